Context: an optimization exercise on an open-source flow, tuned for small area, a short achievable clock period and few clock cycles. The choices shown serve that exercise and are no tape-out recipe.
At most, simulation tests tie the RTL to the original design; equivalence was not proved.
Runs are listed by start time; runs that overlapped did not see each other's results, and the first one shown may already differ from the original design.
Some runs may be left out. An edit can pass the tests and still lose a function that they never use.
Function not checked in runs 2, 3, 13, 14, 16, 17, 19 to 21, 35, 39 and 40: the RTL went through the layout flow alone.

`flow/constraint.sdc`:
```
create_clock -name core_clock -period 4.0 [get_ports {clk}]
set_input_delay 0.8000 -clock core_clock [delete_from_list [all_inputs] [get_ports {clk}]]
set_output_delay 0.8000 -clock core_clock [all_outputs]
set_load 0.01 [all_outputs]
```
`flow/design.v`:
```
module t1_crc16_byte (
    input  wire [15:0] crc_in,
    input  wire [7:0]  data,
    output reg  [15:0] crc_out
);
    integer i;
    always @* begin
        crc_out = crc_in ^ {8'h00, data};
        for (i = 0; i < 8; i = i + 1) begin
            if (crc_out[0])
                crc_out = (crc_out >> 1) ^ 16'h8408;
            else
                crc_out = crc_out >> 1;
        end
    end
endmodule
module t1_check (
    input  wire       cksum_ok,
    input  wire [7:0] pcb,
    input  wire [7:0] len,
    input  wire       ns_slave,
    input  wire       ns_master,
    input  wire       orig_chained,
    input  wire [7:0] last_tx_pcb,
    output reg  [2:0] code
);
    wire is_i = (pcb[7] == 1'b0);
    wire is_r = (pcb[7:6] == 2'b10);
    wire [3:0] stype = pcb[3:0];
    reg rsv_ok;
    always @* begin
        if (is_i)      rsv_ok = (pcb & 8'h1F) == 8'h00;
        else if (is_r) rsv_ok = (pcb & 8'h6C) == 8'h00;
        else           rsv_ok = (pcb & 8'h10) == 8'h00;
    end
    reg len_ok;
    always @* begin
        if (len == 8'd255)
            len_ok = 1'b0;
        else if (is_i)
            len_ok = 1'b1;                  
        else if (is_r)
            len_ok = (len == 8'd0);
        else begin
            case (stype)
                4'h1, 4'h3: len_ok = (len == 8'd1);
                4'h0, 4'h2: len_ok = (len == 8'd0);
                4'hF:       len_ok = 1'b1;
                default:    len_ok = 1'b0;
            endcase
        end
    end
    reg seq_ok;
    always @* begin
        if (is_i)
            seq_ok = (pcb[6] == ns_slave);
        else if (is_r)
            seq_ok = orig_chained || (pcb[4] == ns_master);
        else
            seq_ok = 1'b1;
    end
    wire sent_s_req = (last_tx_pcb[7:6] == 2'b11) && !last_tx_pcb[5];
    wire match_ok   = !sent_s_req || (pcb == (last_tx_pcb | 8'h20));
    always @* begin
        if (!cksum_ok)      code = 3'd1;
        else if (!rsv_ok)   code = 3'd2;
        else if (!len_ok)   code = 3'd3;
        else if (!seq_ok)   code = 3'd4;
        else if (!match_ok) code = 3'd5;
        else                code = 3'd0;
    end
endmodule
module t1_tx_framer (
    input  wire       clk,
    input  wire       rst,
    input  wire       in_valid,
    output wire       in_ready,
    input  wire [7:0] in_data,
    input  wire       in_crc,
    output reg        out_valid,
    input  wire       out_ready,
    output reg  [7:0] out_data,
    output reg        out_last
);
    localparam S_NAD  = 3'd0;
    localparam S_PCB  = 3'd1;
    localparam S_LEN  = 3'd2;
    localparam S_DATA = 3'd3;
    localparam S_CK0  = 3'd4;
    localparam S_CK1  = 3'd5;
    reg  [2:0]  state;
    reg         use_crc;
    reg  [7:0]  remaining;
    reg  [15:0] crc_acc;
    reg  [7:0]  lrc_acc;
    wire [15:0] crc_next;
    t1_crc16_byte u_crc (.crc_in(state == S_NAD ? 16'hFFFF : crc_acc),
                         .data(in_data), .crc_out(crc_next));
    wire out_free   = !out_valid || out_ready;
    wire take_input = (state == S_NAD || state == S_PCB || state == S_LEN ||
                       state == S_DATA);
    assign in_ready = take_input && out_free;
    wire in_fire    = in_valid && in_ready;
    always @(posedge clk) begin
        if (rst) begin
            state     <= S_NAD;
            out_valid <= 1'b0;
            out_last  <= 1'b0;
        end else begin
            if (out_valid && out_ready)
                out_valid <= 1'b0;
            if (in_fire) begin
                out_valid <= 1'b1;
                out_data  <= in_data;
                out_last  <= 1'b0;
                crc_acc   <= crc_next;
                case (state)
                    S_NAD: begin
                        use_crc <= in_crc;
                        lrc_acc <= in_data;
                        state   <= S_PCB;
                    end
                    S_PCB: begin
                        lrc_acc <= lrc_acc ^ in_data;
                        state   <= S_LEN;
                    end
                    S_LEN: begin
                        lrc_acc   <= lrc_acc ^ in_data;
                        remaining <= in_data;
                        state     <= (in_data == 8'd0) ? S_CK0 : S_DATA;
                    end
                    default: begin
                        lrc_acc   <= lrc_acc ^ in_data;
                        remaining <= remaining - 8'd1;
                        if (remaining == 8'd1)
                            state <= S_CK0;
                    end
                endcase
            end else if (state == S_CK0 && out_free) begin
                out_valid <= 1'b1;
                if (use_crc) begin
                    out_data <= ~crc_acc[7:0];
                    out_last <= 1'b0;
                    state    <= S_CK1;
                end else begin
                    out_data <= lrc_acc;
                    out_last <= 1'b1;
                    state    <= S_NAD;
                end
            end else if (state == S_CK1 && out_free) begin
                out_valid <= 1'b1;
                out_data  <= ~crc_acc[15:8];
                out_last  <= 1'b1;
                state     <= S_NAD;
            end
        end
    end
endmodule
module t1_rx_deframer (
    input  wire        clk,
    input  wire        rst,
    input  wire        in_valid,
    output wire        in_ready,
    input  wire [7:0]  in_data,
    input  wire        in_crc,
    input  wire        ns_slave,
    input  wire        ns_master,
    input  wire        orig_chained,
    input  wire [7:0]  last_tx_pcb,
    output reg         data_valid,
    input  wire        data_ready,
    output reg  [7:0]  data_out,
    output reg         stat_valid,
    input  wire        stat_ready,
    output reg  [7:0]  stat_nad,
    output reg  [7:0]  stat_pcb,
    output reg  [7:0]  stat_len,
    output wire [1:0]  stat_kind,
    output wire [15:0] stat_cksum,
    output wire [2:0]  stat_code
);
    localparam R_NAD  = 3'd0;
    localparam R_PCB  = 3'd1;
    localparam R_LEN  = 3'd2;
    localparam R_DATA = 3'd3;
    localparam R_CK0  = 3'd4;
    localparam R_CK1  = 3'd5;
    localparam R_STAT = 3'd6;
    reg  [2:0]  state;
    reg         use_crc;
    reg  [7:0]  remaining;
    reg  [15:0] crc_acc;
    reg  [7:0]  lrc_acc;
    reg  [7:0]  ck_lo;
    reg  [7:0]  ck_hi;
    reg         ctx_ns_slave;
    reg         ctx_ns_master;
    reg         ctx_orig_chained;
    reg  [7:0]  ctx_last_tx_pcb;
    wire [15:0] crc_next;
    t1_crc16_byte u_crc (.crc_in(state == R_NAD ? 16'hFFFF : crc_acc),
                         .data(in_data), .crc_out(crc_next));
    wire forward = (state == R_DATA) && (stat_len - remaining != 8'd254);
    assign in_ready = (state == R_STAT) ? 1'b0 :
                      (forward ? (!data_valid || data_ready) : 1'b1);
    wire in_fire = in_valid && in_ready;
    always @(posedge clk) begin
        if (rst) begin
            state      <= R_NAD;
            data_valid <= 1'b0;
            stat_valid <= 1'b0;
        end else begin
            if (data_valid && data_ready)
                data_valid <= 1'b0;
            if (stat_valid && stat_ready) begin
                stat_valid <= 1'b0;
                state      <= R_NAD;
            end
            if (in_fire) begin
                crc_acc <= crc_next;
                case (state)
                    R_NAD: begin
                        stat_nad         <= in_data;
                        lrc_acc          <= in_data;
                        use_crc          <= in_crc;
                        ctx_ns_slave     <= ns_slave;
                        ctx_ns_master    <= ns_master;
                        ctx_orig_chained <= orig_chained;
                        ctx_last_tx_pcb  <= last_tx_pcb;
                        state            <= R_PCB;
                    end
                    R_PCB: begin
                        stat_pcb <= in_data;
                        lrc_acc  <= lrc_acc ^ in_data;
                        state    <= R_LEN;
                    end
                    R_LEN: begin
                        stat_len  <= in_data;
                        remaining <= in_data;
                        lrc_acc   <= lrc_acc ^ in_data;
                        state     <= (in_data == 8'd0) ? R_CK0 : R_DATA;
                    end
                    R_DATA: begin
                        lrc_acc   <= lrc_acc ^ in_data;
                        remaining <= remaining - 8'd1;
                        if (forward) begin
                            data_valid <= 1'b1;
                            data_out   <= in_data;
                        end
                        if (remaining == 8'd1)
                            state <= R_CK0;
                    end
                    R_CK0: begin
                        crc_acc <= crc_acc;
                        ck_lo   <= in_data;
                        ck_hi   <= 8'h00;
                        if (use_crc) begin
                            state <= R_CK1;
                        end else begin
                            state      <= R_STAT;
                            stat_valid <= 1'b1;
                        end
                    end
                    R_CK1: begin
                        crc_acc    <= crc_acc;
                        ck_hi      <= in_data;
                        state      <= R_STAT;
                        stat_valid <= 1'b1;
                    end
                    default: ;
                endcase
            end
        end
    end
    wire cksum_ok = use_crc ? ({ck_hi, ck_lo} == ~crc_acc)
                            : (ck_lo == lrc_acc);
    assign stat_kind  = stat_pcb[7] ? (stat_pcb[6] ? 2'd2 : 2'd1) : 2'd0;
    assign stat_cksum = {ck_hi, ck_lo};
    t1_check u_check (
        .cksum_ok    (cksum_ok),
        .pcb         (stat_pcb),
        .len         (stat_len),
        .ns_slave    (ctx_ns_slave),
        .ns_master   (ctx_ns_master),
        .orig_chained(ctx_orig_chained),
        .last_tx_pcb (ctx_last_tx_pcb),
        .code        (stat_code)
    );
endmodule
module t1_codec (
    input  wire        clk,
    input  wire        rst,
    input  wire        tx_in_valid,
    output wire        tx_in_ready,
    input  wire [7:0]  tx_in_data,
    input  wire        tx_in_crc,
    output wire        tx_out_valid,
    input  wire        tx_out_ready,
    output wire [7:0]  tx_out_data,
    output wire        tx_out_last,
    input  wire        rx_in_valid,
    output wire        rx_in_ready,
    input  wire [7:0]  rx_in_data,
    input  wire        rx_in_crc,
    input  wire        rx_ns_slave,
    input  wire        rx_ns_master,
    input  wire        rx_orig_chained,
    input  wire [7:0]  rx_last_tx_pcb,
    output wire        rx_data_valid,
    input  wire        rx_data_ready,
    output wire [7:0]  rx_data,
    output wire        rx_stat_valid,
    input  wire        rx_stat_ready,
    output wire [7:0]  rx_stat_nad,
    output wire [7:0]  rx_stat_pcb,
    output wire [7:0]  rx_stat_len,
    output wire [1:0]  rx_stat_kind,
    output wire [15:0] rx_stat_cksum,
    output wire [2:0]  rx_stat_code
);
    t1_tx_framer u_tx (
        .clk      (clk),
        .rst      (rst),
        .in_valid (tx_in_valid),
        .in_ready (tx_in_ready),
        .in_data  (tx_in_data),
        .in_crc   (tx_in_crc),
        .out_valid(tx_out_valid),
        .out_ready(tx_out_ready),
        .out_data (tx_out_data),
        .out_last (tx_out_last)
    );
    t1_rx_deframer u_rx (
        .clk         (clk),
        .rst         (rst),
        .in_valid    (rx_in_valid),
        .in_ready    (rx_in_ready),
        .in_data     (rx_in_data),
        .in_crc      (rx_in_crc),
        .ns_slave    (rx_ns_slave),
        .ns_master   (rx_ns_master),
        .orig_chained(rx_orig_chained),
        .last_tx_pcb (rx_last_tx_pcb),
        .data_valid  (rx_data_valid),
        .data_ready  (rx_data_ready),
        .data_out    (rx_data),
        .stat_valid  (rx_stat_valid),
        .stat_ready  (rx_stat_ready),
        .stat_nad    (rx_stat_nad),
        .stat_pcb    (rx_stat_pcb),
        .stat_len    (rx_stat_len),
        .stat_kind   (rx_stat_kind),
        .stat_cksum  (rx_stat_cksum),
        .stat_code   (rx_stat_code)
    );
endmodule
```
`flow/run.sh`:
```
#!/bin/bash
# synth_recipe.tcl (not shown) runs the flow's synth.tcl, then flattens the netlist and writes it again
# the make line also repeats each setting of config.mk as NAME=value (left out here)
make -C /OpenROAD-flow-scripts/flow DESIGN_CONFIG=/design/flow/config.mk WORK_HOME=/design/flow/orfs CLKGATE_MAP_FILE= SYNTH_SCRIPT=/design/flow/synth_recipe.tcl finish
```
`flow/config.mk`:
```
export PLATFORM = sky130hd
export DESIGN_NAME = t1_codec
export DESIGN_NICKNAME = t1_codec
export VERILOG_FILES = /design/flow/design.v
export SDC_FILE = /design/flow/constraint.sdc
export NUM_CORES = 4
export LEC_CHECK = 0
export CAP_MARGIN = 20
export CORE_MARGIN = 2
export CORE_UTILIZATION = 40
export SLEW_MARGIN = 20
```
==> results of run 1 <==
## through the flow
stage	utilization, %	cells	hold slack (ns)
after floorplan	-	618	0.531
after global placement	48.8	940	0.555
after global routing	52.2	972	0.586
final	52.2	972	0.561
after detailed placement	48.8	940	0.557
after CTS	52.2	972	0.567
## final cells by class
type                    count  area share, %
clock inverters             8          0.870
flip-flops and latches    143           46.3
repair buffers            118           12.6
multi-input cells         439           30.8
well taps                 225           3.11
inverters                  15          0.622
clock buffers              24           5.65
## placed cells by master, fill, tap and decap left out, drive strengths merged, types with 2 or more instances in the layout
cell	instances
nor2	77
nor3	14
a21oi	42
nand3b	6
nand2	58
xor2	37
and2	12
a22o	3
nor4	7
clkinv	2
buf	16
nand4	8
clkinvlp	4
or4	2
edfxtp	133
o211ai	2
nand3	7
inv	16
dfxtp	10
xnor2	89
nor2b	6
a31oi	2
o21ai	27
or3	3
nand2b	4
clkdlybuf4s50	102
a21o	3
clkbuf	24
nor3b	4
a221oi	2
ha	11
## worst min-delay path by stage
stage | start | cells past startpoint | slack, ns | to
4_1_cts | u_tx.out_last | 2 | 0.57 | u_tx.out_last
6_report | u_tx.out_last | 2 | 0.56 | u_tx.out_last
2_1_floorplan | u_tx.out_last | 2 | 0.53 | u_tx.out_last
3_5_place_dp | u_tx.out_last | 2 | 0.56 | u_tx.out_last
5_1_grt | u_rx.stat_valid | 1 | 0.59 | u_rx.stat_valid
3_3_place_gp | u_rx.stat_valid | 1 | 0.56 | u_rx.stat_valid
## logic make-up (layout without fill, tap and decap cells)
logic type               after synthesis  count (layout)  share of synthesized area (%)
AO/OA/AOI/OAI                         90              90                           7.26
XOR/XNOR                             126             126                           15.6
adder cells (fa/ha/maj)               11              11                           1.93
buffers and inverters                 36             165                           2.12
flip-flops                           143             143                           58.8
multiplexers                           1               1                          0.158
AND/OR/NAND/NOR                      211             211                           14.2
## routing by layer
layer  track usage, %  share of wire [%]  vias up
li1                 -                  -     2407
met1             24.9                 46     2357
met2             31.2                 48      128
met3             4.34                4.5       10
met4             4.12               0.68        0
met5                0                  0        -
## worst min-delay path, stage by stage (launching register included)
cell       delay [ns]
dfxtp_1          0.32
a21oi_1          0.12
a2111oi_0        0.07
==> results_dict.tcl, run 1 <==
set metrics [dict create \
    end_kind "output port" \
    start_kind "register" \
    cts_tree "done" \
    crit_start "u_rx.remaining[1]" \
    final_antenna_net_count 0 \
    routedWlPerCell_um 17.6 \
    cts_num_sinks 143 \
    grt_start_max_net_pins 25 \
    crit_required_ns 3.20 \
    post-route-period-util_pct 92.3 \
    diodes 0 \
    top_regs "u_rx.crc_acc x16, u_tx.crc_acc x16" \
    drive_above_1_share_pct 7.76 \
    final_cell_area_um2 9060 \
    cp_slowest_stage_delay_ns 0.54 \
    rows 48 \
    cp_cell_sequence "inv_1, ha_1, nor2b_1, o211ai_1, and3_1, o211ai_1, o21ai_2, and2_1, clkdlybuf4s50_1" \
    run_status "timing/DRC/antenna clean" \
    cp_common_cell "o211ai_1" \
    nFillCells 1497 \
    slowest_stage "clkdlybuf4s50_1" \
    reg2reg_depth 9 \
    dieArea_um2 18900 \
    io_buffer_count 102 \
    clockBufferDepth 2 \
    start_util_pct 41.1 \
    hp-class "reg -> reg" \
    yosysSeqAreaShare_pct 58.8 \
    syn_to_final_growth_pct 26.9 \
    drc 0 \
    worstSetupPathType "reg -> out" \
    synth_common_cells "edfxtp_1 (133), xnor2_1 (88), nor2_1 (76)" \
    slew_viol_final 0 \
    placed_area_um2 8470 \
    first_pass_iters 5 \
    cap_violations 0 \
    antenna_found_initial 0 \
    grt_pass1_wl_um 26200 \
    synth.most_common_cell "edfxtp_1" \
    numCtsBuffers 17 \
    synth_edf_count 133 \
    synth.distinct_cells 53 \
    slew_headroom_pct 42.6 \
    max_freq_ghz 0.271 \
    arrival_ns 2.89 \
    finalWeightedCongestion 0.869 \
    rsz0062_at_grt "false" \
    grt_usage_pct 18.7 \
    timing.final.crit_period_ns 3.69 \
    root_buffer "clkbuf_16" \
    clk_pin_slew_ns 0.06 \
    grt.overflow.total 0 \
    synth_warnings 4 \
    die_h_um 138 \
    num-nets-final 781 \
    cp_top_family "buffers and inverters" \
    crit_fanout 5 \
    viasPerCell 5.04 \
    seqCellArea_um2 4190 \
    synth_area_leaders "edfxtp_1 (56%), xnor2_1 (11%), xor2_1 (4.5%)" \
    hold_viol_final 0 \
    regToRegEndpoint "u_rx.lrc_acc[2]" \
    worstReg2RegStart "u_rx.remaining[1]" \
    cts_resized 0 \
    worst_pin_slew_ns 0.858 \
    cts_setup_buffers 0 \
    synth_largest_area_cell "edfxtp_1" \
    crit_cells 9 \
    cp_num_buf_inv 2 \
    clk_latency_ns 0.42 \
    tns_ns 0 \
    setup_viol 0 \
    synth_nets 665 \
    finalWirelength_um 17100 \
    multi_input_area_um2 2790 \
    grt_pass1_vias 4789 \
    synth_flop_cell "edfxtp_1" \
    synth_top_area_share_pct 56.0 \
    cts_htree_levels 4 \
    fin_skew_ns 0.00747 \
    vias 4902 \
    syn_area_per_cell_um2 11.6 \
    fin_ws_ns 0.308 \
    crit_end "rx_in_ready" \
    syn-cell-area_um2 7140 \
    dp_slack_ns 0.776 \
    dp_hpwl_um 12100 \
    r2r_slack_ns 1.08 \
    ctsHoldBuffers 0 \
    pin_count 103 \
    drtIter0Drc 348 \
    synth-async-reset-ratio_pct 0 \
    die_w_um 138 \
    netlist_instances 618 \
    core-area_um2 17400 \
    synth_seq_cells 143 \
]
Testbench counts, summed over its fixed seeds: cycles 17,809.
Power of run 1 is not shown: the default activity estimate is doubtful for this run.
==> run 2: changes to the inputs <==
==> flow/design.v (replaced) <==
module t1_crc16_byte (
    input  wire [15:0] crc_in,
    input  wire [7:0]  data,
    output reg  [15:0] crc_out
);
    integer i;
    always @* begin
        crc_out = crc_in ^ {8'h00, data};
        for (i = 0; i < 8; i = i + 1) begin
            if (crc_out[0])
                crc_out = (crc_out >> 1) ^ 16'h8408;
            else
                crc_out = crc_out >> 1;
        end
    end
endmodule
module t1_check_pcb (
    input  wire [7:0] pcb,
    input  wire       ns_slave,
    input  wire       ns_master,
    input  wire       orig_chained,
    input  wire [7:0] last_tx_pcb,
    output reg  [2:0] code
);
    wire is_i = !pcb[7];
    wire is_r = pcb[7] && !pcb[6];
    wire rsv_ok = is_i ? (pcb[4:0] == 5'd0) :
                  is_r ? (pcb[6:5] == 2'd0 && pcb[3:2] == 2'd0) :
                         !pcb[4];
    wire seq_ok = is_i ? (pcb[6] == ns_slave) :
                  is_r ? (orig_chained || (pcb[4] == ns_master)) :
                         1'b1;
    wire sent_s_req = (last_tx_pcb[7:6] == 2'b11) && !last_tx_pcb[5];
    wire match_ok   = !sent_s_req || (pcb == (last_tx_pcb | 8'h20));
    always @* begin
        if (!rsv_ok)        code = 3'd2;
        else if (!seq_ok)   code = 3'd4;
        else if (!match_ok) code = 3'd5;
        else                code = 3'd0;
    end
endmodule
module t1_check_len (
    input  wire [7:0] pcb,
    input  wire [7:0] len,
    output reg        len_ok
);
    always @* begin
        if (len == 8'd255)
            len_ok = 1'b0;
        else if (!pcb[7])
            len_ok = 1'b1;                  
        else if (!pcb[6])
            len_ok = (len == 8'd0);
        else begin
            case (pcb[3:0])
                4'h1, 4'h3: len_ok = (len == 8'd1);
                4'h0, 4'h2: len_ok = (len == 8'd0);
                4'hF:       len_ok = 1'b1;
                default:    len_ok = 1'b0;
            endcase
        end
    end
endmodule
module t1_tx_framer (
    input  wire       clk,
    input  wire       rst,
    input  wire       in_valid,
    output wire       in_ready,
    input  wire [7:0] in_data,
    input  wire       in_crc,
    output reg        out_valid,
    input  wire       out_ready,
    output reg  [7:0] out_data,
    output reg        out_last
);
    localparam S_NAD  = 3'd0;
    localparam S_PCB  = 3'd1;
    localparam S_LEN  = 3'd2;
    localparam S_DATA = 3'd3;
    localparam S_CK0  = 3'd4;
    localparam S_CK1  = 3'd5;
    reg  [2:0]  state;
    reg         use_crc;
    reg  [7:0]  remaining;
    reg  [15:0] acc;
    reg         pend;
    reg  [7:0]  k;
    reg         k_crc;
    reg         k_empty;
    assign in_ready = k_empty;
    wire in_fire  = in_valid && k_empty;
    wire out_free = !out_valid || out_ready;
    wire hdr      = !state[2];                
    wire [7:0] b    = k_empty ? in_data : k;
    wire       bcrc = k_empty ? in_crc  : k_crc;
    wire load_b   = hdr && out_free && (in_fire || !k_empty);
    wire load_ck  = !hdr && out_free;
    wire [15:0] crc_next;
    t1_crc16_byte u_crc (.crc_in(acc), .data(out_data), .crc_out(crc_next));
    wire [15:0] acc_eff = !pend   ? acc :
                          use_crc ? crc_next : {acc[15:8], acc[7:0] ^ out_data};
    always @(posedge clk) begin
        if (rst) begin
            state     <= S_NAD;
            out_valid <= 1'b0;
            out_last  <= 1'b0;
            pend      <= 1'b0;
            acc       <= 16'hFFFF;
            k_empty   <= 1'b1;
        end else begin
            acc  <= acc_eff;
            pend <= 1'b0;
            if (out_free)
                out_valid <= 1'b0;
            if (in_fire && !load_b) begin
                k       <= in_data;
                k_crc   <= in_crc;
                k_empty <= 1'b0;
            end
            if (load_b) begin
                k_empty   <= 1'b1;
                out_valid <= 1'b1;
                out_data  <= b;
                out_last  <= 1'b0;
                pend      <= 1'b1;
                case (state)
                    S_NAD: begin
                        use_crc <= bcrc;
                        state   <= S_PCB;
                    end
                    S_PCB: state <= S_LEN;
                    S_LEN: begin
                        remaining <= b;
                        state     <= (b == 8'd0) ? S_CK0 : S_DATA;
                    end
                    default: begin
                        remaining <= remaining - 8'd1;
                        if (remaining == 8'd1)
                            state <= S_CK0;
                    end
                endcase
            end
            if (load_ck) begin
                out_valid <= 1'b1;
                if (state == S_CK0) begin
                    out_data <= ~acc_eff[7:0];
                    out_last <= !use_crc;
                    if (use_crc) begin
                        state <= S_CK1;
                    end else begin
                        state <= S_NAD;
                        acc   <= 16'hFFFF;
                    end
                end else begin
                    out_data <= ~acc_eff[15:8];
                    out_last <= 1'b1;
                    state    <= S_NAD;
                    acc      <= 16'hFFFF;
                end
            end
        end
    end
endmodule
module t1_rx_deframer (
    input  wire        clk,
    input  wire        rst,
    input  wire        in_valid,
    output wire        in_ready,
    input  wire [7:0]  in_data,
    input  wire        in_crc,
    input  wire        ns_slave,
    input  wire        ns_master,
    input  wire        orig_chained,
    input  wire [7:0]  last_tx_pcb,
    output wire        data_valid,
    input  wire        data_ready,
    output wire [7:0]  data_out,
    output reg         stat_valid,
    input  wire        stat_ready,
    output reg  [7:0]  stat_nad,
    output reg  [7:0]  stat_pcb,
    output reg  [7:0]  stat_len,
    output reg  [1:0]  stat_kind,
    output wire [15:0] stat_cksum,
    output reg  [2:0]  stat_code
);
    localparam R_NAD  = 3'd0;
    localparam R_PCB  = 3'd1;
    localparam R_LEN  = 3'd2;
    localparam R_DATA = 3'd3;
    localparam R_DROP = 3'd4;
    localparam R_CK0  = 3'd5;
    localparam R_CK1  = 3'd6;
    reg  [7:0]  h;
    reg         hv;
    reg  [7:0]  s;
    reg         s_empty;
    reg  [2:0]  state;
    reg         use_crc;
    reg  [7:0]  remaining;
    reg  [15:0] acc;
    reg         lo_ok;
    assign in_ready   = s_empty;
    assign data_out   = h;
    assign data_valid = hv && (state == R_DATA);
    assign stat_cksum = acc;
    wire in_fire   = in_valid && s_empty;
    wire stat_free = !stat_valid || stat_ready;
    wire cons = hv && ((state == R_NAD)  ? stat_free :
                       (state == R_DATA) ? data_ready : 1'b1);
    wire        mode     = (state == R_NAD) ? in_crc : use_crc;
    wire [15:0] acc_base = (state == R_NAD) ? 16'hFFFF : acc;
    wire [15:0] crc_next;
    t1_crc16_byte u_crc (.crc_in(acc_base), .data(h), .crc_out(crc_next));
    wire [15:0] acc_next = mode ? crc_next : {acc_base[15:8], acc_base[7:0] ^ h};
    wire [2:0] pcb_code;
    t1_check_pcb u_chk_pcb (
        .pcb         (h),
        .ns_slave    (ns_slave),
        .ns_master   (ns_master),
        .orig_chained(orig_chained),
        .last_tx_pcb (last_tx_pcb),
        .code        (pcb_code)
    );
    wire len_ok;
    t1_check_len u_chk_len (.pcb(stat_pcb), .len(h), .len_ok(len_ok));
    wire lo_match = (h == ~acc[7:0]);
    wire hi_match = (h == ~acc[15:8]);
    always @(posedge clk) begin
        if (rst) begin
            hv         <= 1'b0;
            s_empty    <= 1'b1;
            state      <= R_NAD;
            stat_valid <= 1'b0;
        end else begin
            if (cons || !hv) begin
                if (!s_empty) begin
                    h       <= s;
                    s_empty <= 1'b1;
                end else begin
                    h  <= in_data;
                    hv <= in_fire;
                end
            end else if (in_fire) begin
                s       <= in_data;
                s_empty <= 1'b0;
            end
            if (stat_valid && stat_ready)
                stat_valid <= 1'b0;
            if (cons) begin
                case (state)
                    R_NAD: begin
                        stat_nad <= h;
                        use_crc  <= in_crc;
                        acc      <= acc_next;
                        state    <= R_PCB;
                    end
                    R_PCB: begin
                        stat_pcb  <= h;
                        stat_kind <= {h[7] & h[6], h[7] & ~h[6]};
                        stat_code <= pcb_code;
                        acc       <= acc_next;
                        state     <= R_LEN;
                    end
                    R_LEN: begin
                        stat_len  <= h;
                        remaining <= {h[7:1], h[0] & ~(&h)};
                        if (stat_code != 3'd2 && !len_ok)
                            stat_code <= 3'd3;
                        acc       <= acc_next;
                        state     <= (h == 8'd0) ? R_CK0 : R_DATA;
                    end
                    R_DATA: begin
                        acc       <= acc_next;
                        remaining <= remaining - 8'd1;
                        if (remaining == 8'd1)
                            state <= (&stat_len) ? R_DROP : R_CK0;
                    end
                    R_DROP: begin
                        acc   <= acc_next;
                        state <= R_CK0;
                    end
                    R_CK0: begin
                        lo_ok     <= lo_match;
                        acc[7:0]  <= h;
                        if (use_crc) begin
                            state <= R_CK1;
                        end else begin
                            acc[15:8]  <= 8'h00;
                            if (!lo_match)
                                stat_code <= 3'd1;
                            stat_valid <= 1'b1;
                            state      <= R_NAD;
                        end
                    end
                    default: begin
                        acc[15:8]  <= h;
                        if (!(lo_ok && hi_match))
                            stat_code <= 3'd1;
                        stat_valid <= 1'b1;
                        state      <= R_NAD;
                    end
                endcase
            end
        end
    end
endmodule
module t1_codec (
    input  wire        clk,
    input  wire        rst,
    input  wire        tx_in_valid,
    output wire        tx_in_ready,
    input  wire [7:0]  tx_in_data,
    input  wire        tx_in_crc,
    output wire        tx_out_valid,
    input  wire        tx_out_ready,
    output wire [7:0]  tx_out_data,
    output wire        tx_out_last,
    input  wire        rx_in_valid,
    output wire        rx_in_ready,
    input  wire [7:0]  rx_in_data,
    input  wire        rx_in_crc,
    input  wire        rx_ns_slave,
    input  wire        rx_ns_master,
    input  wire        rx_orig_chained,
    input  wire [7:0]  rx_last_tx_pcb,
    output wire        rx_data_valid,
    input  wire        rx_data_ready,
    output wire [7:0]  rx_data,
    output wire        rx_stat_valid,
    input  wire        rx_stat_ready,
    output wire [7:0]  rx_stat_nad,
    output wire [7:0]  rx_stat_pcb,
    output wire [7:0]  rx_stat_len,
    output wire [1:0]  rx_stat_kind,
    output wire [15:0] rx_stat_cksum,
    output wire [2:0]  rx_stat_code
);
    t1_tx_framer u_tx (
        .clk      (clk),
        .rst      (rst),
        .in_valid (tx_in_valid),
        .in_ready (tx_in_ready),
        .in_data  (tx_in_data),
        .in_crc   (tx_in_crc),
        .out_valid(tx_out_valid),
        .out_ready(tx_out_ready),
        .out_data (tx_out_data),
        .out_last (tx_out_last)
    );
    t1_rx_deframer u_rx (
        .clk         (clk),
        .rst         (rst),
        .in_valid    (rx_in_valid),
        .in_ready    (rx_in_ready),
        .in_data     (rx_in_data),
        .in_crc      (rx_in_crc),
        .ns_slave    (rx_ns_slave),
        .ns_master   (rx_ns_master),
        .orig_chained(rx_orig_chained),
        .last_tx_pcb (rx_last_tx_pcb),
        .data_valid  (rx_data_valid),
        .data_ready  (rx_data_ready),
        .data_out    (rx_data),
        .stat_valid  (rx_stat_valid),
        .stat_ready  (rx_stat_ready),
        .stat_nad    (rx_stat_nad),
        .stat_pcb    (rx_stat_pcb),
        .stat_len    (rx_stat_len),
        .stat_kind   (rx_stat_kind),
        .stat_cksum  (rx_stat_cksum),
        .stat_code   (rx_stat_code)
    );
endmodule
==> run 2 against run 1 <==
Clock skew hardly changed. Sequential share of layout area fell by 7.2 points. First-iteration DRC count is 18% higher. Hold slack worse by 0.049 ns. Core utilization decreased by 0.71 points. Count of clock-buffer cells in the layout fell by 6. Non-clock buffer count is 5 lower. Sequential cell count down 17.
==> results_dict.tcl, run 2 <==
set metrics [dict create \
    synth.distinct_cells 65 \
    crit_required_ns 3.20 \
    dp_hpwl_um 13400 \
    cts_resized 0 \
    cts_setup_buffers 0 \
    setup_viol 0 \
    num-nets-final 806 \
    clockBufferDepth 2 \
    finalWirelength_um 19000 \
    grt_start_max_net_pins 25 \
    finalWeightedCongestion 0.804 \
    synth.most_common_cell "edfxtp_1" \
    cap_violations 0 \
    synth_flop_cell "edfxtp_1" \
    final_cells 1004 \
    max_freq_ghz 0.317 \
    timing.final.crit_period_ns 3.15 \
    synth-async-reset-ratio_pct 0 \
    synth_largest_area_cell "edfxtp_1" \
    grt_pass1_wl_um 29800 \
    drive_above_1_share_pct 8.34 \
    cts_tree "done" \
    diodes 0 \
    die_w_um 138 \
    dp_slack_ns 0.678 \
    place.detailed.instances 972 \
    viasPerCell 5.61 \
    vias 5632 \
    syn_area_per_cell_um2 10.5 \
    synth_nets 720 \
    fin_skew_ns 0.00761 \
    syn-cell-area_um2 7130 \
    fin_ws_ns 0.846 \
    cp_top_family "buffers and inverters" \
    slew_viol_final 0 \
    pin_count 103 \
    antenna_found_initial 0 \
    slew_headroom_pct 33.0 \
    worst_pin_slew_ns 0.998 \
    start_util_pct 41.1 \
    synth_seq_cells 126 \
    drc 0 \
    synth_area_leaders "edfxtp_1 (41%), dfxtp_1 (8.1%), xor2_1 (5.2%)" \
    crit_fanout 21 \
    arrival_ns 2.35 \
    grt.overflow.total 0 \
    io_buffer_count 102 \
    synth_common_cells "edfxtp_1 (97), nand2_1 (69), nor2_1 (51)" \
    die_h_um 138 \
    rows 48 \
    top_regs "u_rx.acc x16, u_tx.acc x16" \
    drtIter0Drc 411 \
    placed_area_um2 8340 \
    clk_latency_ns 0.42 \
    grt_usage_pct 20.7 \
    hp-class "reg -> reg" \
    ctsHoldBuffers 0 \
    hold_viol_final 0 \
    routedWlPerCell_um 19.0 \
    start_kind "register" \
    numCtsBuffers 17 \
    r2r_slack_ns 1.24 \
    cp_cell_sequence "nand3b_1, buf_4, nor2_1, clkdlybuf4s50_1" \
    worstSetupPathType "reg -> out" \
    cp_num_buf_inv 2 \
    cts_htree_levels 4 \
    netlist_instances 680 \
    core-area_um2 17400 \
    final_antenna_net_count 0 \
    syn_to_final_growth_pct 25.2 \
    final_cell_area_um2 8930 \
    clk_pin_slew_ns 0.06 \
    synth_edf_count 97 \
    rsz0062_at_grt "false" \
    final_cell_mix "clkdlybuf4s50_1 (102), edfxtp_1 (97), nand2_1 (69)" \
    synth_top_area_share_pct 40.8 \
    end_kind "output port" \
    cts_num_sinks 126 \
    synth_warnings 5 \
    dieArea_um2 18900 \
    post-route-period-util_pct 78.9 \
    tns_ns 0 \
    cp_slowest_stage_delay_ns 0.79 \
    yosysSeqAreaShare_pct 49.0 \
    grt_pass1_vias 5614 \
    run_status "timing/DRC/antenna clean" \
    root_buffer "clkbuf_16" \
    slowest_stage "dfxtp_1" \
    first_pass_iters 5 \
    layout_commonest_cell "clkdlybuf4s50_1" \
]
==> run 2: area by class of cell <==
cell class	instances	area [um^2]
fill	1553	8420
sequential	126	3490
multi-input combinational	488	3390
timing repair buffer	113	1100
clock buffer	18	429
tap	225	282
clock inverter	14	155
inverter	20	75.1
==> run 2: through the flow <==
step                      utilization, %  hold WS (ns)
after global routing                51.5         0.527
after detailed placement            48.1         0.490
after floorplan                        -         0.446
after global placement              48.1         0.484
final                               51.5         0.511
after CTS                           51.4         0.508
==> run 2: worst reg2reg max path: stages (launching register included) <==
cell      delay, ns
dfxtp_1        0.79
nand2b_1       0.45
nor2_1         0.21
nand2_1        0.19
nand3_1        0.14
inv_1          0.36
and4_1         0.33
==> run 2: cells by family (layout without fill, tap and decap cells) <==
family	Yosys count	in the layout	synth area share [%]
simple gates	208	208	14.2
flops	126	126	49.0
buf+inv	66	165	3.53
mux	25	25	3.79
fa+ha+maj	4	4	0.702
compound gates	153	153	14.1
xor+xnor	98	98	14.7
==> run 2: layer usage <==
layer / routed length, um / vias up / share of wire [%] / GRT usage [%]
li1: - / 2661 / - / -
met1: 8500 / 2749 / 45 / 27.8
met2: 9160 / 204 / 48 / 33.3
met3: 1140 / 18 / 6.0 / 4.97
met4: 226 / 0 / 1.2 / 6.13
met5: 0 / - / 0 / 0
==> run 2: path summary, 6_finish.rpt <==
kind / start / cells after the start / endpoint
worst max-delay path: u_rx.state[1] / 4 / rx_data_valid
worst min-delay path: u_rx.stat_valid / 2 / u_rx.stat_valid
worst max register to register: u_rx.state[1] / 6 / u_rx.stat_code[0]
worst min register to register: u_rx.stat_valid / 2 / u_rx.stat_valid
Power of run 2 is not shown: the default activity estimate is doubtful for this run.
==> run 3: changes to the inputs <==
--- a/flow/config.mk
+++ b/flow/config.mk
@@ -7,2 +7,3 @@
 export LEC_CHECK = 0
+export ABC_CLOCK_PERIOD_IN_PS = 1500
 export CAP_MARGIN = 20
@@ -10,2 +11,3 @@
 export CORE_UTILIZATION = 40
+export SETUP_SLACK_MARGIN = 2.3
 export SLEW_MARGIN = 20
==> run 3 against run 2 <==
Final area increased by 27%. Hold slack improved by 0.0074 ns. Count of clock-buffer cells in the layout increased by 1. Die area unchanged. Core utilization increased by 14 points. Global-route usage increased by 4.4 points. First-iteration DRC count increased by 69%. Area after synthesis unchanged. Clock skew increased by 0.0012 ns.
==> results_dict.tcl, run 3 <==
set metrics [dict create \
    numCtsBuffers 17 \
    dp_hpwl_um 13900 \
    slew_headroom_pct 60.6 \
    finalWirelength_um 24500 \
    crit_fanout 6 \
    num-nets-final 971 \
    grt.overflow.total 0 \
    ctsHoldBuffers 0 \
    cp_cell_sequence "buf_12, buf_6, or4b_4, a21o_4, buf_12, nand2_8, nor3_4, clkbuf_16" \
    synth_nets 720 \
    diodes 0 \
    fin_skew_ns 0.00881 \
    drc 0 \
    slew_viol_final 0 \
    crit_required_ns 4.19 \
    cp_common_cell "buf_12" \
    worstSetupPathType "reg -> reg" \
    tns_ns 0 \
    hold_viol_final 0 \
    clockBufferDepth 2 \
    cts_num_sinks 126 \
    run_status "timing/DRC/antenna clean" \
    finalWeightedCongestion 0.800 \
    viasPerCell 5.69 \
    die_w_um 138 \
    synth.most_common_cell "edfxtp_1" \
    final_cell_mix "buf_4 (102), edfxtp_1 (97), buf_6 (72)" \
    synth_edf_count 97 \
    first_pass_iters 6 \
    io_buffer_count 102 \
    cp_slowest_stage_delay_ns 0.54 \
    pin_count 103 \
    synth.distinct_cells 65 \
    syn-cell-area_um2 7130 \
    antenna_found_initial 0 \
    max_freq_ghz 0.475 \
    clk_pin_slew_ns 0.06 \
    routedWlPerCell_um 20.9 \
    drive_above_1_share_pct 44.6 \
    netlist_instances 680 \
    arrival_ns 2.30 \
    timing.final.crit_period_ns 2.11 \
    grt_pass1_vias 6385 \
    synth_flop_cell "edfxtp_1" \
    synth_warnings 5 \
    clk_latency_ns 0.42 \
    synth-async-reset-ratio_pct 0 \
    synth_common_cells "edfxtp_1 (97), nand2_1 (69), nor2_1 (51)" \
    nFillCells 1253 \
    synth_top_area_share_pct 40.8 \
    fin_ws_ns 1.89 \
    vias 6652 \
    rows 48 \
    grt_usage_pct 25.1 \
    top_regs "u_rx.acc x16, u_tx.acc x16" \
    post-route-period-util_pct 52.7 \
    dieArea_um2 18900 \
    start_util_pct 41.1 \
    hp-class "reg -> reg" \
    yosysSeqAreaShare_pct 49.0 \
    start_kind "register" \
    worst_pin_slew_ns 0.592 \
    cap_violations 0 \
    core-area_um2 17400 \
    die_h_um 138 \
    grt_start_max_net_pins 20 \
    syn_area_per_cell_um2 10.5 \
    cts_htree_levels 4 \
    synth_largest_area_cell "edfxtp_1" \
    layout_commonest_cell "buf_4" \
    setup_viol 0 \
    end_kind "register" \
    synth_seq_cells 126 \
    drtIter0Drc 695 \
    rsz0062_at_grt "true" \
    slowest_stage "or4b_4" \
    dp_slack_ns 1.09 \
    grt_pass1_wl_um 35700 \
    syn_to_final_growth_pct 58.8 \
    final_antenna_net_count 0 \
    cts_tree "done" \
    root_buffer "clkbuf_16" \
    synth_area_leaders "edfxtp_1 (41%), dfxtp_1 (8.1%), xor2_1 (5.2%)" \
]
## run 3: cell counts after synthesis
No cell type changed its count.
## run 3: stage by stage
step	area (um^2)	utilization, %	instances	hold WS (ns)
4_1_cts	10500	60.3	1130	0.483
5_1_grt	11300	65.3	1169	0.527
3_3_place_gp	8580	49.4	972	0.459
2_1_floorplan	7480	-	680	0.445
3_5_place_dp	8580	49.4	972	0.479
6_report	11300	65.3	1169	0.519
## run 3: cell type report
type	count	area [um^2]	area share, %
Clock inverter	13	100	0.883
Clock buffer	19	433	3.82
Inverter	20	82.6	0.729
Multi-Input combinational cell	488	4330	38.2
Tap cell	225	282	2.48
Timing Repair Buffer	278	2580	22.8
Sequential cell	126	3530	31.1
## run 3: worst paths after layout
path / from / endpoint / slack [ns] / depth (start not counted)
setup / recovery: u_rx.state[0] / u_rx.stat_pcb[4] / 1.89 / 8
hold / removal: u_tx.out_last / u_tx.out_last / 0.52 / 2
setup reg to reg: u_rx.state[0] / u_rx.stat_pcb[4] / 1.89 / 8
hold reg to reg: u_tx.out_last / u_tx.out_last / 0.52 / 2
## run 3: critical path, delay by kind of cell, from the launching register on
| family | cells | cell delay [ns] |
|---|---|---|
| and+or+nand+nor | 3 | 0.70 |
| buffers and inverters | 4 | 0.55 |
| DFF | 1 | 0.36 |
| AOI/OAI and AO/OA | 1 | 0.26 |
## run 3: kinds of logic (layout without fill, tap and decap cells)
family / after synthesis / in the layout / share of synthesized area, %
XOR/XNOR: 98 / 98 / 14.7
multiplexers: 25 / 25 / 3.79
buffers and inverters: 66 / 330 / 3.53
AND/OR/NAND/NOR: 208 / 208 / 14.2
flip-flops: 126 / 126 / 49.0
adder cells (fa/ha/maj): 4 / 4 / 0.702
AO/OA/AOI/OAI: 153 / 153 / 14.1
## run 3: what timing repair did
action	4_1_cts	5_1_grt
setup endpoints to repair	221	180
setup buffers	123	38
pin swaps	57	71
resized for setup	426	108
cloned	3	1
## run 3: routing by layer
metal	GRT usage [%]	vias to the layer above	wire length, um
met2	38.2	309	11700
met1	35.9	3297	10500
met4	8.25	0	408
met5	0	-	0
met3	5.08	34	1880
li1	-	3012	-
Power of run 3 is not shown: the default activity estimate is doubtful for this run.
==> run 4: changes to the inputs <==
--- a/flow/design.v
+++ b/flow/design.v
@@ -174,3 +174,3 @@
     input  wire [7:0]  last_tx_pcb,
-    output wire        data_valid,
+    output reg         data_valid,
     input  wire        data_ready,
@@ -186,9 +186,3 @@
 );
-    localparam R_NAD  = 3'd0;
-    localparam R_PCB  = 3'd1;
-    localparam R_LEN  = 3'd2;
-    localparam R_DATA = 3'd3;
-    localparam R_DROP = 3'd4;
-    localparam R_CK0  = 3'd5;
-    localparam R_CK1  = 3'd6;
+    reg st_nad, st_pcb, st_len, st_data, st_drop, st_ck0, st_ck1;
     reg  [7:0]  h;
@@ -197,3 +191,2 @@
     reg         s_empty;
-    reg  [2:0]  state;
     reg         use_crc;
@@ -201,6 +194,4 @@
     reg  [15:0] acc;
-    reg         lo_ok;
     assign in_ready   = s_empty;
     assign data_out   = h;
-    assign data_valid = hv && (state == R_DATA);
     assign stat_cksum = acc;
@@ -208,6 +199,7 @@
     wire stat_free = !stat_valid || stat_ready;
-    wire cons = hv && ((state == R_NAD)  ? stat_free :
-                       (state == R_DATA) ? data_ready : 1'b1);
-    wire        mode     = (state == R_NAD) ? in_crc : use_crc;
-    wire [15:0] acc_base = (state == R_NAD) ? 16'hFFFF : acc;
+    wire cons = hv && (st_nad ? stat_free : st_data ? data_ready : 1'b1);
+    wire last = (st_ck0 && !use_crc) || st_ck1;
+    wire data_end = (remaining == 8'd1);
+    wire        mode     = st_nad ? in_crc : use_crc;
+    wire [15:0] acc_base = acc | {16{st_nad}};
     wire [15:0] crc_next;
@@ -226,4 +218,4 @@
     t1_check_len u_chk_len (.pcb(stat_pcb), .len(h), .len_ok(len_ok));
-    wire lo_match = (h == ~acc[7:0]);
-    wire hi_match = (h == ~acc[15:8]);
+    wire ck_match = (h == ~(st_ck0 ? acc[7:0] : acc[15:8]));
+    wire hv_next = (cons || !hv) ? (!s_empty || in_fire) : 1'b1;
     always @(posedge clk) begin
@@ -232,4 +224,11 @@
             s_empty    <= 1'b1;
-            state      <= R_NAD;
+            st_nad     <= 1'b1;
+            st_pcb     <= 1'b0;
+            st_len     <= 1'b0;
+            st_data    <= 1'b0;
+            st_drop    <= 1'b0;
+            st_ck0     <= 1'b0;
+            st_ck1     <= 1'b0;
             stat_valid <= 1'b0;
+            data_valid <= 1'b0;
         end else begin
@@ -241,3 +240,2 @@
                     h  <= in_data;
-                    hv <= in_fire;
                 end
@@ -247,2 +245,3 @@
             end
+            hv <= hv_next;
             if (stat_valid && stat_ready)
@@ -250,56 +249,43 @@
             if (cons) begin
-                case (state)
-                    R_NAD: begin
-                        stat_nad <= h;
-                        use_crc  <= in_crc;
-                        acc      <= acc_next;
-                        state    <= R_PCB;
-                    end
-                    R_PCB: begin
-                        stat_pcb  <= h;
-                        stat_kind <= {h[7] & h[6], h[7] & ~h[6]};
-                        stat_code <= pcb_code;
-                        acc       <= acc_next;
-                        state     <= R_LEN;
-                    end
-                    R_LEN: begin
-                        stat_len  <= h;
-                        remaining <= {h[7:1], h[0] & ~(&h)};
-                        if (stat_code != 3'd2 && !len_ok)
-                            stat_code <= 3'd3;
-                        acc       <= acc_next;
-                        state     <= (h == 8'd0) ? R_CK0 : R_DATA;
-                    end
-                    R_DATA: begin
-                        acc       <= acc_next;
-                        remaining <= remaining - 8'd1;
-                        if (remaining == 8'd1)
-                            state <= (&stat_len) ? R_DROP : R_CK0;
-                    end
-                    R_DROP: begin
-                        acc   <= acc_next;
-                        state <= R_CK0;
-                    end
-                    R_CK0: begin
-                        lo_ok     <= lo_match;
-                        acc[7:0]  <= h;
-                        if (use_crc) begin
-                            state <= R_CK1;
-                        end else begin
-                            acc[15:8]  <= 8'h00;
-                            if (!lo_match)
-                                stat_code <= 3'd1;
-                            stat_valid <= 1'b1;
-                            state      <= R_NAD;
-                        end
-                    end
-                    default: begin
-                        acc[15:8]  <= h;
-                        if (!(lo_ok && hi_match))
-                            stat_code <= 3'd1;
-                        stat_valid <= 1'b1;
-                        state      <= R_NAD;
-                    end
-                endcase
+                st_nad  <= last;
+                st_pcb  <= st_nad;
+                st_len  <= st_pcb;
+                st_data <= (st_len && h != 8'd0) || (st_data && !data_end);
+                st_drop <= st_data && data_end && (&stat_len);
+                st_ck0  <= (st_len && h == 8'd0) || (st_data && data_end && !(&stat_len)) ||
+                           st_drop;
+                st_ck1  <= st_ck0 && use_crc;
+                if (last)
+                    stat_valid <= 1'b1;
             end
+            data_valid <= hv_next && (cons ? ((st_len && h != 8'd0) || (st_data && !data_end))
+                                           : st_data);
+            if (cons && !(st_ck0 || st_ck1))
+                acc <= acc_next;
+            if (cons && st_nad) begin
+                stat_nad <= h;
+                use_crc  <= in_crc;
+            end
+            if (cons && st_pcb) begin
+                stat_pcb  <= h;
+                stat_kind <= {h[7] & h[6], h[7] & ~h[6]};
+                stat_code <= pcb_code;
+            end
+            if (cons && st_len) begin
+                stat_len  <= h;
+                remaining <= {h[7:1], h[0] & ~(&h)};
+                if (stat_code != 3'd2 && !len_ok)
+                    stat_code <= 3'd3;
+            end
+            if (cons && st_data)
+                remaining <= remaining - 8'd1;
+            if (cons && st_ck0) begin
+                acc[7:0] <= h;
+                if (!use_crc)
+                    acc[15:8] <= 8'h00;
+            end
+            if (cons && st_ck1)
+                acc[15:8] <= h;
+            if (cons && (st_ck0 || st_ck1) && !ck_match)
+                stat_code <= 3'd1;
         end
--- a/flow/config.mk
+++ b/flow/config.mk
@@ -7,3 +7,2 @@
 export LEC_CHECK = 0
-export ABC_CLOCK_PERIOD_IN_PS = 1500
 export CAP_MARGIN = 20
@@ -11,3 +10,3 @@
 export CORE_UTILIZATION = 40
-export SETUP_SLACK_MARGIN = 2.3
+export SETUP_SLACK_MARGIN = 2.0
 export SLEW_MARGIN = 20
==> run 4 against run 3 <==
Synthesized cell count decreased by 1.9%. First-iteration DRC count decreased by 32%. Wire length shrank 16%. Global-route usage is 2.7 points lower. Setup slack lost 0.030 ns. Clock skew down 0.0017 ns. Count of clock-buffer cells in the layout fell by 2. Maximum frequency fell by 1.4%. Register-to-register slack lost 0.02 ns. Critical path depth fell by 2. Largest cell class unchanged.
==> results_dict.tcl, run 4 <==
set metrics [dict create \
    run_status "timing/DRC/antenna clean" \
    synth_common_cells "edfxtp_1 (96), xnor2_1 (67), nand2_1 (64)" \
    grt_pass1_vias 5856 \
    cts_htree_levels 4 \
    multi_input_area_um2 3610 \
    syn_to_final_growth_pct 43.0 \
    synth_warnings 5 \
    start_util_pct 40.4 \
    cap_violations 0 \
    syn_area_per_cell_um2 10.4 \
    dp_hpwl_um 12500 \
    crit_fanout 8 \
    synth_area_leaders "edfxtp_1 (42%), dfxtp_1 (9.8%), xnor2_1 (8.5%)" \
    end_kind "register" \
    diodes 0 \
    numCtsBuffers 17 \
    ctsHoldBuffers 0 \
    worstSetupPathType "in -> reg" \
    synth-async-reset-ratio_pct 0 \
    final_cell_mix "edfxtp_1 (96), dlygate4sd2_1 (67), buf_4 (67)" \
    grt.overflow.total 0 \
    die_w_um 136 \
    final_antenna_net_count 0 \
    drtIter0Drc 472 \
    viasPerCell 5.52 \
    clk_pin_slew_ns 0.06 \
    fin_util_pct 57.8 \
    clockBufferDepth 2 \
    antenna_found_initial 0 \
    top_regs "u_rx.acc x16, u_tx.acc x16" \
    first_pass_iters 5 \
    hp-class "reg -> reg" \
    finalWeightedCongestion 0.847 \
    max_freq_ghz 0.468 \
    synth_edf_count 96 \
    grt_start_max_net_pins 21 \
    io_buffer_count 102 \
    synth_nets 707 \
    core-area_um2 17100 \
    finalWirelength_um 20500 \
    rows 48 \
    clk_latency_ns 0.43 \
    die_h_um 136 \
    fin_skew_ns 0.00716 \
    layout_commonest_cell "edfxtp_1" \
    synth_seq_cells 130 \
    slew_headroom_pct 54.7 \
    arrival_ns 2.28 \
    synth.most_common_cell "edfxtp_1" \
    synth.distinct_cells 57 \
    post-route-period-util_pct 53.4 \
    nFillCells 1452 \
    grt_usage_pct 22.4 \
    crit_required_ns 4.14 \
    hold_viol_final 0 \
    worst_pin_slew_ns 0.672 \
    setup_viol 0 \
    pin_count 103 \
    rsz0062_at_grt "true" \
    whs_ns 0.489 \
    num-nets-final 878 \
    timing.final.crit_period_ns 2.14 \
    netlist_instances 667 \
    root_buffer "clkbuf_16" \
    dp_slack_ns 0.900 \
    synth_largest_area_cell "edfxtp_1" \
    slew_viol_final 0 \
    vias 5935 \
    cts_num_sinks 130 \
    seqCellArea_um2 3580 \
    tns_ns 0 \
    synth_top_area_share_pct 41.7 \
    routedWlPerCell_um 19.0 \
    cts_tree "done" \
    drc 0 \
    start_kind "input port" \
    yosysSeqAreaShare_pct 51.5 \
    drive_above_1_share_pct 25.1 \
    synth_flop_cell "edfxtp_1" \
    grt_pass1_wl_um 31600 \
    dieArea_um2 18400 \
    fin_ws_ns 1.86 \
    syn-cell-area_um2 6920 \
]
[run 4: per-layer routing]
layer | up-vias | routed length, um | global-route usage (%)
met4 | 0 | 514 | 8.74
met2 | 248 | 10100 | 38.2
met5 | - | 0 | 0
met3 | 45 | 1280 | 4.90
met1 | 2860 | 8560 | 28.0
li1 | 2782 | - | -
[run 4: cell families after synthesis]
kind of cell | after synthesis | share of synthesized area (%)
and+or+nand+nor | 226 | 16.0
AOI/OAI and AO/OA | 134 | 12.0
DFF | 130 | 51.5
xor gates and xnor gates | 80 | 10.3
buffers and inverters | 53 | 3.44
muxes | 40 | 6.04
adders and majority gates | 4 | 0.723
[run 4: repair_timing]
item	CTS	global route
setup endpoints to repair	200	84
pin swaps	26	34
resized for setup	142	79
cloned	1	2
setup buffers	55	26
[run 4: cell type report]
cell class | instances | share of cell area (%)
clock buffer | 17 | 4.30
clock inverter | 15 | 1.74
inverter | 12 | 0.493
multi-input combinational | 484 | 36.5
sequential | 130 | 36.2
tap | 225 | 2.84
timing repair buffer | 193 | 18.0
[run 4: final timing paths]
check | depth (start not counted) | to | slack, ns | from
max | 6 | u_rx.acc[7] | 1.86 | rx_data_ready
min | 2 | u_tx.out_last | 0.49 | u_tx.out_last
max reg2reg | 6 | u_rx.acc[7] | 1.87 | u_rx.st_nad
min reg2reg | 2 | u_tx.out_last | 0.49 | u_tx.out_last
[run 4: metrics by stage]
| step | cell area, um^2 | instances |
|---|---|---|
| 6_report | 9900 | 1076 |
| 5_1_grt | 9900 | 1076 |
| 3_5_place_dp | 8130 | 960 |
| 4_1_cts | 9330 | 1048 |
| 3_3_place_gp | 8130 | 960 |
| 2_1_floorplan | 6970 | 667 |
[run 4: worst max-delay path, stage by stage]
cell             delay, ns
clkdlybuf4s15_1       0.22
nor3b_4               0.07
or3b_4                0.42
or3_4                 0.46
a21oi_4               0.16
buf_12                0.14
Testbench counts for the RTL of run 4, summed over its fixed seeds: cycles 17,575.
Power of run 4 is not shown: the default activity estimate is doubtful for this run.
==> run 5: changes to the inputs <==
--- a/flow/config.mk
+++ b/flow/config.mk
@@ -10,3 +10,3 @@
 export CORE_UTILIZATION = 40
-export SETUP_SLACK_MARGIN = 2.0
+export SETUP_SLACK_MARGIN = 2.3
 export SLEW_MARGIN = 20
==> run 5 against run 4 <==
Still clean on timing, DRC and antenna. Wire length up 18%. Final cell count up 8.7%. Register-to-register slack worse by 0.06 ns. Area after synthesis unchanged. Critical path depth up 2. Via count up 12%. Synthesized cell count unchanged. Critical path type is now reg -> reg.
==> results_dict.tcl, run 5 <==
set metrics [dict create \
    run_status "timing/DRC/antenna clean" \
    finalWirelength_um 24200 \
    multi_input_area_um2 4210 \
    end_kind "register" \
    final_antenna_net_count 0 \
    synth_common_cells "edfxtp_1 (96), xnor2_1 (67), nand2_1 (64)" \
    yosysSeqAreaShare_pct 51.5 \
    final_cell_mix "buf_4 (108), edfxtp_1 (96), buf_6 (72)" \
    core-area_um2 17100 \
    worstSetupPathType "reg -> reg" \
    grt_pass1_wl_um 35100 \
    seqCellArea_um2 3590 \
    layout_commonest_cell "buf_4" \
    top_regs "u_rx.acc x16, u_tx.acc x16" \
    slew_headroom_pct 64.0 \
    finalWeightedCongestion 0.826 \
    cts_htree_levels 4 \
    io_buffer_count 102 \
    dieArea_um2 18400 \
    diodes 0 \
    drc 0 \
    crit_fanout 7 \
    start_kind "register" \
    numCtsBuffers 17 \
    post-route-period-util_pct 54.8 \
    syn_to_final_growth_pct 63.2 \
    synth.distinct_cells 57 \
    clk_pin_slew_ns 0.06 \
    hp-class "reg -> reg" \
    max_freq_ghz 0.456 \
    drtIter0Drc 552 \
    rsz0062_at_grt "true" \
    antenna_found_initial 0 \
    synth_flop_cell "edfxtp_1" \
    arrival_ns 2.36 \
    hold_viol_final 0 \
    grt_usage_pct 25.3 \
    min_delay_path_depth 2 \
    synth_largest_area_cell "edfxtp_1" \
    start_util_pct 40.4 \
    die_h_um 136 \
    cap_violations 0 \
    synth_edf_count 96 \
    rows 48 \
    first_pass_iters 6 \
    synth-async-reset-ratio_pct 0 \
    slew_viol_final 0 \
    synth_warnings 5 \
    clockBufferDepth 2 \
    netlist_instances 667 \
    grt.overflow.total 0 \
    drive_above_1_share_pct 47.3 \
    num-nets-final 972 \
    synth_seq_cells 130 \
    grt_pass1_vias 6562 \
    clk_latency_ns 0.43 \
    syn_area_per_cell_um2 10.4 \
    nFillCells 1191 \
    synth_area_leaders "edfxtp_1 (42%), dfxtp_1 (9.8%), xnor2_1 (8.5%)" \
    synth_top_area_share_pct 41.7 \
    reg2reg_depth 8 \
    synth.most_common_cell "edfxtp_1" \
    root_buffer "clkbuf_16" \
    pin_count 103 \
    ctsHoldBuffers 0 \
    syn-cell-area_um2 6920 \
    timing.final.crit_period_ns 2.19 \
    fin_skew_ns 0.0108 \
    cts_tree "done" \
    viasPerCell 5.70 \
    setup_viol 0 \
    worst_pin_slew_ns 0.540 \
    cts_num_sinks 130 \
    vias 6665 \
    tns_ns 0 \
    synth_nets 707 \
    grt_start_max_net_pins 19 \
    dp_hpwl_um 12700 \
    routedWlPerCell_um 20.7 \
    die_w_um 136 \
    crit_required_ns 4.17 \
]
==> run 5: kinds of logic after synthesis <==
logic type / count (synthesis) / synth area share, %
xor+xnor: 80 / 10.3
fa+ha+maj: 4 / 0.723
compound gates: 134 / 12.0
buf+inv: 53 / 3.44
flops: 130 / 51.5
mux: 40 / 6.04
simple gates: 226 / 16.0
==> run 5: worst paths after layout <==
kind,from,to,slack [ns]
worst max register to register,u_rx.h[6],u_rx.stat_code[0],1.81
worst max-delay path,u_rx.h[6],u_rx.stat_code[0],1.81
worst min register to register,u_tx.acc[11],u_tx.acc[11],0.50
worst min-delay path,u_tx.acc[11],u_tx.acc[11],0.50
==> run 5: per-stage QoR <==
step	setup WS (ns)	util, %	hold slack (ns)	instances	cell area, um^2
after floorplan	1.59	-	0.439	667	7090
after global placement	0.892	48.0	0.464	959	8210
after detailed placement	0.841	48.0	0.472	959	8210
after CTS	1.89	61.8	0.485	1137	10600
after global routing	1.75	66.0	0.547	1170	11300
final	1.81	66.0	0.499	1170	11300
==> run 5: repair_timing <==
action,4_1_cts,5_1_grt
cloned,6,0
endpoints found under the setup margin,231,176
endpoints found under the hold margin,0,0
setup buffers,140,33
pin swaps,79,49
gates resized for setup,494,102
==> run 5: area by class of cell <==
class / count / share of cell area (%)
repair buffers: 285 / 22.7
clock buffers: 18 / 3.89
clock inverters: 14 / 1.44
multi-input cells: 486 / 37.3
inverters: 12 / 0.432
well taps: 225 / 2.49
flip-flops and latches: 130 / 31.8
==> run 5: per-layer routing <==
layer	track usage (%)	part of all wire, %
met1	31.6	40
met2	42.8	51
met3	4.60	6.5
met4	11.5	3.3
met5	0	0
==> run 5: worst max-delay path, stage by stage (launching register included) <==
cell and delay (ns):
edfxtp_1 0.43, buf_6 0.17, buf_6 0.13, nor4_4 0.29, nand4_1 0.17, a21oi_2 0.16, a211o_1 0.15, a221oi_4 0.08
or3_1 0.37
Power of run 5 is not shown: the default activity estimate is doubtful for this run.
==> run 6: changes to the inputs <==
--- a/flow/config.mk
+++ b/flow/config.mk
@@ -7,2 +7,3 @@
 export LEC_CHECK = 0
+export ABC_AREA = 1
 export CAP_MARGIN = 20
@@ -10,3 +11,3 @@
 export CORE_UTILIZATION = 40
-export SETUP_SLACK_MARGIN = 2.3
+export SETUP_SLACK_MARGIN = 2.0
 export SLEW_MARGIN = 20
==> run 6 against run 5 <==
Setup slack improved by 0.23 ns. Final area down 13%. Wire length is 13% lower. Core utilization decreased by 12 points. Critical endpoint is now rx_data[2]. Largest cell class is now sequential cells.
==> results_dict.tcl, run 6 <==
set metrics [dict create \
    run_status "timing/DRC/antenna clean" \
    layout_commonest_cell "nand2_1" \
    synth_warnings 5 \
    hp-class "reg -> reg" \
    cp_num_buf_inv 1 \
    slew_viol_final 0 \
    drtIter0Drc 480 \
    rsz0062_at_grt "true" \
    final_cell_mix "nand2_1 (331), edfxtp_1 (96), inv_1 (95)" \
    synth_flop_cell "edfxtp_1" \
    synth_top_area_share_pct 39.0 \
    synth.distinct_cells 46 \
    syn-cell-area_um2 7390 \
    numCtsBuffers 17 \
    end_kind "output port" \
    cp_cell_sequence "dlygate4sd2_1" \
    clk_pin_slew_ns 0.06 \
    synth_nets 983 \
    fin_util_pct 54.4 \
    crit_fanout 2 \
    viasPerCell 5.01 \
    clk_latency_ns 0.43 \
    ctsHoldBuffers 0 \
    vias 6726 \
    grt.busiest_layer "met2" \
    place.detailed.instances 1254 \
    grt.met1_usage_pct 27.6 \
    start_util_pct 41.0 \
    cap_violations 0 \
    cp_slowest_stage_delay_ns 0.43 \
    max_freq_ghz 0.509 \
    setup_viol 0 \
    top_regs "u_rx.acc x16, u_tx.acc x16" \
    tns_ns 0 \
    yosysSeqAreaShare_pct 48.2 \
    grt_start_max_net_pins 23 \
    fin_ws_ns 2.04 \
    die_h_um 140 \
    io_buffer_count 102 \
    rows 49 \
    slowest_stage "edfxtp_1" \
    finalWeightedCongestion 0.874 \
    dieArea_um2 19600 \
    hold_viol_final 0 \
    diodes 0 \
    cts_num_sinks 130 \
    post-route-period-util_pct 49.1 \
    die_w_um 140 \
    dp_slack_ns 0.897 \
    antenna_found_initial 1 \
    arrival_ns 1.16 \
    first_pass_iters 5 \
    root_buffer "clkbuf_16" \
    cts_htree_levels 4 \
    synth_area_leaders "edfxtp_1 (39%), nand2_1 (17%), dfxtp_1 (9.2%)" \
    fin_skew_ns 0.0116 \
    cp_top_family "flip-flops" \
    worstSetupPathType "reg -> out" \
    netlist_instances 943 \
    crit_required_ns 3.20 \
    dp_hpwl_um 14700 \
    worst_pin_slew_ns 0.597 \
    clockBufferDepth 2 \
    synth.most_common_cell "nand2_1" \
    grt_pass1_wl_um 33300 \
    routedWlPerCell_um 15.8 \
    grtUsageMet3_pct 4.44 \
    final_cells 1343 \
    use_met2_pct 37.6 \
    nFillCells 1701 \
    final_antenna_net_count 0 \
    drive_above_1_share_pct 14.7 \
    cts_tree "done" \
    synth_seq_cells 130 \
    num-nets-final 1141 \
    syn_to_final_growth_pct 32.6 \
    core-area_um2 18000 \
    finalWirelength_um 21200 \
    pin_count 103 \
    grt_usage_pct 21.9 \
    synth_edf_count 96 \
    synth_largest_area_cell "edfxtp_1" \
    drc 0 \
    start_kind "register" \
    grt.overflow.total 0 \
    grt_pass1_vias 6388 \
    syn_area_per_cell_um2 7.84 \
    slew_headroom_pct 60.2 \
    synth_common_cells "nand2_1 (334), inv_1 (105), edfxtp_1 (96)" \
    synth-async-reset-ratio_pct 0 \
    timing.final.crit_period_ns 1.96 \
]
## run 6: logic make-up (layout without fill, tap and decap cells)
kind of cell,after synthesis,after routing,share of synthesized area [%]
AOI/OAI and AO/OA,124,124,9.75
xor gates and xnor gates,31,31,3.98
adders and majority gates,4,4,0.677
buffers and inverters,139,309,7.91
DFF,130,130,48.2
and+or+nand+nor,515,516,29.5
## run 6: cell type report
type                       instances  area (um^2)  share of cell area [%]
timing repair buffer             163         1450                    14.8
inverter                         114          454                    4.63
clock buffer                      20          457                    4.66
sequential                       130         3570                    36.4
tap                              229          287                    2.92
multi-input combinational        675         3400                    34.7
clock inverter                    12          180                    1.84
## run 6: worst register-to-register path, delay by kind of cell (launching register included)
kind / cells / cell delay, ns
buffers and inverters: 2 / 0.35
AND/OR/NAND/NOR: 7 / 0.64
flip-flops: 1 / 0.39
XOR/XNOR: 1 / 0.27
## run 6: path summary, 6_finish.rpt
path | start | to | slack, ns | cells after the start
max reg2reg | u_rx.h[2] | u_rx.acc[2] | 2.11 | 10
max | u_rx.h[2] | rx_data[2] | 2.04 | 1
min reg2reg | u_rx.stat_valid | u_rx.stat_valid | 0.49 | 2
min | u_rx.stat_valid | u_rx.stat_valid | 0.49 | 2
## run 6: per-stage QoR
step,hold slack [ns],instance area [um^2]
3_5_place_dp,0.479,8630
3_3_place_gp,0.474,8630
6_report,0.493,9800
2_1_floorplan,0.468,7440
5_1_grt,0.518,9800
4_1_cts,0.484,9570
## run 6: layer usage
metal  share of wire, %  vias up
li1                   -     3382
met1                 43     3113
met2                 50      193
met3                5.3       38
met4                2.2        0
met5                  0        -
## run 6: timing repair
action,in CTS,in global routing
pin swaps,7,6
cloned,1,0
gates resized for setup,99,21
endpoints found under the setup margin,218,99
setup buffers,34,22
Power of run 6 is not shown: the default activity estimate is doubtful for this run.
==> run 7: changes to the inputs <==
--- a/flow/config.mk
+++ b/flow/config.mk
@@ -7,3 +7,2 @@
 export LEC_CHECK = 0
-export ABC_AREA = 1
 export CAP_MARGIN = 20
@@ -11,3 +10,3 @@
 export CORE_UTILIZATION = 40
-export SETUP_SLACK_MARGIN = 2.0
+export SETUP_SLACK_MARGIN = 1.7
 export SLEW_MARGIN = 20
==> run 7 against run 6 <==
Final cell count fell by 24%. Hold slack worse by 0.0095 ns. Clock skew is 0.00084 ns lower. Die area decreased by 6.2%. Core utilization fell by 1.6 points. Sequential share of layout area rose by 3.1 points. Sequential cell count did not move. Count of clock-buffer cells in the layout shrank 3. Critical path type unchanged. Largest cell class unchanged.
==> results_dict.tcl, run 7 <==
set metrics [dict create \
    slew_headroom_pct 53.1 \
    hold_viol_final 0 \
    cts_num_sinks 130 \
    cts_tree "done" \
    cap_violations 0 \
    max_freq_ghz 0.440 \
    viasPerCell 5.44 \
    grt_pass1_wl_um 29200 \
    grt_usage_pct 20.7 \
    drc 0 \
    cp_slowest_stage_delay_ns 0.58 \
    yosysSeqAreaShare_pct 51.5 \
    timing.final.crit_period_ns 2.27 \
    end_kind "output port" \
    syn_area_per_cell_um2 10.4 \
    cts_htree_levels 4 \
    syn_to_final_growth_pct 30.5 \
    synth_flop_cell "edfxtp_1" \
    final_cell_area_um2 9030 \
    synth_nets 707 \
    crit_required_ns 3.20 \
    final_cell_mix "clkdlybuf4s50_1 (97), edfxtp_1 (96), xnor2_1 (66)" \
    placed_area_um2 8130 \
    vias 5588 \
    die_h_um 136 \
    die_w_um 136 \
    routedWlPerCell_um 18.0 \
    drive_above_1_share_pct 14.0 \
    holdCritStartpoint "u_tx.acc[11]" \
    clk_latency_ns 0.43 \
    hp-class "reg -> reg" \
    syn-cell-area_um2 6920 \
    fin_skew_ns 0.0108 \
    cp_top_family "buffers and inverters" \
    tns_ns 0 \
    worstSetupPathType "reg -> out" \
    io_buffer_count 102 \
    clk_pin_slew_ns 0.06 \
    grt_start_max_net_pins 31 \
    synth_area_leaders "edfxtp_1 (42%), dfxtp_1 (9.8%), xnor2_1 (8.5%)" \
    finalWirelength_um 18500 \
    arrival_ns 1.47 \
    finalWeightedCongestion 0.841 \
    synth.distinct_cells 57 \
    run_status "timing/DRC/antenna clean" \
    synth_top_area_share_pct 41.7 \
    setup_viol 0 \
    root_buffer "clkbuf_16" \
    rsz0062_at_grt "true" \
    num-nets-final 829 \
    synth_largest_area_cell "edfxtp_1" \
    cp_num_buf_inv 1 \
    first_pass_iters 5 \
    core-area_um2 17100 \
    crit_fanout 4 \
    synth_seq_cells 130 \
    synth.most_common_cell "edfxtp_1" \
    dieArea_um2 18400 \
    antenna_found_initial 1 \
    final_antenna_net_count 0 \
    netlist_instances 667 \
    clockBufferDepth 2 \
    crit_start "u_rx.acc[13]" \
    grt.overflow.total 0 \
    top_regs "u_rx.acc x16, u_tx.acc x16" \
    worst_pin_slew_ns 0.696 \
    drtIter0Drc 362 \
    grt_pass1_vias 5485 \
    synth-async-reset-ratio_pct 0 \
    synth_warnings 5 \
    rows 48 \
    numCtsBuffers 17 \
    synth_common_cells "edfxtp_1 (96), xnor2_1 (67), nand2_1 (64)" \
    layout_commonest_cell "clkdlybuf4s50_1" \
    post-route-period-util_pct 56.8 \
    worstReg2RegStart "u_rx.h[1]" \
    dp_hpwl_um 12500 \
    pin_count 103 \
    r2r_slack_ns 1.81 \
    synth_edf_count 96 \
    slew_viol_final 0 \
    slowest_stage "clkdlybuf4s50_1" \
    start_kind "register" \
    cp_cell_sequence "clkdlybuf4s50_1" \
    start_util_pct 40.4 \
]
[run 7: cell count changes in the layout (fill, tap and decap cells not counted), sizes merged, moves of 19 or more]
| cell | change |
|---|---|
| clkdlybuf4s50 | +66 |
| nand2 | -276 |
| inv | -95 |
| nand3 | -55 |
| o21ai | -19 |
| xnor2 | +61 |
| buf | -19 |
| mux2i | +26 |
| nor2 | -22 |
| dlygate4sd2 | -58 |
[run 7: metal layers]
metal / vias to the layer above / routed length, um / global-route usage [%]
met2: 177 / 9180 / 35.2
met5: - / 0 / 0
met1: 2710 / 7990 / 26.3
met3: 29 / 1040 / 4.75
li1: 2672 / - / -
met4: 0 / 301 / 6.71
[run 7: area by class of cell]
cell class	count	area [um^2]
diodes	1	2.50
clock buffers	17	425
clock inverters	14	138
fillers	1457	8090
inverters	12	48.8
multi-input cells	484	3210
flip-flops and latches	130	3570
well taps	225	282
repair buffers	144	1350
[run 7: cell families (layout without fill, tap and decap cells)]
group	count (synthesis)	count (layout)	synth area share [%]
fa+ha+maj	4	4	0.723
xor+xnor	80	80	10.3
flops	130	130	51.5
compound gates	134	134	12.0
simple gates	226	226	16.0
mux	40	40	6.04
buf+inv	53	187	3.44
other cells	0	1	0
[run 7: final timing paths]
path                             to  cells after the start
setup / recovery  rx_stat_cksum[13]                      1
hold / removal         u_tx.acc[11]                      2
setup reg to reg  u_rx.stat_code[0]                      7
hold reg to reg        u_tx.acc[11]                      2
[run 7: timing repair]
item | CTS | global route
pin swaps | 3 | 2
gates resized for setup | 19 | 14
endpoints found under the setup margin | 71 | 69
hold buffers | 0 | 0
setup buffers | 17 | 15
[run 7: per-stage QoR]
step / hold slack [ns] / utilization (%) / instances / setup WS (ns)
floorplan: 0.439 / - / 667 / 1.57
global placement: 0.464 / 47.5 / 963 / 0.927
detailed placement: 0.479 / 47.5 / 963 / 0.902
CTS: 0.487 / 51.7 / 1011 / 1.66
global route: 0.514 / 52.7 / 1026 / 1.64
finish: 0.484 / 52.8 / 1027 / 1.73
Power of run 7 is not shown: the default activity estimate is doubtful for this run.
==> run 8: changes to the inputs <==
--- a/flow/config.mk
+++ b/flow/config.mk
@@ -7,6 +7,7 @@
 export LEC_CHECK = 0
+export ABC_AREA = 1
 export CAP_MARGIN = 20
 export CORE_MARGIN = 2
-export CORE_UTILIZATION = 40
-export SETUP_SLACK_MARGIN = 1.7
+export CORE_UTILIZATION = 60
+export SETUP_SLACK_MARGIN = 2.0
 export SLEW_MARGIN = 20
==> run 8 against run 7 <==
Still clean on timing, DRC and antenna. Sequential cell count did not move. Count of clock-buffer cells in the layout up 1. Global-route usage rose by 13 points. Via count rose by 31%. Die area down 28%. Wire length up 21%. Non-clock buffer count is 19 higher. Final cell count up 23%. Register-to-register slack improved by 0.11 ns. Core utilization grew 29 points. Setup slack gained 0.19 ns. Maximum frequency is 9.2% higher. Critical path type is now reg -> reg.
==> results_dict.tcl, run 8 <==
set metrics [dict create \
    start_kind "register" \
    start_util_pct 61.5 \
    clk_latency_ns 0.43 \
    ctsHoldBuffers 0 \
    cp_cell_sequence "buf_6, inv_1, o21ai_0, nand2_2, inv_1, nand2_1, nand2_1, nand2_1, nand2_1, o21ai_0, nand3_1" \
    yosysSeqAreaShare_pct 48.2 \
    holdCritStartpoint "u_tx.out_last" \
    finalWeightedCongestion 0.924 \
    setup_viol 0 \
    synth_top_area_share_pct 39.0 \
    slowest_stage "edfxtp_1" \
    synth_nets 983 \
    synth.distinct_cells 46 \
    synth-async-reset-ratio_pct 0 \
    viasPerCell 5.79 \
    dieArea_um2 13200 \
    max_freq_ghz 0.480 \
    grt_pass1_wl_um 34000 \
    run_status "timing/DRC/antenna clean" \
    arrival_ns 2.25 \
    syn_to_final_growth_pct 32.2 \
    cts_num_sinks 130 \
    crit_required_ns 4.17 \
    cp_slowest_stage_delay_ns 0.38 \
    dp_hpwl_um 13500 \
    cp_common_cell "nand2_1" \
    diodes 0 \
    hp-class "reg -> reg" \
    cts_tree "done" \
    syn_area_per_cell_um2 7.84 \
    worst_pin_slew_ns 0.600 \
    grt_usage_pct 33.6 \
    grt_pass1_vias 6719 \
    antenna_found_initial 0 \
    numCtsBuffers 17 \
    rows 40 \
    synth_largest_area_cell "edfxtp_1" \
    core-area_um2 12000 \
    num-nets-final 1142 \
    end_kind "register" \
    synth_area_leaders "edfxtp_1 (39%), nand2_1 (17%), dfxtp_1 (9.2%)" \
    synth_flop_cell "edfxtp_1" \
    io_buffer_count 102 \
    tns_ns 0 \
    final_antenna_net_count 0 \
    grt_start_max_net_pins 23 \
    crit_fanout 5 \
    finalWirelength_um 22500 \
    syn-cell-area_um2 7390 \
    die_h_um 115 \
    routedWlPerCell_um 17.8 \
    cp_top_family "simple AND/OR/NAND/NOR gates" \
    drtIter0Drc 781 \
    synth_common_cells "nand2_1 (334), inv_1 (105), edfxtp_1 (96)" \
    layout_commonest_cell "nand2_1" \
    pin_count 103 \
    fin_skew_ns 0.00993 \
    synth_seq_cells 130 \
    clockBufferDepth 2 \
    worstSetupPathType "reg -> reg" \
    vias 7305 \
    final_cell_mix "nand2_1 (331), inv_1 (96), edfxtp_1 (96)" \
    hold_viol_final 0 \
    root_buffer "clkbuf_16" \
    cap_violations 0 \
    worstReg2RegStart "u_rx.h[3]" \
    top_regs "u_rx.acc x16, u_tx.acc x16" \
    cts_htree_levels 4 \
    first_pass_iters 9 \
    synth.most_common_cell "nand2_1" \
    synth_warnings 5 \
    synth_edf_count 96 \
    die_w_um 115 \
    netlist_instances 943 \
    slew_headroom_pct 60.0 \
    clk_pin_slew_ns 0.06 \
    rsz0062_at_grt "true" \
    cp_num_buf_inv 3 \
    post-route-period-util_pct 52.1 \
    crit_start "u_rx.h[3]" \
    grt.overflow.total 0 \
    drive_above_1_share_pct 15.2 \
    timing.final.crit_period_ns 2.08 \
    slew_viol_final 0 \
    drc 0 \
]
-- run 8: cell types whose count changed after synthesis, moves of 14 or more --
cell | before | now
xnor2_1 | 67 | 5
nand3_1 | 13 | 66
mux2_2 | 14 | 0
mux2i_1 | 26 | 0
clkbuf_1 | 25 | 4
nand2_1 | 64 | 334
inv_1 | 12 | 105
-- run 8: cells by family after synthesis --
kind of cell	after synthesis	share of synthesized area, %
buf+inv	139	7.91
simple gates	515	29.5
fa+ha+maj	4	0.677
xor+xnor	31	3.98
compound gates	124	9.75
flops	130	48.2
-- run 8: worst register-to-register path, stage by stage, from the launching register on --
cell,delay [ns]
edfxtp_1,0.38
buf_6,0.15
inv_1,0.19
o21ai_0,0.15
nand2_2,0.16
inv_1,0.12
nand2_1,0.11
nand2_1,0.16
nand2_1,0.10
nand2_1,0.06
o21ai_0,0.15
nand3_1,0.10
-- run 8: cell type report --
type,instances,area (um^2)
flip-flops and latches,130,3570
multi-input cells,676,3470
fillers,797,2240
repair buffers,163,1480
inverters,114,455
clock buffers,18,429
well taps,147,184
clock inverters,14,179
-- run 8: path summary, 6_finish.rpt --
kind                        end  cells after the start  slack, ns
setup reg to reg   u_rx.acc[10]                     11       1.92
setup / recovery   u_rx.acc[10]                     11       1.92
hold reg to reg   u_tx.out_last                      2       0.47
hold / removal    u_tx.out_last                      2       0.47
-- run 8: routing by layer --
layer  GRT usage (%)  vias up  routed length [um]
li1                -     3402                   -
met1            40.4     3307                8090
met2            57.8      475               10800
met3            6.38      121                2200
met4            17.4        0                1350
met5               0        -                   0
-- run 8: what timing repair did --
action,in CTS,in global routing
gates resized for setup,118,21
gates cloned,2,0
setup buffers,42,13
setup endpoints to repair,222,49
pin swaps,13,4
-- run 8: stage by stage --
stage	setup slack (ns)	instance area, um^2	util (%)	hold slack, ns	instances
final	1.92	9770	81.3	0.474	1262
after global routing	1.76	9770	81.3	0.528	1262
after CTS	1.84	9580	79.8	0.473	1249
after detailed placement	0.937	8530	71.0	0.461	1173
after global placement	0.965	8530	71.0	0.476	1173
after floorplan	1.93	7440	-	0.468	943
Power of run 8 is not shown: the default activity estimate is doubtful for this run.
==> run 9: changes to the inputs <==
--- a/flow/config.mk
+++ b/flow/config.mk
@@ -10,4 +10,4 @@
 export CORE_MARGIN = 2
-export CORE_UTILIZATION = 60
-export SETUP_SLACK_MARGIN = 2.0
+export CORE_UTILIZATION = 40
+export SETUP_SLACK_MARGIN = 2.4
 export SLEW_MARGIN = 20
==> run 9 against run 8 <==
Hold slack improved by 0.0064 ns. Register-to-register slack gained 0.17 ns. Final cell count increased by 16%.
==> results_dict.tcl, run 9 <==
set metrics [dict create \
    finalWirelength_um 25600 \
    grt.overflow.total 0 \
    antenna_found_initial 0 \
    whs_ns 0.481 \
    synth.most_common_cell "nand2_1" \
    nFillCells 1460 \
    worst_pin_slew_ns 0.584 \
    hp-class "reg -> reg" \
    synth_top_area_share_pct 39.0 \
    cp_top_family "flip-flops" \
    crit_required_ns 3.20 \
    pin_count 103 \
    syn_area_per_cell_um2 7.84 \
    post-route-period-util_pct 48.9 \
    drc 0 \
    slowest_stage "edfxtp_1" \
    grt_start_max_net_pins 27 \
    seqCellArea_um2 3590 \
    synth_common_cells "nand2_1 (334), inv_1 (105), edfxtp_1 (96)" \
    drive_above_1_share_pct 45.5 \
    cap_violations 0 \
    dieArea_um2 19600 \
    start_util_pct 41.0 \
    cts_htree_levels 4 \
    synth-async-reset-ratio_pct 0 \
    final_cell_mix "nand2_1 (244), buf_4 (118), edfxtp_1 (96)" \
    routedWlPerCell_um 17.4 \
    hold_viol_final 0 \
    drtIter0Drc 616 \
    die_h_um 140 \
    end_kind "output port" \
    clockBufferDepth 2 \
    synth_largest_area_cell "edfxtp_1" \
    multi_input_area_um2 4290 \
    vias 7646 \
    slew_headroom_pct 61.0 \
    yosys.area_share.adder_pct 0.677 \
    cts_num_sinks 130 \
    first_pass_iters 6 \
    synthMuxAreaShare_pct 0 \
    fin_skew_ns 0.0128 \
    clk_pin_slew_ns 0.06 \
    die_w_um 140 \
    arrival_ns 1.16 \
    synth.distinct_cells 46 \
    synth_warnings 5 \
    synth-compound-area-share_pct 9.75 \
    finalWeightedCongestion 0.868 \
    rows 49 \
    synth_xor_xnor_area_share_pct 3.98 \
    run_status "timing/DRC/antenna clean" \
    cts_tree "done" \
    synth_edf_count 96 \
    ctsHoldBuffers 0 \
    syn_to_final_growth_pct 60.2 \
    viasPerCell 5.20 \
    cp_num_buf_inv 1 \
    synth_seq_cells 130 \
    diodes 0 \
    io_buffer_count 102 \
    synth_flop_cell "edfxtp_1" \
    netlist_instances 943 \
    grt_pass1_wl_um 37100 \
    slew_viol_final 0 \
    cp_slowest_stage_delay_ns 0.52 \
    grt_pass1_vias 6971 \
    rsz0062_at_grt "true" \
    final_antenna_net_count 0 \
    synth_nets 983 \
    top_regs "u_rx.acc x16, u_tx.acc x16" \
    worstSetupPathType "reg -> out" \
    synth_comb_area_leader "simple AND/OR/NAND/NOR gates" \
    root_buffer "clkbuf_16" \
    timing.final.crit_period_ns 1.96 \
    syn-cell-area_um2 7390 \
    clk_latency_ns 0.44 \
    num-nets-final 1268 \
    numCtsBuffers 17 \
    layout_commonest_cell "nand2_1" \
    start_kind "register" \
    synthSimpleGateAreaFrac_pct 29.5 \
    dp_hpwl_um 14400 \
    max_freq_ghz 0.511 \
    cp_cell_sequence "buf_2" \
    crit_fanout 2 \
    setup_viol 0 \
    tns_ns 0 \
    core-area_um2 18000 \
    yosysSeqAreaShare_pct 48.2 \
    grt_usage_pct 24.3 \
    synth_area_leaders "edfxtp_1 (39%), nand2_1 (17%), dfxtp_1 (9.2%)" \
]
[run 9: cell counts after synthesis]
No cell type changed its count.
[run 9: final timing paths]
kind                                     from           endpoint  slack, ns  cells past startpoint
worst max-delay path                u_rx.h[0]         rx_data[0]       2.04                      1
worst min register to register  u_tx.out_last      u_tx.out_last       0.48                      2
worst max register to register      u_rx.h[0]  u_rx.stat_code[0]       2.09                     11
worst min-delay path            u_tx.out_last      u_tx.out_last       0.48                      2
[run 9: cells by family after synthesis]
| logic type | Yosys count |
|---|---|
| buffers and inverters | 139 |
| xor gates and xnor gates | 31 |
| AOI/OAI and AO/OA | 124 |
| DFF | 130 |
| adders and majority gates | 4 |
| and+or+nand+nor | 515 |
[run 9: final cells by class]
cell class              instances  area share (%)
well taps                     229            2.42
repair inverters                1          0.0634
repair buffers                289            21.9
multi-input cells             675            36.2
inverters                     114            4.26
flip-flops and latches        130            30.3
clock inverters                15            1.26
clock buffers                  17            3.59
[run 9: per-layer routing]
| layer | vias up | routed length (um) | global-route usage [%] |
|---|---|---|---|
| li1 | 3650 | - | - |
| met5 | - | 0 | 0 |
| met3 | 52 | 1860 | 6.39 |
| met1 | 3619 | 11400 | 34.4 |
| met2 | 325 | 11700 | 36.4 |
| met4 | 0 | 635 | 8.16 |
[run 9: per-stage QoR]
stage                     instance area, um^2  cells  worst slack, ns  utilization [%]
after CTS                               10800   1422             2.03             59.9
final                                   11800   1470             2.04             65.7
after global routing                    11800   1470             2.03             65.7
after global placement                   8720   1250             1.04             48.4
after detailed placement                 8720   1250             1.03             48.4
after floorplan                          7630    943             2.00                -
[run 9: repair_timing]
item / 4_1_cts / 5_1_grt
setup buffers: 134 / 48
gates cloned: 6 / 0
pin swaps: 60 / 107
resized for setup: 469 / 213
setup endpoints to repair: 223 / 185
Power of run 9 is not shown: the default activity estimate is doubtful for this run.
==> run 10: changes to the inputs <==
==> flow/flow/run.sh (new file) <==
#!/bin/bash
# The standard layout, with plain buffers on the ports and sizing free to
# change a cell's footprint.
set -euo pipefail
cat >> config.mk <<'MK'
export BUFFER_PORTS_ARGS = -buffer_cell sky130_fd_sc_hd__buf_2
MK
bash standard.sh MATCH_CELL_FOOTPRINT=0 finish > standard.log 2>&1
==> flow/standard.sh (new file) <==
#!/bin/bash
# synth_recipe.tcl (not shown) runs the flow's synth.tcl, then flattens the netlist and writes it again
# the make line also repeats each setting of config.mk as NAME=value (left out here)
make -C /OpenROAD-flow-scripts/flow DESIGN_CONFIG=/design/flow/config.mk WORK_HOME=/design/flow/orfs CLKGATE_MAP_FILE= SYNTH_SCRIPT=/design/flow/synth_recipe.tcl "${@:-finish}"
--- a/flow/config.mk
+++ b/flow/config.mk
@@ -11,3 +11,4 @@
 export CORE_UTILIZATION = 40
-export SETUP_SLACK_MARGIN = 2.4
+export SETUP_SLACK_MARGIN = 2.0
 export SLEW_MARGIN = 20
+export BUFFER_PORTS_ARGS = -buffer_cell sky130_fd_sc_hd__buf_2
removed: flow/run.sh
==> run 10 against run 9 <==
Via count down 13%. Critical endpoint is now rx_data[1]. Die area stayed put. Highest routed layer unchanged. First-iteration DRC count fell by 17%. Sequential cell count stayed put. Clock skew is 0.0028 ns lower. Global-route usage is 3.3 points lower. Hold slack got worse by 0.0017 ns. Final cell count shrank 10%. Setup slack gained 0.0051 ns. Non-clock buffer count shrank 146.
==> results_dict.tcl, run 10 <==
set metrics [dict create \
    clockBufferDepth 2 \
    synth_common_cells "nand2_1 (334), inv_1 (105), edfxtp_1 (96)" \
    top_regs "u_rx.acc x16, u_tx.acc x16" \
    max_freq_ghz 0.513 \
    run_status "timing/DRC/antenna clean" \
    cap_violations 0 \
    grt.overflow.total 0 \
    synth.most_common_cell "nand2_1" \
    grt_usage_pct 21.0 \
    core-area_um2 18000 \
    highest_layer "met4" \
    drive_above_1_share_pct 21.7 \
    synth.distinct_cells 46 \
    dr_wl_met3_um 1000 \
    cp_cell_sequence "buf_6, buf_2" \
    grt_pass1_wl_um 32300 \
    dieArea_um2 19600 \
    timing.final.crit_period_ns 1.95 \
    slowest_stage "edfxtp_1" \
    start_kind "register" \
    cp_slowest_stage_delay_ns 0.41 \
    r2r_slack_ns 2.13 \
    syn_to_final_growth_pct 23.8 \
    routedWlPerCell_um 15.5 \
    crit_required_ns 3.20 \
    grt_pass1_vias 6184 \
    synth_top_area_share_pct 39.0 \
    dp_hpwl_um 14400 \
    drtIter0Drc 514 \
    numCtsBuffers 17 \
    arrival_ns 1.15 \
    clk_pin_slew_ns 0.06 \
    drc 0 \
    clk_latency_ns 0.42 \
    synth_nets 983 \
    synth_edf_count 96 \
    hp-class "reg -> reg" \
    slew_viol_final 0 \
    synth_area_leaders "edfxtp_1 (39%), nand2_1 (17%), dfxtp_1 (9.2%)" \
    cts_tree "done" \
    worstSetupPathType "reg -> out" \
    hold_end "u_rx.stat_valid" \
    tns_ns 0 \
    synth_seq_cells 130 \
    cts_htree_levels 4 \
    die_w_um 140 \
    viasPerCell 5.01 \
    worst_pin_slew_ns 0.778 \
    holdCritStartpoint "u_rx.stat_valid" \
    final_antenna_net_count 0 \
    pin_count 103 \
    netlist_instances 943 \
    wl_met1_um 9030 \
    setup_viol 0 \
    post-route-period-util_pct 48.8 \
    first_pass_iters 5 \
    antenna_found_initial 1 \
    layout_commonest_cell "nand2_1" \
    num-nets-final 1120 \
    synth_flop_cell "edfxtp_1" \
    cts_num_sinks 130 \
    start_util_pct 41.0 \
    regToRegEndpoint "u_rx.acc[5]" \
    reg2reg_depth 9 \
    yosysSeqAreaShare_pct 48.2 \
    fin_skew_ns 0.00998 \
    syn-cell-area_um2 7390 \
    root_buffer "clkbuf_16" \
    vias 6624 \
    finalWirelength_um 20600 \
    io_buffer_count 102 \
    end_kind "output port" \
    synth-async-reset-ratio_pct 0 \
    rows 49 \
    met2_wirelength_um 9970 \
    synth_warnings 5 \
    crit_fanout 10 \
    synth_largest_area_cell "edfxtp_1" \
    syn_area_per_cell_um2 7.84 \
    rsz0062_at_grt "true" \
    final_cell_mix "nand2_1 (332), buf_2 (102), inv_1 (100)" \
    finalWeightedCongestion 0.873 \
    die_h_um 140 \
    worstReg2RegStart "u_rx.st_nad" \
    min_delay_path_depth 2 \
    grt_start_max_net_pins 27 \
    hold_viol_final 0 \
    slew_headroom_pct 48.1 \
]
[run 10: changes by cell type in the layout (fill, tap and decap cells not counted), moves of 18 or more]
cell	delta
nand2_2	-60
o21ai_0	+23
nor2_1	+18
buf_2	+45
nand3_2	-25
buf_4	-83
buf_6	-58
nand2_4	-24
nand2_1	+88
nand3_1	+29
inv_1	+24
clkdlybuf4s50_1	-23
[run 10: cell families after synthesis]
group | share of synthesized area [%]
simple gates | 29.5
compound gates | 9.75
buf+inv | 7.91
xor+xnor | 3.98
fa+ha+maj | 0.677
flops | 48.2
[run 10: metrics by stage]
step                worst slack [ns]  instances  hold WS [ns]  cell area [um^2]  utilization (%)
floorplan                       1.93        943         0.468              7440                -
global placement                1.23       1251         0.474              8100             44.9
detailed placement              1.11       1251         0.475              8100             44.9
CTS                             2.01       1308         0.483              8990             49.9
global route                    1.92       1323         0.507              9150             50.8
finish                          2.05       1323         0.479              9150             50.8
[run 10: worst max path at each step]
stage	slack, ns	start	to
after floorplan	1.93	rx_data_ready	u_rx.acc[0]
after global placement	1.23	u_rx.st_nad	u_rx.acc[5]
after detailed placement	1.11	u_rx.st_nad	u_rx.acc[5]
after CTS	2.01	u_rx.st_nad	u_rx.acc[11]
after global routing	1.92	tx_out_ready	u_tx.remaining[5]
final	2.05	u_rx.h[1]	rx_data[1]
[run 10: repair_timing]
action	CTS	global route
resized for setup	13	9
hold buffers	0	0
endpoints found under the setup margin	121	68
setup buffers	25	14
hold endpoints to repair	0	0
pin swaps	2	4
[run 10: cell type report]
class,count,area (um^2)
clock buffer,17,425
clock inverter,15,231
tap,229,287
timing repair buffer,143,870
sequential,130,3570
antenna,1,2.50
multi-input combinational,674,3330
fill,1778,8880
inverter,114,430
[run 10: per-layer routing]
| metal | GRT usage [%] | vias up |
|---|---|---|
| met3 | 4.31 | 37 |
| met2 | 34.7 | 190 |
| met4 | 8.89 | 0 |
| met5 | 0 | - |
| li1 | - | 3350 |
| met1 | 27.0 | 3047 |
[run 10: worst max-delay path, delay by kind of cell (launching register included)]
| family | cells | cell delay (ns) |
|---|---|---|
| flops | 1 | 0.41 |
| buf+inv | 2 | 0.33 |
Power of run 10 is not shown: the default activity estimate is doubtful for this run.
==> run 11: changes to the inputs <==
--- a/flow/config.mk
+++ b/flow/config.mk
@@ -11,3 +11,3 @@
 export CORE_UTILIZATION = 40
-export SETUP_SLACK_MARGIN = 2.0
+export SETUP_SLACK_MARGIN = 2.3
 export SLEW_MARGIN = 20
==> run 11 against run 10 <==
Sequential cell count unchanged. Final area up 17%. First-iteration DRC count up 29%. Register-to-register slack about the same. Via count up 11%. Count of clock-buffer cells in the layout unchanged. Die area unchanged. Synthesized cell count unchanged. Critical endpoint is now rx_data[5]. Area after synthesis unchanged. Critical path depth down 1. Maximum frequency about the same. Highest routed layer unchanged.
==> results_dict.tcl, run 11 <==
set metrics [dict create \
    run_status "timing/DRC/antenna clean" \
    ctsHoldBuffers 0 \
    multi_input_area_um2 3830 \
    numCtsBuffers 17 \
    hold_viol_final 0 \
    cts_tree "done" \
    worstSetupPathType "reg -> out" \
    core-area_um2 18000 \
    pin_count 103 \
    top_regs "u_rx.acc x16, u_tx.acc x16" \
    post-route-period-util_pct 48.8 \
    dr_wl_met3_um 2190 \
    die_h_um 140 \
    nFillCells 1544 \
    viasPerCell 5.17 \
    synth-async-reset-ratio_pct 0 \
    synth_edf_count 96 \
    drc 0 \
    clk_pin_slew_ns 0.06 \
    met2_wirelength_um 10400 \
    num-nets-final 1221 \
    hp-class "reg -> reg" \
    clockBufferDepth 2 \
    synth_seq_cells 130 \
    setup_viol 0 \
    grt_pass1_wl_um 35300 \
    cts_num_sinks 130 \
    worst_pin_slew_ns 0.530 \
    min_delay_path_depth 2 \
    grt.overflow.total 0 \
    arrival_ns 1.15 \
    antenna_found_initial 0 \
    yosysSeqAreaShare_pct 48.2 \
    layout_commonest_cell "nand2_1" \
    synth_flop_cell "edfxtp_1" \
    drive_above_1_share_pct 37.3 \
    rsz0062_at_grt "true" \
    grt_usage_pct 23.2 \
    io_buffer_count 102 \
    finalWirelength_um 23700 \
    synth.most_common_cell "nand2_1" \
    r2r_slack_ns 2.13 \
    regToRegEndpoint "u_rx.acc[1]" \
    start_kind "register" \
    die_w_um 140 \
    slew_viol_final 0 \
    highest_layer "met4" \
    seqCellArea_um2 3580 \
    synth_area_leaders "edfxtp_1 (39%), nand2_1 (17%), dfxtp_1 (9.2%)" \
    vias 7355 \
    cp_top_family "flip-flops" \
    tns_ns 0 \
    finalWeightedCongestion 0.918 \
    syn-cell-area_um2 7390 \
    timing.final.crit_period_ns 1.95 \
    dieArea_um2 19600 \
    syn_to_final_growth_pct 44.9 \
    first_pass_iters 5 \
    hold_end "u_tx.out_last" \
    netlist_instances 943 \
    cp_cell_sequence "buf_2" \
    cp_slowest_stage_delay_ns 0.52 \
    end_kind "output port" \
    synth_largest_area_cell "edfxtp_1" \
    reg2reg_depth 9 \
    slowest_stage "edfxtp_1" \
    clk_latency_ns 0.43 \
    dp_hpwl_um 14500 \
    rows 49 \
    crit_required_ns 3.20 \
    synth.distinct_cells 46 \
    routedWlPerCell_um 16.7 \
    grt_start_max_net_pins 27 \
    diodes 0 \
    slew_headroom_pct 64.7 \
    synth_nets 983 \
    final_antenna_net_count 0 \
    wl_met1_um 10500 \
    worstReg2RegStart "u_rx.h[5]" \
    drtIter0Drc 661 \
    synth_common_cells "nand2_1 (334), inv_1 (105), edfxtp_1 (96)" \
    cap_violations 0 \
    fin_skew_ns 0.0117 \
    grt_pass1_vias 6600 \
    cts_htree_levels 4 \
    synth_warnings 5 \
    start_util_pct 41.0 \
    final_cell_mix "nand2_1 (287), buf_4 (106), edfxtp_1 (96)" \
    syn_area_per_cell_um2 7.84 \
    holdCritStartpoint "u_tx.out_last" \
    crit_fanout 3 \
    max_freq_ghz 0.513 \
    cp_num_buf_inv 1 \
    root_buffer "clkbuf_16" \
    synth_top_area_share_pct 39.0 \
]
run 11: cell counts after synthesis:
Identical to the previous run, type by type.
run 11: layout make-up:
cell class / count / share of cell area (%)
timing repair buffer: 243 / 17.8
inverter: 114 / 4.59
tap: 229 / 2.68
clock inverter: 14 / 1.71
clock buffer: 17 / 3.97
multi-input combinational: 675 / 35.7
sequential: 130 / 33.5
run 11: metrics by stage:
stage / utilization (%) / instance area, um^2 / instances / setup WS, ns / hold WS [ns]
detailed placement: 45.4 / 8190 / 1251 / 1.24 / 0.481
global route: 59.4 / 10700 / 1422 / 2.01 / 0.517
CTS: 55.3 / 9960 / 1384 / 2.07 / 0.483
finish: 59.4 / 10700 / 1422 / 2.05 / 0.483
global placement: 45.4 / 8190 / 1251 / 1.31 / 0.482
floorplan: - / 7540 / 943 / 2.00 / 0.468
run 11: worst reg2reg max path, cell delays in order (launching register included):
cell	delay (ns)
edfxtp_1	0.52
buf_4	0.20
buf_6	0.14
xor2_4	0.26
xnor2_4	0.17
nand2_2	0.09
nand2_1	0.06
nand2_1	0.07
nand2_1	0.07
nand2_1	0.05
run 11: what timing repair did:
action	CTS	global route
pin swaps	27	63
gates cloned	1	0
hold endpoints to repair	0	0
setup buffers	101	38
gates resized for setup	95	137
setup endpoints to repair	233	166
run 11: logic make-up (layout without fill, tap and decap cells):
kind of cell,after synthesis,in the layout,synth area share [%]
AO/OA/AOI/OAI,124,124,9.75
XOR/XNOR,31,31,3.98
adder cells (fa/ha/maj),4,4,0.677
buffers and inverters,139,388,7.91
flip-flops,130,130,48.2
AND/OR/NAND/NOR,515,516,29.5
run 11: worst max path at each step:
stage / slack [ns] / cells after the start / to / start
2_1_floorplan: 2.00 / 7 / u_rx.remaining[0] / rx_data_ready
3_3_place_gp: 1.31 / 6 / u_rx.acc[6] / u_rx.st_nad
3_5_place_dp: 1.24 / 6 / u_rx.acc[5] / u_rx.st_nad
4_1_cts: 2.07 / 1 / rx_data[5] / u_rx.h[5]
5_1_grt: 2.01 / 1 / rx_data[5] / u_rx.h[5]
6_report: 2.05 / 1 / rx_data[5] / u_rx.h[5]
run 11: per-layer routing:
layer | global-route usage, % | vias up
met5 | 0 | -
met4 | 8.05 | 0
met3 | 6.02 | 60
met2 | 34.6 | 339
met1 | 32.8 | 3397
li1 | - | 3559
Power of run 11 is not shown: the default activity estimate is doubtful for this run.
==> run 12: changes to the inputs <==
==> flow/flow/run.sh (replaced) <==
#!/bin/bash
# The standard layout, with plain buffers on the ports, sizing free to
# change a cell's footprint, and a clock tree of fewer, larger clusters
# without dummy loads.
set -euo pipefail
cat >> config.mk <<'MK'
export BUFFER_PORTS_ARGS = -buffer_cell sky130_fd_sc_hd__buf_2
export CTS_ARGS = -sink_clustering_enable -repair_clock_nets -dont_use_dummy_load -sink_clustering_size 30 -sink_clustering_max_diameter 80
MK
bash standard.sh MATCH_CELL_FOOTPRINT=0 finish > standard.log 2>&1
--- a/flow/config.mk
+++ b/flow/config.mk
@@ -11,4 +11,5 @@
 export CORE_UTILIZATION = 40
-export SETUP_SLACK_MARGIN = 2.3
+export SETUP_SLACK_MARGIN = 2.0
 export SLEW_MARGIN = 20
 export BUFFER_PORTS_ARGS = -buffer_cell sky130_fd_sc_hd__buf_2
+export CTS_ARGS = -sink_clustering_enable -repair_clock_nets -dont_use_dummy_load -sink_clustering_size 30 -sink_clustering_max_diameter 80
==> run 12 against run 11 <==
Register-to-register slack improved by 0.04 ns. Maximum frequency increased by 0.17%. Non-clock buffer count decreased by 104. Setup slack improved by 0.0033 ns. Final cell count decreased by 8.3%. Count of clock-buffer cells in the layout unchanged. Clock skew increased by 0.016 ns. Final area decreased by 17%. Sequential share of layout area increased by 6.7 points. Critical path type unchanged. Critical endpoint is now rx_data[1]. Highest routed layer unchanged.
==> results_dict.tcl, run 12 <==
set metrics [dict create \
    synth_nets 983 \
    grt_pass1_wl_um 32000 \
    tns_ns 0 \
    num-nets-final 1116 \
    synth_top_area_share_pct 39.0 \
    first_pass_iters 5 \
    drc 0 \
    post-route-period-util_pct 48.7 \
    synth_seq_cells 130 \
    synth_edf_count 96 \
    finalWeightedCongestion 0.873 \
    die_h_um 140 \
    netlist_instances 943 \
    synth-async-reset-ratio_pct 0 \
    vias 6555 \
    grt.overflow.total 0 \
    viasPerCell 5.03 \
    synth_comb_area_leader "simple AND/OR/NAND/NOR gates" \
    clk_latency_ns 0.42 \
    final_cell_area_um2 8900 \
    cp_cell_sequence "buf_4, buf_2" \
    end_kind "output port" \
    top_regs "u_rx.acc x16, u_tx.acc x16" \
    synth_warnings 5 \
    drive_above_1_share_pct 20.2 \
    worst_pin_slew_ns 0.808 \
    numCtsBuffers 17 \
    hp-class "reg -> reg" \
    antenna_found_initial 1 \
    max_freq_ghz 0.514 \
    fin_skew_ns 0.0273 \
    rows 49 \
    whs_ns 0.479 \
    cp_num_buf_inv 2 \
    synth_flop_cell "edfxtp_1" \
    syn_to_final_growth_pct 20.4 \
    drtIter0Drc 484 \
    slowest_stage "edfxtp_1" \
    min_delay_path_depth 2 \
    die_w_um 140 \
    routedWlPerCell_um 15.5 \
    synth_xor_xnor_area_share_pct 3.98 \
    yosys.area_share.adder_pct 0.677 \
    setup_viol 0 \
    timing.final.crit_period_ns 1.95 \
    synth-compound-area-share_pct 9.75 \
    core-area_um2 18000 \
    io_buffer_count 102 \
    final_antenna_net_count 0 \
    crit_required_ns 3.20 \
    cp_slowest_stage_delay_ns 0.38 \
    r2r_slack_ns 2.17 \
    cp_top_family "flip-flops" \
    pin_count 103 \
    grt_usage_pct 20.9 \
    cts_tree "done" \
    grt_pass1_vias 6093 \
    clockBufferDepth 2 \
    start_kind "register" \
    crit_cells 2 \
    synth.most_common_cell "nand2_1" \
    finalWirelength_um 20300 \
    synth_largest_area_cell "edfxtp_1" \
    rsz0062_at_grt "true" \
    yosysSeqAreaShare_pct 48.2 \
    grt_start_max_net_pins 27 \
    placed_area_um2 8100 \
    synthSimpleGateAreaFrac_pct 29.5 \
    hold_viol_final 0 \
    reg2reg_depth 10 \
    start_util_pct 41.0 \
    slew_headroom_pct 46.1 \
    dieArea_um2 19600 \
    cts_htree_levels 4 \
    run_status "timing/DRC/antenna clean" \
    synth.distinct_cells 46 \
    final_cell_mix "nand2_1 (333), buf_2 (102), inv_1 (100)" \
    cap_violations 0 \
    syn_area_per_cell_um2 7.84 \
    slew_viol_final 0 \
    syn-cell-area_um2 7390 \
    synth_area_leaders "edfxtp_1 (39%), nand2_1 (17%), dfxtp_1 (9.2%)" \
    crit_fanout 10 \
    final_cells 1304 \
    root_buffer "clkbuf_16" \
    cts_num_sinks 130 \
    arrival_ns 1.15 \
    synthMuxAreaShare_pct 0 \
    worstSetupPathType "reg -> out" \
    synth_common_cells "nand2_1 (334), inv_1 (105), edfxtp_1 (96)" \
    dp_hpwl_um 14400 \
    layout_commonest_cell "nand2_1" \
    place.detailed.instances 1251 \
    clk_pin_slew_ns 0.05 \
]
[run 12: cell counts after synthesis]
Identical to the previous run, type by type.
[run 12: metal layers]
layer	share of wire, %	track usage [%]	vias up	wire [um]
li1	-	-	3318	-
met1	43	26.7	3024	8790
met2	49	35.1	186	10000
met3	5.3	4.31	27	1070
met4	1.8	7.58	0	370
met5	0	0	-	0
[run 12: metrics by stage]
| stage | setup slack, ns | util (%) |
|---|---|---|
| 2_1_floorplan | 1.93 | - |
| 5_1_grt | 1.99 | 49.4 |
| 3_5_place_dp | 1.11 | 44.9 |
| 3_3_place_gp | 1.23 | 44.9 |
| 6_report | 2.05 | 49.4 |
| 4_1_cts | 2.01 | 48.6 |
[run 12: logic make-up after synthesis]
| logic type | count (synthesis) |
|---|---|
| AOI/OAI and AO/OA | 124 |
| adders and majority gates | 4 |
| xor gates and xnor gates | 31 |
| DFF | 130 |
| and+or+nand+nor | 515 |
| buffers and inverters | 139 |
[run 12: worst paths after layout]
check	from	end
max reg2reg	u_rx.h[2]	u_rx.stat_code[0]
max	u_rx.h[1]	rx_data[1]
min reg2reg	u_rx.stat_valid	u_rx.stat_valid
min	u_rx.stat_valid	u_rx.stat_valid
[run 12: repair_timing]
item / in CTS / in global routing
hold buffers: 0 / 0
pin swaps: 2 / 4
setup buffers: 24 / 11
setup endpoints to repair: 121 / 76
gates resized for setup: 14 / 7
[run 12: final cells by class]
| cell class | count | area [um^2] |
|---|---|---|
| diodes | 1 | 2.50 |
| clock buffers | 17 | 425 |
| multi-input cells | 674 | 3330 |
| well taps | 229 | 287 |
| flip-flops and latches | 130 | 3570 |
| inverters | 114 | 430 |
| repair buffers | 139 | 848 |
| fillers | 1808 | 9130 |
[run 12: worst min-delay path, delay by kind of cell (launching register included)]
kind	cells	cell delay (ns)
DFF	1	0.31
AOI/OAI and AO/OA	1	0.05
and+or+nand+nor	1	0.06
Power of run 12 is not shown: the default activity estimate is doubtful for this run.
==> run 13: changes to the inputs <==
--- a/flow/design.v
+++ b/flow/design.v
@@ -85,7 +85,8 @@
     reg  [15:0] acc;
-    reg         pend;
     reg  [7:0]  k;
     reg         k_crc;
-    reg         k_empty;
-    assign in_ready = k_empty;
+    reg         k_full;
+    reg         rdy;       
+    assign in_ready = rdy;
+    wire k_empty  = !k_full;
     wire in_fire  = in_valid && k_empty;
@@ -97,6 +98,5 @@
     wire load_ck  = !hdr && out_free;
+    wire        mode = (state == S_NAD) ? bcrc : use_crc;
     wire [15:0] crc_next;
-    t1_crc16_byte u_crc (.crc_in(acc), .data(out_data), .crc_out(crc_next));
-    wire [15:0] acc_eff = !pend   ? acc :
-                          use_crc ? crc_next : {acc[15:8], acc[7:0] ^ out_data};
+    t1_crc16_byte u_crc (.crc_in(acc), .data(b), .crc_out(crc_next));
     always @(posedge clk) begin
@@ -105,9 +105,6 @@
             out_valid <= 1'b0;
-            out_last  <= 1'b0;
-            pend      <= 1'b0;
             acc       <= 16'hFFFF;
-            k_empty   <= 1'b1;
+            k_full    <= 1'b0;
+            rdy       <= 1'b1;
         end else begin
-            acc  <= acc_eff;
-            pend <= 1'b0;
             if (out_free)
@@ -117,6 +114,8 @@
                 k_crc   <= in_crc;
-                k_empty <= 1'b0;
+                k_full  <= 1'b1;
+                rdy     <= 1'b0;
             end
             if (load_b) begin
-                k_empty   <= 1'b1;
+                k_full    <= 1'b0;
+                rdy       <= 1'b1;
                 out_valid <= 1'b1;
@@ -124,3 +123,3 @@
                 out_last  <= 1'b0;
-                pend      <= 1'b1;
+                acc       <= mode ? crc_next : {acc[15:8], acc[7:0] ^ b};
                 case (state)
@@ -144,16 +143,10 @@
                 out_valid <= 1'b1;
-                if (state == S_CK0) begin
-                    out_data <= ~acc_eff[7:0];
-                    out_last <= !use_crc;
-                    if (use_crc) begin
-                        state <= S_CK1;
-                    end else begin
-                        state <= S_NAD;
-                        acc   <= 16'hFFFF;
-                    end
+                out_data  <= ~acc[7:0];
+                acc       <= {8'hFF, acc[15:8]};
+                if (state == S_CK0 && use_crc) begin
+                    out_last <= 1'b0;
+                    state    <= S_CK1;
                 end else begin
-                    out_data <= ~acc_eff[15:8];
                     out_last <= 1'b1;
                     state    <= S_NAD;
-                    acc      <= 16'hFFFF;
                 end
@@ -176,3 +169,3 @@
     input  wire        data_ready,
-    output wire [7:0]  data_out,
+    output reg  [7:0]  data_out,
     output reg         stat_valid,
@@ -190,3 +183,4 @@
     reg  [7:0]  s;
-    reg         s_empty;
+    reg         s_full;
+    reg         rdy;       
     reg         use_crc;
@@ -194,8 +188,8 @@
     reg  [15:0] acc;
-    assign in_ready   = s_empty;
-    assign data_out   = h;
+    assign in_ready   = rdy;
     assign stat_cksum = acc;
-    wire in_fire   = in_valid && s_empty;
+    wire in_fire   = in_valid && !s_full;
     wire stat_free = !stat_valid || stat_ready;
-    wire cons = hv && (st_nad ? stat_free : st_data ? data_ready : 1'b1);
+    wire data_free = !data_valid || data_ready;
+    wire cons = hv && (st_nad ? stat_free : st_data ? data_free : 1'b1);
     wire last = (st_ck0 && !use_crc) || st_ck1;
@@ -218,4 +212,3 @@
     t1_check_len u_chk_len (.pcb(stat_pcb), .len(h), .len_ok(len_ok));
-    wire ck_match = (h == ~(st_ck0 ? acc[7:0] : acc[15:8]));
-    wire hv_next = (cons || !hv) ? (!s_empty || in_fire) : 1'b1;
+    wire ck_match = (h == ~acc[7:0]);
     always @(posedge clk) begin
@@ -223,3 +216,4 @@
             hv         <= 1'b0;
-            s_empty    <= 1'b1;
+            s_full     <= 1'b0;
+            rdy        <= 1'b1;
             st_nad     <= 1'b1;
@@ -235,15 +229,19 @@
             if (cons || !hv) begin
-                if (!s_empty) begin
-                    h       <= s;
-                    s_empty <= 1'b1;
+                if (s_full) begin
+                    h      <= s;
+                    s_full <= 1'b0;
+                    rdy    <= 1'b1;
                 end else begin
                     h  <= in_data;
+                    hv <= in_fire;
                 end
             end else if (in_fire) begin
-                s       <= in_data;
-                s_empty <= 1'b0;
+                s      <= in_data;
+                s_full <= 1'b1;
+                rdy    <= 1'b0;
             end
-            hv <= hv_next;
             if (stat_valid && stat_ready)
                 stat_valid <= 1'b0;
+            if (data_valid && data_ready)
+                data_valid <= 1'b0;
             if (cons) begin
@@ -260,4 +258,2 @@
             end
-            data_valid <= hv_next && (cons ? ((st_len && h != 8'd0) || (st_data && !data_end))
-                                           : st_data);
             if (cons && !(st_ck0 || st_ck1))
@@ -279,13 +275,12 @@
             end
-            if (cons && st_data)
-                remaining <= remaining - 8'd1;
-            if (cons && st_ck0) begin
-                acc[7:0] <= h;
-                if (!use_crc)
-                    acc[15:8] <= 8'h00;
-            end
-            if (cons && st_ck1)
-                acc[15:8] <= h;
-            if (cons && (st_ck0 || st_ck1) && !ck_match)
-                stat_code <= 3'd1;
+            if (cons && st_data) begin
+                remaining  <= remaining - 8'd1;
+                data_out   <= h;
+                data_valid <= 1'b1;
+            end
+            if (cons && (st_ck0 || st_ck1)) begin
+                acc <= use_crc ? {h, acc[15:8]} : {8'h00, h};
+                if (!ck_match)
+                    stat_code <= 3'd1;
+            end
         end
--- a/flow/config.mk
+++ b/flow/config.mk
@@ -11,3 +11,3 @@
 export CORE_UTILIZATION = 40
-export SETUP_SLACK_MARGIN = 2.0
+export SETUP_SLACK_MARGIN = 2.3
 export SLEW_MARGIN = 20
==> run 13 against run 12 <==
Final cell count rose by 5.5%. Non-clock buffer count rose by 86. Maximum frequency is 6.7% higher. Die area is 2.1% higher. Sequential share of layout area fell by 3.3 points. Still clean. Largest cell class unchanged. Clock skew decreased by 0.0080 ns. Setup slack gained 0.12 ns. Sequential cell count grew 9.
==> results_dict.tcl, run 13 <==
set metrics [dict create \
    nFillCells 1531 \
    cts_htree_levels 4 \
    io_buffer_count 102 \
    cts_tree "done" \
    hold_viol_final 0 \
    setup_viol 0 \
    diodes 0 \
    multi_input_area_um2 3710 \
    cap_violations 0 \
    tns_ns 0 \
    dp_hpwl_um 14500 \
    numCtsBuffers 17 \
    drtIter0Drc 558 \
    grt_usage_pct 21.7 \
    final_cell_area_um2 10400 \
    synth_edf_count 105 \
    die_w_um 141 \
    wl_met1_um 9720 \
    placed_area_um2 8330 \
    vias 7121 \
    synth_seq_cells 139 \
    syn_to_final_growth_pct 38.4 \
    dr_wl_met3_um 1560 \
    worstSetupPathType "reg -> out" \
    arrival_ns 1.02 \
    max_freq_ghz 0.548 \
    yosysSeqAreaShare_pct 50.8 \
    start_util_pct 40.6 \
    met2_wirelength_um 11100 \
    num-nets-final 1184 \
    timing.final.crit_period_ns 1.82 \
    viasPerCell 5.18 \
    root_buffer "clkbuf_16" \
    cp_slowest_stage_delay_ns 0.43 \
    final_cell_mix "nand2_1 (271), edfxtp_1 (105), buf_2 (94)" \
    dieArea_um2 20000 \
    grt_pass1_wl_um 33300 \
    grt.overflow.total 0 \
    post-route-period-util_pct 45.6 \
    slowest_stage "edfxtp_1" \
    clockBufferDepth 2 \
    routedWlPerCell_um 16.8 \
    hp-class "reg -> reg" \
    synth.most_common_cell "nand2_1" \
    synth-async-reset-ratio_pct 0 \
    drc 0 \
    rows 50 \
    cts_num_sinks 139 \
    cp_num_buf_inv 1 \
    syn-cell-area_um2 7550 \
    first_pass_iters 7 \
    synth_warnings 5 \
    highest_layer "met4" \
    synth_flop_cell "edfxtp_1" \
    synth_top_area_share_pct 41.8 \
    syn_area_per_cell_um2 8.17 \
    crit_required_ns 3.20 \
    core-area_um2 18600 \
    grt_pass1_vias 6319 \
    end_kind "output port" \
    ctsHoldBuffers 0 \
    synth_nets 964 \
    start_kind "register" \
    synth.distinct_cells 48 \
    rsz0062_at_grt "true" \
    finalWirelength_um 23100 \
    seqCellArea_um2 3850 \
    run_status "timing/DRC/antenna clean" \
    die_h_um 141 \
    crit_fanout 2 \
    cp_top_family "flip-flops" \
    cp_cell_sequence "buf_2" \
    fin_skew_ns 0.0193 \
    clk_pin_slew_ns 0.06 \
    drive_above_1_share_pct 34.4 \
    pin_count 103 \
    final_antenna_net_count 0 \
    netlist_instances 924 \
    slew_headroom_pct 59.9 \
    synth_largest_area_cell "edfxtp_1" \
    slew_viol_final 0 \
    worst_pin_slew_ns 0.600 \
    clk_latency_ns 0.43 \
    antenna_found_initial 0 \
    synth_common_cells "nand2_1 (296), edfxtp_1 (105), inv_1 (97)" \
    layout_commonest_cell "nand2_1" \
    finalWeightedCongestion 0.836 \
    synth_area_leaders "edfxtp_1 (42%), nand2_1 (15%), dfxtp_1 (9.0%)" \
    top_regs "u_rx.acc x16, u_tx.acc x16" \
    grt_start_max_net_pins 22 \
]
## run 13: cell count changes in the layout (fill, tap and decap cells not counted), sizes merged, moves of 9 or more
cell	delta
nand2	-39
o211ai	-10
buf	+85
inv	-10
a21oi	+18
edfxtp	+9
## run 13: final cells by class
type | count | area share, %
clock buffer | 17 | 4.07
sequential | 139 | 36.9
timing repair inverter | 3 | 0.216
timing repair buffer | 225 | 16.2
inverter | 108 | 4.40
multi-input combinational | 650 | 35.5
tap | 234 | 2.80
## run 13: path summary, 6_finish.rpt
path / start / endpoint / slack, ns / depth (start not counted)
max reg2reg: u_rx.st_nad / u_rx.stat_nad[5] / 2.18 / 8
min reg2reg: u_tx.rdy / u_tx.rdy / 0.47 / 2
min: u_tx.rdy / u_tx.rdy / 0.47 / 2
max: u_rx.acc[11] / rx_stat_cksum[11] / 2.18 / 1
## run 13: cells by family (layout without fill, tap and decap cells)
family | count (synthesis) | in the layout | share of synthesized area, %
xor+xnor | 37 | 37 | 4.29
flops | 139 | 139 | 50.8
compound gates | 137 | 137 | 10.0
buf+inv | 137 | 353 | 7.79
fa+ha+maj | 4 | 4 | 0.663
simple gates | 470 | 472 | 26.4
## run 13: stage by stage
step           std cells  setup WS, ns  util, %  hold WS [ns]
3_3_place_gp        1234          1.16     44.8         0.464
5_1_grt             1376          2.10     56.2         0.510
4_1_cts             1326          2.16     51.2         0.482
3_5_place_dp        1234          1.13     44.8         0.473
6_report            1376          2.18     56.2         0.472
2_1_floorplan        924          1.88        -         0.453
## run 13: per-layer routing
layer / track usage [%] / vias up
met3: 4.83 / 60
li1: - / 3472
met2: 35.1 / 294
met4: 8.26 / 0
met5: 0 / -
met1: 28.7 / 3295
## run 13: timing repair
action                     CTS  global route
pin swaps                   14            34
gates resized for setup     41           129
setup buffers               72            46
setup endpoints to repair  238           183
cloned                       3             4
Power of run 13 is not shown: the default activity estimate is doubtful for this run.
==> run 14: changes to the inputs <==
--- a/flow/config.mk
+++ b/flow/config.mk
@@ -11,3 +11,3 @@
 export CORE_UTILIZATION = 40
-export SETUP_SLACK_MARGIN = 2.3
+export SETUP_SLACK_MARGIN = 2.0
 export SLEW_MARGIN = 20
==> run 14 against run 13 <==
Still clean. Register-to-register slack got worse by 0.12 ns. Count of clock-buffer cells in the layout unchanged. Final area decreased by 13%. Clock skew increased by 0.0037 ns. Wire length decreased by 12%. Setup slack got worse by 0.12 ns. Die area unchanged. Critical endpoint is now u_rx.acc[1].
==> results_dict.tcl, run 14 <==
set metrics [dict create \
    numCtsBuffers 17 \
    final_cell_mix "nand2_1 (294), edfxtp_1 (105), buf_2 (102)" \
    clk_latency_ns 0.42 \
    vias 6502 \
    die_h_um 141 \
    rows 50 \
    final_antenna_net_count 0 \
    grt_usage_pct 20.6 \
    start_util_pct 40.6 \
    final_cell_area_um2 9080 \
    yosysSeqAreaShare_pct 50.8 \
    drc 0 \
    rsz0062_at_grt "true" \
    syn_to_final_growth_pct 20.3 \
    cts_htree_levels 4 \
    start_kind "register" \
    grt_pass1_wl_um 31900 \
    netlist_instances 924 \
    grt_start_max_net_pins 34 \
    clockBufferDepth 2 \
    synth.most_common_cell "nand2_1" \
    hold_viol_final 0 \
    syn_area_per_cell_um2 8.17 \
    synth_seq_cells 139 \
    reg2reg_depth 8 \
    io_buffer_count 102 \
    timing.final.crit_period_ns 1.95 \
    num-nets-final 1095 \
    regToRegEndpoint "u_rx.acc[1]" \
    setup_viol 0 \
    synth_edf_count 105 \
    hold_end "u_rx.data_valid" \
    synth_warnings 5 \
    grt_pass1_vias 6188 \
    first_pass_iters 5 \
    routedWlPerCell_um 15.8 \
    synth-async-reset-ratio_pct 0 \
    viasPerCell 5.05 \
    finalWeightedCongestion 0.863 \
    diodes 0 \
    slew_headroom_pct 65.1 \
    drtIter0Drc 502 \
    min_delay_path_depth 2 \
    dieArea_um2 20000 \
    holdCritStartpoint "u_rx.data_valid" \
    layout_commonest_cell "nand2_1" \
    fin_skew_ns 0.0230 \
    end_kind "register" \
    cap_violations 0 \
    drive_above_1_share_pct 20.6 \
    top_regs "u_rx.acc x16, u_tx.acc x16" \
    synth_flop_cell "edfxtp_1" \
    finalWirelength_um 20300 \
    r2r_slack_ns 2.05 \
    hp-class "reg -> reg" \
    syn-cell-area_um2 7550 \
    slew_viol_final 0 \
    worstSetupPathType "reg -> reg" \
    fin_util_pct 48.9 \
    pin_count 103 \
    arrival_ns 2.11 \
    clk_pin_slew_ns 0.06 \
    crit_fanout 5 \
    worst_pin_slew_ns 0.524 \
    grt.overflow.total 0 \
    antenna_found_initial 0 \
    root_buffer "clkbuf_16" \
    synth_top_area_share_pct 41.8 \
    synth.distinct_cells 48 \
    tns_ns 0 \
    synth_largest_area_cell "edfxtp_1" \
    post-route-period-util_pct 48.7 \
    synth_common_cells "nand2_1 (296), edfxtp_1 (105), inv_1 (97)" \
    placed_area_um2 8250 \
    die_w_um 141 \
    run_status "timing/DRC/antenna clean" \
    crit_required_ns 4.16 \
    dp_hpwl_um 14300 \
    synth_area_leaders "edfxtp_1 (42%), nand2_1 (15%), dfxtp_1 (9.0%)" \
    synth_nets 964 \
    worstReg2RegStart "u_rx.h[1]" \
    cts_tree "done" \
    core-area_um2 18600 \
    max_freq_ghz 0.513 \
    cts_num_sinks 139 \
]
## run 14: final cells by class
class                           count  area, um^2
Sequential cell                   139        3840
Timing Repair Buffer              139         830
Fill cell                        1763        9500
Timing Repair inverter              2        15.0
Inverter                          108         434
Multi-Input combinational cell    648        3240
Tap cell                          234         293
Clock buffer                       17         425
## run 14: worst max-delay path by stage
stage | start | to | slack [ns]
floorplan | rx_data_ready | u_rx.stat_nad[0] | 1.88
global placement | rx_data_ready | u_rx.stat_nad[6] | 1.45
detailed placement | rx_data_ready | u_rx.stat_nad[4] | 1.39
CTS | u_rx.st_nad | u_rx.acc[6] | 2.01
global route | u_rx.st_nad | u_rx.acc[1] | 1.99
finish | u_rx.h[1] | u_rx.acc[1] | 2.05
## run 14: what timing repair did
action / in CTS / in global routing
gates cloned: 1 / 2
pin swaps: 3 / 2
endpoints found under the setup margin: 118 / 66
gates resized for setup: 10 / 28
setup buffers: 24 / 8
hold buffers: 0 / 0
## run 14: logic make-up after synthesis
| kind of cell | Yosys count | share of synthesized area [%] |
|---|---|---|
| AO/OA/AOI/OAI | 137 | 10.0 |
| adder cells (fa/ha/maj) | 4 | 0.663 |
| flip-flops | 139 | 50.8 |
| XOR/XNOR | 37 | 4.29 |
| buffers and inverters | 137 | 7.79 |
| AND/OR/NAND/NOR | 470 | 26.4 |
## run 14: critical path, cell delays in order (launching register included)
cell	delay, ns
edfxtp_1	0.52
xnor2_1	0.42
a21boi_1	0.22
nand2_1	0.18
nand2_1	0.09
nand2_1	0.07
nand3_1	0.08
nand2_1	0.07
nand2_1	0.04
## run 14: stage by stage
step,std cells,hold WS [ns],setup WS [ns]
6_report,1287,0.485,2.05
3_3_place_gp,1235,0.470,1.45
5_1_grt,1287,0.519,1.99
3_5_place_dp,1235,0.475,1.39
4_1_cts,1277,0.483,2.01
2_1_floorplan,924,0.453,1.88
## run 14: routing by layer
layer	up-vias	wire length [um]	global-route usage (%)
met1	2986	8980	26.1
met2	190	9890	35.2
met5	-	0	0
li1	3294	-	-
met4	0	452	6.84
met3	32	1010	4.15
Power of run 14 is not shown: the default activity estimate is doubtful for this run.
==> run 15: changes to the inputs <==
==> flow/design.v: back to that of run 4 <==
--- a/flow/flow/run.sh
+++ b/flow/flow/run.sh
@@ -7,3 +7,3 @@
 export BUFFER_PORTS_ARGS = -buffer_cell sky130_fd_sc_hd__buf_2
-export CTS_ARGS = -sink_clustering_enable -repair_clock_nets -dont_use_dummy_load -sink_clustering_size 30 -sink_clustering_max_diameter 80
+export CTS_ARGS = -sink_clustering_enable -repair_clock_nets -dont_use_dummy_load -sink_clustering_size 30 -sink_clustering_max_diameter 80 -buf_list {sky130_fd_sc_hd__clkbuf_4 sky130_fd_sc_hd__clkbuf_8}
 MK
--- a/flow/config.mk
+++ b/flow/config.mk
@@ -14,2 +14,2 @@
 export BUFFER_PORTS_ARGS = -buffer_cell sky130_fd_sc_hd__buf_2
-export CTS_ARGS = -sink_clustering_enable -repair_clock_nets -dont_use_dummy_load -sink_clustering_size 30 -sink_clustering_max_diameter 80
+export CTS_ARGS = -sink_clustering_enable -repair_clock_nets -dont_use_dummy_load -sink_clustering_size 30 -sink_clustering_max_diameter 80 -buf_list {sky130_fd_sc_hd__clkbuf_4 sky130_fd_sc_hd__clkbuf_8}
==> run 15 against run 14 <==
Setup slack improved by 0.0051 ns. Via count up 1.4%. Sequential cell count is 9 lower. Die area down 2.0%. Clock skew increased by 0.018 ns. Final cell count is 1.5% higher. Final area down 4.2%.
==> results_dict.tcl, run 15 <==
set metrics [dict create \
    vias 6595 \
    root_buffer "clkbuf_8" \
    die_w_um 140 \
    synth-async-reset-ratio_pct 0 \
    rows 49 \
    die_h_um 140 \
    synth_area_leaders "edfxtp_1 (39%), nand2_1 (17%), dfxtp_1 (9.2%)" \
    seqCellArea_um2 3570 \
    clk_latency_ns 0.45 \
    run_status "timing/DRC/antenna clean" \
    finalWeightedCongestion 0.873 \
    pin_count 103 \
    fin_util_pct 48.3 \
    dp_slack_ns 1.11 \
    synth_largest_area_cell "edfxtp_1" \
    multi_input_area_um2 3340 \
    drc 0 \
    synth.distinct_cells 46 \
    tns_ns 0 \
    worstSetupPathType "reg -> out" \
    worst_pin_slew_ns 0.789 \
    grt_pass1_vias 6095 \
    finalWirelength_um 20300 \
    start_kind "register" \
    grt_pass1_wl_um 31900 \
    crit_end "rx_data[3]" \
    hold_viol_final 0 \
    whs_ns 0.478 \
    yosysSeqAreaShare_pct 48.2 \
    max_freq_ghz 0.515 \
    cp_top_family "flip-flops" \
    drtIter0Drc 485 \
    final_cell_mix "nand2_1 (332), buf_2 (102), inv_1 (100)" \
    core-area_um2 18000 \
    syn-cell-area_um2 7390 \
    cap_violations 0 \
    netlist_instances 943 \
    dr_wl_met3_um 1020 \
    first_pass_iters 7 \
    synth_nets 983 \
    num-nets-final 1118 \
    fin_ws_ns 2.06 \
    synth_common_cells "nand2_1 (334), inv_1 (105), edfxtp_1 (96)" \
    synth.most_common_cell "nand2_1" \
    arrival_ns 1.14 \
    crit_cells 2 \
    crit_fanout 2 \
    syn_area_per_cell_um2 7.84 \
    regToRegEndpoint "u_rx.acc[7]" \
    viasPerCell 5.05 \
    end_kind "output port" \
    synth_flop_cell "edfxtp_1" \
    grt.overflow.total 0 \
    cts_num_sinks 130 \
    cp_num_buf_inv 2 \
    numCtsBuffers 17 \
    layout_commonest_cell "nand2_1" \
    grt_start_max_net_pins 27 \
    r2r_slack_ns 2.10 \
    dieArea_um2 19600 \
    antenna_found_initial 1 \
    grt_usage_pct 20.8 \
    final_antenna_net_count 0 \
    highest_layer "met4" \
    cts_htree_levels 4 \
    wl_met1_um 8900 \
    cts_tree "done" \
    cp_slowest_stage_delay_ns 0.44 \
    rsz0062_at_grt "true" \
    nFillCells 1842 \
    crit_start "u_rx.h[3]" \
    min_delay_path_depth 2 \
    hp-class "reg -> reg" \
    top_regs "u_rx.acc x16, u_tx.acc x16" \
    synth_warnings 5 \
    synth_edf_count 96 \
    synth_seq_cells 130 \
    start_util_pct 41.0 \
    slew_headroom_pct 47.4 \
    worstReg2RegStart "u_rx.h[0]" \
    drive_above_1_share_pct 20.4 \
    synth_top_area_share_pct 39.0 \
    met2_wirelength_um 9850 \
    routedWlPerCell_um 15.5 \
    io_buffer_count 102 \
    slowest_stage "edfxtp_1" \
    syn_to_final_growth_pct 17.7 \
    post-route-period-util_pct 48.6 \
    slew_viol_final 0 \
    clockBufferDepth 2 \
    cp_cell_sequence "buf_6, buf_2" \
    dp_hpwl_um 14400 \
    fin_skew_ns 0.0410 \
    reg2reg_depth 10 \
    crit_required_ns 3.20 \
    clk_pin_slew_ns 0.06 \
    setup_viol 0 \
    timing.final.crit_period_ns 1.94 \
]
run 15: cell count changes after synthesis, sizes merged, moves of 8 or more:
cell,change
o211ai,+10
o22ai,-8
nor2,+8
nand2,+41
a21oi,-18
edfxtp,-9
run 15: cell type report:
cell class	instances	share of cell area (%)
repair buffers	141	9.54
well taps	229	3.29
diodes	1	0.0288
flip-flops and latches	130	41.1
inverters	114	4.98
clock buffers	17	2.69
multi-input cells	674	38.4
run 15: stage by stage:
step | instances | instance area, um^2
3_3_place_gp | 1251 | 8100
2_1_floorplan | 943 | 7440
6_report | 1306 | 8700
3_5_place_dp | 1251 | 8100
4_1_cts | 1294 | 8580
5_1_grt | 1306 | 8700
run 15: how the worst min path moves through the flow:
| stage | from | to | slack (ns) |
|---|---|---|---|
| finish | u_rx.stat_valid | u_rx.stat_valid | 0.48 |
| global route | u_rx.stat_valid | u_rx.stat_valid | 0.51 |
| CTS | u_rx.stat_valid | u_rx.stat_valid | 0.48 |
| detailed placement | u_rx.stat_valid | u_rx.stat_valid | 0.47 |
| global placement | u_rx.stat_valid | u_rx.stat_valid | 0.47 |
| floorplan | u_rx.st_ck1 | u_rx.st_ck1 | 0.47 |
run 15: timing repair:
action / CTS / global route
hold buffers: 0 / 0
gates resized for setup: 15 / 10
setup endpoints to repair: 123 / 67
setup buffers: 26 / 11
pin swaps: 2 / 1
run 15: worst register-to-register path, delay by kind of cell (launching register included):
kind	cells	cell delay [ns]
DFF	1	0.48
buffers and inverters	3	0.44
AOI/OAI and AO/OA	2	0.27
and+or+nand+nor	5	0.46
run 15: logic make-up after synthesis:
group,synth area share (%)
simple gates,29.5
buf+inv,7.91
flops,48.2
compound gates,9.75
xor+xnor,3.98
fa+ha+maj,0.677
run 15: layer usage:
layer  GRT usage, %  vias up
li1               -     3326
met1           26.9     3033
met2           34.8      202
met3           4.14       34
met4           7.47        0
met5              0        -
Testbench counts for the RTL of run 15, summed over its fixed seeds: cycles 17,575.
Power of run 15 is not shown: the default activity estimate is doubtful for this run.
==> run 16: changes to the inputs <==
==> flow/design.v: back to that of run 13 <==
--- a/flow/flow/run.sh
+++ b/flow/flow/run.sh
@@ -7,3 +7,3 @@
 export BUFFER_PORTS_ARGS = -buffer_cell sky130_fd_sc_hd__buf_2
-export CTS_ARGS = -sink_clustering_enable -repair_clock_nets -dont_use_dummy_load -sink_clustering_size 30 -sink_clustering_max_diameter 80 -buf_list {sky130_fd_sc_hd__clkbuf_4 sky130_fd_sc_hd__clkbuf_8}
+export CTS_ARGS = -sink_clustering_enable -repair_clock_nets -dont_use_dummy_load -sink_clustering_size 30 -sink_clustering_max_diameter 80
 MK
==> flow/config.mk (replaced) <==
export PLATFORM = sky130hd
export DESIGN_NAME = t1_codec
export DESIGN_NICKNAME = t1_codec
export VERILOG_FILES = /design/flow/design.v
export SDC_FILE = /design/flow/constraint.sdc
export NUM_CORES = 4
export LEC_CHECK = 0
export ABC_AREA = 1
export CAP_MARGIN = 20
export CORE_MARGIN = 2
export CORE_UTILIZATION = 40
export SETUP_SLACK_MARGIN = 2.15
export SLEW_MARGIN = 20
export BUFFER_PORTS_ARGS = -buffer_cell sky130_fd_sc_hd__buf_2
export CTS_ARGS = -sink_clustering_enable -repair_clock_nets -dont_use_dummy_load -sink_clustering_size 30 -sink_clustering_max_diameter 80
==> run 16 against run 15 <==
Still clean on timing, DRC and antenna. Maximum frequency is 4.0% higher. Die area is 2.1% higher. Critical path depth is 7 higher. Global-route usage is 0.45 points higher. Synthesized cell count is 2.0% lower. Final cell count is 0.54% higher. Setup slack better by 0.075 ns. Sequential share of layout area is 0.38 points lower. Core utilization is 2.6 points higher. Wire length is 4.5% higher. Final area is 8.5% higher. Largest cell class unchanged.
==> results_dict.tcl, run 16 <==
set metrics [dict create \
    run_status "timing/DRC/antenna clean" \
    dieArea_um2 20000 \
    r2r_slack_ns 2.13 \
    syn-cell-area_um2 7550 \
    yosysSeqAreaShare_pct 50.8 \
    die_h_um 141 \
    synth_comb_area_leader "simple AND/OR/NAND/NOR gates" \
    dp_hpwl_um 14600 \
    arrival_ns 2.03 \
    diodes 0 \
    syn_area_per_cell_um2 8.17 \
    synth-async-reset-ratio_pct 0 \
    synthSimpleGateAreaFrac_pct 26.4 \
    crit_fanout 8 \
    crit_start "u_rx.h[1]" \
    hold_viol_final 0 \
    fin_skew_ns 0.0183 \
    crit_required_ns 4.16 \
    clk_pin_slew_ns 0.05 \
    antenna_found_initial 0 \
    finalWeightedCongestion 0.900 \
    hp-class "reg -> reg" \
    synth_largest_area_cell "edfxtp_1" \
    setup_viol 0 \
    start_kind "register" \
    synth_warnings 5 \
    synth_top_area_share_pct 41.8 \
    fin_ws_ns 2.13 \
    timing.final.crit_period_ns 1.87 \
    synthMuxAreaShare_pct 0 \
    die_w_um 141 \
    grt_pass1_vias 6173 \
    routedWlPerCell_um 16.1 \
    cp_common_cell "nand2_1" \
    clk_latency_ns 0.42 \
    final_cell_mix "nand2_1 (289), edfxtp_1 (105), buf_2 (100)" \
    numCtsBuffers 17 \
    final_antenna_net_count 0 \
    worstSetupPathType "reg -> reg" \
    yosys.area_share.adder_pct 0.663 \
    synth_flop_cell "edfxtp_1" \
    drive_above_1_share_pct 24.7 \
    cp_cell_sequence "buf_4, xnor2_2, a21boi_2, nand2_1, nand2_1, nand2_1, nand3_1, nand2_1, nand2_1" \
    top_regs "u_rx.acc x16, u_tx.acc x16" \
    vias 6733 \
    io_buffer_count 102 \
    synth.distinct_cells 48 \
    layout_commonest_cell "nand2_1" \
    drc 0 \
    netlist_instances 924 \
    synth_common_cells "nand2_1 (296), edfxtp_1 (105), inv_1 (97)" \
    rows 50 \
    final_cell_area_um2 9440 \
    grt.overflow.total 0 \
    placed_area_um2 8300 \
    post-route-period-util_pct 46.7 \
    synth_xor_xnor_area_share_pct 4.29 \
    grt_usage_pct 21.3 \
    slew_headroom_pct 67.9 \
    grt_start_max_net_pins 34 \
    viasPerCell 5.13 \
    fin_util_pct 50.8 \
    synth_edf_count 105 \
    tns_ns 0 \
    clockBufferDepth 2 \
    synth.most_common_cell "nand2_1" \
    slew_viol_final 0 \
    pin_count 103 \
    cts_num_sinks 139 \
    core-area_um2 18600 \
    cts_htree_levels 4 \
    synth_nets 964 \
    first_pass_iters 5 \
    synth_seq_cells 139 \
    max_freq_ghz 0.535 \
    rsz0062_at_grt "true" \
    dp_slack_ns 1.18 \
    root_buffer "clkbuf_16" \
    worstReg2RegStart "u_rx.h[1]" \
    ctsHoldBuffers 0 \
    grt_pass1_wl_um 32600 \
    synth-compound-area-share_pct 10.0 \
    nFillCells 1784 \
    worst_pin_slew_ns 0.479 \
    slowest_stage "edfxtp_1" \
    cts_tree "done" \
    syn_to_final_growth_pct 25.1 \
    cap_violations 0 \
    synth_area_leaders "edfxtp_1 (42%), nand2_1 (15%), dfxtp_1 (9.0%)" \
    num-nets-final 1121 \
    end_kind "register" \
    cp_slowest_stage_delay_ns 0.40 \
    finalWirelength_um 21200 \
    start_util_pct 40.6 \
    holdCritStartpoint "u_tx.rdy" \
    drtIter0Drc 527 \
]
==> run 16: cell count changes after synthesis, sizes merged, moves of 8 or more <==
| cell | change |
|---|---|
| a21oi | +18 |
| edfxtp | +9 |
| nand2 | -41 |
| nor2 | -8 |
| o211ai | -10 |
| o22ai | +8 |
==> run 16: logic make-up after synthesis <==
family,Yosys count
buffers and inverters,137
AND/OR/NAND/NOR,470
XOR/XNOR,37
AO/OA/AOI/OAI,137
adder cells (fa/ha/maj),4
flip-flops,139
==> run 16: critical path: cells and delay by family, from the launching register on <==
kind | cells | cell delay (ns)
buffers and inverters | 1 | 0.20
AOI/OAI and AO/OA | 1 | 0.17
xor gates and xnor gates | 1 | 0.31
and+or+nand+nor | 6 | 0.52
DFF | 1 | 0.40
==> run 16: routing by layer <==
| layer | vias up | track usage, % | part of all wire, % | wire length, um |
|---|---|---|---|---|
| met5 | - | 0 | 0 | 0 |
| met4 | 0 | 7.00 | 2.1 | 435 |
| met3 | 32 | 4.25 | 6.3 | 1340 |
| met2 | 229 | 33.8 | 47 | 9950 |
| met1 | 3123 | 29.2 | 45 | 9460 |
| li1 | 3349 | - | - | - |
==> run 16: path summary, 6_finish.rpt <==
path / endpoint / cells after the start
min reg2reg: u_tx.rdy / 2
min: u_tx.rdy / 2
max: u_rx.acc[8] / 9
max reg2reg: u_rx.acc[8] / 9
==> run 16: what timing repair did <==
action / in CTS / in global routing
pin swaps: 4 / 23
setup buffers: 32 / 26
gates resized for setup: 24 / 39
endpoints found under the setup margin: 155 / 93
gates cloned: 2 / 1
==> run 16: area by class of cell <==
cell class | count | area (um^2) | share of cell area (%)
inverter | 108 | 447 | 4.73
timing repair inverter | 3 | 17.5 | 0.186
timing repair buffer | 164 | 1040 | 11.1
clock buffer | 17 | 425 | 4.51
tap | 234 | 293 | 3.10
multi-input combinational | 648 | 3370 | 35.7
sequential | 139 | 3840 | 40.7
==> run 16: through the flow <==
step / hold WS [ns] / cells
floorplan: 0.453 / 924
global placement: 0.467 / 1235
detailed placement: 0.476 / 1235
CTS: 0.489 / 1286
global route: 0.500 / 1313
finish: 0.485 / 1313
Power of run 16 is not shown: the default activity estimate is doubtful for this run.
==> run 17: changes to the inputs <==
--- a/flow/design.v
+++ b/flow/design.v
@@ -85,18 +85,10 @@
     reg  [15:0] acc;
-    reg  [7:0]  k;
-    reg         k_crc;
-    reg         k_full;
-    reg         rdy;       
-    assign in_ready = rdy;
-    wire k_empty  = !k_full;
-    wire in_fire  = in_valid && k_empty;
     wire out_free = !out_valid || out_ready;
     wire hdr      = !state[2];                
-    wire [7:0] b    = k_empty ? in_data : k;
-    wire       bcrc = k_empty ? in_crc  : k_crc;
-    wire load_b   = hdr && out_free && (in_fire || !k_empty);
+    assign in_ready = hdr && out_free;
+    wire load_b   = in_valid && in_ready;
     wire load_ck  = !hdr && out_free;
-    wire        mode = (state == S_NAD) ? bcrc : use_crc;
+    wire        mode = (state == S_NAD) ? in_crc : use_crc;
     wire [15:0] crc_next;
-    t1_crc16_byte u_crc (.crc_in(acc), .data(b), .crc_out(crc_next));
+    t1_crc16_byte u_crc (.crc_in(acc), .data(in_data), .crc_out(crc_next));
     always @(posedge clk) begin
@@ -106,4 +98,2 @@
             acc       <= 16'hFFFF;
-            k_full    <= 1'b0;
-            rdy       <= 1'b1;
         end else begin
@@ -111,18 +101,10 @@
                 out_valid <= 1'b0;
-            if (in_fire && !load_b) begin
-                k       <= in_data;
-                k_crc   <= in_crc;
-                k_full  <= 1'b1;
-                rdy     <= 1'b0;
-            end
             if (load_b) begin
-                k_full    <= 1'b0;
-                rdy       <= 1'b1;
                 out_valid <= 1'b1;
-                out_data  <= b;
+                out_data  <= in_data;
                 out_last  <= 1'b0;
-                acc       <= mode ? crc_next : {acc[15:8], acc[7:0] ^ b};
+                acc       <= mode ? crc_next : {acc[15:8], acc[7:0] ^ in_data};
                 case (state)
                     S_NAD: begin
-                        use_crc <= bcrc;
+                        use_crc <= in_crc;
                         state   <= S_PCB;
@@ -131,4 +113,4 @@
                     S_LEN: begin
-                        remaining <= b;
-                        state     <= (b == 8'd0) ? S_CK0 : S_DATA;
+                        remaining <= in_data;
+                        state     <= (in_data == 8'd0) ? S_CK0 : S_DATA;
                     end
@@ -167,5 +149,5 @@
     input  wire [7:0]  last_tx_pcb,
-    output reg         data_valid,
+    output wire        data_valid,
     input  wire        data_ready,
-    output reg  [7:0]  data_out,
+    output wire [7:0]  data_out,
     output reg         stat_valid,
@@ -182,5 +164,2 @@
     reg         hv;
-    reg  [7:0]  s;
-    reg         s_full;
-    reg         rdy;       
     reg         use_crc;
@@ -188,8 +167,8 @@
     reg  [15:0] acc;
-    assign in_ready   = rdy;
     assign stat_cksum = acc;
-    wire in_fire   = in_valid && !s_full;
+    assign data_out   = h;
+    assign data_valid = hv && st_data;
     wire stat_free = !stat_valid || stat_ready;
-    wire data_free = !data_valid || data_ready;
-    wire cons = hv && (st_nad ? stat_free : st_data ? data_free : 1'b1);
+    wire cons = hv && (st_nad ? stat_free : st_data ? data_ready : 1'b1);
+    assign in_ready = !hv || cons;
     wire last = (st_ck0 && !use_crc) || st_ck1;
@@ -216,4 +195,2 @@
             hv         <= 1'b0;
-            s_full     <= 1'b0;
-            rdy        <= 1'b1;
             st_nad     <= 1'b1;
@@ -226,17 +203,6 @@
             stat_valid <= 1'b0;
-            data_valid <= 1'b0;
         end else begin
-            if (cons || !hv) begin
-                if (s_full) begin
-                    h      <= s;
-                    s_full <= 1'b0;
-                    rdy    <= 1'b1;
-                end else begin
-                    h  <= in_data;
-                    hv <= in_fire;
-                end
-            end else if (in_fire) begin
-                s      <= in_data;
-                s_full <= 1'b1;
-                rdy    <= 1'b0;
+            if (in_ready) begin
+                h  <= in_data;
+                hv <= in_valid;
             end
@@ -244,4 +210,2 @@
                 stat_valid <= 1'b0;
-            if (data_valid && data_ready)
-                data_valid <= 1'b0;
             if (cons) begin
@@ -277,4 +241,2 @@
                 remaining  <= remaining - 8'd1;
-                data_out   <= h;
-                data_valid <= 1'b1;
             end
--- a/flow/flow/run.sh
+++ b/flow/flow/run.sh
@@ -7,3 +7,3 @@
 export BUFFER_PORTS_ARGS = -buffer_cell sky130_fd_sc_hd__buf_2
-export CTS_ARGS = -sink_clustering_enable -repair_clock_nets -dont_use_dummy_load -sink_clustering_size 30 -sink_clustering_max_diameter 80
+export CTS_ARGS = -sink_clustering_enable -repair_clock_nets -dont_use_dummy_load -sink_clustering_size 30 -sink_clustering_max_diameter 80 -buf_list {sky130_fd_sc_hd__clkbuf_4 sky130_fd_sc_hd__clkbuf_8}
 MK
--- a/flow/config.mk
+++ b/flow/config.mk
@@ -11,5 +11,5 @@
 export CORE_UTILIZATION = 40
-export SETUP_SLACK_MARGIN = 2.15
+export SETUP_SLACK_MARGIN = 2.0
 export SLEW_MARGIN = 20
 export BUFFER_PORTS_ARGS = -buffer_cell sky130_fd_sc_hd__buf_2
-export CTS_ARGS = -sink_clustering_enable -repair_clock_nets -dont_use_dummy_load -sink_clustering_size 30 -sink_clustering_max_diameter 80
+export CTS_ARGS = -sink_clustering_enable -repair_clock_nets -dont_use_dummy_load -sink_clustering_size 30 -sink_clustering_max_diameter 80 -buf_list {sky130_fd_sc_hd__clkbuf_4 sky130_fd_sc_hd__clkbuf_8}
==> run 17 against run 16 <==
Critical endpoint is now rx_in_ready. Non-clock buffer count decreased by 31. Wire length down 23%. Highest routed layer unchanged. Still clean. Sequential cell count is 30 lower. Largest cell class unchanged. Final cell count down 20%. Final area down 23%. Hold slack worse by 0.014 ns. Critical path depth decreased by 4. First-iteration DRC count fell by 36%.
==> results_dict.tcl, run 17 <==
set metrics [dict create \
    run_status "timing/DRC/antenna clean" \
    crit_fanout 4 \
    crit_cells 5 \
    pin_count 103 \
    drtIter0Drc 336 \
    fin_util_pct 48.3 \
    grt.busiest_layer "met2" \
    synth_warnings 5 \
    vias 5291 \
    grt_usage_pct 20.4 \
    synth_flop_cell "edfxtp_1" \
    grt_pass1_vias 4954 \
    slew_viol_final 0 \
    use_met2_pct 36.0 \
    die_h_um 128 \
    timing.final.crit_period_ns 2.12 \
    worst_pin_slew_ns 0.836 \
    reg2reg_depth 5 \
    root_buffer "clkbuf_8" \
    start_kind "input port" \
    core-area_um2 15000 \
    routedWlPerCell_um 15.6 \
    slew_headroom_pct 43.9 \
    die_w_um 128 \
    rows 45 \
    hold_viol_final 0 \
    synth_top_area_share_pct 39.4 \
    cp_top_family "simple AND/OR/NAND/NOR gates" \
    syn_area_per_cell_um2 8.27 \
    netlist_instances 738 \
    dp_hpwl_um 11500 \
    synth.distinct_cells 43 \
    max_freq_ghz 0.472 \
    synth_nets 778 \
    diodes 0 \
    antenna_found_initial 0 \
    viasPerCell 5.06 \
    cts_num_sinks 109 \
    worstSetupPathType "in -> out" \
    ctsHoldBuffers 0 \
    end_kind "output port" \
    grt_start_max_net_pins 26 \
    crit_start "rx_data_ready" \
    numCtsBuffers 9 \
    placed_area_um2 6790 \
    cp_num_buf_inv 2 \
    top_regs "u_rx.acc x16, u_tx.acc x16" \
    cap_violations 0 \
    final_cell_area_um2 7270 \
    hp-class "reg -> reg" \
    num-nets-final 900 \
    clk_pin_slew_ns 0.08 \
    crit_end "rx_in_ready" \
    start_util_pct 40.6 \
    setup_viol 0 \
    final_cell_mix "nand2_1 (198), buf_2 (97), edfxtp_1 (80)" \
    grt.overflow.total 0 \
    crit_required_ns 3.20 \
    min_delay_path_depth 2 \
    synth_edf_count 80 \
    tns_ns 0 \
    synth_largest_area_cell "edfxtp_1" \
    drive_above_1_share_pct 23.1 \
    place.detailed.instances 1008 \
    rsz0062_at_grt "true" \
    yosysSeqAreaShare_pct 48.9 \
    synth_seq_cells 109 \
    synth_common_cells "nand2_1 (204), edfxtp_1 (80), inv_1 (73)" \
    clockBufferDepth 2 \
    io_buffer_count 102 \
    dieArea_um2 16300 \
    syn_to_final_growth_pct 19.1 \
    grt_pass1_wl_um 25900 \
    finalWirelength_um 16300 \
    grtUsageMet3_pct 3.27 \
    final_antenna_net_count 0 \
    r2r_slack_ns 2.04 \
    holdCritStartpoint "u_rx.st_len" \
    clk_latency_ns 0.38 \
    syn-cell-area_um2 6100 \
    post-route-period-util_pct 53.0 \
    final_cells 1046 \
    synth.most_common_cell "nand2_1" \
    synth_area_leaders "edfxtp_1 (39%), nand2_1 (13%), dfxtp_1 (9.5%)" \
    synth-async-reset-ratio_pct 0 \
    layout_commonest_cell "nand2_1" \
    cp_slowest_stage_delay_ns 0.16 \
    slowest_stage "nand3b_4" \
    arrival_ns 1.32 \
    regToRegEndpoint "u_rx.stat_nad[7]" \
    cts_htree_levels 3 \
    first_pass_iters 5 \
    cp_cell_sequence "buf_6, nand3b_4, nand2_4, nand2_4, buf_6" \
    fin_skew_ns 0.0319 \
    grt.met1_usage_pct 26.0 \
    finalWeightedCongestion 0.843 \
    drc 0 \
    worstReg2RegStart "u_rx.st_nad" \
    cts_tree "done" \
]
[run 17: cells by family after synthesis]
| group | after synthesis | share of synthesized area [%] |
|---|---|---|
| AO/OA/AOI/OAI | 130 | 11.9 |
| XOR/XNOR | 48 | 7.01 |
| adder cells (fa/ha/maj) | 4 | 0.820 |
| buffers and inverters | 104 | 7.07 |
| flip-flops | 109 | 48.9 |
| AND/OR/NAND/NOR | 343 | 24.3 |
[run 17: cell type report]
class | count | area [um^2]
fillers | 1476 | 7760
flip-flops and latches | 109 | 2990
multi-input cells | 525 | 2820
repair buffers | 133 | 778
inverters | 82 | 322
well taps | 188 | 235
clock buffers | 9 | 124
[run 17: metal layers]
| metal | vias up | wire [um] |
|---|---|---|
| met3 | 24 | 649 |
| met5 | - | 0 |
| met2 | 140 | 8140 |
| met4 | 0 | 327 |
| li1 | 2669 | - |
| met1 | 2458 | 7190 |
[run 17: timing repair]
| item | 4_1_cts | 5_1_grt |
|---|---|---|
| setup buffers | 21 | 8 |
| setup endpoints to repair | 115 | 56 |
| pin swaps | 1 | 4 |
| gates cloned | 0 | 0 |
| gates resized for setup | 16 | 23 |
[run 17: worst min-delay path by stage]
stage	to	slack [ns]
after global placement	u_rx.st_len	0.46
after detailed placement	u_rx.st_len	0.46
final	u_rx.st_len	0.47
after global routing	u_rx.st_len	0.50
after floorplan	u_rx.st_len	0.45
after CTS	u_rx.st_len	0.47
[run 17: tightest hold or removal path: cells and delay by family (launching register included)]
family,cells,cell delay (ns)
simple gates,1,0.06
compound gates,1,0.06
flops,1,0.31
[run 17: through the flow]
step                setup slack [ns]  hold WS (ns)
detailed placement              1.22         0.462
CTS                             1.75         0.473
global route                    1.84         0.497
floorplan                       1.91         0.445
finish                          1.88         0.471
global placement                1.20         0.456
Power of run 17 is not shown: the default activity estimate is doubtful for this run.
==> run 18: changes to the inputs <==
--- a/flow/design.v
+++ b/flow/design.v
@@ -73,3 +73,3 @@
     output reg  [7:0] out_data,
-    output reg        out_last
+    output wire       out_last
 );
@@ -85,2 +85,3 @@
     reg  [15:0] acc;
+    assign out_last = (state == S_NAD);
     wire out_free = !out_valid || out_ready;
@@ -104,3 +105,2 @@
                 out_data  <= in_data;
-                out_last  <= 1'b0;
                 acc       <= mode ? crc_next : {acc[15:8], acc[7:0] ^ in_data};
@@ -128,6 +128,4 @@
                 if (state == S_CK0 && use_crc) begin
-                    out_last <= 1'b0;
                     state    <= S_CK1;
                 end else begin
-                    out_last <= 1'b1;
                     state    <= S_NAD;
@@ -157,3 +155,3 @@
     output reg  [7:0]  stat_len,
-    output reg  [1:0]  stat_kind,
+    output wire [1:0]  stat_kind,
     output wire [15:0] stat_cksum,
@@ -168,2 +166,3 @@
     assign stat_cksum = acc;
+    assign stat_kind  = {stat_pcb[7] & stat_pcb[6], stat_pcb[7] & ~stat_pcb[6]};
     assign data_out   = h;
@@ -230,3 +229,2 @@
                 stat_pcb  <= h;
-                stat_kind <= {h[7] & h[6], h[7] & ~h[6]};
                 stat_code <= pcb_code;
==> run 18 against run 17 <==
Still clean. Core utilization is 1.4 points higher. Synthesized cell count fell by 2.0%. Non-clock buffer count rose by 12. Critical path type unchanged. Largest cell class unchanged. Highest routed layer unchanged.
==> results_dict.tcl, run 18 <==
set metrics [dict create \
    run_status "timing/DRC/antenna clean" \
    dp_slack_ns 1.25 \
    arrival_ns 1.30 \
    finalWirelength_um 16500 \
    synth.most_common_cell "nand2_1" \
    dp_hpwl_um 11500 \
    cts_htree_levels 3 \
    syn-cell-area_um2 5980 \
    crit_fanout 2 \
    end_kind "output port" \
    synth-async-reset-ratio_pct 0 \
    clk_pin_slew_ns 0.10 \
    tns_ns 0 \
    die_h_um 126 \
    root_buffer "clkbuf_8" \
    fin_skew_ns 0.0319 \
    clockBufferDepth 2 \
    cts_num_sinks 106 \
    worstSetupPathType "in -> out" \
    place.detailed.instances 987 \
    drtIter0Drc 446 \
    vias 5396 \
    routedWlPerCell_um 15.9 \
    synth_area_leaders "edfxtp_1 (39%), nand2_1 (13%), dfxtp_1 (9.7%)" \
    grt_usage_pct 20.3 \
    final_cell_mix "nand2_1 (195), buf_2 (96), edfxtp_1 (77)" \
    hp-class "reg -> reg" \
    timing.final.crit_period_ns 2.10 \
    syn_area_per_cell_um2 8.27 \
    antenna_found_initial 0 \
    final_cells 1038 \
    max_freq_ghz 0.477 \
    numCtsBuffers 9 \
    layout_commonest_cell "nand2_1" \
    synth_flop_cell "edfxtp_1" \
    fin_ws_ns 1.90 \
    drive_above_1_share_pct 25.4 \
    yosysSeqAreaShare_pct 48.4 \
    syn_to_final_growth_pct 21.4 \
    post-route-period-util_pct 52.4 \
    viasPerCell 5.20 \
    dieArea_um2 15900 \
    synth_common_cells "nand2_1 (200), edfxtp_1 (77), nor2_1 (68)" \
    worst_pin_slew_ns 0.862 \
    cap_violations 0 \
    grt_start_max_net_pins 23 \
    setup_viol 0 \
    pin_count 103 \
    grt.overflow.total 0 \
    rows 44 \
    drc 0 \
    nFillCells 1378 \
    synth_seq_cells 106 \
    synth_nets 763 \
    netlist_instances 723 \
    synth_largest_area_cell "edfxtp_1" \
    final_antenna_net_count 0 \
    grt_pass1_vias 5014 \
    grt_pass1_wl_um 25700 \
    synth_edf_count 77 \
    slew_viol_final 0 \
    cts_tree "done" \
    synth_warnings 5 \
    io_buffer_count 102 \
    synth_top_area_share_pct 38.7 \
    die_w_um 126 \
    rsz0062_at_grt "true" \
    core-area_um2 14600 \
    slew_headroom_pct 42.6 \
    diodes 0 \
    crit_required_ns 3.20 \
    finalWeightedCongestion 0.867 \
    start_util_pct 41.0 \
    start_kind "input port" \
    first_pass_iters 5 \
    num-nets-final 896 \
    synth.distinct_cells 41 \
    ctsHoldBuffers 0 \
    top_regs "u_rx.acc x16, u_tx.acc x16" \
    clk_latency_ns 0.39 \
    hold_viol_final 0 \
    fin_util_pct 49.7 \
]
-- run 18: changes by cell type in the layout (fill, tap and decap cells not counted), moves of 6 or more --
cell	before	now
xor2_1	27	36
inv_1	68	58
nor2_4	7	13
o21ai_0	57	45
buf_4	30	40
nor2_1	54	60
-- run 18: per-stage QoR --
stage	hold slack, ns	cell area [um^2]
after global routing	0.521	7260
final	0.494	7260
after detailed placement	0.469	6630
after floorplan	0.446	6010
after global placement	0.460	6630
after CTS	0.493	7110
-- run 18: final timing paths --
kind | cells after the start | startpoint | to | slack, ns
max reg2reg | 6 | u_rx.st_nad | u_rx.remaining[4] | 2.00
min reg2reg | 2 | u_rx.st_drop | u_rx.st_drop | 0.49
min | 2 | u_rx.st_drop | u_rx.st_drop | 0.49
max | 6 | rx_stat_ready | rx_in_ready | 1.90
-- run 18: logic make-up (layout without fill, tap and decap cells) --
logic type               Yosys count  in the layout  synth area share (%)
AO/OA/AOI/OAI                    117            117                  11.3
adder cells (fa/ha/maj)            4              4                 0.837
buffers and inverters             97            228                  6.70
flip-flops                       106            106                  48.4
XOR/XNOR                          53             53                  8.14
AND/OR/NAND/NOR                  346            346                  24.6
-- run 18: critical path: stages --
cell and delay (ns):
buf_6 0.09, inv_2 0.06, nand3_4 0.07, nand2_2 0.09, nand2_2 0.06, buf_6 0.12
-- run 18: area by class of cell --
type	instances	area (um^2)	area share (%)
tap	184	230	3.17
sequential	106	2900	40.0
multi-input combinational	520	2810	38.7
inverter	74	289	3.98
timing repair buffer	145	900	12.4
clock buffer	9	124	1.71
-- run 18: layer usage --
layer  wire length, um  track usage [%]
met5                 0                0
met2              7690             32.5
met4               482             9.31
met3               897             3.44
met1              7450             27.0
-- run 18: timing repair --
item | 4_1_cts | 5_1_grt
setup endpoints to repair | 91 | 98
setup buffers | 35 | 7
pin swaps | 3 | 6
gates resized for setup | 25 | 23
Testbench counts for the RTL of run 18, summed over its fixed seeds: cycles 17,575.
Power of run 18 is not shown: the default activity estimate is doubtful for this run.
==> run 19: changes to the inputs <==
--- a/flow/design.v
+++ b/flow/design.v
@@ -86,5 +86,6 @@
     assign out_last = (state == S_NAD);
+    reg  hdr_r, rbase;
     wire out_free = !out_valid || out_ready;
-    wire hdr      = !state[2];                
-    assign in_ready = hdr && out_free;
+    wire hdr      = hdr_r;
+    assign in_ready = rbase || (hdr_r && out_ready);
     wire load_b   = in_valid && in_ready;
@@ -94,2 +95,21 @@
     t1_crc16_byte u_crc (.crc_in(acc), .data(in_data), .crc_out(crc_next));
+    reg [2:0] state_n;
+    reg       ov_n;
+    always @* begin
+        state_n = state;
+        ov_n    = out_valid && !out_ready;
+        if (load_b) begin
+            ov_n = 1'b1;
+            case (state)
+                S_NAD:   state_n = S_PCB;
+                S_PCB:   state_n = S_LEN;
+                S_LEN:   state_n = (in_data == 8'd0) ? S_CK0 : S_DATA;
+                default: if (remaining == 8'd1) state_n = S_CK0;
+            endcase
+        end
+        if (load_ck) begin
+            ov_n    = 1'b1;
+            state_n = (state == S_CK0 && use_crc) ? S_CK1 : S_NAD;
+        end
+    end
     always @(posedge clk) begin
@@ -99,2 +119,4 @@
             acc       <= 16'hFFFF;
+            hdr_r     <= 1'b1;
+            rbase     <= 1'b1;
         end else begin
@@ -123,2 +145,4 @@
             end
+            hdr_r <= !state_n[2];
+            rbase <= !state_n[2] && !ov_n;
             if (load_ck) begin
@@ -165,2 +189,6 @@
     reg  [15:0] acc;
+    reg         go;
+    reg         rbase;
+    reg         wait_nad;
+    reg         data_valid_r;
     assign stat_cksum = acc;
@@ -168,6 +196,5 @@
     assign data_out   = h;
-    assign data_valid = hv && st_data;
-    wire stat_free = !stat_valid || stat_ready;
-    wire cons = hv && (st_nad ? stat_free : st_data ? data_ready : 1'b1);
-    assign in_ready = !hv || cons;
+    assign data_valid = data_valid_r;
+    wire cons = go || (wait_nad && stat_ready) || (data_valid_r && data_ready);
+    assign in_ready = rbase || (wait_nad && stat_ready) || (data_valid_r && data_ready);
     wire last = (st_ck0 && !use_crc) || st_ck1;
@@ -191,56 +218,80 @@
     wire ck_match = (h == ~acc[7:0]);
+    reg hv_n, nad_n, pcb_n, len_n, data_n, drop_n, ck0_n, ck1_n, sv_n;
+    always @* begin
+        hv_n   = in_ready ? in_valid : hv;
+        nad_n  = st_nad;
+        pcb_n  = st_pcb;
+        len_n  = st_len;
+        data_n = st_data;
+        drop_n = st_drop;
+        ck0_n  = st_ck0;
+        ck1_n  = st_ck1;
+        sv_n   = stat_valid && !stat_ready;
+        if (cons) begin
+            nad_n  = last;
+            pcb_n  = st_nad;
+            len_n  = st_pcb;
+            data_n = (st_len && h != 8'd0) || (st_data && !data_end);
+            drop_n = st_data && data_end && (&stat_len);
+            ck0_n  = (st_len && h == 8'd0) || (st_data && data_end && !(&stat_len)) ||
+                     st_drop;
+            ck1_n  = st_ck0 && use_crc;
+            if (last)
+                sv_n = 1'b1;
+        end
+    end
     always @(posedge clk) begin
         if (rst) begin
-            hv         <= 1'b0;
-            st_nad     <= 1'b1;
-            st_pcb     <= 1'b0;
-            st_len     <= 1'b0;
-            st_data    <= 1'b0;
-            st_drop    <= 1'b0;
-            st_ck0     <= 1'b0;
-            st_ck1     <= 1'b0;
-            stat_valid <= 1'b0;
+            hv           <= 1'b0;
+            st_nad       <= 1'b1;
+            st_pcb       <= 1'b0;
+            st_len       <= 1'b0;
+            st_data      <= 1'b0;
+            st_drop      <= 1'b0;
+            st_ck0       <= 1'b0;
+            st_ck1       <= 1'b0;
+            stat_valid   <= 1'b0;
+            go           <= 1'b0;
+            rbase        <= 1'b1;
+            wait_nad     <= 1'b0;
+            data_valid_r <= 1'b0;
         end else begin
-            if (in_ready) begin
-                h  <= in_data;
-                hv <= in_valid;
-            end
-            if (stat_valid && stat_ready)
-                stat_valid <= 1'b0;
-            if (cons) begin
-                st_nad  <= last;
-                st_pcb  <= st_nad;
-                st_len  <= st_pcb;
-                st_data <= (st_len && h != 8'd0) || (st_data && !data_end);
-                st_drop <= st_data && data_end && (&stat_len);
-                st_ck0  <= (st_len && h == 8'd0) || (st_data && data_end && !(&stat_len)) ||
-                           st_drop;
-                st_ck1  <= st_ck0 && use_crc;
-                if (last)
-                    stat_valid <= 1'b1;
-            end
-            if (cons && !(st_ck0 || st_ck1))
-                acc <= acc_next;
-            if (cons && st_nad) begin
-                stat_nad <= h;
-                use_crc  <= in_crc;
-            end
-            if (cons && st_pcb) begin
-                stat_pcb  <= h;
-                stat_code <= pcb_code;
-            end
-            if (cons && st_len) begin
-                stat_len  <= h;
-                remaining <= {h[7:1], h[0] & ~(&h)};
-                if (stat_code != 3'd2 && !len_ok)
-                    stat_code <= 3'd3;
-            end
-            if (cons && st_data) begin
-                remaining  <= remaining - 8'd1;
-            end
-            if (cons && (st_ck0 || st_ck1)) begin
-                acc <= use_crc ? {h, acc[15:8]} : {8'h00, h};
-                if (!ck_match)
-                    stat_code <= 3'd1;
-            end
+            hv           <= hv_n;
+            st_nad       <= nad_n;
+            st_pcb       <= pcb_n;
+            st_len       <= len_n;
+            st_data      <= data_n;
+            st_drop      <= drop_n;
+            st_ck0       <= ck0_n;
+            st_ck1       <= ck1_n;
+            stat_valid   <= sv_n;
+            go           <= hv_n && ((!nad_n && !data_n) || (nad_n && !sv_n));
+            rbase        <= !hv_n || (!nad_n && !data_n) || (nad_n && !sv_n);
+            wait_nad     <= hv_n && nad_n;
+            data_valid_r <= hv_n && data_n;
+        end
+        if (in_ready)
+            h <= in_data;
+        if (cons && !(st_ck0 || st_ck1))
+            acc <= acc_next;
+        if (cons && st_nad) begin
+            stat_nad <= h;
+            use_crc  <= in_crc;
+        end
+        if (cons && st_pcb) begin
+            stat_pcb  <= h;
+            stat_code <= pcb_code;
+        end
+        if (cons && st_len) begin
+            stat_len  <= h;
+            remaining <= {h[7:1], h[0] & ~(&h)};
+            if (stat_code != 3'd2 && !len_ok)
+                stat_code <= 3'd3;
+        end
+        if (cons && st_data)
+            remaining <= remaining - 8'd1;
+        if (cons && (st_ck0 || st_ck1)) begin
+            acc <= use_crc ? {h, acc[15:8]} : {8'h00, h};
+            if (!ck_match)
+                stat_code <= 3'd1;
         end
==> run 19 against run 18 <==
Still clean on timing, DRC and antenna. Die area grew 3.2%. Setup slack is essentially flat. Sequential cell count grew 6. Critical endpoint unchanged.
==> results_dict.tcl, run 19 <==
set metrics [dict create \
    run_status "timing/DRC/antenna clean" \
    synth_largest_area_cell "edfxtp_1" \
    synth_top_area_share_pct 36.0 \
    timing.final.crit_period_ns 2.10 \
    met2_wirelength_um 7720 \
    drc 0 \
    syn_to_final_growth_pct 17.8 \
    arrival_ns 1.30 \
    worst_pin_slew_ns 0.634 \
    whs_ns 0.478 \
    synth_nets 775 \
    netlist_instances 735 \
    hold_viol_final 0 \
    cp_top_family "buffers and inverters" \
    synth_seq_cells 112 \
    cp_num_buf_inv 2 \
    hold_end "u_rx.st_drop" \
    nFillCells 1486 \
    drive_above_1_share_pct 23.3 \
    first_pass_iters 5 \
    synth_flop_cell "edfxtp_1" \
    slew_headroom_pct 57.5 \
    cp_slowest_stage_delay_ns 0.18 \
    clk_pin_slew_ns 0.10 \
    layout_commonest_cell "nand2_1" \
    final_antenna_net_count 0 \
    dp_hpwl_um 11600 \
    rsz0062_at_grt "true" \
    cts_htree_levels 3 \
    dr_wl_met3_um 756 \
    min_delay_path_depth 2 \
    worstSetupPathType "in -> out" \
    die_h_um 128 \
    ctsHoldBuffers 0 \
    regToRegEndpoint "u_rx.stat_code[2]" \
    finalWeightedCongestion 0.842 \
    post-route-period-util_pct 52.4 \
    max_freq_ghz 0.477 \
    synth.distinct_cells 45 \
    slew_viol_final 0 \
    cp_cell_sequence "buf_8, nand2_4, nand3b_1, buf_2" \
    synth-async-reset-ratio_pct 0 \
    cts_num_sinks 112 \
    highest_layer "met4" \
    vias 5364 \
    setup_viol 0 \
    drtIter0Drc 382 \
    r2r_slack_ns 2.09 \
    pin_count 103 \
    synth_common_cells "nand2_1 (181), edfxtp_1 (74), inv_1 (74)" \
    synth_edf_count 74 \
    diodes 0 \
    grt_usage_pct 20.3 \
    end_kind "output port" \
    io_buffer_count 102 \
    root_buffer "clkbuf_8" \
    final_cell_mix "nand2_1 (176), buf_2 (100), edfxtp_1 (74)" \
    placed_area_um2 6820 \
    fin_skew_ns 0.0311 \
    viasPerCell 5.13 \
    clk_latency_ns 0.40 \
    worstReg2RegStart "u_rx.h[3]" \
    dieArea_um2 16400 \
    wl_met1_um 7970 \
    syn_area_per_cell_um2 8.40 \
    start_util_pct 40.8 \
    cts_tree "done" \
    core-area_um2 15100 \
    grt_pass1_vias 4754 \
    die_w_um 128 \
    tns_ns 0 \
    crit_fanout 2 \
    synth_warnings 5 \
    slowest_stage "buf_2" \
    yosysSeqAreaShare_pct 48.3 \
    grt_start_max_net_pins 28 \
    num-nets-final 900 \
    synth.most_common_cell "nand2_1" \
    routedWlPerCell_um 16.1 \
    clockBufferDepth 2 \
    syn-cell-area_um2 6180 \
    final_cell_area_um2 7280 \
    hp-class "reg -> reg" \
    finalWirelength_um 16900 \
    synth_area_leaders "edfxtp_1 (36%), dfxtp_1 (12%), nand2_1 (11%)" \
    top_regs "u_rx.acc x16, u_tx.acc x16" \
    grt.overflow.total 0 \
    reg2reg_depth 11 \
    crit_required_ns 3.20 \
    numCtsBuffers 9 \
    holdCritStartpoint "u_rx.st_drop" \
    grt_pass1_wl_um 25700 \
    antenna_found_initial 0 \
    cap_violations 0 \
    start_kind "input port" \
    rows 45 \
]
[run 19: tightest hold or removal path: stages, from the launching register on]
cell and delay, ns:
dfxtp_1 0.32, nand2_1 0.06, a21oi_1 0.06
[run 19: how the worst max path moves through the flow]
stage             startpoint           to  slack (ns)  cells past startpoint
6_report       rx_stat_ready  rx_in_ready        1.90                      4
5_1_grt        rx_stat_ready  rx_in_ready        1.89                      4
4_1_cts        rx_stat_ready  rx_in_ready        1.88                      4
2_1_floorplan  rx_data_ready  rx_in_ready        2.01                      2
3_3_place_gp   rx_stat_ready      u_rx.go        1.47                     10
3_5_place_dp   rx_stat_ready      u_rx.go        1.40                     10
[run 19: area by class of cell]
cell class                 instances  area, um^2  share of cell area [%]
sequential                       112        2990                    41.1
tap                              188         235                    3.23
clock buffer                       9         124                    1.70
timing repair buffer             136         782                    10.7
multi-input combinational        522        2840                    39.0
inverter                          79         308                    4.23
[run 19: layer usage]
layer	vias to the layer above	global-route usage [%]
met5	-	0
met4	0	7.24
met3	27	3.13
met2	155	31.4
met1	2518	28.8
li1	2664	-
[run 19: metrics by stage]
stage | std cells | worst slack [ns] | utilization, %
4_1_cts | 1036 | 1.88 | 47.2
5_1_grt | 1046 | 1.89 | 48.1
3_5_place_dp | 1003 | 1.40 | 45.0
3_3_place_gp | 1003 | 1.47 | 45.0
6_report | 1046 | 1.90 | 48.1
2_1_floorplan | 735 | 2.01 | -
[run 19: timing repair]
action                                  4_1_cts  5_1_grt
cloned                                        1        1
setup buffers                                23        9
resized for setup                             7       14
endpoints found under the setup margin       31       62
pin swaps                                     3        6
[run 19: cells by family after synthesis]
logic type,after synthesis,share of synthesized area (%)
AND/OR/NAND/NOR,332,23.5
AO/OA/AOI/OAI,128,11.5
flip-flops,112,48.3
buffers and inverters,103,7.07
XOR/XNOR,55,8.71
adder cells (fa/ha/maj),4,0.810
multiplexers,1,0.162
Power of run 19 is not shown: the default activity estimate is doubtful for this run.
==> run 20: changes to the inputs <==
--- a/flow/config.mk
+++ b/flow/config.mk
@@ -10,3 +10,3 @@
 export CORE_MARGIN = 2
-export CORE_UTILIZATION = 40
+export CORE_UTILIZATION = 50
 export SETUP_SLACK_MARGIN = 2.0
==> run 20 against run 19 <==
Synthesized cell count stayed put. Non-clock buffer count decreased by 9. Register-to-register slack improved by 0.05 ns. Final cell count fell by 4.9%. Setup slack improved by 0.0092 ns. Core utilization rose by 12 points. Sequential cell count stayed put.
==> results_dict.tcl, run 20 <==
set metrics [dict create \
    grt_pass1_wl_um 25600 \
    synth_common_cells "nand2_1 (181), edfxtp_1 (74), inv_1 (74)" \
    hp-class "reg -> reg" \
    run_status "timing/DRC/antenna clean" \
    cts_htree_levels 3 \
    io_buffer_count 102 \
    synth_warnings 5 \
    cap_violations 0 \
    diodes 0 \
    cts_tree "done" \
    first_pass_iters 7 \
    slew_viol_final 0 \
    die_h_um 115 \
    final_antenna_net_count 0 \
    yosysSeqAreaShare_pct 48.3 \
    worstSetupPathType "in -> out" \
    tns_ns 0 \
    arrival_ns 1.29 \
    yosys.area_share.adder_pct 0.810 \
    grt_start_max_net_pins 28 \
    start_kind "input port" \
    synth.distinct_cells 45 \
    numCtsBuffers 9 \
    worst_pin_slew_ns 0.664 \
    synth_edf_count 74 \
    die_w_um 115 \
    synthSimpleGateAreaFrac_pct 23.5 \
    drive_above_1_share_pct 22.4 \
    synth_seq_cells 112 \
    ctsHoldBuffers 0 \
    dp_hpwl_um 11500 \
    grt.overflow.total 0 \
    synth_nets 775 \
    viasPerCell 5.34 \
    vias 5314 \
    finalWeightedCongestion 0.890 \
    finalWirelength_um 16600 \
    clk_pin_slew_ns 0.09 \
    crit_fanout 3 \
    synth_area_leaders "edfxtp_1 (36%), dfxtp_1 (12%), nand2_1 (11%)" \
    synth.most_common_cell "nand2_1" \
    rsz0062_at_grt "true" \
    synth_comb_area_leader "simple AND/OR/NAND/NOR gates" \
    crit_required_ns 3.20 \
    hold_viol_final 0 \
    synth_flop_cell "edfxtp_1" \
    slew_headroom_pct 55.5 \
    synth-async-reset-ratio_pct 0 \
    synth_largest_area_cell "edfxtp_1" \
    syn_area_per_cell_um2 8.40 \
    top_regs "u_rx.acc x16, u_tx.acc x16" \
    final_cell_mix "nand2_1 (176), buf_2 (100), edfxtp_1 (74)" \
    fin_skew_ns 0.0361 \
    pin_count 103 \
    start_util_pct 51.4 \
    max_freq_ghz 0.479 \
    root_buffer "clkbuf_8" \
    syn_to_final_growth_pct 16.2 \
    antenna_found_initial 0 \
    clk_latency_ns 0.39 \
    routedWlPerCell_um 16.7 \
    drc 0 \
    synth_top_area_share_pct 36.0 \
    synth_xor_xnor_area_share_pct 8.71 \
    grt_usage_pct 25.1 \
    rows 40 \
    layout_commonest_cell "nand2_1" \
    synth-compound-area-share_pct 11.5 \
    end_kind "output port" \
    setup_viol 0 \
    post-route-period-util_pct 52.2 \
    drtIter0Drc 344 \
    clockBufferDepth 2 \
    grt_pass1_vias 4950 \
    timing.final.crit_period_ns 2.09 \
    synthMuxAreaShare_pct 0.162 \
    dieArea_um2 13300 \
    netlist_instances 735 \
    syn-cell-area_um2 6180 \
    core-area_um2 12000 \
    cts_num_sinks 112 \
    num-nets-final 890 \
]
==> run 20: cell count changes in the layout (fill, tap and decap cells not counted), sizes merged <==
cell	change
inv	+1
clkinvlp	-1
nor2	-1
buf	-9
==> run 20: worst paths after layout <==
| check | start | endpoint | slack (ns) | cells after the start |
|---|---|---|---|---|
| setup / recovery | rx_stat_ready | rx_in_ready | 1.91 | 4 |
| hold / removal | u_rx.st_ck0 | u_rx.st_ck1 | 0.48 | 2 |
| setup reg to reg | u_rx.h[6] | u_rx.acc[14] | 2.14 | 8 |
| hold reg to reg | u_rx.st_ck0 | u_rx.st_ck1 | 0.48 | 2 |
==> run 20: area by class of cell <==
class	count	area, um^2
timing repair buffer	127	731
inverter	79	304
fill	1071	4840
tap	147	184
multi-input combinational	521	2850
sequential	112	2990
clock buffer	9	124
==> run 20: critical path, cell delays in order <==
cell      delay, ns
buf_8          0.10
nand2_4        0.07
nand3b_1       0.14
buf_2          0.17
==> run 20: per-stage QoR <==
stage	cells	setup slack (ns)	instance area, um^2	utilization [%]	hold WS (ns)
global route	995	1.91	7180	59.7	0.506
CTS	989	1.90	7060	58.8	0.473
floorplan	735	2.01	6200	-	0.441
finish	995	1.91	7180	59.7	0.483
global placement	962	1.44	6770	56.3	0.458
detailed placement	962	1.40	6770	56.3	0.464
==> run 20: logic make-up after synthesis <==
| group | after synthesis |
|---|---|
| buffers and inverters | 103 |
| adder cells (fa/ha/maj) | 4 |
| multiplexers | 1 |
| flip-flops | 112 |
| AO/OA/AOI/OAI | 128 |
| AND/OR/NAND/NOR | 332 |
| XOR/XNOR | 55 |
==> run 20: repair_timing <==
action / in CTS / in global routing
gates cloned: 0 / 1
pin swaps: 2 / 4
resized for setup: 5 / 16
setup endpoints to repair: 30 / 57
endpoints found under the hold margin: 0 / 0
setup buffers: 18 / 5
==> run 20: per-layer routing <==
metal	vias to the layer above	share of wire, %	GRT usage (%)
li1	2642	-	-
met1	2457	43	32.4
met2	195	50	43.5
met3	20	5.6	3.58
met4	0	2.1	8.35
met5	-	0	0
Power of run 20 is not shown: the default activity estimate is doubtful for this run.
==> run 21: changes to the inputs <==
--- a/flow/flow/run.sh
+++ b/flow/flow/run.sh
@@ -6,3 +6,3 @@
 cat >> config.mk <<'MK'
-export BUFFER_PORTS_ARGS = -buffer_cell sky130_fd_sc_hd__buf_2
+export BUFFER_PORTS_ARGS = -buffer_cell sky130_fd_sc_hd__buf_1
 export CTS_ARGS = -sink_clustering_enable -repair_clock_nets -dont_use_dummy_load -sink_clustering_size 30 -sink_clustering_max_diameter 80 -buf_list {sky130_fd_sc_hd__clkbuf_4 sky130_fd_sc_hd__clkbuf_8}
--- a/flow/config.mk
+++ b/flow/config.mk
@@ -10,6 +10,6 @@
 export CORE_MARGIN = 2
-export CORE_UTILIZATION = 50
+export CORE_UTILIZATION = 40
 export SETUP_SLACK_MARGIN = 2.0
 export SLEW_MARGIN = 20
-export BUFFER_PORTS_ARGS = -buffer_cell sky130_fd_sc_hd__buf_2
+export BUFFER_PORTS_ARGS = -buffer_cell sky130_fd_sc_hd__buf_1
 export CTS_ARGS = -sink_clustering_enable -repair_clock_nets -dont_use_dummy_load -sink_clustering_size 30 -sink_clustering_max_diameter 80 -buf_list {sky130_fd_sc_hd__clkbuf_4 sky130_fd_sc_hd__clkbuf_8}
==> run 21 against run 20 <==
Critical endpoint unchanged. Maximum frequency up 1.3%. Global-route usage shrank 5.1 points. First-iteration DRC count rose by 26%.
==> results_dict.tcl, run 21 <==
set metrics [dict create \
    synth.most_common_cell "nand2_1" \
    num-nets-final 903 \
    slew_headroom_pct 56.9 \
    dp_hpwl_um 11500 \
    finalWeightedCongestion 0.826 \
    r2r_slack_ns 2.14 \
    root_buffer "clkbuf_8" \
    numCtsBuffers 9 \
    start_util_pct 40.8 \
    synth_seq_cells 112 \
    viasPerCell 5.04 \
    hold_viol_final 0 \
    post-route-period-util_pct 51.5 \
    pin_count 103 \
    top_regs "u_rx.acc x16, u_tx.acc x16" \
    routedWlPerCell_um 15.8 \
    fin_ws_ns 1.94 \
    finalWirelength_um 16600 \
    rows 45 \
    first_pass_iters 5 \
    reg2reg_depth 8 \
    hp-class "reg -> reg" \
    clk_pin_slew_ns 0.09 \
    synth_flop_cell "edfxtp_1" \
    final_cell_area_um2 7160 \
    syn-cell-area_um2 6180 \
    worstReg2RegStart "u_rx.st_nad" \
    holdCritStartpoint "u_rx.st_drop" \
    grt.overflow.total 0 \
    ctsHoldBuffers 0 \
    final_cell_mix "nand2_1 (176), buf_1 (98), edfxtp_1 (74)" \
    synth_warnings 5 \
    antenna_found_initial 0 \
    timing.final.crit_period_ns 2.06 \
    synth-async-reset-ratio_pct 0 \
    synth_edf_count 74 \
    cts_htree_levels 3 \
    yosysSeqAreaShare_pct 48.3 \
    synth_largest_area_cell "edfxtp_1" \
    netlist_instances 735 \
    vias 5284 \
    dieArea_um2 16400 \
    rsz0062_at_grt "true" \
    core-area_um2 15100 \
    end_kind "output port" \
    crit_fanout 3 \
    synth.distinct_cells 45 \
    min_delay_path_depth 2 \
    grt_pass1_wl_um 25300 \
    syn_to_final_growth_pct 15.9 \
    max_freq_ghz 0.485 \
    drc 0 \
    cts_num_sinks 112 \
    diodes 0 \
    cap_violations 0 \
    clk_latency_ns 0.39 \
    cts_tree "done" \
    worstSetupPathType "in -> out" \
    clockBufferDepth 2 \
    run_status "timing/DRC/antenna clean" \
    final_antenna_net_count 0 \
    grt_usage_pct 20.0 \
    worst_pin_slew_ns 0.643 \
    fin_skew_ns 0.0347 \
    tns_ns 0 \
    drtIter0Drc 432 \
    crit_required_ns 3.20 \
    slew_viol_final 0 \
    setup_viol 0 \
    start_kind "input port" \
    layout_commonest_cell "nand2_1" \
    nFillCells 1466 \
    grt_pass1_vias 4972 \
    synth_common_cells "nand2_1 (181), edfxtp_1 (74), inv_1 (74)" \
    synth_top_area_share_pct 36.0 \
    regToRegEndpoint "u_rx.acc[9]" \
    die_h_um 128 \
    grt_start_max_net_pins 28 \
    io_buffer_count 102 \
    die_w_um 128 \
    arrival_ns 1.26 \
    dp_slack_ns 1.42 \
    hold_end "u_rx.st_drop" \
    syn_area_per_cell_um2 8.40 \
    placed_area_um2 6710 \
    drive_above_1_share_pct 12.3 \
    synth_nets 775 \
    synth_area_leaders "edfxtp_1 (36%), dfxtp_1 (12%), nand2_1 (11%)" \
]
[run 21: per-layer routing]
metal  vias to the layer above  share of wire, %  track usage, %
met1                      2444                46            26.7
met3                        27               5.5            3.30
li1                       2663                 -               -
met4                         0               2.1            7.50
met2                       150                47            32.7
met5                         -                 0               0
[run 21: kinds of logic (layout without fill, tap and decap cells)]
family | Yosys count | after routing | synth area share (%)
AOI/OAI and AO/OA | 128 | 128 | 11.5
adders and majority gates | 4 | 4 | 0.810
xor gates and xnor gates | 55 | 55 | 8.71
DFF | 112 | 112 | 48.3
buffers and inverters | 103 | 227 | 7.07
muxes | 1 | 1 | 0.162
and+or+nand+nor | 332 | 334 | 23.5
[run 21: layout make-up]
class | count | area, um^2 | share of cell area, %
sequential | 112 | 2990 | 41.7
multi-input combinational | 522 | 2830 | 39.5
timing repair buffer | 139 | 676 | 9.44
inverter | 79 | 315 | 4.40
tap | 188 | 235 | 3.28
clock buffer | 9 | 124 | 1.73
[run 21: how the worst max path moves through the flow]
| stage | start | cells past startpoint | slack (ns) | endpoint |
|---|---|---|---|---|
| after floorplan | rx_data_ready | 2 | 2.01 | rx_in_ready |
| after global placement | rx_stat_ready | 10 | 1.43 | u_rx.go |
| after detailed placement | rx_stat_ready | 10 | 1.42 | u_rx.go |
| after CTS | rx_stat_ready | 4 | 1.83 | rx_in_ready |
| after global routing | rx_data_ready | 4 | 1.89 | rx_in_ready |
| final | rx_data_ready | 4 | 1.94 | rx_in_ready |
[run 21: what timing repair did]
| action | 4_1_cts | 5_1_grt |
|---|---|---|
| setup buffers | 17 | 15 |
| resized for setup | 6 | 17 |
| setup endpoints to repair | 28 | 64 |
| cloned | 1 | 1 |
| pin swaps | 3 | 6 |
[run 21: per-stage QoR]
stage / util (%) / std cells / hold WS, ns
floorplan: - / 735 / 0.441
global placement: 44.3 / 1006 / 0.453
detailed placement: 44.3 / 1006 / 0.458
CTS: 46.2 / 1033 / 0.478
global route: 47.3 / 1049 / 0.505
finish: 47.3 / 1049 / 0.470
[run 21: worst max-delay path, stage by stage]
cell and delay (ns):
buf_1 0.08, nand2_2 0.08, nand3b_1 0.13, buf_2 0.17
Power of run 21 is not shown: the default activity estimate is doubtful for this run.
==> run 22: changes to the inputs <==
--- a/flow/design.v
+++ b/flow/design.v
@@ -3,14 +3,13 @@
     input  wire [7:0]  data,
-    output reg  [15:0] crc_out
+    output wire [15:0] crc_out
 );
-    integer i;
-    always @* begin
-        crc_out = crc_in ^ {8'h00, data};
-        for (i = 0; i < 8; i = i + 1) begin
-            if (crc_out[0])
-                crc_out = (crc_out >> 1) ^ 16'h8408;
-            else
-                crc_out = crc_out >> 1;
-        end
-    end
+    wire [7:0] x = crc_in[7:0] ^ data;
+    wire p04 = x[0] ^ x[4];
+    wire p15 = x[1] ^ x[5];
+    wire p26 = x[2] ^ x[6];
+    wire p37 = x[3] ^ x[7];
+    assign crc_out = {p37, p26, p15, p04, x[3],
+                      x[2] ^ p37, x[1] ^ p26, x[0] ^ p15,
+                      p04 ^ crc_in[15], x[3] ^ crc_in[14], x[2] ^ crc_in[13], x[1] ^ crc_in[12],
+                      x[0] ^ p37 ^ crc_in[11], p26 ^ crc_in[10], p15 ^ crc_in[9], p04 ^ crc_in[8]};
 endmodule
==> flow/flow/run.sh (replaced) <==
#!/bin/bash
# The standard layout, with: plain buffers on the ports; sizing free to
# change a cell's footprint; a clock tree of larger clusters of small
# clock buffers without dummy loads; and an area-oriented ABC mapping
# script (flow/abc_area.script) in place of ORFS's (ABC_AREA is set).
# Everything else, registers included, is the standard synthesis and flow.
set -euo pipefail
here=$(pwd)
rm -rf "$here/scripts"
cp -r "$FLOW_HOME/scripts" "$here/scripts"
cp "$here/flow/abc_area.script" "$here/scripts/abc_area.script"
cat >> config.mk <<'MK'
export BUFFER_PORTS_ARGS = -buffer_cell sky130_fd_sc_hd__buf_1
export CTS_ARGS = -sink_clustering_enable -repair_clock_nets -dont_use_dummy_load -sink_clustering_size 30 -sink_clustering_max_diameter 80 -buf_list {sky130_fd_sc_hd__clkbuf_4 sky130_fd_sc_hd__clkbuf_8}
MK
bash standard.sh MATCH_CELL_FOOTPRINT=0 SCRIPTS_DIR="$here/scripts" finish > standard.log 2>&1
==> flow/flow/abc_area.script (new file) <==
strash
dch -f
amap
topo
stime -c
buffer -c
upsize -c
dnsize -c
--- a/flow/config.mk
+++ b/flow/config.mk
@@ -11,3 +11,3 @@
 export CORE_UTILIZATION = 40
-export SETUP_SLACK_MARGIN = 2.0
+export SETUP_SLACK_MARGIN = 2.2
 export SLEW_MARGIN = 20
==> run 22 against run 21 <==
Final cell count shrank 2.3%. Critical path depth grew 5. Synthesized cell count shrank 21%. Critical path type is now reg -> reg. Critical endpoint is now u_rx.stat_code[0].
==> results_dict.tcl, run 22 <==
set metrics [dict create \
    run_status "timing/DRC/antenna clean" \
    seqCellArea_um2 2990 \
    synth_common_cells "nor2_1 (86), edfxtp_1 (74), o22ai_1 (60)" \
    crit_fanout 6 \
    synth.distinct_cells 55 \
    synth_area_leaders "edfxtp_1 (40%), dfxtp_1 (14%), o22ai_1 (6.8%)" \
    hp-class "reg -> reg" \
    synth-async-reset-ratio_pct 0 \
    cap_violations 0 \
    cts_htree_levels 3 \
    grt_pass1_wl_um 28700 \
    io_buffer_count 102 \
    final_antenna_net_count 0 \
    antenna_found_initial 0 \
    grt_pass1_vias 5391 \
    grt_usage_pct 25.5 \
    timing.final.crit_period_ns 2.44 \
    tns_ns 0 \
    synth_top_area_share_pct 40.3 \
    cp_num_buf_inv 5 \
    syn_area_per_cell_um2 9.45 \
    synth_warnings 4 \
    grt.overflow.total 0 \
    slowest_stage "nor4_1" \
    finalWeightedCongestion 0.910 \
    max_freq_ghz 0.410 \
    clk_latency_ns 0.40 \
    drc 0 \
    slew_viol_final 0 \
    rsz0062_at_grt "true" \
    setup_viol 0 \
    drive_above_1_share_pct 41.9 \
    start_kind "register" \
    min_delay_path_depth 1 \
    multi_input_area_um2 3000 \
    nFillCells 1026 \
    dp_hpwl_um 11100 \
    crit_required_ns 4.26 \
    yosysSeqAreaShare_pct 54.1 \
    fin_skew_ns 0.0295 \
    cp_cell_sequence "buf_6, buf_4, buf_6, inv_8, a21oi_4, buf_4, nor4_1, a21oi_1, or3_1" \
    drtIter0Drc 734 \
    core-area_um2 13300 \
    arrival_ns 2.70 \
    die_h_um 121 \
    root_buffer "clkbuf_8" \
    first_pass_iters 8 \
    vias 6046 \
    numCtsBuffers 9 \
    dp_slack_ns 1.01 \
    fin_ws_ns 1.56 \
    netlist_instances 584 \
    grt_start_max_net_pins 23 \
    synth_seq_cells 112 \
    rows 42 \
    synth_edf_count 74 \
    synth.most_common_cell "nor2_1" \
    cp_top_family "simple AND/OR/NAND/NOR gates" \
    cp_slowest_stage_delay_ns 0.53 \
    cts_num_sinks 112 \
    synth_nets 624 \
    crit_cells 9 \
    num-nets-final 891 \
    pin_count 103 \
    syn_to_final_growth_pct 57.3 \
    layout_commonest_cell "buf_4" \
    slew_headroom_pct 59.3 \
    ctsHoldBuffers 0 \
    finalWirelength_um 20500 \
    synth_flop_cell "edfxtp_1" \
    synth_largest_area_cell "edfxtp_1" \
    reg2reg_depth 9 \
    viasPerCell 5.90 \
    hold_viol_final 0 \
    cts_tree "done" \
    post-route-period-util_pct 60.9 \
    syn-cell-area_um2 5520 \
    end_kind "register" \
    start_util_pct 41.3 \
    top_regs "u_rx.acc x16, u_tx.acc x16" \
    routedWlPerCell_um 20.0 \
    final_cell_mix "buf_4 (120), buf_1 (80), edfxtp_1 (74)" \
    diodes 0 \
    worst_pin_slew_ns 0.609 \
    clk_pin_slew_ns 0.11 \
    dieArea_um2 14800 \
    worstSetupPathType "reg -> reg" \
    die_w_um 121 \
    clockBufferDepth 2 \
]
run 22: changes by cell type in the layout (fill, tap and decap cells not counted), moves of 18 or more:
cell and delta:
buf_1 -18, buf_4 +84, buf_6 +46, inv_1 -32, nand2_1 -148, nand3_1 -37
o21ai_0 -43, o22ai_1 +42, xnor2_1 -21, xor2_1 -27
run 22: area by class of cell:
| type | count | share of cell area [%] |
|---|---|---|
| sequential | 112 | 34.4 |
| inverter | 69 | 4.15 |
| timing repair buffer | 268 | 22.7 |
| clock buffer | 9 | 1.43 |
| tap | 176 | 2.54 |
| timing repair inverter | 2 | 0.187 |
| multi-input combinational | 389 | 34.5 |
run 22: logic make-up (layout without fill, tap and decap cells):
family	Yosys count	count (layout)	synth area share [%]
compound gates	207	207	24.1
xor+xnor	1	1	0.159
fa+ha+maj	4	4	0.907
buf+inv	83	348	5.83
flops	112	112	54.1
simple gates	177	177	14.9
run 22: worst reg2reg max path: stages, from the launching register on:
cell,delay [ns]
edfxtp_1,0.40
buf_6,0.15
buf_4,0.13
buf_6,0.12
inv_8,0.07
a21oi_4,0.07
buf_4,0.16
nor4_1,0.53
a21oi_1,0.26
or3_1,0.42
run 22: metal layers:
layer	share of wire [%]	track usage [%]	vias to the layer above
li1	-	-	2719
met1	38	32.2	2840
met2	49	43.2	374
met3	7.7	3.90	113
met4	5.4	11.6	0
met5	0	0	-
run 22: metrics by stage:
step	std cells	utilization, %	hold WS [ns]	cell area, um^2
after detailed placement	855	46.5	0.448	6210
after global routing	1025	65.0	0.521	8680
final	1025	65.0	0.505	8680
after floorplan	584	-	0.428	5630
after global placement	855	46.5	0.443	6210
after CTS	978	58.9	0.468	7870
run 22: worst paths after layout:
path | start | endpoint | slack (ns)
max reg2reg | u_rx.h[5] | u_rx.stat_code[0] | 1.56
min | u_tx.state[2] | u_tx.hdr_r | 0.50
min reg2reg | u_tx.state[2] | u_tx.hdr_r | 0.50
max | u_rx.h[5] | u_rx.stat_code[0] | 1.56
run 22: repair_timing:
item | 4_1_cts | 5_1_grt
setup buffers | 112 | 47
cloned | 2 | 0
pin swaps | 37 | 47
endpoints found under the setup margin | 119 | 130
gates resized for setup | 179 | 101
Testbench counts for the RTL of run 22, summed over its fixed seeds: cycles 17,575.
Power of run 22 is not shown: the default activity estimate is doubtful for this run.
==> run 23: changes to the inputs <==
==> flow/flow/abc_area.script (replaced) <==
strash
dch -f
map -D 1000
topo
stime -c
buffer -c
upsize -c
dnsize -c
--- a/flow/config.mk
+++ b/flow/config.mk
@@ -11,3 +11,3 @@
 export CORE_UTILIZATION = 40
-export SETUP_SLACK_MARGIN = 2.2
+export SETUP_SLACK_MARGIN = 2.0
 export SLEW_MARGIN = 20
==> run 23 against run 22 <==
Critical path depth fell by 5. Final area fell by 20%. Sequential cell count did not move. Non-clock buffer count fell by 128. Global-route usage fell by 4.7 points. Final cell count fell by 8.9%. Via count fell by 18%. Synthesized cell count rose by 6.8%. First-iteration DRC count fell by 58%. Die area rose by 4.5%. Sequential share of layout area rose by 8.8 points. Hold slack got worse by 0.038 ns. Critical path type is now in -> out. Critical endpoint is now rx_in_ready. Largest cell class is now sequential cells. Highest routed layer unchanged.
==> results_dict.tcl, run 23 <==
set metrics [dict create \
    synth_common_cells "nand2_1 (111), edfxtp_1 (74), nor2_1 (63)" \
    dp_hpwl_um 10800 \
    dieArea_um2 15400 \
    diodes 0 \
    start_kind "input port" \
    netlist_instances 624 \
    numCtsBuffers 9 \
    synth.distinct_cells 51 \
    grt_usage_pct 20.8 \
    timing.final.crit_period_ns 2.04 \
    ctsHoldBuffers 0 \
    multi_input_area_um2 2640 \
    regToRegEndpoint "u_rx.stat_code[0]" \
    slew_viol_final 0 \
    final_antenna_net_count 0 \
    syn_to_final_growth_pct 19.9 \
    setup_viol 0 \
    die_w_um 124 \
    hold_end "u_rx.st_len" \
    hold_viol_final 0 \
    syn-cell-area_um2 5770 \
    start_util_pct 41.3 \
    drc 0 \
    syn_area_per_cell_um2 9.25 \
    clk_latency_ns 0.39 \
    io_buffer_count 102 \
    finalWeightedCongestion 0.910 \
    worstReg2RegStart "u_rx.h[0]" \
    cts_num_sinks 112 \
    cts_htree_levels 3 \
    core-area_um2 14000 \
    final_cell_mix "nand2_1 (104), buf_1 (94), edfxtp_1 (74)" \
    nFillCells 1325 \
    grt_pass1_vias 4697 \
    synth_top_area_share_pct 38.5 \
    rows 43 \
    max_freq_ghz 0.490 \
    synth.most_common_cell "nand2_1" \
    clk_pin_slew_ns 0.08 \
    fin_skew_ns 0.0362 \
    r2r_slack_ns 2.07 \
    die_h_um 124 \
    rsz0062_at_grt "true" \
    tns_ns 0 \
    seqCellArea_um2 2990 \
    reg2reg_depth 7 \
    slew_headroom_pct 64.6 \
    run_status "timing/DRC/antenna clean" \
    vias 4967 \
    finalWirelength_um 15600 \
    holdCritStartpoint "u_rx.st_len" \
    worst_pin_slew_ns 0.532 \
    cap_violations 0 \
    clockBufferDepth 2 \
    grt.overflow.total 0 \
    top_regs "u_rx.acc x16, u_tx.acc x16" \
    synth_edf_count 74 \
    synth_warnings 4 \
    routedWlPerCell_um 16.7 \
    grt_pass1_wl_um 24400 \
    crit_required_ns 3.20 \
    end_kind "output port" \
    synth_flop_cell "edfxtp_1" \
    synth_largest_area_cell "edfxtp_1" \
    post-route-period-util_pct 51.0 \
    hp-class "reg -> reg" \
    first_pass_iters 5 \
    crit_fanout 2 \
    synth-async-reset-ratio_pct 0 \
    synth_area_leaders "edfxtp_1 (38%), dfxtp_1 (13%), nand2_1 (7.2%)" \
    pin_count 103 \
    yosysSeqAreaShare_pct 51.7 \
    viasPerCell 5.32 \
    drtIter0Drc 309 \
    worstSetupPathType "in -> out" \
    num-nets-final 796 \
    synth_seq_cells 112 \
    cts_tree "done" \
    grt_start_max_net_pins 27 \
    synth_nets 664 \
    layout_commonest_cell "nand2_1" \
    antenna_found_initial 0 \
    root_buffer "clkbuf_8" \
    min_delay_path_depth 2 \
    arrival_ns 1.24 \
    drive_above_1_share_pct 15.1 \
]
-- run 23: logic make-up after synthesis --
| logic type | synth area share (%) |
|---|---|
| AOI/OAI and AO/OA | 16.4 |
| xor gates and xnor gates | 9.40 |
| adders and majority gates | 0.867 |
| buffers and inverters | 5.46 |
| DFF | 51.7 |
| muxes | 0.195 |
| and+or+nand+nor | 16.0 |
-- run 23: per-stage QoR --
stage	cells	utilization [%]	hold WS [ns]	cell area [um^2]	setup slack, ns
finish	934	49.5	0.467	6920	1.96
global placement	889	45.1	0.450	6310	1.43
floorplan	624	-	0.441	5790	2.01
CTS	927	48.0	0.469	6710	1.92
global route	934	49.5	0.477	6920	1.92
detailed placement	889	45.1	0.455	6310	1.34
-- run 23: cell type report --
cell class                      instances  area share (%)
Clock buffer                            9            1.79
Inverter                               55            3.11
Multi-Input combinational cell        438            38.1
Sequential cell                       112            43.2
Tap cell                              180            3.25
Timing Repair Buffer                  140            10.5
-- run 23: worst max path at each step --
stage	startpoint	to	slack, ns	depth (start not counted)
global placement	tx_out_ready	u_tx.acc[9]	1.43	7
finish	rx_data_ready	rx_in_ready	1.96	4
global route	rx_data_ready	rx_in_ready	1.92	4
CTS	rx_stat_ready	rx_in_ready	1.92	4
detailed placement	tx_out_ready	u_tx.acc[14]	1.34	7
floorplan	rx_stat_ready	rx_in_ready	2.01	2
-- run 23: layer usage --
| metal | vias to the layer above | part of all wire (%) | track usage (%) |
|---|---|---|---|
| li1 | 2413 | - | - |
| met1 | 2357 | 42 | 25.6 |
| met2 | 170 | 51 | 37.1 |
| met3 | 27 | 5.4 | 3.71 |
| met4 | 0 | 2.2 | 6.53 |
| met5 | - | 0 | 0 |
-- run 23: what timing repair did --
item | CTS | global route
cloned | 0 | 0
pin swaps | 2 | 11
setup buffers | 29 | 7
setup endpoints to repair | 55 | 60
resized for setup | 16 | 40
-- run 23: worst max-delay path, stage by stage --
cell and delay [ns]:
buf_1 0.08, nand2_2 0.09, nand3b_1 0.12, buf_2 0.16
Power of run 23 is not shown: the default activity estimate is doubtful for this run.
==> run 24: changes to the inputs <==
==> flow/flow/abc_area.script (replaced) <==
strash
dch -f
map -D 1200
topo
stime -c
buffer -c
upsize -c
dnsize -c
==> run 24 against run 23 <==
Critical endpoint unchanged. First-iteration DRC count decreased by 17%. Die area fell by 0.36%. Synthesized cell count is 0.48% lower. Still clean on timing, DRC and antenna. Register-to-register slack hardly changed. Hold slack better by 0.0046 ns. Wire length is 5.0% higher. Global-route usage fell by 0.41 points.
==> results_dict.tcl, run 24 <==
set metrics [dict create \
    die_h_um 124 \
    rsz0062_at_grt "true" \
    synth_edf_count 74 \
    grt_start_max_net_pins 26 \
    reg2reg_depth 9 \
    setup_viol 0 \
    synth_warnings 4 \
    slew_viol_final 0 \
    hold_viol_final 0 \
    timing.final.crit_period_ns 2.04 \
    synth.distinct_cells 51 \
    grt_pass1_vias 4620 \
    synth_seq_cells 112 \
    routedWlPerCell_um 17.1 \
    min_delay_path_depth 2 \
    antenna_found_initial 1 \
    final_antenna_net_count 0 \
    cts_num_sinks 112 \
    synth_nets 661 \
    run_status "timing/DRC/antenna clean" \
    worstReg2RegStart "u_rx.h[0]" \
    syn_area_per_cell_um2 9.26 \
    synth_largest_area_cell "edfxtp_1" \
    regToRegEndpoint "u_rx.acc[7]" \
    core-area_um2 14000 \
    diodes 0 \
    drive_above_1_share_pct 19.0 \
    finalWeightedCongestion 0.903 \
    start_kind "input port" \
    root_buffer "clkbuf_8" \
    ctsHoldBuffers 0 \
    syn_to_final_growth_pct 24.3 \
    worst_pin_slew_ns 0.545 \
    syn-cell-area_um2 5750 \
    hp-class "reg -> reg" \
    grt.overflow.total 0 \
    dr_wl_met3_um 940 \
    clk_pin_slew_ns 0.09 \
    highest_layer "met5" \
    tns_ns 0 \
    vias 5112 \
    synth_common_cells "nand2_1 (113), edfxtp_1 (74), nor2_1 (63)" \
    first_pass_iters 5 \
    top_regs "u_rx.acc x16, u_tx.acc x16" \
    synth_flop_cell "edfxtp_1" \
    grt_pass1_wl_um 23700 \
    slew_headroom_pct 63.5 \
    end_kind "output port" \
    post-route-period-util_pct 51.1 \
    dp_hpwl_um 10800 \
    synth_top_area_share_pct 38.6 \
    cap_violations 0 \
    holdCritStartpoint "u_rx.st_len" \
    synth-async-reset-ratio_pct 0 \
    viasPerCell 5.33 \
    pin_count 103 \
    clockBufferDepth 2 \
    die_w_um 124 \
    crit_required_ns 3.20 \
    fin_skew_ns 0.0443 \
    max_freq_ghz 0.490 \
    crit_fanout 2 \
    drtIter0Drc 256 \
    cts_tree "done" \
    worstSetupPathType "in -> out" \
    start_util_pct 41.1 \
    rows 43 \
    synth_area_leaders "edfxtp_1 (39%), dfxtp_1 (13%), nand2_1 (7.4%)" \
    wl_met1_um 7010 \
    hold_end "u_rx.st_len" \
    grt_usage_pct 20.4 \
    numCtsBuffers 9 \
    finalWirelength_um 16400 \
    fin_util_pct 51.1 \
    num-nets-final 821 \
    drc 0 \
    netlist_instances 621 \
    clk_latency_ns 0.39 \
    cts_htree_levels 3 \
    io_buffer_count 102 \
    arrival_ns 1.24 \
    met2_wirelength_um 8220 \
    dieArea_um2 15400 \
    layout_commonest_cell "nand2_1" \
    final_cell_mix "nand2_1 (106), buf_1 (92), edfxtp_1 (74)" \
    yosysSeqAreaShare_pct 51.8 \
    r2r_slack_ns 2.07 \
    synth.most_common_cell "nand2_1" \
]
## run 24: cell count changes after synthesis, sizes merged, moves of 2 or more
cell / previous run / this run
nand4: 7 / 9
a21oi: 43 / 49
o21ai: 71 / 66
inv: 54 / 47
a221oi: 5 / 0
xnor2: 19 / 17
buf: 10 / 12
o211ai: 15 / 20
clkinv: 1 / 4
a31oi: 4 / 2
## run 24: cells by family (layout without fill, tap and decap cells)
family / Yosys count / count (layout) / share of synthesized area, %
AO/OA/AOI/OAI: 159 / 159 / 16.3
XOR/XNOR: 54 / 54 / 8.74
adder cells (fa/ha/maj): 4 / 4 / 0.870
buffers and inverters: 71 / 227 / 5.68
flip-flops: 112 / 112 / 51.8
multiplexers: 1 / 1 / 0.196
AND/OR/NAND/NOR: 220 / 222 / 16.4
## run 24: final cells by class
cell class / instances / area [um^2]
well taps: 180 / 225
fillers: 1329 / 6840
repair buffers: 167 / 955
clock buffers: 9 / 124
flip-flops and latches: 112 / 2990
inverters: 51 / 218
multi-input cells: 440 / 2640
## run 24: worst max path at each step
stage	startpoint	to	slack [ns]	cells after the start
after CTS	u_rx.st_nad	u_rx.acc[9]	1.90	8
after floorplan	rx_stat_ready	rx_in_ready	2.01	2
after detailed placement	tx_out_ready	u_tx.rbase	1.11	13
final	rx_stat_ready	rx_in_ready	1.96	4
after global routing	u_rx.h[5]	u_rx.acc[1]	1.92	8
after global placement	tx_out_ready	u_tx.rbase	1.20	13
## run 24: critical path, cell delays in order
cell and delay, ns:
buf_8 0.10, nand2_8 0.05, nand3b_1 0.12, buf_2 0.17
## run 24: repair_timing
action / in CTS / in global routing
pin swaps: 5 / 14
gates resized for setup: 20 / 57
setup buffers: 34 / 28
cloned: 0 / 2
setup endpoints to repair: 65 / 63
## run 24: routing by layer
metal  track usage (%)  vias up
li1                  -     2462
met1              25.6     2469
met2              35.7      163
met3              5.04       16
met4              4.49        2
met5                 0        -
## run 24: per-stage QoR
step	setup WS [ns]	hold WS [ns]	cells	cell area, um^2
floorplan	2.01	0.441	621	5780
global placement	1.20	0.454	886	6290
detailed placement	1.11	0.459	886	6290
CTS	1.90	0.472	929	6730
global route	1.92	0.497	959	7150
finish	1.96	0.471	959	7150
Power of run 24 is not shown: the default activity estimate is doubtful for this run.
==> run 25: changes to the inputs <==
==> flow/flow/abc_area.script (replaced) <==
strash
dch -f
map -D 800
topo
stime -c
buffer -c
upsize -c
dnsize -c
==> run 25 against run 24 <==
Via count is 6.7% higher. Setup slack better by 0.0082 ns. Register-to-register slack better by 0.05 ns.
==> results_dict.tcl, run 25 <==
set metrics [dict create \
    run_status "timing/DRC/antenna clean" \
    multi_input_area_um2 2680 \
    numCtsBuffers 9 \
    nFillCells 1407 \
    synth_seq_cells 112 \
    crit_fanout 2 \
    yosysSeqAreaShare_pct 50.3 \
    vias 5452 \
    diodes 0 \
    slew_headroom_pct 42.4 \
    arrival_ns 1.23 \
    synth_comb_area_leader "simple AND/OR/NAND/NOR gates" \
    grt_usage_pct 20.7 \
    hp-class "reg -> reg" \
    tns_ns 0 \
    synth.distinct_cells 50 \
    layout_commonest_cell "nand2_1" \
    first_pass_iters 7 \
    fin_util_pct 48.2 \
    die_w_um 126 \
    die_h_um 126 \
    grt_pass1_wl_um 26200 \
    grt_pass1_vias 5101 \
    synth.most_common_cell "nand2_1" \
    drc 0 \
    synth_nets 730 \
    io_buffer_count 102 \
    start_kind "input port" \
    yosys.area_share.adder_pct 0.843 \
    root_buffer "clkbuf_8" \
    netlist_instances 690 \
    clockBufferDepth 2 \
    drtIter0Drc 467 \
    routedWlPerCell_um 16.8 \
    num-nets-final 857 \
    drive_above_1_share_pct 12.5 \
    hold_viol_final 0 \
    antenna_found_initial 0 \
    cap_violations 0 \
    synth-compound-area-share_pct 16.5 \
    clk_pin_slew_ns 0.08 \
    synthMuxAreaShare_pct 0.169 \
    slew_viol_final 0 \
    clk_latency_ns 0.39 \
    syn-cell-area_um2 5930 \
    rsz0062_at_grt "true" \
    seqCellArea_um2 2990 \
    synth_flop_cell "edfxtp_1" \
    rows 44 \
    post-route-period-util_pct 50.9 \
    dp_hpwl_um 11600 \
    synth_common_cells "nand2_1 (129), edfxtp_1 (74), nor2_1 (69)" \
    ctsHoldBuffers 0 \
    timing.final.crit_period_ns 2.03 \
    finalWeightedCongestion 0.892 \
    core-area_um2 14500 \
    synth_largest_area_cell "edfxtp_1" \
    pin_count 103 \
    worstSetupPathType "in -> out" \
    synth_xor_xnor_area_share_pct 4.58 \
    synth_top_area_share_pct 37.4 \
    cts_num_sinks 112 \
    viasPerCell 5.46 \
    final_antenna_net_count 0 \
    worst_pin_slew_ns 0.863 \
    final_cell_mix "nand2_1 (126), buf_1 (95), edfxtp_1 (74)" \
    syn_to_final_growth_pct 18.0 \
    fin_skew_ns 0.0261 \
    synth_area_leaders "edfxtp_1 (37%), dfxtp_1 (13%), nand2_1 (8.2%)" \
    finalWirelength_um 16800 \
    synth_warnings 4 \
    synth_edf_count 74 \
    setup_viol 0 \
    max_freq_ghz 0.492 \
    grt.overflow.total 0 \
    synth-async-reset-ratio_pct 0 \
    cts_tree "done" \
    start_util_pct 40.8 \
    cts_htree_levels 3 \
    crit_required_ns 3.20 \
    end_kind "output port" \
    synthSimpleGateAreaFrac_pct 21.0 \
    dieArea_um2 15800 \
    grt_start_max_net_pins 27 \
    syn_area_per_cell_um2 8.60 \
    top_regs "u_rx.acc x16, u_tx.acc x16" \
]
run 25: timing repair:
action                                  CTS  global route
pin swaps                                 4             7
gates resized for setup                  14            30
setup buffers                            24             8
cloned                                    1             1
endpoints found under the setup margin   75            87
run 25: final timing paths:
path,start,to,slack [ns],cells past startpoint
setup reg to reg,u_rx.h[3],u_rx.stat_code[2],2.12,7
hold / removal,u_rx.st_len,u_rx.st_len,0.47,2
hold reg to reg,u_rx.st_len,u_rx.st_len,0.47,2
setup / recovery,rx_data_ready,rx_in_ready,1.97,4
run 25: per-stage QoR:
step | worst slack (ns) | cells | instance area [um^2] | hold WS [ns]
finish | 1.97 | 999 | 7000 | 0.466
global route | 1.87 | 999 | 7000 | 0.493
CTS | 1.86 | 990 | 6850 | 0.471
detailed placement | 1.34 | 956 | 6470 | 0.459
global placement | 1.38 | 956 | 6470 | 0.453
floorplan | 2.00 | 690 | 5960 | 0.441
run 25: logic make-up (layout without fill, tap and decap cells):
| logic type | Yosys count | after routing |
|---|---|---|
| mux | 1 | 1 |
| buf+inv | 94 | 217 |
| fa+ha+maj | 4 | 4 |
| flops | 112 | 112 |
| compound gates | 164 | 165 |
| simple gates | 284 | 285 |
| xor+xnor | 31 | 31 |
run 25: critical path, stage by stage:
cell and delay, ns:
buf_1 0.08, nand2_2 0.08, nand3b_1 0.12, buf_2 0.16
run 25: per-layer routing:
| layer | GRT usage, % | share of wire (%) | vias to the layer above | wire, um |
|---|---|---|---|---|
| met1 | 25.9 | 42 | 2573 | 7080 |
| met3 | 3.95 | 5.5 | 26 | 930 |
| li1 | - | - | 2641 | - |
| met5 | 0 | 0 | - | 0 |
| met2 | 36.2 | 50 | 212 | 8430 |
| met4 | 6.79 | 2.1 | 0 | 350 |
run 25: final cells by class:
| type | instances | area share (%) |
|---|---|---|
| inverters | 71 | 3.91 |
| repair buffers | 137 | 10.2 |
| flip-flops and latches | 112 | 42.7 |
| clock buffers | 9 | 1.77 |
| multi-input cells | 486 | 38.2 |
| well taps | 184 | 3.29 |
Power of run 25 is not shown: the default activity estimate is doubtful for this run.
==> run 26: changes to the inputs <==
--- a/flow/flow/run.sh
+++ b/flow/flow/run.sh
@@ -13,3 +13,3 @@
 export BUFFER_PORTS_ARGS = -buffer_cell sky130_fd_sc_hd__buf_1
-export CTS_ARGS = -sink_clustering_enable -repair_clock_nets -dont_use_dummy_load -sink_clustering_size 30 -sink_clustering_max_diameter 80 -buf_list {sky130_fd_sc_hd__clkbuf_4 sky130_fd_sc_hd__clkbuf_8}
+export CTS_ARGS = -sink_clustering_enable -repair_clock_nets -dont_use_dummy_load -sink_clustering_size 20 -sink_clustering_max_diameter 80 -buf_list {sky130_fd_sc_hd__clkbuf_4 sky130_fd_sc_hd__clkbuf_8}
 MK
==> flow/flow/abc_area.script (replaced) <==
strash
dch -f
map -D 1000
topo
stime -c
buffer -c
upsize -c
dnsize -c
--- a/flow/config.mk
+++ b/flow/config.mk
@@ -14,2 +14,2 @@
 export BUFFER_PORTS_ARGS = -buffer_cell sky130_fd_sc_hd__buf_1
-export CTS_ARGS = -sink_clustering_enable -repair_clock_nets -dont_use_dummy_load -sink_clustering_size 30 -sink_clustering_max_diameter 80 -buf_list {sky130_fd_sc_hd__clkbuf_4 sky130_fd_sc_hd__clkbuf_8}
+export CTS_ARGS = -sink_clustering_enable -repair_clock_nets -dont_use_dummy_load -sink_clustering_size 20 -sink_clustering_max_diameter 80 -buf_list {sky130_fd_sc_hd__clkbuf_4 sky130_fd_sc_hd__clkbuf_8}
==> run 26 against run 25 <==
Hold slack about the same. Area after synthesis decreased by 2.7%. Still clean. Wire length decreased by 6.9%. Sequential cell count did not move. Via count decreased by 8.9%.
==> results_dict.tcl, run 26 <==
set metrics [dict create \
    cap_violations 0 \
    synth_top_area_share_pct 38.5 \
    core-area_um2 14000 \
    cp_cell_sequence "buf_1, nand2_2, nand3b_1, buf_2" \
    routedWlPerCell_um 16.7 \
    fin_skew_ns 0.0362 \
    synth.most_common_cell "nand2_1" \
    grt_usage_pct 20.8 \
    worstReg2RegStart "u_rx.h[0]" \
    tns_ns 0 \
    drc 0 \
    nFillCells 1325 \
    start_util_pct 41.3 \
    top_regs "u_rx.acc x16, u_tx.acc x16" \
    pin_count 103 \
    hold_end "u_rx.st_len" \
    end_kind "output port" \
    dieArea_um2 15400 \
    clk_pin_slew_ns 0.08 \
    crit_fanout 2 \
    synth_edf_count 74 \
    multi_input_area_um2 2640 \
    run_status "timing/DRC/antenna clean" \
    arrival_ns 1.24 \
    synth.distinct_cells 51 \
    synth_common_cells "nand2_1 (111), edfxtp_1 (74), nor2_1 (63)" \
    die_w_um 124 \
    netlist_instances 624 \
    vias 4967 \
    grt.overflow.total 0 \
    timing.final.crit_period_ns 2.04 \
    post-route-period-util_pct 51.0 \
    whs_ns 0.467 \
    dp_hpwl_um 10800 \
    final_antenna_net_count 0 \
    min_delay_path_depth 2 \
    synth_area_leaders "edfxtp_1 (38%), dfxtp_1 (13%), nand2_1 (7.2%)" \
    root_buffer "clkbuf_8" \
    finalWirelength_um 15600 \
    placed_area_um2 6310 \
    cts_num_sinks 112 \
    hp-class "reg -> reg" \
    syn_area_per_cell_um2 9.25 \
    regToRegEndpoint "u_rx.stat_code[0]" \
    r2r_slack_ns 2.07 \
    slew_headroom_pct 64.6 \
    cp_top_family "buffers and inverters" \
    die_h_um 124 \
    syn-cell-area_um2 5770 \
    worst_pin_slew_ns 0.532 \
    start_kind "input port" \
    grt_start_max_net_pins 27 \
    synth_seq_cells 112 \
    viasPerCell 5.32 \
    grt_pass1_wl_um 24400 \
    clk_latency_ns 0.39 \
    cts_htree_levels 3 \
    slew_viol_final 0 \
    place.detailed.instances 889 \
    worstSetupPathType "in -> out" \
    holdCritStartpoint "u_rx.st_len" \
    finalWeightedCongestion 0.910 \
    clockBufferDepth 2 \
    cp_slowest_stage_delay_ns 0.16 \
    rows 43 \
    cp_num_buf_inv 2 \
    drtIter0Drc 309 \
    cts_tree "done" \
    final_cells 934 \
    io_buffer_count 102 \
    final_cell_mix "nand2_1 (104), buf_1 (94), edfxtp_1 (74)" \
    reg2reg_depth 7 \
    rsz0062_at_grt "true" \
    synth_largest_area_cell "edfxtp_1" \
    synth_nets 664 \
    crit_required_ns 3.20 \
    numCtsBuffers 9 \
    layout_commonest_cell "nand2_1" \
    drive_above_1_share_pct 15.1 \
    yosysSeqAreaShare_pct 51.7 \
    num-nets-final 796 \
    grt_pass1_vias 4697 \
    synth_warnings 4 \
    seqCellArea_um2 2990 \
    final_cell_area_um2 6920 \
    synth_flop_cell "edfxtp_1" \
    slowest_stage "buf_2" \
    first_pass_iters 5 \
    syn_to_final_growth_pct 19.9 \
    diodes 0 \
    synth-async-reset-ratio_pct 0 \
    hold_viol_final 0 \
    max_freq_ghz 0.490 \
    antenna_found_initial 0 \
    setup_viol 0 \
]
==> run 26: changes by cell type in the layout (fill, tap and decap cells not counted), moves of 7 or more <==
cell     before  now
a21oi_1      53   41
inv_1        61   43
nand2_1     126  104
nand3_1      42    6
o21ai_1       4   19
xnor2_1       8   15
xor2_1       23   31
==> run 26: final cells by class <==
class | instances | share of cell area (%)
clock buffer | 9 | 1.79
tap | 180 | 3.25
timing repair buffer | 140 | 10.5
sequential | 112 | 43.2
inverter | 55 | 3.11
multi-input combinational | 438 | 38.1
==> run 26: worst max-delay path by stage <==
stage | start | end | slack, ns | depth (start not counted)
after detailed placement | tx_out_ready | u_tx.acc[14] | 1.34 | 7
after CTS | rx_stat_ready | rx_in_ready | 1.92 | 4
after floorplan | rx_stat_ready | rx_in_ready | 2.01 | 2
after global placement | tx_out_ready | u_tx.acc[9] | 1.43 | 7
final | rx_data_ready | rx_in_ready | 1.96 | 4
after global routing | rx_data_ready | rx_in_ready | 1.92 | 4
==> run 26: metrics by stage <==
step	setup WS, ns	utilization [%]
2_1_floorplan	2.01	-
3_3_place_gp	1.43	45.1
5_1_grt	1.92	49.5
4_1_cts	1.92	48.0
6_report	1.96	49.5
3_5_place_dp	1.34	45.1
==> run 26: layer usage <==
metal  part of all wire [%]  global-route usage, %
met4                    2.2                   6.53
met3                    5.4                   3.71
met1                     42                   25.6
met5                      0                      0
met2                     51                   37.1
==> run 26: what timing repair did <==
item | in CTS | in global routing
hold buffers | 0 | 0
pin swaps | 2 | 11
setup buffers | 29 | 7
setup endpoints to repair | 55 | 60
endpoints found under the hold margin | 0 | 0
resized for setup | 16 | 40
==> run 26: logic make-up after synthesis <==
group / Yosys count / share of synthesized area, %
DFF: 112 / 51.7
adders and majority gates: 4 / 0.867
muxes: 1 / 0.195
AOI/OAI and AO/OA: 160 / 16.4
buffers and inverters: 74 / 5.46
and+or+nand+nor: 217 / 16.0
xor gates and xnor gates: 56 / 9.40
==> run 26: tightest hold or removal path, delay by kind of cell, from the launching register on <==
kind | cells | cell delay [ns]
flip-flops | 1 | 0.31
AND/OR/NAND/NOR | 1 | 0.06
AO/OA/AOI/OAI | 1 | 0.05
Power of run 26 is not shown: the default activity estimate is doubtful for this run.
==> run 27: changes to the inputs <==
--- a/flow/flow/run.sh
+++ b/flow/flow/run.sh
@@ -3,3 +3,3 @@
 # change a cell's footprint; a clock tree of larger clusters of small
-# clock buffers without dummy loads; and an area-oriented ABC mapping
+# clock buffers without dummy loads; and an delay-constrained (map -D), area-recovering ABC mapping
 # script (flow/abc_area.script) in place of ORFS's (ABC_AREA is set).
@@ -13,3 +13,3 @@
 export BUFFER_PORTS_ARGS = -buffer_cell sky130_fd_sc_hd__buf_1
-export CTS_ARGS = -sink_clustering_enable -repair_clock_nets -dont_use_dummy_load -sink_clustering_size 20 -sink_clustering_max_diameter 80 -buf_list {sky130_fd_sc_hd__clkbuf_4 sky130_fd_sc_hd__clkbuf_8}
+export CTS_ARGS = -sink_clustering_enable -repair_clock_nets -dont_use_dummy_load -sink_clustering_size 30 -sink_clustering_max_diameter 80 -buf_list {sky130_fd_sc_hd__clkbuf_4 sky130_fd_sc_hd__clkbuf_8}
 MK
--- a/flow/config.mk
+++ b/flow/config.mk
@@ -14,2 +14,2 @@
 export BUFFER_PORTS_ARGS = -buffer_cell sky130_fd_sc_hd__buf_1
-export CTS_ARGS = -sink_clustering_enable -repair_clock_nets -dont_use_dummy_load -sink_clustering_size 20 -sink_clustering_max_diameter 80 -buf_list {sky130_fd_sc_hd__clkbuf_4 sky130_fd_sc_hd__clkbuf_8}
+export CTS_ARGS = -sink_clustering_enable -repair_clock_nets -dont_use_dummy_load -sink_clustering_size 30 -sink_clustering_max_diameter 80 -buf_list {sky130_fd_sc_hd__clkbuf_4 sky130_fd_sc_hd__clkbuf_8}
==> run 27 against run 26 <==
Synthesized cell count is the same. Critical endpoint unchanged. Sequential cell count is the same. Core utilization is the same. Final area is the same. Maximum frequency is the same. Clock skew is the same.
==> results_dict.tcl, run 27 <==
set metrics [dict create \
    run_status "timing/DRC/antenna clean" \
    synth.distinct_cells 51 \
    grt_pass1_wl_um 24400 \
    end_kind "output port" \
    grt_pass1_vias 4697 \
    finalWeightedCongestion 0.910 \
    synthSimpleGateAreaFrac_pct 16.0 \
    yosys.area_share.adder_pct 0.867 \
    antenna_found_initial 0 \
    num-nets-final 796 \
    numCtsBuffers 9 \
    die_w_um 124 \
    netlist_instances 624 \
    drive_above_1_share_pct 15.1 \
    synth_common_cells "nand2_1 (111), edfxtp_1 (74), nor2_1 (63)" \
    fin_util_pct 49.5 \
    fin_skew_ns 0.0362 \
    hold_viol_final 0 \
    max_freq_ghz 0.490 \
    dp_hpwl_um 10800 \
    routedWlPerCell_um 16.7 \
    yosysSeqAreaShare_pct 51.7 \
    tns_ns 0 \
    final_cell_mix "nand2_1 (104), buf_1 (94), edfxtp_1 (74)" \
    synth_flop_cell "edfxtp_1" \
    top_regs "u_rx.acc x16, u_tx.acc x16" \
    start_util_pct 41.3 \
    cap_violations 0 \
    synth_top_area_share_pct 38.5 \
    finalWirelength_um 15600 \
    final_cells 934 \
    synth_nets 664 \
    synth-compound-area-share_pct 16.4 \
    root_buffer "clkbuf_8" \
    dieArea_um2 15400 \
    grt_usage_pct 20.8 \
    synth_warnings 4 \
    post-route-period-util_pct 51.0 \
    synth_comb_area_leader "compound AO/OA/AOI/OAI gates" \
    core-area_um2 14000 \
    viasPerCell 5.32 \
    pin_count 103 \
    arrival_ns 1.24 \
    start_kind "input port" \
    clockBufferDepth 2 \
    slew_headroom_pct 64.6 \
    vias 4967 \
    first_pass_iters 5 \
    syn-cell-area_um2 5770 \
    timing.final.crit_period_ns 2.04 \
    cts_htree_levels 3 \
    synth.most_common_cell "nand2_1" \
    nFillCells 1325 \
    rsz0062_at_grt "true" \
    ctsHoldBuffers 0 \
    synth_xor_xnor_area_share_pct 9.40 \
    slew_viol_final 0 \
    synth_edf_count 74 \
    clk_pin_slew_ns 0.08 \
    synth_seq_cells 112 \
    syn_to_final_growth_pct 19.9 \
    synth_largest_area_cell "edfxtp_1" \
    rows 43 \
    setup_viol 0 \
    cts_tree "done" \
    drc 0 \
    die_h_um 124 \
    diodes 0 \
    whs_ns 0.467 \
    synth-async-reset-ratio_pct 0 \
    worstSetupPathType "in -> out" \
    syn_area_per_cell_um2 9.25 \
    final_antenna_net_count 0 \
    grt.overflow.total 0 \
    synthMuxAreaShare_pct 0.195 \
    worst_pin_slew_ns 0.532 \
    clk_latency_ns 0.39 \
    crit_fanout 2 \
    drtIter0Drc 309 \
    place.detailed.instances 889 \
    grt_start_max_net_pins 27 \
    hp-class "reg -> reg" \
    layout_commonest_cell "nand2_1" \
    cts_num_sinks 112 \
    io_buffer_count 102 \
    crit_required_ns 3.20 \
    synth_area_leaders "edfxtp_1 (38%), dfxtp_1 (13%), nand2_1 (7.2%)" \
]
-- run 27: cell counts in the layout (fill, tap and decap cells not counted) --
No cell type changed its count.
-- run 27: cell type report --
cell class                 instances  area [um^2]  share of cell area, %
sequential                       112         2990                   43.2
multi-input combinational        438         2640                   38.1
timing repair buffer             140          728                   10.5
tap                              180          225                   3.25
inverter                          55          215                   3.11
clock buffer                       9          124                   1.79
-- run 27: critical path: stages --
cell	delay (ns)
buf_1	0.08
nand2_2	0.09
nand3b_1	0.12
buf_2	0.16
-- run 27: cells by family (layout without fill, tap and decap cells) --
logic type	after synthesis	in the layout
fa+ha+maj	4	4
xor+xnor	56	56
buf+inv	74	204
simple gates	217	217
flops	112	112
mux	1	1
compound gates	160	160
-- run 27: metrics by stage --
step	cell area [um^2]	setup slack, ns
floorplan	5790	2.01
global placement	6310	1.43
detailed placement	6310	1.34
CTS	6710	1.92
global route	6920	1.92
finish	6920	1.96
-- run 27: metal layers --
layer  vias to the layer above  GRT usage [%]  part of all wire (%)
met3                        27           3.71                   5.4
met2                       170           37.1                    51
met5                         -              0                     0
met1                      2357           25.6                    42
li1                       2413              -                     -
met4                         0           6.53                   2.2
-- run 27: path summary, 6_finish.rpt --
path,startpoint,end,slack [ns],cells past startpoint
max,rx_data_ready,rx_in_ready,1.96,4
min,u_rx.st_len,u_rx.st_len,0.47,2
max reg2reg,u_rx.h[0],u_rx.stat_code[0],2.07,7
min reg2reg,u_rx.st_len,u_rx.st_len,0.47,2
-- run 27: timing repair --
action                                  4_1_cts  5_1_grt
resized for setup                            16       40
endpoints found under the setup margin       55       60
setup buffers                                29        7
pin swaps                                     2       11
endpoints found under the hold margin         0        0
Power of run 27 is not shown: the default activity estimate is doubtful for this run.
==> run 28: changes to the inputs <==
--- a/flow/flow/run.sh
+++ b/flow/flow/run.sh
@@ -13,3 +13,3 @@
 export BUFFER_PORTS_ARGS = -buffer_cell sky130_fd_sc_hd__buf_1
-export CTS_ARGS = -sink_clustering_enable -repair_clock_nets -dont_use_dummy_load -sink_clustering_size 30 -sink_clustering_max_diameter 80 -buf_list {sky130_fd_sc_hd__clkbuf_4 sky130_fd_sc_hd__clkbuf_8}
+export CTS_ARGS = -sink_clustering_enable -repair_clock_nets -dont_use_dummy_load -sink_clustering_size 30 -sink_clustering_max_diameter 80 -buf_list {sky130_fd_sc_hd__clkbuf_8}
 MK
--- a/flow/config.mk
+++ b/flow/config.mk
@@ -14,2 +14,2 @@
 export BUFFER_PORTS_ARGS = -buffer_cell sky130_fd_sc_hd__buf_1
-export CTS_ARGS = -sink_clustering_enable -repair_clock_nets -dont_use_dummy_load -sink_clustering_size 30 -sink_clustering_max_diameter 80 -buf_list {sky130_fd_sc_hd__clkbuf_4 sky130_fd_sc_hd__clkbuf_8}
+export CTS_ARGS = -sink_clustering_enable -repair_clock_nets -dont_use_dummy_load -sink_clustering_size 30 -sink_clustering_max_diameter 80 -buf_list {sky130_fd_sc_hd__clkbuf_8}
==> run 28 against run 27 <==
Still clean. Sequential cell count unchanged. Maximum frequency stayed put. Hold slack did not move. Critical path depth did not move. Wire length did not move. Global-route usage unchanged. Core utilization stayed put. Critical path type unchanged.
==> results_dict.tcl, run 28 <==
set metrics [dict create \
    run_status "timing/DRC/antenna clean" \
    setup_viol 0 \
    synth_warnings 4 \
    hold_end "u_rx.st_len" \
    netlist_instances 624 \
    final_cell_mix "nand2_1 (104), buf_1 (94), edfxtp_1 (74)" \
    syn_to_final_growth_pct 19.9 \
    grt_pass1_wl_um 24400 \
    clockBufferDepth 2 \
    die_w_um 124 \
    cts_tree "done" \
    slew_headroom_pct 64.6 \
    fin_skew_ns 0.0362 \
    die_h_um 124 \
    syn-cell-area_um2 5770 \
    io_buffer_count 102 \
    grt_start_max_net_pins 27 \
    pin_count 103 \
    holdCritStartpoint "u_rx.st_len" \
    grt.overflow.total 0 \
    synth_common_cells "nand2_1 (111), edfxtp_1 (74), nor2_1 (63)" \
    core-area_um2 14000 \
    max_freq_ghz 0.490 \
    viasPerCell 5.32 \
    vias 4967 \
    post-route-period-util_pct 51.0 \
    hold_viol_final 0 \
    worst_pin_slew_ns 0.532 \
    rsz0062_at_grt "true" \
    synth_top_area_share_pct 38.5 \
    synth_edf_count 74 \
    cts_htree_levels 3 \
    seqCellArea_um2 2990 \
    layout_commonest_cell "nand2_1" \
    ctsHoldBuffers 0 \
    cap_violations 0 \
    arrival_ns 1.24 \
    num-nets-final 796 \
    whs_ns 0.467 \
    timing.final.crit_period_ns 2.04 \
    crit_required_ns 3.20 \
    final_antenna_net_count 0 \
    clk_latency_ns 0.39 \
    min_delay_path_depth 2 \
    first_pass_iters 5 \
    dp_hpwl_um 10800 \
    placed_area_um2 6310 \
    multi_input_area_um2 2640 \
    finalWeightedCongestion 0.910 \
    worstSetupPathType "in -> out" \
    grt_usage_pct 20.8 \
    reg2reg_depth 7 \
    r2r_slack_ns 2.07 \
    start_util_pct 41.3 \
    diodes 0 \
    synth_largest_area_cell "edfxtp_1" \
    end_kind "output port" \
    final_cells 934 \
    rows 43 \
    final_cell_area_um2 6920 \
    synth_flop_cell "edfxtp_1" \
    numCtsBuffers 9 \
    antenna_found_initial 0 \
    nFillCells 1325 \
    routedWlPerCell_um 16.7 \
    clk_pin_slew_ns 0.08 \
    grt_pass1_vias 4697 \
    hp-class "reg -> reg" \
    synth_area_leaders "edfxtp_1 (38%), dfxtp_1 (13%), nand2_1 (7.2%)" \
    dieArea_um2 15400 \
    top_regs "u_rx.acc x16, u_tx.acc x16" \
    worstReg2RegStart "u_rx.h[0]" \
    crit_fanout 2 \
    synth_seq_cells 112 \
    tns_ns 0 \
    drtIter0Drc 309 \
    synth_nets 664 \
    synth.distinct_cells 51 \
    synth.most_common_cell "nand2_1" \
    yosysSeqAreaShare_pct 51.7 \
    drc 0 \
    drive_above_1_share_pct 15.1 \
    cts_num_sinks 112 \
    synth-async-reset-ratio_pct 0 \
    syn_area_per_cell_um2 9.25 \
    slew_viol_final 0 \
    root_buffer "clkbuf_8" \
    start_kind "input port" \
    regToRegEndpoint "u_rx.stat_code[0]" \
    finalWirelength_um 15600 \
    place.detailed.instances 889 \
]
-- run 28: cell counts in the layout (fill, tap and decap cells not counted) --
Identical to the previous run, type by type.
-- run 28: cell type report --
| class | count | share of cell area [%] |
|---|---|---|
| well taps | 180 | 3.25 |
| clock buffers | 9 | 1.79 |
| flip-flops and latches | 112 | 43.2 |
| multi-input cells | 438 | 38.1 |
| inverters | 55 | 3.11 |
| repair buffers | 140 | 10.5 |
-- run 28: through the flow --
stage / setup WS (ns) / util (%)
after CTS: 1.92 / 48.0
final: 1.96 / 49.5
after global placement: 1.43 / 45.1
after detailed placement: 1.34 / 45.1
after global routing: 1.92 / 49.5
after floorplan: 2.01 / -
-- run 28: worst max path at each step --
stage,startpoint,slack [ns],to
2_1_floorplan,rx_stat_ready,2.01,rx_in_ready
3_3_place_gp,tx_out_ready,1.43,u_tx.acc[9]
3_5_place_dp,tx_out_ready,1.34,u_tx.acc[14]
4_1_cts,rx_stat_ready,1.92,rx_in_ready
5_1_grt,rx_data_ready,1.92,rx_in_ready
6_report,rx_data_ready,1.96,rx_in_ready
-- run 28: per-layer routing --
layer / wire (um) / global-route usage (%) / vias up
li1: - / - / 2413
met1: 6500 / 25.6 / 2357
met2: 7940 / 37.1 / 170
met3: 847 / 3.71 / 27
met4: 346 / 6.53 / 0
met5: 0 / 0 / -
-- run 28: cells by family (layout without fill, tap and decap cells) --
logic type | count (synthesis) | count (layout) | share of synthesized area (%)
compound gates | 160 | 160 | 16.4
mux | 1 | 1 | 0.195
simple gates | 217 | 217 | 16.0
fa+ha+maj | 4 | 4 | 0.867
buf+inv | 74 | 204 | 5.46
xor+xnor | 56 | 56 | 9.40
flops | 112 | 112 | 51.7
-- run 28: what timing repair did --
| item | 4_1_cts | 5_1_grt |
|---|---|---|
| setup endpoints to repair | 55 | 60 |
| setup buffers | 29 | 7 |
| resized for setup | 16 | 40 |
| pin swaps | 2 | 11 |
| endpoints found under the hold margin | 0 | 0 |
-- run 28: worst max-delay path: stages --
cell and delay (ns):
buf_1 0.08, nand2_2 0.09, nand3b_1 0.12, buf_2 0.16
Power of run 28 is not shown: the default activity estimate is doubtful for this run.
==> run 29: changes to the inputs <==
--- a/flow/flow/run.sh
+++ b/flow/flow/run.sh
@@ -13,3 +13,3 @@
 export BUFFER_PORTS_ARGS = -buffer_cell sky130_fd_sc_hd__buf_1
-export CTS_ARGS = -sink_clustering_enable -repair_clock_nets -dont_use_dummy_load -sink_clustering_size 30 -sink_clustering_max_diameter 80 -buf_list {sky130_fd_sc_hd__clkbuf_8}
+export CTS_ARGS = -sink_clustering_enable -repair_clock_nets -dont_use_dummy_load -sink_clustering_size 30 -sink_clustering_max_diameter 80 -buf_list {sky130_fd_sc_hd__clkbuf_4 sky130_fd_sc_hd__clkbuf_8}
 MK
==> flow/flow/abc_area.script (replaced) <==
strash
dch -f
map -D 1000
topo
--- a/flow/config.mk
+++ b/flow/config.mk
@@ -14,2 +14,2 @@
 export BUFFER_PORTS_ARGS = -buffer_cell sky130_fd_sc_hd__buf_1
-export CTS_ARGS = -sink_clustering_enable -repair_clock_nets -dont_use_dummy_load -sink_clustering_size 30 -sink_clustering_max_diameter 80 -buf_list {sky130_fd_sc_hd__clkbuf_8}
+export CTS_ARGS = -sink_clustering_enable -repair_clock_nets -dont_use_dummy_load -sink_clustering_size 30 -sink_clustering_max_diameter 80 -buf_list {sky130_fd_sc_hd__clkbuf_4 sky130_fd_sc_hd__clkbuf_8}
==> run 29 against run 28 <==
Still clean. Wire length is 1.4% higher. Via count grew 1.6%. Area after synthesis down 3.7%. Final cell count grew 1.3%. Largest cell class unchanged.
==> results_dict.tcl, run 29 <==
set metrics [dict create \
    finalWeightedCongestion 0.838 \
    root_buffer "clkbuf_8" \
    synth_largest_area_cell "edfxtp_1" \
    reg2reg_depth 8 \
    die_h_um 122 \
    clk_latency_ns 0.40 \
    pin_count 103 \
    yosysSeqAreaShare_pct 53.6 \
    final_cell_area_um2 7060 \
    synth_seq_cells 112 \
    cp_cell_sequence "buf_6, buf_6" \
    post-route-period-util_pct 51.4 \
    core-area_um2 13700 \
    final_cell_mix "nand2_1 (105), buf_1 (91), edfxtp_1 (74)" \
    max_freq_ghz 0.486 \
    crit_fanout 5 \
    cp_top_family "flip-flops" \
    hp-class "reg -> reg" \
    routedWlPerCell_um 16.8 \
    antenna_found_initial 0 \
    synth_top_area_share_pct 40.0 \
    netlist_instances 605 \
    cp_num_buf_inv 2 \
    run_status "timing/DRC/antenna clean" \
    worstReg2RegStart "u_rx.h[5]" \
    worstSetupPathType "reg -> out" \
    setup_viol 0 \
    r2r_slack_ns 2.06 \
    top_regs "u_rx.acc x16, u_tx.acc x16" \
    grt_pass1_wl_um 24300 \
    synth-async-reset-ratio_pct 0 \
    vias 5048 \
    syn-cell-area_um2 5560 \
    holdCritStartpoint "u_rx.st_len" \
    cts_tree "done" \
    rsz0062_at_grt "true" \
    grt.overflow.total 0 \
    clockBufferDepth 2 \
    synth_common_cells "nand2_1 (113), edfxtp_1 (74), o21ai_0 (71)" \
    drive_above_1_share_pct 17.2 \
    timing.final.crit_period_ns 2.06 \
    die_w_um 122 \
    cp_slowest_stage_delay_ns 0.56 \
    grt_usage_pct 21.4 \
    synth_nets 645 \
    placed_area_um2 6280 \
    cp_common_cell "buf_6" \
    arrival_ns 1.26 \
    drc 0 \
    cap_violations 0 \
    end_kind "output port" \
    synth_warnings 4 \
    fin_ws_ns 1.94 \
    worst_pin_slew_ns 0.745 \
    layout_commonest_cell "nand2_1" \
    diodes 0 \
    whs_ns 0.462 \
    synth_flop_cell "edfxtp_1" \
    min_delay_path_depth 2 \
    crit_required_ns 3.20 \
    rows 43 \
    first_pass_iters 5 \
    grt_pass1_vias 4702 \
    synth.distinct_cells 32 \
    dp_slack_ns 1.15 \
    slew_viol_final 0 \
    finalWirelength_um 15900 \
    dieArea_um2 14900 \
    synth_area_leaders "edfxtp_1 (40%), dfxtp_1 (14%), nand2_1 (7.6%)" \
    numCtsBuffers 9 \
    cts_htree_levels 3 \
    io_buffer_count 102 \
    num-nets-final 808 \
    grt_start_max_net_pins 27 \
    hold_viol_final 0 \
    synth.most_common_cell "nand2_1" \
    start_kind "register" \
    hold_end "u_rx.st_len" \
    slew_headroom_pct 50.3 \
    slowest_stage "edfxtp_1" \
    cts_num_sinks 112 \
    syn_area_per_cell_um2 9.19 \
    syn_to_final_growth_pct 27.0 \
    start_util_pct 40.5 \
    regToRegEndpoint "u_rx.stat_code[2]" \
    dp_hpwl_um 10700 \
    viasPerCell 5.34 \
    drtIter0Drc 377 \
    tns_ns 0 \
    synth_edf_count 74 \
    final_antenna_net_count 0 \
    clk_pin_slew_ns 0.12 \
    fin_skew_ns 0.0353 \
]
-- run 29: changes by cell type after synthesis, sizes merged --
cell    delta
buf       -10
clkbuf     -9
clkinv    +54
inv       -54
-- run 29: routing by layer --
| layer | part of all wire [%] | wire length [um] | global-route usage (%) |
|---|---|---|---|
| met2 | 48 | 7670 | 34.7 |
| met1 | 43 | 6830 | 28.5 |
| met5 | 0 | 0 | 0 |
| met4 | 2.4 | 377 | 8.62 |
| met3 | 6.2 | 979 | 3.75 |
-- run 29: final cells by class --
type	instances	area [um^2]
Multi-Input combinational cell	438	2610
Clock buffer	9	124
Timing Repair inverter	1	5.00
Inverter	55	243
Tap cell	180	225
Sequential cell	112	2990
Fill cell	1288	6660
Timing Repair Buffer	151	861
-- run 29: how the worst max path moves through the flow --
stage,from,end,slack [ns],depth (start not counted)
final,u_rx.h[2],rx_data[2],1.94,2
after global routing,u_rx.h[2],rx_data[2],1.91,2
after CTS,u_rx.h[2],rx_data[2],1.94,2
after detailed placement,rx_data_ready,u_rx.rbase,1.15,11
after global placement,rx_data_ready,u_rx.rbase,1.19,11
after floorplan,rx_data_ready,u_rx.acc[10],1.44,6
-- run 29: repair_timing --
action / in CTS / in global routing
resized for setup: 46 / 46
hold buffers: 0 / 0
setup buffers: 26 / 17
pin swaps: 5 / 6
cloned: 0 / 1
setup endpoints to repair: 53 / 55
-- run 29: cells by family (layout without fill, tap and decap cells) --
family | Yosys count | in the layout | synth area share (%)
flops | 112 | 112 | 53.6
compound gates | 160 | 160 | 16.6
buf+inv | 55 | 216 | 3.71
mux | 1 | 1 | 0.203
fa+ha+maj | 4 | 4 | 0.900
simple gates | 217 | 217 | 16.1
xor+xnor | 56 | 56 | 8.82
-- run 29: stage by stage --
stage	utilization, %	instances
2_1_floorplan	-	605
3_3_place_gp	45.8	893
3_5_place_dp	45.8	893
4_1_cts	49.1	928
5_1_grt	51.5	946
6_report	51.5	946
-- run 29: worst reg2reg max path, stage by stage, from the launching register on --
cell and delay (ns):
edfxtp_1 0.52, buf_4 0.19, nor2_2 0.13, nand3_2 0.11, o41ai_2 0.21, o211ai_1 0.12
a311o_2 0.34, nand3_2 0.08, and3_2 0.17
Power of run 29 is not shown: the default activity estimate is doubtful for this run.
==> run 30: changes to the inputs <==
==> flow/flow/abc_area.script (replaced) <==
strash
dch -f
map -D 1000
topo
stime -c
buffer -c
upsize -c
dnsize -c
--- a/flow/config.mk
+++ b/flow/config.mk
@@ -11,3 +11,3 @@
 export CORE_UTILIZATION = 40
-export SETUP_SLACK_MARGIN = 2.0
+export SETUP_SLACK_MARGIN = 1.9
 export SLEW_MARGIN = 20
==> run 30 against run 29 <==
Die area up 3.7%. Clock skew is 0.013 ns lower. Wire length shrank 3.7%. Final area down 5.3%. Setup slack worse by 0.0026 ns. Final cell count fell by 2.1%. Highest routed layer unchanged. Maximum frequency is 0.12% lower. Non-clock buffer count decreased by 19. First-iteration DRC count decreased by 23%. Synthesized cell count increased by 3.1%. Global-route usage shrank 1.2 points. Via count fell by 2.9%.
==> results_dict.tcl, run 30 <==
set metrics [dict create \
    run_status "timing/DRC/antenna clean" \
    die_w_um 124 \
    setup_viol 0 \
    hold_viol_final 0 \
    clockBufferDepth 2 \
    post-route-period-util_pct 51.5 \
    synth_xor_xnor_area_share_pct 9.40 \
    synth_top_area_share_pct 38.5 \
    worst_pin_slew_ns 0.556 \
    tns_ns 0 \
    synth_edf_count 74 \
    synth_area_leaders "edfxtp_1 (38%), dfxtp_1 (13%), nand2_1 (7.2%)" \
    yosys.area_share.adder_pct 0.867 \
    clk_latency_ns 0.39 \
    grt_pass1_wl_um 23600 \
    io_buffer_count 102 \
    fin_util_pct 47.8 \
    cts_htree_levels 3 \
    timing.final.crit_period_ns 2.06 \
    slew_viol_final 0 \
    grt_pass1_vias 4602 \
    top_regs "u_rx.acc x16, u_tx.acc x16" \
    synth.distinct_cells 51 \
    synth-async-reset-ratio_pct 0 \
    synth_nets 664 \
    grt_usage_pct 20.2 \
    pin_count 103 \
    start_kind "input port" \
    synthMuxAreaShare_pct 0.195 \
    cap_violations 0 \
    rsz0062_at_grt "false" \
    die_h_um 124 \
    numCtsBuffers 9 \
    cts_num_sinks 112 \
    r2r_slack_ns 2.07 \
    synth_largest_area_cell "edfxtp_1" \
    root_buffer "clkbuf_8" \
    synth_comb_area_leader "compound AO/OA/AOI/OAI gates" \
    dp_hpwl_um 10600 \
    synth_seq_cells 112 \
    start_util_pct 41.3 \
    syn_area_per_cell_um2 9.25 \
    finalWirelength_um 15300 \
    vias 4902 \
    synth-compound-area-share_pct 16.4 \
    clk_pin_slew_ns 0.10 \
    num-nets-final 788 \
    core-area_um2 14000 \
    worstReg2RegStart "u_rx.h[7]" \
    synth_warnings 4 \
    synth_common_cells "nand2_1 (111), edfxtp_1 (74), nor2_1 (63)" \
    diodes 0 \
    syn-cell-area_um2 5770 \
    crit_fanout 2 \
    drtIter0Drc 289 \
    drc 0 \
    rows 43 \
    routedWlPerCell_um 16.5 \
    ctsHoldBuffers 0 \
    slew_headroom_pct 62.9 \
    regToRegEndpoint "u_rx.acc[3]" \
    fin_skew_ns 0.0221 \
    finalWeightedCongestion 0.921 \
    final_cell_mix "nand2_1 (107), buf_1 (100), edfxtp_1 (74)" \
    syn_to_final_growth_pct 15.8 \
    max_freq_ghz 0.486 \
    first_pass_iters 4 \
    synthSimpleGateAreaFrac_pct 16.0 \
    reg2reg_depth 6 \
    cts_tree "done" \
    hp-class "reg -> reg" \
    synth.most_common_cell "nand2_1" \
    final_antenna_net_count 0 \
    drive_above_1_share_pct 11.4 \
    end_kind "output port" \
    viasPerCell 5.29 \
    grt.overflow.total 0 \
    antenna_found_initial 0 \
    crit_start "rx_stat_ready" \
    netlist_instances 624 \
    worstSetupPathType "in -> out" \
    crit_end "rx_in_ready" \
    arrival_ns 1.26 \
    layout_commonest_cell "nand2_1" \
    crit_required_ns 3.20 \
    synth_flop_cell "edfxtp_1" \
    yosysSeqAreaShare_pct 51.7 \
    grt_start_max_net_pins 27 \
    dieArea_um2 15400 \
]
[run 30: cell count changes in the layout (fill, tap and decap cells not counted), sizes merged]
cell / change
clkbuf: -2
inv: +47
buf: -17
clkinv: -38
clkinvlp: -10
[run 30: worst min path at each step]
stage | cells past startpoint | end | slack, ns | startpoint
global route | 2 | u_rx.st_len | 0.51 | u_rx.st_len
floorplan | 2 | u_rx.st_len | 0.44 | u_rx.st_len
global placement | 2 | u_rx.st_drop | 0.45 | u_rx.st_drop
detailed placement | 2 | u_rx.st_len | 0.46 | u_rx.st_len
CTS | 2 | u_rx.st_len | 0.48 | u_rx.st_len
finish | 2 | u_rx.st_len | 0.47 | u_rx.st_len
[run 30: timing repair]
item                       4_1_cts  5_1_grt
resized for setup                5       11
setup buffers                   13       15
setup endpoints to repair       42       34
pin swaps                        0        2
[run 30: area by class of cell]
cell class              count  area [um^2]
clock buffers               9          124
fillers                  1369         7300
inverters                  55          211
multi-input cells         438         2530
flip-flops and latches    112         2990
well taps                 180          225
repair buffers            132          611
[run 30: per-layer routing]
metal  wire length (um)  vias up  share of wire (%)  GRT usage (%)
met3                947       23                6.2           3.85
met1               6690     2310                 44           26.2
met5                  0        -                  0              0
met4                335        0                2.2           8.92
met2               7290      174                 48           32.8
li1                   -     2395                  -              -
[run 30: cell families after synthesis]
logic type / after synthesis
AO/OA/AOI/OAI: 160
buffers and inverters: 74
adder cells (fa/ha/maj): 4
AND/OR/NAND/NOR: 217
flip-flops: 112
multiplexers: 1
XOR/XNOR: 56
[run 30: through the flow]
stage | instances | worst slack (ns) | hold slack [ns] | instance area [um^2]
final | 926 | 1.94 | 0.475 | 6690
after floorplan | 624 | 1.97 | 0.441 | 5790
after CTS | 911 | 1.88 | 0.477 | 6540
after global placement | 889 | 1.41 | 0.453 | 6310
after global routing | 926 | 1.90 | 0.509 | 6690
after detailed placement | 889 | 1.31 | 0.462 | 6310
[run 30: critical path, stage by stage]
cell and delay (ns):
clkbuf_2 0.10, nand2_2 0.09, nand3b_1 0.11, buf_2 0.16
Power of run 30 is not shown: the default activity estimate is doubtful for this run.
==> run 31: changes to the inputs <==
--- a/flow/config.mk
+++ b/flow/config.mk
@@ -11,3 +11,3 @@
 export CORE_UTILIZATION = 40
-export SETUP_SLACK_MARGIN = 1.9
+export SETUP_SLACK_MARGIN = 1.5
 export SLEW_MARGIN = 20
==> run 31 against run 30 <==
Still clean. Core utilization is 1.7 points lower. Sequential share of layout area is 1.6 points higher. Non-clock buffer count is 27 lower. Sequential cell count stayed put. Setup slack worse by 0.39 ns. Die area stayed put. Maximum frequency is 16% lower. Clock skew is 0.0016 ns higher. Highest routed layer unchanged.
==> results_dict.tcl, run 31 <==
set metrics [dict create \
    grt_pass1_vias 4534 \
    hold_viol_final 0 \
    clk_pin_slew_ns 0.09 \
    cts_num_sinks 112 \
    slowest_stage "nand3b_1" \
    dp_hpwl_um 10900 \
    diodes 0 \
    drive_above_1_share_pct 6.95 \
    multi_input_area_um2 2500 \
    routedWlPerCell_um 16.6 \
    vias 4848 \
    timing.final.crit_period_ns 2.45 \
    first_pass_iters 5 \
    run_status "timing/DRC/antenna clean" \
    synth-async-reset-ratio_pct 0 \
    synth.most_common_cell "nand2_1" \
    synth_warnings 4 \
    slew_headroom_pct 49.6 \
    clk_latency_ns 0.38 \
    fin_skew_ns 0.0237 \
    grt_start_max_net_pins 27 \
    core-area_um2 14000 \
    regToRegEndpoint "u_rx.stat_code[0]" \
    synth_flop_cell "edfxtp_1" \
    syn_area_per_cell_um2 9.25 \
    post-route-period-util_pct 61.2 \
    tns_ns 0 \
    nFillCells 1413 \
    grt_usage_pct 19.8 \
    viasPerCell 5.39 \
    rsz0062_at_grt "true" \
    crit_start "rx_stat_ready" \
    final_cell_mix "nand2_1 (111), buf_1 (102), edfxtp_1 (74)" \
    root_buffer "clkbuf_8" \
    final_antenna_net_count 0 \
    cts_htree_levels 3 \
    end_kind "output port" \
    worstSetupPathType "in -> out" \
    cts_tree "done" \
    seqCellArea_um2 2980 \
    synth_edf_count 74 \
    hp-class "reg -> reg" \
    netlist_instances 624 \
    start_util_pct 41.3 \
    setup_viol 0 \
    synth_common_cells "nand2_1 (111), edfxtp_1 (74), nor2_1 (63)" \
    num-nets-final 761 \
    cp_common_cell "buf_1" \
    syn-cell-area_um2 5770 \
    layout_commonest_cell "nand2_1" \
    clockBufferDepth 2 \
    io_buffer_count 102 \
    reg2reg_depth 7 \
    slew_viol_final 0 \
    crit_fanout 10 \
    drc 0 \
    max_freq_ghz 0.408 \
    grt.overflow.total 0 \
    die_w_um 124 \
    synth_top_area_share_pct 38.5 \
    numCtsBuffers 9 \
    die_h_um 124 \
    crit_required_ns 3.20 \
    arrival_ns 1.65 \
    ctsHoldBuffers 0 \
    synth_largest_area_cell "edfxtp_1" \
    r2r_slack_ns 1.81 \
    finalWeightedCongestion 0.854 \
    finalWirelength_um 14900 \
    synth_seq_cells 112 \
    dieArea_um2 15400 \
    rows 43 \
    cap_violations 0 \
    syn_to_final_growth_pct 11.7 \
    crit_end "rx_in_ready" \
    synth.distinct_cells 51 \
    drtIter0Drc 327 \
    top_regs "u_rx.acc x16, u_tx.acc x16" \
    grt_pass1_wl_um 23200 \
    antenna_found_initial 0 \
    yosysSeqAreaShare_pct 51.7 \
    pin_count 103 \
    start_kind "input port" \
    cp_slowest_stage_delay_ns 0.38 \
    worstReg2RegStart "u_rx.h[0]" \
    synth_area_leaders "edfxtp_1 (38%), dfxtp_1 (13%), nand2_1 (7.2%)" \
    cp_cell_sequence "buf_1, nand2_1, nand3b_1, buf_1" \
    worst_pin_slew_ns 0.752 \
    synth_nets 664 \
]
run 31: cell count changes in the layout (fill, tap and decap cells not counted), sizes merged:
cell | previous run | this run
buf | 131 | 105
clkbuf | 10 | 9
run 31: what timing repair did:
| action | in CTS | in global routing |
|---|---|---|
| endpoints found under the setup margin | 8 | 35 |
| gates cloned | 0 | 0 |
| setup buffers | 0 | 1 |
| gates resized for setup | 1 | 5 |
run 31: layout make-up:
type	instances	share of cell area (%)
Clock buffer	9	1.92
Multi-Input combinational cell	438	38.8
Inverter	55	3.28
Timing Repair Buffer	105	6.29
Sequential cell	112	46.3
Tap cell	180	3.49
run 31: kinds of logic (layout without fill, tap and decap cells):
group | after synthesis | count (layout) | synth area share, %
AO/OA/AOI/OAI | 160 | 160 | 16.4
AND/OR/NAND/NOR | 217 | 217 | 16.0
buffers and inverters | 74 | 169 | 5.46
adder cells (fa/ha/maj) | 4 | 4 | 0.867
multiplexers | 1 | 1 | 0.195
XOR/XNOR | 56 | 56 | 9.40
flip-flops | 112 | 112 | 51.7
run 31: how the worst min path moves through the flow:
stage	from	endpoint	slack, ns	cells past startpoint
after CTS	u_rx.st_drop	u_rx.st_drop	0.50	2
after floorplan	u_rx.st_len	u_rx.st_len	0.44	2
final	u_rx.st_pcb	u_rx.st_pcb	0.50	2
after global placement	u_rx.st_drop	u_rx.st_drop	0.45	2
after detailed placement	u_rx.st_pcb	u_rx.st_pcb	0.48	2
after global routing	u_rx.st_drop	u_rx.st_drop	0.50	2
run 31: worst max-delay path, delay by kind of cell:
| family | cells | cell delay [ns] |
|---|---|---|
| AND/OR/NAND/NOR | 2 | 0.51 |
| buffers and inverters | 2 | 0.34 |
run 31: routing by layer:
layer | track usage (%) | routed length (um)
met1 | 25.9 | 6500
met4 | 7.30 | 306
met3 | 3.75 | 992
met5 | 0 | 0
met2 | 32.8 | 7150
run 31: per-stage QoR:
step / setup WS, ns / hold slack [ns] / std cells / instance area [um^2] / utilization (%)
5_1_grt: 1.47 / 0.503 / 899 / 6450 / 46.1
6_report: 1.55 / 0.501 / 899 / 6450 / 46.1
3_5_place_dp: 0.998 / 0.482 / 889 / 6290 / 45.0
3_3_place_gp: 1.08 / 0.452 / 889 / 6290 / 45.0
2_1_floorplan: 1.74 / 0.441 / 624 / 5770 / -
4_1_cts: 1.55 / 0.501 / 898 / 6420 / 45.9
Power of run 31 is not shown: the default activity estimate is doubtful for this run.
==> run 32: changes to the inputs <==
--- a/flow/config.mk
+++ b/flow/config.mk
@@ -11,3 +11,3 @@
 export CORE_UTILIZATION = 40
-export SETUP_SLACK_MARGIN = 1.5
+export SETUP_SLACK_MARGIN = 1.7
 export SLEW_MARGIN = 20
==> run 32 against run 31 <==
Synthesized cell count unchanged. Global-route usage increased by 0.059 points. Area after synthesis unchanged. Hold slack about the same. Final area increased by 0.58%. Via count increased by 0.62%. Final cell count increased by 0.44%. Clock skew decreased by 0.0010 ns. Largest cell class unchanged. Core utilization increased by 0.27 points. Critical path depth increased by 3.
==> results_dict.tcl, run 32 <==
set metrics [dict create \
    synth_edf_count 74 \
    synth_largest_area_cell "edfxtp_1" \
    rows 43 \
    rsz0062_at_grt "true" \
    synthSimpleGateAreaFrac_pct 16.0 \
    synth_warnings 4 \
    viasPerCell 5.40 \
    cp_common_cell "o211ai_1" \
    crit_fanout 9 \
    layout_commonest_cell "nand2_1" \
    vias 4878 \
    drtIter0Drc 362 \
    grt_pass1_wl_um 23200 \
    num-nets-final 765 \
    synth-async-reset-ratio_pct 0 \
    dr_wl_met3_um 912 \
    clockBufferDepth 2 \
    synthMuxAreaShare_pct 0.195 \
    grt_pass1_vias 4547 \
    slew_viol_final 0 \
    top_regs "u_rx.acc x16, u_tx.acc x16" \
    netlist_instances 624 \
    worstSetupPathType "reg -> reg" \
    clk_latency_ns 0.39 \
    routedWlPerCell_um 16.7 \
    max_freq_ghz 0.455 \
    hold_viol_final 0 \
    synth-compound-area-share_pct 16.4 \
    cp_cell_sequence "inv_1, nand3_1, nor2_1, o211ai_1, a311o_1, nand3_2, o211ai_1" \
    synth_nets 664 \
    diodes 0 \
    drive_above_1_share_pct 7.61 \
    end_kind "register" \
    slew_headroom_pct 48.1 \
    syn_area_per_cell_um2 9.25 \
    start_kind "register" \
    arrival_ns 2.47 \
    cts_tree "done" \
    die_w_um 124 \
    root_buffer "clkbuf_8" \
    drc 0 \
    pin_count 103 \
    yosysSeqAreaShare_pct 51.7 \
    dp_hpwl_um 10900 \
    synth_seq_cells 112 \
    setup_viol 0 \
    core-area_um2 14000 \
    synth_common_cells "nand2_1 (111), edfxtp_1 (74), nor2_1 (63)" \
    grt_start_max_net_pins 27 \
    io_buffer_count 102 \
    final_antenna_net_count 0 \
    first_pass_iters 5 \
    tns_ns 0 \
    synth.most_common_cell "nand2_1" \
    slowest_stage "edfxtp_1" \
    cts_num_sinks 112 \
    crit_required_ns 4.27 \
    syn-cell-area_um2 5770 \
    grt_usage_pct 19.9 \
    grt.overflow.total 0 \
    worst_pin_slew_ns 0.774 \
    post-route-period-util_pct 55.0 \
    highest_layer "met4" \
    final_cell_mix "nand2_1 (110), buf_1 (102), edfxtp_1 (74)" \
    synth_area_leaders "edfxtp_1 (38%), dfxtp_1 (13%), nand2_1 (7.2%)" \
    met2_wirelength_um 7230 \
    dieArea_um2 15400 \
    finalWeightedCongestion 0.854 \
    run_status "timing/DRC/antenna clean" \
    timing.final.crit_period_ns 2.20 \
    cp_slowest_stage_delay_ns 0.62 \
    die_h_um 124 \
    hp-class "reg -> reg" \
    ctsHoldBuffers 0 \
    numCtsBuffers 9 \
    fin_skew_ns 0.0227 \
    cts_htree_levels 3 \
    wl_met1_um 6610 \
    start_util_pct 41.3 \
    yosys.area_share.adder_pct 0.867 \
    finalWirelength_um 15100 \
    syn_to_final_growth_pct 12.4 \
    synth_flop_cell "edfxtp_1" \
    antenna_found_initial 0 \
    clk_pin_slew_ns 0.11 \
    synth_top_area_share_pct 38.5 \
    synth_comb_area_leader "compound AO/OA/AOI/OAI gates" \
    cap_violations 0 \
    synth.distinct_cells 51 \
    synth_xor_xnor_area_share_pct 9.40 \
]
## run 32: cell counts after synthesis
No cell type changed its count.
## run 32: logic make-up (layout without fill, tap and decap cells)
logic type | count (synthesis) | in the layout
multiplexers | 1 | 1
buffers and inverters | 74 | 173
AO/OA/AOI/OAI | 160 | 160
adder cells (fa/ha/maj) | 4 | 4
AND/OR/NAND/NOR | 217 | 217
flip-flops | 112 | 112
XOR/XNOR | 56 | 56
## run 32: stage by stage
step	hold slack, ns	instance area [um^2]	setup slack [ns]	std cells	utilization [%]
after floorplan	0.441	5770	1.74	624	-
after global placement	0.452	6290	1.08	889	45.0
after detailed placement	0.482	6290	0.998	889	45.0
after CTS	0.501	6440	1.69	899	46.1
after global routing	0.503	6490	1.67	903	46.4
final	0.501	6490	1.80	903	46.4
## run 32: what timing repair did
item | 4_1_cts | 5_1_grt
setup endpoints to repair | 33 | 39
pin swaps | 1 | 0
setup buffers | 1 | 4
gates resized for setup | 3 | 5
## run 32: final cells by class
type	count	area [um^2]
well taps	180	225
repair buffers	109	435
clock buffers	9	124
inverters	55	211
multi-input cells	438	2510
fillers	1406	7500
flip-flops and latches	112	2980
## run 32: metal layers
metal	global-route usage, %	vias up
li1	-	2354
met5	0	-
met3	3.75	26
met2	32.9	162
met1	25.9	2336
met4	7.44	0
## run 32: worst max-delay path: cells and delay by family, from the launching register on
kind	cells	cell delay, ns
AO/OA/AOI/OAI	3	0.52
buffers and inverters	1	0.37
flip-flops	1	0.62
AND/OR/NAND/NOR	3	0.58
## run 32: path summary, 6_finish.rpt
kind / cells after the start / slack [ns] / endpoint / start
setup reg to reg: 7 / 1.80 / u_rx.stat_code[0] / u_rx.h[0]
setup / recovery: 7 / 1.80 / u_rx.stat_code[0] / u_rx.h[0]
hold / removal: 2 / 0.50 / u_rx.st_pcb / u_rx.st_pcb
hold reg to reg: 2 / 0.50 / u_rx.st_pcb / u_rx.st_pcb
Power of run 32 is not shown: the default activity estimate is doubtful for this run.
==> run 33: changes to the inputs <==
--- a/flow/config.mk
+++ b/flow/config.mk
@@ -11,3 +11,3 @@
 export CORE_UTILIZATION = 40
-export SETUP_SLACK_MARGIN = 1.7
+export SETUP_SLACK_MARGIN = 1.95
 export SLEW_MARGIN = 20
==> run 33 against run 32 <==
Global-route usage rose by 0.74 points. Count of clock-buffer cells in the layout did not move. Clock skew is 0.0028 ns lower. First-iteration DRC count down 20%. Final cell count is 2.4% higher. Die area unchanged. Highest routed layer unchanged. Hold slack got worse by 0.022 ns.
==> results_dict.tcl, run 33 <==
set metrics [dict create \
    numCtsBuffers 9 \
    pin_count 103 \
    synth_nets 664 \
    worstReg2RegStart "u_rx.h[7]" \
    synth-async-reset-ratio_pct 0 \
    synth_area_leaders "edfxtp_1 (38%), dfxtp_1 (13%), nand2_1 (7.2%)" \
    syn-cell-area_um2 5770 \
    clk_pin_slew_ns 0.10 \
    finalWirelength_um 15500 \
    start_kind "input port" \
    synth_largest_area_cell "edfxtp_1" \
    worstSetupPathType "in -> out" \
    crit_required_ns 3.20 \
    final_cell_mix "nand2_1 (107), buf_1 (99), edfxtp_1 (74)" \
    drc 0 \
    drive_above_1_share_pct 11.7 \
    max_freq_ghz 0.492 \
    worst_pin_slew_ns 0.485 \
    clockBufferDepth 2 \
    hold_end "u_rx.st_drop" \
    grt.overflow.total 0 \
    start_util_pct 41.3 \
    grt_pass1_vias 4640 \
    drtIter0Drc 288 \
    reg2reg_depth 6 \
    synth_warnings 4 \
    rsz0062_at_grt "true" \
    arrival_ns 1.23 \
    die_h_um 124 \
    routedWlPerCell_um 16.7 \
    tns_ns 0 \
    synth.most_common_cell "nand2_1" \
    vias 4950 \
    grt_start_max_net_pins 27 \
    syn_to_final_growth_pct 16.1 \
    yosysSeqAreaShare_pct 51.7 \
    cts_tree "done" \
    synth_top_area_share_pct 38.5 \
    run_status "timing/DRC/antenna clean" \
    dp_hpwl_um 10600 \
    netlist_instances 624 \
    antenna_found_initial 0 \
    crit_fanout 2 \
    placed_area_um2 6310 \
    top_regs "u_rx.acc x16, u_tx.acc x16" \
    diodes 0 \
    final_cell_area_um2 6700 \
    synth.distinct_cells 51 \
    end_kind "output port" \
    slew_viol_final 0 \
    hold_viol_final 0 \
    cts_num_sinks 112 \
    grt_pass1_wl_um 24100 \
    synth_seq_cells 112 \
    timing.final.crit_period_ns 2.03 \
    die_w_um 124 \
    rows 43 \
    clk_latency_ns 0.39 \
    fin_skew_ns 0.0199 \
    synth_common_cells "nand2_1 (111), edfxtp_1 (74), nor2_1 (63)" \
    syn_area_per_cell_um2 9.25 \
    slew_headroom_pct 67.6 \
    nFillCells 1370 \
    num-nets-final 787 \
    dieArea_um2 15400 \
    viasPerCell 5.35 \
    first_pass_iters 5 \
    setup_viol 0 \
    cap_violations 0 \
    synth_flop_cell "edfxtp_1" \
    grt_usage_pct 20.6 \
    synth_edf_count 74 \
    regToRegEndpoint "u_rx.acc[3]" \
    post-route-period-util_pct 50.8 \
    r2r_slack_ns 2.07 \
    fin_util_pct 47.9 \
    core-area_um2 14000 \
    holdCritStartpoint "u_rx.st_drop" \
    whs_ns 0.479 \
    hp-class "reg -> reg" \
    finalWeightedCongestion 0.921 \
    layout_commonest_cell "nand2_1" \
    io_buffer_count 102 \
    cts_htree_levels 3 \
    final_antenna_net_count 0 \
    min_delay_path_depth 2 \
    root_buffer "clkbuf_8" \
]
==> run 33: cell count changes in the layout (fill, tap and decap cells not counted), moves of 2 or more <==
cell	before	now
nor3_2	2	0
buf_4	7	29
nand2_2	3	5
nand2_1	110	107
buf_1	102	99
nor3_4	0	2
==> run 33: critical path, stage by stage <==
cell	delay [ns]
buf_1	0.08
nand2_2	0.08
nand3b_1	0.11
buf_2	0.16
==> run 33: area by class of cell <==
type	count	area (um^2)	area share [%]
Timing Repair Buffer	131	611	9.11
Multi-Input combinational cell	438	2540	38.0
Tap cell	180	225	3.36
Sequential cell	112	2990	44.6
Inverter	55	211	3.15
Clock buffer	9	124	1.85
==> run 33: how the worst max path moves through the flow <==
stage / from / end / slack (ns) / cells past startpoint
after floorplan: rx_data_ready / rx_in_ready / 1.97 / 2
after global placement: rx_stat_ready / u_rx.acc[10] / 1.41 / 7
after detailed placement: tx_out_ready / u_tx.acc[8] / 1.31 / 7
after CTS: rx_stat_ready / rx_in_ready / 1.88 / 4
after global routing: rx_data_ready / rx_in_ready / 1.93 / 4
final: rx_data_ready / rx_in_ready / 1.97 / 4
==> run 33: cell families after synthesis <==
logic type | Yosys count | synth area share (%)
xor+xnor | 56 | 9.40
simple gates | 217 | 16.0
fa+ha+maj | 4 | 0.867
compound gates | 160 | 16.4
flops | 112 | 51.7
buf+inv | 74 | 5.46
mux | 1 | 0.195
==> run 33: stage by stage <==
step                      std cells  worst slack, ns
after detailed placement        889             1.31
final                           925             1.97
after global placement          889             1.41
after CTS                       923             1.88
after floorplan                 624             1.97
after global routing            925             1.93
==> run 33: repair_timing <==
item / in CTS / in global routing
setup buffers: 25 / 2
hold buffers: 0 / 0
resized for setup: 6 / 16
endpoints found under the setup margin: 47 / 42
pin swaps: 0 / 3
==> run 33: routing by layer <==
layer	vias to the layer above	GRT usage, %	share of wire, %
li1	2395	-	-
met1	2369	27.1	44
met2	162	33.8	48
met3	24	3.25	5.7
met4	0	8.78	2.3
met5	-	0	0
Power of run 33 is not shown: the default activity estimate is doubtful for this run.
==> run 34: changes to the inputs <==
--- a/flow/config.mk
+++ b/flow/config.mk
@@ -11,3 +11,3 @@
 export CORE_UTILIZATION = 40
-export SETUP_SLACK_MARGIN = 1.95
+export SETUP_SLACK_MARGIN = 1.85
 export SLEW_MARGIN = 20
==> run 34 against run 33 <==
Hold slack worse by 0.0089 ns. Count of clock-buffer cells in the layout stayed put. Register-to-register slack worse by 0.09 ns. Die area did not move. Critical endpoint unchanged.
==> results_dict.tcl, run 34 <==
set metrics [dict create \
    synth_seq_cells 112 \
    seqCellArea_um2 2980 \
    drive_above_1_share_pct 10.6 \
    numCtsBuffers 9 \
    num-nets-final 787 \
    grt_usage_pct 20.6 \
    synth_comb_area_leader "compound AO/OA/AOI/OAI gates" \
    finalWeightedCongestion 0.904 \
    synth_nets 664 \
    routedWlPerCell_um 16.7 \
    rsz0062_at_grt "false" \
    syn_area_per_cell_um2 9.25 \
    tns_ns 0 \
    fin_skew_ns 0.0301 \
    slew_headroom_pct 53.7 \
    clockBufferDepth 2 \
    cp_slowest_stage_delay_ns 0.15 \
    antenna_found_initial 0 \
    drc 0 \
    run_status "timing/DRC/antenna clean" \
    viasPerCell 5.27 \
    first_pass_iters 6 \
    root_buffer "clkbuf_8" \
    setup_viol 0 \
    cts_htree_levels 3 \
    nFillCells 1374 \
    dieArea_um2 15400 \
    worst_pin_slew_ns 0.691 \
    synth-compound-area-share_pct 16.4 \
    grt.overflow.total 0 \
    synth_common_cells "nand2_1 (111), edfxtp_1 (74), nor2_1 (63)" \
    arrival_ns 1.28 \
    timing.final.crit_period_ns 2.08 \
    crit_required_ns 3.20 \
    die_w_um 124 \
    yosysSeqAreaShare_pct 51.7 \
    cp_cell_sequence "buf_1, nand2_1, nand3b_1, buf_2" \
    finalWirelength_um 15500 \
    drtIter0Drc 404 \
    synthMuxAreaShare_pct 0.195 \
    slowest_stage "buf_2" \
    final_antenna_net_count 0 \
    end_kind "output port" \
    start_util_pct 41.3 \
    start_kind "input port" \
    synth_top_area_share_pct 38.5 \
    synth-async-reset-ratio_pct 0 \
    die_h_um 124 \
    synth_flop_cell "edfxtp_1" \
    cp_num_buf_inv 2 \
    synth_xor_xnor_area_share_pct 9.40 \
    synth_largest_area_cell "edfxtp_1" \
    grt_pass1_vias 4697 \
    syn-cell-area_um2 5770 \
    multi_input_area_um2 2500 \
    synthSimpleGateAreaFrac_pct 16.0 \
    core-area_um2 14000 \
    grt_start_max_net_pins 27 \
    clk_pin_slew_ns 0.09 \
    slew_viol_final 0 \
    pin_count 103 \
    cp_top_family "buffers and inverters" \
    post-route-period-util_pct 51.9 \
    grt_pass1_wl_um 23900 \
    cap_violations 0 \
    hold_viol_final 0 \
    synth.most_common_cell "nand2_1" \
    worstSetupPathType "in -> out" \
    synth.distinct_cells 51 \
    top_regs "u_rx.acc x16, u_tx.acc x16" \
    synth_area_leaders "edfxtp_1 (38%), dfxtp_1 (13%), nand2_1 (7.2%)" \
    vias 4879 \
    syn_to_final_growth_pct 15.4 \
    synth_warnings 4 \
    layout_commonest_cell "nand2_1" \
    final_cell_mix "nand2_1 (109), buf_1 (101), edfxtp_1 (74)" \
    cts_tree "done" \
    cts_num_sinks 112 \
    hp-class "reg -> reg" \
    clk_latency_ns 0.40 \
    yosys.area_share.adder_pct 0.867 \
    dp_hpwl_um 11000 \
    synth_edf_count 74 \
    netlist_instances 624 \
    diodes 0 \
    rows 43 \
    io_buffer_count 102 \
    max_freq_ghz 0.482 \
    crit_fanout 2 \
]
[run 34: cell count changes in the layout (fill, tap and decap cells not counted), moves of 2 or more]
| cell | delta |
|---|---|
| nand2_1 | +2 |
| nor3_4 | -2 |
| nor3_2 | +2 |
| buf_4 | -2 |
| buf_1 | +2 |
[run 34: cell type report]
class	instances	share of cell area, %
Multi-Input combinational cell	438	37.5
Tap cell	180	3.38
Inverter	55	3.17
Sequential cell	112	44.8
Timing Repair Buffer	131	9.28
Clock buffer	9	1.86
[run 34: worst reg2reg max path: stages, from the launching register on]
cell	delay (ns)
edfxtp_1	0.49
inv_1	0.29
nand3_1	0.15
nor2_1	0.37
o211ai_1	0.15
a311o_1	0.29
nand3_2	0.08
o211ai_1	0.10
[run 34: final timing paths]
| check | from | endpoint | slack [ns] | cells after the start |
|---|---|---|---|---|
| min reg2reg | u_rx.st_drop | u_rx.st_drop | 0.47 | 2 |
| max | rx_stat_ready | rx_in_ready | 1.92 | 4 |
| min | u_rx.st_drop | u_rx.st_drop | 0.47 | 2 |
| max reg2reg | u_rx.h[0] | u_rx.stat_code[0] | 1.98 | 7 |
[run 34: what timing repair did]
item,4_1_cts,5_1_grt
hold buffers,0,0
gates resized for setup,4,7
cloned,0,0
setup buffers,8,18
endpoints found under the setup margin,36,49
pin swaps,1,0
[run 34: kinds of logic after synthesis]
family | after synthesis
simple gates | 217
compound gates | 160
flops | 112
buf+inv | 74
xor+xnor | 56
fa+ha+maj | 4
mux | 1
[run 34: layer usage]
metal / vias up / routed length, um / track usage (%)
li1: 2394 / - / -
met1: 2314 / 6880 / 26.1
met2: 151 / 7540 / 35.0
met3: 20 / 779 / 4.49
met4: 0 / 291 / 6.32
met5: - / 0 / 0
[run 34: per-stage QoR]
| step | util [%] | area [um^2] | std cells | hold WS [ns] | worst slack [ns] |
|---|---|---|---|---|---|
| after global placement | 45.1 | 6300 | 890 | 0.453 | 1.37 |
| after global routing | 47.6 | 6660 | 925 | 0.513 | 1.85 |
| after CTS | 46.5 | 6500 | 907 | 0.472 | 1.86 |
| final | 47.6 | 6660 | 925 | 0.470 | 1.92 |
| after floorplan | - | 5780 | 624 | 0.441 | 1.85 |
| after detailed placement | 45.1 | 6300 | 890 | 0.458 | 1.30 |
Power of run 34 is not shown: the default activity estimate is doubtful for this run.
==> run 35: changes to the inputs <==
--- a/flow/design.v
+++ b/flow/design.v
@@ -85,6 +85,5 @@
     assign out_last = (state == S_NAD);
-    reg  hdr_r, rbase;
     wire out_free = !out_valid || out_ready;
-    wire hdr      = hdr_r;
-    assign in_ready = rbase || (hdr_r && out_ready);
+    wire hdr      = !state[2];                
+    assign in_ready = hdr && out_free;
     wire load_b   = in_valid && in_ready;
@@ -94,21 +93,2 @@
     t1_crc16_byte u_crc (.crc_in(acc), .data(in_data), .crc_out(crc_next));
-    reg [2:0] state_n;
-    reg       ov_n;
-    always @* begin
-        state_n = state;
-        ov_n    = out_valid && !out_ready;
-        if (load_b) begin
-            ov_n = 1'b1;
-            case (state)
-                S_NAD:   state_n = S_PCB;
-                S_PCB:   state_n = S_LEN;
-                S_LEN:   state_n = (in_data == 8'd0) ? S_CK0 : S_DATA;
-                default: if (remaining == 8'd1) state_n = S_CK0;
-            endcase
-        end
-        if (load_ck) begin
-            ov_n    = 1'b1;
-            state_n = (state == S_CK0 && use_crc) ? S_CK1 : S_NAD;
-        end
-    end
     always @(posedge clk) begin
@@ -118,4 +98,2 @@
             acc       <= 16'hFFFF;
-            hdr_r     <= 1'b1;
-            rbase     <= 1'b1;
         end else begin
@@ -144,4 +122,2 @@
             end
-            hdr_r <= !state_n[2];
-            rbase <= !state_n[2] && !ov_n;
             if (load_ck) begin
@@ -188,6 +164,2 @@
     reg  [15:0] acc;
-    reg         go;
-    reg         rbase;
-    reg         wait_nad;
-    reg         data_valid_r;
     assign stat_cksum = acc;
@@ -195,5 +167,6 @@
     assign data_out   = h;
-    assign data_valid = data_valid_r;
-    wire cons = go || (wait_nad && stat_ready) || (data_valid_r && data_ready);
-    assign in_ready = rbase || (wait_nad && stat_ready) || (data_valid_r && data_ready);
+    assign data_valid = hv && st_data;
+    wire stat_free = !stat_valid || stat_ready;
+    wire cons = hv && (st_nad ? stat_free : st_data ? data_ready : 1'b1);
+    assign in_ready = !hv || cons;
     wire last = (st_ck0 && !use_crc) || st_ck1;
@@ -217,80 +190,56 @@
     wire ck_match = (h == ~acc[7:0]);
-    reg hv_n, nad_n, pcb_n, len_n, data_n, drop_n, ck0_n, ck1_n, sv_n;
-    always @* begin
-        hv_n   = in_ready ? in_valid : hv;
-        nad_n  = st_nad;
-        pcb_n  = st_pcb;
-        len_n  = st_len;
-        data_n = st_data;
-        drop_n = st_drop;
-        ck0_n  = st_ck0;
-        ck1_n  = st_ck1;
-        sv_n   = stat_valid && !stat_ready;
-        if (cons) begin
-            nad_n  = last;
-            pcb_n  = st_nad;
-            len_n  = st_pcb;
-            data_n = (st_len && h != 8'd0) || (st_data && !data_end);
-            drop_n = st_data && data_end && (&stat_len);
-            ck0_n  = (st_len && h == 8'd0) || (st_data && data_end && !(&stat_len)) ||
-                     st_drop;
-            ck1_n  = st_ck0 && use_crc;
-            if (last)
-                sv_n = 1'b1;
-        end
-    end
     always @(posedge clk) begin
         if (rst) begin
-            hv           <= 1'b0;
-            st_nad       <= 1'b1;
-            st_pcb       <= 1'b0;
-            st_len       <= 1'b0;
-            st_data      <= 1'b0;
-            st_drop      <= 1'b0;
-            st_ck0       <= 1'b0;
-            st_ck1       <= 1'b0;
-            stat_valid   <= 1'b0;
-            go           <= 1'b0;
-            rbase        <= 1'b1;
-            wait_nad     <= 1'b0;
-            data_valid_r <= 1'b0;
+            hv         <= 1'b0;
+            st_nad     <= 1'b1;
+            st_pcb     <= 1'b0;
+            st_len     <= 1'b0;
+            st_data    <= 1'b0;
+            st_drop    <= 1'b0;
+            st_ck0     <= 1'b0;
+            st_ck1     <= 1'b0;
+            stat_valid <= 1'b0;
         end else begin
-            hv           <= hv_n;
-            st_nad       <= nad_n;
-            st_pcb       <= pcb_n;
-            st_len       <= len_n;
-            st_data      <= data_n;
-            st_drop      <= drop_n;
-            st_ck0       <= ck0_n;
-            st_ck1       <= ck1_n;
-            stat_valid   <= sv_n;
-            go           <= hv_n && ((!nad_n && !data_n) || (nad_n && !sv_n));
-            rbase        <= !hv_n || (!nad_n && !data_n) || (nad_n && !sv_n);
-            wait_nad     <= hv_n && nad_n;
-            data_valid_r <= hv_n && data_n;
-        end
-        if (in_ready)
-            h <= in_data;
-        if (cons && !(st_ck0 || st_ck1))
-            acc <= acc_next;
-        if (cons && st_nad) begin
-            stat_nad <= h;
-            use_crc  <= in_crc;
-        end
-        if (cons && st_pcb) begin
-            stat_pcb  <= h;
-            stat_code <= pcb_code;
-        end
-        if (cons && st_len) begin
-            stat_len  <= h;
-            remaining <= {h[7:1], h[0] & ~(&h)};
-            if (stat_code != 3'd2 && !len_ok)
-                stat_code <= 3'd3;
-        end
-        if (cons && st_data)
-            remaining <= remaining - 8'd1;
-        if (cons && (st_ck0 || st_ck1)) begin
-            acc <= use_crc ? {h, acc[15:8]} : {8'h00, h};
-            if (!ck_match)
-                stat_code <= 3'd1;
+            if (in_ready) begin
+                h  <= in_data;
+                hv <= in_valid;
+            end
+            if (stat_valid && stat_ready)
+                stat_valid <= 1'b0;
+            if (cons) begin
+                st_nad  <= last;
+                st_pcb  <= st_nad;
+                st_len  <= st_pcb;
+                st_data <= (st_len && h != 8'd0) || (st_data && !data_end);
+                st_drop <= st_data && data_end && (&stat_len);
+                st_ck0  <= (st_len && h == 8'd0) || (st_data && data_end && !(&stat_len)) ||
+                           st_drop;
+                st_ck1  <= st_ck0 && use_crc;
+                if (last)
+                    stat_valid <= 1'b1;
+            end
+            if (cons && !(st_ck0 || st_ck1))
+                acc <= acc_next;
+            if (cons && st_nad) begin
+                stat_nad <= h;
+                use_crc  <= in_crc;
+            end
+            if (cons && st_pcb) begin
+                stat_pcb  <= h;
+                stat_code <= pcb_code;
+            end
+            if (cons && st_len) begin
+                stat_len  <= h;
+                remaining <= {h[7:1], h[0] & ~(&h)};
+                if (stat_code != 3'd2 && !len_ok)
+                    stat_code <= 3'd3;
+            end
+            if (cons && st_data) begin
+                remaining  <= remaining - 8'd1;
+            end
+            if (cons && (st_ck0 || st_ck1)) begin
+                acc <= use_crc ? {h, acc[15:8]} : {8'h00, h};
+                if (!ck_match)
+                    stat_code <= 3'd1;
+            end
         end
--- a/flow/config.mk
+++ b/flow/config.mk
@@ -11,3 +11,3 @@
 export CORE_UTILIZATION = 40
-export SETUP_SLACK_MARGIN = 1.85
+export SETUP_SLACK_MARGIN = 1.95
 export SLEW_MARGIN = 20
==> run 35 against run 34 <==
Area after synthesis decreased by 1.3%. Clock skew decreased by 0.0067 ns. Critical endpoint unchanged. Die area decreased by 1.3%. Core utilization increased by 1.3 points. Final area increased by 1.8%.
==> results_dict.tcl, run 35 <==
set metrics [dict create \
    run_status "timing/DRC/antenna clean" \
    yosysSeqAreaShare_pct 50.8 \
    io_buffer_count 102 \
    clk_pin_slew_ns 0.11 \
    cap_violations 0 \
    worst_pin_slew_ns 0.675 \
    diodes 0 \
    synth-async-reset-ratio_pct 0 \
    tns_ns 0 \
    layout_commonest_cell "buf_1" \
    timing.final.crit_period_ns 2.27 \
    drtIter0Drc 372 \
    ctsHoldBuffers 0 \
    placed_area_um2 6250 \
    final_cell_area_um2 6790 \
    die_h_um 123 \
    cp_slowest_stage_delay_ns 0.13 \
    crit_fanout 2 \
    holdCritStartpoint "u_rx.st_drop" \
    cp_num_buf_inv 4 \
    clockBufferDepth 2 \
    finalWeightedCongestion 0.879 \
    syn-cell-area_um2 5700 \
    post-route-period-util_pct 56.8 \
    drc 0 \
    multi_input_area_um2 2640 \
    drive_above_1_share_pct 16.4 \
    pin_count 103 \
    cp_cell_sequence "buf_1, nor2_4, nand2_2, nand2_4, inv_2, nor2_4, inv_1, buf_2" \
    core-area_um2 13900 \
    rows 43 \
    synth-compound-area-share_pct 15.1 \
    rsz0062_at_grt "true" \
    num-nets-final 778 \
    slowest_stage "nor2_4" \
    die_w_um 123 \
    crit_start "rx_stat_ready" \
    worstReg2RegStart "u_rx.h[7]" \
    synth_flop_cell "edfxtp_1" \
    synth_warnings 4 \
    synth.distinct_cells 49 \
    top_regs "u_rx.acc x16, u_tx.acc x16" \
    synth_area_leaders "edfxtp_1 (41%), dfxtp_1 (10%), xor2_1 (5.8%)" \
    vias 4889 \
    synth_top_area_share_pct 40.6 \
    yosys.area_share.adder_pct 0.878 \
    syn_to_final_growth_pct 19.1 \
    end_kind "output port" \
    viasPerCell 5.34 \
    synthSimpleGateAreaFrac_pct 17.9 \
    netlist_instances 608 \
    max_freq_ghz 0.440 \
    cts_num_sinks 106 \
    start_util_pct 41.1 \
    grt_start_max_net_pins 27 \
    crit_required_ns 3.20 \
    setup_viol 0 \
    cts_tree "done" \
    fin_skew_ns 0.0235 \
    grt.overflow.total 0 \
    nFillCells 1351 \
    dieArea_um2 15200 \
    root_buffer "clkbuf_8" \
    grt_usage_pct 21.4 \
    worstSetupPathType "in -> out" \
    slew_viol_final 0 \
    first_pass_iters 5 \
    synth_xor_xnor_area_share_pct 10.1 \
    synth_comb_area_leader "simple AND/OR/NAND/NOR gates" \
    slew_headroom_pct 54.8 \
    arrival_ns 1.47 \
    clk_latency_ns 0.39 \
    synth.most_common_cell "nand2_1" \
    grt_pass1_vias 4691 \
    synth_nets 648 \
    hold_viol_final 0 \
    grt_pass1_wl_um 24500 \
    hp-class "reg -> reg" \
    syn_area_per_cell_um2 9.37 \
    synth_common_cells "nand2_1 (86), edfxtp_1 (77), nor2_1 (77)" \
    synthMuxAreaShare_pct 0 \
    cp_top_family "simple AND/OR/NAND/NOR gates" \
    seqCellArea_um2 2900 \
    dp_hpwl_um 10700 \
    numCtsBuffers 9 \
    synth_largest_area_cell "edfxtp_1" \
    synth_seq_cells 106 \
    whs_ns 0.503 \
    antenna_found_initial 0 \
    final_antenna_net_count 0 \
    finalWirelength_um 15800 \
    cts_htree_levels 3 \
    routedWlPerCell_um 17.2 \
    start_kind "input port" \
    cp_common_cell "nor2_4" \
    final_cell_mix "buf_1 (97), nand2_1 (84), edfxtp_1 (77)" \
    synth_edf_count 77 \
]
==> run 35: cells by family after synthesis <==
logic type               count (synthesis)
flip-flops                             106
AND/OR/NAND/NOR                        226
XOR/XNOR                                60
AO/OA/AOI/OAI                          147
buffers and inverters                   65
adder cells (fa/ha/maj)                  4
==> run 35: through the flow <==
| stage | std cells | util [%] | setup WS [ns] |
|---|---|---|---|
| floorplan | 608 | - | 1.77 |
| global placement | 871 | 45.0 | 1.22 |
| detailed placement | 871 | 45.0 | 1.21 |
| CTS | 913 | 48.2 | 1.62 |
| global route | 916 | 48.9 | 1.65 |
| finish | 916 | 48.9 | 1.73 |
==> run 35: layout make-up <==
type / count / area share (%)
clock buffers: 9 / 1.83
inverters: 42 / 2.49
multi-input cells: 438 / 38.8
flip-flops and latches: 106 / 42.8
well taps: 180 / 3.32
repair buffers: 141 / 10.8
==> run 35: worst register-to-register path, delay by kind of cell, from the launching register on <==
family,cells,cell delay [ns]
simple gates,5,0.71
flops,1,0.51
buf+inv,1,0.21
compound gates,2,0.30
==> run 35: path summary, 6_finish.rpt <==
| check | end | slack, ns | depth (start not counted) |
|---|---|---|---|
| worst max-delay path | rx_in_ready | 1.73 | 8 |
| worst min-delay path | u_rx.st_drop | 0.50 | 2 |
| worst max register to register | u_rx.stat_code[1] | 2.05 | 8 |
| worst min register to register | u_rx.st_drop | 0.50 | 2 |
==> run 35: timing repair <==
item,4_1_cts,5_1_grt
gates cloned,1,0
gates resized for setup,15,27
endpoints found under the setup margin,63,53
setup buffers,32,3
pin swaps,7,4
hold endpoints to repair,0,0
==> run 35: layer usage <==
layer  vias up  global-route usage, %  part of all wire [%]
met2       146                   35.0                    49
li1       2362                      -                     -
met1      2346                   26.9                    42
met3        35                   5.67                   5.5
met4         0                   8.95                   3.1
met5         -                      0                     0
Power of run 35 is not shown: the default activity estimate is doubtful for this run.
==> run 36: changes to the inputs <==
==> flow/design.v: back to that of run 22 <==
==> flow/flow/abc_area.script (replaced) <==
strash
dch -f
map -D 800
topo
stime -c
buffer -c
upsize -c
dnsize -c
==> run 36 against run 35 <==
Sequential share of layout area rose by 0.16 points. Final area rose by 2.6%. Die area rose by 4.0%. Clock skew rose by 0.0079 ns. Via count rose by 13%. Still clean on timing, DRC and antenna. Setup slack improved by 0.21 ns. Hold slack got worse by 0.035 ns. Count of clock-buffer cells in the layout did not move.
==> results_dict.tcl, run 36 <==
set metrics [dict create \
    top_regs "u_rx.acc x16, u_tx.acc x16" \
    drc 0 \
    rsz0062_at_grt "true" \
    grt.overflow.total 0 \
    crit_fanout 3 \
    dp_hpwl_um 11700 \
    syn_to_final_growth_pct 17.3 \
    setup_viol 0 \
    end_kind "output port" \
    grt_usage_pct 20.9 \
    worst_pin_slew_ns 0.611 \
    cap_violations 0 \
    slew_viol_final 0 \
    synth_top_area_share_pct 37.4 \
    hold_end "u_rx.st_drop" \
    vias 5509 \
    synth_nets 730 \
    cts_htree_levels 3 \
    synth_flop_cell "edfxtp_1" \
    pin_count 103 \
    layout_commonest_cell "nand2_1" \
    worstReg2RegStart "u_rx.h[2]" \
    crit_required_ns 3.20 \
    numCtsBuffers 9 \
    final_antenna_net_count 0 \
    synth_edf_count 74 \
    cts_num_sinks 112 \
    hp-class "reg -> reg" \
    grt_pass1_vias 5332 \
    final_cell_mix "nand2_1 (125), buf_1 (99), edfxtp_1 (74)" \
    grt_pass1_wl_um 26700 \
    yosysSeqAreaShare_pct 50.3 \
    synth_common_cells "nand2_1 (129), edfxtp_1 (74), nor2_1 (69)" \
    num-nets-final 859 \
    max_freq_ghz 0.485 \
    regToRegEndpoint "u_rx.acc[9]" \
    min_delay_path_depth 2 \
    io_buffer_count 102 \
    clk_latency_ns 0.38 \
    synth_area_leaders "edfxtp_1 (37%), dfxtp_1 (13%), nand2_1 (8.2%)" \
    routedWlPerCell_um 17.3 \
    timing.final.crit_period_ns 2.06 \
    synth.distinct_cells 50 \
    finalWeightedCongestion 0.897 \
    fin_skew_ns 0.0314 \
    post-route-period-util_pct 51.5 \
    cts_tree "done" \
    drtIter0Drc 416 \
    die_h_um 126 \
    clk_pin_slew_ns 0.08 \
    finalWirelength_um 17300 \
    run_status "timing/DRC/antenna clean" \
    slew_headroom_pct 59.1 \
    core-area_um2 14500 \
    grt_start_max_net_pins 32 \
    drive_above_1_share_pct 11.4 \
    dieArea_um2 15800 \
    synth-async-reset-ratio_pct 0 \
    synth_largest_area_cell "edfxtp_1" \
    tns_ns 0 \
    syn-cell-area_um2 5930 \
    rows 44 \
    worstSetupPathType "in -> out" \
    clockBufferDepth 2 \
    nFillCells 1447 \
    r2r_slack_ns 2.06 \
    start_util_pct 40.8 \
    diodes 0 \
    first_pass_iters 5 \
    synth_seq_cells 112 \
    antenna_found_initial 0 \
    die_w_um 126 \
    arrival_ns 1.26 \
    start_kind "input port" \
    synth_warnings 4 \
    syn_area_per_cell_um2 8.60 \
    netlist_instances 690 \
    viasPerCell 5.50 \
    reg2reg_depth 8 \
    root_buffer "clkbuf_8" \
    holdCritStartpoint "u_rx.st_drop" \
    hold_viol_final 0 \
    synth.most_common_cell "nand2_1" \
]
[run 36: what timing repair did]
action | in CTS | in global routing
resized for setup | 11 | 17
setup endpoints to repair | 66 | 47
hold buffers | 0 | 0
cloned | 1 | 2
pin swaps | 1 | 6
setup buffers | 12 | 22
[run 36: per-stage QoR]
stage / instance area (um^2) / hold slack (ns) / utilization, % / instances / setup WS, ns
2_1_floorplan: 5950 / 0.441 / - / 690 / 1.96
3_3_place_gp: 6460 / 0.452 / 44.4 / 955 / 1.28
3_5_place_dp: 6460 / 0.460 / 44.4 / 955 / 1.22
4_1_cts: 6730 / 0.472 / 46.3 / 977 / 1.83
5_1_grt: 6960 / 0.512 / 47.9 / 1001 / 1.90
6_report: 6960 / 0.468 / 47.9 / 1001 / 1.94
[run 36: logic make-up (layout without fill, tap and decap cells)]
kind of cell	Yosys count	count (layout)	synth area share [%]
and+or+nand+nor	284	286	21.0
AOI/OAI and AO/OA	164	165	16.5
DFF	112	112	50.3
buffers and inverters	94	218	6.58
xor gates and xnor gates	31	31	4.58
adders and majority gates	4	4	0.843
muxes	1	1	0.169
[run 36: layout make-up]
| class | instances | area [um^2] | share of cell area (%) |
|---|---|---|---|
| inverter | 71 | 270 | 3.88 |
| multi-input combinational | 487 | 2680 | 38.5 |
| timing repair buffer | 138 | 673 | 9.67 |
| clock buffer | 9 | 124 | 1.78 |
| tap | 184 | 230 | 3.31 |
| sequential | 112 | 2990 | 42.9 |
[run 36: worst max-delay path, stage by stage]
cell	delay [ns]
buf_1	0.09
nand2_2	0.11
nand3b_1	0.11
buf_2	0.15
[run 36: worst max-delay path by stage]
stage,start,end,slack [ns]
4_1_cts,rx_stat_ready,u_rx.stat_code[2],1.83
3_5_place_dp,rx_stat_ready,u_rx.stat_code[2],1.22
3_3_place_gp,rx_stat_ready,u_rx.stat_code[2],1.28
5_1_grt,rx_data_ready,rx_in_ready,1.90
6_report,rx_data_ready,rx_in_ready,1.94
2_1_floorplan,rx_data_ready,rx_in_ready,1.96
[run 36: per-layer routing]
layer  track usage (%)  share of wire [%]  vias to the layer above
met3              3.70                6.5                       39
met5                 0                  0                        -
met2              36.1                 51                      249
met1              25.5                 40                     2578
li1                  -                  -                     2643
met4              9.24                3.1                        0
Testbench counts for the RTL of run 36, summed over its fixed seeds: cycles 17,575.
Power of run 36 is not shown: the default activity estimate is doubtful for this run.
==> run 37: changes to the inputs <==
--- a/flow/flow/run.sh
+++ b/flow/flow/run.sh
@@ -3,3 +3,3 @@
 # change a cell's footprint; a clock tree of larger clusters of small
-# clock buffers without dummy loads; and an delay-constrained (map -D), area-recovering ABC mapping
+# clock buffers without dummy loads; and a delay-constrained (map -D), area-recovering ABC mapping
 # script (flow/abc_area.script) in place of ORFS's (ABC_AREA is set).
==> flow/flow/abc_area.script (replaced) <==
strash
dch -f
map -D 1000
topo
stime -c
buffer -c
upsize -c
dnsize -c
==> run 37 against run 36 <==
Still clean. Wire length down 11%. Setup slack better by 0.027 ns. Synthesized cell count down 9.6%. Register-to-register slack about the same. Die area down 2.6%. Core utilization about the same. Maximum frequency up 1.3%. First-iteration DRC count down 31%. Via count down 10%. Critical path type unchanged.
==> results_dict.tcl, run 37 <==
set metrics [dict create \
    run_status "timing/DRC/antenna clean" \
    place.detailed.instances 889 \
    syn_to_final_growth_pct 16.1 \
    synth.distinct_cells 51 \
    final_cell_mix "nand2_1 (107), buf_1 (99), edfxtp_1 (74)" \
    hold_viol_final 0 \
    tns_ns 0 \
    dp_hpwl_um 10600 \
    end_kind "output port" \
    start_util_pct 41.3 \
    synth_largest_area_cell "edfxtp_1" \
    grt.overflow.total 0 \
    setup_viol 0 \
    timing.final.crit_period_ns 2.03 \
    holdCritStartpoint "u_rx.st_drop" \
    fin_skew_ns 0.0199 \
    grt_pass1_vias 4640 \
    vias 4950 \
    clockBufferDepth 2 \
    cts_tree "done" \
    seqCellArea_um2 2990 \
    synth_warnings 4 \
    synth_common_cells "nand2_1 (111), edfxtp_1 (74), nor2_1 (63)" \
    finalWirelength_um 15500 \
    arrival_ns 1.23 \
    core-area_um2 14000 \
    rsz0062_at_grt "true" \
    final_cells 925 \
    die_w_um 124 \
    cap_violations 0 \
    clk_pin_slew_ns 0.10 \
    hold_end "u_rx.st_drop" \
    synth_flop_cell "edfxtp_1" \
    synth_edf_count 74 \
    syn_area_per_cell_um2 9.25 \
    synth_area_leaders "edfxtp_1 (38%), dfxtp_1 (13%), nand2_1 (7.2%)" \
    synth_seq_cells 112 \
    synth.most_common_cell "nand2_1" \
    die_h_um 124 \
    reg2reg_depth 6 \
    synth_nets 664 \
    antenna_found_initial 0 \
    grt_usage_pct 20.6 \
    layout_commonest_cell "nand2_1" \
    yosysSeqAreaShare_pct 51.7 \
    io_buffer_count 102 \
    diodes 0 \
    crit_required_ns 3.20 \
    synth-async-reset-ratio_pct 0 \
    drc 0 \
    clk_latency_ns 0.39 \
    max_freq_ghz 0.492 \
    finalWeightedCongestion 0.921 \
    r2r_slack_ns 2.07 \
    worstSetupPathType "in -> out" \
    root_buffer "clkbuf_8" \
    post-route-period-util_pct 50.8 \
    grt_pass1_wl_um 24100 \
    placed_area_um2 6310 \
    syn-cell-area_um2 5770 \
    top_regs "u_rx.acc x16, u_tx.acc x16" \
    viasPerCell 5.35 \
    synth_top_area_share_pct 38.5 \
    first_pass_iters 5 \
    worst_pin_slew_ns 0.485 \
    hp-class "reg -> reg" \
    final_antenna_net_count 0 \
    start_kind "input port" \
    pin_count 103 \
    min_delay_path_depth 2 \
    regToRegEndpoint "u_rx.acc[3]" \
    slew_viol_final 0 \
    netlist_instances 624 \
    dieArea_um2 15400 \
    crit_fanout 2 \
    drtIter0Drc 288 \
    rows 43 \
    fin_util_pct 47.9 \
    grt_start_max_net_pins 27 \
    multi_input_area_um2 2540 \
    routedWlPerCell_um 16.7 \
    cts_htree_levels 3 \
    cts_num_sinks 112 \
    num-nets-final 787 \
    nFillCells 1370 \
    worstReg2RegStart "u_rx.h[7]" \
    slew_headroom_pct 67.6 \
    drive_above_1_share_pct 11.7 \
    final_cell_area_um2 6700 \
    numCtsBuffers 9 \
]
-- run 37: cells by family (layout without fill, tap and decap cells) --
logic type,after synthesis,in the layout,synth area share (%)
simple gates,217,217,16.0
compound gates,160,160,16.4
flops,112,112,51.7
buf+inv,74,195,5.46
xor+xnor,56,56,9.40
fa+ha+maj,4,4,0.867
mux,1,1,0.195
-- run 37: layout make-up --
type / instances / area share [%]
Tap cell: 180 / 3.36
Inverter: 55 / 3.15
Timing Repair Buffer: 131 / 9.11
Sequential cell: 112 / 44.6
Clock buffer: 9 / 1.85
Multi-Input combinational cell: 438 / 38.0
-- run 37: worst max path at each step --
stage,slack [ns],start,endpoint,depth (start not counted)
final,1.97,rx_data_ready,rx_in_ready,4
after global placement,1.41,rx_stat_ready,u_rx.acc[10],7
after CTS,1.88,rx_stat_ready,rx_in_ready,4
after floorplan,1.97,rx_data_ready,rx_in_ready,2
after detailed placement,1.31,tx_out_ready,u_tx.acc[8],7
after global routing,1.93,rx_data_ready,rx_in_ready,4
-- run 37: per-layer routing --
layer	up-vias	GRT usage [%]	part of all wire [%]	routed length, um
met5	-	0	0	0
met4	0	8.78	2.3	352
met3	24	3.25	5.7	875
met2	162	33.8	48	7490
met1	2369	27.1	44	6730
li1	2395	-	-	-
-- run 37: what timing repair did --
| action | 4_1_cts | 5_1_grt |
|---|---|---|
| endpoints found under the setup margin | 47 | 42 |
| setup buffers | 25 | 2 |
| pin swaps | 0 | 3 |
| resized for setup | 6 | 16 |
| hold buffers | 0 | 0 |
-- run 37: per-stage QoR --
| stage | hold WS, ns | worst slack, ns |
|---|---|---|
| floorplan | 0.441 | 1.97 |
| detailed placement | 0.462 | 1.31 |
| finish | 0.479 | 1.97 |
| global placement | 0.453 | 1.41 |
| global route | 0.509 | 1.93 |
| CTS | 0.477 | 1.88 |
-- run 37: critical path, stage by stage --
cell      delay (ns)
buf_1           0.08
nand2_2         0.08
nand3b_1        0.11
buf_2           0.16
Power of run 37 is not shown: the default activity estimate is doubtful for this run.
==> run 38: changes to the inputs <==
--- a/flow/config.mk
+++ b/flow/config.mk
@@ -10,3 +10,3 @@
 export CORE_MARGIN = 2
-export CORE_UTILIZATION = 40
+export CORE_UTILIZATION = 45
 export SETUP_SLACK_MARGIN = 1.95
==> run 38 against run 37 <==
Synthesized cell count did not move. Critical path type unchanged. Critical path depth unchanged. Final cell count fell by 0.54%. Sequential share of layout area fell by 0.10 points.
==> results_dict.tcl, run 38 <==
set metrics [dict create \
    cts_htree_levels 3 \
    core-area_um2 12600 \
    final_antenna_net_count 0 \
    cap_violations 0 \
    worst_pin_slew_ns 0.482 \
    grtUsageMet3_pct 3.76 \
    cp_cell_sequence "buf_1, nand2_2, nand3b_1, buf_2" \
    syn_to_final_growth_pct 16.3 \
    synth_warnings 4 \
    rsz0062_at_grt "true" \
    drive_above_1_share_pct 12.2 \
    hold_viol_final 0 \
    arrival_ns 1.30 \
    cp_slowest_stage_delay_ns 0.18 \
    finalWeightedCongestion 0.832 \
    antenna_found_initial 0 \
    syn_area_per_cell_um2 9.25 \
    cts_tree "done" \
    drc 0 \
    multi_input_area_um2 2550 \
    diodes 0 \
    clk_latency_ns 0.40 \
    synth_edf_count 74 \
    grt.busiest_layer "met2" \
    finalWirelength_um 15400 \
    cts_num_sinks 112 \
    clk_pin_slew_ns 0.11 \
    synth.distinct_cells 51 \
    worstReg2RegStart "u_rx.h[0]" \
    io_buffer_count 102 \
    ctsHoldBuffers 0 \
    top_regs "u_rx.acc x16, u_tx.acc x16" \
    first_pass_iters 4 \
    die_h_um 117 \
    reg2reg_depth 7 \
    grt_start_max_net_pins 27 \
    timing.final.crit_period_ns 2.10 \
    die_w_um 117 \
    synth_flop_cell "edfxtp_1" \
    slowest_stage "buf_2" \
    grt_pass1_wl_um 23600 \
    clockBufferDepth 2 \
    synth_largest_area_cell "edfxtp_1" \
    layout_commonest_cell "nand2_1" \
    yosysSeqAreaShare_pct 51.7 \
    grt.met1_usage_pct 30.4 \
    final_cell_mix "nand2_1 (106), buf_1 (99), edfxtp_1 (74)" \
    grt_usage_pct 22.8 \
    pin_count 103 \
    tns_ns 0 \
    regToRegEndpoint "u_rx.acc[7]" \
    syn-cell-area_um2 5770 \
    hp-class "reg -> reg" \
    synth_area_leaders "edfxtp_1 (38%), dfxtp_1 (13%), nand2_1 (7.2%)" \
    use_met2_pct 38.0 \
    viasPerCell 5.40 \
    synth_common_cells "nand2_1 (111), edfxtp_1 (74), nor2_1 (63)" \
    end_kind "output port" \
    dp_hpwl_um 10500 \
    grt.overflow.total 0 \
    rows 41 \
    max_freq_ghz 0.475 \
    vias 4967 \
    dieArea_um2 13800 \
    fin_skew_ns 0.0273 \
    crit_cells 4 \
    crit_end "rx_in_ready" \
    slew_headroom_pct 67.6 \
    nFillCells 1203 \
    dp_slack_ns 1.28 \
    numCtsBuffers 9 \
    synth_top_area_share_pct 38.5 \
    drtIter0Drc 283 \
    crit_start "rx_data_ready" \
    start_util_pct 45.9 \
    root_buffer "clkbuf_8" \
    slew_viol_final 0 \
    synth-async-reset-ratio_pct 0 \
    seqCellArea_um2 2990 \
    worstSetupPathType "in -> out" \
    whs_ns 0.470 \
    grt_pass1_vias 4575 \
    synth_seq_cells 112 \
    r2r_slack_ns 2.05 \
    num-nets-final 790 \
    crit_required_ns 3.20 \
    synth_nets 664 \
    cp_num_buf_inv 2 \
    crit_fanout 2 \
    run_status "timing/DRC/antenna clean" \
    start_kind "input port" \
    setup_viol 0 \
    post-route-period-util_pct 52.6 \
    routedWlPerCell_um 16.8 \
    cp_top_family "buffers and inverters" \
    fin_ws_ns 1.90 \
    netlist_instances 624 \
    synth.most_common_cell "nand2_1" \
]
[run 38: cell counts after synthesis]
No cell type changed its count.
[run 38: worst min-delay path by stage]
| stage | from | end | cells past startpoint |
|---|---|---|---|
| finish | u_rx.st_len | u_rx.st_len | 2 |
| CTS | u_rx.st_len | u_rx.st_len | 2 |
| global route | u_rx.st_drop | u_rx.st_drop | 2 |
| floorplan | u_rx.st_len | u_rx.st_len | 2 |
| detailed placement | u_rx.st_len | u_rx.st_len | 2 |
| global placement | u_rx.st_len | u_rx.st_len | 2 |
[run 38: what timing repair did]
| item | 4_1_cts | 5_1_grt |
|---|---|---|
| pin swaps | 0 | 1 |
| setup buffers | 27 | 3 |
| setup endpoints to repair | 48 | 44 |
| resized for setup | 6 | 17 |
[run 38: per-layer routing]
layer / part of all wire (%) / vias up
li1: - / 2396
met1: 44 / 2406
met2: 49 / 148
met3: 4.7 / 17
met4: 1.7 / 0
met5: 0 / -
[run 38: final cells by class]
cell class                 count  area share (%)
inverter                      55            3.15
sequential                   112            44.5
tap                          172            3.20
multi-input combinational    438            37.9
timing repair buffer         134            9.42
clock buffer                   9            1.84
[run 38: per-stage QoR]
step | cells | utilization [%] | instance area (um^2)
floorplan | 624 | - | 5790
CTS | 917 | 52.9 | 6640
global placement | 881 | 50.1 | 6300
global route | 920 | 53.4 | 6720
detailed placement | 881 | 50.1 | 6300
finish | 920 | 53.4 | 6720
[run 38: logic make-up (layout without fill, tap and decap cells)]
group / Yosys count / after routing / share of synthesized area [%]
DFF: 112 / 112 / 51.7
AOI/OAI and AO/OA: 160 / 160 / 16.4
buffers and inverters: 74 / 198 / 5.46
and+or+nand+nor: 217 / 217 / 16.0
muxes: 1 / 1 / 0.195
xor gates and xnor gates: 56 / 56 / 9.40
adders and majority gates: 4 / 4 / 0.867
[run 38: worst min-delay path: stages (launching register included)]
cell and delay [ns]:
dfxtp_1 0.32, nand2_1 0.06, a21oi_1 0.05
Power of run 38 is not shown: the default activity estimate is doubtful for this run.
==> run 39: changes to the inputs <==
--- a/flow/design.v
+++ b/flow/design.v
@@ -72,3 +72,3 @@
     output reg  [7:0] out_data,
-    output wire       out_last
+    output reg        out_last
 );
@@ -84,31 +84,18 @@
     reg  [15:0] acc;
-    assign out_last = (state == S_NAD);
-    reg  hdr_r, rbase;
+    reg  [7:0]  k;
+    reg         k_crc;
+    reg         k_full;
+    reg         rdy;       
+    assign in_ready = rdy;
+    wire k_empty  = !k_full;
+    wire in_fire  = in_valid && k_empty;
     wire out_free = !out_valid || out_ready;
-    wire hdr      = hdr_r;
-    assign in_ready = rbase || (hdr_r && out_ready);
-    wire load_b   = in_valid && in_ready;
+    wire hdr      = !state[2];                
+    wire [7:0] b    = k_empty ? in_data : k;
+    wire       bcrc = k_empty ? in_crc  : k_crc;
+    wire load_b   = hdr && out_free && (in_fire || !k_empty);
     wire load_ck  = !hdr && out_free;
-    wire        mode = (state == S_NAD) ? in_crc : use_crc;
+    wire        mode = (state == S_NAD) ? bcrc : use_crc;
     wire [15:0] crc_next;
-    t1_crc16_byte u_crc (.crc_in(acc), .data(in_data), .crc_out(crc_next));
-    reg [2:0] state_n;
-    reg       ov_n;
-    always @* begin
-        state_n = state;
-        ov_n    = out_valid && !out_ready;
-        if (load_b) begin
-            ov_n = 1'b1;
-            case (state)
-                S_NAD:   state_n = S_PCB;
-                S_PCB:   state_n = S_LEN;
-                S_LEN:   state_n = (in_data == 8'd0) ? S_CK0 : S_DATA;
-                default: if (remaining == 8'd1) state_n = S_CK0;
-            endcase
-        end
-        if (load_ck) begin
-            ov_n    = 1'b1;
-            state_n = (state == S_CK0 && use_crc) ? S_CK1 : S_NAD;
-        end
-    end
+    t1_crc16_byte u_crc (.crc_in(acc), .data(b), .crc_out(crc_next));
     always @(posedge clk) begin
@@ -118,4 +105,4 @@
             acc       <= 16'hFFFF;
-            hdr_r     <= 1'b1;
-            rbase     <= 1'b1;
+            k_full    <= 1'b0;
+            rdy       <= 1'b1;
         end else begin
@@ -123,9 +110,18 @@
                 out_valid <= 1'b0;
+            if (in_fire && !load_b) begin
+                k       <= in_data;
+                k_crc   <= in_crc;
+                k_full  <= 1'b1;
+                rdy     <= 1'b0;
+            end
             if (load_b) begin
+                k_full    <= 1'b0;
+                rdy       <= 1'b1;
                 out_valid <= 1'b1;
-                out_data  <= in_data;
-                acc       <= mode ? crc_next : {acc[15:8], acc[7:0] ^ in_data};
+                out_data  <= b;
+                out_last  <= 1'b0;
+                acc       <= mode ? crc_next : {acc[15:8], acc[7:0] ^ b};
                 case (state)
                     S_NAD: begin
-                        use_crc <= in_crc;
+                        use_crc <= bcrc;
                         state   <= S_PCB;
@@ -134,4 +130,4 @@
                     S_LEN: begin
-                        remaining <= in_data;
-                        state     <= (in_data == 8'd0) ? S_CK0 : S_DATA;
+                        remaining <= b;
+                        state     <= (b == 8'd0) ? S_CK0 : S_DATA;
                     end
@@ -144,4 +140,2 @@
             end
-            hdr_r <= !state_n[2];
-            rbase <= !state_n[2] && !ov_n;
             if (load_ck) begin
@@ -151,4 +145,6 @@
                 if (state == S_CK0 && use_crc) begin
+                    out_last <= 1'b0;
                     state    <= S_CK1;
                 end else begin
+                    out_last <= 1'b1;
                     state    <= S_NAD;
@@ -170,5 +166,5 @@
     input  wire [7:0]  last_tx_pcb,
-    output wire        data_valid,
+    output reg         data_valid,
     input  wire        data_ready,
-    output wire [7:0]  data_out,
+    output reg  [7:0]  data_out,
     output reg         stat_valid,
@@ -178,3 +174,3 @@
     output reg  [7:0]  stat_len,
-    output wire [1:0]  stat_kind,
+    output reg  [1:0]  stat_kind,
     output wire [15:0] stat_cksum,
@@ -185,2 +181,5 @@
     reg         hv;
+    reg  [7:0]  s;
+    reg         s_full;
+    reg         rdy;       
     reg         use_crc;
@@ -188,12 +187,8 @@
     reg  [15:0] acc;
-    reg         go;
-    reg         rbase;
-    reg         wait_nad;
-    reg         data_valid_r;
+    assign in_ready   = rdy;
     assign stat_cksum = acc;
-    assign stat_kind  = {stat_pcb[7] & stat_pcb[6], stat_pcb[7] & ~stat_pcb[6]};
-    assign data_out   = h;
-    assign data_valid = data_valid_r;
-    wire cons = go || (wait_nad && stat_ready) || (data_valid_r && data_ready);
-    assign in_ready = rbase || (wait_nad && stat_ready) || (data_valid_r && data_ready);
+    wire in_fire   = in_valid && !s_full;
+    wire stat_free = !stat_valid || stat_ready;
+    wire data_free = !data_valid || data_ready;
+    wire cons = hv && (st_nad ? stat_free : st_data ? data_free : 1'b1);
     wire last = (st_ck0 && !use_crc) || st_ck1;
@@ -217,80 +212,74 @@
     wire ck_match = (h == ~acc[7:0]);
-    reg hv_n, nad_n, pcb_n, len_n, data_n, drop_n, ck0_n, ck1_n, sv_n;
-    always @* begin
-        hv_n   = in_ready ? in_valid : hv;
-        nad_n  = st_nad;
-        pcb_n  = st_pcb;
-        len_n  = st_len;
-        data_n = st_data;
-        drop_n = st_drop;
-        ck0_n  = st_ck0;
-        ck1_n  = st_ck1;
-        sv_n   = stat_valid && !stat_ready;
-        if (cons) begin
-            nad_n  = last;
-            pcb_n  = st_nad;
-            len_n  = st_pcb;
-            data_n = (st_len && h != 8'd0) || (st_data && !data_end);
-            drop_n = st_data && data_end && (&stat_len);
-            ck0_n  = (st_len && h == 8'd0) || (st_data && data_end && !(&stat_len)) ||
-                     st_drop;
-            ck1_n  = st_ck0 && use_crc;
-            if (last)
-                sv_n = 1'b1;
-        end
-    end
     always @(posedge clk) begin
         if (rst) begin
-            hv           <= 1'b0;
-            st_nad       <= 1'b1;
-            st_pcb       <= 1'b0;
-            st_len       <= 1'b0;
-            st_data      <= 1'b0;
-            st_drop      <= 1'b0;
-            st_ck0       <= 1'b0;
-            st_ck1       <= 1'b0;
-            stat_valid   <= 1'b0;
-            go           <= 1'b0;
-            rbase        <= 1'b1;
-            wait_nad     <= 1'b0;
-            data_valid_r <= 1'b0;
+            hv         <= 1'b0;
+            s_full     <= 1'b0;
+            rdy        <= 1'b1;
+            st_nad     <= 1'b1;
+            st_pcb     <= 1'b0;
+            st_len     <= 1'b0;
+            st_data    <= 1'b0;
+            st_drop    <= 1'b0;
+            st_ck0     <= 1'b0;
+            st_ck1     <= 1'b0;
+            stat_valid <= 1'b0;
+            data_valid <= 1'b0;
         end else begin
-            hv           <= hv_n;
-            st_nad       <= nad_n;
-            st_pcb       <= pcb_n;
-            st_len       <= len_n;
-            st_data      <= data_n;
-            st_drop      <= drop_n;
-            st_ck0       <= ck0_n;
-            st_ck1       <= ck1_n;
-            stat_valid   <= sv_n;
-            go           <= hv_n && ((!nad_n && !data_n) || (nad_n && !sv_n));
-            rbase        <= !hv_n || (!nad_n && !data_n) || (nad_n && !sv_n);
-            wait_nad     <= hv_n && nad_n;
-            data_valid_r <= hv_n && data_n;
-        end
-        if (in_ready)
-            h <= in_data;
-        if (cons && !(st_ck0 || st_ck1))
-            acc <= acc_next;
-        if (cons && st_nad) begin
-            stat_nad <= h;
-            use_crc  <= in_crc;
-        end
-        if (cons && st_pcb) begin
-            stat_pcb  <= h;
-            stat_code <= pcb_code;
-        end
-        if (cons && st_len) begin
-            stat_len  <= h;
-            remaining <= {h[7:1], h[0] & ~(&h)};
-            if (stat_code != 3'd2 && !len_ok)
-                stat_code <= 3'd3;
-        end
-        if (cons && st_data)
-            remaining <= remaining - 8'd1;
-        if (cons && (st_ck0 || st_ck1)) begin
-            acc <= use_crc ? {h, acc[15:8]} : {8'h00, h};
-            if (!ck_match)
-                stat_code <= 3'd1;
+            if (cons || !hv) begin
+                if (s_full) begin
+                    h      <= s;
+                    s_full <= 1'b0;
+                    rdy    <= 1'b1;
+                end else begin
+                    h  <= in_data;
+                    hv <= in_fire;
+                end
+            end else if (in_fire) begin
+                s      <= in_data;
+                s_full <= 1'b1;
+                rdy    <= 1'b0;
+            end
+            if (stat_valid && stat_ready)
+                stat_valid <= 1'b0;
+            if (data_valid && data_ready)
+                data_valid <= 1'b0;
+            if (cons) begin
+                st_nad  <= last;
+                st_pcb  <= st_nad;
+                st_len  <= st_pcb;
+                st_data <= (st_len && h != 8'd0) || (st_data && !data_end);
+                st_drop <= st_data && data_end && (&stat_len);
+                st_ck0  <= (st_len && h == 8'd0) || (st_data && data_end && !(&stat_len)) ||
+                           st_drop;
+                st_ck1  <= st_ck0 && use_crc;
+                if (last)
+                    stat_valid <= 1'b1;
+            end
+            if (cons && !(st_ck0 || st_ck1))
+                acc <= acc_next;
+            if (cons && st_nad) begin
+                stat_nad <= h;
+                use_crc  <= in_crc;
+            end
+            if (cons && st_pcb) begin
+                stat_pcb  <= h;
+                stat_kind <= {h[7] & h[6], h[7] & ~h[6]};
+                stat_code <= pcb_code;
+            end
+            if (cons && st_len) begin
+                stat_len  <= h;
+                remaining <= {h[7:1], h[0] & ~(&h)};
+                if (stat_code != 3'd2 && !len_ok)
+                    stat_code <= 3'd3;
+            end
+            if (cons && st_data) begin
+                remaining  <= remaining - 8'd1;
+                data_out   <= h;
+                data_valid <= 1'b1;
+            end
+            if (cons && (st_ck0 || st_ck1)) begin
+                acc <= use_crc ? {h, acc[15:8]} : {8'h00, h};
+                if (!ck_match)
+                    stat_code <= 3'd1;
+            end
         end
--- a/flow/config.mk
+++ b/flow/config.mk
@@ -10,4 +10,4 @@
 export CORE_MARGIN = 2
-export CORE_UTILIZATION = 45
-export SETUP_SLACK_MARGIN = 1.95
+export CORE_UTILIZATION = 40
+export SETUP_SLACK_MARGIN = 2.2
 export SLEW_MARGIN = 20
==> run 39 against run 38 <==
Sequential share of layout area shrank 3.1 points. Count of clock-buffer cells in the layout grew 8. Register-to-register slack gained 0.04 ns. Synthesized cell count grew 19%.
==> results_dict.tcl, run 39 <==
set metrics [dict create \
    grt.overflow.total 0 \
    synth_common_cells "nand2_1 (159), edfxtp_1 (105), nor2_1 (84)" \
    synth_nets 783 \
    finalWeightedCongestion 0.913 \
    hp-class "reg -> reg" \
    drc 0 \
    synth_top_area_share_pct 45.3 \
    timing.final.crit_period_ns 1.91 \
    finalWirelength_um 19600 \
    dieArea_um2 18500 \
    slowest_stage "edfxtp_1" \
    drive_above_1_share_pct 31.3 \
    fin_util_pct 54.0 \
    fin_skew_ns 0.0254 \
    diodes 0 \
    synth_seq_cells 139 \
    max_freq_ghz 0.522 \
    synth_edf_count 105 \
    vias 6090 \
    start_kind "register" \
    grt_start_max_net_pins 25 \
    rsz0062_at_grt "true" \
    setup_viol 0 \
    syn_area_per_cell_um2 9.37 \
    whs_ns 0.483 \
    synth.most_common_cell "nand2_1" \
    clk_latency_ns 0.44 \
    hold_viol_final 0 \
    clockBufferDepth 2 \
    routedWlPerCell_um 17.0 \
    grt_usage_pct 21.1 \
    core-area_um2 17200 \
    cp_slowest_stage_delay_ns 0.49 \
    viasPerCell 5.28 \
    dp_hpwl_um 12800 \
    antenna_found_initial 0 \
    cap_violations 0 \
    syn-cell-area_um2 6960 \
    final_cell_mix "nand2_1 (144), edfxtp_1 (105), buf_4 (70)" \
    synth_largest_area_cell "edfxtp_1" \
    cts_htree_levels 4 \
    first_pass_iters 5 \
    cts_num_sinks 139 \
    numCtsBuffers 17 \
    syn_to_final_growth_pct 33.4 \
    io_buffer_count 102 \
    cp_cell_sequence "buf_6, nor4_4, nand2_1, a211oi_2, o21ai_1, nand2_1, o21ai_2, nand3_2, nand4_1" \
    clk_pin_slew_ns 0.08 \
    crit_required_ns 4.19 \
    arrival_ns 2.10 \
    crit_fanout 3 \
    die_h_um 136 \
    synth_warnings 4 \
    num-nets-final 970 \
    synth.distinct_cells 47 \
    die_w_um 136 \
    top_regs "u_rx.acc x16, u_tx.acc x16" \
    final_antenna_net_count 0 \
    cp_common_cell "nand2_1" \
    tns_ns 0 \
    grt_pass1_vias 5656 \
    rows 48 \
    pin_count 103 \
    drtIter0Drc 517 \
    root_buffer "clkbuf_8" \
    netlist_instances 743 \
    ctsHoldBuffers 0 \
    worstSetupPathType "reg -> reg" \
    slew_headroom_pct 60.0 \
    synth-async-reset-ratio_pct 0 \
    start_util_pct 40.5 \
    layout_commonest_cell "nand2_1" \
    grt_pass1_wl_um 29700 \
    end_kind "register" \
    slew_viol_final 0 \
    post-route-period-util_pct 47.8 \
    synth_flop_cell "edfxtp_1" \
    cts_tree "done" \
    synth_area_leaders "edfxtp_1 (45%), dfxtp_1 (9.8%), nand2_1 (8.6%)" \
    worst_pin_slew_ns 0.594 \
    yosysSeqAreaShare_pct 55.1 \
    run_status "timing/DRC/antenna clean" \
]
run 39: cell count changes after synthesis, moves of 6 or more:
cell,delta
nor2_1,+21
edfxtp_1,+31
o21ai_1,-16
nand2_1,+48
o21ai_0,+16
clkbuf_1,+6
inv_1,+8
run 39: worst max-delay path: cells and delay by family, from the launching register on:
family                 cells  cell delay (ns)
flip-flops                 1             0.49
AND/OR/NAND/NOR            5             0.60
buffers and inverters      1             0.19
AO/OA/AOI/OAI              3             0.37
run 39: stage by stage:
step / std cells / instance area, um^2 / setup WS (ns)
5_1_grt: 1153 / 9280 / 1.97
3_5_place_dp: 1051 / 7750 / 1.60
4_1_cts: 1126 / 8670 / 2.10
2_1_floorplan: 743 / 7190 / 2.09
3_3_place_gp: 1051 / 7750 / 1.62
6_report: 1153 / 9280 / 2.09
run 39: cell type report:
class	count	area [um^2]
clock buffer	17	234
fill	1545	7900
inverter	60	254
multi-input combinational	521	3450
sequential	139	3840
tap	225	282
timing repair buffer	191	1210
run 39: kinds of logic (layout without fill, tap and decap cells):
logic type | after synthesis | after routing | share of synthesized area (%)
AND/OR/NAND/NOR | 297 | 297 | 17.9
AO/OA/AOI/OAI | 172 | 172 | 15.0
flip-flops | 139 | 139 | 55.1
buffers and inverters | 83 | 268 | 4.84
XOR/XNOR | 48 | 48 | 6.36
adder cells (fa/ha/maj) | 4 | 4 | 0.719
run 39: worst paths after layout:
check,from,to,slack [ns],cells after the start
max reg2reg,u_rx.h[1],u_rx.stat_code[0],2.09,9
min reg2reg,u_rx.st_len,u_rx.st_len,0.48,2
max,u_rx.h[1],u_rx.stat_code[0],2.09,9
min,u_rx.st_len,u_rx.st_len,0.48,2
run 39: routing by layer:
| layer | GRT usage [%] | up-vias | routed length (um) |
|---|---|---|---|
| met1 | 28.4 | 2885 | 8650 |
| met2 | 34.4 | 234 | 9410 |
| met3 | 4.44 | 34 | 1220 |
| met4 | 6.13 | 0 | 346 |
| met5 | 0 | - | 0 |
| li1 | - | 2937 | - |
run 39: what timing repair did:
item,4_1_cts,5_1_grt
resized for setup,67,118
setup buffers,58,27
setup endpoints to repair,117,103
pin swaps,15,38
Power of run 39 is not shown: the default activity estimate is doubtful for this run.
==> run 40: changes to the inputs <==
--- a/flow/config.mk
+++ b/flow/config.mk
@@ -11,3 +11,3 @@
 export CORE_UTILIZATION = 40
-export SETUP_SLACK_MARGIN = 2.2
+export SETUP_SLACK_MARGIN = 2.1
 export SLEW_MARGIN = 20
==> run 40 against run 39 <==
Count of clock-buffer cells in the layout unchanged. Critical path type is now reg -> out. Area after synthesis is the same. Still clean on timing, DRC and antenna. Register-to-register slack improved by 0.04 ns. Highest routed layer unchanged.
==> results_dict.tcl, run 40 <==
set metrics [dict create \
    run_status "timing/DRC/antenna clean" \
    synth_edf_count 105 \
    root_buffer "clkbuf_8" \
    synth.most_common_cell "nand2_1" \
    start_kind "register" \
    cp_slowest_stage_delay_ns 0.47 \
    finalWeightedCongestion 0.853 \
    drc 0 \
    yosysSeqAreaShare_pct 55.1 \
    synth_flop_cell "edfxtp_1" \
    rows 48 \
    end_kind "output port" \
    rsz0062_at_grt "true" \
    clk_latency_ns 0.46 \
    syn_to_final_growth_pct 25.9 \
    crit_start "u_rx.acc[1]" \
    final_antenna_net_count 0 \
    grt_pass1_wl_um 29200 \
    post-route-period-util_pct 46.8 \
    clk_pin_slew_ns 0.08 \
    synth_nets 783 \
    synth-async-reset-ratio_pct 0 \
    diodes 0 \
    hp-class "reg -> reg" \
    layout_commonest_cell "nand2_1" \
    synth_largest_area_cell "edfxtp_1" \
    top_regs "u_rx.acc x16, u_tx.acc x16" \
    syn-cell-area_um2 6960 \
    cap_violations 0 \
    synth_warnings 4 \
    crit_fanout 4 \
    cts_num_sinks 139 \
    slew_headroom_pct 52.9 \
    synth_seq_cells 139 \
    viasPerCell 5.29 \
    clockBufferDepth 2 \
    r2r_slack_ns 2.13 \
    synth_area_leaders "edfxtp_1 (45%), dfxtp_1 (9.8%), nand2_1 (8.6%)" \
    vias 5999 \
    synth.distinct_cells 47 \
    final_cell_mix "nand2_1 (151), edfxtp_1 (105), buf_1 (102)" \
    grt_start_max_net_pins 26 \
    synth_top_area_share_pct 45.3 \
    die_w_um 136 \
    die_h_um 136 \
    holdCritStartpoint "u_rx.st_len" \
    slew_viol_final 0 \
    cp_cell_sequence "buf_1" \
    dp_hpwl_um 12500 \
    whs_ns 0.479 \
    cp_top_family "flip-flops" \
    syn_area_per_cell_um2 9.37 \
    ctsHoldBuffers 0 \
    first_pass_iters 5 \
    timing.final.crit_period_ns 1.87 \
    slowest_stage "edfxtp_1" \
    crit_required_ns 3.20 \
    start_util_pct 40.5 \
    arrival_ns 1.07 \
    drive_above_1_share_pct 20.8 \
    nFillCells 1607 \
    worstSetupPathType "reg -> out" \
    synth_common_cells "nand2_1 (159), edfxtp_1 (105), nor2_1 (84)" \
    cp_num_buf_inv 1 \
    cts_htree_levels 4 \
    finalWirelength_um 19300 \
    antenna_found_initial 0 \
    numCtsBuffers 17 \
    hold_viol_final 0 \
    drtIter0Drc 534 \
    num-nets-final 952 \
    setup_viol 0 \
    netlist_instances 743 \
    tns_ns 0 \
    cts_tree "done" \
    grt_pass1_vias 5504 \
    dieArea_um2 18500 \
    fin_util_pct 51.0 \
    fin_skew_ns 0.0315 \
    max_freq_ghz 0.534 \
    io_buffer_count 102 \
    worstReg2RegStart "u_tx.k_full" \
    pin_count 103 \
    core-area_um2 17200 \
    worst_pin_slew_ns 0.700 \
    grt_usage_pct 20.7 \
    routedWlPerCell_um 17.0 \
    grt.overflow.total 0 \
]
## run 40: cell counts after synthesis
Identical to the previous run, type by type.
## run 40: cell type report
class / count / area (um^2) / area share, %
Sequential cell: 139 / 3840 / 43.8
Multi-Input combinational cell: 522 / 3190 / 36.4
Timing Repair Buffer: 172 / 960 / 11.0
Tap cell: 225 / 282 / 3.21
Inverter: 60 / 256 / 2.93
Clock buffer: 17 / 234 / 2.67
## run 40: cell families after synthesis
logic type / synth area share (%)
AND/OR/NAND/NOR: 17.9
AO/OA/AOI/OAI: 15.0
flip-flops: 55.1
buffers and inverters: 4.84
XOR/XNOR: 6.36
adder cells (fa/ha/maj): 0.719
## run 40: tightest hold or removal path, stage by stage (launching register included)
cell and delay [ns]:
dfxtp_1 0.32, nand2_1 0.06, a21oi_1 0.06
## run 40: worst paths after layout
path                                          to  cells after the start
worst max-delay path            rx_stat_cksum[1]                      1
worst min-delay path                 u_rx.st_len                      2
worst max register to register       u_tx.acc[3]                      7
worst min register to register       u_rx.st_len                      2
## run 40: per-layer routing
| layer | vias up | routed length, um | part of all wire [%] | track usage, % |
|---|---|---|---|---|
| met5 | - | 0 | 0 | 0 |
| met4 | 0 | 336 | 1.7 | 6.89 |
| met3 | 32 | 1320 | 6.8 | 4.33 |
| met2 | 231 | 9010 | 47 | 33.4 |
| met1 | 2835 | 8640 | 45 | 27.8 |
| li1 | 2901 | - | - | - |
## run 40: metrics by stage
step           area (um^2)  worst slack (ns)  instances
2_1_floorplan         7110              2.00        743
3_3_place_gp          7670              1.24       1050
3_5_place_dp          7670              1.25       1050
4_1_cts               8320              1.97       1106
5_1_grt               8760              2.03       1135
6_report              8760              2.13       1135
## run 40: repair_timing
item	in CTS	in global routing
gates cloned	0	1
setup buffers	39	28
endpoints found under the setup margin	97	60
gates resized for setup	32	58
pin swaps	5	20
Power of run 40 is not shown: the default activity estimate is doubtful for this run.

[separate check: timing with driven ports]
In the flow no input, the clock included, has a driving cell. The finished layouts below were timed again as built, in two steps. Step 1 sets driving cells, clkbuf_16 on the clock port and buf_2 on the other inputs (assumed; they add their load-dependent delay and slew). Step 2, shift: input delay + t, output delay - t, t = (earliest + latest rising clock arrival at the registers) / 2. This alone moves slack from input paths to output paths. a / b / c = ideal ports / drivers / drivers and shift; a / b = the first two.
run	t, ns	slack for setup (ns)	worst setup path after step 2
run 1	0.457	0.308 / 0.268 / 0.724	register to output
run 2	0.460	0.846 / 0.801 / 0.957	input to register
run 3	0.465	1.894 / 1.893 / 1.438	input to register
run 4	0.463	1.863 / 1.848 / 1.385	input to register
run 5	0.468	1.808 / 1.808 / 1.349	input to register
run 6	0.466	2.037 / 1.992 / 1.616	input to register
run 7	0.463	1.726 / 1.686 / 1.274	input to register
run 8	0.464	1.917 / 1.917 / 1.554	input to register
run 9	0.475	2.044 / 2.000 / 1.712	input to register
run 10	0.462	2.049 / 2.001 / 1.625	input to register
run 11	0.470	2.050 / 2.005 / 1.795	input to register
run 12	0.453	2.053 / 2.005 / 1.669	input to register
run 13	0.461	2.175 / 2.133 / 1.774	input to register
run 14	0.459	2.051 / 2.051 / 1.680	input to register
run 15	0.468	2.057 / 2.018 / 1.645	input to register
run 16	0.454	2.132 / 2.132 / 1.742	input to register
run 17	0.398	1.880 / 1.828 / 1.633	input to register
run 18	0.407	1.904 / 1.869 / 1.575	input to register
run 19	0.420	1.904 / 1.858 / 1.745	input to register
run 20	0.400	1.913 / 1.860 / 1.709	input to register
run 21	0.413	1.939 / 1.903 / 1.697	input to register
run 22	0.417	1.562 / 1.562 / 1.438	input to register
run 23	0.406	1.959 / 1.934 / 1.689	input to register
run 24	0.404	1.957 / 1.912 / 1.594	input to register
run 25	0.407	1.965 / 1.929 / 1.592	input to register
run 26	0.406	1.959 / 1.934 / 1.689	input to register
run 27	0.406	1.959 / 1.934 / 1.689	input to register
run 28	0.406	1.959 / 1.934 / 1.689	input to register
run 29	0.418	1.943 / 1.907 / 1.700	input to register
run 30	0.412	1.941 / 1.915 / 1.637	input to register
run 31	0.401	1.551 / 1.505 / 1.402	input to register
run 32	0.403	1.801 / 1.774 / 1.515	input to register
run 33	0.412	1.967 / 1.934 / 1.704	input to register
run 34	0.422	1.924 / 1.871 / 1.600	input to register
run 35	0.407	1.726 / 1.703 / 1.628	input to register
run 36	0.398	1.940 / 1.917 / 1.711	input to register
run 37	0.412	1.967 / 1.934 / 1.704	input to register
run 38	0.423	1.895 / 1.858 / 1.674	input to register
run 39	0.474	2.086 / 2.086 / 1.758	input to register
run 40	0.482	2.126 / 2.087 / 1.694	input to register
After both steps every run listed still meets setup and hold. For run 4, which loses most, drivers alone change the setup slack by -0.015 ns; drivers and shift together by -0.478 ns.
